This design comes from an exercise in tuning for small area on the open sky130 flow, not from production work.
Where RTL was checked, it was by simulation tests only, not by an equivalence proof against the original.
The runs stand in the order in which they began. Some may have run side by side, so a run need not build on the results above it, and the first need not be the original design.
Not every run is shown, and edits may drop behaviour that the tests do not exercise.
The RTL of runs 4, 12 to 14, 17 and 24 was laid out without a check of its function.
No activity file was given, so power comes from the tool's default toggle rates.

==> flow/design.v <==
module cia402_fsm (
  input  wire         clk,
  input  wire         rst,
  input  wire         start,
  input  wire         operational,
  input  wire         stop_req,
  input  wire [31:0]  cfg_target_vel,
  input  wire [7:0]   cfg_mode,
  input  wire [15:0]  cfg_max_torque,
  output wire         ex_req,
  input  wire         ex_valid,
  input  wire         ex_resp_fresh,
  input  wire [127:0] ex_in,
  input  wire [15:0]  ex_wkc,
  output wire [127:0] ex_out,
  output wire [2:0]   phase,
  output wire         exit_code,
  output wire [2:0]   dstate,
  output wire [32:0]  delta,
  output wire         delta_valid,
  output wire         moving,
  output wire         enable_evt,
  output wire [31:0]  enable_pos,
  output wire         report_valid,
  output wire [63:0]  report_cycle,
  output wire [15:0]  report_status,
  output wire [15:0]  report_control,
  output wire [31:0]  report_position,
  output wire [32:0]  report_delta,
  output wire [35:0]  report_rpm,
  output wire [31:0]  report_velocity,
  output wire [7:0]   report_mode,
  output wire [15:0]  report_wkc
);
  localparam [2:0] PH_IDLE   = 3'd0;
  localparam [2:0] PH_RUN    = 3'd1;
  localparam [2:0] PH_DRAIN  = 3'd2;
  localparam [2:0] PH_HALTED = 3'd3;
  localparam [2:0] PH_FAILED = 3'd4;
  localparam [8:0] LAP_FIRST   = 9'd12;     
  localparam [8:0] DRAIN_FIRST = 9'd462;    
  reg [2:0]   phase_q;
  reg         run_flag;
  reg [8:0]   lap_count;       
  reg [61:0]  cycle_div4;      
  reg         motor_enabled;
  reg [31:0]  start_pos;
  reg [15:0]  wkc;
  reg         cw7, cw3, cw21, cw0;  
  reg         tv_on;           
  reg         cfg_on;          
  reg [15:0]  in_status;
  reg [31:0]  in_pos;
  reg [31:0]  in_vel;
  reg [7:0]   in_mode;
  reg         enable_evt_q;
  reg         report_q;
  wire in_idle  = (phase_q == PH_IDLE);
  wire in_run   = (phase_q == PH_RUN);
  wire in_drain = (phase_q == PH_DRAIN);
  assign ex_req = (in_run && run_flag) || in_drain;
  wire do_start = in_idle && start && operational;
  wire do_sfail = in_idle && start && !operational;
  wire do_cycle = in_run && run_flag && ex_valid;
  wire do_stop  = in_run && !run_flag;
  wire do_drain = in_drain && ex_valid;
  wire take_in  = (do_cycle || do_drain) && ex_resp_fresh;
  wire [15:0] new_status = take_in ? ex_in[15:0]  : in_status;
  wire [31:0] new_pos    = take_in ? ex_in[47:16] : in_pos;
  wire s_fault = (new_status == 16'h1208);
  wire s_sod   = (new_status == 16'h1250);
  wire s_rtso  = (new_status == 16'h1231);
  wire s_swon  = (new_status == 16'h1233);
  wire s_open  = (new_status == 16'h1237) || (new_status == 16'h1637);
  wire s_known = s_fault || s_sod || s_rtso || s_swon || s_open;
  wire do_latch = do_cycle && s_open && !motor_enabled;
  wire       lap_end  = &lap_count;
  wire [8:0] lap_next = lap_end ? LAP_FIRST : lap_count + 9'd1;
  always @(posedge clk) begin
    wkc <= ex_wkc;
    if (rst) begin
      phase_q       <= PH_IDLE;
      run_flag      <= 1'b1;
      lap_count     <= LAP_FIRST;
      cycle_div4    <= 62'd0;
      motor_enabled <= 1'b0;
      start_pos     <= 32'd0;
      cw7           <= 1'b0;
      cw3           <= 1'b0;
      cw21          <= 1'b0;
      cw0           <= 1'b0;
      tv_on         <= 1'b0;
      cfg_on        <= 1'b0;
      in_status     <= 16'd0;
      in_pos        <= 32'd0;
      in_vel        <= 32'd0;
      in_mode       <= 8'd0;
      enable_evt_q  <= 1'b0;
      report_q      <= 1'b0;
    end else begin
      enable_evt_q <= do_latch;
      report_q     <= do_cycle && lap_end;
      if (stop_req)
        run_flag <= 1'b0;
      if (do_start)
        phase_q <= PH_RUN;
      if (do_sfail)
        phase_q <= PH_FAILED;
      if (take_in) begin
        in_status <= ex_in[15:0];
        in_pos    <= ex_in[47:16];
        in_vel    <= ex_in[79:48];
        in_mode   <= ex_in[119:112];
      end
      if (do_cycle) begin
        cfg_on    <= 1'b1;
        lap_count <= lap_next;
        if (lap_end)
          cycle_div4 <= cycle_div4 + 62'd125;
        if (s_known) begin
          cw7   <= s_fault;
          cw3   <= s_swon || s_open;
          cw21  <= !s_fault;
          cw0   <= s_rtso || s_swon || s_open;
          tv_on <= s_open;
        end
        if (do_latch) begin
          motor_enabled <= 1'b1;
          start_pos     <= new_pos;
        end
      end
      if (do_stop || do_drain) begin
        cfg_on <= 1'b1;
        cw7    <= 1'b0;
        cw3    <= 1'b0;
        cw21   <= 1'b0;
        cw0    <= 1'b0;
        tv_on  <= 1'b0;
      end
      if (do_stop) begin
        lap_count <= DRAIN_FIRST;
        phase_q   <= PH_DRAIN;
      end
      if (do_drain) begin
        lap_count <= lap_next;
        if (lap_end)
          phase_q <= PH_HALTED;
      end
    end
  end
  wire signed [32:0] delta_s = {in_pos[31], in_pos} - {start_pos[31], start_pos};
  wire hi_any  = |delta_s[31:10];
  wire hi_all  = &delta_s[31:10];
  wire mv_pos  = !delta_s[32] && (hi_any || (delta_s[9:0] > 10'd1000));
  wire mv_neg  =  delta_s[32] && (!hi_all || (delta_s[9:0] < 10'd24));
  wire [15:0] cw = {8'd0, cw7, 3'd0, cw3, cw21, cw21, cw0};
  assign ex_out = {8'd0,
                   cfg_on ? cfg_mode : 8'd0,
                   cfg_on ? cfg_max_torque : 16'd0,
                   16'd0,
                   tv_on ? cfg_target_vel : 32'd0,
                   32'd0,
                   cw};
  assign dstate = (in_status == 16'h1208) ? 3'd1 :
                  (in_status == 16'h1250) ? 3'd2 :
                  (in_status == 16'h1231) ? 3'd3 :
                  (in_status == 16'h1233) ? 3'd4 :
                  (in_status == 16'h1237 || in_status == 16'h1637) ? 3'd5 : 3'd0;
  assign phase       = phase_q;
  assign exit_code   = phase_q[2];
  assign delta       = delta_s;
  assign delta_valid = motor_enabled;
  assign moving      = motor_enabled && (mv_pos || mv_neg);
  assign enable_evt  = enable_evt_q;
  assign enable_pos  = start_pos;
  assign report_valid    = report_q;
  assign report_cycle    = {cycle_div4, 2'b00};
  assign report_status   = in_status;
  assign report_control  = cw;
  assign report_position = in_pos;
  assign report_delta    = delta_s;
  assign report_rpm      = {in_vel, 4'd0} - {{4{in_vel[31]}}, in_vel};
  assign report_velocity = in_vel;
  assign report_mode     = in_mode;
  assign report_wkc      = wkc;
endmodule
==> flow/run.sh <==
#!/bin/bash
# synth_recipe.tcl (not shown) runs the flow's synth.tcl, then flattens the netlist and writes it again
# the make line also repeats each setting of config.mk as NAME=value (left out here)
make -C /OpenROAD-flow-scripts/flow DESIGN_CONFIG=/design/flow/config.mk WORK_HOME=/design/flow/orfs CLKGATE_MAP_FILE= SYNTH_SCRIPT=/design/flow/synth_recipe.tcl finish
==> flow/config.mk <==
export PLATFORM = sky130hd
export DESIGN_NAME = cia402_fsm
export DESIGN_NICKNAME = cia402_fsm
export VERILOG_FILES = /design/flow/design.v
export SDC_FILE = /design/flow/constraint.sdc
export NUM_CORES = 4
export LEC_CHECK = 0
export CAP_MARGIN = 20
export CORE_MARGIN = 2
export CORE_UTILIZATION = 40
export SLEW_MARGIN = 20
==> flow/constraint.sdc <==
create_clock -name core_clock -period 8.0 [get_ports {clk}]
set_input_delay 1.6000 -clock core_clock [delete_from_list [all_inputs] [get_ports {clk}]]
set_output_delay 1.6000 -clock core_clock [all_outputs]
set_load 0.01 [all_outputs]
==> results of run 1 <==
==> where the power goes <==
group | internal, mW | total, mW | switching [mW]
Sequential | 1.11 | 1.13 | 0.0182
Clock | 0.728 | 1.23 | 0.499
Combinational | 0.510 | 1.00 | 0.493
Total | 2.35 | 3.36 | 1.01
==> cells by family (layout without fill, tap and decap cells) <==
group / count (synthesis) / count (layout)
AO/OA/AOI/OAI: 361 / 361
XOR/XNOR: 104 / 104
adder cells (fa/ha/maj): 68 / 68
buffers and inverters: 282 / 684
flip-flops: 220 / 220
multiplexers: 36 / 36
other: 1 / 83
AND/OR/NAND/NOR: 694 / 694
==> state kept, by name, indices dropped and copies added (netlist names), 3 cells and up <==
signal / flops
cycle_div4: 62
in_pos: 32
in_vel: 32
start_pos: 32
in_status: 16
wkc: 16
lap_count: 9
in_mode: 8
phase_q: 3
==> critical path, cell delays in order, from the launching register on <==
cell             delay (ns)
dfxtp_1                0.36
ha_1                   0.17
inv_1                  0.05
fa_1                   0.41
a211oi_1               0.29
o21ai_1                0.21
a21oi_1                0.26
a21oi_1                0.21
o2111ai_1              0.21
nor3b_1                0.55
nand4_1                0.15
or4_1                  0.44
o41ai_1                0.36
a21oi_1                0.07
clkdlybuf4s50_1        0.50
==> worst paths after layout <==
kind / startpoint / endpoint / cells past startpoint
worst min register to register: lap_count[7] / lap_count[7] / 2
worst min-delay path: lap_count[7] / lap_count[7] / 2
worst max-delay path: start_pos[0] / moving / 14
worst max register to register: phase_q[2] / start_pos[0] / 11
==> metal layers <==
metal	track usage, %	share of wire [%]	up-vias
li1	-	-	6813
met1	34.0	40	6493
met2	47.4	48	495
met3	8.17	8.7	76
met4	8.56	3.2	0
met5	0	0	-
==> Yosys cell counts, types with 5 or more instances <==
library cell  instances  area share, %
nand3b_1              5           0.27
nor4b_1               5           0.32
o211ai_1              5           0.27
buf_4               127            6.9
a211oi_1             41            2.2
nand3_1              47            1.7
nand2_1             200            5.4
clkbuf_1             60            1.6
xor2_1               53            3.4
o21bai_1              8           0.44
and4_1                8           0.51
a31oi_1              11           0.50
nand4_1              17           0.77
inv_1                85            2.3
a21oi_1             143            5.2
mux2i_1              35            2.5
nor2b_1               5           0.23
and3_1               25            1.1
nor3_1               31            1.1
or3_1                19           0.86
nor4_1               13           0.59
and2_1               69            3.1
nand2b_1              8           0.36
nor2_1              203            5.5
xnor2_1              50            3.2
o21ai_0              33            1.2
o31ai_1              12           0.65
ha_1                 67            6.1
a21o_1               39            2.1
a211o_1               6           0.38
or4_1                10           0.54
buf_2                 5           0.18
o21ai_1              12           0.44
dfxtp_1             220             32
o21a_1               10           0.54
==> cell type report <==
| type | count | area share (%) |
|---|---|---|
| multi-input cells | 1343 | 41.0 |
| repair buffers | 552 | 27.8 |
| flip-flops and latches | 220 | 22.2 |
| clock buffers | 35 | 3.79 |
| well taps | 455 | 2.86 |
| inverters | 85 | 1.60 |
| clock inverters | 12 | 0.711 |
| diodes | 3 | 0.0378 |
==> per-stage QoR <==
step	instance area, um^2	util (%)	setup WS, ns	instances
after floorplan	14100	-	3.01	1845
after global placement	19000	55.3	2.19	2654
after detailed placement	19000	55.3	2.12	2654
after CTS	19800	57.9	1.57	2701
after global routing	19900	58.0	1.29	2703
final	19900	58.0	1.62	2705
==> tab_implementation.tex, run 1 <==
\begin{tabular}{lr}
\hline
Metric & Value \\
\hline
\multicolumn{2}{l}{\textbf{Die}} \\
Placement row count & 68 \\
Vert. Die Dim & 190 um \\
Placeable core area & 34300 um\^{}2 \\
I/O pin cnt & 665 \\
Effective utilization at floorplan & 40.2\% \\
Die Area & 36000 um\^{}2 \\
Die X-Extent & 190 um \\
\multicolumn{2}{l}{\textbf{Yosys}} \\
Simple-gate area share of the yosys netlist & 24.5\% \\
XOR/XNOR share of the synthesized area & 6.65\% \\
Count of different cell masters after synthesis & 83 \\
Multiplexer fraction of the synthesized cell area & 2.62\% \\
Main combinational cell family by area after synthesis & simple AND/OR/NAND/NOR gates \\
Total number of yosys warnings & 1 \\
Adder-cell share of the synthesized area & 6.22\% \\
Number of register bits inferred by synthesis & 220 \\
Share of synthesized area occupied by flip-flops and latches & 31.9\% \\
Async SR Flop Fraction & 0\% \\
Cell area after technology mapping & 13800 um\^{}2 \\
Ys flop type & dfxtp\_1 \\
Synthesized area divided by synthesized cell count & 7.81 um\^{}2 \\
Number of synthesized flops with an enable pin & 0 \\
Area fraction in compound gates after synthesis & 16.8\% \\
Post-Synthesis Cells & 1766 \\
\multicolumn{2}{l}{\textbf{Clock network}} \\
Register clock-pin slew on the reported worst setup and hold paths & 0.06 ns \\
Clock sink total & 220 \\
Hold buffer count at CTS & 0 \\
Gates resized, CTS repair & 0 \\
Count of H-tree levels built during CTS & 1 \\
TritonCTS buffer count & 26 \\
Clock Path Buffers & 3 \\
Post-CTS Setup Bufs & 0 \\
Worst-skew pair later-pin latency & 0.56 ns \\
Clock root buffer & clkbuf\_16 \\
TritonCTS clock tree & built \\
\multicolumn{2}{l}{\textbf{Timing}} \\
Number of slew-limit violations in the final report & 0 \\
Ratio of final minimum period to clock period & 79.7\% \\
Worst rel slew slack & 37.7\% \\
Worst clock skew & 0.0120 ns \\
Final setup fails & 0 \\
Slew of the pin with the lowest slew margin & 0.921 ns \\
RSZ-0062 raised after global routing & false \\
Worst hold margin & 0.454 ns \\
Number of hold violations in the final report & 0 \\
Final Critical Period & 6.38 ns \\
Maximum clock rate & 157 MHz \\
Sum of negative setup slack & 0 ns \\
\multicolumn{2}{l}{\textbf{Layout}} \\
Combined area of the multi-input logic cells & 8160 um\^{}2 \\
Most used cells in the layout excluding fill and tap cells & 543 x clkdlybuf4s50\_1, 220 x dfxtp\_1, 203 x nor2\_1 \\
Post-layout nets & 2503 \\
Combined flip-flop and latch cell area & 4400 um\^{}2 \\
Synthesis-to-finish area growth & 44.1\% \\
Most frequent standard cell in the layout excluding fill and tap cells & clkdlybuf4s50\_1 \\
Layout cell share with drive strength beyond 1 & 3.56\% \\
Fill cell instance count of the final layout & 3178 \\
\multicolumn{2}{l}{\textbf{Route}} \\
Via total after detailed routing & 13900 \\
Ratio of routed vias to standard cells & 5.13 \\
Final routed wirelength across all metal layers & 52200 um \\
Post-route antenna net violation count & 0 \\
Routed wire per std cell & 19.3 um \\
DRC Markers & 0 \\
Number of DRC markers after the initial detailed-route iteration & 845 \\
First drt pass iteration count & 6 \\
\multicolumn{2}{l}{\textbf{Setup path}} \\
Category of the worst setup path capture point & output pin \\
R2r setup slk & 3.83 ns \\
Critical path arrival & 4.78 ns \\
Max FO, Critical Path & 5 \\
Kind of start point of the critical path & register \\
Critical path class & register to output pin \\
CP required & 6.40 ns \\
\multicolumn{2}{l}{\textbf{GRT}} \\
Antenna violations before repair & 3 \\
Aggregate global-route resource usage & 27.9\% \\
Wire length of the first global-routing pass & 78300 um \\
Number of global-route vias before repair & 13000 \\
Global route overflow & 0 \\
Largest net degree at the start of global routing & 121 \\
\multicolumn{2}{l}{\textbf{Flow run}} \\
Max Cap Violations & 0 \\
\multicolumn{2}{l}{\textbf{Placement}} \\
Dpl hpwl & 41800 um \\
Routability congestion estimate from global placement & 0.894 \\
PortBufs & 544 \\
\multicolumn{2}{l}{\textbf{Pwr}} \\
Static leakage & 7.60 nW \\
PD cells & 169 nW/um\^{}2 \\
Peak ir drop on the vdd network & 181 uV \\
Post-layout total power & 3.36 mW \\
\multicolumn{2}{l}{\textbf{Min path}} \\
Class of the tightest hold or removal check & register to register \\
\multicolumn{2}{l}{\textbf{Outcome}} \\
Run status & timing/DRC/antenna clean \\
\hline
\end{tabular}
==> inputs of run 2 (changes only) <==
==> flow/flow/run.sh (new file) <==
#!/bin/bash
set -euo pipefail
export BUFFER_PORTS_ARGS="-buffer_cell sky130_fd_sc_hd__buf_1"
bash standard.sh > standard_flow.log 2>&1
==> flow/standard.sh (new file) <==
#!/bin/bash
# synth_recipe.tcl (not shown) runs the flow's synth.tcl, then flattens the netlist and writes it again
# the make line also repeats each setting of config.mk as NAME=value (left out here)
make -C /OpenROAD-flow-scripts/flow DESIGN_CONFIG=/design/flow/config.mk WORK_HOME=/design/flow/orfs CLKGATE_MAP_FILE= SYNTH_SCRIPT=/design/flow/synth_recipe.tcl "${@:-finish}"
removed: flow/run.sh
==> run 2 against run 1 <==
Net effect:
- still clean
- combinational power fell by 26%
- count of clock-buffer cells in the layout rose by 4
- synthesized cell count stayed put
- global-route usage fell by 2.9 points
- worst setup slack gained 0.17 ns
- register-to-register slack worse by 0.44 ns
- critical path type unchanged
- largest cell class unchanged
==> tab_implementation.tex, run 2 <==
\begin{tabular}{lr}
\hline
Metric & Value \\
\hline
\multicolumn{2}{l}{\textbf{Yosys}} \\
Synthesized area divided by synthesized cell count & 7.81 um\^{}2 (unchanged) \\
Top cells by area in the synthesized netlist & dfxtp\_1 32\%, buf\_4 6.9\%, ha\_1 6.1\% (unchanged) \\
Ys flop type & dfxtp\_1 (unchanged) \\
Count of different cell masters after synthesis & 83 (unchanged) \\
Number of synthesized flops with an enable pin & 0 (unchanged) \\
Post-Synthesis Cells & 1766 (unchanged) \\
Commonest cells post-synth & 220 x dfxtp\_1, 203 x nor2\_1, 200 x nand2\_1, 143 x a21oi\_1, 127 x buf\_4 (unchanged) \\
Total number of yosys warnings & 1 (unchanged) \\
Library cell with the largest summed area after synthesis & dfxtp\_1 (unchanged) \\
Most frequent cell after synthesis & dfxtp\_1 (unchanged) \\
Cell area after technology mapping & 13800 um\^{}2 (unchanged) \\
Number of register bits inferred by synthesis & 220 (unchanged) \\
Share of synthesized area occupied by flip-flops and latches & 31.9\% (unchanged) \\
Portion of synthesized cell area occupied by the leading cell type & 31.9\% (unchanged) \\
Async SR Flop Fraction & 0\% (unchanged) \\
\multicolumn{2}{l}{\textbf{Timing}} \\
Worst rel slew slack & 31.7\% (was 37.7\%) \\
Maximum clock rate & 161 MHz (was 157 MHz) \\
Sum of negative setup slack & 0 ns (unchanged) \\
Number of hold violations in the final report & 0 (unchanged) \\
Ratio of final minimum period to clock period & 77.6\% (was 79.7\%) \\
Final setup fails & 0 (unchanged) \\
Final Critical Period & 6.21 ns (was 6.38 ns) \\
Number of slew-limit violations in the final report & 0 (unchanged) \\
RSZ-0062 raised after global routing & false (unchanged) \\
Worst clock skew & 0.0186 ns (was 0.0120 ns) \\
Worst hold margin & 0.465 ns (was 0.454 ns) \\
Slew of the pin with the lowest slew margin & 1.02 ns (was 0.921 ns) \\
\multicolumn{2}{l}{\textbf{GRT}} \\
Met3 demand-to-capacity share in global routing & 7.95\% (was 8.17\%) \\
Most utilized layer in the global route result & met2 (unchanged) \\
Antenna violations before repair & 2 (was 3) \\
Largest net degree at the start of global routing & 93 (was 121) \\
Met1 routing resource usage after global routing & 31.4\% (was 34.0\%) \\
Aggregate global-route resource usage & 25.0\% (was 27.9\%) \\
Wire length of the first global-routing pass & 70900 um (was 78300 um) \\
Global route overflow & 0 (unchanged) \\
Met2 Track Usage GR & 41.3\% (was 47.4\%) \\
Number of global-route vias before repair & 12500 (was 13000) \\
\multicolumn{2}{l}{\textbf{Setup path}} \\
Startpoint of the worst setup timing path & in\_pos[0] (was start\_pos[0]) \\
Critical path arrival & 4.61 ns (was 4.78 ns) \\
Max FO, Critical Path & 4 (was 5) \\
Category of the worst setup path capture point & output pin (unchanged) \\
CP required & 6.40 ns (about the same) \\
Kind of start point of the critical path & register (unchanged) \\
Worst reg2reg path startpoint & phase\_q[2] (unchanged) \\
Critical path class & register to output pin (unchanged) \\
\multicolumn{2}{l}{\textbf{Pwr}} \\
PD cells & 189 nW/um\^{}2 (was 169 nW/um\^{}2) \\
Peak ir drop on the vdd network & 163 uV (was 181 uV) \\
Static leakage & 6.28 nW (was 7.60 nW) \\
Post-layout total power & 3.11 mW (was 3.36 mW) \\
\multicolumn{2}{l}{\textbf{Route}} \\
Final routed wirelength across all metal layers & 48600 um (was 52200 um) \\
Routed wire per std cell & 18.0 um (was 19.3 um) \\
Number of DRC markers after the initial detailed-route iteration & 908 (was 845) \\
Ratio of routed vias to standard cells & 5.15 (was 5.13) \\
Via total after detailed routing & 13900 (about the same) \\
Post-route antenna net violation count & 0 (unchanged) \\
First drt pass iteration count & 5 (was 6) \\
DRC Markers & 0 (unchanged) \\
\multicolumn{2}{l}{\textbf{Die}} \\
Die X-Extent & 190 um (unchanged) \\
I/O pin cnt & 665 (unchanged) \\
Effective utilization at floorplan & 40.2\% (unchanged) \\
Vert. Die Dim & 190 um (unchanged) \\
Placement row count & 68 (unchanged) \\
Placeable core area & 34300 um\^{}2 (unchanged) \\
Die Area & 36000 um\^{}2 (unchanged) \\
\multicolumn{2}{l}{\textbf{Clock network}} \\
TritonCTS clock tree & built (unchanged) \\
Post-CTS Setup Bufs & 0 (unchanged) \\
Worst-skew pair later-pin latency & 0.57 ns (was 0.56 ns) \\
Clock root buffer & clkbuf\_16 (unchanged) \\
Clock sink total & 220 (unchanged) \\
Clock Path Buffers & 3 (unchanged) \\
Count of H-tree levels built during CTS & 1 (unchanged) \\
Register clock-pin slew on the reported worst setup and hold paths & 0.06 ns (about the same) \\
Hold buffer count at CTS & 0 (unchanged) \\
TritonCTS buffer count & 28 (was 26) \\
Gates resized, CTS repair & 0 (unchanged) \\
\multicolumn{2}{l}{\textbf{Layout}} \\
Synthesis-to-finish area growth & 19.3\% (was 44.1\%) \\
Most used cells in the layout excluding fill and tap cells & 543 x buf\_1, 220 x dfxtp\_1, 203 x nor2\_1 (was 543 x clkdlybuf4s50\_1, 220 x dfxtp\_1, 203 x nor2\_1) \\
Largest reg by FF count & cycle\_div4 (unchanged) \\
Post-layout nets & 2504 (was 2503) \\
Layout cell share with drive strength beyond 1 & 3.51\% (was 3.56\%) \\
Max FFs per register & 62 (unchanged) \\
Design area & 16500 um\^{}2 (was 19900 um\^{}2) \\
Most frequent standard cell in the layout excluding fill and tap cells & buf\_1 (was clkdlybuf4s50\_1) \\
\multicolumn{2}{l}{\textbf{Placement}} \\
Placed instance area & 15500 um\^{}2 (was 19000 um\^{}2) \\
PortBufs & 544 (unchanged) \\
Dpl hpwl & 38600 um (was 41800 um) \\
Routability congestion estimate from global placement & 0.938 (was 0.894) \\
\multicolumn{2}{l}{\textbf{Min path}} \\
HP Start & in\_mode[1] (was lap\_count[7]) \\
Class of the tightest hold or removal check & register to register (unchanged) \\
\multicolumn{2}{l}{\textbf{Outcome}} \\
Run status & timing/DRC/antenna clean (unchanged) \\
\multicolumn{2}{l}{\textbf{Flow run}} \\
Max Cap Violations & 0 (unchanged) \\
\hline
\end{tabular}
==> run 2: cell counts after synthesis <==
No cell type changed its count.
==> run 2: cell type report <==
| cell class | count | area (um^2) |
|---|---|---|
| diodes | 1 | 2.50 |
| clock buffers | 39 | 802 |
| clock inverters | 11 | 114 |
| fillers | 3512 | 17800 |
| inverters | 85 | 319 |
| multi-input cells | 1343 | 8160 |
| flip-flops and latches | 220 | 4400 |
| well taps | 455 | 569 |
| repair buffers | 551 | 2100 |
==> run 2: cells by family (layout without fill, tap and decap cells) <==
| family | after synthesis | after routing | share of synthesized area (%) |
|---|---|---|---|
| flops | 220 | 220 | 31.9 |
| simple gates | 694 | 694 | 24.5 |
| xor+xnor | 104 | 104 | 6.65 |
| buf+inv | 282 | 686 | 11.2 |
| compound gates | 361 | 361 | 16.8 |
| other cells | 1 | 81 | 0.0272 |
| fa+ha+maj | 68 | 68 | 6.22 |
| mux | 36 | 36 | 2.62 |
==> run 2: worst paths after layout <==
kind / end / slack (ns) / cells after the start
setup / recovery: moving / 1.79 / 14
hold / removal: in_mode[1] / 0.46 / 2
setup reg to reg: start_pos[20] / 3.39 / 12
hold reg to reg: in_mode[1] / 0.46 / 2
==> run 2: report_power, final <==
| part | internal, mW | leakage, nW | switching, mW |
|---|---|---|---|
| clock | 0.732 | 0.448 | 0.509 |
| combinational | 0.264 | 4.05 | 0.476 |
| sequential | 1.11 | 1.78 | 0.0181 |
==> run 2: critical path, cell delays in order (launching register included) <==
cell	delay (ns)
dfxtp_1	0.31
inv_1	0.07
ha_1	0.15
inv_1	0.05
fa_1	0.42
a211oi_1	0.31
o21ai_1	0.23
nand3_1	0.14
nand2_1	0.09
a311oi_1	0.81
o311ai_1	0.30
or4_1	0.55
o41ai_1	0.37
a21oi_1	0.09
buf_1	0.14
==> run 2: per-stage QoR <==
step	util (%)	std cells	worst slack, ns
after floorplan	-	1845	3.01
after global placement	45.4	2654	2.26
after detailed placement	45.4	2654	2.20
after CTS	48.0	2704	1.89
after global routing	48.0	2704	1.53
final	48.0	2705	1.79
==> run 2: per-layer routing <==
metal	share of wire, %	up-vias
met5	0.027	-
met4	2.8	2
met3	9.2	72
met2	46	563
li1	-	6822
met1	42	6469
==> inputs of run 3 (changes only) <==
--- a/flow/config.mk
+++ b/flow/config.mk
@@ -10,2 +10,3 @@
 export CORE_UTILIZATION = 40
+export CTS_BUF_LIST = sky130_fd_sc_hd__clkbuf_4
 export SLEW_MARGIN = 20
==> run 3 against run 2 <==
Net effect:
- still clean on timing, DRC and antenna
- routed wire length increased by 0.71%
- synthesized cell count stayed put
- first-iteration DRC count shrank 11%
- sequential cell count did not move
- area after synthesis unchanged
- cell area fell by 0.87%
- critical path depth unchanged
==> tab_implementation.tex, run 3 <==
\begin{tabular}{lr}
\hline
Metric & Value \\
\hline
\multicolumn{2}{l}{\textbf{Outcome}} \\
Run status & timing/DRC/antenna clean (unchanged) \\
\multicolumn{2}{l}{\textbf{Layout}} \\
Layout cell share with drive strength beyond 1 & 5.63\% (was 3.51\%) \\
Design area & 16300 um\^{}2 (was 16500 um\^{}2) \\
Post-layout nets & 2537 (was 2504) \\
Synthesis-to-finish area growth & 18.3\% (was 19.3\%) \\
Most frequent standard cell in the layout excluding fill and tap cells & buf\_1 (unchanged) \\
Most used cells in the layout excluding fill and tap cells & 543 x buf\_1, 220 x dfxtp\_1, 203 x nor2\_1 (unchanged) \\
Largest reg by FF count & cycle\_div4 (unchanged) \\
Max FFs per register & 62 (unchanged) \\
\multicolumn{2}{l}{\textbf{Timing}} \\
Final setup fails & 0 (unchanged) \\
Worst clock skew & 0.0566 ns (was 0.0186 ns) \\
Slew of the pin with the lowest slew margin & 1.04 ns (was 1.02 ns) \\
Number of hold violations in the final report & 0 (unchanged) \\
RSZ-0062 raised after global routing & false (unchanged) \\
Number of slew-limit violations in the final report & 0 (unchanged) \\
Worst rel slew slack & 30.6\% (was 31.7\%) \\
Maximum clock rate & 157 MHz (was 161 MHz) \\
Final Critical Period & 6.35 ns (was 6.21 ns) \\
Ratio of final minimum period to clock period & 79.4\% (was 77.6\%) \\
Sum of negative setup slack & 0 ns (unchanged) \\
\multicolumn{2}{l}{\textbf{Clock network}} \\
Gates resized, CTS repair & 0 (unchanged) \\
Post-CTS Setup Bufs & 0 (unchanged) \\
Clock sink total & 220 (unchanged) \\
Count of H-tree levels built during CTS & 2 (was 1) \\
Worst-skew pair later-pin latency & 0.80 ns (was 0.57 ns) \\
Hold buffer count at CTS & 0 (unchanged) \\
TritonCTS clock tree & built (unchanged) \\
Register clock-pin slew on the reported worst setup and hold paths & 0.06 ns (about the same) \\
Clock root buffer & clkbuf\_4 (was clkbuf\_16) \\
Clock Path Buffers & 3 (unchanged) \\
TritonCTS buffer count & 61 (was 28) \\
\multicolumn{2}{l}{\textbf{Yosys}} \\
Total number of yosys warnings & 1 (unchanged) \\
Number of synthesized flops with an enable pin & 0 (unchanged) \\
Area fraction in compound gates after synthesis & 16.8\% (unchanged) \\
Cell area after technology mapping & 13800 um\^{}2 (unchanged) \\
Commonest cells post-synth & 220 x dfxtp\_1, 203 x nor2\_1, 200 x nand2\_1, 143 x a21oi\_1, 127 x buf\_4 (unchanged) \\
Count of different cell masters after synthesis & 83 (unchanged) \\
Ys flop type & dfxtp\_1 (unchanged) \\
Simple-gate area share of the yosys netlist & 24.5\% (unchanged) \\
Top cells by area in the synthesized netlist & dfxtp\_1 32\%, buf\_4 6.9\%, ha\_1 6.1\% (unchanged) \\
XOR/XNOR share of the synthesized area & 6.65\% (unchanged) \\
Post-Synthesis Cells & 1766 (unchanged) \\
Number of register bits inferred by synthesis & 220 (unchanged) \\
Multiplexer fraction of the synthesized cell area & 2.62\% (unchanged) \\
Share of synthesized area occupied by flip-flops and latches & 31.9\% (unchanged) \\
Main combinational cell family by area after synthesis & simple AND/OR/NAND/NOR gates (unchanged) \\
Portion of synthesized cell area occupied by the leading cell type & 31.9\% (unchanged) \\
Synthesized area divided by synthesized cell count & 7.81 um\^{}2 (unchanged) \\
Adder-cell share of the synthesized area & 6.22\% (unchanged) \\
Most frequent cell after synthesis & dfxtp\_1 (unchanged) \\
Async SR Flop Fraction & 0\% (unchanged) \\
Library cell with the largest summed area after synthesis & dfxtp\_1 (unchanged) \\
\multicolumn{2}{l}{\textbf{Route}} \\
Via total after detailed routing & 14200 (was 13900) \\
First drt pass iteration count & 7 (was 5) \\
Ratio of routed vias to standard cells & 5.14 (was 5.15) \\
Post-route antenna net violation count & 0 (unchanged) \\
Routed wire per std cell & 17.7 um (was 18.0 um) \\
Number of DRC markers after the initial detailed-route iteration & 805 (was 908) \\
Final routed wirelength across all metal layers & 48900 um (was 48600 um) \\
DRC Markers & 0 (unchanged) \\
\multicolumn{2}{l}{\textbf{Die}} \\
Placement row count & 68 (unchanged) \\
Die Area & 36000 um\^{}2 (unchanged) \\
Vert. Die Dim & 190 um (unchanged) \\
Placeable core area & 34300 um\^{}2 (unchanged) \\
I/O pin cnt & 665 (unchanged) \\
Effective utilization at floorplan & 40.2\% (unchanged) \\
Die X-Extent & 190 um (unchanged) \\
\multicolumn{2}{l}{\textbf{Pwr}} \\
Peak ir drop on the vdd network & 135 uV (was 163 uV) \\
PD cells & 177 nW/um\^{}2 (was 189 nW/um\^{}2) \\
Static leakage & 6.28 nW (about the same) \\
Post-layout total power & 2.89 mW (was 3.11 mW) \\
\multicolumn{2}{l}{\textbf{GRT}} \\
Largest net degree at the start of global routing & 93 (unchanged) \\
Aggregate global-route resource usage & 25.3\% (was 25.0\%) \\
Global route overflow & 0 (unchanged) \\
Number of global-route vias before repair & 12800 (was 12500) \\
Wire length of the first global-routing pass & 71300 um (was 70900 um) \\
Antenna violations before repair & 3 (was 2) \\
\multicolumn{2}{l}{\textbf{Flow run}} \\
Max Cap Violations & 0 (unchanged) \\
\multicolumn{2}{l}{\textbf{Setup path}} \\
Kind of start point of the critical path & register (unchanged) \\
Critical path arrival & 4.75 ns (was 4.61 ns) \\
CP peak stage delay & 0.59 ns (was 0.81 ns) \\
Crit-path leading delay family & compound AO/OA/AOI/OAI gates (unchanged) \\
Category of the worst setup path capture point & output pin (unchanged) \\
Critical path buffers and inverters & 2 (was 3) \\
Worst path slowest cell & or4\_1 (was a311oi\_1) \\
Max FO, Critical Path & 4 (unchanged) \\
Critical path cell sequence & ha\_1 > inv\_1 > fa\_1 > a211oi\_1 > o21ai\_1 > a41oi\_1 > and4b\_1 > o211a\_1 > o2111ai\_1 > nand3b\_1 > or4\_1 > nor3\_1 > a21oi\_1 > buf\_1 (was inv\_1 > ha\_1 > inv\_1 > fa\_1 > a211oi\_1 > o21ai\_1 > nand3\_1 > nand2\_1 > a311oi\_1 > o311ai\_1 > or4\_1 > o41ai\_1 > a21oi\_1 > buf\_1) \\
Critical path class & register to output pin (unchanged) \\
CP required & 6.40 ns (about the same) \\
R2r setup slk & 3.35 ns (was 3.39 ns) \\
\multicolumn{2}{l}{\textbf{Placement}} \\
PortBufs & 544 (unchanged) \\
Dpl hpwl & 38600 um (unchanged) \\
Placed instance area & 15500 um\^{}2 (unchanged) \\
Routability congestion estimate from global placement & 0.938 (unchanged) \\
\multicolumn{2}{l}{\textbf{Min path}} \\
Class of the tightest hold or removal check & register to register (unchanged) \\
\hline
\end{tabular}
run 3: cell counts after synthesis:
No cell type changed its count.
run 3: worst paths after layout:
kind / cells after the start / end / start
hold / removal: 2 / in_mode[1] / in_mode[1]
hold reg to reg: 2 / in_mode[1] / in_mode[1]
setup reg to reg: 12 / start_pos[20] / phase_q[2]
setup / recovery: 14 / moving / start_pos[0]
run 3: logic make-up (layout without fill, tap and decap cells):
group,after synthesis,count (layout)
compound gates,361,361
xor+xnor,104,104
fa+ha+maj,68,68
other cells,1,82
buf+inv,282,745
flops,220,220
simple gates,694,694
mux,36,36
run 3: where the power goes:
part	internal, mW	switching (mW)
registers	1.11	0.0181
clock network	0.523	0.501
logic	0.264	0.475
run 3: layer usage:
metal / track usage (%) / share of wire (%) / vias to the layer above
met5: 0 / 0.027 / -
li1: - / - / 6929
met1: 31.0 / 42 / 6616
met4: 10.5 / 3.3 / 2
met3: 8.37 / 9.1 / 87
met2: 40.9 / 46 / 585
run 3: layout make-up:
type                    instances  area, um^2
flip-flops and latches        220        4400
well taps                     455         569
inverters                      85         319
multi-input cells            1343        8160
clock inverters                17        80.1
fillers                      3557       18000
clock buffers                  92         691
repair buffers                551        2100
diodes                          2        5.00
run 3: metrics by stage:
stage	hold slack (ns)	cells	util, %	setup slack, ns
detailed placement	0.456	2654	45.4	2.20
finish	0.465	2765	47.6	1.65
CTS	0.466	2763	47.6	1.62
floorplan	0.436	1845	-	3.01
global placement	0.446	2654	45.4	2.26
global route	0.487	2764	47.6	1.29
run 3: worst register-to-register path, cell delays in order (launching register included):
cell	delay, ns
dfxtp_1	0.42
nand2b_1	0.33
a21oi_1	0.71
nand2_2	0.08
buf_4	0.34
nor4_1	0.32
a21oi_1	0.12
nor4_2	0.45
nand2_1	0.23
nor2_4	0.79
buf_4	0.45
nor2_1	0.07
a211oi_1	0.21
==> inputs of run 4 (changes only) <==
--- a/flow/design.v
+++ b/flow/design.v
@@ -150,7 +150,35 @@
   end
-  wire signed [32:0] delta_s = {in_pos[31], in_pos} - {start_pos[31], start_pos};
+  genvar gi;
+  wire [32:0] dp = {in_pos[31], in_pos} ^ ~{start_pos[31], start_pos};
+  wire [32:0] dg = {in_pos[31], in_pos} & ~{start_pos[31], start_pos};
+  wire [34:0] dc;
+  assign dc[0] = 1'b1;
+  generate
+    for (gi = 0; gi < 33; gi = gi + 2) begin : g_delta
+      assign dc[gi+1] = dg[gi] | (dp[gi] & dc[gi]);
+      if (gi + 1 < 33) begin : g_pair
+        assign dc[gi+2] = dg[gi+1] | (dp[gi+1] & dg[gi]) | (dp[gi+1] & dp[gi] & dc[gi]);
+      end
+    end
+  endgenerate
+  wire [32:0] delta_s = dp ^ dc[32:0];
+  wire [35:0] ra = {in_vel, 4'd0};
+  wire [35:0] rb = ~{{4{in_vel[31]}}, in_vel};
+  wire [35:0] rp = ra ^ rb;
+  wire [35:0] rg = ra & rb;
+  wire [36:0] rc;
+  assign rc[0] = 1'b1;
+  generate
+    for (gi = 0; gi < 36; gi = gi + 2) begin : g_rpm
+      assign rc[gi+1] = rg[gi] | (rp[gi] & rc[gi]);
+      assign rc[gi+2] = rg[gi+1] | (rp[gi+1] & rg[gi]) | (rp[gi+1] & rp[gi] & rc[gi]);
+    end
+  endgenerate
+  wire [35:0] rpm = rp ^ rc[35:0];
   wire hi_any  = |delta_s[31:10];
   wire hi_all  = &delta_s[31:10];
-  wire mv_pos  = !delta_s[32] && (hi_any || (delta_s[9:0] > 10'd1000));
-  wire mv_neg  =  delta_s[32] && (!hi_all || (delta_s[9:0] < 10'd24));
+  wire lo_gt   = (&delta_s[9:5]) && (delta_s[4] || (delta_s[3] && (|delta_s[2:0])));
+  wire lo_lt   = !(|delta_s[9:5]) && !(delta_s[4] && delta_s[3]);
+  wire mv_pos  = !delta_s[32] && (hi_any || lo_gt);
+  wire mv_neg  =  delta_s[32] && (!hi_all || lo_lt);
   wire [15:0] cw = {8'd0, cw7, 3'd0, cw3, cw21, cw21, cw0};
@@ -181,3 +209,3 @@
   assign report_delta    = delta_s;
-  assign report_rpm      = {in_vel, 4'd0} - {{4{in_vel[31]}}, in_vel};
+  assign report_rpm      = rpm;
   assign report_velocity = in_vel;
==> flow/flow/run.sh (replaced) <==
#!/bin/bash
set -euo pipefail
export BUFFER_PORTS_ARGS="-buffer_cell sky130_fd_sc_hd__buf_1"
export CTS_ARGS="-sink_clustering_enable -repair_clock_nets -buf_list sky130_fd_sc_hd__clkbuf_8 -sink_clustering_size 30 -sink_clustering_max_diameter 100 -dont_use_dummy_load"
bash standard.sh > standard_flow.log 2>&1
--- a/flow/config.mk
+++ b/flow/config.mk
@@ -10,3 +10,2 @@
 export CORE_UTILIZATION = 40
-export CTS_BUF_LIST = sky130_fd_sc_hd__clkbuf_4
 export SLEW_MARGIN = 20
==> run 4 against run 3 <==
Net effect:
- the flow now stops in I/O pin placement (3_2_place_iop)
- area after synthesis is 5.9% lower
- synthesized cell count fell by 8.2%
==> tab_implementation.tex, run 4 <==
\begin{tabular}{lr}
\hline
Metric & Value \\
\hline
\multicolumn{2}{l}{\textbf{Outcome}} \\
Stopping stage & I/O pin placement (3\_2\_place\_iop) \\
Run status & stopped before the end (was timing/DRC/antenna clean) \\
First reported error & [ERROR PPL-0024] Number of IO pins (665) exceeds maximum number of available positions (660). Increase the die perimeter from 736.90um to 904.40um. \\
\multicolumn{2}{l}{\textbf{Yosys}} \\
Share of synthesized area occupied by flip-flops and latches & 33.9\% (was 31.9\%) \\
Synthesized area divided by synthesized cell count & 8.02 um\^{}2 (was 7.81 um\^{}2) \\
Async SR Flop Fraction & 0\% (unchanged) \\
Most frequent cell after synthesis & nand2\_1 (was dfxtp\_1) \\
Number of register bits inferred by synthesis & 220 (unchanged) \\
Cell area after technology mapping & 13000 um\^{}2 (was 13800 um\^{}2) \\
Library cell with the largest summed area after synthesis & dfxtp\_1 (unchanged) \\
Portion of synthesized cell area occupied by the leading cell type & 33.9\% (was 31.9\%) \\
Post-Synthesis Cells & 1621 (was 1766) \\
Total number of yosys warnings & 1 (unchanged) \\
Ys flop type & dfxtp\_1 (unchanged) \\
Top cells by area in the synthesized netlist & dfxtp\_1 34\%, nand2\_1 7.3\%, buf\_4 7.2\% (was dfxtp\_1 32\%, buf\_4 6.9\%, ha\_1 6.1\%) \\
Number of synthesized flops with an enable pin & 0 (unchanged) \\
Count of different cell masters after synthesis & 65 (was 83) \\
Commonest cells post-synth & 252 x nand2\_1, 220 x dfxtp\_1, 133 x a21oi\_1, 125 x buf\_4, 122 x inv\_1 (was 220 x dfxtp\_1, 203 x nor2\_1, 200 x nand2\_1, 143 x a21oi\_1, 127 x buf\_4) \\
\multicolumn{2}{l}{\textbf{Die}} \\
Effective utilization at floorplan & 40.9\% (was 40.2\%) \\
Vert. Die Dim & 184 um (was 190 um) \\
Die X-Extent & 184 um (was 190 um) \\
Placement row count & 65 (was 68) \\
\hline
\end{tabular}
## run 4: changes by cell type after synthesis, sizes merged, moves of 16 or more
cell	delta
nor2	-102
nand2	+53
fa	+30
clkbuf	-16
a21o	-19
mux2i	-28
a211oi	-37
nand2b	+25
inv	+37
o21ai	+20
## run 4: logic make-up after synthesis
| kind of cell | share of synthesized area, % |
|---|---|
| AO/OA/AOI/OAI | 11.6 |
| AND/OR/NAND/NOR | 23.9 |
| adder cells (fa/ha/maj) | 11.3 |
| buffers and inverters | 12.7 |
| multiplexers | 0.713 |
| other | 0.0289 |
| flip-flops | 33.9 |
| XOR/XNOR | 5.86 |
==> inputs of run 5 (changes only) <==
--- a/flow/design.v
+++ b/flow/design.v
@@ -78,2 +78,18 @@
   wire [8:0] lap_next = lap_end ? LAP_FIRST : lap_count + 9'd1;
+  wire [7:0]  cd_lo = {1'b0, cycle_div4[6:0]} + 8'd125;
+  wire [54:0] cd_hi = cycle_div4[61:7];
+  wire [11:0] cd_gc;               
+  wire [54:0] cd_t;                
+  assign cd_gc[0] = cd_lo[7];
+  genvar gj, gk;
+  generate
+    for (gj = 0; gj < 11; gj = gj + 1) begin : g_cdg
+      assign cd_gc[gj+1] = cd_gc[gj] & (&cd_hi[5*gj+4:5*gj]);
+      assign cd_t[5*gj] = cd_gc[gj];
+      for (gk = 1; gk < 5; gk = gk + 1) begin : g_cdb
+        assign cd_t[5*gj+gk] = cd_gc[gj] & (&cd_hi[5*gj+gk-1:5*gj]);
+      end
+    end
+  endgenerate
+  wire [61:0] cd_next = {cd_hi ^ cd_t, cd_lo[6:0]};
   always @(posedge clk) begin
@@ -118,3 +134,3 @@
         if (lap_end)
-          cycle_div4 <= cycle_div4 + 62'd125;
+          cycle_div4 <= cd_next;
         if (s_known) begin
==> flow/flow/run.sh (replaced) <==
#!/bin/bash
set -euo pipefail
export BUFFER_PORTS_ARGS="-buffer_cell sky130_fd_sc_hd__buf_1"
export CTS_ARGS="-sink_clustering_enable -repair_clock_nets -buf_list sky130_fd_sc_hd__clkbuf_8 -sink_clustering_size 16 -sink_clustering_max_diameter 50 -dont_use_dummy_load"
bash standard.sh > standard_flow.log 2>&1
--- a/flow/config.mk
+++ b/flow/config.mk
@@ -8,4 +8,5 @@
 export CAP_MARGIN = 20
-export CORE_MARGIN = 2
-export CORE_UTILIZATION = 40
+export CORE_AREA = 5 5 225 225
+export DIE_AREA = 0 0 230 230
+export PLACE_DENSITY = 0.7
 export SLEW_MARGIN = 20
==> run 5 against run 4 <==
Net effect:
- the run now finishes clean
- area after synthesis is 0.38% lower
- synthesized cell count is 5.4% lower
==> tab_implementation.tex, run 5 <==
\begin{tabular}{lr}
\hline
Metric & Value \\
\hline
\multicolumn{2}{l}{\textbf{Setup path}} \\
Startpoint of the worst setup timing path & start\_pos[2] \\
CP required & 6.40 ns \\
Worst path slowest cell & fa\_1 \\
Max FO, Critical Path & 4 \\
Critical path arrival & 5.48 ns \\
Category of the worst setup path capture point & output pin \\
Critical path class & register to output pin \\
Critical path cell sequence & inv\_1 > ha\_1 > or3\_1 > o22a\_1 > o2111a\_1 > o21ai\_0 > o31ai\_1 > and2\_1 > a21oi\_1 > nor3\_1 > or2\_2 > fa\_1 > nand4\_1 > nor4\_1 > nand3\_1 > a21oi\_1 > nand3b\_1 > and4\_1 > buf\_1 \\
Worst reg2reg path startpoint & phase\_q[2] \\
Most frequent cell on the critical path & a21oi\_1 \\
CP peak stage delay & 0.63 ns \\
Crit-path leading delay family & simple AND/OR/NAND/NOR gates \\
Worst r2r path cells & 9 \\
R2r setup slk & 3.65 ns \\
Critical path buffers and inverters & 2 \\
RR Endpoint & start\_pos[18] \\
Number of cells on the critical path & 19 \\
Kind of start point of the critical path & register \\
Capturing instance or port of the critical path & moving \\
\multicolumn{2}{l}{\textbf{Clock network}} \\
TritonCTS buffer count & 34 \\
Post-CTS Setup Bufs & 0 \\
Clock sink total & 220 \\
Hold buffer count at CTS & 0 \\
Clock root buffer & clkbuf\_8 \\
Worst-skew pair later-pin latency & 0.57 ns \\
Count of H-tree levels built during CTS & 2 \\
Clock Path Buffers & 3 \\
TritonCTS clock tree & built \\
Register clock-pin slew on the reported worst setup and hold paths & 0.08 ns \\
Gates resized, CTS repair & 0 \\
\multicolumn{2}{l}{\textbf{Yosys}} \\
Ys flop type & dfxtp\_1 (unchanged) \\
Most frequent cell after synthesis & dfxtp\_1 (was nand2\_1) \\
Async SR Flop Fraction & 0\% (unchanged) \\
Simple-gate area share of the yosys netlist & 20.6\% (was 23.9\%) \\
Commonest cells post-synth & 220 x dfxtp\_1, 193 x nand2\_1, 176 x nor2\_1, 128 x buf\_4, 112 x inv\_1 (was 252 x nand2\_1, 220 x dfxtp\_1, 133 x a21oi\_1, 125 x buf\_4, 122 x inv\_1) \\
Synthesized area divided by synthesized cell count & 8.44 um\^{}2 (was 8.02 um\^{}2) \\
Number of register bits inferred by synthesis & 220 (unchanged) \\
Share of synthesized area occupied by flip-flops and latches & 34.0\% (was 33.9\%) \\
XOR/XNOR share of the synthesized area & 5.75\% (was 5.86\%) \\
Portion of synthesized cell area occupied by the leading cell type & 34.0\% (was 33.9\%) \\
Total number of yosys warnings & 1 (unchanged) \\
Post-Synthesis Cells & 1534 (was 1621) \\
Area fraction in compound gates after synthesis & 11.5\% (was 11.6\%) \\
Top cells by area in the synthesized netlist & dfxtp\_1 34\%, ha\_1 7.6\%, buf\_4 7.4\% (was dfxtp\_1 34\%, nand2\_1 7.3\%, buf\_4 7.2\%) \\
Main combinational cell family by area after synthesis & simple AND/OR/NAND/NOR gates (unchanged) \\
Adder-cell share of the synthesized area & 12.4\% (was 11.3\%) \\
Number of synthesized flops with an enable pin & 0 (unchanged) \\
Library cell with the largest summed area after synthesis & dfxtp\_1 (unchanged) \\
Cell area after technology mapping & 12900 um\^{}2 (was 13000 um\^{}2) \\
Count of different cell masters after synthesis & 66 (was 65) \\
Multiplexer fraction of the synthesized cell area & 3.27\% (was 0.713\%) \\
\multicolumn{2}{l}{\textbf{Route}} \\
First drt pass iteration count & 5 \\
Number of DRC markers after the initial detailed-route iteration & 555 \\
Final routed wirelength across all metal layers & 42900 um \\
Post-route antenna net violation count & 0 \\
Ratio of routed vias to standard cells & 4.49 \\
Via total after detailed routing & 11800 \\
Routed wire per std cell & 16.3 um \\
DRC Markers & 0 \\
\multicolumn{2}{l}{\textbf{Pwr}} \\
Switching Fraction & 33.2\% \\
PD cells & 168 nW/um\^{}2 \\
Combinational group share of total power & 25.9\% \\
Sequential group share of total power & 43.7\% \\
Clock power share & 30.4\% \\
Internal Dissipation & 1.73 mW \\
Switching pwr & 0.858 mW \\
Peak ir drop on the vdd network & 90.6 uV \\
Static leakage & 5.66 nW \\
\multicolumn{2}{l}{\textbf{GRT}} \\
Aggregate global-route resource usage & 15.1\% \\
Global route overflow & 0 \\
Largest net degree at the start of global routing & 75 \\
Wire length of the first global-routing pass & 63900 um \\
Number of global-route vias before repair & 11100 \\
Antenna violations before repair & 2 \\
\multicolumn{2}{l}{\textbf{Layout}} \\
Largest reg by FF count & cycle\_div4 \\
Post-route insts no fill & 2634 \\
Combined flip-flop and latch cell area & 4410 um\^{}2 \\
Fill cell instance count of the final layout & 5184 \\
Synthesis-to-finish area growth & 18.9\% \\
Layout cell share with drive strength beyond 1 & 4.21\% \\
Combined area of the multi-input logic cells & 7240 um\^{}2 \\
Most frequent standard cell in the layout excluding fill and tap cells & buf\_1 \\
Post-layout nets & 2336 \\
Most used cells in the layout excluding fill and tap cells & 543 x buf\_1, 219 x dfxtp\_1, 193 x nand2\_1 \\
Max FFs per register & 62 \\
\multicolumn{2}{l}{\textbf{Timing}} \\
Worst rel slew slack & 29.3\% \\
Slew of the pin with the lowest slew margin & 1.06 ns \\
Final setup fails & 0 \\
RSZ-0062 raised after global routing & false \\
Sum of negative setup slack & 0 ns \\
Ratio of final minimum period to clock period & 88.6\% \\
Number of hold violations in the final report & 0 \\
Final Critical Period & 7.08 ns \\
Maximum clock rate & 141 MHz \\
Number of slew-limit violations in the final report & 0 \\
Worst clock skew & 0.0876 ns \\
\multicolumn{2}{l}{\textbf{Min path}} \\
Class of the tightest hold or removal check & register to register \\
\multicolumn{2}{l}{\textbf{Die}} \\
Vert. Die Dim & 230 um (was 184 um) \\
I/O pin cnt & 665 \\
Placeable core area & 47800 um\^{}2 \\
Placement row count & 80 (was 65) \\
Die Area & 52900 um\^{}2 \\
Effective utilization at floorplan & 27.1\% (was 40.9\%) \\
Die X-Extent & 230 um (was 184 um) \\
\multicolumn{2}{l}{\textbf{Placement}} \\
PortBufs & 544 \\
DP Cell Count & 2598 \\
Routability congestion estimate from global placement & 0.912 \\
Dpl hpwl & 34400 um \\
\multicolumn{2}{l}{\textbf{Flow run}} \\
Max Cap Violations & 0 \\
\multicolumn{2}{l}{\textbf{Outcome}} \\
Run status & timing/DRC/antenna clean (was stopped before the end) \\
\hline
\end{tabular}
==> run 5: worst min-delay path by stage <==
stage                              end  cells after the start  slack [ns]         start
after floorplan           lap_count[7]                      2        0.45  lap_count[7]
after global placement      in_mode[6]                      2        0.44    in_mode[6]
after detailed placement    in_mode[1]                      2        0.45    in_mode[1]
after CTS                   in_mode[6]                      2        0.46    in_mode[6]
after global routing        in_mode[1]                      2        0.47    in_mode[1]
final                       in_mode[4]                      2        0.46    in_mode[4]
==> run 5: cell type report <==
class	count	share of cell area, %
flip-flops and latches	220	28.6
repair buffers	550	13.6
diodes	2	0.0325
well taps	615	5.00
clock buffers	34	3.04
multi-input cells	1101	47.0
inverters	112	2.73
==> run 5: cell families after synthesis <==
| kind of cell | Yosys count |
|---|---|
| AO/OA/AOI/OAI | 218 |
| flip-flops | 220 |
| multiplexers | 40 |
| buffers and inverters | 292 |
| other | 1 |
| adder cells (fa/ha/maj) | 110 |
| XOR/XNOR | 85 |
| AND/OR/NAND/NOR | 568 |
==> run 5: through the flow <==
stage | utilization (%) | area (um^2) | hold slack [ns] | total power, mW | setup WS, ns
after detailed placement | 31.2 | 14900 | 0.448 | 1.82 | 1.62
final | 32.2 | 15400 | 0.456 | 2.58 | 0.915
after floorplan | - | 13200 | 0.445 | 1.64 | 2.36
after global routing | 32.2 | 15400 | 0.473 | 2.74 | 0.534
after CTS | 32.2 | 15400 | 0.460 | 2.63 | 0.950
after global placement | 31.2 | 14900 | 0.442 | 1.81 | 1.67
==> run 5: power groups by stage <==
stage | Sequential, mW | Combinational [mW] | Clock, mW
after floorplan | 1.15 | 0.486 | 0
after global placement | 1.15 | 0.659 | 0
after detailed placement | 1.16 | 0.664 | 0
after CTS | 1.13 | 0.667 | 0.835
after global routing | 1.13 | 0.730 | 0.874
final | 1.13 | 0.668 | 0.786
==> run 5: worst reg2reg max path: stages (launching register included) <==
cell and delay (ns):
dfxtp_1 0.43, nor2b_1 0.35, o211a_4 0.76, buf_4 0.63
mux2_4 0.39, nor2_1 0.21, nand3_4 0.19, nor2_8 0.84
nor2_1 0.17, a211oi_2 0.23
==> run 5: metal layers <==
metal  wire length, um  track usage, %  vias to the layer above  part of all wire, %
li1                  -               -                     5815                    -
met1             17600            18.4                     5509                   41
met2             20300            25.1                      448                   47
met3              3860            4.91                       56                  9.0
met4              1140            4.97                        0                  2.7
met5                 0               0                        -                    0
==> inputs of run 6 (changes only) <==
==> flow/flow/run.sh (replaced) <==
#!/bin/bash
set -euo pipefail
export BUFFER_PORTS_ARGS="-buffer_cell sky130_fd_sc_hd__buf_1"
export CTS_ARGS="-sink_clustering_enable -repair_clock_nets -buf_list sky130_fd_sc_hd__clkbuf_4 -sink_clustering_size 10 -sink_clustering_max_diameter 40 -dont_use_dummy_load"
bash standard.sh > standard_flow.log 2>&1
==> run 6 against run 5 <==
Net effect:
- count of clock-buffer cells in the layout increased by 8
- first-iteration DRC count rose by 13%
- via count rose by 1.0%
- critical endpoint unchanged
- combinational power is essentially flat
- sequential cell count unchanged
- synthesized cell count stayed put
- core utilization shrank 0.31 points
- die area unchanged
- critical path depth stayed put
- power fell by 6.0%
==> tab_implementation.tex, run 6 <==
\begin{tabular}{lr}
\hline
Metric & Value \\
\hline
\multicolumn{2}{l}{\textbf{Min path}} \\
Class of the tightest hold or removal check & register to register (unchanged) \\
HP Start & in\_mode[4] (unchanged) \\
\multicolumn{2}{l}{\textbf{Setup path}} \\
Capturing instance or port of the critical path & moving (unchanged) \\
R2r setup slk & 3.63 ns (was 3.65 ns) \\
Most frequent cell on the critical path & a21oi\_1 (unchanged) \\
CP required & 6.40 ns (about the same) \\
Category of the worst setup path capture point & output pin (unchanged) \\
Max FO, Critical Path & 4 (unchanged) \\
RR Endpoint & start\_pos[24] (was start\_pos[18]) \\
Critical path buffers and inverters & 2 (unchanged) \\
Worst r2r path cells & 9 (unchanged) \\
CP peak stage delay & 0.63 ns (about the same) \\
Number of cells on the critical path & 19 (unchanged) \\
Critical path class & register to output pin (unchanged) \\
Worst reg2reg path startpoint & phase\_q[2] (unchanged) \\
Critical path arrival & 5.62 ns (was 5.48 ns) \\
Kind of start point of the critical path & register (unchanged) \\
Startpoint of the worst setup timing path & start\_pos[2] (unchanged) \\
Worst path slowest cell & fa\_1 (unchanged) \\
Crit-path leading delay family & simple AND/OR/NAND/NOR gates (unchanged) \\
Critical path cell sequence & inv\_1 > ha\_1 > or3\_1 > o22a\_1 > o2111a\_1 > o21ai\_0 > o31ai\_1 > and2\_1 > a21oi\_1 > nor3\_1 > or2\_2 > fa\_1 > nand4\_1 > nor4\_1 > nand3\_1 > a21oi\_1 > nand3b\_1 > and4\_1 > buf\_1 (unchanged) \\
\multicolumn{2}{l}{\textbf{Clock network}} \\
Hold buffer count at CTS & 0 (unchanged) \\
Post-CTS Setup Bufs & 0 (unchanged) \\
Clock root buffer & clkbuf\_4 (was clkbuf\_8) \\
Gates resized, CTS repair & 0 (unchanged) \\
Clock Path Buffers & 3 (unchanged) \\
Register clock-pin slew on the reported worst setup and hold paths & 0.07 ns (was 0.08 ns) \\
TritonCTS clock tree & built (unchanged) \\
Clock sink total & 220 (unchanged) \\
Count of H-tree levels built during CTS & 2 (unchanged) \\
TritonCTS buffer count & 42 (was 34) \\
Worst-skew pair later-pin latency & 0.72 ns (was 0.57 ns) \\
\multicolumn{2}{l}{\textbf{Layout}} \\
Max FFs per register & 62 (unchanged) \\
Synthesis-to-finish area growth & 17.8\% (was 18.9\%) \\
Post-layout nets & 2344 (was 2336) \\
Largest reg by FF count & cycle\_div4 (unchanged) \\
Most frequent standard cell in the layout excluding fill and tap cells & buf\_1 (unchanged) \\
Most used cells in the layout excluding fill and tap cells & 543 x buf\_1, 219 x dfxtp\_1, 193 x nand2\_1 (unchanged) \\
Combined area of the multi-input logic cells & 7240 um\^{}2 (unchanged) \\
Combined flip-flop and latch cell area & 4410 um\^{}2 (unchanged) \\
Final core utilization & 31.9\% (was 32.2\%) \\
Layout cell share with drive strength beyond 1 & 4.59\% (was 4.21\%) \\
Fill cell instance count of the final layout & 5196 (was 5184) \\
\multicolumn{2}{l}{\textbf{Yosys}} \\
Most frequent cell after synthesis & dfxtp\_1 (unchanged) \\
Number of register bits inferred by synthesis & 220 (unchanged) \\
Ys flop type & dfxtp\_1 (unchanged) \\
Post-Synthesis Cells & 1534 (unchanged) \\
Share of synthesized area occupied by flip-flops and latches & 34.0\% (unchanged) \\
Number of synthesized flops with an enable pin & 0 (unchanged) \\
Commonest cells post-synth & 220 x dfxtp\_1, 193 x nand2\_1, 176 x nor2\_1, 128 x buf\_4, 112 x inv\_1 (unchanged) \\
Top cells by area in the synthesized netlist & dfxtp\_1 34\%, ha\_1 7.6\%, buf\_4 7.4\% (unchanged) \\
Total number of yosys warnings & 1 (unchanged) \\
Synthesized area divided by synthesized cell count & 8.44 um\^{}2 (unchanged) \\
Portion of synthesized cell area occupied by the leading cell type & 34.0\% (unchanged) \\
Async SR Flop Fraction & 0\% (unchanged) \\
Cell area after technology mapping & 12900 um\^{}2 (unchanged) \\
Library cell with the largest summed area after synthesis & dfxtp\_1 (unchanged) \\
Count of different cell masters after synthesis & 66 (unchanged) \\
\multicolumn{2}{l}{\textbf{Timing}} \\
Maximum clock rate & 138 MHz (was 141 MHz) \\
Sum of negative setup slack & 0 ns (unchanged) \\
Slew of the pin with the lowest slew margin & 1.06 ns (about the same) \\
Number of slew-limit violations in the final report & 0 (unchanged) \\
Final setup fails & 0 (unchanged) \\
RSZ-0062 raised after global routing & false (unchanged) \\
Ratio of final minimum period to clock period & 90.3\% (was 88.6\%) \\
Worst rel slew slack & 29.6\% (was 29.3\%) \\
Worst clock skew & 0.125 ns (was 0.0876 ns) \\
Number of hold violations in the final report & 0 (unchanged) \\
Final Critical Period & 7.22 ns (was 7.08 ns) \\
\multicolumn{2}{l}{\textbf{Die}} \\
Placement row count & 80 (unchanged) \\
Die Area & 52900 um\^{}2 (unchanged) \\
Effective utilization at floorplan & 27.1\% (unchanged) \\
Vert. Die Dim & 230 um (unchanged) \\
I/O pin cnt & 665 (unchanged) \\
Die X-Extent & 230 um (unchanged) \\
Placeable core area & 47800 um\^{}2 (unchanged) \\
\multicolumn{2}{l}{\textbf{Route}} \\
DRC Markers & 0 (unchanged) \\
Routed wire per std cell & 16.2 um (was 16.3 um) \\
Ratio of routed vias to standard cells & 4.52 (was 4.49) \\
Final routed wirelength across all metal layers & 42900 um (about the same) \\
Post-route antenna net violation count & 0 (unchanged) \\
Via total after detailed routing & 11900 (was 11800) \\
Number of DRC markers after the initial detailed-route iteration & 627 (was 555) \\
First drt pass iteration count & 4 (was 5) \\
\multicolumn{2}{l}{\textbf{Pwr}} \\
Clock power share & 26.0\% (was 30.4\%) \\
Static leakage & 5.61 nW (was 5.66 nW) \\
Switching Fraction & 34.6\% (was 33.2\%) \\
Combinational group share of total power & 27.5\% (was 25.9\%) \\
Post-layout total power & 2.43 mW (was 2.58 mW) \\
Internal Dissipation & 1.59 mW (was 1.73 mW) \\
Peak ir drop on the vdd network & 107 uV (was 90.6 uV) \\
PD cells & 159 nW/um\^{}2 (was 168 nW/um\^{}2) \\
Switching pwr & 0.841 mW (was 0.858 mW) \\
Sequential group share of total power & 46.5\% (was 43.7\%) \\
\multicolumn{2}{l}{\textbf{GRT}} \\
Number of global-route vias before repair & 11200 (was 11100) \\
Met3 demand-to-capacity share in global routing & 4.84\% (was 4.91\%) \\
Most utilized layer in the global route result & met2 (unchanged) \\
Largest net degree at the start of global routing & 75 (unchanged) \\
Met1 routing resource usage after global routing & 18.4\% (about the same) \\
Global route overflow & 0 (unchanged) \\
Wire length of the first global-routing pass & 64000 um (was 63900 um) \\
Aggregate global-route resource usage & 15.1\% (about the same) \\
Antenna violations before repair & 4 (was 2) \\
Met2 Track Usage GR & 25.2\% (was 25.1\%) \\
\multicolumn{2}{l}{\textbf{Placement}} \\
PortBufs & 544 (unchanged) \\
Routability congestion estimate from global placement & 0.912 (unchanged) \\
Dpl hpwl & 34400 um (unchanged) \\
\multicolumn{2}{l}{\textbf{Outcome}} \\
Run status & timing/DRC/antenna clean (unchanged) \\
\multicolumn{2}{l}{\textbf{Flow run}} \\
Max Cap Violations & 0 (unchanged) \\
\hline
\end{tabular}
==> run 6: cell counts after synthesis <==
Identical to the previous run, type by type.
==> run 6: worst min-delay path by stage <==
| stage | cells past startpoint | slack [ns] | to |
|---|---|---|---|
| 6_report | 2 | 0.45 | in_mode[4] |
| 4_1_cts | 2 | 0.46 | in_mode[1] |
| 3_5_place_dp | 2 | 0.45 | in_mode[1] |
| 5_1_grt | 2 | 0.47 | in_mode[1] |
| 2_1_floorplan | 2 | 0.45 | lap_count[7] |
| 3_3_place_gp | 2 | 0.44 | in_mode[6] |
==> run 6: cell families after synthesis <==
kind of cell	synth area share, %
other	0.0290
AOI/OAI and AO/OA	11.5
xor gates and xnor gates	5.75
DFF	34.0
and+or+nand+nor	20.6
muxes	3.27
adders and majority gates	12.4
buffers and inverters	12.4
==> run 6: stage by stage <==
step	setup slack [ns]	cells	hold slack [ns]	instance area, um^2
6_report	0.777	2643	0.453	15200
5_1_grt	0.364	2642	0.471	15200
4_1_cts	0.770	2640	0.458	15200
3_5_place_dp	1.62	2598	0.448	14900
3_3_place_gp	1.67	2598	0.442	14900
2_1_floorplan	2.36	1613	0.445	13200
==> run 6: power by group through the flow <==
stage / Clock (mW) / Sequential, mW / Combinational [mW]
floorplan: 0 / 1.15 / 0.486
global placement: 0 / 1.15 / 0.659
detailed placement: 0 / 1.16 / 0.664
CTS: 0.681 / 1.13 / 0.667
global route: 0.728 / 1.13 / 0.730
finish: 0.632 / 1.13 / 0.669
==> run 6: worst reg2reg max path, stage by stage, from the launching register on <==
cell and delay (ns):
dfxtp_1 0.44, nor2b_1 0.34, o211a_4 0.76, buf_4 0.64, mux2_4 0.38, nor2_1 0.21
nand3_4 0.19, nor2_8 0.84, nor2_1 0.16, a211oi_2 0.23
==> run 6: cell type report <==
type	count	area share, %
diodes	3	0.0492
well taps	615	5.05
clock buffers	42	2.07
inverters	112	2.76
flip-flops and latches	220	28.9
repair buffers	550	13.7
multi-input cells	1101	47.5
==> run 6: metal layers <==
layer / vias up / wire length (um) / share of wire, %
li1: 5842 / - / -
met1: 5579 / 17400 / 41
met2: 457 / 20200 / 47
met4: 2 / 1320 / 3.1
met3: 68 / 3920 / 9.1
met5: - / 13 / 0.030
==> inputs of run 7 (changes only) <==
--- a/flow/flow/run.sh
+++ b/flow/flow/run.sh
@@ -4,2 +4,3 @@
 export CTS_ARGS="-sink_clustering_enable -repair_clock_nets -buf_list sky130_fd_sc_hd__clkbuf_4 -sink_clustering_size 10 -sink_clustering_max_diameter 40 -dont_use_dummy_load"
+export RECOVER_POWER=100
 bash standard.sh > standard_flow.log 2>&1
==> run 7 against run 6 <==
Net effect:
- via count about the same
- count of clock-buffer cells in the layout unchanged
- largest cell class unchanged
- critical path type unchanged
- cell area decreased by 0.58%
- now fails the layout checks on max-capacitance violations, max-slew violations
==> tab_implementation.tex, run 7 <==
\begin{tabular}{lr}
\hline
Metric & Value \\
\hline
\multicolumn{2}{l}{\textbf{GRT}} \\
Largest net degree at the start of global routing & 75 (unchanged) \\
Aggregate global-route resource usage & 15.1\% (unchanged) \\
Wire length of the first global-routing pass & 64000 um (unchanged) \\
Number of global-route vias before repair & 11200 (unchanged) \\
Global route overflow & 0 (unchanged) \\
Antenna violations before repair & 4 (unchanged) \\
\multicolumn{2}{l}{\textbf{Timing}} \\
Final Worst Setup Slack & 0.762 ns (was 0.777 ns) \\
Worst clock skew & 0.125 ns (about the same) \\
Final Critical Period & 7.24 ns (was 7.22 ns) \\
Sum of negative setup slack & 0 ns (unchanged) \\
Worst rel slew slack & -137\% (was 29.6\%) \\
Number of hold violations in the final report & 0 (unchanged) \\
Final setup fails & 0 (unchanged) \\
Maximum clock rate & 138 MHz (about the same) \\
Ratio of final minimum period to clock period & 90.5\% (was 90.3\%) \\
Slew of the pin with the lowest slew margin & 3.55 ns (was 1.06 ns) \\
Number of slew-limit violations in the final report & 307 (was 0) \\
RSZ-0062 raised after global routing & false (unchanged) \\
\multicolumn{2}{l}{\textbf{Clock network}} \\
Register clock-pin slew on the reported worst setup and hold paths & 0.07 ns (about the same) \\
TritonCTS clock tree & built (unchanged) \\
Hold buffer count at CTS & 0 (unchanged) \\
Post-CTS Setup Bufs & 0 (unchanged) \\
Clock Path Buffers & 3 (unchanged) \\
TritonCTS buffer count & 42 (unchanged) \\
Count of H-tree levels built during CTS & 2 (unchanged) \\
Clock root buffer & clkbuf\_4 (unchanged) \\
Clock sink total & 220 (unchanged) \\
Gates resized, CTS repair & 0 (unchanged) \\
Worst-skew pair later-pin latency & 0.72 ns (about the same) \\
\multicolumn{2}{l}{\textbf{Die}} \\
Vert. Die Dim & 230 um (unchanged) \\
Placement row count & 80 (unchanged) \\
I/O pin cnt & 665 (unchanged) \\
Placeable core area & 47800 um\^{}2 (unchanged) \\
Effective utilization at floorplan & 27.1\% (unchanged) \\
Die Area & 52900 um\^{}2 (unchanged) \\
Die X-Extent & 230 um (unchanged) \\
\multicolumn{2}{l}{\textbf{Yosys}} \\
Library cell with the largest summed area after synthesis & dfxtp\_1 (unchanged) \\
Most frequent cell after synthesis & dfxtp\_1 (unchanged) \\
Number of register bits inferred by synthesis & 220 (unchanged) \\
Ys flop type & dfxtp\_1 (unchanged) \\
Total number of yosys warnings & 1 (unchanged) \\
Multiplexer fraction of the synthesized cell area & 3.27\% (unchanged) \\
Cell area after technology mapping & 12900 um\^{}2 (unchanged) \\
Adder-cell share of the synthesized area & 12.4\% (unchanged) \\
Async SR Flop Fraction & 0\% (unchanged) \\
Synthesized area divided by synthesized cell count & 8.44 um\^{}2 (unchanged) \\
Portion of synthesized cell area occupied by the leading cell type & 34.0\% (unchanged) \\
Number of synthesized flops with an enable pin & 0 (unchanged) \\
Area fraction in compound gates after synthesis & 11.5\% (unchanged) \\
Commonest cells post-synth & 220 x dfxtp\_1, 193 x nand2\_1, 176 x nor2\_1, 128 x buf\_4, 112 x inv\_1 (unchanged) \\
Top cells by area in the synthesized netlist & dfxtp\_1 34\%, ha\_1 7.6\%, buf\_4 7.4\% (unchanged) \\
Count of different cell masters after synthesis & 66 (unchanged) \\
Share of synthesized area occupied by flip-flops and latches & 34.0\% (unchanged) \\
Simple-gate area share of the yosys netlist & 20.6\% (unchanged) \\
Main combinational cell family by area after synthesis & simple AND/OR/NAND/NOR gates (unchanged) \\
XOR/XNOR share of the synthesized area & 5.75\% (unchanged) \\
Post-Synthesis Cells & 1534 (unchanged) \\
\multicolumn{2}{l}{\textbf{Layout}} \\
Most used cells in the layout excluding fill and tap cells & 539 x buf\_1, 220 x dfxtp\_1, 193 x nand2\_1 (was 543 x buf\_1, 219 x dfxtp\_1, 193 x nand2\_1) \\
Most frequent standard cell in the layout excluding fill and tap cells & buf\_1 (unchanged) \\
Post-layout nets & 2344 (unchanged) \\
Largest reg by FF count & cycle\_div4 (unchanged) \\
Layout cell share with drive strength beyond 1 & 3.85\% (was 4.59\%) \\
Final core utilization & 31.7\% (was 31.9\%) \\
Synthesis-to-finish area growth & 17.1\% (was 17.8\%) \\
Max FFs per register & 62 (unchanged) \\
\multicolumn{2}{l}{\textbf{Placement}} \\
Routability congestion estimate from global placement & 0.912 (unchanged) \\
Worst setup slack before clock tree synthesis & 1.62 ns (unchanged) \\
Dpl hpwl & 34400 um (unchanged) \\
PortBufs & 544 (unchanged) \\
\multicolumn{2}{l}{\textbf{Setup path}} \\
Worst r2r path cells & 9 (unchanged) \\
Category of the worst setup path capture point & output pin (unchanged) \\
Crit-path leading delay family & compound AO/OA/AOI/OAI gates (was simple AND/OR/NAND/NOR gates) \\
CP peak stage delay & 0.63 ns (about the same) \\
Max FO, Critical Path & 4 (unchanged) \\
Worst reg2reg path startpoint & phase\_q[2] (unchanged) \\
R2r setup slk & 1.48 ns (was 3.63 ns) \\
Critical path class & register to output pin (unchanged) \\
Most frequent cell on the critical path & a21oi\_1 (unchanged) \\
Worst path slowest cell & o21ai\_0 (was fa\_1) \\
CP required & 6.40 ns (about the same) \\
Critical path arrival & 5.64 ns (was 5.62 ns) \\
Kind of start point of the critical path & register (unchanged) \\
Critical path cell sequence & inv\_1 > ha\_1 > or3\_1 > o22a\_1 > o2111a\_1 > o21ai\_0 > o31ai\_1 > and2\_0 > a21oi\_1 > nor3\_1 > or2\_2 > fa\_1 > nand4\_1 > nor4\_1 > nand3\_1 > a21oi\_1 > nand3b\_1 > and4\_1 > buf\_1 (was inv\_1 > ha\_1 > or3\_1 > o22a\_1 > o2111a\_1 > o21ai\_0 > o31ai\_1 > and2\_1 > a21oi\_1 > nor3\_1 > or2\_2 > fa\_1 > nand4\_1 > nor4\_1 > nand3\_1 > a21oi\_1 > nand3b\_1 > and4\_1 > buf\_1) \\
Critical path buffers and inverters & 2 (unchanged) \\
RR Endpoint & start\_pos[24] (unchanged) \\
\multicolumn{2}{l}{\textbf{Route}} \\
Post-route antenna net violation count & 0 (unchanged) \\
Routed wire per std cell & 16.2 um (about the same) \\
Final routed wirelength across all metal layers & 42900 um (about the same) \\
Number of DRC markers after the initial detailed-route iteration & 552 (was 627) \\
Ratio of routed vias to standard cells & 4.51 (was 4.52) \\
First drt pass iteration count & 5 (was 4) \\
DRC Markers & 0 (unchanged) \\
Via total after detailed routing & 11900 (about the same) \\
\multicolumn{2}{l}{\textbf{Outcome}} \\
Run status & complete, but fails checks (was timing/DRC/antenna clean) \\
List of failed layout checks & max-capacitance violations, max-slew violations \\
\multicolumn{2}{l}{\textbf{Pwr}} \\
PD cells & 160 nW/um\^{}2 (was 159 nW/um\^{}2) \\
Peak ir drop on the vdd network & 107 uV (about the same) \\
Static leakage & 5.54 nW (was 5.61 nW) \\
\multicolumn{2}{l}{\textbf{Min path}} \\
WHS Path Cells & 2 (unchanged) \\
End point of the most critical hold path & in\_mode[4] (unchanged) \\
Class of the tightest hold or removal check & register to register (unchanged) \\
HP Start & in\_mode[4] (unchanged) \\
\multicolumn{2}{l}{\textbf{Flow run}} \\
Max Cap Violations & 5 (was 0) \\
\hline
\end{tabular}
-- run 7: layout make-up --
type                    count  area [um^2]
clock buffers              42          315
flip-flops and latches    220         4400
repair buffers            550         2070
fillers                  5213        32700
well taps                 615          769
multi-input cells        1101         7160
diodes                      5         12.5
inverters                 112          420
-- run 7: power breakdown --
part | internal, mW | total (mW) | switching [mW]
Clock | 0.239 | 0.632 | 0.393
Combinational | 0.240 | 0.667 | 0.427
Sequential | 1.11 | 1.13 | 0.0197
-- run 7: cell families (layout without fill, tap and decap cells) --
group | Yosys count | count (layout)
fa+ha+maj | 110 | 110
other cells | 1 | 85
mux | 40 | 40
flops | 220 | 220
xor+xnor | 85 | 85
buf+inv | 292 | 704
simple gates | 568 | 568
compound gates | 218 | 218
-- run 7: worst max-delay path by stage --
stage                             from     end  slack, ns  cells past startpoint
after floorplan           start_pos[2]  moving       2.36                     18
after detailed placement  start_pos[2]  moving       1.62                     19
final                     start_pos[2]  moving       0.76                     19
after CTS                 start_pos[2]  moving       0.77                     19
after global placement    start_pos[2]  moving       1.67                     19
after global routing      start_pos[2]  moving       0.35                     18
-- run 7: layer usage --
metal  share of wire (%)  wire [um]  global-route usage, %
met4                 3.0       1270                   5.21
met2                  47      20400                   25.2
met5               0.030         13                      0
met1                  41      17400                   18.4
met3                 9.0       3860                   4.84
-- run 7: metrics by stage --
step	total power [mW]	area, um^2	instances	hold WS, ns
finish	2.43	15200	2645	0.453
global route	2.59	15100	2642	0.471
CTS	2.48	15200	2640	0.458
detailed placement	1.82	14900	2598	0.448
global placement	1.81	14900	2598	0.442
floorplan	1.64	13200	1613	0.445
-- run 7: worst reg2reg max path, cell delays in order, from the launching register on --
cell and delay (ns):
dfxtp_1 0.44, nor2b_1 0.31, o211a_2 1.27, buf_4 0.69, mux2_4 0.38, nor2_1 0.13
nand3_1 0.33, nor2_2 2.26, nor2_1 0.19, a211oi_2 0.30
==> inputs of run 8 (changes only) <==
--- a/flow/design.v
+++ b/flow/design.v
@@ -44,3 +44,6 @@
   reg [8:0]   lap_count;       
-  reg [61:0]  cycle_div4;      
+  reg [6:0]   cnt_lo;          
+  reg [54:0]  cnt_hi;          
+  reg         cnt_cy;          
+  reg         cnt_flush;       
   reg         motor_enabled;
@@ -78,18 +81,9 @@
   wire [8:0] lap_next = lap_end ? LAP_FIRST : lap_count + 9'd1;
-  wire [7:0]  cd_lo = {1'b0, cycle_div4[6:0]} + 8'd125;
-  wire [54:0] cd_hi = cycle_div4[61:7];
-  wire [11:0] cd_gc;               
-  wire [54:0] cd_t;                
-  assign cd_gc[0] = cd_lo[7];
-  genvar gj, gk;
-  generate
-    for (gj = 0; gj < 11; gj = gj + 1) begin : g_cdg
-      assign cd_gc[gj+1] = cd_gc[gj] & (&cd_hi[5*gj+4:5*gj]);
-      assign cd_t[5*gj] = cd_gc[gj];
-      for (gk = 1; gk < 5; gk = gk + 1) begin : g_cdb
-        assign cd_t[5*gj+gk] = cd_gc[gj] & (&cd_hi[5*gj+gk-1:5*gj]);
-      end
-    end
-  endgenerate
-  wire [61:0] cd_next = {cd_hi ^ cd_t, cd_lo[6:0]};
+  wire [6:0] cnt_lo_next = cnt_lo + 7'd125;
+  wire rot_win = do_cycle && (lap_count[8:7] == 2'b00) &&
+                 (!lap_count[6] || (lap_count[5:2] == 4'b0000 && !(lap_count[1] && lap_count[0])));
+  always @(posedge clk) begin
+    if (rot_win)
+      cnt_hi <= {(cnt_hi[0] ^ cnt_cy) & !cnt_flush, cnt_hi[54:1]};
+  end
   always @(posedge clk) begin
@@ -100,3 +94,5 @@
       lap_count     <= LAP_FIRST;
-      cycle_div4    <= 62'd0;
+      cnt_lo        <= 7'd0;
+      cnt_cy        <= 1'b0;
+      cnt_flush     <= 1'b1;
       motor_enabled <= 1'b0;
@@ -133,4 +129,9 @@
         lap_count <= lap_next;
-        if (lap_end)
-          cycle_div4 <= cd_next;
+        if (lap_end) begin
+          cnt_lo    <= cnt_lo_next;
+          cnt_cy    <= cnt_lo_next >= 7'd3;    
+          cnt_flush <= 1'b0;
+        end
+        if (rot_win)
+          cnt_cy    <= cnt_hi[0] & cnt_cy;
         if (s_known) begin
@@ -220,3 +221,3 @@
   assign report_valid    = report_q;
-  assign report_cycle    = {cycle_div4, 2'b00};
+  assign report_cycle    = {cnt_hi, cnt_lo, 2'b00};
   assign report_status   = in_status;
--- a/flow/flow/run.sh
+++ b/flow/flow/run.sh
@@ -4,3 +4,2 @@
 export CTS_ARGS="-sink_clustering_enable -repair_clock_nets -buf_list sky130_fd_sc_hd__clkbuf_4 -sink_clustering_size 10 -sink_clustering_max_diameter 40 -dont_use_dummy_load"
-export RECOVER_POWER=100
 bash standard.sh > standard_flow.log 2>&1
==> run 8 against run 7 <==
Net effect:
- now clean on timing, DRC and antenna
- power is 1.2% higher
- worst setup slack better by 0.58 ns
- die area stayed put
- routed wire length is 3.0% lower
- sequential cell count is 2 higher
- largest cell class unchanged
==> tab_implementation.tex, run 8 <==
\begin{tabular}{lr}
\hline
Metric & Value \\
\hline
\multicolumn{2}{l}{\textbf{Outcome}} \\
Run status & timing/DRC/antenna clean (was complete, but fails checks) \\
\multicolumn{2}{l}{\textbf{Clock network}} \\
Post-CTS Setup Bufs & 0 (unchanged) \\
Clock Path Buffers & 3 (unchanged) \\
Hold buffer count at CTS & 0 (unchanged) \\
Clock root buffer & clkbuf\_4 (unchanged) \\
Count of H-tree levels built during CTS & 2 (unchanged) \\
Clock sink total & 222 (was 220) \\
Worst-skew pair later-pin latency & 0.70 ns (was 0.72 ns) \\
TritonCTS buffer count & 38 (was 42) \\
Register clock-pin slew on the reported worst setup and hold paths & 0.09 ns (was 0.07 ns) \\
TritonCTS clock tree & built (unchanged) \\
Gates resized, CTS repair & 0 (unchanged) \\
\multicolumn{2}{l}{\textbf{Die}} \\
I/O pin cnt & 665 (unchanged) \\
Placement row count & 80 (unchanged) \\
Placeable core area & 47800 um\^{}2 (unchanged) \\
Vert. Die Dim & 230 um (unchanged) \\
Effective utilization at floorplan & 25.4\% (was 27.1\%) \\
Die X-Extent & 230 um (unchanged) \\
Die Area & 52900 um\^{}2 (unchanged) \\
\multicolumn{2}{l}{\textbf{Route}} \\
Number of DRC markers after the initial detailed-route iteration & 590 (was 552) \\
First drt pass iteration count & 5 (unchanged) \\
WL met1 & 15500 um (was 17400 um) \\
Detail Route met3 WL & 3580 um (was 3860 um) \\
DRC Markers & 0 (unchanged) \\
Detailed route wirelength on metal2 & 21100 um (was 20400 um) \\
Via total after detailed routing & 10900 (was 11900) \\
Final routed wirelength across all metal layers & 41600 um (was 42900 um) \\
Ratio of routed vias to standard cells & 4.46 (was 4.51) \\
Max Used Layer & met5 (unchanged) \\
Post-route antenna net violation count & 0 (unchanged) \\
Routed wire per std cell & 17.0 um (was 16.2 um) \\
\multicolumn{2}{l}{\textbf{Layout}} \\
Combined flip-flop and latch cell area & 4990 um\^{}2 (was 4400 um\^{}2) \\
Largest reg by FF count & cnt\_hi (was cycle\_div4) \\
Layout cell share with drive strength beyond 1 & 3.43\% (was 3.85\%) \\
Most frequent standard cell in the layout excluding fill and tap cells & buf\_1 (unchanged) \\
Final core utilization & 30.4\% (was 31.7\%) \\
Combined area of the multi-input logic cells & 5950 um\^{}2 (was 7160 um\^{}2) \\
Design area & 14500 um\^{}2 (was 15200 um\^{}2) \\
Synthesis-to-finish area growth & 19.3\% (was 17.1\%) \\
Fill cell instance count of the final layout & 5117 (was 5213) \\
Post-layout nets & 2145 (was 2344) \\
Most used cells in the layout excluding fill and tap cells & 543 x buf\_1, 167 x dfxtp\_1, 151 x nand2\_1 (was 539 x buf\_1, 220 x dfxtp\_1, 193 x nand2\_1) \\
Max FFs per register & 55 (was 62) \\
\multicolumn{2}{l}{\textbf{GRT}} \\
Global route overflow & 0 (unchanged) \\
Antenna violations before repair & 3 (was 4) \\
Aggregate global-route resource usage & 14.5\% (was 15.1\%) \\
Number of global-route vias before repair & 10300 (was 11200) \\
Largest net degree at the start of global routing & 74 (was 75) \\
Wire length of the first global-routing pass & 60100 um (was 64000 um) \\
\multicolumn{2}{l}{\textbf{Pwr}} \\
Clock power share & 25.0\% (was 26.0\%) \\
Post-layout total power & 2.46 mW (was 2.43 mW) \\
Switching pwr & 0.842 mW (was 0.839 mW) \\
Static leakage & 5.52 nW (was 5.54 nW) \\
Peak ir drop on the vdd network & 135 uV (was 107 uV) \\
Internal Dissipation & 1.62 mW (was 1.59 mW) \\
PD cells & 169 nW/um\^{}2 (was 160 nW/um\^{}2) \\
Sequential group share of total power & 48.3\% (was 46.5\%) \\
Switching Fraction & 34.2\% (was 34.6\%) \\
Combinational group share of total power & 26.7\% (was 27.5\%) \\
\multicolumn{2}{l}{\textbf{Setup path}} \\
Kind of start point of the critical path & register (unchanged) \\
Critical path class & register to output pin (unchanged) \\
Category of the worst setup path capture point & output pin (unchanged) \\
Critical path arrival & 5.06 ns (was 5.64 ns) \\
Worst reg2reg path startpoint & phase\_q[1] (was phase\_q[2]) \\
Startpoint of the worst setup timing path & start\_pos[0] (was start\_pos[2]) \\
Worst r2r path cells & 11 (was 9) \\
RR Endpoint & start\_pos[1] (was start\_pos[24]) \\
R2r setup slk & 4.28 ns (was 1.48 ns) \\
Capturing instance or port of the critical path & moving (unchanged) \\
Max FO, Critical Path & 4 (unchanged) \\
CP required & 6.40 ns (about the same) \\
\multicolumn{2}{l}{\textbf{Yosys}} \\
Commonest cells post-synth & 167 x dfxtp\_1, 151 x nand2\_1, 128 x buf\_4, 120 x nor2\_1, 110 x inv\_1 (was 220 x dfxtp\_1, 193 x nand2\_1, 176 x nor2\_1, 128 x buf\_4, 112 x inv\_1) \\
Total number of yosys warnings & 1 (unchanged) \\
Library cell with the largest summed area after synthesis & dfxtp\_1 (unchanged) \\
Most frequent cell after synthesis & dfxtp\_1 (unchanged) \\
Count of different cell masters after synthesis & 65 (was 66) \\
Ys flop type & dfxtp\_1 (unchanged) \\
Portion of synthesized cell area occupied by the leading cell type & 27.5\% (was 34.0\%) \\
Number of register bits inferred by synthesis & 222 (was 220) \\
Top cells by area in the synthesized netlist & dfxtp\_1 27\%, edfxtp\_1 14\%, buf\_4 7.9\% (was dfxtp\_1 34\%, ha\_1 7.6\%, buf\_4 7.4\%) \\
Synthesized area divided by synthesized cell count & 9.13 um\^{}2 (was 8.44 um\^{}2) \\
Async SR Flop Fraction & 0\% (unchanged) \\
Share of synthesized area occupied by flip-flops and latches & 41.0\% (was 34.0\%) \\
Cell area after technology mapping & 12200 um\^{}2 (was 12900 um\^{}2) \\
Number of synthesized flops with an enable pin & 55 (was 0) \\
Post-Synthesis Cells & 1334 (was 1534) \\
\multicolumn{2}{l}{\textbf{Timing}} \\
Worst clock skew & 0.0673 ns (was 0.125 ns) \\
Worst rel slew slack & 38.2\% (was -137\%) \\
Final Worst Setup Slack & 1.34 ns (was 0.762 ns) \\
Sum of negative setup slack & 0 ns (unchanged) \\
Final setup fails & 0 (unchanged) \\
Ratio of final minimum period to clock period & 83.3\% (was 90.5\%) \\
Slew of the pin with the lowest slew margin & 0.926 ns (was 3.55 ns) \\
Number of slew-limit violations in the final report & 0 (was 307) \\
RSZ-0062 raised after global routing & false (unchanged) \\
Final Critical Period & 6.66 ns (was 7.24 ns) \\
Maximum clock rate & 150 MHz (was 138 MHz) \\
Number of hold violations in the final report & 0 (unchanged) \\
\multicolumn{2}{l}{\textbf{Flow run}} \\
Max Cap Violations & 0 (was 5) \\
\multicolumn{2}{l}{\textbf{Placement}} \\
Placed instance area & 14200 um\^{}2 (was 14900 um\^{}2) \\
Dpl hpwl & 33500 um (was 34400 um) \\
Worst setup slack before clock tree synthesis & 1.98 ns (was 1.62 ns) \\
PortBufs & 544 (unchanged) \\
Routability congestion estimate from global placement & 0.889 (was 0.912) \\
\multicolumn{2}{l}{\textbf{Min path}} \\
Class of the tightest hold or removal check & register to register (unchanged) \\
WHS Path Cells & 0 (was 2) \\
\hline
\end{tabular}
[run 8: worst max-delay path: stages (launching register included)]
cell	delay (ns)
dfxtp_1	0.38
inv_1	0.06
ha_1	0.30
o21ai_0	0.42
nand2_1	0.12
a21oi_1	0.29
o21ai_1	0.20
a21oi_1	0.31
o31ai_1	0.20
or2_2	0.32
a31oi_1	0.24
fa_1	0.47
inv_1	0.14
and3_1	0.17
nand4_1	0.09
nor3_1	0.22
nand3_1	0.11
a21oi_1	0.13
a211oi_1	0.08
buf_1	0.15
[run 8: per-stage QoR]
stage / hold WS, ns / instances
after floorplan: 0.427 / 1413
after global placement: 0.429 / 2412
after detailed placement: 0.431 / 2412
after CTS: 0.430 / 2450
after global routing: 0.427 / 2452
final: 0.429 / 2452
[run 8: per-layer routing]
layer,global-route usage (%),up-vias
met3,3.69,80
met5,0,-
met1,16.6,5053
met4,5.45,2
li1,-,5265
met2,26.1,539
[run 8: layout make-up]
cell class	instances	area share, %
clock buffer	38	1.96
timing repair buffer	552	14.5
multi-input combinational	913	41.0
tap	615	5.30
sequential	222	34.4
antenna	2	0.0345
inverter	110	2.84
[run 8: power by group through the flow]
stage / clock network, mW / logic, mW / registers (mW)
after floorplan: 0 / 0.459 / 1.22
final: 0.613 / 0.656 / 1.19
after CTS: 0.649 / 0.666 / 1.19
after global routing: 0.692 / 0.716 / 1.19
after detailed placement: 0 / 0.662 / 1.21
after global placement: 0 / 0.656 / 1.21
[run 8: worst min path at each step]
stage,startpoint,endpoint
finish,cnt_hi[30],cnt_hi[29]
CTS,cnt_hi[30],cnt_hi[29]
global route,cnt_hi[30],cnt_hi[29]
detailed placement,cnt_hi[49],cnt_hi[48]
global placement,cnt_hi[9],cnt_hi[8]
floorplan,cnt_flush,cnt_flush
[run 8: kinds of logic after synthesis]
family / after synthesis / share of synthesized area, %
simple gates: 442 / 17.2
buf+inv: 278 / 12.6
flops: 222 / 41.0
compound gates: 214 / 11.1
fa+ha+maj: 101 / 12.3
xor+xnor: 42 / 3.02
mux: 34 / 2.80
other cells: 1 / 0.0308
==> inputs of run 9 (changes only) <==
--- a/flow/design.v
+++ b/flow/design.v
@@ -81,3 +81,3 @@
   wire [8:0] lap_next = lap_end ? LAP_FIRST : lap_count + 9'd1;
-  wire [6:0] cnt_lo_next = cnt_lo + 7'd125;
+  wire [6:0] cnt_lo_next = cnt_flush ? 7'd125 : cnt_lo + 7'd125;
   wire rot_win = do_cycle && (lap_count[8:7] == 2'b00) &&
@@ -85,4 +85,10 @@
   always @(posedge clk) begin
-    if (rot_win)
+    if (rot_win) begin
       cnt_hi <= {(cnt_hi[0] ^ cnt_cy) & !cnt_flush, cnt_hi[54:1]};
+      cnt_cy <= cnt_hi[0] & cnt_cy;
+    end
+    if (do_cycle && lap_end) begin
+      cnt_lo <= cnt_lo_next;
+      cnt_cy <= cnt_lo_next >= 7'd3;    
+    end
   end
@@ -94,4 +100,2 @@
       lap_count     <= LAP_FIRST;
-      cnt_lo        <= 7'd0;
-      cnt_cy        <= 1'b0;
       cnt_flush     <= 1'b1;
@@ -129,9 +133,4 @@
         lap_count <= lap_next;
-        if (lap_end) begin
-          cnt_lo    <= cnt_lo_next;
-          cnt_cy    <= cnt_lo_next >= 7'd3;    
+        if (lap_end)
           cnt_flush <= 1'b0;
-        end
-        if (rot_win)
-          cnt_cy    <= cnt_hi[0] & cnt_cy;
         if (s_known) begin
--- a/flow/flow/run.sh
+++ b/flow/flow/run.sh
@@ -4,2 +4,3 @@
 export CTS_ARGS="-sink_clustering_enable -repair_clock_nets -buf_list sky130_fd_sc_hd__clkbuf_4 -sink_clustering_size 10 -sink_clustering_max_diameter 40 -dont_use_dummy_load"
+export SKIP_REPAIR_TIE_FANOUT=1
 bash standard.sh > standard_flow.log 2>&1
==> run 9 against run 8 <==
Net effect:
- sequential cell count is the same
- highest routed layer unchanged
- critical path type unchanged
- area after synthesis grew 1.3%
- die area is the same
==> tab_implementation.tex, run 9 <==
\begin{tabular}{lr}
\hline
Metric & Value \\
\hline
\multicolumn{2}{l}{\textbf{Yosys}} \\
Total number of yosys warnings & 1 (unchanged) \\
Synthesized area divided by synthesized cell count & 9.32 um\^{}2 (was 9.13 um\^{}2) \\
Top cells by area in the synthesized netlist & dfxtp\_1 26\%, edfxtp\_1 15\%, buf\_4 7.8\% (was dfxtp\_1 27\%, edfxtp\_1 14\%, buf\_4 7.9\%) \\
Most frequent cell after synthesis & dfxtp\_1 (unchanged) \\
Library cell with the largest summed area after synthesis & dfxtp\_1 (unchanged) \\
Post-Synthesis Cells & 1324 (was 1334) \\
Share of synthesized area occupied by flip-flops and latches & 41.1\% (was 41.0\%) \\
Portion of synthesized cell area occupied by the leading cell type & 25.8\% (was 27.5\%) \\
Commonest cells post-synth & 159 x dfxtp\_1, 142 x nand2\_1, 128 x buf\_4, 124 x nor2\_1, 116 x inv\_1 (was 167 x dfxtp\_1, 151 x nand2\_1, 128 x buf\_4, 120 x nor2\_1, 110 x inv\_1) \\
Cell area after technology mapping & 12300 um\^{}2 (was 12200 um\^{}2) \\
Ys flop type & dfxtp\_1 (unchanged) \\
Number of register bits inferred by synthesis & 222 (unchanged) \\
Count of different cell masters after synthesis & 63 (was 65) \\
Number of synthesized flops with an enable pin & 63 (was 55) \\
Async SR Flop Fraction & 0\% (unchanged) \\
\multicolumn{2}{l}{\textbf{Timing}} \\
Worst clock skew & 0.0609 ns (was 0.0673 ns) \\
Final Worst Setup Slack & 1.24 ns (was 1.34 ns) \\
Final setup fails & 0 (unchanged) \\
Number of slew-limit violations in the final report & 0 (unchanged) \\
Final Critical Period & 6.76 ns (was 6.66 ns) \\
Maximum clock rate & 148 MHz (was 150 MHz) \\
Slew of the pin with the lowest slew margin & 0.968 ns (was 0.926 ns) \\
Ratio of final minimum period to clock period & 84.5\% (was 83.3\%) \\
RSZ-0062 raised after global routing & false (unchanged) \\
Sum of negative setup slack & 0 ns (unchanged) \\
Number of hold violations in the final report & 0 (unchanged) \\
Worst rel slew slack & 35.5\% (was 38.2\%) \\
\multicolumn{2}{l}{\textbf{Layout}} \\
Synthesis-to-finish area growth & 16.9\% (was 19.3\%) \\
Largest reg by FF count & cnt\_hi (unchanged) \\
Post-layout nets & 2055 (was 2145) \\
Most used cells in the layout excluding fill and tap cells & 543 x buf\_1, 159 x dfxtp\_1, 141 x nand2\_1 (was 543 x buf\_1, 167 x dfxtp\_1, 151 x nand2\_1) \\
Final core utilization & 30.1\% (was 30.4\%) \\
Max FFs per register & 55 (unchanged) \\
Most frequent standard cell in the layout excluding fill and tap cells & buf\_1 (unchanged) \\
Layout cell share with drive strength beyond 1 & 5.38\% (was 3.43\%) \\
\multicolumn{2}{l}{\textbf{Clock network}} \\
Register clock-pin slew on the reported worst setup and hold paths & 0.10 ns (was 0.09 ns) \\
TritonCTS clock tree & built (unchanged) \\
Gates resized, CTS repair & 0 (unchanged) \\
Clock root buffer & clkbuf\_4 (unchanged) \\
TritonCTS buffer count & 42 (was 38) \\
Hold buffer count at CTS & 0 (unchanged) \\
Clock sink total & 222 (unchanged) \\
Clock Path Buffers & 3 (unchanged) \\
Post-CTS Setup Bufs & 0 (unchanged) \\
Count of H-tree levels built during CTS & 2 (unchanged) \\
Worst-skew pair later-pin latency & 0.70 ns (about the same) \\
\multicolumn{2}{l}{\textbf{Pwr}} \\
Switching pwr & 0.831 mW (was 0.842 mW) \\
Static leakage & 5.05 nW (was 5.52 nW) \\
Peak ir drop on the vdd network & 115 uV (was 135 uV) \\
Sequential group share of total power & 48.1\% (was 48.3\%) \\
Switching Fraction & 33.5\% (was 34.2\%) \\
Clock power share & 25.3\% (was 25.0\%) \\
Combinational group share of total power & 26.7\% (about the same) \\
Internal Dissipation & 1.65 mW (was 1.62 mW) \\
PD cells & 172 nW/um\^{}2 (was 169 nW/um\^{}2) \\
\multicolumn{2}{l}{\textbf{Min path}} \\
Class of the tightest hold or removal check & register to register (unchanged) \\
WHS Path Cells & 0 (unchanged) \\
\multicolumn{2}{l}{\textbf{GRT}} \\
Largest net degree at the start of global routing & 81 (was 74) \\
Number of global-route vias before repair & 10100 (was 10300) \\
Wire length of the first global-routing pass & 59500 um (was 60100 um) \\
Antenna violations before repair & 12 (was 3) \\
Aggregate global-route resource usage & 14.3\% (was 14.5\%) \\
Global route overflow & 0 (unchanged) \\
\multicolumn{2}{l}{\textbf{Setup path}} \\
Critical path class & register to output pin (unchanged) \\
Kind of start point of the critical path & register (unchanged) \\
RR Endpoint & start\_pos[21] (was start\_pos[1]) \\
Capturing instance or port of the critical path & moving (unchanged) \\
Max FO, Critical Path & 4 (unchanged) \\
Category of the worst setup path capture point & output pin (unchanged) \\
CP required & 6.40 ns (about the same) \\
Worst r2r path cells & 10 (was 11) \\
Critical path arrival & 5.16 ns (was 5.06 ns) \\
Worst reg2reg path startpoint & phase\_q[0] (was phase\_q[1]) \\
R2r setup slk & 3.70 ns (was 4.28 ns) \\
Startpoint of the worst setup timing path & start\_pos[15] (was start\_pos[0]) \\
\multicolumn{2}{l}{\textbf{Route}} \\
Number of DRC markers after the initial detailed-route iteration & 378 (was 590) \\
First drt pass iteration count & 5 (unchanged) \\
Via total after detailed routing & 10700 (was 10900) \\
Ratio of routed vias to standard cells & 4.51 (was 4.46) \\
Final routed wirelength across all metal layers & 40700 um (was 41600 um) \\
DRC Markers & 0 (unchanged) \\
Routed wire per std cell & 17.2 um (was 17.0 um) \\
Post-route antenna net violation count & 0 (unchanged) \\
\multicolumn{2}{l}{\textbf{Die}} \\
Effective utilization at floorplan & 25.8\% (was 25.4\%) \\
Die Area & 52900 um\^{}2 (unchanged) \\
Placement row count & 80 (unchanged) \\
Die X-Extent & 230 um (unchanged) \\
I/O pin cnt & 665 (unchanged) \\
Vert. Die Dim & 230 um (unchanged) \\
Placeable core area & 47800 um\^{}2 (unchanged) \\
\multicolumn{2}{l}{\textbf{Placement}} \\
PortBufs & 544 (unchanged) \\
Routability congestion estimate from global placement & 0.858 (was 0.889) \\
Dpl hpwl & 32500 um (was 33500 um) \\
Worst setup slack before clock tree synthesis & 1.80 ns (was 1.98 ns) \\
\multicolumn{2}{l}{\textbf{Flow run}} \\
Max Cap Violations & 0 (unchanged) \\
\multicolumn{2}{l}{\textbf{Outcome}} \\
Run status & timing/DRC/antenna clean (unchanged) \\
\hline
\end{tabular}
## run 9: critical path, cell delays in order (launching register included)
cell	delay, ns
dfxtp_1	0.35
inv_1	0.05
ha_1	0.34
nand2_1	0.09
nor3_1	0.30
nand3_1	0.11
o21ai_0	0.32
a21oi_1	0.21
o31ai_1	0.51
o21a_1	0.22
a21oi_1	0.09
fa_1	0.39
xnor2_1	0.20
nor4_1	0.30
nand4_1	0.14
nor4_1	0.52
a31oi_1	0.17
buf_1	0.16
## run 9: layout make-up
cell class | count | area [um^2]
Inverter | 116 | 435
Sequential cell | 222 | 5070
Multi-Input combinational cell | 815 | 5710
Clock buffer | 42 | 315
Antenna cell | 3 | 7.51
Tap cell | 615 | 769
Timing Repair Buffer | 551 | 2100
Fill cell | 5073 | 33400
## run 9: worst min-delay path by stage
stage / from / end / slack, ns
floorplan: cw0 / cw0 / 0.45
global placement: cnt_hi[44] / cnt_hi[43] / 0.43
detailed placement: cnt_hi[54] / cnt_hi[53] / 0.43
CTS: cnt_hi[39] / cnt_hi[38] / 0.45
global route: cnt_hi[37] / cnt_hi[36] / 0.45
finish: cnt_hi[43] / cnt_hi[42] / 0.43
## run 9: routing by layer
| metal | up-vias | track usage [%] | wire (um) |
|---|---|---|---|
| met1 | 4898 | 17.2 | 16400 |
| met3 | 85 | 4.70 | 3590 |
| met2 | 487 | 24.2 | 19300 |
| li1 | 5166 | - | - |
| met4 | 14 | 5.01 | 1310 |
| met5 | - | 0 | 90 |
## run 9: per-stage QoR
stage	cell area [um^2]	hold slack [ns]	power [mW]	instances
after floorplan	12300	0.450	1.70	1324
after global placement	14100	0.428	1.88	2319
after detailed placement	14100	0.431	1.88	2319
after CTS	14400	0.449	2.54	2361
after global routing	14400	0.448	2.64	2364
final	14400	0.429	2.48	2364
## run 9: power by group through the flow
stage | sequential, mW | combinational [mW] | clock [mW]
floorplan | 1.22 | 0.479 | 0
global placement | 1.22 | 0.660 | 0
detailed placement | 1.22 | 0.665 | 0
CTS | 1.19 | 0.668 | 0.677
global route | 1.19 | 0.727 | 0.715
finish | 1.19 | 0.661 | 0.627
## run 9: cell families after synthesis
logic type               Yosys count  synth area share, %
AND/OR/NAND/NOR                  424                 16.2
buffers and inverters            287                 12.7
flip-flops                       222                 41.1
AO/OA/AOI/OAI                    215                 12.2
adder cells (fa/ha/maj)          100                 12.0
XOR/XNOR                          42                 2.98
multiplexers                      33                 2.74
other                              1               0.0304
==> inputs of run 10 (changes only) <==
==> flow/flow/run.sh (replaced) <==
#!/bin/bash
set -euo pipefail
export BUFFER_PORTS_ARGS="-buffer_cell sky130_fd_sc_hd__buf_1"
export CTS_ARGS="-sink_clustering_enable -repair_clock_nets -buf_list sky130_fd_sc_hd__clkbuf_4 -sink_clustering_size 10 -sink_clustering_max_diameter 40 -dont_use_dummy_load"
bash standard.sh > standard_flow.log 2>&1
==> run 10 against run 9 <==
Net effect:
- final cell count is 3.3% higher
- area after synthesis unchanged
- worst setup slack got worse by 0.27 ns
- largest power group unchanged
- highest routed layer unchanged
- critical endpoint unchanged
- sequential power about the same
- worst hold slack better by 0.0031 ns
==> tab_implementation.tex, run 10 <==
\begin{tabular}{lr}
\hline
Metric & Value \\
\hline
\multicolumn{2}{l}{\textbf{GRT}} \\
Antenna violations before repair & 5 (was 12) \\
Most utilized layer in the global route result & met2 (unchanged) \\
Aggregate global-route resource usage & 14.3\% (about the same) \\
Wire length of the first global-routing pass & 59900 um (was 59500 um) \\
Largest net degree at the start of global routing & 73 (was 81) \\
Met1 routing resource usage after global routing & 17.2\% (about the same) \\
Number of global-route vias before repair & 10400 (was 10100) \\
Met3 demand-to-capacity share in global routing & 4.15\% (was 4.70\%) \\
Met2 Track Usage GR & 24.1\% (was 24.2\%) \\
Global route overflow & 0 (unchanged) \\
\multicolumn{2}{l}{\textbf{Clock network}} \\
TritonCTS clock tree & built (unchanged) \\
Post-CTS Setup Bufs & 0 (unchanged) \\
Hold buffer count at CTS & 0 (unchanged) \\
Clock Path Buffers & 3 (unchanged) \\
Clock sink total & 222 (unchanged) \\
TritonCTS buffer count & 42 (unchanged) \\
Worst-skew pair later-pin latency & 0.71 ns (was 0.70 ns) \\
Gates resized, CTS repair & 0 (unchanged) \\
Register clock-pin slew on the reported worst setup and hold paths & 0.08 ns (was 0.10 ns) \\
Clock root buffer & clkbuf\_4 (unchanged) \\
Count of H-tree levels built during CTS & 2 (unchanged) \\
\multicolumn{2}{l}{\textbf{Yosys}} \\
Portion of synthesized cell area occupied by the leading cell type & 25.8\% (unchanged) \\
Count of different cell masters after synthesis & 63 (unchanged) \\
Share of synthesized area occupied by flip-flops and latches & 41.1\% (unchanged) \\
Number of register bits inferred by synthesis & 222 (unchanged) \\
Most frequent cell after synthesis & dfxtp\_1 (unchanged) \\
Number of synthesized flops with an enable pin & 63 (unchanged) \\
Post-Synthesis Cells & 1324 (unchanged) \\
Cell area after technology mapping & 12300 um\^{}2 (unchanged) \\
Library cell with the largest summed area after synthesis & dfxtp\_1 (unchanged) \\
Commonest cells post-synth & 159 x dfxtp\_1, 142 x nand2\_1, 128 x buf\_4, 124 x nor2\_1, 116 x inv\_1 (unchanged) \\
Async SR Flop Fraction & 0\% (unchanged) \\
Top cells by area in the synthesized netlist & dfxtp\_1 26\%, edfxtp\_1 15\%, buf\_4 7.8\% (unchanged) \\
Synthesized area divided by synthesized cell count & 9.32 um\^{}2 (unchanged) \\
Ys flop type & dfxtp\_1 (unchanged) \\
Total number of yosys warnings & 1 (unchanged) \\
\multicolumn{2}{l}{\textbf{Placement}} \\
Placed instance area & 14400 um\^{}2 (was 14100 um\^{}2) \\
Routability congestion estimate from global placement & 0.843 (was 0.858) \\
PortBufs & 544 (unchanged) \\
Dpl hpwl & 32200 um (was 32500 um) \\
\multicolumn{2}{l}{\textbf{Die}} \\
Placement row count & 80 (unchanged) \\
Die X-Extent & 230 um (unchanged) \\
Die Area & 52900 um\^{}2 (unchanged) \\
Effective utilization at floorplan & 25.8\% (unchanged) \\
Vert. Die Dim & 230 um (unchanged) \\
Placeable core area & 47800 um\^{}2 (unchanged) \\
I/O pin cnt & 665 (unchanged) \\
\multicolumn{2}{l}{\textbf{Setup path}} \\
CP peak stage delay & 0.47 ns (was 0.52 ns) \\
Critical path arrival & 5.43 ns (was 5.16 ns) \\
Most frequent cell on the critical path & a21oi\_1 \\
Critical path buffers and inverters & 3 (was 2) \\
Crit-path leading delay family & compound AO/OA/AOI/OAI gates (unchanged) \\
Category of the worst setup path capture point & output pin (unchanged) \\
Max FO, Critical Path & 4 (unchanged) \\
R2r setup slk & 3.50 ns (was 3.70 ns) \\
Critical path class & register to output pin (unchanged) \\
CP required & 6.40 ns (about the same) \\
Worst path slowest cell & o21ai\_0 (was nor4\_1) \\
Critical path cell sequence & inv\_1 > ha\_1 > o21ai\_0 > nand2\_1 > a21oi\_1 > o21ai\_0 > a21oi\_1 > o31ai\_1 > o21a\_1 > a21oi\_1 > fa\_1 > inv\_1 > and3\_1 > nand4\_1 > nor3\_1 > nand2\_1 > a21oi\_1 > a31o\_2 > a31oi\_1 > buf\_1 (was inv\_1 > ha\_1 > nand2\_1 > nor3\_1 > nand3\_1 > o21ai\_0 > a21oi\_1 > o31ai\_1 > o21a\_1 > a21oi\_1 > fa\_1 > xnor2\_1 > nor4\_1 > nand4\_1 > nor4\_1 > a31oi\_1 > buf\_1) \\
Kind of start point of the critical path & register (unchanged) \\
\multicolumn{2}{l}{\textbf{Timing}} \\
Final setup fails & 0 (unchanged) \\
Slew of the pin with the lowest slew margin & 0.962 ns (was 0.968 ns) \\
Maximum clock rate & 142 MHz (was 148 MHz) \\
Number of slew-limit violations in the final report & 0 (unchanged) \\
RSZ-0062 raised after global routing & false (unchanged) \\
Ratio of final minimum period to clock period & 87.8\% (was 84.5\%) \\
Sum of negative setup slack & 0 ns (unchanged) \\
Worst clock skew & 0.0749 ns (was 0.0609 ns) \\
Worst rel slew slack & 35.9\% (was 35.5\%) \\
Number of hold violations in the final report & 0 (unchanged) \\
Final Critical Period & 7.03 ns (was 6.76 ns) \\
\multicolumn{2}{l}{\textbf{Layout}} \\
Max FFs per register & 55 (unchanged) \\
Design area & 14700 um\^{}2 (was 14400 um\^{}2) \\
Combined flip-flop and latch cell area & 5070 um\^{}2 (unchanged) \\
Post-layout nets & 2133 (was 2055) \\
Most used cells in the layout excluding fill and tap cells & 543 x buf\_1, 159 x dfxtp\_1, 141 x nand2\_1 (unchanged) \\
Fill cell instance count of the final layout & 5134 (was 5073) \\
Largest reg by FF count & cnt\_hi (unchanged) \\
Most frequent standard cell in the layout excluding fill and tap cells & buf\_1 (unchanged) \\
Combined area of the multi-input logic cells & 6010 um\^{}2 (was 5710 um\^{}2) \\
Layout cell share with drive strength beyond 1 & 5.10\% (was 5.38\%) \\
Synthesis-to-finish area growth & 19.3\% (was 16.9\%) \\
\multicolumn{2}{l}{\textbf{Route}} \\
First drt pass iteration count & 5 (unchanged) \\
Ratio of routed vias to standard cells & 4.42 (was 4.51) \\
Routed wire per std cell & 16.6 um (was 17.2 um) \\
Post-route antenna net violation count & 0 (unchanged) \\
Final routed wirelength across all metal layers & 40500 um (was 40700 um) \\
DRC Markers & 0 (unchanged) \\
Via total after detailed routing & 10800 (was 10700) \\
Number of DRC markers after the initial detailed-route iteration & 413 (was 378) \\
\multicolumn{2}{l}{\textbf{Pwr}} \\
Static leakage & 5.30 nW (was 5.05 nW) \\
PD cells & 170 nW/um\^{}2 (was 172 nW/um\^{}2) \\
Peak ir drop on the vdd network & 128 uV (was 115 uV) \\
Post-layout total power & 2.49 mW (was 2.48 mW) \\
\multicolumn{2}{l}{\textbf{Outcome}} \\
Run status & timing/DRC/antenna clean (unchanged) \\
\multicolumn{2}{l}{\textbf{Flow run}} \\
Max Cap Violations & 0 (unchanged) \\
\multicolumn{2}{l}{\textbf{Min path}} \\
Class of the tightest hold or removal check & register to register (unchanged) \\
\hline
\end{tabular}
[run 10: per-layer routing]
layer / up-vias / share of wire (%)
li1: 5239 / -
met1: 4989 / 40
met2: 474 / 47
met3: 94 / 8.4
met4: 4 / 3.9
met5: - / 0.084
[run 10: logic make-up (layout without fill, tap and decap cells)]
family	after synthesis	after routing	synth area share [%]
DFF	222	222	41.1
AOI/OAI and AO/OA	215	215	12.2
buffers and inverters	287	708	12.7
muxes	33	33	2.74
adders and majority gates	100	100	12.0
other	1	84	0.0304
and+or+nand+nor	424	424	16.2
xor gates and xnor gates	42	42	2.98
[run 10: worst paths after layout]
path / start / to / depth (start not counted)
worst max-delay path: start_pos[0] / moving / 20
worst min register to register: cnt_hi[54] / cnt_hi[53] / 0
worst max register to register: phase_q[0] / start_pos[11] / 10
worst min-delay path: cnt_hi[54] / cnt_hi[53] / 0
[run 10: layout make-up]
| class | count | area share (%) |
|---|---|---|
| multi-input cells | 894 | 40.8 |
| inverters | 116 | 2.96 |
| well taps | 615 | 5.23 |
| clock buffers | 42 | 2.14 |
| repair buffers | 550 | 14.3 |
| diodes | 4 | 0.0680 |
| flip-flops and latches | 222 | 34.5 |
[run 10: per-stage QoR]
stage	hold slack (ns)	setup WS, ns	std cells	utilization, %
finish	0.432	0.973	2443	30.8
detailed placement	0.433	1.76	2397	30.1
global placement	0.428	1.82	2397	30.1
global route	0.429	0.376	2441	30.8
floorplan	0.450	1.95	1403	-
CTS	0.428	0.856	2439	30.7
[run 10: where the power goes]
group          total, mW  switching, mW  internal (mW)
Combinational      0.665          0.425          0.240
Sequential          1.19         0.0201           1.17
Clock              0.638          0.399          0.238
==> inputs of run 11 (changes only) <==
--- a/flow/design.v
+++ b/flow/design.v
@@ -81,3 +81,3 @@
   wire [8:0] lap_next = lap_end ? LAP_FIRST : lap_count + 9'd1;
-  wire [6:0] cnt_lo_next = cnt_flush ? 7'd125 : cnt_lo + 7'd125;
+  wire [6:0] cnt_lo_next = cnt_lo + 7'd125;
   wire rot_win = do_cycle && (lap_count[8:7] == 2'b00) &&
@@ -85,10 +85,4 @@
   always @(posedge clk) begin
-    if (rot_win) begin
+    if (rot_win)
       cnt_hi <= {(cnt_hi[0] ^ cnt_cy) & !cnt_flush, cnt_hi[54:1]};
-      cnt_cy <= cnt_hi[0] & cnt_cy;
-    end
-    if (do_cycle && lap_end) begin
-      cnt_lo <= cnt_lo_next;
-      cnt_cy <= cnt_lo_next >= 7'd3;    
-    end
   end
@@ -100,2 +94,4 @@
       lap_count     <= LAP_FIRST;
+      cnt_lo        <= 7'd0;
+      cnt_cy        <= 1'b0;
       cnt_flush     <= 1'b1;
@@ -133,4 +129,9 @@
         lap_count <= lap_next;
-        if (lap_end)
+        if (lap_end) begin
+          cnt_lo    <= cnt_lo_next;
+          cnt_cy    <= cnt_lo_next >= 7'd3;    
           cnt_flush <= 1'b0;
+        end
+        if (rot_win)
+          cnt_cy    <= cnt_hi[0] & cnt_cy;
         if (s_known) begin
--- a/flow/flow/run.sh
+++ b/flow/flow/run.sh
@@ -4,2 +4,3 @@
 export CTS_ARGS="-sink_clustering_enable -repair_clock_nets -buf_list sky130_fd_sc_hd__clkbuf_4 -sink_clustering_size 10 -sink_clustering_max_diameter 40 -dont_use_dummy_load"
+export SKIP_REPAIR_TIE_FANOUT=1
 bash standard.sh > standard_flow.log 2>&1
==> run 11 against run 10 <==
Net effect:
- sequential power about the same
- sequential share of layout area increased by 0.61 points
- non-clock buffer count unchanged
- power decreased by 1.8%
- register-to-register slack improved by 0.76 ns
- final cell count decreased by 2.8%
- via count decreased by 2.5%
- largest cell class unchanged
==> tab_implementation.tex, run 11 <==
\begin{tabular}{lr}
\hline
Metric & Value \\
\hline
\multicolumn{2}{l}{\textbf{Outcome}} \\
Run status & timing/DRC/antenna clean (unchanged) \\
\multicolumn{2}{l}{\textbf{GRT}} \\
Number of global-route vias before repair & 10100 (was 10400) \\
Global route overflow & 0 (unchanged) \\
Aggregate global-route resource usage & 14.8\% (was 14.3\%) \\
Wire length of the first global-routing pass & 60500 um (was 59900 um) \\
Antenna violations before repair & 2 (was 5) \\
Largest net degree at the start of global routing & 83 (was 73) \\
\multicolumn{2}{l}{\textbf{Route}} \\
DRC Markers & 0 (unchanged) \\
Ratio of routed vias to standard cells & 4.43 (was 4.42) \\
Final routed wirelength across all metal layers & 41800 um (was 40500 um) \\
First drt pass iteration count & 4 (was 5) \\
Number of DRC markers after the initial detailed-route iteration & 454 (was 413) \\
Routed wire per std cell & 17.6 um (was 16.6 um) \\
Via total after detailed routing & 10500 (was 10800) \\
Post-route antenna net violation count & 0 (unchanged) \\
\multicolumn{2}{l}{\textbf{Yosys}} \\
Post-Synthesis Cells & 1334 (was 1324) \\
Most frequent cell after synthesis & dfxtp\_1 (unchanged) \\
Async SR Flop Fraction & 0\% (unchanged) \\
Number of synthesized flops with an enable pin & 55 (was 63) \\
Synthesized area divided by synthesized cell count & 9.13 um\^{}2 (was 9.32 um\^{}2) \\
Ys flop type & dfxtp\_1 (unchanged) \\
Share of synthesized area occupied by flip-flops and latches & 41.0\% (was 41.1\%) \\
Portion of synthesized cell area occupied by the leading cell type & 27.5\% (was 25.8\%) \\
Count of different cell masters after synthesis & 65 (was 63) \\
Cell area after technology mapping & 12200 um\^{}2 (was 12300 um\^{}2) \\
Top cells by area in the synthesized netlist & dfxtp\_1 27\%, edfxtp\_1 14\%, buf\_4 7.9\% (was dfxtp\_1 26\%, edfxtp\_1 15\%, buf\_4 7.8\%) \\
Library cell with the largest summed area after synthesis & dfxtp\_1 (unchanged) \\
Number of register bits inferred by synthesis & 222 (unchanged) \\
Commonest cells post-synth & 167 x dfxtp\_1, 151 x nand2\_1, 128 x buf\_4, 120 x nor2\_1, 110 x inv\_1 (was 159 x dfxtp\_1, 142 x nand2\_1, 128 x buf\_4, 124 x nor2\_1, 116 x inv\_1) \\
Total number of yosys warnings & 1 (unchanged) \\
\multicolumn{2}{l}{\textbf{Layout}} \\
Layout cell share with drive strength beyond 1 & 3.64\% (was 5.10\%) \\
Synthesis-to-finish area growth & 16.9\% (was 19.3\%) \\
Post-layout nets & 2067 (was 2133) \\
Max FFs per register & 55 (unchanged) \\
Largest reg by FF count & cnt\_hi (unchanged) \\
Fill cell instance count of the final layout & 5114 (was 5134) \\
Most frequent standard cell in the layout excluding fill and tap cells & buf\_1 (unchanged) \\
Most used cells in the layout excluding fill and tap cells & 543 x buf\_1, 167 x dfxtp\_1, 151 x nand2\_1 (was 543 x buf\_1, 159 x dfxtp\_1, 141 x nand2\_1) \\
\multicolumn{2}{l}{\textbf{Timing}} \\
RSZ-0062 raised after global routing & false (unchanged) \\
Worst rel slew slack & 36.9\% (was 35.9\%) \\
Final setup fails & 0 (unchanged) \\
Number of hold violations in the final report & 0 (unchanged) \\
Ratio of final minimum period to clock period & 87.4\% (was 87.8\%) \\
Worst clock skew & 0.148 ns (was 0.0749 ns) \\
Slew of the pin with the lowest slew margin & 0.947 ns (was 0.962 ns) \\
Number of slew-limit violations in the final report & 0 (unchanged) \\
Final Critical Period & 6.99 ns (was 7.03 ns) \\
Maximum clock rate & 143 MHz (was 142 MHz) \\
Sum of negative setup slack & 0 ns (unchanged) \\
\multicolumn{2}{l}{\textbf{Clock network}} \\
Worst-skew pair later-pin latency & 0.74 ns (was 0.71 ns) \\
Post-CTS Setup Bufs & 0 (unchanged) \\
Clock Path Buffers & 3 (unchanged) \\
Hold buffer count at CTS & 0 (unchanged) \\
Clock root buffer & clkbuf\_4 (unchanged) \\
Gates resized, CTS repair & 0 (unchanged) \\
TritonCTS clock tree & built (unchanged) \\
Count of H-tree levels built during CTS & 2 (unchanged) \\
TritonCTS buffer count & 41 (was 42) \\
Register clock-pin slew on the reported worst setup and hold paths & 0.10 ns (was 0.08 ns) \\
Clock sink total & 222 (unchanged) \\
\multicolumn{2}{l}{\textbf{Pwr}} \\
PD cells & 172 nW/um\^{}2 (was 170 nW/um\^{}2) \\
Peak ir drop on the vdd network & 128 uV (about the same) \\
Combinational group share of total power & 25.9\% (was 26.7\%) \\
Post-layout total power & 2.45 mW (was 2.49 mW) \\
Internal Dissipation & 1.63 mW (was 1.65 mW) \\
Switching pwr & 0.821 mW (was 0.845 mW) \\
Static leakage & 5.27 nW (was 5.30 nW) \\
Sequential group share of total power & 48.5\% (was 47.8\%) \\
Switching Fraction & 33.5\% (was 33.9\%) \\
Clock power share & 25.6\% (about the same) \\
\multicolumn{2}{l}{\textbf{Die}} \\
Die Area & 52900 um\^{}2 (unchanged) \\
Placeable core area & 47800 um\^{}2 (unchanged) \\
Die X-Extent & 230 um (unchanged) \\
Vert. Die Dim & 230 um (unchanged) \\
Effective utilization at floorplan & 25.4\% (was 25.8\%) \\
Placement row count & 80 (unchanged) \\
I/O pin cnt & 665 (unchanged) \\
\multicolumn{2}{l}{\textbf{Setup path}} \\
Category of the worst setup path capture point & output pin (unchanged) \\
CP required & 6.40 ns (about the same) \\
Critical path arrival & 5.39 ns (was 5.43 ns) \\
Max FO, Critical Path & 4 (unchanged) \\
Critical path class & register to output pin (unchanged) \\
Kind of start point of the critical path & register (unchanged) \\
\multicolumn{2}{l}{\textbf{Placement}} \\
Dpl hpwl & 33500 um (was 32200 um) \\
Routability congestion estimate from global placement & 0.875 (was 0.843) \\
PortBufs & 544 (unchanged) \\
\multicolumn{2}{l}{\textbf{Min path}} \\
Class of the tightest hold or removal check & register to register (unchanged) \\
\multicolumn{2}{l}{\textbf{Flow run}} \\
Max Cap Violations & 0 (unchanged) \\
\hline
\end{tabular}
-- run 11: cell type report --
| class | instances | area (um^2) | share of cell area (%) |
|---|---|---|---|
| tap | 615 | 769 | 5.41 |
| antenna | 2 | 5.00 | 0.0352 |
| sequential | 222 | 4990 | 35.1 |
| multi-input combinational | 834 | 5650 | 39.7 |
| timing repair buffer | 550 | 2090 | 14.7 |
| inverter | 110 | 413 | 2.90 |
| clock buffer | 41 | 308 | 2.16 |
-- run 11: cells by family after synthesis --
logic type	after synthesis	share of synthesized area, %
compound gates	214	11.1
mux	34	2.80
simple gates	442	17.2
xor+xnor	42	3.02
fa+ha+maj	101	12.3
buf+inv	278	12.6
flops	222	41.0
other cells	1	0.0308
-- run 11: power groups by stage --
stage          clock network (mW)  logic (mW)  registers (mW)
3_3_place_gp                    0       0.639            1.21
2_1_floorplan                   0       0.459            1.22
3_5_place_dp                    0       0.641            1.21
5_1_grt                     0.705       0.702            1.19
6_report                    0.626       0.635            1.19
4_1_cts                     0.667       0.645            1.19
-- run 11: path summary, 6_finish.rpt --
| kind | end | slack (ns) | depth (start not counted) | start |
|---|---|---|---|---|
| hold / removal | cnt_hi[35] | 0.43 | 0 | cnt_hi[36] |
| hold reg to reg | cnt_hi[35] | 0.43 | 0 | cnt_hi[36] |
| setup reg to reg | start_pos[5] | 4.26 | 10 | phase_q[1] |
| setup / recovery | moving | 1.01 | 19 | start_pos[15] |
-- run 11: worst max-delay path, stage by stage, from the launching register on --
cell,delay [ns]
dfxtp_1,0.37
inv_1,0.05
ha_1,0.38
nand2_1,0.13
nor3_1,0.42
nand3_1,0.13
o21ai_1,0.28
a21oi_1,0.17
o31ai_1,0.62
or2_2,0.23
a31oi_1,0.10
fa_1,0.49
inv_1,0.11
or3_1,0.36
nor4_1,0.15
and3_1,0.18
o2111ai_1,0.11
a21oi_1,0.14
a211oi_1,0.08
buf_1,0.15
-- run 11: through the flow --
stage | util [%] | area [um^2] | setup slack, ns | instances | hold slack (ns)
6_report | 29.8 | 14200 | 1.01 | 2374 | 0.428
3_5_place_dp | 29.1 | 13900 | 1.77 | 2331 | 0.433
4_1_cts | 29.7 | 14200 | 0.878 | 2372 | 0.440
3_3_place_gp | 29.1 | 13900 | 1.80 | 2331 | 0.428
2_1_floorplan | - | 12200 | 2.84 | 1334 | 0.427
5_1_grt | 29.8 | 14200 | 0.618 | 2374 | 0.438
-- run 11: per-layer routing --
layer  vias to the layer above  GRT usage [%]  share of wire (%)
met5                         -              0                  0
met4                         0           5.36                3.1
met3                        68           4.02                7.7
met2                       430           26.7                 51
met1                      4829           16.6                 38
li1                       5199              -                  -
==> inputs of run 12 (changes only) <==
--- a/flow/design.v
+++ b/flow/design.v
@@ -1 +1,46 @@
+module cia402_addci #(parameter N = 36, parameter B = 8) (
+  input  wire [N-1:0] a,
+  input  wire [N-1:0] b,
+  input  wire         cin,
+  output wire [N-1:0] s
+);
+  localparam NB = (N + B - 1) / B;
+  wire [N-1:0] z;        
+  wire [N-1:0] ci;       
+  wire [N-1:0] co;       
+  wire [N-1:0] pa;       
+  wire [NB-1:0] bc;      
+  genvar i, j;
+  generate
+    for (i = 0; i < N; i = i + 1) begin : g_bit
+      if (i % B == 0) begin : g_first
+        if (i == 0) begin : g_lsb
+          assign ci[i] = cin;
+        end else begin : g_blk
+          assign ci[i] = 1'b0;
+        end
+        assign pa[i] = 1'b1;
+      end else begin : g_next
+        assign ci[i] = co[i-1];
+        assign pa[i] = pa[i-1] & z[i-1];
+      end
+      assign z[i]  = a[i] ^ b[i] ^ ci[i];
+      assign co[i] = (a[i] & b[i]) | (ci[i] & (a[i] ^ b[i]));
+      if (i < B) begin : g_b0
+        assign s[i] = z[i];
+      end else begin : g_bn
+        assign s[i] = z[i] ^ (bc[i / B] & pa[i]);
+      end
+    end
+    assign bc[0] = cin;
+    for (j = 1; j < NB; j = j + 1) begin : g_blkc
+      if (j == 1) begin : g_c1
+        assign bc[j] = co[B-1];
+      end else begin : g_cn
+        wire all1 = pa[j*B-1] & z[j*B-1];    
+        assign bc[j] = co[j*B-1] | (bc[j-1] & all1);
+      end
+    end
+  endgenerate
+endmodule
 module cia402_fsm (
@@ -81,3 +126,3 @@
   wire [8:0] lap_next = lap_end ? LAP_FIRST : lap_count + 9'd1;
-  wire [6:0] cnt_lo_next = cnt_lo + 7'd125;
+  wire [6:0] cnt_lo_next = cnt_flush ? 7'd125 : cnt_lo + 7'd125;
   wire rot_win = do_cycle && (lap_count[8:7] == 2'b00) &&
@@ -85,4 +130,10 @@
   always @(posedge clk) begin
-    if (rot_win)
+    if (rot_win) begin
       cnt_hi <= {(cnt_hi[0] ^ cnt_cy) & !cnt_flush, cnt_hi[54:1]};
+      cnt_cy <= cnt_hi[0] & cnt_cy;
+    end
+    if (do_cycle && lap_end) begin
+      cnt_lo <= cnt_lo_next;
+      cnt_cy <= cnt_lo_next >= 7'd3;    
+    end
   end
@@ -94,4 +145,2 @@
       lap_count     <= LAP_FIRST;
-      cnt_lo        <= 7'd0;
-      cnt_cy        <= 1'b0;
       cnt_flush     <= 1'b1;
@@ -129,9 +178,4 @@
         lap_count <= lap_next;
-        if (lap_end) begin
-          cnt_lo    <= cnt_lo_next;
-          cnt_cy    <= cnt_lo_next >= 7'd3;    
+        if (lap_end)
           cnt_flush <= 1'b0;
-        end
-        if (rot_win)
-          cnt_cy    <= cnt_hi[0] & cnt_cy;
         if (s_known) begin
@@ -167,29 +211,10 @@
   end
-  genvar gi;
-  wire [32:0] dp = {in_pos[31], in_pos} ^ ~{start_pos[31], start_pos};
-  wire [32:0] dg = {in_pos[31], in_pos} & ~{start_pos[31], start_pos};
-  wire [34:0] dc;
-  assign dc[0] = 1'b1;
-  generate
-    for (gi = 0; gi < 33; gi = gi + 2) begin : g_delta
-      assign dc[gi+1] = dg[gi] | (dp[gi] & dc[gi]);
-      if (gi + 1 < 33) begin : g_pair
-        assign dc[gi+2] = dg[gi+1] | (dp[gi+1] & dg[gi]) | (dp[gi+1] & dp[gi] & dc[gi]);
-      end
-    end
-  endgenerate
-  wire [32:0] delta_s = dp ^ dc[32:0];
-  wire [35:0] ra = {in_vel, 4'd0};
-  wire [35:0] rb = ~{{4{in_vel[31]}}, in_vel};
-  wire [35:0] rp = ra ^ rb;
-  wire [35:0] rg = ra & rb;
-  wire [36:0] rc;
-  assign rc[0] = 1'b1;
-  generate
-    for (gi = 0; gi < 36; gi = gi + 2) begin : g_rpm
-      assign rc[gi+1] = rg[gi] | (rp[gi] & rc[gi]);
-      assign rc[gi+2] = rg[gi+1] | (rp[gi+1] & rg[gi]) | (rp[gi+1] & rp[gi] & rc[gi]);
-    end
-  endgenerate
-  wire [35:0] rpm = rp ^ rc[35:0];
+  wire [32:0] delta_s;
+  cia402_addci #(.N(33), .B(7)) u_delta (
+    .a({in_pos[31], in_pos}), .b(~{start_pos[31], start_pos}), .cin(1'b1),
+    .s(delta_s));
+  wire [35:0] rpm;
+  cia402_addci #(.N(36), .B(8)) u_rpm (
+    .a({in_vel, 4'd0}), .b(~{{4{in_vel[31]}}, in_vel}), .cin(1'b1),
+    .s(rpm));
   wire hi_any  = |delta_s[31:10];
==> run 12 against run 11 <==
Net effect:
- die area stayed put
- area after synthesis down 1.5%
- routed wire length decreased by 3.5%
- cell area barely moved
- clock skew fell by 0.048 ns
- count of clock-buffer cells in the layout up 1
- via count down 0.19%
- first-iteration DRC count rose by 19%
- sequential cell count is the same
- power increased by 9.6%
- critical path depth is 3 higher
- non-clock buffer count up 12
==> tab_implementation.tex, run 12 <==
\begin{tabular}{lr}
\hline
Metric & Value \\
\hline
\multicolumn{2}{l}{\textbf{Outcome}} \\
Run status & timing/DRC/antenna clean (unchanged) \\
\multicolumn{2}{l}{\textbf{Die}} \\
Placement row count & 80 (unchanged) \\
Die X-Extent & 230 um (unchanged) \\
Placeable core area & 47800 um\^{}2 (unchanged) \\
Vert. Die Dim & 230 um (unchanged) \\
Effective utilization at floorplan & 25.1\% (was 25.4\%) \\
Die Area & 52900 um\^{}2 (unchanged) \\
I/O pin cnt & 665 (unchanged) \\
\multicolumn{2}{l}{\textbf{Flow run}} \\
Max Cap Violations & 0 (unchanged) \\
\multicolumn{2}{l}{\textbf{Layout}} \\
Most frequent standard cell in the layout excluding fill and tap cells & buf\_1 (unchanged) \\
Max FFs per register & 55 (unchanged) \\
Synthesis-to-finish area growth & 18.7\% (was 16.9\%) \\
Largest reg by FF count & cnt\_hi (unchanged) \\
Final core utilization & 29.8\% (about the same) \\
Most used cells in the layout excluding fill and tap cells & 542 x buf\_1, 213 x nand2\_1, 156 x dfxtp\_1 (was 543 x buf\_1, 167 x dfxtp\_1, 151 x nand2\_1) \\
Layout cell share with drive strength beyond 1 & 6.73\% (was 3.64\%) \\
Post-layout nets & 1996 (was 2067) \\
Post-route insts no fill & 2326 (was 2374) \\
\multicolumn{2}{l}{\textbf{Timing}} \\
Worst clock skew & 0.100 ns (was 0.148 ns) \\
Final Critical Period & 7.82 ns (was 6.99 ns) \\
Ratio of final minimum period to clock period & 97.7\% (was 87.4\%) \\
Worst hold margin & 0.405 ns (was 0.428 ns) \\
RSZ-0062 raised after global routing & true (was false) \\
Sum of negative setup slack & 0 ns (unchanged) \\
Number of slew-limit violations in the final report & 0 (unchanged) \\
Number of hold violations in the final report & 0 (unchanged) \\
Worst rel slew slack & 47.1\% (was 36.9\%) \\
Slew of the pin with the lowest slew margin & 0.791 ns (was 0.947 ns) \\
Maximum clock rate & 128 MHz (was 143 MHz) \\
Final setup fails & 0 (unchanged) \\
\multicolumn{2}{l}{\textbf{Clock network}} \\
Hold buffer count at CTS & 0 (unchanged) \\
Clock Path Buffers & 3 (unchanged) \\
TritonCTS clock tree & built (unchanged) \\
TritonCTS buffer count & 42 (was 41) \\
Register clock-pin slew on the reported worst setup and hold paths & 0.09 ns (was 0.10 ns) \\
Worst-skew pair later-pin latency & 0.73 ns (was 0.74 ns) \\
Count of H-tree levels built during CTS & 2 (unchanged) \\
Clock root buffer & clkbuf\_4 (unchanged) \\
Clock sink total & 222 (unchanged) \\
\multicolumn{2}{l}{\textbf{Yosys}} \\
Async SR Flop Fraction & 0\% (unchanged) \\
Area fraction in compound gates after synthesis & 9.20\% (was 11.1\%) \\
Library cell with the largest summed area after synthesis & dfxtp\_1 (unchanged) \\
Number of register bits inferred by synthesis & 222 (unchanged) \\
Most frequent cell after synthesis & nand2\_1 (was dfxtp\_1) \\
Top cells by area in the synthesized netlist & dfxtp\_1 27\%, edfxtp\_1 16\%, fa\_1 9.0\% (was dfxtp\_1 27\%, edfxtp\_1 14\%, buf\_4 7.9\%) \\
Main combinational cell family by area after synthesis & simple AND/OR/NAND/NOR gates (unchanged) \\
Adder-cell share of the synthesized area & 11.5\% (was 12.3\%) \\
Share of synthesized area occupied by flip-flops and latches & 42.3\% (was 41.0\%) \\
Post-Synthesis Cells & 1280 (was 1334) \\
Synthesized area divided by synthesized cell count & 9.37 um\^{}2 (was 9.13 um\^{}2) \\
XOR/XNOR share of the synthesized area & 3.87\% (was 3.02\%) \\
Multiplexer fraction of the synthesized cell area & 0.762\% (was 2.80\%) \\
Commonest cells post-synth & 213 x nand2\_1, 159 x dfxtp\_1, 125 x buf\_4, 109 x inv\_1, 98 x a21oi\_1 (was 167 x dfxtp\_1, 151 x nand2\_1, 128 x buf\_4, 120 x nor2\_1, 110 x inv\_1) \\
Total number of yosys warnings & 1 (unchanged) \\
Simple-gate area share of the yosys netlist & 19.1\% (was 17.2\%) \\
Number of synthesized flops with an enable pin & 63 (was 55) \\
Portion of synthesized cell area occupied by the leading cell type & 26.5\% (was 27.5\%) \\
Ys flop type & dfxtp\_1 (unchanged) \\
Count of different cell masters after synthesis & 67 (was 65) \\
Cell area after technology mapping & 12000 um\^{}2 (was 12200 um\^{}2) \\
\multicolumn{2}{l}{\textbf{Setup path}} \\
Max FO, Critical Path & 6 (was 4) \\
Category of the worst setup path capture point & output pin (unchanged) \\
CP required & 6.40 ns (about the same) \\
Worst path slowest cell & fa\_1 (was o31ai\_1) \\
Critical path arrival & 6.22 ns (was 5.39 ns) \\
Critical path cell sequence & inv\_1 > ha\_1 > inv\_1 > fa\_1 > inv\_1 > fa\_2 > fa\_2 > fa\_2 > fa\_2 > fa\_1 > and4\_4 > and4\_4 > o2111a\_1 > or2\_4 > ha\_4 > and3\_1 > nand4\_1 > nor4\_1 > o2111ai\_1 > o41ai\_1 > a31oi\_1 > buf\_2 (was inv\_1 > ha\_1 > nand2\_1 > nor3\_1 > nand3\_1 > o21ai\_1 > a21oi\_1 > o31ai\_1 > or2\_2 > a31oi\_1 > fa\_1 > inv\_1 > or3\_1 > nor4\_1 > and3\_1 > o2111ai\_1 > a21oi\_1 > a211oi\_1 > buf\_1) \\
Most frequent cell on the critical path & fa\_2 \\
CP peak stage delay & 0.48 ns (was 0.62 ns) \\
Critical path class & register to output pin (unchanged) \\
Kind of start point of the critical path & register (unchanged) \\
\multicolumn{2}{l}{\textbf{Route}} \\
Routed wire per std cell & 17.3 um (was 17.6 um) \\
DRC Markers & 0 (unchanged) \\
Post-route antenna net violation count & 0 (unchanged) \\
Via total after detailed routing & 10500 (about the same) \\
First drt pass iteration count & 5 (was 4) \\
Final routed wirelength across all metal layers & 40300 um (was 41800 um) \\
Ratio of routed vias to standard cells & 4.52 (was 4.43) \\
Number of DRC markers after the initial detailed-route iteration & 540 (was 454) \\
\multicolumn{2}{l}{\textbf{Pwr}} \\
Static leakage & 5.18 nW (was 5.27 nW) \\
PD cells & 189 nW/um\^{}2 (was 172 nW/um\^{}2) \\
Peak ir drop on the vdd network & 174 uV (was 128 uV) \\
\multicolumn{2}{l}{\textbf{Placement}} \\
Routability congestion estimate from global placement & 0.938 (was 0.875) \\
DP Cell Count & 2274 (was 2331) \\
PortBufs & 544 (unchanged) \\
Dpl hpwl & 31500 um (was 33500 um) \\
\multicolumn{2}{l}{\textbf{GRT}} \\
Antenna violations before repair & 1 (was 2) \\
Wire length of the first global-routing pass & 60500 um (about the same) \\
Largest net degree at the start of global routing & 81 (was 83) \\
Global route overflow & 0 (unchanged) \\
Number of global-route vias before repair & 10800 (was 10100) \\
Aggregate global-route resource usage & 14.3\% (was 14.8\%) \\
\multicolumn{2}{l}{\textbf{Min path}} \\
Class of the tightest hold or removal check & register to register (unchanged) \\
\hline
\end{tabular}
[run 12: logic make-up (layout without fill, tap and decap cells)]
family                   Yosys count  after routing
other                              1              3
buffers and inverters            284            713
multiplexers                       9              9
adder cells (fa/ha/maj)           78             78
XOR/XNOR                          53             53
AND/OR/NAND/NOR                  456            456
AO/OA/AOI/OAI                    177            177
flip-flops                       222            222
[run 12: cell type report]
cell class | count | area [um^2]
Multi-Input combinational cell | 774 | 5470
Sequential cell | 222 | 5080
Clock buffer | 42 | 315
Inverter | 109 | 409
Tap cell | 615 | 769
Antenna cell | 2 | 5.00
Fill cell | 5062 | 33600
Timing Repair Buffer | 562 | 2190
[run 12: what timing repair did]
item / 4_1_cts / 5_1_grt
setup buffers: 7 / 1
setup endpoints to repair: 1 / 2
gates cloned: 0 / 0
gates resized for setup: 33 / 7
pin swaps: 20 / 6
[run 12: power by group]
part | internal [mW] | leakage, nW | switching [mW] | total [mW]
Sequential | 1.17 | 1.82 | 0.0188 | 1.19
Combinational | 0.312 | 3.17 | 0.551 | 0.863
Clock | 0.239 | 0.193 | 0.392 | 0.630
Total | 1.72 | 5.18 | 0.962 | 2.69
[run 12: per-stage QoR]
stage | setup WS (ns) | instance area, um^2 | total power, mW
2_1_floorplan | 0.436 | 12000 | 1.83
3_3_place_gp | 0.187 | 13700 | 2.02
3_5_place_dp | 0.102 | 13700 | 2.03
4_1_cts | 0.00392 | 14200 | 2.71
5_1_grt | -0.123 | 14200 | 2.84
6_report | 0.183 | 14200 | 2.69
[run 12: final timing paths]
check	depth (start not counted)	to	from	slack [ns]
worst max-delay path	22	moving	start_pos[7]	0.18
worst min-delay path	0	cnt_hi[51]	cnt_hi[52]	0.40
worst max register to register	8	start_pos[24]	phase_q[0]	5.05
worst min register to register	0	cnt_hi[51]	cnt_hi[52]	0.40
[run 12: critical path, delay by kind of cell (launching register included)]
| family | cells | cell delay (ns) |
|---|---|---|
| adders and majority gates | 8 | 2.69 |
| and+or+nand+nor | 6 | 1.28 |
| AOI/OAI and AO/OA | 4 | 0.83 |
| buffers and inverters | 4 | 0.35 |
| DFF | 1 | 0.34 |
[run 12: layer usage]
| layer | GRT usage [%] | wire [um] | up-vias | share of wire (%) |
|---|---|---|---|---|
| met5 | 0 | 0 | - | 0 |
| met1 | 15.0 | 14500 | 4931 | 36 |
| met3 | 4.06 | 3330 | 108 | 8.3 |
| li1 | - | - | 4948 | - |
| met4 | 6.93 | 1980 | 0 | 4.9 |
| met2 | 26.3 | 20500 | 519 | 51 |
==> inputs of run 13 (changes only) <==
--- a/flow/design.v
+++ b/flow/design.v
@@ -212,3 +212,3 @@
   wire [32:0] delta_s;
-  cia402_addci #(.N(33), .B(7)) u_delta (
+  cia402_addci #(.N(33), .B(5)) u_delta (
     .a({in_pos[31], in_pos}), .b(~{start_pos[31], start_pos}), .cin(1'b1),
==> run 13 against run 12 <==
Net effect:
- core utilization fell by 0.54 points
- critical endpoint unchanged
- critical path type unchanged
- still clean on timing, DRC and antenna
- sequential share of layout area up 0.66 points
- synthesized cell count decreased by 3.9%
- largest cell class unchanged
- critical path depth decreased by 3
- worst hold slack improved by 0.034 ns
==> tab_implementation.tex, run 13 <==
\begin{tabular}{lr}
\hline
Metric & Value \\
\hline
\multicolumn{2}{l}{\textbf{Pwr}} \\
Switching pwr & 0.942 mW (was 0.962 mW) \\
PD cells & 189 nW/um\^{}2 (about the same) \\
Internal Dissipation & 1.70 mW (was 1.72 mW) \\
Sequential group share of total power & 45.2\% (was 44.4\%) \\
Combinational group share of total power & 30.8\% (was 32.1\%) \\
Switching Fraction & 35.7\% (was 35.8\%) \\
Static leakage & 4.64 nW (was 5.18 nW) \\
Clock power share & 24.0\% (was 23.5\%) \\
Peak ir drop on the vdd network & 142 uV (was 174 uV) \\
\multicolumn{2}{l}{\textbf{Setup path}} \\
Category of the worst setup path capture point & output pin (unchanged) \\
Critical path buffers and inverters & 3 (was 4) \\
Max FO, Critical Path & 4 (was 6) \\
Worst r2r path cells & 9 (was 8) \\
RR Endpoint & start\_pos[7] (was start\_pos[24]) \\
Critical path cell sequence & inv\_1 > ha\_1 > fa\_2 > fa\_2 > fa\_2 > fa\_1 > and3\_4 > a41o\_1 > o21ai\_2 > buf\_4 > nand2b\_1 > ha\_1 > xor2\_1 > or4\_4 > nor4\_2 > nand2\_1 > or4\_1 > o311a\_1 > buf\_1 (was inv\_1 > ha\_1 > inv\_1 > fa\_1 > inv\_1 > fa\_2 > fa\_2 > fa\_2 > fa\_2 > fa\_1 > and4\_4 > and4\_4 > o2111a\_1 > or2\_4 > ha\_4 > and3\_1 > nand4\_1 > nor4\_1 > o2111ai\_1 > o41ai\_1 > a31oi\_1 > buf\_2) \\
CP peak stage delay & 0.54 ns (was 0.48 ns) \\
Critical path arrival & 6.16 ns (was 6.22 ns) \\
Critical path class & register to output pin (unchanged) \\
Worst reg2reg path startpoint & phase\_q[1] (was phase\_q[0]) \\
Crit-path leading delay family & adder cells (unchanged) \\
Worst path slowest cell & or4\_4 (was fa\_1) \\
Most frequent cell on the critical path & fa\_2 (unchanged) \\
R2r setup slk & 4.42 ns (was 5.05 ns) \\
CP required & 6.40 ns (about the same) \\
Kind of start point of the critical path & register (unchanged) \\
\multicolumn{2}{l}{\textbf{Route}} \\
Number of DRC markers after the initial detailed-route iteration & 427 (was 540) \\
Via total after detailed routing & 10200 (was 10500) \\
Routed wire per std cell & 17.7 um (was 17.3 um) \\
First drt pass iteration count & 5 (unchanged) \\
Final routed wirelength across all metal layers & 40300 um (about the same) \\
Post-route antenna net violation count & 0 (unchanged) \\
DRC Markers & 0 (unchanged) \\
Ratio of routed vias to standard cells & 4.49 (was 4.52) \\
\multicolumn{2}{l}{\textbf{Outcome}} \\
Run status & timing/DRC/antenna clean (unchanged) \\
\multicolumn{2}{l}{\textbf{Min path}} \\
WHS Path Cells & 0 (unchanged) \\
HP Start & cnt\_hi[2] (was cnt\_hi[52]) \\
End point of the most critical hold path & cnt\_hi[1] (was cnt\_hi[51]) \\
Class of the tightest hold or removal check & register to register (unchanged) \\
\multicolumn{2}{l}{\textbf{Layout}} \\
Synthesis-to-finish area growth & 18.5\% (was 18.7\%) \\
Most used cells in the layout excluding fill and tap cells & 543 x buf\_1, 157 x dfxtp\_1, 154 x nand2\_1 (was 542 x buf\_1, 213 x nand2\_1, 156 x dfxtp\_1) \\
Final core utilization & 29.2\% (was 29.8\%) \\
Largest reg by FF count & cnt\_hi (unchanged) \\
Layout cell share with drive strength beyond 1 & 5.13\% (was 6.73\%) \\
Post-layout nets & 1946 (was 1996) \\
Max FFs per register & 55 (unchanged) \\
Most frequent standard cell in the layout excluding fill and tap cells & buf\_1 (unchanged) \\
\multicolumn{2}{l}{\textbf{Timing}} \\
Final Critical Period & 7.76 ns (was 7.82 ns) \\
Worst clock skew & 0.104 ns (was 0.100 ns) \\
Ratio of final minimum period to clock period & 97.1\% (was 97.7\%) \\
Number of hold violations in the final report & 0 (unchanged) \\
Final setup fails & 0 (unchanged) \\
Final Worst Setup Slack & 0.236 ns (was 0.183 ns) \\
Number of slew-limit violations in the final report & 0 (unchanged) \\
Slew of the pin with the lowest slew margin & 1.06 ns (was 0.791 ns) \\
Worst rel slew slack & 29.3\% (was 47.1\%) \\
Maximum clock rate & 129 MHz (was 128 MHz) \\
RSZ-0062 raised after global routing & true (unchanged) \\
\multicolumn{2}{l}{\textbf{Placement}} \\
Dpl hpwl & 32300 um (was 31500 um) \\
Worst setup slack before clock tree synthesis & 0.420 ns (was 0.102 ns) \\
Routability congestion estimate from global placement & 0.943 (was 0.938) \\
PortBufs & 544 (unchanged) \\
\multicolumn{2}{l}{\textbf{GRT}} \\
Aggregate global-route resource usage & 14.5\% (was 14.3\%) \\
Largest net degree at the start of global routing & 94 (was 81) \\
Number of global-route vias before repair & 10400 (was 10800) \\
Global route overflow & 0 (unchanged) \\
Wire length of the first global-routing pass & 60700 um (was 60500 um) \\
Antenna violations before repair & 5 (was 1) \\
\multicolumn{2}{l}{\textbf{Yosys}} \\
Post-Synthesis Cells & 1230 (was 1280) \\
Count of different cell masters after synthesis & 62 (was 67) \\
Ys flop type & dfxtp\_1 (unchanged) \\
Share of synthesized area occupied by flip-flops and latches & 43.0\% (was 42.3\%) \\
Portion of synthesized cell area occupied by the leading cell type & 27.0\% (was 26.5\%) \\
Number of register bits inferred by synthesis & 222 (unchanged) \\
Total number of yosys warnings & 1 (unchanged) \\
Cell area after technology mapping & 11800 um\^{}2 (was 12000 um\^{}2) \\
Commonest cells post-synth & 159 x dfxtp\_1, 154 x nand2\_1, 125 x buf\_4, 99 x nor2\_1, 88 x inv\_1 (was 213 x nand2\_1, 159 x dfxtp\_1, 125 x buf\_4, 109 x inv\_1, 98 x a21oi\_1) \\
Most frequent cell after synthesis & dfxtp\_1 (was nand2\_1) \\
Async SR Flop Fraction & 0\% (unchanged) \\
Synthesized area divided by synthesized cell count & 9.59 um\^{}2 (was 9.37 um\^{}2) \\
Number of synthesized flops with an enable pin & 63 (unchanged) \\
Library cell with the largest summed area after synthesis & dfxtp\_1 (unchanged) \\
Top cells by area in the synthesized netlist & dfxtp\_1 27\%, edfxtp\_1 16\%, fa\_1 9.0\% (unchanged) \\
\multicolumn{2}{l}{\textbf{Die}} \\
Effective utilization at floorplan & 24.7\% (was 25.1\%) \\
Die Area & 52900 um\^{}2 (unchanged) \\
I/O pin cnt & 665 (unchanged) \\
Placement row count & 80 (unchanged) \\
Vert. Die Dim & 230 um (unchanged) \\
Die X-Extent & 230 um (unchanged) \\
Placeable core area & 47800 um\^{}2 (unchanged) \\
\multicolumn{2}{l}{\textbf{Clock network}} \\
TritonCTS buffer count & 41 (was 42) \\
TritonCTS clock tree & built (unchanged) \\
Worst-skew pair later-pin latency & 0.73 ns (about the same) \\
Register clock-pin slew on the reported worst setup and hold paths & 0.11 ns (was 0.09 ns) \\
Clock root buffer & clkbuf\_4 (unchanged) \\
Count of H-tree levels built during CTS & 2 (unchanged) \\
Clock sink total & 222 (unchanged) \\
Clock Path Buffers & 3 (unchanged) \\
\multicolumn{2}{l}{\textbf{Flow run}} \\
Max Cap Violations & 0 (unchanged) \\
\hline
\end{tabular}
-- run 13: stage by stage --
stage / cell area (um^2) / power [mW] / cells / hold slack [ns] / TNS, ns
after detailed placement: 13600 / 2.00 / 2227 / 0.435 / 0
after global routing: 14000 / 2.80 / 2272 / 0.428 / -0.0484
after floorplan: 11800 / 1.79 / 1230 / 0.433 / 0
after global placement: 13600 / 2.00 / 2227 / 0.429 / 0
final: 14000 / 2.64 / 2274 / 0.438 / 0
after CTS: 13900 / 2.67 / 2269 / 0.424 / 0
-- run 13: cell families after synthesis --
kind of cell	synth area share (%)
compound gates	7.38
xor+xnor	4.08
fa+ha+maj	12.0
buf+inv	12.3
flops	43.0
mux	3.15
other cells	0.0318
simple gates	18.1
-- run 13: timing repair --
item	4_1_cts	5_1_grt
pin swaps	2	4
hold buffers	0	0
setup endpoints to repair	5	7
gates resized for setup	8	10
setup buffers	1	2
-- run 13: worst max-delay path by stage --
stage / from / end / slack (ns) / cells past startpoint
after detailed placement: start_pos[10] / moving / 0.42 / 20
final: start_pos[10] / moving / 0.24 / 19
after global routing: start_pos[10] / moving / -0.05 / 19
after global placement: start_pos[10] / moving / 0.52 / 20
after CTS: start_pos[10] / moving / 0.04 / 19
after floorplan: start_pos[10] / moving / 0.92 / 20
-- run 13: worst register-to-register path, delay by kind of cell, from the launching register on --
family	cells	cell delay, ns
mux	1	0.47
flops	1	0.43
simple gates	5	1.16
compound gates	2	0.85
buf+inv	1	0.53
-- run 13: per-layer routing --
layer	vias up	routed length (um)	part of all wire (%)	track usage, %
met5	-	13	0.032	0
met2	464	20300	50	25.9
met3	102	3130	7.8	3.92
met4	2	1660	4.1	6.15
li1	4809	-	-	-
met1	4838	15200	38	16.3
-- run 13: power groups by stage --
stage          Clock (mW)  Combinational, mW  Sequential [mW]
2_1_floorplan           0              0.569             1.22
3_3_place_gp            0              0.782             1.22
3_5_place_dp            0              0.785             1.22
6_report            0.632              0.814             1.19
4_1_cts             0.678              0.799             1.19
5_1_grt             0.720              0.883             1.20
-- run 13: cell type report --
type,count,area [um^2]
tap,615,769
clock buffer,41,308
antenna,3,7.51
fill,5066,33900
sequential,222,5080
timing repair buffer,555,2130
inverter,88,330
multi-input combinational,750,5360
==> inputs of run 14 (changes only) <==
--- a/flow/design.v
+++ b/flow/design.v
@@ -6,37 +6,34 @@
 );
-  localparam NB = (N + B - 1) / B;
-  wire [N-1:0] z;        
-  wire [N-1:0] ci;       
-  wire [N-1:0] co;       
-  wire [N-1:0] pa;       
-  wire [NB-1:0] bc;      
-  genvar i, j;
+  genvar i;
   generate
     for (i = 0; i < N; i = i + 1) begin : g_bit
+      wire ci;           
+      wire co;           
+      wire z;            
+      wire pa;           
+      wire bc;           
       if (i % B == 0) begin : g_first
         if (i == 0) begin : g_lsb
-          assign ci[i] = cin;
-        end else begin : g_blk
-          assign ci[i] = 1'b0;
+          assign ci = cin;
+          assign bc = cin;
+        end else if (i == B) begin : g_b1
+          assign ci = 1'b0;
+          assign bc = g_bit[i-1].co;
+        end else begin : g_bn
+          wire all1 = g_bit[i-1].pa & g_bit[i-1].z;
+          assign ci = 1'b0;
+          assign bc = g_bit[i-1].co | (g_bit[i-1].bc & all1);
         end
-        assign pa[i] = 1'b1;
+        assign pa = 1'b1;
       end else begin : g_next
-        assign ci[i] = co[i-1];
-        assign pa[i] = pa[i-1] & z[i-1];
-      end
-      assign z[i]  = a[i] ^ b[i] ^ ci[i];
-      assign co[i] = (a[i] & b[i]) | (ci[i] & (a[i] ^ b[i]));
+        assign ci = g_bit[i-1].co;
+        assign pa = g_bit[i-1].pa & g_bit[i-1].z;
+        assign bc = g_bit[i-1].bc;
+      end
+      assign z  = a[i] ^ b[i] ^ ci;
+      assign co = (a[i] & b[i]) | (ci & (a[i] ^ b[i]));
       if (i < B) begin : g_b0
-        assign s[i] = z[i];
-      end else begin : g_bn
-        assign s[i] = z[i] ^ (bc[i / B] & pa[i]);
-      end
-    end
-    assign bc[0] = cin;
-    for (j = 1; j < NB; j = j + 1) begin : g_blkc
-      if (j == 1) begin : g_c1
-        assign bc[j] = co[B-1];
-      end else begin : g_cn
-        wire all1 = pa[j*B-1] & z[j*B-1];    
-        assign bc[j] = co[j*B-1] | (bc[j-1] & all1);
+        assign s[i] = z;
+      end else begin : g_inc
+        assign s[i] = z ^ (bc & pa);
       end
==> run 14 against run 13 <==
Net effect:
- still clean on timing, DRC and antenna
- non-clock buffer count rose by 3
- cell area grew 2.1%
- routed wire length rose by 4.9%
- area after synthesis is 2.7% higher
- critical path depth rose by 1
- critical path type unchanged
- largest power group unchanged
==> tab_implementation.tex, run 14 <==
\begin{tabular}{lr}
\hline
Metric & Value \\
\hline
\multicolumn{2}{l}{\textbf{Setup path}} \\
Category of the worst setup path capture point & output pin (unchanged) \\
Max FO, Critical Path & 8 (was 4) \\
Worst r2r path cells & 7 (was 9) \\
Critical path class & register to output pin (unchanged) \\
Critical path arrival & 6.09 ns (was 6.16 ns) \\
Kind of start point of the critical path & register (unchanged) \\
CP required & 6.40 ns (about the same) \\
\multicolumn{2}{l}{\textbf{Layout}} \\
Largest reg by FF count & cnt\_hi (unchanged) \\
Max FFs per register & 55 (unchanged) \\
Synthesis-to-finish area growth & 17.7\% (was 18.5\%) \\
Post-route insts no fill & 2350 (was 2274) \\
Design area & 14300 um\^{}2 (was 14000 um\^{}2) \\
Final core utilization & 29.8\% (was 29.2\%) \\
Most frequent standard cell in the layout excluding fill and tap cells & buf\_1 (unchanged) \\
Post-layout nets & 2022 (was 1946) \\
Most used cells in the layout excluding fill and tap cells & 541 x buf\_1, 241 x nand2\_1, 157 x dfxtp\_1 (was 543 x buf\_1, 157 x dfxtp\_1, 154 x nand2\_1) \\
Layout cell share with drive strength beyond 1 & 5.31\% (was 5.13\%) \\
\multicolumn{2}{l}{\textbf{Placement}} \\
Placed instance area & 13800 um\^{}2 (was 13600 um\^{}2) \\
Dpl hpwl & 33300 um (was 32300 um) \\
Worst setup slack before clock tree synthesis & 0.687 ns (was 0.420 ns) \\
Routability congestion estimate from global placement & 0.898 (was 0.943) \\
DP Cell Count & 2296 (was 2227) \\
PortBufs & 544 (unchanged) \\
\multicolumn{2}{l}{\textbf{Yosys}} \\
Library cell with the largest summed area after synthesis & dfxtp\_1 (unchanged) \\
Number of synthesized flops with an enable pin & 63 (unchanged) \\
Commonest cells post-synth & 241 x nand2\_1, 159 x dfxtp\_1, 138 x buf\_4, 103 x a21oi\_1, 97 x inv\_1 (was 159 x dfxtp\_1, 154 x nand2\_1, 125 x buf\_4, 99 x nor2\_1, 88 x inv\_1) \\
Cell area after technology mapping & 12100 um\^{}2 (was 11800 um\^{}2) \\
Portion of synthesized cell area occupied by the leading cell type & 26.3\% (was 27.0\%) \\
Ys flop type & dfxtp\_1 (unchanged) \\
Count of different cell masters after synthesis & 65 (was 62) \\
Main combinational cell family by area after synthesis & simple AND/OR/NAND/NOR gates (unchanged) \\
Area fraction in compound gates after synthesis & 10.0\% (was 7.38\%) \\
Synthesized area divided by synthesized cell count & 9.19 um\^{}2 (was 9.59 um\^{}2) \\
Post-Synthesis Cells & 1319 (was 1230) \\
Total number of yosys warnings & 1 (unchanged) \\
Top cells by area in the synthesized netlist & dfxtp\_1 26\%, edfxtp\_1 16\%, fa\_1 8.8\% (was dfxtp\_1 27\%, edfxtp\_1 16\%, fa\_1 9.0\%) \\
Share of synthesized area occupied by flip-flops and latches & 41.9\% (was 43.0\%) \\
XOR/XNOR share of the synthesized area & 3.76\% (was 4.08\%) \\
Adder-cell share of the synthesized area & 11.6\% (was 12.0\%) \\
Most frequent cell after synthesis & nand2\_1 (was dfxtp\_1) \\
Simple-gate area share of the yosys netlist & 18.7\% (was 18.1\%) \\
Async SR Flop Fraction & 0\% (unchanged) \\
Multiplexer fraction of the synthesized cell area & 0.733\% (was 3.15\%) \\
Number of register bits inferred by synthesis & 222 (unchanged) \\
\multicolumn{2}{l}{\textbf{Clock network}} \\
Worst-skew pair later-pin latency & 0.74 ns (was 0.73 ns) \\
Hold buffer count at CTS & 0 (unchanged) \\
Clock root buffer & clkbuf\_4 (unchanged) \\
Count of H-tree levels built during CTS & 2 (unchanged) \\
Clock sink total & 222 (unchanged) \\
TritonCTS clock tree & built (unchanged) \\
Register clock-pin slew on the reported worst setup and hold paths & 0.08 ns (was 0.11 ns) \\
Clock Path Buffers & 3 (unchanged) \\
TritonCTS buffer count & 44 (was 41) \\
\multicolumn{2}{l}{\textbf{Timing}} \\
Final Worst Setup Slack & 0.309 ns (was 0.236 ns) \\
Slew of the pin with the lowest slew margin & 1.01 ns (was 1.06 ns) \\
RSZ-0062 raised after global routing & false (was true) \\
Worst hold margin & 0.438 ns (about the same) \\
Number of slew-limit violations in the final report & 0 (unchanged) \\
Number of hold violations in the final report & 0 (unchanged) \\
Worst clock skew & 0.115 ns (was 0.104 ns) \\
Maximum clock rate & 130 MHz (was 129 MHz) \\
Ratio of final minimum period to clock period & 96.1\% (was 97.1\%) \\
Worst rel slew slack & 32.9\% (was 29.3\%) \\
Final Critical Period & 7.69 ns (was 7.76 ns) \\
Sum of negative setup slack & 0 ns (unchanged) \\
Final setup fails & 0 (unchanged) \\
\multicolumn{2}{l}{\textbf{Die}} \\
Die Area & 52900 um\^{}2 (unchanged) \\
Placement row count & 80 (unchanged) \\
Vert. Die Dim & 230 um (unchanged) \\
Placeable core area & 47800 um\^{}2 (unchanged) \\
I/O pin cnt & 665 (unchanged) \\
Die X-Extent & 230 um (unchanged) \\
Effective utilization at floorplan & 25.3\% (was 24.7\%) \\
\multicolumn{2}{l}{\textbf{GRT}} \\
Largest net degree at the start of global routing & 83 (was 94) \\
Wire length of the first global-routing pass & 61600 um (was 60700 um) \\
Antenna violations before repair & 3 (was 5) \\
Global route overflow & 0 (unchanged) \\
Number of global-route vias before repair & 10000 (was 10400) \\
Aggregate global-route resource usage & 14.9\% (was 14.5\%) \\
\multicolumn{2}{l}{\textbf{Route}} \\
Number of DRC markers after the initial detailed-route iteration & 573 (was 427) \\
Routed wire per std cell & 18.0 um (was 17.7 um) \\
First drt pass iteration count & 5 (unchanged) \\
Ratio of routed vias to standard cells & 4.57 (was 4.49) \\
DRC Markers & 0 (unchanged) \\
Via total after detailed routing & 10700 (was 10200) \\
Final routed wirelength across all metal layers & 42300 um (was 40300 um) \\
Post-route antenna net violation count & 0 (unchanged) \\
\multicolumn{2}{l}{\textbf{Pwr}} \\
Switching Fraction & 36.0\% (was 35.7\%) \\
Internal Dissipation & 1.74 mW (was 1.70 mW) \\
Sequential group share of total power & 43.9\% (was 45.2\%) \\
Post-layout total power & 2.72 mW (was 2.64 mW) \\
Switching pwr & 0.980 mW (was 0.942 mW) \\
Peak ir drop on the vdd network & 99.2 uV (was 142 uV) \\
Clock power share & 24.1\% (was 24.0\%) \\
PD cells & 191 nW/um\^{}2 (was 189 nW/um\^{}2) \\
Combinational group share of total power & 32.0\% (was 30.8\%) \\
Static leakage & 4.81 nW (was 4.64 nW) \\
\multicolumn{2}{l}{\textbf{Flow run}} \\
Max Cap Violations & 0 (unchanged) \\
\multicolumn{2}{l}{\textbf{Outcome}} \\
Run status & timing/DRC/antenna clean (unchanged) \\
\multicolumn{2}{l}{\textbf{Min path}} \\
Class of the tightest hold or removal check & register to register (unchanged) \\
WHS Path Cells & 0 (unchanged) \\
\hline
\end{tabular}
-- run 14: cell count changes after synthesis, sizes merged, moves of 25 or more --
cell | before | now
a211oi | 34 | 4
a21oi | 76 | 103
mux2i | 36 | 3
nand2 | 154 | 241
nor2 | 100 | 44
o31ai | 0 | 25
-- run 14: worst paths after layout --
kind | startpoint | endpoint | slack [ns]
max | in_pos[0] | moving | 0.31
min | cnt_hi[35] | cnt_hi[34] | 0.44
max reg2reg | phase_q[1] | cw21 | 4.85
min reg2reg | cnt_hi[35] | cnt_hi[34] | 0.44
-- run 14: logic make-up (layout without fill, tap and decap cells) --
family	after synthesis	count (layout)
fa+ha+maj	81	81
compound gates	201	201
flops	222	222
xor+xnor	52	52
simple gates	470	470
other cells	1	4
buf+inv	286	699
mux	6	6
-- run 14: layout make-up --
| cell class | instances | area, um^2 |
|---|---|---|
| fill | 5090 | 33600 |
| multi-input combinational | 811 | 5560 |
| sequential | 222 | 5080 |
| timing repair buffer | 558 | 2150 |
| tap | 615 | 769 |
| inverter | 97 | 364 |
| clock buffer | 44 | 330 |
| antenna | 3 | 7.51 |
-- run 14: repair_timing --
action | 4_1_cts | 5_1_grt
resized for setup | 9 | 15
cloned | 0 | 0
pin swaps | 0 | 10
setup endpoints to repair | 5 | 6
endpoints found under the hold margin | 0 | 0
setup buffers | 0 | 7
-- run 14: power by group through the flow --
| stage | clock network, mW | logic (mW) | registers [mW] |
|---|---|---|---|
| 5_1_grt | 0.746 | 0.942 | 1.20 |
| 3_3_place_gp | 0 | 0.808 | 1.22 |
| 2_1_floorplan | 0 | 0.606 | 1.22 |
| 3_5_place_dp | 0 | 0.812 | 1.22 |
| 4_1_cts | 0.710 | 0.831 | 1.19 |
| 6_report | 0.656 | 0.870 | 1.19 |
-- run 14: critical path, cell delays in order (launching register included) --
cell      delay, ns
dfxtp_1        0.36
inv_1          0.05
ha_1           0.19
fa_1           0.46
fa_1           0.47
fa_1           0.43
inv_1          0.09
fa_1           0.23
nand4b_1       0.12
buf_4          0.19
o21a_1         0.26
o41ai_2        0.48
ha_1           0.23
xor2_1         0.43
nand4_1        0.18
nor4_2         0.33
nand4_1        0.13
nor4bb_1       0.31
nand4_1        0.13
o211a_1        0.18
buf_1          0.14
-- run 14: layer usage --
metal / GRT usage (%) / vias to the layer above / share of wire, %
li1: - / 5062 / -
met1: 18.5 / 5011 / 39
met2: 24.4 / 573 / 47
met3: 4.22 / 91 / 9.4
met4: 6.33 / 0 / 3.9
met5: 0 / - / 0
==> inputs of run 15 (changes only) <==
--- a/flow/design.v
+++ b/flow/design.v
@@ -209,3 +209,3 @@
   wire [32:0] delta_s;
-  cia402_addci #(.N(33), .B(5)) u_delta (
+  cia402_addci #(.N(33), .B(7)) u_delta (
     .a({in_pos[31], in_pos}), .b(~{start_pos[31], start_pos}), .cin(1'b1),
==> run 15 against run 14 <==
Net effect:
- area after synthesis shrank 0.52%
- register-to-register slack lost 0.19 ns
- sequential share of layout area grew 0.17 points
- final cell count shrank 0.51%
- count of clock-buffer cells in the layout is the same
- global-route usage shrank 0.44 points
- non-clock buffer count grew 8
- via count shrank 2.5%
- fmax shrank 1.1%
- first-iteration DRC count shrank 12%
==> tab_implementation.tex, run 15 <==
\begin{tabular}{lr}
\hline
Metric & Value \\
\hline
\multicolumn{2}{l}{\textbf{Outcome}} \\
Run status & timing/DRC/antenna clean (unchanged) \\
\multicolumn{2}{l}{\textbf{Route}} \\
First drt pass iteration count & 5 (unchanged) \\
Via total after detailed routing & 10500 (was 10700) \\
Max Used Layer & met4 (unchanged) \\
Final routed wirelength across all metal layers & 41200 um (was 42300 um) \\
Number of DRC markers after the initial detailed-route iteration & 506 (was 573) \\
DRC Markers & 0 (unchanged) \\
Ratio of routed vias to standard cells & 4.48 (was 4.57) \\
Detail Route met3 WL & 3430 um (was 3970 um) \\
WL met1 & 15100 um (was 16700 um) \\
Post-route antenna net violation count & 0 (unchanged) \\
Detailed route wirelength on metal2 & 20800 um (was 19900 um) \\
Routed wire per std cell & 17.6 um (was 18.0 um) \\
\multicolumn{2}{l}{\textbf{Flow run}} \\
Max Cap Violations & 0 (unchanged) \\
\multicolumn{2}{l}{\textbf{Clock network}} \\
Clock Path Buffers & 3 (unchanged) \\
TritonCTS clock tree & built (unchanged) \\
Clock sink total & 222 (unchanged) \\
Clock root buffer & clkbuf\_4 (unchanged) \\
TritonCTS buffer count & 44 (unchanged) \\
Hold buffer count at CTS & 0 (unchanged) \\
Worst-skew pair later-pin latency & 0.73 ns (was 0.74 ns) \\
Count of H-tree levels built during CTS & 2 (unchanged) \\
Register clock-pin slew on the reported worst setup and hold paths & 0.10 ns (was 0.08 ns) \\
\multicolumn{2}{l}{\textbf{Die}} \\
Vert. Die Dim & 230 um (unchanged) \\
Die X-Extent & 230 um (unchanged) \\
Placeable core area & 47800 um\^{}2 (unchanged) \\
Placement row count & 80 (unchanged) \\
Die Area & 52900 um\^{}2 (unchanged) \\
I/O pin cnt & 665 (unchanged) \\
Effective utilization at floorplan & 25.2\% (was 25.3\%) \\
\multicolumn{2}{l}{\textbf{Setup path}} \\
CP required & 6.40 ns (about the same) \\
Critical path buffers and inverters & 10 (was 4) \\
Critical path arrival & 6.18 ns (was 6.09 ns) \\
Critical path cell sequence & inv\_1 > ha\_2 > fa\_2 > fa\_2 > fa\_2 > fa\_2 > fa\_2 > fa\_1 > and4\_4 > a21oi\_2 > a21oi\_2 > buf\_4 > buf\_4 > buf\_4 > buf\_4 > buf\_4 > buf\_4 > buf\_4 > buf\_4 > nor2b\_1 > xnor2\_1 > o41ai\_2 > a31oi\_2 > buf\_2 (was inv\_1 > ha\_1 > fa\_1 > fa\_1 > fa\_1 > inv\_1 > fa\_1 > nand4b\_1 > buf\_4 > o21a\_1 > o41ai\_2 > ha\_1 > xor2\_1 > nand4\_1 > nor4\_2 > nand4\_1 > nor4bb\_1 > nand4\_1 > o211a\_1 > buf\_1) \\
Most frequent cell on the critical path & buf\_4 (was fa\_1) \\
Kind of start point of the critical path & register (unchanged) \\
CP peak stage delay & 0.53 ns (was 0.48 ns) \\
Max FO, Critical Path & 5 (was 8) \\
Worst path slowest cell & fa\_1 (was o41ai\_2) \\
Crit-path leading delay family & adder cells (unchanged) \\
Critical path class & register to output pin (unchanged) \\
Category of the worst setup path capture point & output pin (unchanged) \\
\multicolumn{2}{l}{\textbf{Pwr}} \\
Post-layout total power & 2.73 mW (was 2.72 mW) \\
PD cells & 193 nW/um\^{}2 (was 191 nW/um\^{}2) \\
Peak ir drop on the vdd network & 103 uV (was 99.2 uV) \\
Static leakage & 4.84 nW (was 4.81 nW) \\
\multicolumn{2}{l}{\textbf{Layout}} \\
Max FFs per register & 55 (unchanged) \\
Layout cell share with drive strength beyond 1 & 6.34\% (was 5.31\%) \\
Most frequent standard cell in the layout excluding fill and tap cells & buf\_1 (unchanged) \\
Synthesis-to-finish area growth & 17.8\% (was 17.7\%) \\
Post-route insts no fill & 2338 (was 2350) \\
Most used cells in the layout excluding fill and tap cells & 542 x buf\_1, 248 x nand2\_1, 156 x dfxtp\_1 (was 541 x buf\_1, 241 x nand2\_1, 157 x dfxtp\_1) \\
Post-layout nets & 2007 (was 2022) \\
Largest reg by FF count & cnt\_hi (unchanged) \\
\multicolumn{2}{l}{\textbf{Yosys}} \\
Cell area after technology mapping & 12100 um\^{}2 (about the same) \\
Number of register bits inferred by synthesis & 222 (unchanged) \\
Library cell with the largest summed area after synthesis & dfxtp\_1 (unchanged) \\
Most frequent cell after synthesis & nand2\_1 (unchanged) \\
Synthesized area divided by synthesized cell count & 9.27 um\^{}2 (was 9.19 um\^{}2) \\
Portion of synthesized cell area occupied by the leading cell type & 26.4\% (was 26.3\%) \\
Total number of yosys warnings & 1 (unchanged) \\
Async SR Flop Fraction & 0\% (unchanged) \\
Post-Synthesis Cells & 1301 (was 1319) \\
Share of synthesized area occupied by flip-flops and latches & 42.1\% (was 41.9\%) \\
Count of different cell masters after synthesis & 67 (was 65) \\
Commonest cells post-synth & 248 x nand2\_1, 159 x dfxtp\_1, 144 x buf\_4, 102 x inv\_1, 99 x a21oi\_1 (was 241 x nand2\_1, 159 x dfxtp\_1, 138 x buf\_4, 103 x a21oi\_1, 97 x inv\_1) \\
Ys flop type & dfxtp\_1 (unchanged) \\
Number of synthesized flops with an enable pin & 63 (unchanged) \\
Top cells by area in the synthesized netlist & dfxtp\_1 26\%, edfxtp\_1 16\%, buf\_4 9.0\% (was dfxtp\_1 26\%, edfxtp\_1 16\%, fa\_1 8.8\%) \\
\multicolumn{2}{l}{\textbf{Timing}} \\
Maximum clock rate & 129 MHz (was 130 MHz) \\
Worst hold margin & 0.361 ns (was 0.438 ns) \\
Sum of negative setup slack & 0 ns (unchanged) \\
Worst clock skew & 0.0880 ns (was 0.115 ns) \\
Final setup fails & 0 (unchanged) \\
Final Critical Period & 7.78 ns (was 7.69 ns) \\
Ratio of final minimum period to clock period & 97.2\% (was 96.1\%) \\
Slew of the pin with the lowest slew margin & 0.913 ns (was 1.01 ns) \\
RSZ-0062 raised after global routing & true (was false) \\
Worst rel slew slack & 39.2\% (was 32.9\%) \\
Number of slew-limit violations in the final report & 0 (unchanged) \\
Number of hold violations in the final report & 0 (unchanged) \\
\multicolumn{2}{l}{\textbf{GRT}} \\
Largest net degree at the start of global routing & 81 (was 83) \\
Global route overflow & 0 (unchanged) \\
Aggregate global-route resource usage & 14.5\% (was 14.9\%) \\
Wire length of the first global-routing pass & 59300 um (was 61600 um) \\
Antenna violations before repair & 5 (was 3) \\
Number of global-route vias before repair & 9831 (was 10000) \\
\multicolumn{2}{l}{\textbf{Placement}} \\
Dpl hpwl & 32100 um (was 33300 um) \\
Routability congestion estimate from global placement & 0.895 (was 0.898) \\
PortBufs & 544 (unchanged) \\
DP Cell Count & 2277 (was 2296) \\
\multicolumn{2}{l}{\textbf{Min path}} \\
Class of the tightest hold or removal check & register to register (unchanged) \\
\hline
\end{tabular}
run 15: cell type report:
| type | count | area [um^2] |
|---|---|---|
| clock buffers | 44 | 330 |
| diodes | 3 | 7.51 |
| inverters | 102 | 383 |
| multi-input cells | 786 | 5420 |
| well taps | 615 | 769 |
| fillers | 5084 | 33600 |
| flip-flops and latches | 222 | 5080 |
| repair buffers | 566 | 2210 |
run 15: metal layers:
layer / vias to the layer above / GRT usage [%]
met3: 111 / 3.64
met1: 4861 / 16.1
met4: 0 / 6.54
met5: - / 0
met2: 523 / 26.0
li1: 4969 / -
run 15: path summary, 6_finish.rpt:
path                               startpoint            end  slack (ns)  depth (start not counted)
worst max-delay path            start_pos[14]         moving        0.22                         24
worst min-delay path                cnt_hi[3]      cnt_hi[2]        0.36                          0
worst max register to register     phase_q[2]  start_pos[19]        4.66                          8
worst min register to register      cnt_hi[3]      cnt_hi[2]        0.36                          0
run 15: power by group:
part           internal [mW]  total, mW  switching, mW
registers               1.17       1.19         0.0198
logic                  0.336      0.887          0.551
clock network          0.249      0.654          0.404
run 15: cell families (layout without fill, tap and decap cells):
logic type	after synthesis	in the layout	synth area share, %
adders and majority gates	78	78	11.5
xor gates and xnor gates	54	54	3.92
buffers and inverters	293	712	14.0
AOI/OAI and AO/OA	181	181	9.10
other	1	4	0.0311
muxes	5	5	0.519
and+or+nand+nor	467	467	18.8
DFF	222	222	42.1
run 15: timing repair:
item | in CTS | in global routing
pin swaps | 8 | 17
setup buffers | 11 | 3
endpoints found under the setup margin | 1 | 5
resized for setup | 12 | 14
run 15: per-stage QoR:
step	setup WS, ns	util [%]	cell area (um^2)
final	0.222	29.7	14200
after global routing	-0.130	29.7	14200
after global placement	0.482	28.6	13700
after detailed placement	0.457	28.6	13700
after floorplan	0.664	-	12100
after CTS	0.00264	29.5	14100
run 15: worst reg2reg max path, delay by kind of cell, from the launching register on:
family / cells / cell delay (ns)
buffers and inverters: 1 / 0.58
multiplexers: 1 / 0.41
flip-flops: 1 / 0.42
AND/OR/NAND/NOR: 4 / 0.96
AO/OA/AOI/OAI: 2 / 0.81
==> inputs of run 16 (changes only) <==
==> flow/design.v: back to that of run 8 <==
==> flow/flow/run.sh (replaced) <==
#!/bin/bash
set -euo pipefail
export BUFFER_PORTS_ARGS="-buffer_cell sky130_fd_sc_hd__buf_1"
export CTS_ARGS="-sink_clustering_enable -repair_clock_nets -buf_list sky130_fd_sc_hd__clkbuf_4 -sink_clustering_size 10 -sink_clustering_max_diameter 40 -dont_use_dummy_load -distance_between_buffers 200 -root_buf sky130_fd_sc_hd__clkbuf_8"
export SKIP_REPAIR_TIE_FANOUT=1
bash standard.sh > standard_flow.log 2>&1
==> run 16 against run 15 <==
Net effect:
- still clean on timing, DRC and antenna
- area after synthesis is 0.98% higher
- combinational power down 28%
- die area unchanged
- non-clock buffer count shrank 16
- core utilization is 0.14 points higher
- critical path depth is 5 lower
- global-route usage increased by 0.28 points
- sequential share of layout area is 0.75 points lower
- critical path type unchanged
==> tab_implementation.tex, run 16 <==
\begin{tabular}{lr}
\hline
Metric & Value \\
\hline
\multicolumn{2}{l}{\textbf{GRT}} \\
Met1 routing resource usage after global routing & 16.6\% (was 16.1\%) \\
Met2 Track Usage GR & 26.7\% (was 26.0\%) \\
Aggregate global-route resource usage & 14.8\% (was 14.5\%) \\
Met3 demand-to-capacity share in global routing & 4.02\% (was 3.64\%) \\
Antenna violations before repair & 1 (was 5) \\
Wire length of the first global-routing pass & 60500 um (was 59300 um) \\
Global route overflow & 0 (unchanged) \\
Number of global-route vias before repair & 10100 (was 9831) \\
Most utilized layer in the global route result & met2 (unchanged) \\
Largest net degree at the start of global routing & 83 (was 81) \\
\multicolumn{2}{l}{\textbf{Layout}} \\
Layout cell share with drive strength beyond 1 & 3.64\% (was 6.34\%) \\
Largest reg by FF count & cnt\_hi (unchanged) \\
Post-route insts no fill & 2373 (was 2338) \\
Synthesis-to-finish area growth & 17.2\% (was 17.8\%) \\
Post-layout nets & 2067 (was 2007) \\
Most used cells in the layout excluding fill and tap cells & 543 x buf\_1, 167 x dfxtp\_1, 151 x nand2\_1 (was 542 x buf\_1, 248 x nand2\_1, 156 x dfxtp\_1) \\
Most frequent standard cell in the layout excluding fill and tap cells & buf\_1 (unchanged) \\
Design area & 14300 um\^{}2 (was 14200 um\^{}2) \\
Max FFs per register & 55 (unchanged) \\
\multicolumn{2}{l}{\textbf{Yosys}} \\
Total number of yosys warnings & 1 (unchanged) \\
Cell area after technology mapping & 12200 um\^{}2 (was 12100 um\^{}2) \\
Async SR Flop Fraction & 0\% (unchanged) \\
Ys flop type & dfxtp\_1 (unchanged) \\
Number of synthesized flops with an enable pin & 55 (was 63) \\
Count of different cell masters after synthesis & 65 (was 67) \\
Share of synthesized area occupied by flip-flops and latches & 41.0\% (was 42.1\%) \\
Commonest cells post-synth & 167 x dfxtp\_1, 151 x nand2\_1, 128 x buf\_4, 120 x nor2\_1, 110 x inv\_1 (was 248 x nand2\_1, 159 x dfxtp\_1, 144 x buf\_4, 102 x inv\_1, 99 x a21oi\_1) \\
Post-Synthesis Cells & 1334 (was 1301) \\
Synthesized area divided by synthesized cell count & 9.13 um\^{}2 (was 9.27 um\^{}2) \\
Number of register bits inferred by synthesis & 222 (unchanged) \\
Library cell with the largest summed area after synthesis & dfxtp\_1 (unchanged) \\
Portion of synthesized cell area occupied by the leading cell type & 27.5\% (was 26.4\%) \\
Most frequent cell after synthesis & dfxtp\_1 (was nand2\_1) \\
Top cells by area in the synthesized netlist & dfxtp\_1 27\%, edfxtp\_1 14\%, buf\_4 7.9\% (was dfxtp\_1 26\%, edfxtp\_1 16\%, buf\_4 9.0\%) \\
\multicolumn{2}{l}{\textbf{Clock network}} \\
Worst-skew pair later-pin latency & 0.59 ns (was 0.73 ns) \\
Register clock-pin slew on the reported worst setup and hold paths & 0.10 ns (about the same) \\
TritonCTS clock tree & built (unchanged) \\
Post-CTS Setup Bufs & 0 (was 11) \\
Clock root buffer & clkbuf\_8 (was clkbuf\_4) \\
Gates resized, CTS repair & 0 (was 12) \\
Count of H-tree levels built during CTS & 2 (unchanged) \\
Hold buffer count at CTS & 0 (unchanged) \\
Clock Path Buffers & 3 (unchanged) \\
Clock sink total & 222 (unchanged) \\
TritonCTS buffer count & 41 (was 44) \\
\multicolumn{2}{l}{\textbf{Setup path}} \\
Max FO, Critical Path & 4 (was 5) \\
Critical path arrival & 5.23 ns (was 6.18 ns) \\
Critical path cell sequence & inv\_1 > ha\_1 > nand2\_1 > nor3\_1 > nand3\_1 > o21ai\_1 > a21oi\_1 > o31ai\_1 > or2\_2 > a31oi\_1 > fa\_1 > inv\_1 > or3\_1 > nor4\_1 > and3\_1 > o2111ai\_1 > a21oi\_1 > a211oi\_1 > buf\_1 (was inv\_1 > ha\_2 > fa\_2 > fa\_2 > fa\_2 > fa\_2 > fa\_2 > fa\_1 > and4\_4 > a21oi\_2 > a21oi\_2 > buf\_4 > buf\_4 > buf\_4 > buf\_4 > buf\_4 > buf\_4 > buf\_4 > buf\_4 > nor2b\_1 > xnor2\_1 > o41ai\_2 > a31oi\_2 > buf\_2) \\
CP required & 6.40 ns (about the same) \\
Crit-path leading delay family & simple AND/OR/NAND/NOR gates (was adder cells) \\
Worst path slowest cell & o31ai\_1 (was fa\_1) \\
Kind of start point of the critical path & register (unchanged) \\
Critical path buffers and inverters & 3 (was 10) \\
Category of the worst setup path capture point & output pin (unchanged) \\
CP peak stage delay & 0.63 ns (was 0.53 ns) \\
R2r setup slk & 4.29 ns (was 4.66 ns) \\
Critical path class & register to output pin (unchanged) \\
\multicolumn{2}{l}{\textbf{Die}} \\
I/O pin cnt & 665 (unchanged) \\
Effective utilization at floorplan & 25.4\% (was 25.2\%) \\
Placement row count & 80 (unchanged) \\
Placeable core area & 47800 um\^{}2 (unchanged) \\
Vert. Die Dim & 230 um (unchanged) \\
Die X-Extent & 230 um (unchanged) \\
Die Area & 52900 um\^{}2 (unchanged) \\
\multicolumn{2}{l}{\textbf{Route}} \\
Number of DRC markers after the initial detailed-route iteration & 439 (was 506) \\
First drt pass iteration count & 5 (unchanged) \\
Final routed wirelength across all metal layers & 41700 um (was 41200 um) \\
Routed wire per std cell & 17.6 um (about the same) \\
DRC Markers & 0 (unchanged) \\
Via total after detailed routing & 10500 (about the same) \\
Post-route antenna net violation count & 0 (unchanged) \\
Ratio of routed vias to standard cells & 4.43 (was 4.48) \\
\multicolumn{2}{l}{\textbf{Pwr}} \\
Switching Fraction & 33.2\% (was 35.7\%) \\
Static leakage & 5.28 nW (was 4.84 nW) \\
Peak ir drop on the vdd network & 127 uV (was 103 uV) \\
Post-layout total power & 2.48 mW (was 2.73 mW) \\
Combinational group share of total power & 25.5\% (was 32.4\%) \\
Sequential group share of total power & 47.9\% (was 43.6\%) \\
Switching pwr & 0.825 mW (was 0.975 mW) \\
Internal Dissipation & 1.66 mW (was 1.76 mW) \\
Clock power share & 26.6\% (was 23.9\%) \\
PD cells & 174 nW/um\^{}2 (was 193 nW/um\^{}2) \\
\multicolumn{2}{l}{\textbf{Timing}} \\
Slew of the pin with the lowest slew margin & 0.940 ns (was 0.913 ns) \\
RSZ-0062 raised after global routing & false (was true) \\
Final Critical Period & 6.83 ns (was 7.78 ns) \\
Worst rel slew slack & 37.3\% (was 39.2\%) \\
Ratio of final minimum period to clock period & 85.4\% (was 97.2\%) \\
Number of hold violations in the final report & 0 (unchanged) \\
Number of slew-limit violations in the final report & 0 (unchanged) \\
Worst clock skew & 0.108 ns (was 0.0880 ns) \\
Sum of negative setup slack & 0 ns (unchanged) \\
Maximum clock rate & 146 MHz (was 129 MHz) \\
Final setup fails & 0 (unchanged) \\
\multicolumn{2}{l}{\textbf{Placement}} \\
Placed instance area & 13900 um\^{}2 (was 13700 um\^{}2) \\
Dpl hpwl & 33500 um (was 32100 um) \\
PortBufs & 544 (unchanged) \\
DP Cell Count & 2331 (was 2277) \\
Routability congestion estimate from global placement & 0.875 (was 0.895) \\
\multicolumn{2}{l}{\textbf{Flow run}} \\
Max Cap Violations & 0 (unchanged) \\
\multicolumn{2}{l}{\textbf{Outcome}} \\
Run status & timing/DRC/antenna clean (unchanged) \\
\multicolumn{2}{l}{\textbf{Min path}} \\
Class of the tightest hold or removal check & register to register (unchanged) \\
\hline
\end{tabular}
run 16: cell types whose count changed after synthesis, sizes merged, moves of 22 or more:
cell / change
ha: +46
mux2i: +29
a211oi: +34
o31ai: -22
fa: -23
nor2: +86
buf: -26
nand2: -98
run 16: kinds of logic (layout without fill, tap and decap cells):
kind of cell	Yosys count	after routing	synth area share, %
flip-flops	222	222	41.0
adder cells (fa/ha/maj)	101	101	12.3
buffers and inverters	278	701	12.6
XOR/XNOR	42	42	3.02
AO/OA/AOI/OAI	214	214	11.1
AND/OR/NAND/NOR	442	442	17.2
other	1	2	0.0308
multiplexers	34	34	2.80
run 16: final timing paths:
| path | startpoint | endpoint | cells after the start |
|---|---|---|---|
| setup / recovery | start_pos[15] | moving | 19 |
| hold / removal | cnt_hi[36] | cnt_hi[35] | 0 |
| setup reg to reg | phase_q[1] | start_pos[5] | 10 |
| hold reg to reg | cnt_hi[36] | cnt_hi[35] | 0 |
run 16: through the flow:
stage,hold WS (ns),worst slack (ns),util (%)
after floorplan,0.427,2.84,-
after global placement,0.428,1.80,29.1
after detailed placement,0.433,1.77,29.1
after CTS,0.439,1.07,29.8
after global routing,0.443,0.809,29.8
final,0.425,1.17,29.8
run 16: worst register-to-register path, cell delays in order (launching register included):
cell	delay, ns
dfxtp_1	0.45
and3b_1	0.28
o211ai_1	0.36
buf_4	0.65
nand3_1	0.15
o21ai_1	0.17
nand2_1	0.20
nor2_4	0.42
buf_4	0.56
nor2_1	0.12
a211oi_1	0.21
run 16: layer usage:
layer	wire, um	vias up	part of all wire, %
li1	-	5198	-
met1	15800	4811	38
met2	21400	425	51
met3	3230	69	7.7
met4	1310	0	3.1
met5	0	-	0
run 16: power groups by stage:
stage / Clock, mW / Sequential [mW] / Combinational, mW
final: 0.661 / 1.19 / 0.635
after global routing: 0.740 / 1.19 / 0.702
after CTS: 0.701 / 1.19 / 0.645
after detailed placement: 0 / 1.21 / 0.641
after global placement: 0 / 1.21 / 0.639
after floorplan: 0 / 1.22 / 0.459
run 16: area by class of cell:
type / count / area, um^2
Clock buffer: 41 / 339
Antenna cell: 1 / 2.50
Fill cell: 5113 / 33600
Inverter: 110 / 413
Timing Repair Buffer: 550 / 2090
Sequential cell: 222 / 4990
Multi-Input combinational cell: 834 / 5650
Tap cell: 615 / 769
==> inputs of run 17 (changes only) <==
--- a/flow/design.v
+++ b/flow/design.v
@@ -1 +1,44 @@
+module cia402_addci #(parameter N = 36, parameter B0 = 5,
+                      parameter [N-1:0] BS = 36'h0) (
+  input  wire [N-1:0] a,
+  input  wire [N-1:0] b,
+  input  wire         cin,
+  output wire [N-1:0] s
+);
+  genvar i;
+  generate
+    for (i = 0; i < N; i = i + 1) begin : g_bit
+      wire ci;           
+      wire co;           
+      wire z;            
+      wire pa;           
+      wire bc;           
+      if (i == 0) begin : g_lsb
+        assign ci = cin;
+        assign bc = cin;
+        assign pa = 1'b1;
+      end else if (BS[i]) begin : g_first
+        if (i == B0) begin : g_b1
+          assign bc = g_bit[i-1].co;
+        end else begin : g_bn
+          wire all1 = g_bit[i-1].pa & g_bit[i-1].z;
+          assign bc = g_bit[i-1].co | (g_bit[i-1].bc & all1);
+        end
+        assign ci = 1'b0;
+        assign pa = 1'b1;
+      end else begin : g_next
+        assign ci = g_bit[i-1].co;
+        assign pa = g_bit[i-1].pa & g_bit[i-1].z;
+        assign bc = g_bit[i-1].bc;
+      end
+      assign z  = a[i] ^ b[i] ^ ci;
+      assign co = (a[i] & b[i]) | (ci & (a[i] ^ b[i]));
+      if (i < B0) begin : g_b0
+        assign s[i] = z;
+      end else begin : g_inc
+        assign s[i] = z ^ (bc & pa);
+      end
+    end
+  endgenerate
+endmodule
 module cia402_fsm (
@@ -81,3 +124,3 @@
   wire [8:0] lap_next = lap_end ? LAP_FIRST : lap_count + 9'd1;
-  wire [6:0] cnt_lo_next = cnt_lo + 7'd125;
+  wire [6:0] cnt_lo_next = cnt_flush ? 7'd125 : cnt_lo + 7'd125;
   wire rot_win = do_cycle && (lap_count[8:7] == 2'b00) &&
@@ -85,4 +128,10 @@
   always @(posedge clk) begin
-    if (rot_win)
+    if (rot_win) begin
       cnt_hi <= {(cnt_hi[0] ^ cnt_cy) & !cnt_flush, cnt_hi[54:1]};
+      cnt_cy <= cnt_hi[0] & cnt_cy;
+    end
+    if (do_cycle && lap_end) begin
+      cnt_lo <= cnt_lo_next;
+      cnt_cy <= cnt_lo_next >= 7'd3;    
+    end
   end
@@ -94,4 +143,2 @@
       lap_count     <= LAP_FIRST;
-      cnt_lo        <= 7'd0;
-      cnt_cy        <= 1'b0;
       cnt_flush     <= 1'b1;
@@ -129,9 +176,4 @@
         lap_count <= lap_next;
-        if (lap_end) begin
-          cnt_lo    <= cnt_lo_next;
-          cnt_cy    <= cnt_lo_next >= 7'd3;    
+        if (lap_end)
           cnt_flush <= 1'b0;
-        end
-        if (rot_win)
-          cnt_cy    <= cnt_hi[0] & cnt_cy;
         if (s_known) begin
@@ -167,29 +209,10 @@
   end
-  genvar gi;
-  wire [32:0] dp = {in_pos[31], in_pos} ^ ~{start_pos[31], start_pos};
-  wire [32:0] dg = {in_pos[31], in_pos} & ~{start_pos[31], start_pos};
-  wire [34:0] dc;
-  assign dc[0] = 1'b1;
-  generate
-    for (gi = 0; gi < 33; gi = gi + 2) begin : g_delta
-      assign dc[gi+1] = dg[gi] | (dp[gi] & dc[gi]);
-      if (gi + 1 < 33) begin : g_pair
-        assign dc[gi+2] = dg[gi+1] | (dp[gi+1] & dg[gi]) | (dp[gi+1] & dp[gi] & dc[gi]);
-      end
-    end
-  endgenerate
-  wire [32:0] delta_s = dp ^ dc[32:0];
-  wire [35:0] ra = {in_vel, 4'd0};
-  wire [35:0] rb = ~{{4{in_vel[31]}}, in_vel};
-  wire [35:0] rp = ra ^ rb;
-  wire [35:0] rg = ra & rb;
-  wire [36:0] rc;
-  assign rc[0] = 1'b1;
-  generate
-    for (gi = 0; gi < 36; gi = gi + 2) begin : g_rpm
-      assign rc[gi+1] = rg[gi] | (rp[gi] & rc[gi]);
-      assign rc[gi+2] = rg[gi+1] | (rp[gi+1] & rg[gi]) | (rp[gi+1] & rp[gi] & rc[gi]);
-    end
-  endgenerate
-  wire [35:0] rpm = rp ^ rc[35:0];
+  wire [32:0] delta_s;
+  cia402_addci #(.N(33), .B0(4), .BS(33'h4104210)) u_delta (
+    .a({in_pos[31], in_pos}), .b(~{start_pos[31], start_pos}), .cin(1'b1),
+    .s(delta_s));
+  wire [35:0] rpm;
+  cia402_addci #(.N(36), .B0(5), .BS(36'h20410420)) u_rpm (
+    .a({in_vel, 4'd0}), .b(~{{4{in_vel[31]}}, in_vel}), .cin(1'b1),
+    .s(rpm));
   wire hi_any  = |delta_s[31:10];
==> flow/flow/run.sh (replaced) <==
#!/bin/bash
set -euo pipefail
export BUFFER_PORTS_ARGS="-buffer_cell sky130_fd_sc_hd__buf_1"
export CTS_ARGS="-sink_clustering_enable -repair_clock_nets -buf_list sky130_fd_sc_hd__clkbuf_4 -sink_clustering_size 10 -sink_clustering_max_diameter 40 -dont_use_dummy_load"
export SKIP_REPAIR_TIE_FANOUT=1
bash standard.sh > standard_flow.log 2>&1
==> run 17 against run 16 <==
Net effect:
- die area unchanged
- global-route usage down 0.62 points
- cell area up 0.27%
- worst hold slack better by 0.00079 ns
- count of clock-buffer cells in the layout up 3
- combinational power up about 40%
- sequential cell count unchanged
- fmax down 11%
- still clean on timing, DRC and antenna
==> tab_implementation.tex, run 17 <==
\begin{tabular}{lr}
\hline
Metric & Value \\
\hline
\multicolumn{2}{l}{\textbf{Setup path}} \\
Worst path slowest cell & fa\_1 (was o31ai\_1) \\
Critical path arrival & 6.08 ns (was 5.23 ns) \\
Critical path cell sequence & inv\_1 > ha\_1 > fa\_2 > fa\_2 > fa\_1 > fa\_1 > and3\_1 > nand4\_1 > a211o\_1 > a2111oi\_4 > or2\_4 > ha\_4 > or4\_4 > nor4\_4 > o221ai\_2 > a2111oi\_4 > a221oi\_2 > buf\_2 (was inv\_1 > ha\_1 > nand2\_1 > nor3\_1 > nand3\_1 > o21ai\_1 > a21oi\_1 > o31ai\_1 > or2\_2 > a31oi\_1 > fa\_1 > inv\_1 > or3\_1 > nor4\_1 > and3\_1 > o2111ai\_1 > a21oi\_1 > a211oi\_1 > buf\_1) \\
Kind of start point of the critical path & register (unchanged) \\
Critical path class & register to output pin (unchanged) \\
Category of the worst setup path capture point & output pin (unchanged) \\
Crit-path leading delay family & adder cells (was simple AND/OR/NAND/NOR gates) \\
Max FO, Critical Path & 4 (unchanged) \\
Critical path buffers and inverters & 2 (was 3) \\
CP peak stage delay & 0.53 ns (was 0.63 ns) \\
CP required & 6.40 ns (about the same) \\
\multicolumn{2}{l}{\textbf{Layout}} \\
Layout cell share with drive strength beyond 1 & 7.54\% (was 3.64\%) \\
Most used cells in the layout excluding fill and tap cells & 542 x buf\_1, 157 x dfxtp\_1, 153 x nand2\_1 (was 543 x buf\_1, 167 x dfxtp\_1, 151 x nand2\_1) \\
Post-route insts no fill & 2290 (was 2373) \\
Largest reg by FF count & cnt\_hi (unchanged) \\
Post-layout nets & 1960 (was 2067) \\
Combined flip-flop and latch cell area & 5080 um\^{}2 (was 4990 um\^{}2) \\
Design area & 14300 um\^{}2 (about the same) \\
Synthesis-to-finish area growth & 18.0\% (was 17.2\%) \\
Most frequent standard cell in the layout excluding fill and tap cells & buf\_1 (unchanged) \\
Fill cell instance count of the final layout & 5046 (was 5113) \\
Max FFs per register & 55 (unchanged) \\
Combined area of the multi-input logic cells & 5630 um\^{}2 (was 5650 um\^{}2) \\
\multicolumn{2}{l}{\textbf{Clock network}} \\
TritonCTS clock tree & built (unchanged) \\
TritonCTS buffer count & 44 (was 41) \\
Register clock-pin slew on the reported worst setup and hold paths & 0.10 ns (about the same) \\
Count of H-tree levels built during CTS & 2 (unchanged) \\
Clock sink total & 222 (unchanged) \\
Worst-skew pair later-pin latency & 0.75 ns (was 0.59 ns) \\
Clock Path Buffers & 3 (unchanged) \\
Clock root buffer & clkbuf\_4 (was clkbuf\_8) \\
\multicolumn{2}{l}{\textbf{Yosys}} \\
Cell area after technology mapping & 12100 um\^{}2 (was 12200 um\^{}2) \\
Count of different cell masters after synthesis & 65 (unchanged) \\
Post-Synthesis Cells & 1248 (was 1334) \\
Share of synthesized area occupied by flip-flops and latches & 41.9\% (was 41.0\%) \\
Total number of yosys warnings & 1 (unchanged) \\
Library cell with the largest summed area after synthesis & dfxtp\_1 (unchanged) \\
Commonest cells post-synth & 159 x dfxtp\_1, 153 x nand2\_1, 137 x buf\_4, 109 x nor2\_1, 92 x inv\_1 (was 167 x dfxtp\_1, 151 x nand2\_1, 128 x buf\_4, 120 x nor2\_1, 110 x inv\_1) \\
Portion of synthesized cell area occupied by the leading cell type & 26.3\% (was 27.5\%) \\
Number of register bits inferred by synthesis & 222 (unchanged) \\
Ys flop type & dfxtp\_1 (unchanged) \\
Number of synthesized flops with an enable pin & 63 (was 55) \\
Synthesized area divided by synthesized cell count & 9.71 um\^{}2 (was 9.13 um\^{}2) \\
Most frequent cell after synthesis & dfxtp\_1 (unchanged) \\
Async SR Flop Fraction & 0\% (unchanged) \\
Top cells by area in the synthesized netlist & dfxtp\_1 26\%, edfxtp\_1 16\%, fa\_1 8.6\% (was dfxtp\_1 27\%, edfxtp\_1 14\%, buf\_4 7.9\%) \\
\multicolumn{2}{l}{\textbf{Placement}} \\
Placed instance area & 13800 um\^{}2 (was 13900 um\^{}2) \\
PortBufs & 544 (unchanged) \\
Routability congestion estimate from global placement & 0.908 (was 0.875) \\
Worst setup slack before clock tree synthesis & 0.187 ns (was 1.77 ns) \\
DP Cell Count & 2235 (was 2331) \\
Dpl hpwl & 31200 um (was 33500 um) \\
\multicolumn{2}{l}{\textbf{Route}} \\
WL met1 & 15000 um (was 15800 um) \\
Via total after detailed routing & 10300 (was 10500) \\
Detail Route met3 WL & 3210 um (was 3230 um) \\
First drt pass iteration count & 5 (unchanged) \\
Number of DRC markers after the initial detailed-route iteration & 428 (was 439) \\
Detailed route wirelength on metal2 & 19800 um (was 21400 um) \\
Max Used Layer & met5 (was met4) \\
Routed wire per std cell & 17.2 um (was 17.6 um) \\
Ratio of routed vias to standard cells & 4.50 (was 4.43) \\
Post-route antenna net violation count & 0 (unchanged) \\
DRC Markers & 0 (unchanged) \\
Final routed wirelength across all metal layers & 39300 um (was 41700 um) \\
\multicolumn{2}{l}{\textbf{GRT}} \\
Number of global-route vias before repair & 10500 (was 10100) \\
Aggregate global-route resource usage & 14.1\% (was 14.8\%) \\
Wire length of the first global-routing pass & 60100 um (was 60500 um) \\
Antenna violations before repair & 6 (was 1) \\
Largest net degree at the start of global routing & 81 (was 83) \\
Global route overflow & 0 (unchanged) \\
\multicolumn{2}{l}{\textbf{Die}} \\
I/O pin cnt & 665 (unchanged) \\
Die X-Extent & 230 um (unchanged) \\
Die Area & 52900 um\^{}2 (unchanged) \\
Vert. Die Dim & 230 um (unchanged) \\
Placeable core area & 47800 um\^{}2 (unchanged) \\
Placement row count & 80 (unchanged) \\
Effective utilization at floorplan & 25.3\% (was 25.4\%) \\
\multicolumn{2}{l}{\textbf{Timing}} \\
Ratio of final minimum period to clock period & 95.9\% (was 85.4\%) \\
Number of hold violations in the final report & 0 (unchanged) \\
Worst hold margin & 0.426 ns (was 0.425 ns) \\
Final Worst Setup Slack & 0.324 ns (was 1.17 ns) \\
Number of slew-limit violations in the final report & 0 (unchanged) \\
Final Critical Period & 7.68 ns (was 6.83 ns) \\
Slew of the pin with the lowest slew margin & 1.06 ns (was 0.940 ns) \\
Final setup fails & 0 (unchanged) \\
Worst clock skew & 0.109 ns (was 0.108 ns) \\
Maximum clock rate & 130 MHz (was 146 MHz) \\
Worst rel slew slack & 29.1\% (was 37.3\%) \\
\multicolumn{2}{l}{\textbf{Pwr}} \\
Post-layout total power & 2.73 mW (was 2.48 mW) \\
Static leakage & 4.79 nW (was 5.28 nW) \\
Peak ir drop on the vdd network & 179 uV (was 127 uV) \\
PD cells & 191 nW/um\^{}2 (was 174 nW/um\^{}2) \\
\multicolumn{2}{l}{\textbf{Flow run}} \\
Max Cap Violations & 0 (unchanged) \\
\multicolumn{2}{l}{\textbf{Outcome}} \\
Run status & timing/DRC/antenna clean (unchanged) \\
\multicolumn{2}{l}{\textbf{Min path}} \\
Class of the tightest hold or removal check & register to register (unchanged) \\
\hline
\end{tabular}
[run 17: routing by layer]
layer / vias to the layer above / GRT usage (%)
met2: 484 / 25.0
met3: 91 / 4.17
met4: 4 / 4.82
li1: 4853 / -
met5: - / 0
met1: 4866 / 16.4
[run 17: path summary, 6_finish.rpt]
check	from	to	slack [ns]	cells after the start
worst max-delay path	start_pos[9]	moving	0.32	18
worst min-delay path	cnt_hi[26]	cnt_hi[25]	0.43	0
worst max register to register	run_flag	start_pos[9]	4.72	8
worst min register to register	cnt_hi[26]	cnt_hi[25]	0.43	0
[run 17: worst register-to-register path, cell delays in order (launching register included)]
cell      delay (ns)
dfxtp_1         0.42
nand3b_1        0.19
a21oi_4         0.23
buf_4           0.51
mux2_2          0.40
nand4_4         0.19
nor2_8          0.81
nor2_1          0.20
a211oi_2        0.25
[run 17: cell families (layout without fill, tap and decap cells)]
| logic type | Yosys count | after routing | synth area share, % |
|---|---|---|---|
| simple gates | 432 | 432 | 17.5 |
| buf+inv | 270 | 693 | 12.8 |
| flops | 222 | 222 | 41.9 |
| compound gates | 153 | 153 | 9.29 |
| fa+ha+maj | 80 | 80 | 11.5 |
| xor+xnor | 57 | 57 | 4.12 |
| mux | 33 | 33 | 2.86 |
| other cells | 1 | 5 | 0.0309 |
[run 17: repair_timing]
action / in CTS / in global routing
hold buffers: 0 / 0
setup buffers: 5 / 2
gates resized for setup: 17 / 9
endpoints found under the setup margin: 1 / 1
gates cloned: 0 / 0
pin swaps: 10 / 12
[run 17: cell type report]
| type | instances | share of cell area (%) |
|---|---|---|
| multi-input combinational | 756 | 39.3 |
| sequential | 222 | 35.5 |
| timing repair buffer | 557 | 15.0 |
| tap | 615 | 5.38 |
| inverter | 92 | 2.41 |
| clock buffer | 44 | 2.31 |
| antenna | 4 | 0.0700 |
[run 17: per-stage QoR]
stage,setup TNS (ns),utilization [%]
global placement,0,28.8
detailed placement,0,28.8
global route,-0.0130,29.9
CTS,0,29.8
floorplan,0,-
finish,0,29.9
[run 17: power by group]
part	internal (mW)	leakage (nW)	total, mW	switching, mW
clock	0.249	0.202	0.651	0.402
combinational	0.320	2.77	0.888	0.568
sequential	1.17	1.82	1.19	0.0204
total	1.74	4.79	2.73	0.990
==> inputs of run 18 (changes only) <==
--- a/flow/design.v
+++ b/flow/design.v
@@ -1,3 +1,2 @@
-module cia402_addci #(parameter N = 36, parameter B0 = 5,
-                      parameter [N-1:0] BS = 36'h0) (
+module cia402_addci #(parameter N = 36, parameter B = 8) (
   input  wire [N-1:0] a,
@@ -15,8 +14,8 @@
       wire bc;           
-      if (i == 0) begin : g_lsb
-        assign ci = cin;
-        assign bc = cin;
-        assign pa = 1'b1;
-      end else if (BS[i]) begin : g_first
-        if (i == B0) begin : g_b1
+      if (i % B == 0) begin : g_first
+        if (i == 0) begin : g_lsb
+          assign ci = cin;
+          assign bc = cin;
+        end else if (i == B) begin : g_b1
+          assign ci = 1'b0;
           assign bc = g_bit[i-1].co;
@@ -24,5 +23,5 @@
           wire all1 = g_bit[i-1].pa & g_bit[i-1].z;
+          assign ci = 1'b0;
           assign bc = g_bit[i-1].co | (g_bit[i-1].bc & all1);
         end
-        assign ci = 1'b0;
         assign pa = 1'b1;
@@ -35,3 +34,3 @@
       assign co = (a[i] & b[i]) | (ci & (a[i] ^ b[i]));
-      if (i < B0) begin : g_b0
+      if (i < B) begin : g_b0
         assign s[i] = z;
@@ -210,3 +209,3 @@
   wire [32:0] delta_s;
-  cia402_addci #(.N(33), .B0(4), .BS(33'h4104210)) u_delta (
+  cia402_addci #(.N(33), .B(7)) u_delta (
     .a({in_pos[31], in_pos}), .b(~{start_pos[31], start_pos}), .cin(1'b1),
@@ -214,3 +213,3 @@
   wire [35:0] rpm;
-  cia402_addci #(.N(36), .B0(5), .BS(36'h20410420)) u_rpm (
+  cia402_addci #(.N(36), .B(8)) u_rpm (
     .a({in_vel, 4'd0}), .b(~{{4{in_vel[31]}}, in_vel}), .cin(1'b1),
--- a/flow/flow/run.sh
+++ b/flow/flow/run.sh
@@ -5,2 +5,3 @@
 export SKIP_REPAIR_TIE_FANOUT=1
+export SETUP_MOVE_SEQUENCE=unbuffer,sizeup,swap
 bash standard.sh > standard_flow.log 2>&1
==> run 18 against run 17 <==
Net effect:
- routed wire length increased by 4.1%
- power decreased by 1.3%
- sequential share of layout area increased by 0.47 points
- non-clock buffer count decreased by 5
- critical path type unchanged
- critical endpoint unchanged
- largest cell class unchanged
- highest routed layer is now met4
==> tab_implementation.tex, run 18 <==
\begin{tabular}{lr}
\hline
Metric & Value \\
\hline
\multicolumn{2}{l}{\textbf{Route}} \\
Routed wire per std cell & 17.6 um (was 17.2 um) \\
Via total after detailed routing & 10300 (about the same) \\
Number of DRC markers after the initial detailed-route iteration & 501 (was 428) \\
First drt pass iteration count & 5 (unchanged) \\
Post-route antenna net violation count & 0 (unchanged) \\
DRC Markers & 0 (unchanged) \\
Ratio of routed vias to standard cells & 4.45 (was 4.50) \\
Final routed wirelength across all metal layers & 41000 um (was 39300 um) \\
\multicolumn{2}{l}{\textbf{Timing}} \\
Number of slew-limit violations in the final report & 0 (unchanged) \\
Final Worst Setup Slack & 0.283 ns (was 0.324 ns) \\
Worst rel slew slack & 39.5\% (was 29.1\%) \\
Final Critical Period & 7.72 ns (was 7.68 ns) \\
Worst clock skew & 0.0968 ns (was 0.109 ns) \\
Sum of negative setup slack & 0 ns (unchanged) \\
Maximum clock rate & 130 MHz (about the same) \\
Ratio of final minimum period to clock period & 96.5\% (was 95.9\%) \\
Slew of the pin with the lowest slew margin & 0.907 ns (was 1.06 ns) \\
Worst hold margin & 0.353 ns (was 0.426 ns) \\
Number of hold violations in the final report & 0 (unchanged) \\
Final setup fails & 0 (unchanged) \\
\multicolumn{2}{l}{\textbf{Die}} \\
Vert. Die Dim & 230 um (unchanged) \\
I/O pin cnt & 665 (unchanged) \\
Effective utilization at floorplan & 25.2\% (was 25.3\%) \\
Placement row count & 80 (unchanged) \\
Die X-Extent & 230 um (unchanged) \\
Die Area & 52900 um\^{}2 (unchanged) \\
Placeable core area & 47800 um\^{}2 (unchanged) \\
\multicolumn{2}{l}{\textbf{Clock network}} \\
Clock sink total & 222 (unchanged) \\
Post-CTS Setup Bufs & 0 (was 5) \\
Worst-skew pair later-pin latency & 0.74 ns (was 0.75 ns) \\
TritonCTS clock tree & built (unchanged) \\
Count of H-tree levels built during CTS & 2 (unchanged) \\
Register clock-pin slew on the reported worst setup and hold paths & 0.10 ns (about the same) \\
TritonCTS buffer count & 44 (unchanged) \\
Clock root buffer & clkbuf\_4 (unchanged) \\
Clock Path Buffers & 3 (unchanged) \\
\multicolumn{2}{l}{\textbf{Yosys}} \\
Area fraction in compound gates after synthesis & 9.10\% (was 9.29\%) \\
Adder-cell share of the synthesized area & 11.5\% (about the same) \\
Synthesized area divided by synthesized cell count & 9.27 um\^{}2 (was 9.71 um\^{}2) \\
Portion of synthesized cell area occupied by the leading cell type & 26.4\% (was 26.3\%) \\
XOR/XNOR share of the synthesized area & 3.92\% (was 4.12\%) \\
Number of register bits inferred by synthesis & 222 (unchanged) \\
Top cells by area in the synthesized netlist & dfxtp\_1 26\%, edfxtp\_1 16\%, buf\_4 9.0\% (was dfxtp\_1 26\%, edfxtp\_1 16\%, fa\_1 8.6\%) \\
Total number of yosys warnings & 1 (unchanged) \\
Simple-gate area share of the yosys netlist & 18.8\% (was 17.5\%) \\
Library cell with the largest summed area after synthesis & dfxtp\_1 (unchanged) \\
Number of synthesized flops with an enable pin & 63 (unchanged) \\
Share of synthesized area occupied by flip-flops and latches & 42.1\% (was 41.9\%) \\
Count of different cell masters after synthesis & 67 (was 65) \\
Cell area after technology mapping & 12100 um\^{}2 (about the same) \\
Main combinational cell family by area after synthesis & simple AND/OR/NAND/NOR gates (unchanged) \\
Async SR Flop Fraction & 0\% (unchanged) \\
Most frequent cell after synthesis & nand2\_1 (was dfxtp\_1) \\
Post-Synthesis Cells & 1301 (was 1248) \\
Commonest cells post-synth & 248 x nand2\_1, 159 x dfxtp\_1, 144 x buf\_4, 102 x inv\_1, 99 x a21oi\_1 (was 159 x dfxtp\_1, 153 x nand2\_1, 137 x buf\_4, 109 x nor2\_1, 92 x inv\_1) \\
Multiplexer fraction of the synthesized cell area & 0.519\% (was 2.86\%) \\
Ys flop type & dfxtp\_1 (unchanged) \\
\multicolumn{2}{l}{\textbf{Outcome}} \\
Run status & timing/DRC/antenna clean (unchanged) \\
\multicolumn{2}{l}{\textbf{Placement}} \\
Routability congestion estimate from global placement & 0.895 (was 0.908) \\
DP Cell Count & 2277 (was 2235) \\
Dpl hpwl & 32100 um (was 31200 um) \\
PortBufs & 544 (unchanged) \\
Worst setup slack before clock tree synthesis & 0.457 ns (was 0.187 ns) \\
Placed instance area & 13700 um\^{}2 (was 13800 um\^{}2) \\
\multicolumn{2}{l}{\textbf{Setup path}} \\
RR Endpoint & start\_pos[19] (was start\_pos[9]) \\
R2r setup slk & 4.63 ns (was 4.72 ns) \\
Max FO, Critical Path & 4 (unchanged) \\
Startpoint of the worst setup timing path & start\_pos[14] (was start\_pos[9]) \\
Category of the worst setup path capture point & output pin (unchanged) \\
Critical path arrival & 6.12 ns (was 6.08 ns) \\
Capturing instance or port of the critical path & moving (unchanged) \\
CP required & 6.40 ns (about the same) \\
Kind of start point of the critical path & register (unchanged) \\
Critical path class & register to output pin (unchanged) \\
Worst reg2reg path startpoint & phase\_q[2] (was run\_flag) \\
Worst r2r path cells & 8 (unchanged) \\
\multicolumn{2}{l}{\textbf{Layout}} \\
Most used cells in the layout excluding fill and tap cells & 542 x buf\_1, 248 x nand2\_1, 156 x dfxtp\_1 (was 542 x buf\_1, 157 x dfxtp\_1, 153 x nand2\_1) \\
Most frequent standard cell in the layout excluding fill and tap cells & buf\_1 (unchanged) \\
Largest reg by FF count & cnt\_hi (unchanged) \\
Synthesis-to-finish area growth & 17.1\% (was 18.0\%) \\
Fill cell instance count of the final layout & 5087 (was 5046) \\
Final core utilization & 29.5\% (was 29.9\%) \\
Max FFs per register & 55 (unchanged) \\
Post-layout nets & 1993 (was 1960) \\
Layout cell share with drive strength beyond 1 & 5.86\% (was 7.54\%) \\
Design area & 14100 um\^{}2 (was 14300 um\^{}2) \\
Post-route insts no fill & 2324 (was 2290) \\
\multicolumn{2}{l}{\textbf{Pwr}} \\
PD cells & 191 nW/um\^{}2 (about the same) \\
Static leakage & 4.78 nW (was 4.79 nW) \\
Peak ir drop on the vdd network & 103 uV (was 179 uV) \\
Post-layout total power & 2.70 mW (was 2.73 mW) \\
\multicolumn{2}{l}{\textbf{Flow run}} \\
Max Cap Violations & 0 (unchanged) \\
\multicolumn{2}{l}{\textbf{GRT}} \\
Largest net degree at the start of global routing & 81 (unchanged) \\
Global route overflow & 0 (unchanged) \\
Aggregate global-route resource usage & 14.4\% (was 14.1\%) \\
Number of global-route vias before repair & 9739 (was 10500) \\
Wire length of the first global-routing pass & 58900 um (was 60100 um) \\
Antenna violations before repair & 5 (was 6) \\
\multicolumn{2}{l}{\textbf{Min path}} \\
Class of the tightest hold or removal check & register to register (unchanged) \\
\hline
\end{tabular}
[run 18: critical path, cell delays in order (launching register included)]
cell	delay, ns
dfxtp_2	0.34
inv_2	0.05
ha_4	0.15
fa_2	0.34
fa_2	0.36
fa_2	0.41
fa_2	0.41
fa_2	0.41
fa_2	0.61
and4_4	0.24
nand4_1	0.14
a21oi_2	0.21
nor3b_4	0.27
or2_4	0.18
ha_4	0.13
xnor2_2	0.08
buf_4	0.16
nor2_2	0.10
nand4_1	0.12
nor4_2	0.21
o2111a_1	0.22
a31oi_1	0.10
buf_2	0.16
[run 18: logic make-up (layout without fill, tap and decap cells)]
group | Yosys count | count (layout)
other | 1 | 4
AOI/OAI and AO/OA | 181 | 181
adders and majority gates | 78 | 78
and+or+nand+nor | 467 | 467
DFF | 222 | 222
muxes | 5 | 5
buffers and inverters | 293 | 698
xor gates and xnor gates | 54 | 54
[run 18: per-layer routing]
layer  GRT usage, %  up-vias  share of wire, %
met1           16.1     4819                37
li1               -     4942                 -
met4           6.41        0               4.3
met3           3.58      103               8.3
met5              0        -                 0
met2           25.9      485                50
[run 18: worst min path at each step]
| stage | end | startpoint | depth (start not counted) | slack, ns |
|---|---|---|---|---|
| finish | cnt_hi[2] | cnt_hi[3] | 0 | 0.35 |
| detailed placement | cnt_hi[39] | cnt_hi[40] | 0 | 0.43 |
| global route | cnt_hi[2] | cnt_hi[3] | 0 | 0.39 |
| CTS | cnt_hi[33] | cnt_hi[34] | 0 | 0.40 |
| global placement | cnt_hi[39] | cnt_hi[40] | 0 | 0.43 |
| floorplan | run_flag | run_flag | 1 | 0.43 |
[run 18: where the power goes]
part	internal (mW)	switching, mW
Combinational	0.310	0.543
Sequential	1.17	0.0198
Clock	0.249	0.402
[run 18: final cells by class]
class | count | area, um^2 | share of cell area [%]
Clock buffer | 44 | 330 | 2.34
Multi-Input combinational cell | 786 | 5440 | 38.6
Tap cell | 615 | 769 | 5.45
Timing Repair Buffer | 552 | 2110 | 14.9
Inverter | 102 | 383 | 2.71
Sequential cell | 222 | 5080 | 36.0
Antenna cell | 3 | 7.51 | 0.0532
[run 18: repair_timing]
item | in CTS | in global routing
pin swaps | 16 | 22
setup endpoints to repair | 1 | 5
hold buffers | 0 | 0
gates cloned | 0 | 0
gates resized for setup | 16 | 17
==> inputs of run 19 (changes only) <==
--- a/flow/flow/run.sh
+++ b/flow/flow/run.sh
@@ -5,3 +5,3 @@
 export SKIP_REPAIR_TIE_FANOUT=1
-export SETUP_MOVE_SEQUENCE=unbuffer,sizeup,swap
+export PLACE_PINS_ARGS="-min_distance 1 -min_distance_in_tracks"
 bash standard.sh > standard_flow.log 2>&1
--- a/flow/config.mk
+++ b/flow/config.mk
@@ -8,4 +8,4 @@
 export CAP_MARGIN = 20
-export CORE_AREA = 5 5 225 225
-export DIE_AREA = 0 0 230 230
+export CORE_AREA = 5 5 155 155
+export DIE_AREA = 0 0 160 160
 export PLACE_DENSITY = 0.7
==> run 19 against run 18 <==
Net effect:
- critical path depth fell by 2
- worst hold slack improved by 0.068 ns
- sequential cell count did not move
- sequential share of layout area rose by 1.2 points
- final cell count fell by 14%
- synthesized cell count did not move
- clock skew fell by 0.023 ns
- area after synthesis did not move
- fmax fell by 1.5%
- clock power fell by 9.7%
- critical endpoint unchanged
- largest power group unchanged
==> tab_implementation.tex, run 19 <==
\begin{tabular}{lr}
\hline
Metric & Value \\
\hline
\multicolumn{2}{l}{\textbf{Route}} \\
First drt pass iteration count & 5 (unchanged) \\
Via total after detailed routing & 10500 (was 10300) \\
DRC Markers & 0 (unchanged) \\
Final routed wirelength across all metal layers & 34300 um (was 41000 um) \\
Number of DRC markers after the initial detailed-route iteration & 642 (was 501) \\
Post-route antenna net violation count & 0 (unchanged) \\
Routed wire per std cell & 17.3 um (was 17.6 um) \\
Ratio of routed vias to standard cells & 5.26 (was 4.45) \\
\multicolumn{2}{l}{\textbf{Yosys}} \\
Share of synthesized area occupied by flip-flops and latches & 42.1\% (unchanged) \\
Ys flop type & dfxtp\_1 (unchanged) \\
Synthesized area divided by synthesized cell count & 9.27 um\^{}2 (unchanged) \\
Cell area after technology mapping & 12100 um\^{}2 (unchanged) \\
Library cell with the largest summed area after synthesis & dfxtp\_1 (unchanged) \\
Count of different cell masters after synthesis & 67 (unchanged) \\
Async SR Flop Fraction & 0\% (unchanged) \\
Commonest cells post-synth & 248 x nand2\_1, 159 x dfxtp\_1, 144 x buf\_4, 102 x inv\_1, 99 x a21oi\_1 (unchanged) \\
Number of register bits inferred by synthesis & 222 (unchanged) \\
Most frequent cell after synthesis & nand2\_1 (unchanged) \\
Total number of yosys warnings & 1 (unchanged) \\
Post-Synthesis Cells & 1301 (unchanged) \\
Top cells by area in the synthesized netlist & dfxtp\_1 26\%, edfxtp\_1 16\%, buf\_4 9.0\% (unchanged) \\
Number of synthesized flops with an enable pin & 63 (unchanged) \\
Portion of synthesized cell area occupied by the leading cell type & 26.4\% (unchanged) \\
\multicolumn{2}{l}{\textbf{Setup path}} \\
R2r setup slk & 4.52 ns (was 4.63 ns) \\
Number of cells on the critical path & 20 (was 22) \\
Critical path buffers and inverters & 2 (was 3) \\
Most frequent cell on the critical path & fa\_2 (unchanged) \\
Crit-path leading delay family & adder cells (unchanged) \\
Worst path slowest cell & fa\_1 (was fa\_2) \\
Max FO, Critical Path & 4 (unchanged) \\
Worst reg2reg path startpoint & phase\_q[1] (was phase\_q[2]) \\
Kind of start point of the critical path & register (unchanged) \\
Category of the worst setup path capture point & output pin (unchanged) \\
Worst r2r path cells & 10 (was 8) \\
CP required & 6.40 ns (about the same) \\
Critical path class & register to output pin (unchanged) \\
Critical path cell sequence & inv\_1 > ha\_1 > fa\_2 > fa\_2 > fa\_2 > fa\_2 > fa\_2 > fa\_1 > and4\_4 > nand4\_1 > a21oi\_2 > nor3b\_4 > or2\_4 > ha\_2 > nor4\_2 > nand4\_1 > nor4\_2 > o2111a\_1 > a31oi\_1 > clkbuf\_2 (was inv\_2 > ha\_4 > fa\_2 > fa\_2 > fa\_2 > fa\_2 > fa\_2 > fa\_2 > and4\_4 > nand4\_1 > a21oi\_2 > nor3b\_4 > or2\_4 > ha\_4 > xnor2\_2 > buf\_4 > nor2\_2 > nand4\_1 > nor4\_2 > o2111a\_1 > a31oi\_1 > buf\_2) \\
CP peak stage delay & 0.57 ns (was 0.61 ns) \\
RR Endpoint & start\_pos[25] (was start\_pos[19]) \\
Critical path arrival & 6.23 ns (was 6.12 ns) \\
\multicolumn{2}{l}{\textbf{Timing}} \\
Final setup fails & 0 (unchanged) \\
Worst clock skew & 0.0735 ns (was 0.0968 ns) \\
Number of hold violations in the final report & 0 (unchanged) \\
Final Critical Period & 7.83 ns (was 7.72 ns) \\
Ratio of final minimum period to clock period & 97.9\% (was 96.5\%) \\
Maximum clock rate & 128 MHz (was 130 MHz) \\
Sum of negative setup slack & 0 ns (unchanged) \\
Number of slew-limit violations in the final report & 0 (unchanged) \\
Slew of the pin with the lowest slew margin & 1.07 ns (was 0.907 ns) \\
Worst hold margin & 0.421 ns (was 0.353 ns) \\
Worst rel slew slack & 28.9\% (was 39.5\%) \\
Final Worst Setup Slack & 0.168 ns (was 0.283 ns) \\
\multicolumn{2}{l}{\textbf{Clock network}} \\
TritonCTS clock tree & built (unchanged) \\
Register clock-pin slew on the reported worst setup and hold paths & 0.10 ns (about the same) \\
Clock sink total & 222 (unchanged) \\
Worst-skew pair later-pin latency & 0.62 ns (was 0.74 ns) \\
TritonCTS buffer count & 38 (was 44) \\
Hold buffer count at CTS & 0 (unchanged) \\
Clock root buffer & clkbuf\_4 (unchanged) \\
Count of H-tree levels built during CTS & 2 (unchanged) \\
Clock Path Buffers & 3 (unchanged) \\
\multicolumn{2}{l}{\textbf{GRT}} \\
Largest net degree at the start of global routing & 91 (was 81) \\
Wire length of the first global-routing pass & 53300 um (was 58900 um) \\
Global route overflow & 0 (unchanged) \\
Number of global-route vias before repair & 9970 (was 9739) \\
Aggregate global-route resource usage & 25.3\% (was 14.4\%) \\
Antenna violations before repair & 2 (was 5) \\
\multicolumn{2}{l}{\textbf{Min path}} \\
Class of the tightest hold or removal check & register to register (unchanged) \\
WHS Path Cells & 0 (unchanged) \\
HP Start & cnt\_hi[17] (was cnt\_hi[3]) \\
End point of the most critical hold path & cnt\_hi[16] (was cnt\_hi[2]) \\
\multicolumn{2}{l}{\textbf{Layout}} \\
Post-layout nets & 1994 (was 1993) \\
Synthesis-to-finish area growth & 13.2\% (was 17.1\%) \\
Most used cells in the layout excluding fill and tap cells & 542 x buf\_1, 248 x nand2\_1, 157 x dfxtp\_1 (was 542 x buf\_1, 248 x nand2\_1, 156 x dfxtp\_1) \\
Post-route insts no fill & 1988 (was 2324) \\
Final core utilization & 62.2\% (was 29.5\%) \\
Largest reg by FF count & cnt\_hi (unchanged) \\
Design area & 13700 um\^{}2 (was 14100 um\^{}2) \\
Layout cell share with drive strength beyond 1 & 5.16\% (was 5.86\%) \\
Most frequent standard cell in the layout excluding fill and tap cells & buf\_1 (unchanged) \\
Max FFs per register & 55 (unchanged) \\
\multicolumn{2}{l}{\textbf{Die}} \\
Die Area & 25600 um\^{}2 (was 52900 um\^{}2) \\
Placement row count & 54 (was 80) \\
Placeable core area & 22000 um\^{}2 (was 47800 um\^{}2) \\
Effective utilization at floorplan & 54.9\% (was 25.2\%) \\
Die X-Extent & 160 um (was 230 um) \\
Vert. Die Dim & 160 um (was 230 um) \\
I/O pin cnt & 665 (unchanged) \\
\multicolumn{2}{l}{\textbf{Pwr}} \\
Static leakage & 4.78 nW (about the same) \\
PD cells & 192 nW/um\^{}2 (was 191 nW/um\^{}2) \\
Peak ir drop on the vdd network & 145 uV (was 103 uV) \\
Post-layout total power & 2.63 mW (was 2.70 mW) \\
\multicolumn{2}{l}{\textbf{Flow run}} \\
Max Cap Violations & 0 (unchanged) \\
\multicolumn{2}{l}{\textbf{Placement}} \\
Routability congestion estimate from global placement & 0.906 (was 0.895) \\
Worst setup slack before clock tree synthesis & 0.321 ns (was 0.457 ns) \\
Placed instance area & 13200 um\^{}2 (was 13700 um\^{}2) \\
Dpl hpwl & 26200 um (was 32100 um) \\
DP Cell Count & 1941 (was 2277) \\
PortBufs & 544 (unchanged) \\
\multicolumn{2}{l}{\textbf{Outcome}} \\
Run status & timing/DRC/antenna clean (unchanged) \\
\hline
\end{tabular}
==> run 19: cell counts after synthesis <==
Identical to the previous run, type by type.
==> run 19: layout make-up <==
| type | count | area (um^2) |
|---|---|---|
| flip-flops and latches | 222 | 5080 |
| repair buffers | 559 | 2160 |
| inverters | 102 | 383 |
| diodes | 1 | 2.50 |
| clock buffers | 38 | 285 |
| multi-input cells | 786 | 5390 |
| fillers | 1970 | 8310 |
| well taps | 280 | 350 |
==> run 19: logic make-up (layout without fill, tap and decap cells) <==
family | Yosys count | count (layout) | synth area share [%]
AO/OA/AOI/OAI | 181 | 181 | 9.10
XOR/XNOR | 54 | 54 | 3.92
adder cells (fa/ha/maj) | 78 | 78 | 11.5
buffers and inverters | 293 | 699 | 14.0
flip-flops | 222 | 222 | 42.1
multiplexers | 5 | 5 | 0.519
other | 1 | 2 | 0.0311
AND/OR/NAND/NOR | 467 | 467 | 18.8
==> run 19: timing repair <==
action                     CTS  global route
gates resized for setup     10            10
setup buffers                5             3
pin swaps                    3             8
hold endpoints to repair     0             0
setup endpoints to repair    1             1
==> run 19: worst max path at each step <==
stage,slack [ns],endpoint,start
finish,0.17,moving,start_pos[14]
global route,-0.09,moving,start_pos[14]
CTS,0.05,moving,start_pos[14]
detailed placement,0.32,moving,start_pos[14]
global placement,0.43,moving,start_pos[14]
floorplan,0.66,moving,start_pos[14]
==> run 19: worst register-to-register path, cell delays in order (launching register included) <==
cell and delay, ns:
dfxtp_1 0.45, and3b_1 0.30, o211ai_4 0.19, buf_4 0.43, buf_4 0.62, nand3_1 0.17
o21ai_0 0.15, nor3b_4 0.23, buf_4 0.56, nand2_1 0.15, o31ai_1 0.10
==> run 19: power breakdown <==
| part | switching, mW | total (mW) | leakage (nW) | internal [mW] |
|---|---|---|---|---|
| Clock | 0.369 | 0.588 | 0.175 | 0.218 |
| Sequential | 0.0184 | 1.19 | 1.83 | 1.17 |
| Combinational | 0.526 | 0.846 | 2.78 | 0.320 |
| Total | 0.913 | 2.63 | 4.78 | 1.71 |
==> run 19: per-layer routing <==
metal,GRT usage [%],routed length (um)
met4,12.9,1820
met3,7.99,3270
met1,31.5,13600
met5,0,13
met2,39.8,15600
==> inputs of run 20 (changes only) <==
--- a/flow/flow/run.sh
+++ b/flow/flow/run.sh
@@ -6,2 +6,3 @@
 export PLACE_PINS_ARGS="-min_distance 1 -min_distance_in_tracks"
+export SETUP_MOVE_SEQUENCE=unbuffer,sizeup,swap
 bash standard.sh > standard_flow.log 2>&1
==> run 20 against run 19 <==
Net effect:
- combinational power fell by 2%
- global-route usage fell by 0.13 points
- synthesized cell count did not move
- cell area fell by 0.17%
- clock skew barely moved
- power fell by 0.58%
- non-clock buffer count fell by 8
- worst setup slack improved by 0.081 ns
- critical endpoint unchanged
==> tab_implementation.tex, run 20 <==
\begin{tabular}{lr}
\hline
Metric & Value \\
\hline
\multicolumn{2}{l}{\textbf{Clock network}} \\
Register clock-pin slew on the reported worst setup and hold paths & 0.10 ns (about the same) \\
Post-CTS Setup Bufs & 0 (was 5) \\
TritonCTS clock tree & built (unchanged) \\
Count of H-tree levels built during CTS & 2 (unchanged) \\
Worst-skew pair later-pin latency & 0.62 ns (about the same) \\
Clock sink total & 222 (unchanged) \\
Clock Path Buffers & 3 (unchanged) \\
Clock root buffer & clkbuf\_4 (unchanged) \\
TritonCTS buffer count & 38 (unchanged) \\
\multicolumn{2}{l}{\textbf{Die}} \\
Die X-Extent & 160 um (unchanged) \\
I/O pin cnt & 665 (unchanged) \\
Placement row count & 54 (unchanged) \\
Vert. Die Dim & 160 um (unchanged) \\
Die Area & 25600 um\^{}2 (unchanged) \\
Effective utilization at floorplan & 54.9\% (unchanged) \\
Placeable core area & 22000 um\^{}2 (unchanged) \\
\multicolumn{2}{l}{\textbf{Timing}} \\
Slew of the pin with the lowest slew margin & 1.07 ns (about the same) \\
Ratio of final minimum period to clock period & 96.9\% (was 97.9\%) \\
Maximum clock rate & 129 MHz (was 128 MHz) \\
RSZ-0062 raised after global routing & false \\
Sum of negative setup slack & 0 ns (unchanged) \\
Final Critical Period & 7.75 ns (was 7.83 ns) \\
Worst clock skew & 0.0731 ns (was 0.0735 ns) \\
Number of slew-limit violations in the final report & 0 (unchanged) \\
Worst hold margin & 0.421 ns (about the same) \\
Number of hold violations in the final report & 0 (unchanged) \\
Final setup fails & 0 (unchanged) \\
Worst rel slew slack & 29.0\% (was 28.9\%) \\
\multicolumn{2}{l}{\textbf{Setup path}} \\
Max FO, Critical Path & 4 (unchanged) \\
R2r setup slk & 4.52 ns (about the same) \\
Category of the worst setup path capture point & output pin (unchanged) \\
CP required & 6.40 ns (about the same) \\
Critical path arrival & 6.15 ns (was 6.23 ns) \\
Critical path class & register to output pin (unchanged) \\
RR Endpoint & start\_pos[25] (unchanged) \\
Kind of start point of the critical path & register (unchanged) \\
Worst r2r path cells & 10 (unchanged) \\
Worst reg2reg path startpoint & phase\_q[1] (unchanged) \\
\multicolumn{2}{l}{\textbf{Route}} \\
Ratio of routed vias to standard cells & 5.23 (was 5.26) \\
First drt pass iteration count & 5 (unchanged) \\
Post-route antenna net violation count & 0 (unchanged) \\
Routed wire per std cell & 17.2 um (was 17.3 um) \\
Final routed wirelength across all metal layers & 34100 um (was 34300 um) \\
Number of DRC markers after the initial detailed-route iteration & 646 (was 642) \\
Via total after detailed routing & 10400 (was 10500) \\
DRC Markers & 0 (unchanged) \\
\multicolumn{2}{l}{\textbf{Pwr}} \\
Post-layout total power & 2.61 mW (was 2.63 mW) \\
PD cells & 192 nW/um\^{}2 (about the same) \\
Switching pwr & 0.912 mW (was 0.914 mW) \\
Clock power share & 22.5\% (was 22.4\%) \\
Static leakage & 4.75 nW (was 4.78 nW) \\
Sequential group share of total power & 45.6\% (was 45.4\%) \\
Switching Fraction & 35.0\% (was 34.8\%) \\
Combinational group share of total power & 31.9\% (was 32.2\%) \\
Peak ir drop on the vdd network & 145 uV (about the same) \\
Internal Dissipation & 1.70 mW (was 1.71 mW) \\
\multicolumn{2}{l}{\textbf{Layout}} \\
Post-layout nets & 1986 (was 1994) \\
Design area & 13600 um\^{}2 (was 13700 um\^{}2) \\
Layout cell share with drive strength beyond 1 & 4.89\% (was 5.16\%) \\
Fill cell instance count of the final layout & 1974 (was 1970) \\
Largest reg by FF count & cnt\_hi (unchanged) \\
Max FFs per register & 55 (unchanged) \\
Most frequent standard cell in the layout excluding fill and tap cells & buf\_1 (unchanged) \\
Synthesis-to-finish area growth & 13.0\% (was 13.2\%) \\
Most used cells in the layout excluding fill and tap cells & 542 x buf\_1, 248 x nand2\_1, 157 x dfxtp\_1 (unchanged) \\
\multicolumn{2}{l}{\textbf{Yosys}} \\
Most frequent cell after synthesis & nand2\_1 (unchanged) \\
Total number of yosys warnings & 1 (unchanged) \\
Library cell with the largest summed area after synthesis & dfxtp\_1 (unchanged) \\
Commonest cells post-synth & 248 x nand2\_1, 159 x dfxtp\_1, 144 x buf\_4, 102 x inv\_1, 99 x a21oi\_1 (unchanged) \\
Count of different cell masters after synthesis & 67 (unchanged) \\
Synthesized area divided by synthesized cell count & 9.27 um\^{}2 (unchanged) \\
Share of synthesized area occupied by flip-flops and latches & 42.1\% (unchanged) \\
Number of register bits inferred by synthesis & 222 (unchanged) \\
Post-Synthesis Cells & 1301 (unchanged) \\
Ys flop type & dfxtp\_1 (unchanged) \\
Cell area after technology mapping & 12100 um\^{}2 (unchanged) \\
Portion of synthesized cell area occupied by the leading cell type & 26.4\% (unchanged) \\
Async SR Flop Fraction & 0\% (unchanged) \\
Number of synthesized flops with an enable pin & 63 (unchanged) \\
Top cells by area in the synthesized netlist & dfxtp\_1 26\%, edfxtp\_1 16\%, buf\_4 9.0\% (unchanged) \\
\multicolumn{2}{l}{\textbf{Min path}} \\
WHS Path Cells & 0 (unchanged) \\
Class of the tightest hold or removal check & register to register (unchanged) \\
HP Start & cnt\_hi[17] (unchanged) \\
End point of the most critical hold path & cnt\_hi[16] (unchanged) \\
\multicolumn{2}{l}{\textbf{Placement}} \\
Placed instance area & 13200 um\^{}2 (unchanged) \\
Dpl hpwl & 26200 um (unchanged) \\
Routability congestion estimate from global placement & 0.906 (unchanged) \\
PortBufs & 544 (unchanged) \\
\multicolumn{2}{l}{\textbf{GRT}} \\
Aggregate global-route resource usage & 25.2\% (was 25.3\%) \\
Global route overflow & 0 (unchanged) \\
Number of global-route vias before repair & 9911 (was 9970) \\
Largest net degree at the start of global routing & 91 (unchanged) \\
Antenna violations before repair & 3 (was 2) \\
Wire length of the first global-routing pass & 53000 um (was 53300 um) \\
\multicolumn{2}{l}{\textbf{Outcome}} \\
Run status & timing/DRC/antenna clean (unchanged) \\
\multicolumn{2}{l}{\textbf{Flow run}} \\
Max Cap Violations & 0 (unchanged) \\
\hline
\end{tabular}
==> run 20: critical path, stage by stage, from the launching register on <==
cell,delay [ns]
dfxtp_2,0.34
inv_1,0.05
ha_1,0.22
fa_2,0.40
fa_2,0.38
fa_2,0.38
fa_2,0.42
fa_2,0.41
fa_1,0.60
and4_4,0.27
nand4_1,0.16
a21oi_2,0.20
nor3b_4,0.28
or2_4,0.19
ha_4,0.16
xnor2_4,0.13
nand4_1,0.11
nor4_1,0.20
nand4_1,0.17
o41ai_2,0.22
a31oi_1,0.06
buf_2,0.16
==> run 20: power by group through the flow <==
stage / Clock, mW / Sequential [mW] / Combinational, mW
after CTS: 0.618 / 1.19 / 0.807
after global placement: 0 / 1.22 / 0.780
after floorplan: 0 / 1.22 / 0.617
after detailed placement: 0 / 1.22 / 0.790
final: 0.587 / 1.19 / 0.832
after global routing: 0.666 / 1.19 / 0.893
==> run 20: worst max path at each step <==
stage                   from     end  slack [ns]  depth (start not counted)
2_1_floorplan  start_pos[14]  moving        0.66                         20
3_3_place_gp   start_pos[14]  moving        0.43                         21
3_5_place_dp   start_pos[14]  moving        0.32                         21
4_1_cts        start_pos[14]  moving        0.01                         21
5_1_grt        start_pos[14]  moving        0.04                         21
6_report       start_pos[14]  moving        0.25                         21
==> run 20: logic make-up after synthesis <==
kind of cell | Yosys count | synth area share [%]
multiplexers | 5 | 0.519
XOR/XNOR | 54 | 3.92
other | 1 | 0.0311
buffers and inverters | 293 | 14.0
adder cells (fa/ha/maj) | 78 | 11.5
AND/OR/NAND/NOR | 467 | 18.8
AO/OA/AOI/OAI | 181 | 9.10
flip-flops | 222 | 42.1
==> run 20: metal layers <==
| metal | wire (um) | vias to the layer above | part of all wire, % | global-route usage, % |
|---|---|---|---|---|
| met5 | 13 | - | 0.038 | 0 |
| met4 | 1840 | 2 | 5.4 | 13.2 |
| met3 | 3220 | 130 | 9.4 | 8.38 |
| met2 | 15500 | 496 | 45 | 39.4 |
| met1 | 13600 | 4814 | 40 | 31.1 |
| li1 | - | 4926 | - | - |
==> run 20: layout make-up <==
cell class	instances	area [um^2]	area share, %
Multi-Input combinational cell	786	5430	39.8
Sequential cell	222	5080	37.3
Timing Repair Buffer	551	2100	15.4
Antenna cell	2	5.00	0.0367
Tap cell	280	350	2.57
Clock buffer	38	285	2.09
Inverter	102	383	2.81
==> run 20: repair_timing <==
action / in CTS / in global routing
gates resized for setup: 18 / 7
pin swaps: 13 / 15
setup endpoints to repair: 1 / 1
hold buffers: 0 / 0
cloned: 0 / 0
==> run 20: per-stage QoR <==
step	utilization, %	instances	worst slack [ns]
2_1_floorplan	-	1301	0.664
3_3_place_gp	60.3	1941	0.430
3_5_place_dp	60.3	1941	0.321
4_1_cts	61.9	1979	0.0127
5_1_grt	62.1	1981	0.0431
6_report	62.1	1981	0.249
==> inputs of run 21 (changes only) <==
--- a/flow/config.mk
+++ b/flow/config.mk
@@ -8,4 +8,4 @@
 export CAP_MARGIN = 20
-export CORE_AREA = 5 5 155 155
-export DIE_AREA = 0 0 160 160
+export CORE_AREA = 5 5 143 143
+export DIE_AREA = 0 0 148 148
 export PLACE_DENSITY = 0.7
==> run 21 against run 20 <==
Net effect:
- critical endpoint unchanged
- worst setup slack worse by 0.0076 ns
- via count is 0.27% higher
- die area shrank 14%
- non-clock buffer count decreased by 1
- routed wire length decreased by 0.53%
==> tab_implementation.tex, run 21 <==
\begin{tabular}{lr}
\hline
Metric & Value \\
\hline
\multicolumn{2}{l}{\textbf{Outcome}} \\
Run status & timing/DRC/antenna clean (unchanged) \\
\multicolumn{2}{l}{\textbf{Setup path}} \\
Critical path cell sequence & inv\_1 > ha\_1 > fa\_2 > fa\_2 > fa\_2 > fa\_2 > fa\_2 > fa\_1 > and4\_4 > nand4\_1 > a21oi\_2 > nor3b\_4 > or2\_4 > ha\_4 > nor4\_2 > nand4\_1 > nor4\_2 > o2111a\_1 > a31oi\_1 > buf\_2 (was inv\_1 > ha\_1 > fa\_2 > fa\_2 > fa\_2 > fa\_2 > fa\_2 > fa\_1 > and4\_4 > nand4\_1 > a21oi\_2 > nor3b\_4 > or2\_4 > ha\_4 > xnor2\_4 > nand4\_1 > nor4\_1 > nand4\_1 > o41ai\_2 > a31oi\_1 > buf\_2) \\
Kind of start point of the critical path & register (unchanged) \\
Max FO, Critical Path & 4 (unchanged) \\
Critical path arrival & 6.16 ns (was 6.15 ns) \\
Worst path slowest cell & fa\_1 (unchanged) \\
Category of the worst setup path capture point & output pin (unchanged) \\
Critical path class & register to output pin (unchanged) \\
Crit-path leading delay family & adder cells (unchanged) \\
CP peak stage delay & 0.60 ns (about the same) \\
Most frequent cell on the critical path & fa\_2 (unchanged) \\
CP required & 6.40 ns (about the same) \\
Critical path buffers and inverters & 2 (unchanged) \\
\multicolumn{2}{l}{\textbf{Timing}} \\
Worst rel slew slack & 27.7\% (was 29.0\%) \\
Ratio of final minimum period to clock period & 97.0\% (was 96.9\%) \\
Sum of negative setup slack & 0 ns (unchanged) \\
Maximum clock rate & 129 MHz (about the same) \\
Worst hold margin & 0.411 ns (was 0.421 ns) \\
Worst clock skew & 0.0593 ns (was 0.0731 ns) \\
Final setup fails & 0 (unchanged) \\
Slew of the pin with the lowest slew margin & 1.08 ns (was 1.07 ns) \\
Number of slew-limit violations in the final report & 0 (unchanged) \\
Final Critical Period & 7.76 ns (was 7.75 ns) \\
Number of hold violations in the final report & 0 (unchanged) \\
\multicolumn{2}{l}{\textbf{Yosys}} \\
Count of different cell masters after synthesis & 67 (unchanged) \\
Commonest cells post-synth & 248 x nand2\_1, 159 x dfxtp\_1, 144 x buf\_4, 102 x inv\_1, 99 x a21oi\_1 (unchanged) \\
Top cells by area in the synthesized netlist & dfxtp\_1 26\%, edfxtp\_1 16\%, buf\_4 9.0\% (unchanged) \\
Ys flop type & dfxtp\_1 (unchanged) \\
Cell area after technology mapping & 12100 um\^{}2 (unchanged) \\
Number of register bits inferred by synthesis & 222 (unchanged) \\
Share of synthesized area occupied by flip-flops and latches & 42.1\% (unchanged) \\
Synthesized area divided by synthesized cell count & 9.27 um\^{}2 (unchanged) \\
Most frequent cell after synthesis & nand2\_1 (unchanged) \\
Portion of synthesized cell area occupied by the leading cell type & 26.4\% (unchanged) \\
Async SR Flop Fraction & 0\% (unchanged) \\
Total number of yosys warnings & 1 (unchanged) \\
Post-Synthesis Cells & 1301 (unchanged) \\
Number of synthesized flops with an enable pin & 63 (unchanged) \\
Library cell with the largest summed area after synthesis & dfxtp\_1 (unchanged) \\
\multicolumn{2}{l}{\textbf{Route}} \\
DRC Markers & 0 (unchanged) \\
First drt pass iteration count & 6 (was 5) \\
Post-route antenna net violation count & 0 (unchanged) \\
Ratio of routed vias to standard cells & 5.38 (was 5.23) \\
Via total after detailed routing & 10400 (about the same) \\
Final routed wirelength across all metal layers & 34000 um (was 34100 um) \\
Number of DRC markers after the initial detailed-route iteration & 598 (was 646) \\
Routed wire per std cell & 17.6 um (was 17.2 um) \\
\multicolumn{2}{l}{\textbf{Layout}} \\
Layout cell share with drive strength beyond 1 & 4.66\% (was 4.89\%) \\
Synthesis-to-finish area growth & 12.3\% (was 13.0\%) \\
Post-route insts no fill & 1931 (was 1981) \\
Most frequent standard cell in the layout excluding fill and tap cells & buf\_1 (unchanged) \\
Most used cells in the layout excluding fill and tap cells & 542 x buf\_1, 248 x nand2\_1, 158 x dfxtp\_1 (was 542 x buf\_1, 248 x nand2\_1, 157 x dfxtp\_1) \\
Largest reg by FF count & cnt\_hi (unchanged) \\
Max FFs per register & 55 (unchanged) \\
Post-layout nets & 1982 (was 1986) \\
Design area & 13500 um\^{}2 (was 13600 um\^{}2) \\
\multicolumn{2}{l}{\textbf{GRT}} \\
Wire length of the first global-routing pass & 52200 um (was 53000 um) \\
Largest net degree at the start of global routing & 101 (was 91) \\
Antenna violations before repair & 4 (was 3) \\
Number of global-route vias before repair & 9922 (was 9911) \\
Global route overflow & 0 (unchanged) \\
Aggregate global-route resource usage & 29.3\% (was 25.2\%) \\
\multicolumn{2}{l}{\textbf{Pwr}} \\
Switching Fraction & 35.1\% (was 35.0\%) \\
Sequential group share of total power & 45.9\% (was 45.6\%) \\
Clock power share & 21.9\% (was 22.5\%) \\
Post-layout total power & 2.59 mW (was 2.61 mW) \\
Peak ir drop on the vdd network & 128 uV (was 145 uV) \\
Switching pwr & 0.911 mW (was 0.912 mW) \\
PD cells & 191 nW/um\^{}2 (was 192 nW/um\^{}2) \\
Combinational group share of total power & 32.2\% (was 31.9\%) \\
Static leakage & 4.73 nW (was 4.75 nW) \\
Internal Dissipation & 1.68 mW (was 1.70 mW) \\
\multicolumn{2}{l}{\textbf{Clock network}} \\
Hold buffer count at CTS & 0 (unchanged) \\
TritonCTS buffer count & 35 (was 38) \\
Clock root buffer & clkbuf\_4 (unchanged) \\
Clock Path Buffers & 3 (unchanged) \\
Worst-skew pair later-pin latency & 0.62 ns (about the same) \\
Register clock-pin slew on the reported worst setup and hold paths & 0.09 ns (was 0.10 ns) \\
Clock sink total & 222 (unchanged) \\
Post-CTS Setup Bufs & 0 (unchanged) \\
Count of H-tree levels built during CTS & 2 (unchanged) \\
TritonCTS clock tree & built (unchanged) \\
\multicolumn{2}{l}{\textbf{Die}} \\
Vert. Die Dim & 148 um (was 160 um) \\
Placeable core area & 18700 um\^{}2 (was 22000 um\^{}2) \\
Die Area & 21900 um\^{}2 (was 25600 um\^{}2) \\
I/O pin cnt & 665 (unchanged) \\
Placement row count & 50 (was 54) \\
Die X-Extent & 148 um (was 160 um) \\
Effective utilization at floorplan & 64.5\% (was 54.9\%) \\
\multicolumn{2}{l}{\textbf{Placement}} \\
PortBufs & 544 (unchanged) \\
Placed instance area & 13200 um\^{}2 (about the same) \\
DP Cell Count & 1894 (was 1941) \\
Dpl hpwl & 25800 um (was 26200 um) \\
Routability congestion estimate from global placement & 0.907 (was 0.906) \\
\multicolumn{2}{l}{\textbf{Min path}} \\
Class of the tightest hold or removal check & register to register (unchanged) \\
\multicolumn{2}{l}{\textbf{Flow run}} \\
Max Cap Violations & 0 (unchanged) \\
\hline
\end{tabular}
-- run 21: cell counts after synthesis --
Identical to the previous run, type by type.
-- run 21: worst register-to-register path: stages (launching register included) --
cell and delay, ns:
dfxtp_1 0.46, and3b_1 0.31, o211ai_4 0.20, buf_4 0.79, nand3_1 0.18, o21ai_0 0.18, nor3b_4 0.23, buf_4 0.56
nand2_1 0.13, o31ai_1 0.10
-- run 21: path summary, 6_finish.rpt --
check                                   start       endpoint  slack [ns]  depth (start not counted)
worst min register to register     cnt_hi[11]     cnt_hi[10]        0.41                          0
worst min-delay path               cnt_hi[11]     cnt_hi[10]        0.41                          0
worst max register to register     phase_q[1]  start_pos[26]        4.76                          9
worst max-delay path            start_pos[14]         moving        0.24                         20
-- run 21: area by class of cell --
class	count	area, um^2
timing repair buffer	550	2090
tap	234	293
fill	1521	5160
sequential	222	5080
clock buffer	35	263
antenna	2	5.00
inverter	102	383
multi-input combinational	786	5430
-- run 21: repair_timing --
| action | 4_1_cts | 5_1_grt |
|---|---|---|
| setup endpoints to repair | 1 | 1 |
| resized for setup | 17 | 8 |
| pin swaps | 12 | 14 |
| gates cloned | 0 | 0 |
-- run 21: layer usage --
layer	GRT usage, %	wire length (um)	vias up
li1	-	-	4905
met1	35.3	12500	4791
met2	47.9	16000	570
met3	9.60	3670	126
met4	13.6	1730	4
met5	0	32	-
-- run 21: kinds of logic after synthesis --
group / count (synthesis) / share of synthesized area (%)
adder cells (fa/ha/maj): 78 / 11.5
AND/OR/NAND/NOR: 467 / 18.8
buffers and inverters: 293 / 14.0
flip-flops: 222 / 42.1
XOR/XNOR: 54 / 3.92
AO/OA/AOI/OAI: 181 / 9.10
multiplexers: 5 / 0.519
other: 1 / 0.0311
-- run 21: power groups by stage --
| stage | Combinational [mW] | Sequential, mW | Clock [mW] |
|---|---|---|---|
| final | 0.835 | 1.19 | 0.567 |
| after global routing | 0.900 | 1.19 | 0.630 |
| after CTS | 0.812 | 1.19 | 0.582 |
| after detailed placement | 0.793 | 1.22 | 0 |
| after global placement | 0.780 | 1.22 | 0 |
| after floorplan | 0.617 | 1.22 | 0 |
-- run 21: through the flow --
step | setup WS [ns] | util (%)
after floorplan | 0.664 | -
after global placement | 0.440 | 70.4
after detailed placement | 0.303 | 70.4
after CTS | 0.00187 | 72.1
after global routing | -0.00954 | 72.4
final | 0.241 | 72.4
==> inputs of run 22 (changes only) <==
--- a/flow/config.mk
+++ b/flow/config.mk
@@ -8,5 +8,5 @@
 export CAP_MARGIN = 20
-export CORE_AREA = 5 5 143 143
-export DIE_AREA = 0 0 148 148
-export PLACE_DENSITY = 0.7
+export CORE_AREA = 5 5 133 133
+export DIE_AREA = 0 0 138 138
+export PLACE_DENSITY = 0.75
 export SLEW_MARGIN = 20
==> run 22 against run 21 <==
Net effect:
- area after synthesis is the same
- worst setup slack gained 0.069 ns
- die area shrank 13%
- via count grew 3.0%
==> tab_implementation.tex, run 22 <==
\begin{tabular}{lr}
\hline
Metric & Value \\
\hline
\multicolumn{2}{l}{\textbf{Outcome}} \\
Run status & timing/DRC/antenna clean (unchanged) \\
\multicolumn{2}{l}{\textbf{Clock network}} \\
Register clock-pin slew on the reported worst setup and hold paths & 0.10 ns (was 0.09 ns) \\
Hold buffer count at CTS & 0 (unchanged) \\
TritonCTS buffer count & 34 (was 35) \\
TritonCTS clock tree & built (unchanged) \\
Clock Path Buffers & 3 (unchanged) \\
Clock sink total & 222 (unchanged) \\
Count of H-tree levels built during CTS & 2 (unchanged) \\
Worst-skew pair later-pin latency & 0.61 ns (was 0.62 ns) \\
Clock root buffer & clkbuf\_4 (unchanged) \\
\multicolumn{2}{l}{\textbf{Route}} \\
Number of DRC markers after the initial detailed-route iteration & 764 (was 598) \\
Max Used Layer & met5 (unchanged) \\
Routed wire per std cell & 18.2 um (was 17.6 um) \\
Detail Route met3 WL & 3530 um (was 3670 um) \\
First drt pass iteration count & 5 (was 6) \\
Ratio of routed vias to standard cells & 5.60 (was 5.38) \\
Via total after detailed routing & 10700 (was 10400) \\
WL met1 & 12100 um (was 12500 um) \\
Final routed wirelength across all metal layers & 34900 um (was 34000 um) \\
Post-route antenna net violation count & 0 (unchanged) \\
Detailed route wirelength on metal2 & 16800 um (was 16000 um) \\
DRC Markers & 0 (unchanged) \\
\multicolumn{2}{l}{\textbf{Layout}} \\
Final core utilization & 84.4\% (was 72.4\%) \\
Max FFs per register & 55 (unchanged) \\
Most frequent standard cell in the layout excluding fill and tap cells & buf\_1 (unchanged) \\
Layout cell share with drive strength beyond 1 & 4.60\% (was 4.66\%) \\
Synthesis-to-finish area growth & 12.0\% (was 12.3\%) \\
Most used cells in the layout excluding fill and tap cells & 542 x buf\_1, 248 x nand2\_1, 157 x dfxtp\_1 (was 542 x buf\_1, 248 x nand2\_1, 158 x dfxtp\_1) \\
Largest reg by FF count & cnt\_hi (unchanged) \\
Post-layout nets & 1981 (was 1982) \\
\multicolumn{2}{l}{\textbf{Setup path}} \\
Critical path class & register to output pin (unchanged) \\
CP required & 6.40 ns (about the same) \\
Most frequent cell on the critical path & fa\_1 (was fa\_2) \\
Category of the worst setup path capture point & output pin (unchanged) \\
Crit-path leading delay family & adder cells (unchanged) \\
Critical path cell sequence & inv\_1 > ha\_1 > inv\_1 > fa\_1 > inv\_1 > fa\_1 > fa\_1 > fa\_1 > fa\_1 > fa\_1 > inv\_1 > fa\_1 > inv\_1 > a31oi\_2 > o41ai\_4 > and3\_1 > and3\_1 > nand3\_1 > xnor2\_1 > buf\_1 (was inv\_1 > ha\_1 > fa\_2 > fa\_2 > fa\_2 > fa\_2 > fa\_2 > fa\_1 > and4\_4 > nand4\_1 > a21oi\_2 > nor3b\_4 > or2\_4 > ha\_4 > nor4\_2 > nand4\_1 > nor4\_2 > o2111a\_1 > a31oi\_1 > buf\_2) \\
Critical path buffers and inverters & 6 (was 2) \\
Critical path arrival & 6.09 ns (was 6.16 ns) \\
CP peak stage delay & 0.49 ns (was 0.60 ns) \\
Kind of start point of the critical path & register (unchanged) \\
Max FO, Critical Path & 4 (unchanged) \\
Worst path slowest cell & o41ai\_4 (was fa\_1) \\
\multicolumn{2}{l}{\textbf{Yosys}} \\
Adder-cell share of the synthesized area & 11.5\% (unchanged) \\
Top cells by area in the synthesized netlist & dfxtp\_1 26\%, edfxtp\_1 16\%, buf\_4 9.0\% (unchanged) \\
XOR/XNOR share of the synthesized area & 3.92\% (unchanged) \\
Simple-gate area share of the yosys netlist & 18.8\% (unchanged) \\
Share of synthesized area occupied by flip-flops and latches & 42.1\% (unchanged) \\
Total number of yosys warnings & 1 (unchanged) \\
Portion of synthesized cell area occupied by the leading cell type & 26.4\% (unchanged) \\
Library cell with the largest summed area after synthesis & dfxtp\_1 (unchanged) \\
Ys flop type & dfxtp\_1 (unchanged) \\
Synthesized area divided by synthesized cell count & 9.27 um\^{}2 (unchanged) \\
Commonest cells post-synth & 248 x nand2\_1, 159 x dfxtp\_1, 144 x buf\_4, 102 x inv\_1, 99 x a21oi\_1 (unchanged) \\
Number of register bits inferred by synthesis & 222 (unchanged) \\
Count of different cell masters after synthesis & 67 (unchanged) \\
Async SR Flop Fraction & 0\% (unchanged) \\
Number of synthesized flops with an enable pin & 63 (unchanged) \\
Post-Synthesis Cells & 1301 (unchanged) \\
Main combinational cell family by area after synthesis & simple AND/OR/NAND/NOR gates (unchanged) \\
Multiplexer fraction of the synthesized cell area & 0.519\% (unchanged) \\
Most frequent cell after synthesis & nand2\_1 (unchanged) \\
Area fraction in compound gates after synthesis & 9.10\% (unchanged) \\
Cell area after technology mapping & 12100 um\^{}2 (unchanged) \\
\multicolumn{2}{l}{\textbf{Timing}} \\
Ratio of final minimum period to clock period & 96.1\% (was 97.0\%) \\
Number of hold violations in the final report & 0 (unchanged) \\
Sum of negative setup slack & 0 ns (unchanged) \\
Worst rel slew slack & 27.7\% (about the same) \\
Final setup fails & 0 (unchanged) \\
Slew of the pin with the lowest slew margin & 1.08 ns (about the same) \\
Number of slew-limit violations in the final report & 0 (unchanged) \\
Final Critical Period & 7.69 ns (was 7.76 ns) \\
Worst clock skew & 0.0623 ns (was 0.0593 ns) \\
Maximum clock rate & 130 MHz (was 129 MHz) \\
RSZ-0062 raised after global routing & false \\
\multicolumn{2}{l}{\textbf{Die}} \\
Placeable core area & 16000 um\^{}2 (was 18700 um\^{}2) \\
Placement row count & 46 (was 50) \\
Die Area & 19000 um\^{}2 (was 21900 um\^{}2) \\
Vert. Die Dim & 138 um (was 148 um) \\
Die X-Extent & 138 um (was 148 um) \\
I/O pin cnt & 665 (unchanged) \\
Effective utilization at floorplan & 75.4\% (was 64.5\%) \\
\multicolumn{2}{l}{\textbf{Placement}} \\
PortBufs & 544 (unchanged) \\
Routability congestion estimate from global placement & 0.976 (was 0.907) \\
Dpl hpwl & 26600 um (was 25800 um) \\
\multicolumn{2}{l}{\textbf{GRT}} \\
Number of global-route vias before repair & 10500 (was 9922) \\
Largest net degree at the start of global routing & 98 (was 101) \\
Antenna violations before repair & 4 (unchanged) \\
Aggregate global-route resource usage & 34.2\% (was 29.3\%) \\
Wire length of the first global-routing pass & 53800 um (was 52200 um) \\
Global route overflow & 0 (unchanged) \\
\multicolumn{2}{l}{\textbf{Pwr}} \\
Switching pwr & 0.914 mW (was 0.911 mW) \\
Peak ir drop on the vdd network & 149 uV (was 128 uV) \\
Clock power share & 21.4\% (was 21.9\%) \\
Switching Fraction & 35.3\% (was 35.1\%) \\
Internal Dissipation & 1.67 mW (was 1.68 mW) \\
Sequential group share of total power & 46.1\% (was 45.9\%) \\
Combinational group share of total power & 32.5\% (was 32.2\%) \\
Static leakage & 4.73 nW (about the same) \\
PD cells & 191 nW/um\^{}2 (about the same) \\
\multicolumn{2}{l}{\textbf{Flow run}} \\
Max Cap Violations & 0 (unchanged) \\
\multicolumn{2}{l}{\textbf{Min path}} \\
Class of the tightest hold or removal check & register to register (unchanged) \\
\hline
\end{tabular}
==> run 22: cell types whose count changed in the layout (fill, tap and decap cells not counted), sizes merged <==
cell / previous run / this run
clkbuf: 36 / 35
diode: 2 / 3
==> run 22: area by class of cell <==
| type | instances | area, um^2 |
|---|---|---|
| multi-input combinational | 786 | 5420 |
| sequential | 222 | 5080 |
| fill | 1023 | 2490 |
| timing repair buffer | 550 | 2090 |
| inverter | 102 | 383 |
| tap | 216 | 270 |
| clock buffer | 34 | 255 |
| antenna | 3 | 7.51 |
==> run 22: per-stage QoR <==
step | power [mW] | hold WS [ns] | setup WS [ns] | cells | area [um^2]
floorplan | 1.84 | 0.434 | 0.664 | 1301 | 12100
global placement | 1.99 | 0.429 | 0.449 | 1876 | 13200
detailed placement | 2.01 | 0.433 | 0.233 | 1876 | 13200
CTS | 2.56 | 0.432 | 0.00405 | 1910 | 13400
global route | 2.69 | 0.435 | 0.00884 | 1912 | 13500
finish | 2.59 | 0.434 | 0.310 | 1913 | 13500
==> run 22: cell families (layout without fill, tap and decap cells) <==
| logic type | Yosys count | count (layout) |
|---|---|---|
| adders and majority gates | 78 | 78 |
| xor gates and xnor gates | 54 | 54 |
| buffers and inverters | 293 | 686 |
| muxes | 5 | 5 |
| AOI/OAI and AO/OA | 181 | 181 |
| other | 1 | 4 |
| and+or+nand+nor | 467 | 467 |
| DFF | 222 | 222 |
==> run 22: what timing repair did <==
action                                  4_1_cts  5_1_grt
pin swaps                                     7       19
resized for setup                            11       13
setup buffers                                 0        0
endpoints found under the setup margin        1        1
==> run 22: worst register-to-register path: cells and delay by family, from the launching register on <==
| kind | cells | cell delay, ns |
|---|---|---|
| mux | 1 | 0.41 |
| flops | 1 | 0.39 |
| compound gates | 2 | 0.29 |
| simple gates | 4 | 0.86 |
| buf+inv | 2 | 1.36 |
==> run 22: final timing paths <==
kind              startpoint              to  slack, ns  cells after the start
setup / recovery   in_vel[8]  report_rpm[31]       0.31                     20
hold / removal    cnt_hi[18]      cnt_hi[17]       0.43                      0
setup reg to reg  phase_q[1]   start_pos[20]       4.55                      9
hold reg to reg   cnt_hi[18]      cnt_hi[17]       0.43                      0
==> run 22: power groups by stage <==
| stage | Clock [mW] | Sequential [mW] | Combinational, mW |
|---|---|---|---|
| global route | 0.604 | 1.20 | 0.896 |
| global placement | 0 | 1.22 | 0.775 |
| CTS | 0.560 | 1.19 | 0.809 |
| finish | 0.553 | 1.19 | 0.841 |
| floorplan | 0 | 1.22 | 0.617 |
| detailed placement | 0 | 1.22 | 0.794 |
==> run 22: routing by layer <==
metal / global-route usage [%] / vias to the layer above
li1: - / 4919
met1: 38.1 / 5005
met2: 57.3 / 606
met3: 11.2 / 174
met4: 20.1 / 4
met5: 0 / -
==> inputs of run 23 (changes only) <==
==> flow/design.v: back to that of run 8 <==
--- a/flow/config.mk
+++ b/flow/config.mk
@@ -8,5 +8,5 @@
 export CAP_MARGIN = 20
-export CORE_AREA = 5 5 133 133
-export DIE_AREA = 0 0 138 138
-export PLACE_DENSITY = 0.75
+export CORE_AREA = 5 5 143 143
+export DIE_AREA = 0 0 148 148
+export PLACE_DENSITY = 0.7
 export SLEW_MARGIN = 20
==> run 23 against run 22 <==
Net effect:
- register-to-register slack lost 0.18 ns
- fmax grew 17%
- critical path depth shrank 1
- die area grew 15%
- non-clock buffer count is the same
- power shrank 7.9%
- clock power grew 3.8%
- area after synthesis grew 0.98%
- critical path type unchanged
- largest power group unchanged
==> tab_implementation.tex, run 23 <==
\begin{tabular}{lr}
\hline
Metric & Value \\
\hline
\multicolumn{2}{l}{\textbf{Setup path}} \\
Critical path arrival & 4.97 ns (was 6.09 ns) \\
Critical path cell sequence & inv\_1 > ha\_1 > nand2\_1 > nor3\_1 > nand3\_1 > o21ai\_1 > a21oi\_1 > o31ai\_1 > or2\_2 > a31oi\_1 > fa\_1 > inv\_1 > or3\_1 > nor4\_1 > and3\_1 > o2111ai\_1 > a21oi\_1 > a211oi\_1 > buf\_1 (was inv\_1 > ha\_1 > inv\_1 > fa\_1 > inv\_1 > fa\_1 > fa\_1 > fa\_1 > fa\_1 > fa\_1 > inv\_1 > fa\_1 > inv\_1 > a31oi\_2 > o41ai\_4 > and3\_1 > and3\_1 > nand3\_1 > xnor2\_1 > buf\_1) \\
Worst reg2reg path startpoint & phase\_q[1] (unchanged) \\
Category of the worst setup path capture point & output pin (unchanged) \\
RR Endpoint & start\_pos[11] (was start\_pos[20]) \\
Critical path class & register to output pin (unchanged) \\
R2r setup slk & 4.37 ns (was 4.55 ns) \\
CP peak stage delay & 0.59 ns (was 0.49 ns) \\
Crit-path leading delay family & compound AO/OA/AOI/OAI gates (was adder cells) \\
CP required & 6.40 ns (about the same) \\
Kind of start point of the critical path & register (unchanged) \\
Worst r2r path cells & 11 (was 9) \\
Max FO, Critical Path & 4 (unchanged) \\
Critical path buffers and inverters & 3 (was 6) \\
Worst path slowest cell & o31ai\_1 (was o41ai\_4) \\
\multicolumn{2}{l}{\textbf{Clock network}} \\
Clock root buffer & clkbuf\_4 (unchanged) \\
Clock Path Buffers & 3 (unchanged) \\
Worst-skew pair later-pin latency & 0.66 ns (was 0.61 ns) \\
Hold buffer count at CTS & 0 (unchanged) \\
TritonCTS clock tree & built (unchanged) \\
Count of H-tree levels built during CTS & 2 (unchanged) \\
Register clock-pin slew on the reported worst setup and hold paths & 0.10 ns (about the same) \\
Gates resized, CTS repair & 0 (was 11) \\
Post-CTS Setup Bufs & 0 (unchanged) \\
TritonCTS buffer count & 37 (was 34) \\
Clock sink total & 222 (unchanged) \\
\multicolumn{2}{l}{\textbf{GRT}} \\
Most utilized layer in the global route result & met2 (unchanged) \\
Largest net degree at the start of global routing & 81 (was 98) \\
Global route overflow & 0 (unchanged) \\
Aggregate global-route resource usage & 29.9\% (was 34.2\%) \\
Met3 demand-to-capacity share in global routing & 8.15\% (was 11.2\%) \\
Antenna violations before repair & 3 (was 4) \\
Met1 routing resource usage after global routing & 35.2\% (was 38.1\%) \\
Met2 Track Usage GR & 50.4\% (was 57.3\%) \\
Wire length of the first global-routing pass & 53000 um (was 53800 um) \\
Number of global-route vias before repair & 10500 (about the same) \\
\multicolumn{2}{l}{\textbf{Flow run}} \\
Max Cap Violations & 0 (unchanged) \\
\multicolumn{2}{l}{\textbf{Timing}} \\
Worst clock skew & 0.0765 ns (was 0.0623 ns) \\
Number of hold violations in the final report & 0 (unchanged) \\
Slew of the pin with the lowest slew margin & 0.844 ns (was 1.08 ns) \\
Final Worst Setup Slack & 1.43 ns (was 0.310 ns) \\
Worst rel slew slack & 43.7\% (was 27.7\%) \\
Maximum clock rate & 152 MHz (was 130 MHz) \\
Sum of negative setup slack & 0 ns (unchanged) \\
Final Critical Period & 6.57 ns (was 7.69 ns) \\
Ratio of final minimum period to clock period & 82.1\% (was 96.1\%) \\
Final setup fails & 0 (unchanged) \\
RSZ-0062 raised after global routing & false (unchanged) \\
Number of slew-limit violations in the final report & 0 (unchanged) \\
\multicolumn{2}{l}{\textbf{Yosys}} \\
Library cell with the largest summed area after synthesis & dfxtp\_1 (unchanged) \\
Total number of yosys warnings & 1 (unchanged) \\
Commonest cells post-synth & 167 x dfxtp\_1, 151 x nand2\_1, 128 x buf\_4, 120 x nor2\_1, 110 x inv\_1 (was 248 x nand2\_1, 159 x dfxtp\_1, 144 x buf\_4, 102 x inv\_1, 99 x a21oi\_1) \\
Number of register bits inferred by synthesis & 222 (unchanged) \\
Cell area after technology mapping & 12200 um\^{}2 (was 12100 um\^{}2) \\
Most frequent cell after synthesis & dfxtp\_1 (was nand2\_1) \\
Count of different cell masters after synthesis & 65 (was 67) \\
Ys flop type & dfxtp\_1 (unchanged) \\
Number of synthesized flops with an enable pin & 55 (was 63) \\
Share of synthesized area occupied by flip-flops and latches & 41.0\% (was 42.1\%) \\
Portion of synthesized cell area occupied by the leading cell type & 27.5\% (was 26.4\%) \\
Async SR Flop Fraction & 0\% (unchanged) \\
Top cells by area in the synthesized netlist & dfxtp\_1 27\%, edfxtp\_1 14\%, buf\_4 7.9\% (was dfxtp\_1 26\%, edfxtp\_1 16\%, buf\_4 9.0\%) \\
Post-Synthesis Cells & 1334 (was 1301) \\
Synthesized area divided by synthesized cell count & 9.13 um\^{}2 (was 9.27 um\^{}2) \\
\multicolumn{2}{l}{\textbf{Die}} \\
Effective utilization at floorplan & 65.1\% (was 75.4\%) \\
Die Area & 21900 um\^{}2 (was 19000 um\^{}2) \\
Placement row count & 50 (was 46) \\
Vert. Die Dim & 148 um (was 138 um) \\
Die X-Extent & 148 um (was 138 um) \\
I/O pin cnt & 665 (unchanged) \\
Placeable core area & 18700 um\^{}2 (was 16000 um\^{}2) \\
\multicolumn{2}{l}{\textbf{Outcome}} \\
Run status & timing/DRC/antenna clean (unchanged) \\
\multicolumn{2}{l}{\textbf{Placement}} \\
Placed instance area & 13400 um\^{}2 (was 13200 um\^{}2) \\
Worst setup slack before clock tree synthesis & 2.19 ns (was 0.233 ns) \\
DP Cell Count & 1950 (was 1876) \\
PortBufs & 544 (unchanged) \\
Dpl hpwl & 26800 um (was 26600 um) \\
Routability congestion estimate from global placement & 0.939 (was 0.976) \\
\multicolumn{2}{l}{\textbf{Layout}} \\
Largest reg by FF count & cnt\_hi (unchanged) \\
Final core utilization & 73.4\% (was 84.4\%) \\
Layout cell share with drive strength beyond 1 & 3.42\% (was 4.60\%) \\
Max FFs per register & 55 (unchanged) \\
Post-layout nets & 2063 (was 1981) \\
Synthesis-to-finish area growth & 12.8\% (was 12.0\%) \\
Design area & 13700 um\^{}2 (was 13500 um\^{}2) \\
Most used cells in the layout excluding fill and tap cells & 543 x buf\_1, 167 x dfxtp\_1, 151 x nand2\_1 (was 542 x buf\_1, 248 x nand2\_1, 157 x dfxtp\_1) \\
Most frequent standard cell in the layout excluding fill and tap cells & buf\_1 (unchanged) \\
Post-route insts no fill & 1989 (was 1913) \\
\multicolumn{2}{l}{\textbf{Pwr}} \\
Peak ir drop on the vdd network & 157 uV (was 149 uV) \\
PD cells & 173 nW/um\^{}2 (was 191 nW/um\^{}2) \\
Static leakage & 5.25 nW (was 4.73 nW) \\
\multicolumn{2}{l}{\textbf{Route}} \\
Via total after detailed routing & 10700 (about the same) \\
Post-route antenna net violation count & 0 (unchanged) \\
DRC Markers & 0 (unchanged) \\
Ratio of routed vias to standard cells & 5.40 (was 5.60) \\
Routed wire per std cell & 17.3 um (was 18.2 um) \\
Final routed wirelength across all metal layers & 34400 um (was 34900 um) \\
First drt pass iteration count & 5 (unchanged) \\
Number of DRC markers after the initial detailed-route iteration & 567 (was 764) \\
\multicolumn{2}{l}{\textbf{Min path}} \\
Class of the tightest hold or removal check & register to register (unchanged) \\
HP Start & cnt\_hi[11] (was cnt\_hi[18]) \\
WHS Path Cells & 0 (unchanged) \\
End point of the most critical hold path & cnt\_hi[10] (was cnt\_hi[17]) \\
\hline
\end{tabular}
[run 23: area by class of cell]
cell class,count,area (um^2)
antenna,2,5.00
clock buffer,37,278
fill,1567,4980
inverter,110,413
multi-input combinational,834,5650
sequential,222,4990
tap,234,293
timing repair buffer,550,2090
[run 23: power breakdown]
part | internal, mW | total [mW] | leakage [nW] | switching, mW
clock | 0.212 | 0.574 | 0.170 | 0.362
sequential | 1.17 | 1.19 | 1.83 | 0.0193
combinational | 0.229 | 0.620 | 3.25 | 0.392
[run 23: metal layers]
| layer | vias up | wire, um |
|---|---|---|
| met5 | - | 19 |
| met4 | 4 | 1660 |
| li1 | 5194 | - |
| met1 | 4870 | 12900 |
| met3 | 127 | 3380 |
| met2 | 540 | 16400 |
[run 23: through the flow]
stage | hold slack, ns | power, mW
2_1_floorplan | 0.427 | 1.67
3_3_place_gp | 0.428 | 1.81
3_5_place_dp | 0.433 | 1.83
4_1_cts | 0.432 | 2.40
5_1_grt | 0.434 | 2.52
6_report | 0.431 | 2.38
[run 23: worst max path at each step]
| stage | startpoint | endpoint | slack, ns | cells after the start |
|---|---|---|---|---|
| after global routing | start_pos[15] | moving | 1.12 | 19 |
| after global placement | start_pos[13] | moving | 2.27 | 19 |
| after detailed placement | start_pos[13] | moving | 2.19 | 19 |
| after CTS | start_pos[13] | moving | 1.43 | 19 |
| after floorplan | start_pos[15] | moving | 2.84 | 18 |
| final | start_pos[15] | moving | 1.43 | 19 |
[run 23: kinds of logic after synthesis]
group / count (synthesis) / share of synthesized area (%)
AOI/OAI and AO/OA: 214 / 11.1
xor gates and xnor gates: 42 / 3.02
adders and majority gates: 101 / 12.3
buffers and inverters: 278 / 12.6
DFF: 222 / 41.0
muxes: 34 / 2.80
other: 1 / 0.0308
and+or+nand+nor: 442 / 17.2
==> inputs of run 24 (changes only) <==
--- a/flow/design.v
+++ b/flow/design.v
@@ -1 +1,43 @@
+module cia402_addci #(parameter N = 36, parameter B = 8) (
+  input  wire [N-1:0] a,
+  input  wire [N-1:0] b,
+  input  wire         cin,
+  output wire [N-1:0] s
+);
+  genvar i;
+  generate
+    for (i = 0; i < N; i = i + 1) begin : g_bit
+      wire ci;           
+      wire co;           
+      wire z;            
+      wire pa;           
+      wire bc;           
+      if (i % B == 0) begin : g_first
+        if (i == 0) begin : g_lsb
+          assign ci = cin;
+          assign bc = cin;
+        end else if (i == B) begin : g_b1
+          assign ci = 1'b0;
+          assign bc = g_bit[i-1].co;
+        end else begin : g_bn
+          wire all1 = g_bit[i-1].pa & g_bit[i-1].z;
+          assign ci = 1'b0;
+          assign bc = g_bit[i-1].co | (g_bit[i-1].bc & all1);
+        end
+        assign pa = 1'b1;
+      end else begin : g_next
+        assign ci = g_bit[i-1].co;
+        assign pa = g_bit[i-1].pa & g_bit[i-1].z;
+        assign bc = g_bit[i-1].bc;
+      end
+      assign z  = a[i] ^ b[i] ^ ci;
+      assign co = (a[i] & b[i]) | (ci & (a[i] ^ b[i]));
+      if (i < B) begin : g_b0
+        assign s[i] = z;
+      end else begin : g_inc
+        assign s[i] = z ^ (bc & pa);
+      end
+    end
+  endgenerate
+endmodule
 module cia402_fsm (
@@ -81,3 +123,3 @@
   wire [8:0] lap_next = lap_end ? LAP_FIRST : lap_count + 9'd1;
-  wire [6:0] cnt_lo_next = cnt_lo + 7'd125;
+  wire [6:0] cnt_lo_next = cnt_flush ? 7'd125 : cnt_lo + 7'd125;
   wire rot_win = do_cycle && (lap_count[8:7] == 2'b00) &&
@@ -85,4 +127,10 @@
   always @(posedge clk) begin
-    if (rot_win)
+    if (rot_win) begin
       cnt_hi <= {(cnt_hi[0] ^ cnt_cy) & !cnt_flush, cnt_hi[54:1]};
+      cnt_cy <= cnt_hi[0] & cnt_cy;
+    end
+    if (do_cycle && lap_end) begin
+      cnt_lo <= cnt_lo_next;
+      cnt_cy <= cnt_lo_next >= 7'd3;    
+    end
   end
@@ -94,4 +142,2 @@
       lap_count     <= LAP_FIRST;
-      cnt_lo        <= 7'd0;
-      cnt_cy        <= 1'b0;
       cnt_flush     <= 1'b1;
@@ -129,9 +175,4 @@
         lap_count <= lap_next;
-        if (lap_end) begin
-          cnt_lo    <= cnt_lo_next;
-          cnt_cy    <= cnt_lo_next >= 7'd3;    
+        if (lap_end)
           cnt_flush <= 1'b0;
-        end
-        if (rot_win)
-          cnt_cy    <= cnt_hi[0] & cnt_cy;
         if (s_known) begin
@@ -167,3 +208,2 @@
   end
-  genvar gi;
   wire [32:0] dp = {in_pos[31], in_pos} ^ ~{start_pos[31], start_pos};
@@ -172,2 +212,3 @@
   assign dc[0] = 1'b1;
+  genvar gi;
   generate
@@ -181,15 +222,6 @@
   wire [32:0] delta_s = dp ^ dc[32:0];
-  wire [35:0] ra = {in_vel, 4'd0};
-  wire [35:0] rb = ~{{4{in_vel[31]}}, in_vel};
-  wire [35:0] rp = ra ^ rb;
-  wire [35:0] rg = ra & rb;
-  wire [36:0] rc;
-  assign rc[0] = 1'b1;
-  generate
-    for (gi = 0; gi < 36; gi = gi + 2) begin : g_rpm
-      assign rc[gi+1] = rg[gi] | (rp[gi] & rc[gi]);
-      assign rc[gi+2] = rg[gi+1] | (rp[gi+1] & rg[gi]) | (rp[gi+1] & rp[gi] & rc[gi]);
-    end
-  endgenerate
-  wire [35:0] rpm = rp ^ rc[35:0];
+  wire [35:0] rpm;
+  cia402_addci #(.N(36), .B(8)) u_rpm (
+    .a({in_vel, 4'd0}), .b(~{{4{in_vel[31]}}, in_vel}), .cin(1'b1),
+    .s(rpm));
   wire hi_any  = |delta_s[31:10];
==> run 24 against run 23 <==
Net effect:
- still clean on timing, DRC and antenna
- sequential power about the same
- combinational power increased by 12%
- sequential share of layout area increased by 0.93 points
- register-to-register slack got worse by 0.08 ns
- largest power group unchanged
- highest routed layer unchanged
==> tab_implementation.tex, run 24 <==
\begin{tabular}{lr}
\hline
Metric & Value \\
\hline
\multicolumn{2}{l}{\textbf{Route}} \\
Via total after detailed routing & 10600 (was 10700) \\
Post-route antenna net violation count & 0 (unchanged) \\
Final routed wirelength across all metal layers & 34000 um (was 34400 um) \\
Ratio of routed vias to standard cells & 5.43 (was 5.40) \\
Number of DRC markers after the initial detailed-route iteration & 545 (was 567) \\
Routed wire per std cell & 17.4 um (was 17.3 um) \\
DRC Markers & 0 (unchanged) \\
First drt pass iteration count & 8 (was 5) \\
\multicolumn{2}{l}{\textbf{Yosys}} \\
Most frequent cell after synthesis & nand2\_1 (was dfxtp\_1) \\
Share of synthesized area occupied by flip-flops and latches & 41.8\% (was 41.0\%) \\
Number of register bits inferred by synthesis & 222 (unchanged) \\
Top cells by area in the synthesized netlist & dfxtp\_1 26\%, edfxtp\_1 16\%, buf\_4 8.2\% (was dfxtp\_1 27\%, edfxtp\_1 14\%, buf\_4 7.9\%) \\
Portion of synthesized cell area occupied by the leading cell type & 26.2\% (was 27.5\%) \\
Ys flop type & dfxtp\_1 (unchanged) \\
Cell area after technology mapping & 12100 um\^{}2 (was 12200 um\^{}2) \\
Async SR Flop Fraction & 0\% (unchanged) \\
Number of synthesized flops with an enable pin & 63 (was 55) \\
Synthesized area divided by synthesized cell count & 9.24 um\^{}2 (was 9.13 um\^{}2) \\
Post-Synthesis Cells & 1314 (was 1334) \\
Count of different cell masters after synthesis & 69 (was 65) \\
Total number of yosys warnings & 1 (unchanged) \\
Library cell with the largest summed area after synthesis & dfxtp\_1 (unchanged) \\
Commonest cells post-synth & 195 x nand2\_1, 159 x dfxtp\_1, 133 x buf\_4, 105 x a21oi\_1, 105 x inv\_1 (was 167 x dfxtp\_1, 151 x nand2\_1, 128 x buf\_4, 120 x nor2\_1, 110 x inv\_1) \\
\multicolumn{2}{l}{\textbf{GRT}} \\
Met2 Track Usage GR & 46.2\% (was 50.4\%) \\
Met1 routing resource usage after global routing & 37.0\% (was 35.2\%) \\
Global route overflow & 0 (unchanged) \\
Wire length of the first global-routing pass & 52500 um (was 53000 um) \\
Met3 demand-to-capacity share in global routing & 7.85\% (was 8.15\%) \\
Aggregate global-route resource usage & 29.5\% (was 29.9\%) \\
Largest net degree at the start of global routing & 103 (was 81) \\
Number of global-route vias before repair & 10200 (was 10500) \\
Antenna violations before repair & 4 (was 3) \\
Most utilized layer in the global route result & met2 (unchanged) \\
\multicolumn{2}{l}{\textbf{Layout}} \\
Final core utilization & 72.7\% (was 73.4\%) \\
Layout cell share with drive strength beyond 1 & 3.09\% (was 3.42\%) \\
Max FFs per register & 55 (unchanged) \\
Most used cells in the layout excluding fill and tap cells & 543 x buf\_1, 195 x nand2\_1, 159 x dfxtp\_1 (was 543 x buf\_1, 167 x dfxtp\_1, 151 x nand2\_1) \\
Largest reg by FF count & cnt\_hi (unchanged) \\
Most frequent standard cell in the layout excluding fill and tap cells & buf\_1 (unchanged) \\
Post-layout nets & 2014 (was 2063) \\
Synthesis-to-finish area growth & 12.0\% (was 12.8\%) \\
\multicolumn{2}{l}{\textbf{Clock network}} \\
Clock sink total & 222 (unchanged) \\
Hold buffer count at CTS & 0 (unchanged) \\
Clock root buffer & clkbuf\_4 (unchanged) \\
TritonCTS clock tree & built (unchanged) \\
TritonCTS buffer count & 35 (was 37) \\
Register clock-pin slew on the reported worst setup and hold paths & 0.10 ns (about the same) \\
Clock Path Buffers & 3 (unchanged) \\
Worst-skew pair later-pin latency & 0.63 ns (was 0.66 ns) \\
Count of H-tree levels built during CTS & 2 (unchanged) \\
\multicolumn{2}{l}{\textbf{Pwr}} \\
Post-layout total power & 2.45 mW (was 2.38 mW) \\
PD cells & 180 nW/um\^{}2 (was 173 nW/um\^{}2) \\
Static leakage & 4.74 nW (was 5.25 nW) \\
Peak ir drop on the vdd network & 149 uV (was 157 uV) \\
\multicolumn{2}{l}{\textbf{Min path}} \\
WHS Path Cells & 0 (unchanged) \\
HP Start & cnt\_hi[39] (was cnt\_hi[11]) \\
Class of the tightest hold or removal check & register to register (unchanged) \\
\multicolumn{2}{l}{\textbf{Die}} \\
Placeable core area & 18700 um\^{}2 (unchanged) \\
I/O pin cnt & 665 (unchanged) \\
Vert. Die Dim & 148 um (unchanged) \\
Die Area & 21900 um\^{}2 (unchanged) \\
Die X-Extent & 148 um (unchanged) \\
Placement row count & 50 (unchanged) \\
Effective utilization at floorplan & 64.9\% (was 65.1\%) \\
\multicolumn{2}{l}{\textbf{Flow run}} \\
Max Cap Violations & 0 (unchanged) \\
\multicolumn{2}{l}{\textbf{Timing}} \\
Worst rel slew slack & 25.9\% (was 43.7\%) \\
Final Critical Period & 7.60 ns (was 6.57 ns) \\
Worst clock skew & 0.0585 ns (was 0.0765 ns) \\
RSZ-0062 raised after global routing & false (unchanged) \\
Slew of the pin with the lowest slew margin & 1.11 ns (was 0.844 ns) \\
Final Worst Setup Slack & 0.401 ns (was 1.43 ns) \\
Number of slew-limit violations in the final report & 0 (unchanged) \\
Final setup fails & 0 (unchanged) \\
Number of hold violations in the final report & 0 (unchanged) \\
Maximum clock rate & 132 MHz (was 152 MHz) \\
Ratio of final minimum period to clock period & 95.0\% (was 82.1\%) \\
Sum of negative setup slack & 0 ns (unchanged) \\
\multicolumn{2}{l}{\textbf{Setup path}} \\
Category of the worst setup path capture point & output pin (unchanged) \\
Worst reg2reg path startpoint & phase\_q[0] (was phase\_q[1]) \\
Startpoint of the worst setup timing path & in\_vel[8] (was start\_pos[15]) \\
Worst path slowest cell & fa\_1 (was o31ai\_1) \\
Number of cells on the critical path & 20 (was 19) \\
CP peak stage delay & 0.45 ns (was 0.59 ns) \\
Critical path arrival & 6.00 ns (was 4.97 ns) \\
Max FO, Critical Path & 7 (was 4) \\
Critical path class & register to output pin (unchanged) \\
Worst r2r path cells & 8 (was 11) \\
Critical path cell sequence & inv\_1 > ha\_1 > inv\_1 > fa\_1 > inv\_1 > fa\_1 > fa\_1 > fa\_1 > fa\_1 > fa\_1 > inv\_1 > fa\_1 > and3b\_1 > nor4bb\_1 > o211ai\_1 > a21oi\_2 > a41oi\_1 > nor4bb\_2 > xnor2\_1 > buf\_1 (was inv\_1 > ha\_1 > nand2\_1 > nor3\_1 > nand3\_1 > o21ai\_1 > a21oi\_1 > o31ai\_1 > or2\_2 > a31oi\_1 > fa\_1 > inv\_1 > or3\_1 > nor4\_1 > and3\_1 > o2111ai\_1 > a21oi\_1 > a211oi\_1 > buf\_1) \\
CP required & 6.40 ns (about the same) \\
Kind of start point of the critical path & register (unchanged) \\
Crit-path leading delay family & adder cells (was compound AO/OA/AOI/OAI gates) \\
Critical path buffers and inverters & 5 (was 3) \\
Most frequent cell on the critical path & fa\_1 \\
\multicolumn{2}{l}{\textbf{Placement}} \\
PortBufs & 544 (unchanged) \\
Dpl hpwl & 26400 um (was 26800 um) \\
Routability congestion estimate from global placement & 0.929 (was 0.939) \\
Worst setup slack before clock tree synthesis & 1.08 ns (was 2.19 ns) \\
\multicolumn{2}{l}{\textbf{Outcome}} \\
Run status & timing/DRC/antenna clean (unchanged) \\
\hline
\end{tabular}
## run 24: cell types whose count changed in the layout (fill, tap and decap cells not counted), moves of 11 or more
cell      delta
nor2_1      -53
nand2_1     +44
a211oi_1    -32
a311oi_1    +26
mux2i_1     -24
ha_1        -22
a21oi_1     +14
fa_1        +11
## run 24: final timing paths
| kind | slack, ns | to |
|---|---|---|
| worst max register to register | 4.29 | cw21 |
| worst max-delay path | 0.40 | report_rpm[35] |
| worst min-delay path | 0.41 | cnt_hi[38] |
| worst min register to register | 0.41 | cnt_hi[38] |
## run 24: kinds of logic (layout without fill, tap and decap cells)
group | count (synthesis) | count (layout) | share of synthesized area (%)
simple gates | 446 | 446 | 18.0
buf+inv | 287 | 688 | 13.1
flops | 222 | 222 | 41.8
compound gates | 207 | 207 | 10.6
fa+ha+maj | 90 | 90 | 11.9
xor+xnor | 49 | 49 | 3.54
mux | 12 | 12 | 1.01
other cells | 1 | 3 | 0.0309
## run 24: where the power goes
group,switching (mW),internal (mW)
clock,0.363,0.202
combinational,0.435,0.258
sequential,0.0194,1.17
## run 24: layout make-up
cell class                 count  area, um^2
antenna                        2        5.00
clock buffer                  35         263
fill                        1564        5100
inverter                     105         394
multi-input combinational    805        5480
sequential                   222        5070
tap                          234         293
timing repair buffer         548        2090
## run 24: stage by stage
stage / cell area, um^2 / instances / hold WS [ns]
floorplan: 12100 / 1314 / 0.450
global placement: 13300 / 1913 / 0.432
detailed placement: 13300 / 1914 / 0.432
CTS: 13600 / 1949 / 0.412
global route: 13600 / 1951 / 0.421
finish: 13600 / 1951 / 0.408
## run 24: metal layers
metal  share of wire (%)  up-vias
met3                 8.9      144
li1                    -     5075
met2                  47      508
met4                 6.0        4
met1                  38     4865
met5                0.10        -
## run 24: timing repair
item,4_1_cts,5_1_grt
setup buffers,0,0
resized for setup,0,1
endpoints found under the setup margin,0,1
==> inputs of run 25 (changes only) <==
--- a/flow/design.v
+++ b/flow/design.v
@@ -91,3 +91,3 @@
   reg         motor_enabled;
-  reg [31:0]  start_pos;
+  reg [31:0]  start_pos_n;     
   reg [15:0]  wkc;
@@ -144,3 +144,3 @@
       motor_enabled <= 1'b0;
-      start_pos     <= 32'd0;
+      start_pos_n   <= 32'hffffffff;
       cw7           <= 1'b0;
@@ -186,3 +186,3 @@
           motor_enabled <= 1'b1;
-          start_pos     <= new_pos;
+          start_pos_n   <= ~new_pos;
         end
@@ -208,16 +208,6 @@
   end
-  wire [32:0] dp = {in_pos[31], in_pos} ^ ~{start_pos[31], start_pos};
-  wire [32:0] dg = {in_pos[31], in_pos} & ~{start_pos[31], start_pos};
-  wire [34:0] dc;
-  assign dc[0] = 1'b1;
-  genvar gi;
-  generate
-    for (gi = 0; gi < 33; gi = gi + 2) begin : g_delta
-      assign dc[gi+1] = dg[gi] | (dp[gi] & dc[gi]);
-      if (gi + 1 < 33) begin : g_pair
-        assign dc[gi+2] = dg[gi+1] | (dp[gi+1] & dg[gi]) | (dp[gi+1] & dp[gi] & dc[gi]);
-      end
-    end
-  endgenerate
-  wire [32:0] delta_s = dp ^ dc[32:0];
+  wire [32:0] delta_s;
+  cia402_addci #(.N(33), .B(7)) u_delta (
+    .a({in_pos[31], in_pos}), .b({start_pos_n[31], start_pos_n}), .cin(1'b1),
+    .s(delta_s));
   wire [35:0] rpm;
@@ -251,3 +241,3 @@
   assign enable_evt  = enable_evt_q;
-  assign enable_pos  = start_pos;
+  assign enable_pos  = in_pos;    
   assign report_valid    = report_q;
==> run 25 against run 24 <==
Net effect:
- routed wire length fell by 3.7%
- first-iteration DRC count fell by 2.0%
- synthesized cell count rose by 0.38%
- register-to-register slack improved by 0.61 ns
- sequential power barely moved
- via count fell by 4.3%
- largest cell class unchanged
- critical path depth rose by 1
- cell area fell by 2.0%
- worst setup slack got worse by 0.078 ns
- clock power fell by 2%
- combinational power rose by 12%
- clock skew fell by 0.0060 ns
==> tab_implementation.tex, run 25 <==
\begin{tabular}{lr}
\hline
Metric & Value \\
\hline
\multicolumn{2}{l}{\textbf{Placement}} \\
PortBufs & 544 (unchanged) \\
Routability congestion estimate from global placement & 0.888 (was 0.929) \\
DP Cell Count & 1882 (was 1914) \\
Dpl hpwl & 25300 um (was 26400 um) \\
Worst setup slack before clock tree synthesis & 0.247 ns (was 1.08 ns) \\
\multicolumn{2}{l}{\textbf{Setup path}} \\
Critical path arrival & 6.08 ns (was 6.00 ns) \\
Category of the worst setup path capture point & output pin (unchanged) \\
Worst reg2reg path startpoint & phase\_q[1] (was phase\_q[0]) \\
R2r setup slk & 4.90 ns (was 4.29 ns) \\
RR Endpoint & start\_pos\_n[8] (was cw21) \\
Max FO, Critical Path & 4 (was 7) \\
CP required & 6.40 ns (about the same) \\
CP peak stage delay & 0.50 ns (was 0.45 ns) \\
Worst r2r path cells & 8 (unchanged) \\
Kind of start point of the critical path & register (unchanged) \\
Most frequent cell on the critical path & fa\_1 (unchanged) \\
Critical path class & register to output pin (unchanged) \\
Critical path cell sequence & ha\_1 > inv\_1 > fa\_1 > fa\_1 > fa\_1 > fa\_1 > fa\_1 > fa\_1 > nor4\_2 > buf\_4 > nand2\_2 > nand2\_2 > ha\_4 > nor3\_2 > nand2\_1 > nor4\_2 > nand2\_1 > or4\_4 > nor4b\_4 > a31oi\_1 > buf\_2 (was inv\_1 > ha\_1 > inv\_1 > fa\_1 > inv\_1 > fa\_1 > fa\_1 > fa\_1 > fa\_1 > fa\_1 > inv\_1 > fa\_1 > and3b\_1 > nor4bb\_1 > o211ai\_1 > a21oi\_2 > a41oi\_1 > nor4bb\_2 > xnor2\_1 > buf\_1) \\
Worst path slowest cell & fa\_1 (unchanged) \\
\multicolumn{2}{l}{\textbf{Yosys}} \\
Async SR Flop Fraction & 0\% (unchanged) \\
Cell area after technology mapping & 12100 um\^{}2 (about the same) \\
Count of different cell masters after synthesis & 59 (was 69) \\
Adder-cell share of the synthesized area & 11.5\% (was 11.9\%) \\
Main combinational cell family by area after synthesis & simple AND/OR/NAND/NOR gates (unchanged) \\
Library cell with the largest summed area after synthesis & dfxtp\_1 (unchanged) \\
Share of synthesized area occupied by flip-flops and latches & 42.1\% (was 41.8\%) \\
Area fraction in compound gates after synthesis & 8.27\% (was 10.6\%) \\
Number of synthesized flops with an enable pin & 63 (unchanged) \\
Ys flop type & dfxtp\_1 (unchanged) \\
Post-Synthesis Cells & 1319 (was 1314) \\
Commonest cells post-synth & 216 x nand2\_1, 172 x buf\_4, 159 x dfxtp\_1, 136 x a21oi\_1, 104 x inv\_1 (was 195 x nand2\_1, 159 x dfxtp\_1, 133 x buf\_4, 105 x a21oi\_1, 105 x inv\_1) \\
Number of register bits inferred by synthesis & 222 (unchanged) \\
XOR/XNOR share of the synthesized area & 3.71\% (was 3.54\%) \\
Top cells by area in the synthesized netlist & dfxtp\_1 26\%, edfxtp\_1 16\%, buf\_4 11\% (was dfxtp\_1 26\%, edfxtp\_1 16\%, buf\_4 8.2\%) \\
Synthesized area divided by synthesized cell count & 9.14 um\^{}2 (was 9.24 um\^{}2) \\
Portion of synthesized cell area occupied by the leading cell type & 26.4\% (was 26.2\%) \\
Multiplexer fraction of the synthesized cell area & 0.0830\% (was 1.01\%) \\
Total number of yosys warnings & 1 (unchanged) \\
Simple-gate area share of the yosys netlist & 18.9\% (was 18.0\%) \\
Most frequent cell after synthesis & nand2\_1 (unchanged) \\
\multicolumn{2}{l}{\textbf{Route}} \\
Routed wire per std cell & 17.1 um (was 17.4 um) \\
Number of DRC markers after the initial detailed-route iteration & 534 (was 545) \\
First drt pass iteration count & 6 (was 8) \\
Final routed wirelength across all metal layers & 32800 um (was 34000 um) \\
Ratio of routed vias to standard cells & 5.29 (was 5.43) \\
Via total after detailed routing & 10100 (was 10600) \\
Post-route antenna net violation count & 0 (unchanged) \\
DRC Markers & 0 (unchanged) \\
\multicolumn{2}{l}{\textbf{Min path}} \\
Class of the tightest hold or removal check & register to register (unchanged) \\
WHS Path Cells & 0 (unchanged) \\
End point of the most critical hold path & cnt\_hi[25] (was cnt\_hi[38]) \\
HP Start & cnt\_hi[26] (was cnt\_hi[39]) \\
\multicolumn{2}{l}{\textbf{Pwr}} \\
PD cells & 189 nW/um\^{}2 (was 180 nW/um\^{}2) \\
Static leakage & 4.83 nW (was 4.74 nW) \\
Peak ir drop on the vdd network & 136 uV (was 149 uV) \\
Post-layout total power & 2.52 mW (was 2.45 mW) \\
\multicolumn{2}{l}{\textbf{Clock network}} \\
Register clock-pin slew on the reported worst setup and hold paths & 0.11 ns (was 0.10 ns) \\
Clock root buffer & clkbuf\_4 (unchanged) \\
TritonCTS buffer count & 34 (was 35) \\
TritonCTS clock tree & built (unchanged) \\
Hold buffer count at CTS & 0 (unchanged) \\
Clock Path Buffers & 3 (unchanged) \\
Worst-skew pair later-pin latency & 0.61 ns (was 0.63 ns) \\
Count of H-tree levels built during CTS & 2 (unchanged) \\
Clock sink total & 222 (unchanged) \\
\multicolumn{2}{l}{\textbf{Timing}} \\
Worst rel slew slack & 31.1\% (was 25.9\%) \\
Maximum clock rate & 130 MHz (was 132 MHz) \\
Worst clock skew & 0.0525 ns (was 0.0585 ns) \\
Ratio of final minimum period to clock period & 96.0\% (was 95.0\%) \\
Number of slew-limit violations in the final report & 0 (unchanged) \\
Slew of the pin with the lowest slew margin & 1.03 ns (was 1.11 ns) \\
Number of hold violations in the final report & 0 (unchanged) \\
Final Worst Setup Slack & 0.323 ns (was 0.401 ns) \\
Worst hold margin & 0.442 ns (was 0.408 ns) \\
Final Critical Period & 7.68 ns (was 7.60 ns) \\
Final setup fails & 0 (unchanged) \\
\multicolumn{2}{l}{\textbf{Layout}} \\
Combined flip-flop and latch cell area & 5080 um\^{}2 (was 5070 um\^{}2) \\
Synthesis-to-finish area growth & 10.6\% (was 12.0\%) \\
Post-layout nets & 1969 (was 2014) \\
Combined area of the multi-input logic cells & 5220 um\^{}2 (was 5480 um\^{}2) \\
Most used cells in the layout excluding fill and tap cells & 542 x buf\_1, 214 x nand2\_1, 155 x dfxtp\_1 (was 543 x buf\_1, 195 x nand2\_1, 159 x dfxtp\_1) \\
Post-route insts no fill & 1919 (was 1951) \\
Max FFs per register & 55 (unchanged) \\
Fill cell instance count of the final layout & 1557 (was 1564) \\
Largest reg by FF count & cnt\_hi (unchanged) \\
Most frequent standard cell in the layout excluding fill and tap cells & buf\_1 (unchanged) \\
Layout cell share with drive strength beyond 1 & 4.70\% (was 3.09\%) \\
\multicolumn{2}{l}{\textbf{GRT}} \\
Aggregate global-route resource usage & 28.2\% (was 29.5\%) \\
Wire length of the first global-routing pass & 50200 um (was 52500 um) \\
Largest net degree at the start of global routing & 96 (was 103) \\
Global route overflow & 0 (unchanged) \\
Antenna violations before repair & 4 (unchanged) \\
Number of global-route vias before repair & 9831 (was 10200) \\
\multicolumn{2}{l}{\textbf{Die}} \\
Vert. Die Dim & 148 um (unchanged) \\
Die X-Extent & 148 um (unchanged) \\
I/O pin cnt & 665 (unchanged) \\
Effective utilization at floorplan & 64.4\% (was 64.9\%) \\
Placement row count & 50 (unchanged) \\
Placeable core area & 18700 um\^{}2 (unchanged) \\
Die Area & 21900 um\^{}2 (unchanged) \\
\multicolumn{2}{l}{\textbf{Flow run}} \\
Max Cap Violations & 0 (unchanged) \\
\multicolumn{2}{l}{\textbf{Outcome}} \\
Run status & timing/DRC/antenna clean (unchanged) \\
\hline
\end{tabular}
run 25: cell count changes after synthesis, sizes merged, moves of 10 or more:
cell,previous run,this run
o21ai,27,17
a311oi,27,0
ha,48,24
nand2,195,216
a21oi,107,136
nor2,67,36
nor3,15,51
buf,143,181
fa,42,54
run 25: worst max-delay path: cells and delay by family, from the launching register on:
family	cells	cell delay [ns]
and+or+nand+nor	9	1.47
AOI/OAI and AO/OA	1	0.12
DFF	1	0.35
buffers and inverters	3	0.40
adders and majority gates	8	3.17
run 25: kinds of logic after synthesis:
| group | count (synthesis) |
|---|---|
| AND/OR/NAND/NOR | 462 |
| buffers and inverters | 324 |
| flip-flops | 222 |
| AO/OA/AOI/OAI | 180 |
| adder cells (fa/ha/maj) | 78 |
| XOR/XNOR | 51 |
| other | 1 |
| multiplexers | 1 |
run 25: layout make-up:
class	instances	share of cell area, %
multi-input cells	773	39.2
flip-flops and latches	222	38.1
repair buffers	549	15.6
inverters	104	2.93
well taps	234	2.20
clock buffers	34	1.91
diodes	3	0.0563
run 25: timing repair:
item / in CTS / in global routing
setup endpoints to repair: 1 / 3
resized for setup: 17 / 12
setup buffers: 0 / 0
endpoints found under the hold margin: 0 / 0
pin swaps: 12 / 14
run 25: worst max path at each step:
stage               start  endpoint  slack, ns
2_1_floorplan  in_pos[14]    moving       0.55
3_3_place_gp   in_pos[14]    moving       0.36
3_5_place_dp   in_pos[14]    moving       0.25
4_1_cts        in_pos[21]    moving       0.01
5_1_grt         in_pos[0]    moving      -0.01
6_report       in_pos[21]    moving       0.32
run 25: power by group:
part	internal (mW)	switching, mW	total [mW]
clock	0.196	0.359	0.555
sequential	1.17	0.0190	1.19
combinational	0.280	0.494	0.774
total	1.65	0.871	2.52
run 25: metrics by stage:
| stage | utilization [%] | cell area (um^2) | setup TNS (ns) |
|---|---|---|---|
| 2_1_floorplan | - | 12100 | 0 |
| 3_3_place_gp | 69.3 | 13000 | 0 |
| 3_5_place_dp | 69.3 | 13000 | 0 |
| 4_1_cts | 70.9 | 13300 | 0 |
| 5_1_grt | 71.3 | 13300 | -0.0121 |
| 6_report | 71.3 | 13300 | 0 |
run 25: metal layers:
metal  vias up  routed length [um]  GRT usage (%)
li1       4868                   -              -
met1      4699               12900           35.5
met2       487               15600           47.2
met3        84                3360           8.00
met4         4                 907           9.15
met5         -                  27              0
==> inputs of run 26 (changes only) <==
==> flow/flow/run.sh (replaced) <==
#!/bin/bash
set -euo pipefail
export BUFFER_PORTS_ARGS="-buffer_cell sky130_fd_sc_hd__buf_1"
export CTS_ARGS="-sink_clustering_enable -repair_clock_nets -buf_list sky130_fd_sc_hd__clkbuf_4 -sink_clustering_size 14 -sink_clustering_max_diameter 30 -dont_use_dummy_load"
export SKIP_REPAIR_TIE_FANOUT=1
export PLACE_PINS_ARGS="-min_distance 1 -min_distance_in_tracks"
export SETUP_MOVE_SEQUENCE=unbuffer,sizeup,swap
bash standard.sh > standard_flow.log 2>&1
==> run 26 against run 25 <==
Net effect:
- count of clock-buffer cells in the layout up 9
- die area unchanged
- combinational power about the same
- fmax about the same
- via count up 0.19%
- still clean on timing, DRC and antenna
- non-clock buffer count unchanged
- final cell count up 0.57%
- area after synthesis unchanged
- synthesized cell count unchanged
==> tab_implementation.tex, run 26 <==
\begin{tabular}{lr}
\hline
Metric & Value \\
\hline
\multicolumn{2}{l}{\textbf{Outcome}} \\
Run status & timing/DRC/antenna clean (unchanged) \\
\multicolumn{2}{l}{\textbf{Layout}} \\
Most frequent standard cell in the layout excluding fill and tap cells & buf\_1 (unchanged) \\
Synthesis-to-finish area growth & 11.2\% (was 10.6\%) \\
Combined area of the multi-input logic cells & 5220 um\^{}2 (unchanged) \\
Fill cell instance count of the final layout & 1573 (was 1557) \\
Post-layout nets & 1978 (was 1969) \\
Layout cell share with drive strength beyond 1 & 5.14\% (was 4.70\%) \\
Combined flip-flop and latch cell area & 5080 um\^{}2 (about the same) \\
Max FFs per register & 55 (unchanged) \\
Largest reg by FF count & cnt\_hi (unchanged) \\
Post-route insts no fill & 1930 (was 1919) \\
Most used cells in the layout excluding fill and tap cells & 542 x buf\_1, 214 x nand2\_1, 156 x dfxtp\_1 (was 542 x buf\_1, 214 x nand2\_1, 155 x dfxtp\_1) \\
\multicolumn{2}{l}{\textbf{Die}} \\
Effective utilization at floorplan & 64.4\% (unchanged) \\
I/O pin cnt & 665 (unchanged) \\
Placeable core area & 18700 um\^{}2 (unchanged) \\
Placement row count & 50 (unchanged) \\
Die Area & 21900 um\^{}2 (unchanged) \\
Die X-Extent & 148 um (unchanged) \\
Vert. Die Dim & 148 um (unchanged) \\
\multicolumn{2}{l}{\textbf{Min path}} \\
WHS Path Cells & 0 (unchanged) \\
Class of the tightest hold or removal check & register to register (unchanged) \\
\multicolumn{2}{l}{\textbf{Yosys}} \\
Cell area after technology mapping & 12100 um\^{}2 (unchanged) \\
Ys flop type & dfxtp\_1 (unchanged) \\
Portion of synthesized cell area occupied by the leading cell type & 26.4\% (unchanged) \\
Share of synthesized area occupied by flip-flops and latches & 42.1\% (unchanged) \\
Number of register bits inferred by synthesis & 222 (unchanged) \\
Most frequent cell after synthesis & nand2\_1 (unchanged) \\
Commonest cells post-synth & 216 x nand2\_1, 172 x buf\_4, 159 x dfxtp\_1, 136 x a21oi\_1, 104 x inv\_1 (unchanged) \\
Number of synthesized flops with an enable pin & 63 (unchanged) \\
Top cells by area in the synthesized netlist & dfxtp\_1 26\%, edfxtp\_1 16\%, buf\_4 11\% (unchanged) \\
Post-Synthesis Cells & 1319 (unchanged) \\
Total number of yosys warnings & 1 (unchanged) \\
Library cell with the largest summed area after synthesis & dfxtp\_1 (unchanged) \\
Count of different cell masters after synthesis & 59 (unchanged) \\
Synthesized area divided by synthesized cell count & 9.14 um\^{}2 (unchanged) \\
Async SR Flop Fraction & 0\% (unchanged) \\
\multicolumn{2}{l}{\textbf{GRT}} \\
Wire length of the first global-routing pass & 50300 um (was 50200 um) \\
Number of global-route vias before repair & 9958 (was 9831) \\
Antenna violations before repair & 5 (was 4) \\
Aggregate global-route resource usage & 28.1\% (was 28.2\%) \\
Global route overflow & 0 (unchanged) \\
Largest net degree at the start of global routing & 96 (unchanged) \\
\multicolumn{2}{l}{\textbf{Clock network}} \\
Clock root buffer & clkbuf\_4 (unchanged) \\
TritonCTS buffer count & 43 (was 34) \\
Post-CTS Setup Bufs & 0 (unchanged) \\
Count of H-tree levels built during CTS & 2 (unchanged) \\
TritonCTS clock tree & built (unchanged) \\
Clock sink total & 222 (unchanged) \\
Register clock-pin slew on the reported worst setup and hold paths & 0.09 ns (was 0.11 ns) \\
Worst-skew pair later-pin latency & 0.62 ns (was 0.61 ns) \\
Clock Path Buffers & 3 (unchanged) \\
\multicolumn{2}{l}{\textbf{Timing}} \\
Final setup fails & 0 (unchanged) \\
Worst clock skew & 0.0661 ns (was 0.0525 ns) \\
Worst rel slew slack & 30.3\% (was 31.1\%) \\
Slew of the pin with the lowest slew margin & 1.05 ns (was 1.03 ns) \\
Ratio of final minimum period to clock period & 95.9\% (was 96.0\%) \\
Final Critical Period & 7.67 ns (was 7.68 ns) \\
Number of hold violations in the final report & 0 (unchanged) \\
Maximum clock rate & 130 MHz (about the same) \\
Number of slew-limit violations in the final report & 0 (unchanged) \\
\multicolumn{2}{l}{\textbf{Setup path}} \\
CP peak stage delay & 0.50 ns (about the same) \\
Critical path cell sequence & ha\_1 > inv\_1 > fa\_1 > fa\_1 > fa\_1 > fa\_1 > fa\_1 > fa\_1 > nor4\_2 > buf\_4 > nand2\_2 > nand2\_2 > ha\_4 > nor3\_2 > nand2\_1 > nor4\_2 > nand2\_1 > or4\_4 > nor4b\_4 > a31oi\_1 > buf\_2 (unchanged) \\
Critical path class & register to output pin (unchanged) \\
Max FO, Critical Path & 4 (unchanged) \\
Most frequent cell on the critical path & fa\_1 (unchanged) \\
Worst r2r path cells & 8 (unchanged) \\
Category of the worst setup path capture point & output pin (unchanged) \\
Kind of start point of the critical path & register (unchanged) \\
Critical path arrival & 6.07 ns (was 6.08 ns) \\
CP required & 6.40 ns (about the same) \\
Worst path slowest cell & fa\_1 (unchanged) \\
\multicolumn{2}{l}{\textbf{Pwr}} \\
PD cells & 192 nW/um\^{}2 (was 189 nW/um\^{}2) \\
Peak ir drop on the vdd network & 136 uV (about the same) \\
Post-layout total power & 2.57 mW (was 2.52 mW) \\
Static leakage & 4.87 nW (was 4.83 nW) \\
\multicolumn{2}{l}{\textbf{Route}} \\
Routed wire per std cell & 17.0 um (was 17.1 um) \\
Final routed wirelength across all metal layers & 32800 um (about the same) \\
DRC Markers & 0 (unchanged) \\
Ratio of routed vias to standard cells & 5.26 (was 5.29) \\
Via total after detailed routing & 10200 (was 10100) \\
Number of DRC markers after the initial detailed-route iteration & 477 (was 534) \\
Post-route antenna net violation count & 0 (unchanged) \\
First drt pass iteration count & 5 (was 6) \\
\multicolumn{2}{l}{\textbf{Placement}} \\
Routability congestion estimate from global placement & 0.888 (unchanged) \\
Dpl hpwl & 25300 um (unchanged) \\
DP Cell Count & 1882 (unchanged) \\
PortBufs & 544 (unchanged) \\
\multicolumn{2}{l}{\textbf{Flow run}} \\
Max Cap Violations & 0 (unchanged) \\
\hline
\end{tabular}
==> run 26: cell types whose count changed in the layout (fill, tap and decap cells not counted), sizes merged <==
cell	before	now
clkbuf	35	44
diode	3	5
==> run 26: cells by family after synthesis <==
group | after synthesis | share of synthesized area [%]
buffers and inverters | 324 | 15.5
other | 1 | 0.0311
AND/OR/NAND/NOR | 462 | 18.9
flip-flops | 222 | 42.1
multiplexers | 1 | 0.0830
AO/OA/AOI/OAI | 180 | 8.27
XOR/XNOR | 51 | 3.71
adder cells (fa/ha/maj) | 78 | 11.5
==> run 26: power by group <==
group          internal (mW)  leakage (nW)  switching, mW
clock                  0.246         0.198          0.361
sequential              1.17          1.83         0.0191
combinational          0.280          2.84          0.493
==> run 26: final cells by class <==
cell class                 count  share of cell area, %
sequential                   222                   37.9
multi-input combinational    773                   39.0
inverter                     104                   2.91
timing repair buffer         549                   15.6
clock buffer                  43                   2.41
antenna                        5                 0.0934
tap                          234                   2.18
==> run 26: final timing paths <==
path	end	startpoint	slack, ns
hold / removal	cnt_hi[0]	cnt_hi[1]	0.42
setup / recovery	moving	in_pos[21]	0.33
setup reg to reg	start_pos_n[16]	phase_q[1]	4.84
hold reg to reg	cnt_hi[0]	cnt_hi[1]	0.42
==> run 26: critical path: cells and delay by family, from the launching register on <==
kind,cells,cell delay (ns)
adders and majority gates,8,3.17
and+or+nand+nor,9,1.48
buffers and inverters,3,0.39
DFF,1,0.35
AOI/OAI and AO/OA,1,0.12
==> run 26: per-stage QoR <==
| step | hold slack [ns] | cell area, um^2 | setup slack [ns] | setup TNS [ns] | util, % |
|---|---|---|---|---|---|
| finish | 0.423 | 13400 | 0.329 | 0 | 71.7 |
| CTS | 0.432 | 13300 | 0.00655 | 0 | 71.3 |
| detailed placement | 0.431 | 13000 | 0.247 | 0 | 69.3 |
| floorplan | 0.434 | 12100 | 0.555 | 0 | - |
| global placement | 0.428 | 13000 | 0.356 | 0 | 69.3 |
| global route | 0.438 | 13400 | -0.00749 | -0.00749 | 71.6 |
==> run 26: timing repair <==
| item | CTS | global route |
|---|---|---|
| hold buffers | 0 | 0 |
| setup endpoints to repair | 1 | 1 |
| endpoints found under the hold margin | 0 | 0 |
| pin swaps | 11 | 15 |
| resized for setup | 17 | 10 |
==> run 26: per-layer routing <==
| layer | GRT usage, % | vias up | share of wire [%] |
|---|---|---|---|
| met5 | 1.59 | - | 0.064 |
| met4 | 8.31 | 4 | 2.1 |
| met3 | 8.61 | 64 | 10 |
| met2 | 47.3 | 482 | 48 |
| met1 | 35.0 | 4717 | 40 |
| li1 | - | 4894 | - |
==> inputs of run 27 (changes only) <==
==> flow/flow/run.sh (replaced) <==
#!/bin/bash
set -euo pipefail
export BUFFER_PORTS_ARGS="-buffer_cell sky130_fd_sc_hd__buf_1"
export CTS_ARGS="-sink_clustering_enable -repair_clock_nets -buf_list sky130_fd_sc_hd__clkbuf_4 -sink_clustering_size 10 -sink_clustering_max_diameter 40 -dont_use_dummy_load"
export SKIP_REPAIR_TIE_FANOUT=1
export PLACE_PINS_ARGS="-min_distance 1 -min_distance_in_tracks"
export SETUP_MOVE_SEQUENCE=unbuffer,sizeup,swap
bash standard.sh > standard_flow.log 2>&1
==> run 27 against run 26 <==
Net effect:
- power fell by 2.0%
- still clean on timing, DRC and antenna
- critical path depth is the same
- clock skew shrank 0.014 ns
- synthesized cell count did not move
- via count decreased by 0.19%
- fmax about the same
- area after synthesis did not move
- worst setup slack worse by 0.0061 ns
- worst hold slack improved by 0.019 ns
- clock power decreased by 8.4%
- sequential power is essentially flat
- final cell count down 0.57%
==> tab_implementation.tex, run 27 <==
\begin{tabular}{lr}
\hline
Metric & Value \\
\hline
\multicolumn{2}{l}{\textbf{Pwr}} \\
Static leakage & 4.83 nW (was 4.87 nW) \\
Combinational group share of total power & 30.7\% (was 30.0\%) \\
Clock power share & 22.0\% (was 23.6\%) \\
Internal Dissipation & 1.65 mW (was 1.70 mW) \\
Sequential group share of total power & 47.3\% (was 46.4\%) \\
PD cells & 189 nW/um\^{}2 (was 192 nW/um\^{}2) \\
Switching Fraction & 34.6\% (was 33.9\%) \\
Peak ir drop on the vdd network & 136 uV (about the same) \\
Switching pwr & 0.871 mW (was 0.873 mW) \\
\multicolumn{2}{l}{\textbf{Setup path}} \\
Crit-path leading delay family & adder cells (unchanged) \\
Critical path arrival & 6.08 ns (was 6.07 ns) \\
Category of the worst setup path capture point & output pin (unchanged) \\
Worst r2r path cells & 8 (unchanged) \\
RR Endpoint & start\_pos\_n[8] (was start\_pos\_n[16]) \\
Max FO, Critical Path & 4 (unchanged) \\
Most frequent cell on the critical path & fa\_1 (unchanged) \\
Worst path slowest cell & fa\_1 (unchanged) \\
Critical path class & register to output pin (unchanged) \\
Kind of start point of the critical path & register (unchanged) \\
Startpoint of the worst setup timing path & in\_pos[21] (unchanged) \\
Worst reg2reg path startpoint & phase\_q[1] (unchanged) \\
R2r setup slk & 4.90 ns (was 4.84 ns) \\
Critical path buffers and inverters & 3 (unchanged) \\
CP peak stage delay & 0.50 ns (about the same) \\
Critical path cell sequence & ha\_1 > inv\_1 > fa\_1 > fa\_1 > fa\_1 > fa\_1 > fa\_1 > fa\_1 > nor4\_2 > buf\_4 > nand2\_2 > nand2\_2 > ha\_4 > nor3\_2 > nand2\_1 > nor4\_2 > nand2\_1 > or4\_4 > nor4b\_4 > a31oi\_1 > buf\_2 (unchanged) \\
CP required & 6.40 ns (about the same) \\
\multicolumn{2}{l}{\textbf{Die}} \\
Die Area & 21900 um\^{}2 (unchanged) \\
Placement row count & 50 (unchanged) \\
Effective utilization at floorplan & 64.4\% (unchanged) \\
Vert. Die Dim & 148 um (unchanged) \\
I/O pin cnt & 665 (unchanged) \\
Die X-Extent & 148 um (unchanged) \\
Placeable core area & 18700 um\^{}2 (unchanged) \\
\multicolumn{2}{l}{\textbf{Yosys}} \\
Number of register bits inferred by synthesis & 222 (unchanged) \\
Top cells by area in the synthesized netlist & dfxtp\_1 26\%, edfxtp\_1 16\%, buf\_4 11\% (unchanged) \\
Most frequent cell after synthesis & nand2\_1 (unchanged) \\
Commonest cells post-synth & 216 x nand2\_1, 172 x buf\_4, 159 x dfxtp\_1, 136 x a21oi\_1, 104 x inv\_1 (unchanged) \\
Ys flop type & dfxtp\_1 (unchanged) \\
Cell area after technology mapping & 12100 um\^{}2 (unchanged) \\
Share of synthesized area occupied by flip-flops and latches & 42.1\% (unchanged) \\
Library cell with the largest summed area after synthesis & dfxtp\_1 (unchanged) \\
Number of synthesized flops with an enable pin & 63 (unchanged) \\
Synthesized area divided by synthesized cell count & 9.14 um\^{}2 (unchanged) \\
Portion of synthesized cell area occupied by the leading cell type & 26.4\% (unchanged) \\
Async SR Flop Fraction & 0\% (unchanged) \\
Post-Synthesis Cells & 1319 (unchanged) \\
Total number of yosys warnings & 1 (unchanged) \\
Count of different cell masters after synthesis & 59 (unchanged) \\
\multicolumn{2}{l}{\textbf{Timing}} \\
Final setup fails & 0 (unchanged) \\
Maximum clock rate & 130 MHz (about the same) \\
Slew of the pin with the lowest slew margin & 1.03 ns (was 1.05 ns) \\
Worst clock skew & 0.0525 ns (was 0.0661 ns) \\
Worst hold margin & 0.442 ns (was 0.423 ns) \\
Ratio of final minimum period to clock period & 96.0\% (was 95.9\%) \\
Worst rel slew slack & 31.1\% (was 30.3\%) \\
Final Critical Period & 7.68 ns (was 7.67 ns) \\
Number of slew-limit violations in the final report & 0 (unchanged) \\
Number of hold violations in the final report & 0 (unchanged) \\
Sum of negative setup slack & 0 ns (unchanged) \\
\multicolumn{2}{l}{\textbf{Clock network}} \\
Register clock-pin slew on the reported worst setup and hold paths & 0.11 ns (was 0.09 ns) \\
Worst-skew pair later-pin latency & 0.61 ns (was 0.62 ns) \\
TritonCTS clock tree & built (unchanged) \\
Clock Path Buffers & 3 (unchanged) \\
Post-CTS Setup Bufs & 0 (unchanged) \\
TritonCTS buffer count & 34 (was 43) \\
Hold buffer count at CTS & 0 (unchanged) \\
Count of H-tree levels built during CTS & 2 (unchanged) \\
Clock sink total & 222 (unchanged) \\
Clock root buffer & clkbuf\_4 (unchanged) \\
\multicolumn{2}{l}{\textbf{Flow run}} \\
Max Cap Violations & 0 (unchanged) \\
\multicolumn{2}{l}{\textbf{Layout}} \\
Post-layout nets & 1969 (was 1978) \\
Synthesis-to-finish area growth & 10.6\% (was 11.2\%) \\
Layout cell share with drive strength beyond 1 & 4.70\% (was 5.14\%) \\
Largest reg by FF count & cnt\_hi (unchanged) \\
Most used cells in the layout excluding fill and tap cells & 542 x buf\_1, 214 x nand2\_1, 155 x dfxtp\_1 (was 542 x buf\_1, 214 x nand2\_1, 156 x dfxtp\_1) \\
Max FFs per register & 55 (unchanged) \\
Most frequent standard cell in the layout excluding fill and tap cells & buf\_1 (unchanged) \\
\multicolumn{2}{l}{\textbf{Route}} \\
First drt pass iteration count & 6 (was 5) \\
Via total after detailed routing & 10100 (was 10200) \\
Routed wire per std cell & 17.1 um (was 17.0 um) \\
Post-route antenna net violation count & 0 (unchanged) \\
Number of DRC markers after the initial detailed-route iteration & 534 (was 477) \\
DRC Markers & 0 (unchanged) \\
Final routed wirelength across all metal layers & 32800 um (about the same) \\
Ratio of routed vias to standard cells & 5.29 (was 5.26) \\
\multicolumn{2}{l}{\textbf{GRT}} \\
Largest net degree at the start of global routing & 96 (unchanged) \\
Aggregate global-route resource usage & 28.2\% (was 28.1\%) \\
Global route overflow & 0 (unchanged) \\
Wire length of the first global-routing pass & 50200 um (was 50300 um) \\
Number of global-route vias before repair & 9831 (was 9958) \\
Antenna violations before repair & 4 (was 5) \\
\multicolumn{2}{l}{\textbf{Placement}} \\
Dpl hpwl & 25300 um (unchanged) \\
PortBufs & 544 (unchanged) \\
Routability congestion estimate from global placement & 0.888 (unchanged) \\
\multicolumn{2}{l}{\textbf{Min path}} \\
WHS Path Cells & 0 (unchanged) \\
HP Start & cnt\_hi[26] (was cnt\_hi[1]) \\
End point of the most critical hold path & cnt\_hi[25] (was cnt\_hi[0]) \\
Class of the tightest hold or removal check & register to register (unchanged) \\
\multicolumn{2}{l}{\textbf{Outcome}} \\
Run status & timing/DRC/antenna clean (unchanged) \\
\hline
\end{tabular}
run 27: worst max path at each step:
| stage | endpoint | slack (ns) | cells after the start |
|---|---|---|---|
| after CTS | moving | 0.01 | 21 |
| after global routing | moving | -0.01 | 24 |
| after detailed placement | moving | 0.25 | 22 |
| after floorplan | moving | 0.55 | 21 |
| final | moving | 0.32 | 21 |
| after global placement | moving | 0.36 | 22 |
run 27: stage by stage:
step           util, %  instances  total power, mW  setup WS (ns)  cell area (um^2)
6_report          71.3       1919             2.52          0.323             13300
5_1_grt           71.3       1917             2.66        -0.0121             13300
4_1_cts           70.9       1916             2.51         0.0118             13300
3_5_place_dp      69.3       1882             1.96          0.247             13000
3_3_place_gp      69.3       1882             1.95          0.356             13000
2_1_floorplan        -       1319             1.80          0.555             12100
run 27: layer usage:
layer	share of wire [%]	track usage, %
met4	2.8	9.15
met5	0.082	0
met3	10	8.00
met2	48	47.2
met1	39	35.5
run 27: repair_timing:
action                     4_1_cts  5_1_grt
pin swaps                       12       14
gates cloned                     0        0
gates resized for setup         17       12
setup endpoints to repair        1        3
run 27: cell type report:
| cell class | count | area (um^2) |
|---|---|---|
| Antenna cell | 3 | 7.51 |
| Fill cell | 1557 | 5370 |
| Clock buffer | 34 | 255 |
| Tap cell | 234 | 293 |
| Sequential cell | 222 | 5080 |
| Inverter | 104 | 390 |
| Multi-Input combinational cell | 773 | 5220 |
| Timing Repair Buffer | 549 | 2080 |
run 27: logic make-up after synthesis:
family	Yosys count	share of synthesized area (%)
and+or+nand+nor	462	18.9
buffers and inverters	324	15.5
DFF	222	42.1
AOI/OAI and AO/OA	180	8.27
adders and majority gates	78	11.5
xor gates and xnor gates	51	3.71
other	1	0.0311
muxes	1	0.0830
run 27: power groups by stage:
stage               logic (mW)  registers [mW]  clock network [mW]
floorplan                0.581            1.22                   0
global placement         0.732            1.22                   0
detailed placement       0.740            1.22                   0
CTS                      0.749            1.19               0.574
global route             0.842            1.19               0.628
finish                   0.774            1.19               0.555
==> inputs of run 28 (changes only) <==
--- a/flow/config.mk
+++ b/flow/config.mk
@@ -7,3 +7,3 @@
 export LEC_CHECK = 0
-export CAP_MARGIN = 20
+export CAP_MARGIN = 0
 export CORE_AREA = 5 5 143 143
@@ -11,2 +11,2 @@
 export PLACE_DENSITY = 0.7
-export SLEW_MARGIN = 20
+export SLEW_MARGIN = 0
==> run 28 against run 27 <==
Net effect:
- worst hold slack about the same
- largest power group unchanged
- worst setup slack lost 0.0028 ns
- sequential cell count stayed put
- count of clock-buffer cells in the layout stayed put
- die area unchanged
- cell area is essentially flat
- clock power about the same
- combinational power about the same
- largest cell class unchanged
- clock skew about the same
- critical path type unchanged
- area after synthesis unchanged
- global-route usage unchanged
==> tab_implementation.tex, run 28 <==
\begin{tabular}{lr}
\hline
Metric & Value \\
\hline
\multicolumn{2}{l}{\textbf{Route}} \\
WL met1 & 13000 um (was 12900 um) \\
First drt pass iteration count & 7 (was 6) \\
Via total after detailed routing & 10100 (about the same) \\
DRC Markers & 0 (unchanged) \\
Max Used Layer & met5 (unchanged) \\
Detailed route wirelength on metal2 & 15600 um (about the same) \\
Ratio of routed vias to standard cells & 5.28 (was 5.29) \\
Routed wire per std cell & 17.1 um (about the same) \\
Final routed wirelength across all metal layers & 32800 um (about the same) \\
Number of DRC markers after the initial detailed-route iteration & 537 (was 534) \\
Post-route antenna net violation count & 0 (unchanged) \\
Detail Route met3 WL & 3290 um (was 3360 um) \\
\multicolumn{2}{l}{\textbf{Yosys}} \\
Total number of yosys warnings & 1 (unchanged) \\
Most frequent cell after synthesis & nand2\_1 (unchanged) \\
Portion of synthesized cell area occupied by the leading cell type & 26.4\% (unchanged) \\
Async SR Flop Fraction & 0\% (unchanged) \\
Number of register bits inferred by synthesis & 222 (unchanged) \\
Ys flop type & dfxtp\_1 (unchanged) \\
Library cell with the largest summed area after synthesis & dfxtp\_1 (unchanged) \\
Count of different cell masters after synthesis & 59 (unchanged) \\
Commonest cells post-synth & 216 x nand2\_1, 172 x buf\_4, 159 x dfxtp\_1, 136 x a21oi\_1, 104 x inv\_1 (unchanged) \\
Top cells by area in the synthesized netlist & dfxtp\_1 26\%, edfxtp\_1 16\%, buf\_4 11\% (unchanged) \\
Synthesized area divided by synthesized cell count & 9.14 um\^{}2 (unchanged) \\
Cell area after technology mapping & 12100 um\^{}2 (unchanged) \\
Share of synthesized area occupied by flip-flops and latches & 42.1\% (unchanged) \\
Number of synthesized flops with an enable pin & 63 (unchanged) \\
Post-Synthesis Cells & 1319 (unchanged) \\
\multicolumn{2}{l}{\textbf{Layout}} \\
Most used cells in the layout excluding fill and tap cells & 542 x buf\_1, 214 x nand2\_1, 155 x dfxtp\_1 (unchanged) \\
Fill cell instance count of the final layout & 1556 (was 1557) \\
Synthesis-to-finish area growth & 10.6\% (about the same) \\
Design area & 13300 um\^{}2 (about the same) \\
Most frequent standard cell in the layout excluding fill and tap cells & buf\_1 (unchanged) \\
Largest reg by FF count & cnt\_hi (unchanged) \\
Max FFs per register & 55 (unchanged) \\
Post-layout nets & 1969 (unchanged) \\
Layout cell share with drive strength beyond 1 & 4.70\% (unchanged) \\
\multicolumn{2}{l}{\textbf{Flow run}} \\
Max Cap Violations & 0 (unchanged) \\
\multicolumn{2}{l}{\textbf{Pwr}} \\
Switching Fraction & 34.6\% (about the same) \\
Combinational group share of total power & 30.7\% (about the same) \\
Internal Dissipation & 1.65 mW (about the same) \\
Peak ir drop on the vdd network & 136 uV (unchanged) \\
Switching pwr & 0.871 mW (about the same) \\
Post-layout total power & 2.52 mW (about the same) \\
Sequential group share of total power & 47.3\% (about the same) \\
Clock power share & 22.0\% (about the same) \\
Static leakage & 4.83 nW (about the same) \\
PD cells & 189 nW/um\^{}2 (about the same) \\
\multicolumn{2}{l}{\textbf{Timing}} \\
Number of hold violations in the final report & 0 (unchanged) \\
Ratio of final minimum period to clock period & 96.0\% (about the same) \\
Final setup fails & 0 (unchanged) \\
Final Critical Period & 7.68 ns (about the same) \\
Worst rel slew slack & 25.6\% (was 31.1\%) \\
Number of slew-limit violations in the final report & 0 (unchanged) \\
Slew of the pin with the lowest slew margin & 1.12 ns (was 1.03 ns) \\
Sum of negative setup slack & 0 ns (unchanged) \\
Maximum clock rate & 130 MHz (about the same) \\
Final Worst Setup Slack & 0.320 ns (was 0.323 ns) \\
Worst clock skew & 0.0525 ns (about the same) \\
\multicolumn{2}{l}{\textbf{Clock network}} \\
Hold buffer count at CTS & 0 (unchanged) \\
Post-CTS Setup Bufs & 0 (unchanged) \\
TritonCTS buffer count & 34 (unchanged) \\
Clock sink total & 222 (unchanged) \\
Worst-skew pair later-pin latency & 0.61 ns (about the same) \\
Clock root buffer & clkbuf\_4 (unchanged) \\
Clock Path Buffers & 3 (unchanged) \\
TritonCTS clock tree & built (unchanged) \\
Count of H-tree levels built during CTS & 2 (unchanged) \\
Register clock-pin slew on the reported worst setup and hold paths & 0.11 ns (about the same) \\
\multicolumn{2}{l}{\textbf{Die}} \\
Placeable core area & 18700 um\^{}2 (unchanged) \\
Effective utilization at floorplan & 64.4\% (unchanged) \\
Die Area & 21900 um\^{}2 (unchanged) \\
I/O pin cnt & 665 (unchanged) \\
Placement row count & 50 (unchanged) \\
Vert. Die Dim & 148 um (unchanged) \\
Die X-Extent & 148 um (unchanged) \\
\multicolumn{2}{l}{\textbf{GRT}} \\
Largest net degree at the start of global routing & 96 (unchanged) \\
Number of global-route vias before repair & 9831 (unchanged) \\
Aggregate global-route resource usage & 28.2\% (unchanged) \\
Wire length of the first global-routing pass & 50200 um (unchanged) \\
Global route overflow & 0 (unchanged) \\
Antenna violations before repair & 4 (unchanged) \\
\multicolumn{2}{l}{\textbf{Setup path}} \\
Most frequent cell on the critical path & fa\_1 (unchanged) \\
Critical path cell sequence & inv\_1 > ha\_1 > inv\_1 > fa\_1 > fa\_1 > fa\_1 > inv\_1 > fa\_1 > inv\_1 > fa\_1 > fa\_2 > nand4\_4 > o21ai\_4 > a21o\_4 > nand2\_2 > nand2\_2 > ha\_4 > xor2\_1 > nor4\_2 > nand2\_1 > or4\_4 > nor4b\_4 > a31oi\_1 > buf\_2 (was ha\_1 > inv\_1 > fa\_1 > fa\_1 > fa\_1 > fa\_1 > fa\_1 > fa\_1 > nor4\_2 > buf\_4 > nand2\_2 > nand2\_2 > ha\_4 > nor3\_2 > nand2\_1 > nor4\_2 > nand2\_1 > or4\_4 > nor4b\_4 > a31oi\_1 > buf\_2) \\
Critical path buffers and inverters & 5 (was 3) \\
Critical path class & register to output pin (unchanged) \\
CP required & 6.40 ns (about the same) \\
Crit-path leading delay family & adder cells (unchanged) \\
Kind of start point of the critical path & register (unchanged) \\
Worst path slowest cell & or4\_4 (was fa\_1) \\
CP peak stage delay & 0.50 ns (about the same) \\
Category of the worst setup path capture point & output pin (unchanged) \\
Critical path arrival & 6.08 ns (about the same) \\
Max FO, Critical Path & 7 (was 4) \\
\multicolumn{2}{l}{\textbf{Placement}} \\
PortBufs & 544 (unchanged) \\
Placed instance area & 13000 um\^{}2 (unchanged) \\
Worst setup slack before clock tree synthesis & 0.247 ns (unchanged) \\
Dpl hpwl & 25300 um (unchanged) \\
Routability congestion estimate from global placement & 0.888 (unchanged) \\
\multicolumn{2}{l}{\textbf{Min path}} \\
Class of the tightest hold or removal check & register to register (unchanged) \\
\multicolumn{2}{l}{\textbf{Outcome}} \\
Run status & timing/DRC/antenna clean (unchanged) \\
\hline
\end{tabular}
[run 28: changes by cell type in the layout (fill, tap and decap cells not counted)]
cell / change
and3b_2: +1
and3b_4: -1
[run 28: path summary, 6_finish.rpt]
path,from,endpoint,slack [ns],cells after the start
worst min register to register,cnt_hi[26],cnt_hi[25],0.44,0
worst max-delay path,in_pos[0],moving,0.32,24
worst max register to register,phase_q[1],start_pos_n[8],4.65,8
worst min-delay path,cnt_hi[26],cnt_hi[25],0.44,0
[run 28: worst register-to-register path, cell delays in order, from the launching register on]
cell	delay, ns
dfxtp_1	0.43
nor2b_1	0.39
o211ai_1	0.13
buf_4	0.44
nor4_1	0.42
o21a_1	0.22
and3b_2	0.95
nor3_1	0.13
a21oi_1	0.14
[run 28: cell families (layout without fill, tap and decap cells)]
group	count (synthesis)	after routing	share of synthesized area (%)
xor gates and xnor gates	51	51	3.71
AOI/OAI and AO/OA	180	180	8.27
buffers and inverters	324	687	15.5
muxes	1	1	0.0830
and+or+nand+nor	462	462	18.9
other	1	4	0.0311
adders and majority gates	78	78	11.5
DFF	222	222	42.1
[run 28: what timing repair did]
item | CTS | global route
pin swaps | 12 | 14
gates resized for setup | 17 | 12
cloned | 0 | 0
endpoints found under the setup margin | 1 | 3
[run 28: power groups by stage]
stage | sequential (mW) | combinational (mW) | clock [mW]
finish | 1.19 | 0.774 | 0.554
CTS | 1.19 | 0.749 | 0.574
global route | 1.19 | 0.842 | 0.628
global placement | 1.22 | 0.732 | 0
floorplan | 1.22 | 0.581 | 0
detailed placement | 1.22 | 0.740 | 0
[run 28: metal layers]
| metal | track usage [%] | vias to the layer above |
|---|---|---|
| li1 | - | 4871 |
| met1 | 35.5 | 4696 |
| met2 | 47.2 | 482 |
| met3 | 8.00 | 84 |
| met4 | 9.15 | 4 |
| met5 | 0 | - |
[run 28: metrics by stage]
stage	hold WS (ns)	util (%)	std cells
floorplan	0.434	-	1319
global placement	0.428	69.3	1882
detailed placement	0.431	69.3	1882
CTS	0.446	70.9	1916
global route	0.465	71.2	1917
finish	0.442	71.3	1919
[run 28: area by class of cell]
| class | instances | area (um^2) | area share (%) |
|---|---|---|---|
| tap | 234 | 293 | 2.20 |
| inverter | 104 | 390 | 2.93 |
| timing repair buffer | 549 | 2080 | 15.6 |
| clock buffer | 34 | 255 | 1.91 |
| multi-input combinational | 773 | 5220 | 39.1 |
| antenna | 3 | 7.51 | 0.0563 |
| sequential | 222 | 5080 | 38.1 |

static timing again, ports no longer ideal:
Ports are ideal in the flow. The routed layouts listed here were re-timed in OpenROAD. Step 1, drivers: a clkbuf_16 drives clk and a buf_2 each remaining input, both assumed. Step 2, shift: input delay + t, output delay - t, t = (earliest + latest rising clock arrival at the registers) / 2. This alone moves slack from input paths to output paths. Slacks: ideal ports / drivers / drivers and shift; pairs: ideal ports / drivers.
run | shift t [ns] | slack for setup (ns) | worst data-port slew with drivers (ns)
run 1 | 0.605 | 1.624 / 1.571 / 2.176 | 0.09
run 2 | 0.615 | 1.792 / 1.741 / 2.192 | 0.09
run 3 | 0.824 | 1.647 / 1.598 / 2.165 | 0.09
run 5 | 0.574 | 0.915 / 0.871 / 1.445 | 0.12
run 6 | 0.705 | 0.777 / 0.734 / 1.438 | 0.12
run 7 | 0.704 | 0.762 / 0.718 / 0.177 | 0.12
run 8 | 0.723 | 1.338 / 1.288 / 2.010 | 0.06
run 9 | 0.706 | 1.244 / 1.203 / 1.908 | 0.15
run 10 | 0.724 | 0.973 / 0.923 / 1.647 | 0.13
run 11 | 0.717 | 1.009 / 0.955 / 1.672 | 0.08
run 12 | 0.719 | 0.183 / 0.140 / 0.859 | 0.07
run 13 | 0.726 | 0.236 / 0.190 / 0.915 | 0.11
run 14 | 0.732 | 0.309 / 0.266 / 0.998 | 0.10
run 15 | 0.740 | 0.222 / 0.175 / 0.915 | 0.10
run 16 | 0.586 | 1.166 / 1.113 / 1.699 | 0.08
run 17 | 0.739 | 0.324 / 0.281 / 1.019 | 0.13
run 18 | 0.742 | 0.283 / 0.236 / 0.978 | 0.10
run 19 | 0.633 | 0.168 / 0.126 / 0.759 | 0.07
run 20 | 0.635 | 0.249 / 0.206 / 0.842 | 0.08
run 21 | 0.635 | 0.241 / 0.198 / 0.834 | 0.08
run 22 | 0.625 | 0.310 / 0.269 / 0.893 | 0.09
run 23 | 0.656 | 1.430 / 1.385 / 2.041 | 0.09
run 24 | 0.642 | 0.401 / 0.355 / 0.997 | 0.09
run 25 | 0.624 | 0.323 / 0.280 / 0.904 | 0.08
run 26 | 0.634 | 0.329 / 0.287 / 0.921 | 0.08
run 27 | 0.624 | 0.323 / 0.280 / 0.904 | 0.08
run 28 | 0.625 | 0.320 / 0.277 / 0.902 | 0.08
The setup slack of run 7, which loses most, moves by -0.044 ns with the drivers and by -0.585 ns with both steps.
